What follows belongs to an exercise in optimizing a design on an open flow for small area; a production flow would make more cautious choices. RTL that was checked went through simulation tests only; none was proved equivalent to the original. Order is by start time. A run may have started before the one above it ended, and the first run may already hold edits. Some runs may be left out. An edit can pass the tests and still lose a function that they never use. Only the layout flow was run in runs 3, 16 to 23, 26, 30, 36, 37 and 39; the RTL was not checked for function there. The clock cells of runs 20 to 41 come from the design's own scripts or RTL, not from TritonCTS. No driver is modelled on the clock port, so clock power and skew are understated where the tree is cut down; a real chip needs a root buffer or a tree. No activity file was given, so power comes from the tool's default toggle rates.

File: design/flow/config.mk
export PLATFORM = sky130hd
export DESIGN_NAME = caa
export DESIGN_NICKNAME = caa
export VERILOG_FILES = /design/flow/design.v
export SDC_FILE = /design/flow/constraint.sdc
export NUM_CORES = 4
export LEC_CHECK = 0
export CAP_MARGIN = 20
export CORE_MARGIN = 2
export CORE_UTILIZATION = 40
export SLEW_MARGIN = 20
File: design/flow/constraint.sdc
create_clock -name core_clock -period 5.0 [get_ports {clk}]
set_input_delay 1.0000 -clock core_clock [delete_from_list [all_inputs] [get_ports {clk}]]
set_output_delay 1.0000 -clock core_clock [all_outputs]
set_load 0.01 [all_outputs]
File: design/flow/design.v
module caa_decode #(
    parameter TERM_EN = 1'b1
) (
    input  wire [23:0] cmd,
    output wire        is_nop,
    output wire        is_start,
    output wire        is_begin,
    output wire        is_data,
    output wire        is_data2,
    output wire        is_end,
    output wire        is_term,
    output wire        is_illegal
);
    wire [3:0]  op  = cmd[23:20];
    wire [3:0]  rsv = cmd[19:16];
    wire [15:0] arg = cmd[15:0];
    wire rsv_ok   = (rsv == 4'h0);
    wire arg_zero = (arg == 16'h0000);
    wire hi_zero  = (arg[15:8] == 8'h00);
    assign is_nop   = rsv_ok && (op == 4'h0) && arg_zero;
    assign is_start = rsv_ok && (op == 4'h1);
    assign is_begin = rsv_ok && (op == 4'h2) && hi_zero;
    assign is_data  = rsv_ok && (op == 4'h3) && hi_zero;
    assign is_end   = rsv_ok && (op == 4'h4) && arg_zero;
    assign is_term  = rsv_ok && (op == 4'h5) && arg_zero && (TERM_EN != 0);
    assign is_data2 = rsv_ok && (op == 4'h6);
    assign is_illegal = !(is_nop || is_start || is_begin || is_data ||
                          is_data2 || is_end || is_term);
endmodule
module caa #(
    parameter        TERM_EN    = 1'b1,
    parameter [15:0] RESET_ADDR = 16'h0200
) (
    input  wire        clk,
    input  wire        rst,
    input  wire        cmd_valid,
    input  wire [23:0] cmd,
    output wire [15:0] cursor_o,
    output wire [15:0] csum_o,
    output wire [15:0] total_o,
    output wire [7:0]  rec_len_o,
    output wire [15:0] rec_addr_o,
    output wire [15:0] rec_csum_o,
    output wire        rec_valid_o,
    output wire [23:0] status_o,
    output wire        err_o,
    output wire [23:0] fcmd_o
);
    localparam [1:0] PH_IDLE = 2'd0;
    localparam [1:0] PH_REC  = 2'd1;
    localparam [1:0] PH_DONE = 2'd2;
    localparam [2:0] E_NONE = 3'd0;
    localparam [2:0] E_ILL  = 3'd1;
    localparam [2:0] E_SEQ  = 3'd2;
    localparam [2:0] E_LEN  = 3'd3;
    localparam [2:0] E_OVR  = 3'd4;
    localparam [2:0] E_UND  = 3'd5;
    localparam [7:0] MAX_LEN = 8'd24;
    reg [15:0] addr_q;
    reg [15:0] csum_q;
    reg [7:0]  len_q;
    reg [4:0]  cnt_q;
    reg [1:0]  phase_q;
    reg [15:0] total_q;
    reg [7:0]  out_len_q;
    reg [15:0] out_addr_q;
    reg [15:0] out_csum_q;
    reg        out_valid_q;
    reg [2:0]  err_q;
    reg [23:0] fcmd_q;
    wire is_nop, is_start, is_begin, is_data, is_data2, is_end, is_term, is_illegal;
    caa_decode #(.TERM_EN(TERM_EN)) u_decode (
        .cmd        (cmd),
        .is_nop     (is_nop),
        .is_start   (is_start),
        .is_begin   (is_begin),
        .is_data    (is_data),
        .is_data2   (is_data2),
        .is_end     (is_end),
        .is_term    (is_term),
        .is_illegal (is_illegal)
    );
    wire [15:0] a16 = cmd[15:0];
    wire [7:0]  n8  = cmd[7:0];
    wire [7:0]  b0  = cmd[15:8];
    wire [7:0]  b1  = cmd[7:0];
    wire halted = (err_q != E_NONE);
    wire in_idle = (phase_q == PH_IDLE);
    wire in_rec  = (phase_q == PH_REC);
    wire in_done = (phase_q == PH_DONE);
    reg seq_ok;
    always @(*) begin
        seq_ok = 1'b0;
        if (is_nop)   seq_ok = 1'b1;
        if (is_start) seq_ok = in_idle || in_done;
        if (is_begin) seq_ok = in_idle;
        if (is_data)  seq_ok = in_rec;
        if (is_data2) seq_ok = in_rec;
        if (is_end)   seq_ok = in_rec;
        if (is_term)  seq_ok = in_idle;
    end
    wire [5:0] cnt_p1 = {1'b0, cnt_q} + 6'd1;
    wire [5:0] cnt_p2 = {1'b0, cnt_q} + 6'd2;
    wire len_bad = (n8 > MAX_LEN);
    wire ovr1    = ({2'b00, cnt_p1} > len_q);
    wire ovr2    = ({2'b00, cnt_p2} > len_q);
    wire und     = ({3'b000, cnt_q} != len_q);
    reg [2:0] fault;
    always @(*) begin
        if (is_illegal)
            fault = E_ILL;
        else if (!seq_ok)
            fault = E_SEQ;
        else if (is_begin && len_bad)
            fault = E_LEN;
        else if ((is_data && ovr1) || (is_data2 && ovr2))
            fault = E_OVR;
        else if (is_end && und)
            fault = E_UND;
        else
            fault = E_NONE;
    end
    wire exec = cmd_valid && !halted;
    wire [15:0] header_sum = {8'h00, n8} + {8'h00, addr_q[15:8]} + {8'h00, addr_q[7:0]};
    wire [15:0] term_sum   = {8'h00, total_q[15:8]} + {8'h00, total_q[7:0]};
    wire [15:0] data_sum   = csum_q + {8'h00, b1};
    wire [15:0] data2_sum  = csum_q + {8'h00, b0} + {8'h00, b1};
    wire [15:0] addr_adv   = addr_q + {8'h00, len_q};
    wire [15:0] total_adv  = total_q + {8'h00, len_q};
    always @(posedge clk) begin
        if (rst) begin
            addr_q      <= RESET_ADDR;
            csum_q      <= 16'h0000;
            len_q       <= 8'h00;
            cnt_q       <= 5'd0;
            phase_q     <= PH_IDLE;
            total_q     <= 16'h0000;
            out_len_q   <= 8'h00;
            out_addr_q  <= 16'h0000;
            out_csum_q  <= 16'h0000;
            out_valid_q <= 1'b0;
            err_q       <= E_NONE;
            fcmd_q      <= 24'h000000;
        end else if (exec) begin
            if (fault != E_NONE) begin
                err_q  <= fault;
                fcmd_q <= cmd;
            end else begin
                if (is_start) begin
                    addr_q      <= a16;
                    total_q     <= 16'h0000;
                    csum_q      <= 16'h0000;
                    len_q       <= 8'h00;
                    cnt_q       <= 5'd0;
                    phase_q     <= PH_IDLE;
                    out_valid_q <= 1'b0;
                end
                if (is_begin) begin
                    len_q       <= n8;
                    cnt_q       <= 5'd0;
                    csum_q      <= header_sum;
                    phase_q     <= PH_REC;
                    out_valid_q <= 1'b0;
                end
                if (is_data) begin
                    csum_q <= data_sum;
                    cnt_q  <= cnt_q + 5'd1;
                end
                if (is_data2) begin
                    csum_q <= data2_sum;
                    cnt_q  <= cnt_q + 5'd2;
                end
                if (is_end) begin
                    out_len_q   <= len_q;
                    out_addr_q  <= addr_q;
                    out_csum_q  <= csum_q;
                    out_valid_q <= 1'b1;
                    addr_q      <= addr_adv;
                    total_q     <= total_adv;
                    phase_q     <= PH_IDLE;
                end
                if (is_term) begin
                    csum_q      <= term_sum;
                    out_len_q   <= 8'h00;
                    out_addr_q  <= total_q;
                    out_csum_q  <= term_sum;
                    out_valid_q <= 1'b1;
                    phase_q     <= PH_DONE;
                end
            end
        end
    end
    assign cursor_o    = addr_q;
    assign csum_o      = csum_q;
    assign total_o     = total_q;
    assign rec_len_o   = out_len_q;
    assign rec_addr_o  = out_addr_q;
    assign rec_csum_o  = out_csum_q;
    assign rec_valid_o = out_valid_q;
    assign err_o       = halted;
    assign fcmd_o      = fcmd_q;
    assign status_o    = {len_q, 3'b000, cnt_q, (TERM_EN != 0), err_q, halted,
                          out_valid_q, phase_q};
endmodule
File: design/flow/run.sh
#!/bin/bash
# synth_recipe.tcl (not shown) runs the flow's synth.tcl, then flattens the netlist and writes it again
# the make line also repeats each setting of config.mk as NAME=value (left out here)
make -C /OpenROAD-flow-scripts/flow DESIGN_CONFIG=/design/flow/config.mk WORK_HOME=/design/flow/orfs CLKGATE_MAP_FILE= SYNTH_SCRIPT=/design/flow/synth_recipe.tcl finish
==> reports/metrics.cfg, run 1 <==
[logic_synthesis]
avgSynthCellArea_um2=8.427
async_reset_ff_share_pct=0
synth_top_area_share_pct=29.84
synth_ff_type=dfxtp_1
ys_ff_latch=131
synth.largest_area_cell=dfxtp_1
synth_cell_types=74
ys_seq_area_share_pct=29.84
ys_top_cells_by_area=dfxtp_1 (30%), ha_1 (8.7%), nor2_1 (5.4%)
syn-cell-area_um2=8790
syn_inst=1043
synth_warnings=1
synth-edff-count=0

[sta]
worst_hold_slack_ns=0.4488
fin_skew_ns=0.01077
fmax_ghz=0.2420
fin_tns_setup_ns=0
rsz0062_at_grt=no
drv_slew=0
fin_crit_ns=4.133
relSlewSlack_pct=40.69
layout_setup_ws_ns=0.8674
worstMarginPinSlew_ns=0.8672
fin_crit_sh_pct=82.65
finalSetupViolations=0
hold_violations=0

[clocking]
numCtsBuffers=17
clock-root-buffer=clkbuf_16
tritoncts=built
cts_hold_buf=0
post-cts-setup-buffers=0
h-tree-depth=4
ctsResizeCount=0
clkLatencyLatePin_ns=0.44
cts.sinks=131
path_clk_slew_ns=0.06
clk_path_buf_depth=2

[finish]
syn_to_final_growth_pct=29.86
fillers=2045
antenna_cells=0
final_nets=1324
layout_common_cells=clkdlybuf4s50_1 (159), dfxtp_1 (131), nor2_1 (126)
final_common_cell=clkdlybuf4s50_1
drive_gt1_share_pct=8.068

[global_route]
grt_usage_pct=27.44
grt_pass1_vias=8449
grt_max_degree=62
grt_overflow_total=0
antenna_found_initial=0
grt_pass1_wl_mm=49.82

[setup_path]
crit_buf_inv=1
startpoint_type=input pin
worstSetupPathType=input pin to flip-flop
crit_fanout=10
crit_family=simple AND/OR/NAND/NOR gates
slowest_delay_ns=0.63
cp_cell_sequence=clkdlybuf4s50_1 > or4_1 > or3_1 > nor3_2 > o41ai_1 > o2111a_1 > nand3_1 > nor2_1 > nor4_1
critPathSlowestCell=or4_1
critical_path_required_ns=5.34
end_kind=flip-flop
critPathArrivalTime_ns=4.47

[detailed_routing]
antenna_left=0
drc=0
vias_per_cell=5.803
first_iter_violations=639
first_pass_iters=8
dr_total_vias=8745
routed_wl_mm=31.82
wire_per_inst_um=21.12

[floorplanning]
die_w_um=152.2
core_area_um2=21690
dieArea_um2=23180
io_pins=165
rows=54
initial_core_util_pct=40.53
die_h_um=152.2

[flow_run]
maxCapViolCount=0

[place]
place.gp.congestion=0.9342
io_buffers=160
dp_hpwl_mm=24.10
post-place-ws_ns=0.4622

[power]
cellPowerDensity_nw_per_um2=225.9
p_leak_nw=4.529
irDropWorstVdd_mv=0.2148

[min_path]
hold_class=flip-flop to flip-flop

[outcome]
status=finished clean

## flip-flops by register name, indices dropped and copies added (netlist names), 2 cells and up
name and cells:
err_q 3, out_len_q 8, total_q 16, csum_q 16, out_addr_q 16, cnt_q 5
addr_q 16, out_csum_q 16, fcmd_q 24, phase_q 2, len_q 8
## where the power goes
part	leakage (nW)	internal [mW]	total [mW]	switching, mW
clock network	0.281	0.697	1.25	0.553
logic	3.19	0.113	0.264	0.151
registers	1.06	1.06	1.06	0.00740
total	4.53	1.87	2.58	0.711
## layout make-up
type	count	area [um^2]	area share, %
Clock inverter	15	150.1	1.315
Tap cell	280	350.3	3.069
Clock buffer	17	425.4	3.727
Inverter	43	161.4	1.414
Timing Repair Buffer	203	1938	16.98
Sequential cell	131	2623	22.97
Multi-Input combinational cell	818	5767	50.52
## metrics by stage
stage | total power [mW] | area (um^2) | std cells | utilization (%)
final | 2.578 | 11410 | 1507 | 52.63
after global placement | 1.347 | 10830 | 1474 | 49.93
after floorplan | 1.230 | 8797 | 1045 | -
after CTS | 2.592 | 11400 | 1506 | 52.58
after global routing | 2.662 | 11410 | 1507 | 52.63
after detailed placement | 1.346 | 10830 | 1474 | 49.93
## worst register-to-register path, cell delays in order (launching register included)
cell and delay (ns):
dfxtp_1 0.53, inv_1 0.24, ha_1 0.35, nor2b_1 0.13, o21ai_1 0.11, nand2b_1 0.07
a2111oi_0 0.79, o2111a_1 0.51, nand3_1 0.50, buf_4 0.37, a22oi_1 0.19, nor2_1 0.06
## routing by layer
layer / share of wire (%) / up-vias / global-route usage (%)
met2: 44 / 339 / 42.75
met4: 2.0 / 0 / 7.299
met5: 0 / - / 0
met3: 6.6 / 44 / 5.148
met1: 47 / 4211 / 39.05
li1: - / 4151 / -
## logic make-up after synthesis
group           synth area share (%)
simple gates                   21.82
compound gates                 20.81
flops                          29.84
buf+inv                        4.740
fa+ha+maj                      13.69
mux                            5.125
xor+xnor                       3.886
other cells                  0.08544
## synth_stat cells (27+ instances only)
cell type and n:
o21ai_0 46, a211oi_1 32, mux2i_1 45, ha_1 61, nor2_1 126, nand2_1 59, nor3_1 45, dfxtp_1 131
nand3_1 27, inv_1 42, a21oi_1 67, clkbuf_1 35
## path summary, 6_finish.rpt
path	startpoint	endpoint	slack (ns)	depth (start not counted)
hold reg to reg	out_csum_q[1]	out_csum_q[1]	0.45	2
setup / recovery	cmd[13]	total_q[12]	0.87	9
hold / removal	out_csum_q[1]	out_csum_q[1]	0.45	2
setup reg to reg	len_q[1]	total_q[0]	0.99	11
==> run 2: changes to the inputs <==
==> design/flow/design.v (replaced) <==
module caa_decode (
    input  wire [23:0] cmd,
    output wire        is_nop,
    output wire        is_start,
    output wire        is_begin,
    output wire        is_data,
    output wire        is_data2,
    output wire        is_end,
    output wire        is_term
);
    wire [3:0] op  = cmd[23:20];
    wire rsv_ok  = (cmd[19:16] == 4'h0);
    wire hi_zero = (cmd[15:8] == 8'h00);
    wire lo_zero = (cmd[7:0] == 8'h00);
    assign is_nop   = rsv_ok && (op == 4'h0) && hi_zero && lo_zero;
    assign is_start = rsv_ok && (op == 4'h1);
    assign is_begin = rsv_ok && (op == 4'h2) && hi_zero;
    assign is_data  = rsv_ok && (op == 4'h3) && hi_zero;
    assign is_end   = rsv_ok && (op == 4'h4) && hi_zero && lo_zero;
    assign is_term  = rsv_ok && (op == 4'h5) && hi_zero && lo_zero;
    assign is_data2 = rsv_ok && (op == 4'h6);
endmodule
module caa (
    input  wire        clk,
    input  wire        rst,
    input  wire        cmd_valid,
    input  wire [23:0] cmd,
    output wire [15:0] cursor_o,
    output wire [15:0] csum_o,
    output wire [15:0] total_o,
    output wire [7:0]  rec_len_o,
    output wire [15:0] rec_addr_o,
    output wire [15:0] rec_csum_o,
    output wire        rec_valid_o,
    output wire [23:0] status_o,
    output wire        err_o,
    output wire [23:0] fcmd_o
);
    reg [15:0] addr_q;
    reg [15:0] csum_q;
    reg [4:0]  len_q;
    reg [4:0]  cnt_q;
    reg [1:0]  phase_q;
    reg [15:0] total_q;
    reg [4:0]  out_len_q;
    reg [15:0] out_addr_q;
    reg [15:0] out_csum_q;
    reg        out_valid_q;
    reg [2:0]  err_q;
    reg [23:0] fcmd_q;
    wire is_nop, is_start, is_begin, is_data, is_data2, is_end, is_term;
    caa_decode u_decode (
        .cmd(cmd), .is_nop(is_nop), .is_start(is_start), .is_begin(is_begin),
        .is_data(is_data), .is_data2(is_data2), .is_end(is_end), .is_term(is_term)
    );
    wire legal = is_nop | is_start | is_begin | is_data | is_data2 | is_end | is_term;
    wire halted  = |err_q;
    wire in_idle = (phase_q == 2'd0);
    wire in_rec  = (phase_q == 2'd1);
    wire in_done = (phase_q == 2'd2);
    wire seq_ok = is_nop | (is_start & (in_idle | in_done)) | (is_begin & in_idle) |
                  ((is_data | is_data2 | is_end) & in_rec) | (is_term & in_idle);
    wire rem0 = (cnt_q == len_q);
    wire rem1 = ((cnt_q + 5'd1) == len_q);
    wire len_bad = (cmd[7:0] > 8'd24);
    wire ovr = (is_data & rem0) | (is_data2 & (rem0 | rem1));
    wire und = is_end & !rem0;
    reg [2:0] code;
    always @(*) begin
        if (!legal)                  code = 3'd1;
        else if (!seq_ok)            code = 3'd2;
        else if (is_begin & len_bad) code = 3'd3;
        else if (ovr)                code = 3'd4;
        else if (und)                code = 3'd5;
        else                         code = 3'd0;
    end
    wire act   = cmd_valid & !halted & !rst;
    wire fault = act & (code != 3'd0);
    wire good  = act & (code == 3'd0);
    wire do_start = good & is_start;
    wire do_begin = good & is_begin;
    wire do_data  = good & (is_data | is_data2);
    wire do_end   = good & is_end;
    wire do_term  = good & is_term;
    wire [4:0]  adv       = len_q & {5{do_end}};
    wire [15:0] addr_sum  = addr_q + {11'd0, adv};
    wire [15:0] total_sum = total_q + {11'd0, adv};
    wire        sel_hdr = do_begin;
    wire        sel_trm = do_term;
    wire [15:0] op_a = sel_hdr ? {8'd0, addr_q[7:0]} :
                       sel_trm ? {8'd0, total_q[7:0]} : csum_q;
    wire [7:0]  op_b = (cmd[15:8] & {8{do_data}}) | (addr_q[15:8] & {8{sel_hdr}}) |
                       (total_q[15:8] & {8{sel_trm}});
    wire [7:0]  op_c = cmd[7:0] & {8{do_data | do_begin}};
    wire [15:0] csum_sum = op_a + {8'd0, op_b} + {8'd0, op_c};
    wire clr = rst | do_start;
    always @(posedge clk) begin
        addr_q  <= rst ? 16'h0200 : do_start ? cmd[15:0] : addr_sum;
        total_q <= clr ? 16'h0000 : total_sum;
        csum_q  <= clr ? 16'h0000 : csum_sum;
        len_q   <= clr ? 5'd0 : do_begin ? cmd[4:0] : len_q;
        cnt_q   <= (clr | do_begin) ? 5'd0 : cnt_q + {3'd0, do_data & is_data2, do_data & is_data};
        phase_q <= clr ? 2'd0 : do_begin ? 2'd1 : do_end ? 2'd0 : do_term ? 2'd2 : phase_q;
        out_len_q   <= (rst | do_term) ? 5'd0 : do_end ? len_q : out_len_q;
        out_addr_q  <= rst ? 16'h0000 : do_end ? addr_q : do_term ? total_q : out_addr_q;
        out_csum_q  <= rst ? 16'h0000 : (do_end | do_term) ? csum_sum : out_csum_q;
        out_valid_q <= (clr | do_begin) ? 1'b0 : (do_end | do_term) ? 1'b1 : out_valid_q;
        err_q  <= rst ? 3'd0 : (err_q | (code & {3{fault}}));
        fcmd_q <= rst ? 24'd0 : (fcmd_q | (cmd & {24{fault}}));
    end
    assign cursor_o    = addr_q;
    assign csum_o      = csum_q;
    assign total_o     = total_q;
    assign rec_len_o   = {3'b000, out_len_q};
    assign rec_addr_o  = out_addr_q;
    assign rec_csum_o  = out_csum_q;
    assign rec_valid_o = out_valid_q;
    assign err_o       = halted;
    assign fcmd_o      = fcmd_q;
    assign status_o    = {3'b000, len_q, 3'b000, cnt_q, 1'b1, err_q, halted,
                          out_valid_q, phase_q};
endmodule
==> run 2 against run 1 <==
Compared with the run above: non-clock buffer count rose by 104; clock power rose by 16%; the layout now fails its checks (setup timing); critical endpoint is now out_csum_q[11]; largest cell class unchanged; combinational power fell by 39%; largest power group unchanged; critical path type unchanged; highest routed layer unchanged; synthesized cell count fell by 22%; register-to-register slack got worse by 0.71 ns; global-route usage rose by 0.089 points; clock skew fell by 0.00089 ns.
==> reports/metrics.cfg, run 2 <==
[detailed_routing]
antenna_left=0  ; unchanged
first_iter_violations=569  ; -11%
first_pass_iters=5  ; -3
vias_per_cell=5.345  ; -7.9%
drc=0  ; unchanged
routed_wl_mm=24.99  ; -21%
dr_total_vias=7109  ; -19%
wire_per_inst_um=18.79  ; -11%

[finish]
layout_common_cells=buf_4 (143), clkdlybuf4s50_1 (129), dfxtp_1 (125)
regMostFlops=fcmd_q
drive_gt1_share_pct=26.52  ; +18 points
final_nets=1152  ; -13%
fillers=1493  ; -27%
multiInputGateArea_um2=4441  ; -23%
regArea_um2=2502  ; -4.6%
syn_to_final_growth_pct=56.45
final_common_cell=buf_4
final_core_util_pct=63.33  ; +11 points
final_cells=1330  ; -12%
antenna_cells=0  ; unchanged
largest_reg_flops=24  ; unchanged

[clocking]
numCtsBuffers=17  ; unchanged
clk_path_buf_depth=2  ; unchanged
cts.sinks=125  ; -4.6%
clock-root-buffer=clkbuf_16
path_clk_slew_ns=0.06  ; about the same
tritoncts=built
h-tree-depth=4  ; unchanged
clkLatencyLatePin_ns=0.43  ; about the same

[logic_synthesis]
synth-edff-count=0  ; unchanged
synthTopCellsByCount=dfxtp_1 (125), nand2_1 (78), a21oi_1 (70)
synth.largest_area_cell=dfxtp_1
ys_seq_area_share_pct=36.11  ; +6.3 points
synth_cell_types=60  ; -19%
syn_inst=815  ; -22%
syn-cell-area_um2=6929  ; -21%
synth.most_common_cell=dfxtp_1
async_reset_ff_share_pct=0  ; unchanged
synth_top_area_share_pct=36.11  ; +6.3 points
synth_warnings=1  ; unchanged
ys_top_cells_by_area=dfxtp_1 (36%), a21oi_1 (5.1%), nand2_1 (4.2%)
synth_ff_type=dfxtp_1
ys_ff_latch=125  ; -4.6%
avgSynthCellArea_um2=8.502  ; +0.89%

[sta]
worstMarginPinSlew_ns=0.9380  ; +0.07085 ns
finalSetupViolations=18  ; +18
relSlewSlack_pct=37.47  ; -3.2 points
hold_violations=0  ; unchanged
fin_skew_ns=0.009885  ; -0.0008852 ns
fin_crit_ns=5.274  ; +1.141 ns
drv_slew=0  ; unchanged
fin_crit_sh_pct=105.5  ; +23 points
fin_tns_setup_ns=-2.122  ; -2.122 ns
worst_hold_slack_ns=0.4471  ; -0.001674 ns
fmax_ghz=0.1896  ; -22%
rsz0062_at_grt=yes
layout_setup_ws_ns=-0.2736  ; -1.141 ns

[global_route]
grt_usage_pct=27.53  ; +0.089 points
grt_max_degree=72  ; +16%
grt_pass1_wl_mm=38.88  ; -22%
grt_overflow_total=0  ; unchanged
grt_pass1_vias=6997  ; -17%
antenna_found_initial=0  ; unchanged

[setup_path]
startpoint_type=input pin
crit_buf_inv=4  ; +3
slowest_delay_ns=0.54  ; -0.09 ns
critPathArrivalTime_ns=5.62  ; +1.15 ns
crit_family=compound AO/OA/AOI/OAI gates
end_kind=flip-flop
worstSetupPathType=input pin to flip-flop
critical_path_required_ns=5.35  ; about the same
crit_fanout=6  ; -4
critPathSlowestCell=fa_1
cp_cell_sequence=buf_2 > nor4_4 > nand2b_1 > buf_4 > a211o_1 > a221o_2 > buf_6 > a2111oi_4 > and2_4 > a222oi_1 > fa_1 > inv_2 > ha_4 > fa_2 > a21o_1 > a211oi_2 > o21a_2 > nor3_2 > xor2_1 > nand3_1 > a21oi_2

[floorplanning]
initial_core_util_pct=40.48  ; -0.045 points
die_w_um=135.6  ; -11%
rows=48  ; -11%
dieArea_um2=18390  ; -21%
core_area_um2=17120  ; -21%
die_h_um=135.6  ; -11%
io_pins=165  ; unchanged

[flow_run]
maxCapViolCount=0  ; unchanged

[place]
io_buffers=154  ; -3.8%
placed_cells=1269  ; -14%
place.gp.congestion=0.8927  ; -4.4%
post-place-ws_ns=-1.191  ; -1.653 ns
dp_hpwl_mm=18.22  ; -24%

[power]
p_sw_share_pct=22.04  ; -5.5 points
irDropWorstVdd_mv=0.2123  ; -1.2%
pwr-share-comb_pct=6.1  ; -4.1 points
p_leak_nw=4.265  ; -5.8%
cellPowerDensity_nw_per_um2=242.0  ; +7.1%
seqPwrFrac_pct=38.6  ; -2.7 points
internal_power_mw=2.045  ; +9.5%
p_clk_share_pct=55.3  ; +6.8 points
p_switching_mw=0.5783  ; -19%

[min_path]
hold_class=flip-flop to flip-flop

[outcome]
status=complete, but fails checks
violations=setup timing

==> run 2: cell types whose count changed after synthesis, sizes merged, moves of 10 or more <==
cell,change
buf,+16
o21ai,-29
nand2,+19
nor2,-63
ha,-40
a211oi,-17
mux2i,-25
clkbuf,-12
o211ai,+17
and3,+15
a22oi,-11
fa,-10
nor4,-10
nor3,-25
==> run 2: through the flow <==
| stage | cell area (um^2) | power [mW] |
|---|---|---|
| 2_1_floorplan | 7029 | 1.097 |
| 3_3_place_gp | 9524 | 1.196 |
| 3_5_place_dp | 9524 | 1.196 |
| 4_1_cts | 10520 | 2.637 |
| 5_1_grt | 10840 | 2.698 |
| 6_report | 10840 | 2.623 |
==> run 2: timing repair <==
| item | in CTS | in global routing |
|---|---|---|
| pin swaps | 51 | 40 |
| endpoints found under the setup margin | 48 | 33 |
| resized for setup | 111 | 61 |
| endpoints found under the hold margin | 0 | 0 |
| setup buffers | 21 | 9 |
| hold buffers | 0 | 0 |
==> run 2: logic make-up after synthesis <==
kind of cell    share of synthesized area [%]
mux                                     3.702
buf+inv                                 7.313
xor+xnor                                5.562
simple gates                            20.33
compound gates                          19.61
flops                                   36.11
fa+ha+maj                               7.259
other cells                            0.1084
==> run 2: routing by layer <==
layer | global-route usage, % | share of wire (%) | vias to the layer above
li1 | - | - | 3414
met1 | 35.93 | 44 | 3418
met2 | 45.17 | 47 | 242
met3 | 5.911 | 6.2 | 35
met4 | 9.317 | 2.3 | 0
met5 | 0 | 0 | -
==> run 2: layout make-up <==
type	count	share of cell area [%]
multi-input cells	590	40.96
repair buffers	307	25.24
flip-flops and latches	125	23.08
clock buffers	20	4.213
well taps	225	2.597
clock inverters	12	2.135
inverters	51	1.766
==> run 2: power groups by stage <==
stage / clock, mW / combinational (mW) / sequential (mW)
detailed placement: 0 / 0.160 / 1.04
global placement: 0 / 0.161 / 1.04
global route: 1.51 / 0.170 / 1.01
floorplan: 0 / 0.0567 / 1.04
finish: 1.45 / 0.160 / 1.01
CTS: 1.46 / 0.159 / 1.01
==> run 2: final timing paths <==
| path | start | end | slack (ns) | depth (start not counted) |
|---|---|---|---|---|
| worst min register to register | fcmd_q[10] | fcmd_q[10] | 0.45 | 2 |
| worst max register to register | cnt_q[0] | out_csum_q[11] | 0.28 | 19 |
| worst max-delay path | cmd[19] | out_csum_q[11] | -0.27 | 21 |
| worst min-delay path | fcmd_q[10] | fcmd_q[10] | 0.45 | 2 |
==> run 2: worst register-to-register path: stages (launching register included) <==
cell,delay (ns)
dfxtp_1,0.31
ha_1,0.24
nand2b_1,0.18
a22o_1,0.18
a22oi_1,0.32
o221ai_4,0.21
a2111oi_4,0.47
buf_4,0.23
buf_4,0.12
mux2_2,0.36
mux2i_4,0.18
fa_1,0.41
inv_1,0.07
ha_1,0.26
a211oi_2,0.27
o21a_2,0.29
nor3_2,0.06
xor2_1,0.19
nand3_1,0.14
a21oi_2,0.15
==> run 3: changes to the inputs <==
--- a/design/flow/design.v
+++ b/design/flow/design.v
@@ -20,4 +20,24 @@
     assign is_term  = rsv_ok && (op == 4'h5) && hi_zero && lo_zero;
     assign is_data2 = rsv_ok && (op == 4'h6);
+endmodule
+module caa_rca #(
+    parameter W = 8
+) (
+    input  wire [W-1:0] a,
+    input  wire [W-1:0] b,
+    input  wire         ci,
+    output wire [W-1:0] s,
+    output wire         co
+);
+    wire [W:0] c;
+    assign c[0] = ci;
+    genvar i;
+    generate
+        for (i = 0; i < W; i = i + 1) begin : g_bit
+            assign s[i]   = a[i] ^ b[i] ^ c[i];
+            assign c[i+1] = (a[i] & b[i]) | (c[i] & (a[i] ^ b[i]));
+        end
+    endgenerate
+    assign co = c[W];
 endmodule
 module caa (
@@ -61,6 +81,8 @@
     wire seq_ok = is_nop | (is_start & (in_idle | in_done)) | (is_begin & in_idle) |
                   ((is_data | is_data2 | is_end) & in_rec) | (is_term & in_idle);
+    wire [4:0] cnt_p1 = cnt_q + 5'd1;
+    wire [4:0] cnt_p2 = cnt_q + 5'd2;
     wire rem0 = (cnt_q == len_q);
-    wire rem1 = ((cnt_q + 5'd1) == len_q);
+    wire rem1 = (cnt_p1 == len_q);
     wire len_bad = (cmd[7:0] > 8'd24);
     wire ovr = (is_data & rem0) | (is_data2 & (rem0 | rem1));
@@ -80,29 +102,34 @@
     wire do_start = good & is_start;
     wire do_begin = good & is_begin;
-    wire do_data  = good & (is_data | is_data2);
+    wire do_data1 = good & is_data;
+    wire do_data2 = good & is_data2;
     wire do_end   = good & is_end;
     wire do_term  = good & is_term;
-    wire [4:0]  adv       = len_q & {5{do_end}};
-    wire [15:0] addr_sum  = addr_q + {11'd0, adv};
-    wire [15:0] total_sum = total_q + {11'd0, adv};
-    wire        sel_hdr = do_begin;
-    wire        sel_trm = do_term;
-    wire [15:0] op_a = sel_hdr ? {8'd0, addr_q[7:0]} :
-                       sel_trm ? {8'd0, total_q[7:0]} : csum_q;
-    wire [7:0]  op_b = (cmd[15:8] & {8{do_data}}) | (addr_q[15:8] & {8{sel_hdr}}) |
-                       (total_q[15:8] & {8{sel_trm}});
-    wire [7:0]  op_c = cmd[7:0] & {8{do_data | do_begin}};
-    wire [15:0] csum_sum = op_a + {8'd0, op_b} + {8'd0, op_c};
+    wire [15:0] addr_adv, total_adv;
+    caa_rca #(16) u_addr  (.a(addr_q),  .b({11'd0, len_q}), .ci(1'b0), .s(addr_adv),  .co());
+    caa_rca #(16) u_total (.a(total_q), .b({11'd0, len_q}), .ci(1'b0), .s(total_adv), .co());
+    wire [7:0] pa = in_rec ? csum_q[7:0] : cmd[20] ? total_q[7:0]  : addr_q[7:0];
+    wire [7:0] pb = in_rec ? cmd[15:8]   : cmd[20] ? total_q[15:8] : addr_q[15:8];
+    wire [7:0] pc = cmd[7:0];
+    wire [7:0] hi = csum_q[15:8] & {8{in_rec}};
+    wire [7:0] cs_s = pa ^ pb ^ pc;
+    wire [7:0] cs_c = (pa & pb) | (pc & (pa ^ pb));
+    wire [7:0] lo_s;
+    wire       lo_c;
+    caa_rca #(8) u_lo (.a(cs_s), .b({cs_c[6:0], 1'b0}), .ci(1'b0), .s(lo_s), .co(lo_c));
+    wire [7:0] hi_s;
+    caa_rca #(8) u_hi (.a(hi), .b({6'd0, cs_c[7] & lo_c, cs_c[7] ^ lo_c}), .ci(1'b0), .s(hi_s), .co());
+    wire [15:0] sum = {hi_s, lo_s};
     wire clr = rst | do_start;
     always @(posedge clk) begin
-        addr_q  <= rst ? 16'h0200 : do_start ? cmd[15:0] : addr_sum;
-        total_q <= clr ? 16'h0000 : total_sum;
-        csum_q  <= clr ? 16'h0000 : csum_sum;
+        addr_q  <= rst ? 16'h0200 : do_start ? cmd[15:0] : do_end ? addr_adv : addr_q;
+        total_q <= clr ? 16'h0000 : do_end ? total_adv : total_q;
+        csum_q  <= clr ? 16'h0000 : (do_begin | do_data1 | do_data2 | do_term) ? sum : csum_q;
         len_q   <= clr ? 5'd0 : do_begin ? cmd[4:0] : len_q;
-        cnt_q   <= (clr | do_begin) ? 5'd0 : cnt_q + {3'd0, do_data & is_data2, do_data & is_data};
+        cnt_q   <= (clr | do_begin) ? 5'd0 : do_data1 ? cnt_p1 : do_data2 ? cnt_p2 : cnt_q;
         phase_q <= clr ? 2'd0 : do_begin ? 2'd1 : do_end ? 2'd0 : do_term ? 2'd2 : phase_q;
         out_len_q   <= (rst | do_term) ? 5'd0 : do_end ? len_q : out_len_q;
         out_addr_q  <= rst ? 16'h0000 : do_end ? addr_q : do_term ? total_q : out_addr_q;
-        out_csum_q  <= rst ? 16'h0000 : (do_end | do_term) ? csum_sum : out_csum_q;
+        out_csum_q  <= rst ? 16'h0000 : (do_end | do_term) ? sum : out_csum_q;
         out_valid_q <= (clr | do_begin) ? 1'b0 : (do_end | do_term) ? 1'b1 : out_valid_q;
         err_q  <= rst ? 3'd0 : (err_q | (code & {3{fault}}));
==> run 3 against run 2 <==
Compared with the run above: register-to-register slack got worse by 0.56 ns; sequential share of layout area increased by 2.5 points; cell count decreased by 12%; clock power is essentially flat; still fails the layout checks on setup timing; first-iteration DRC count shrank 49%; highest routed layer unchanged; critical endpoint is now csum_q[15]; clock skew fell by 0.0022 ns; sequential power is essentially flat; cell area decreased by 9.7%; wire length down 7.0%; synthesized area is 2.7% lower; count of clock-buffer cells in the layout decreased by 2.
==> reports/metrics.cfg, run 3 <==
[finish]
fillers=1440  ; -3.5%
final_common_cell=clkdlybuf4s50_1
layout_common_cells=clkdlybuf4s50_1 (147), dfxtp_1 (125), nand2_1 (84)
design_area_um2=9792  ; -9.7%
syn_to_final_growth_pct=45.25
regMostFlops=fcmd_q
final_nets=1023  ; -11%
drive_gt1_share_pct=17.61  ; -8.9 points
final_core_util_pct=59.26  ; -4.1 points
antenna_cells=0  ; unchanged
final_cells=1174  ; -12%
largest_reg_flops=24  ; unchanged

[sta]
relSlewSlack_pct=32.22  ; -5.2 points
fin_tns_setup_ns=-2.157  ; -0.03466 ns
fmax_ghz=0.1814  ; -4.4%
hold_violations=0  ; unchanged
worst_hold_slack_ns=0.4616  ; +0.01450 ns
layout_setup_ws_ns=-0.5139  ; -0.2403 ns
fin_crit_ns=5.514  ; +0.2403 ns
rsz0062_at_grt=yes
fin_skew_ns=0.007730  ; -0.002155 ns
worstMarginPinSlew_ns=1.016  ; +0.07754 ns
finalSetupViolations=7  ; -11
fin_crit_sh_pct=110.3  ; +4.8 points
drv_slew=0  ; unchanged

[clocking]
h-tree-depth=4  ; unchanged
clk_path_buf_depth=2  ; unchanged
clkLatencyLatePin_ns=0.42  ; about the same
path_clk_slew_ns=0.06  ; about the same
cts_hold_buf=0  ; unchanged
numCtsBuffers=17  ; unchanged
tritoncts=built
clock-root-buffer=clkbuf_16
cts.sinks=125  ; unchanged

[global_route]
grt_pass1_vias=6532  ; -6.6%
grt_usage_pct=26.15  ; -1.4 points
met1_usage_pct=32.70  ; -3.2 points
met2_usage_pct=44.59  ; -0.59 points
grt_pass1_wl_mm=36.25  ; -6.8%
grt_max_degree=53  ; -26%
grt_overflow_total=0  ; unchanged
antenna_found_initial=0  ; unchanged
use_met3_pct=5.367  ; -0.54 points
busiest_layer=met2

[logic_synthesis]
synth_adder_area_share_pct=12.77  ; +5.5 points
yosys.area_share.simple_pct=15.14  ; -5.2 points
avgSynthCellArea_um2=9.110  ; +7.2%
synth_compound_area_share_pct=20.64  ; +1.0 points
synth_top_area_share_pct=37.12  ; +1.0 points
synth.most_common_cell=dfxtp_1
synthTopCellsByCount=dfxtp_1 (125), nand2_1 (84), a21oi_1 (72)
synth_cell_types=64  ; +6.7%
ys_ff_latch=125  ; unchanged
synth_xor_area_share_pct=1.039  ; -4.5 points
ys_top_cells_by_area=dfxtp_1 (37%), fa_1 (6.8%), mux2i_1 (6.8%)
muxShareOfSynthArea_pct=7.164  ; +3.5 points
synth-edff-count=0  ; unchanged
syn-cell-area_um2=6741  ; -2.7%
synth_comb_area_leader=compound AO/OA/AOI/OAI gates
async_reset_ff_share_pct=0  ; unchanged
synth_ff_type=dfxtp_1
ys_seq_area_share_pct=37.12  ; +1.0 points
synth_warnings=1  ; unchanged
syn_inst=740  ; -9.2%
synth.largest_area_cell=dfxtp_1

[outcome]
status=complete, but fails checks
violations=setup timing

[setup_path]
critical_path_required_ns=5.35  ; about the same
cp-startpoint=cmd[2]
ff2ff_path_depth=29  ; +10
worstSetupPathType=input pin to flip-flop
crit_fanout=4  ; -2
rr_startpoint=phase_q[0]
r2r_slack_ns=-0.28  ; -0.56 ns
critPathArrivalTime_ns=5.86  ; +0.24 ns
r2r-end=csum_q[15]
startpoint_type=input pin
crit_end=csum_q[15]
end_kind=flip-flop

[detailed_routing]
routed_wl_mm=23.25  ; -7.0%
first_pass_iters=5  ; unchanged
wire_per_inst_um=19.80  ; +5.4%
vias_per_cell=5.503  ; +2.9%
dr_total_vias=6460  ; -9.1%
drc=0  ; unchanged
antenna_left=0  ; unchanged
first_iter_violations=292  ; -49%

[place]
place.gp.congestion=0.9317  ; +4.4%
placed_cells=1139  ; -10%
post-place-ws_ns=-1.447  ; -0.2559 ns
io_buffers=154  ; unchanged
placed_area_um2=9000  ; -5.5%
dp_hpwl_mm=17.48  ; -4.1%

[power]
p_switching_mw=0.5858  ; +1.3%
p_clk_share_pct=54.0  ; -1.3 points
seqPwrFrac_pct=38.7  ; about the same
p_leak_nw=3.980  ; -6.7%
internal_power_mw=2.058  ; +0.61%
cellPowerDensity_nw_per_um2=270.0  ; +12%
irDropWorstVdd_mv=0.2662  ; +25%
total_power_mw=2.643  ; +0.76%
pwr-share-comb_pct=7.2  ; +1.1 points
p_sw_share_pct=22.16  ; +0.12 points

[flow_run]
maxCapViolCount=0  ; unchanged

[floorplanning]
rows=47  ; -2.1%
die_h_um=133.8  ; -1.3%
io_pins=165  ; unchanged
dieArea_um2=17910  ; -2.6%
die_w_um=133.8  ; -1.3%
core_area_um2=16520  ; -3.5%
initial_core_util_pct=40.80  ; +0.31 points

[min_path]
min_path_cells=2  ; unchanged
hold_class=flip-flop to flip-flop

run 3: cell count changes in the layout (fill, tap and decap cells not counted), moves of 16 or more:
cell	delta
xnor2_1	-18
o211ai_1	-22
a211oi_1	+17
clkdlybuf4s50_1	+18
buf_4	-74
a22o_1	+26
xor2_1	-16
and3_1	-26
nand3_1	-22
mux2i_1	+30
inv_1	-24
run 3: worst min-delay path by stage:
stage | from | to | slack, ns
after floorplan | out_len_q[0] | out_len_q[0] | 0.48
after global placement | out_len_q[4] | out_len_q[4] | 0.44
after detailed placement | out_len_q[0] | out_len_q[0] | 0.45
after CTS | out_len_q[0] | out_len_q[0] | 0.46
after global routing | out_len_q[0] | out_len_q[0] | 0.49
final | out_len_q[0] | out_len_q[0] | 0.46
run 3: power groups by stage:
stage | clock network [mW] | logic (mW) | registers (mW)
finish | 1.43 | 0.191 | 1.02
global route | 1.49 | 0.203 | 1.03
CTS | 1.45 | 0.192 | 1.02
detailed placement | 0 | 0.188 | 1.05
global placement | 0 | 0.188 | 1.04
floorplan | 0 | 0.0769 | 1.05
run 3: cell type report:
type | count | area [um^2] | area share (%)
inverters | 30 | 112.6 | 1.150
well taps | 220 | 275.3 | 2.811
clock inverters | 14 | 239.0 | 2.441
clock buffers | 18 | 439.2 | 4.485
multi-input cells | 538 | 4051 | 41.37
repair buffers | 229 | 2172 | 22.18
flip-flops and latches | 125 | 2502 | 25.56
run 3: critical path, cell delays in order:
cell             delay, ns
clkdlybuf4s50_1       0.51
inv_1                 0.09
fa_1                  0.58
fa_2                  0.22
fa_2                  0.19
inv_2                 0.04
fa_2                  0.34
fa_2                  0.35
fa_2                  0.34
inv_2                 0.06
fa_2                  0.18
inv_2                 0.04
ha_4                  0.26
ha_4                  0.11
inv_2                 0.03
fa_2                  0.32
inv_2                 0.07
ha_4                  0.12
ha_4                  0.13
ha_4                  0.13
ha_4                  0.12
ha_4                  0.14
nor3b_4               0.20
a41oi_2               0.12
a21oi_1               0.14
run 3: logic make-up after synthesis:
group	after synthesis
AND/OR/NAND/NOR	215
other	2
AO/OA/AOI/OAI	202
XOR/XNOR	8
buffers and inverters	85
adder cells (fa/ha/maj)	55
flip-flops	125
multiplexers	48
run 3: routing by layer:
metal / vias up / wire length, um / part of all wire [%]
li1: 3032 / - / -
met1: 3149 / 9963 / 43
met2: 234 / 11450 / 49
met3: 45 / 1154 / 5.0
met4: 0 / 682 / 2.9
met5: - / 0 / 0
run 3: repair_timing:
action	CTS	global route
setup endpoints to repair	14	14
hold endpoints to repair	0	0
pin swaps	18	19
setup buffers	4	0
gates resized for setup	16	11
==> run 4: changes to the inputs <==
--- a/design/flow/design.v
+++ b/design/flow/design.v
@@ -118,6 +118,15 @@
     wire       lo_c;
     caa_rca #(8) u_lo (.a(cs_s), .b({cs_c[6:0], 1'b0}), .ci(1'b0), .s(lo_s), .co(lo_c));
-    wire [7:0] hi_s;
-    caa_rca #(8) u_hi (.a(hi), .b({6'd0, cs_c[7] & lo_c, cs_c[7] ^ lo_c}), .ci(1'b0), .s(hi_s), .co());
+    wire [7:0] hi_1;
+    caa_rca #(8) u_hi (.a(hi), .b(8'd0), .ci(cs_c[7]), .s(hi_1), .co());
+    wire [7:0] ones;
+    assign ones[0] = 1'b1;
+    genvar k;
+    generate
+        for (k = 1; k < 8; k = k + 1) begin : g_ones
+            assign ones[k] = ones[k-1] & hi_1[k-1];
+        end
+    endgenerate
+    wire [7:0] hi_s = hi_1 ^ (ones & {8{lo_c}});
     wire [15:0] sum = {hi_s, lo_s};
     wire clr = rst | do_start;
==> design/flow/flow/run.sh (new file) <==
#!/bin/bash
# Standard ORFS layout, with small port buffers instead of the default delay cells.
set -e
bash standard.sh BUFFER_PORTS_ARGS="-buffer_cell sky130_fd_sc_hd__buf_2" finish > standard.log 2>&1
==> design/flow/standard.sh (new file) <==
#!/bin/bash
# synth_recipe.tcl (not shown) runs the flow's synth.tcl, then flattens the netlist and writes it again
# the make line also repeats each setting of config.mk as NAME=value (left out here)
make -C /OpenROAD-flow-scripts/flow DESIGN_CONFIG=/design/flow/config.mk WORK_HOME=/design/flow/orfs CLKGATE_MAP_FILE= SYNTH_SCRIPT=/design/flow/synth_recipe.tcl "${@:-finish}"
removed: design/flow/run.sh
==> run 4 against run 3 <==
Compared with the run above: the run now finishes clean; maximum frequency grew 17%; largest cell class unchanged; critical path depth shrank 4; critical path type unchanged; global-route usage shrank 0.94 points; highest routed layer unchanged; sequential power is essentially flat; clock skew is essentially flat; cell area shrank 8.6%; wire length grew 6.3%.
==> reports/metrics.cfg, run 4 <==
[outcome]
status=finished clean

[finish]
antenna_cells=0  ; unchanged
drive_gt1_share_pct=26.19  ; +8.6 points
largest_reg_flops=24  ; unchanged
design_area_um2=8951  ; -8.6%
final_nets=1055  ; +3.1%
fillers=1752  ; +22%
layout_common_cells=buf_2 (153), dfxtp_1 (125), a21oi_1 (67)
final_core_util_pct=49.83  ; -9.4 points
regMostFlops=fcmd_q
syn_to_final_growth_pct=22.29
final_common_cell=buf_2

[logic_synthesis]
synth-edff-count=0  ; unchanged
synth.largest_area_cell=dfxtp_1
ys_top_cells_by_area=dfxtp_1 (34%), fa_1 (6.0%), ha_1 (5.6%)
syn_inst=831  ; +12%
yosys.area_share.simple_pct=18.80  ; +3.7 points
synth_ff_type=dfxtp_1
syn-cell-area_um2=7320  ; +8.6%
ys_ff_latch=125  ; unchanged
synth_cell_types=64  ; unchanged
avgSynthCellArea_um2=8.808  ; -3.3%
synth_warnings=1  ; unchanged
synth_adder_area_share_pct=11.66  ; -1.1 points
synthTopCellsByCount=dfxtp_1 (125), a21oi_1 (70), nand2_1 (67)
async_reset_ff_share_pct=0  ; unchanged
muxShareOfSynthArea_pct=3.726  ; -3.4 points
synth_xor_area_share_pct=1.795  ; +0.76 points
ys_seq_area_share_pct=34.19  ; -2.9 points
synth_comb_area_leader=compound AO/OA/AOI/OAI gates
synth_top_area_share_pct=34.19  ; -2.9 points
synth.most_common_cell=dfxtp_1
synth_compound_area_share_pct=23.30  ; +2.7 points

[global_route]
grt_overflow_total=0  ; unchanged
grt_pass1_vias=6660  ; +2.0%
grt_max_degree=63  ; +19%
antenna_found_initial=1  ; +1
grt_usage_pct=25.21  ; -0.94 points
grt_pass1_wl_mm=38.59  ; +6.5%

[detailed_routing]
dr_total_vias=7141  ; +11%
drc=0  ; unchanged
first_pass_iters=7  ; +2
wire_per_inst_um=20.35  ; +2.8%
routed_wl_mm=24.71  ; +6.3%
first_iter_violations=648  ; +120%
antenna_left=0  ; unchanged
vias_per_cell=5.882  ; +6.9%

[min_path]
hold_class=flip-flop to flip-flop
holdCritStartpoint=out_addr_q[10]
min_path_cells=2  ; unchanged
whs_endpoint=out_addr_q[10]

[setup_path]
slowest_delay_ns=0.47  ; -0.11 ns
cp_cell_sequence=clkbuf_4 > buf_4 > mux2i_1 > nor2_1 > a21oi_2 > fa_1 > fa_2 > fa_2 > inv_2 > fa_2 > fa_1 > inv_1 > fa_1 > inv_1 > fa_2 > and4_4 > nand4_1 > nor2_1 > xnor2_1 > nor2_1 > mux2_2
worstSetupPathType=input pin to flip-flop
end_kind=flip-flop
startpoint_type=input pin
critPathArrivalTime_ns=5.05  ; -0.81 ns
critical_path_required_ns=5.32  ; -0.03 ns
cp-startpoint=cmd[20]
ff2ff_path_depth=20  ; -31%
cp_common_cell=fa_2
r2r-end=addr_q[15]
r2r_slack_ns=0.28  ; +0.56 ns
critPathSlowestCell=fa_1
rr_startpoint=addr_q[0]
crit_fanout=8  ; +4

[clocking]
tritoncts=built
post-cts-setup-buffers=0  ; -4
h-tree-depth=4  ; unchanged
clkLatencyLatePin_ns=0.43  ; about the same
cts_hold_buf=0  ; unchanged
numCtsBuffers=17  ; unchanged
cts.sinks=125  ; unchanged
ctsResizeCount=0  ; -16
path_clk_slew_ns=0.06  ; about the same
clk_path_buf_depth=2  ; unchanged
clock-root-buffer=clkbuf_16

[sta]
fin_skew_ns=0.007438  ; -0.0002923 ns
fmax_ghz=0.2114  ; +17%
finalSetupViolations=0  ; -7
fin_crit_sh_pct=94.61  ; -16 points
worstMarginPinSlew_ns=0.7727  ; -0.2428 ns
fin_crit_ns=4.730  ; -0.7835 ns
drv_slew=0  ; unchanged
rsz0062_at_grt=no
hold_violations=0  ; unchanged
worst_hold_slack_ns=0.4455  ; -0.01615 ns
relSlewSlack_pct=48.43  ; +16 points

[floorplanning]
die_w_um=139.3  ; +4.1%
core_area_um2=17960  ; +8.7%
io_pins=165  ; unchanged
dieArea_um2=19400  ; +8.3%
die_h_um=139.3  ; +4.1%
rows=49  ; +4.3%
initial_core_util_pct=40.75  ; -0.050 points

[place]
placed_area_um2=8368  ; -7.0%
dp_hpwl_mm=18.01  ; +3.0%
place.gp.congestion=0.9324  ; about the same
io_buffers=154  ; unchanged

[flow_run]
maxCapViolCount=0  ; unchanged

[power]
p_leak_nw=3.850  ; -3.3%
irDropWorstVdd_mv=0.2488  ; -6.5%
cellPowerDensity_nw_per_um2=270.5  ; +0.19%

-- run 4: cell types whose count changed after synthesis, moves of 17 or more --
cell	change
mux2i_1	-21
a211oi_1	-20
nor2_1	-20
nand4_1	+43
o31ai_1	+29
nor3_1	+17
clkbuf_1	+22
nand2_1	-17
a31oi_1	+18
-- run 4: cells by family after synthesis --
| logic type | Yosys count |
|---|---|
| other | 2 |
| flip-flops | 125 |
| XOR/XNOR | 15 |
| AO/OA/AOI/OAI | 252 |
| multiplexers | 27 |
| AND/OR/NAND/NOR | 251 |
| buffers and inverters | 104 |
| adder cells (fa/ha/maj) | 55 |
-- run 4: per-stage QoR --
step / std cells / setup TNS, ns / worst slack [ns] / power, mW
6_report: 1214 / 0 / 0.2696 / 2.421
5_1_grt: 1214 / 0 / 0.03094 / 2.493
4_1_cts: 1214 / 0 / 0.1414 / 2.438
3_5_place_dp: 1183 / -2.212 / -0.3586 / 1.225
3_3_place_gp: 1183 / -0.4067 / -0.1614 / 1.226
2_1_floorplan: 839 / -0.05978 / -0.05978 / 1.155
-- run 4: worst max-delay path, delay by kind of cell --
family | cells | cell delay [ns]
buffers and inverters | 5 | 0.55
AO/OA/AOI/OAI | 1 | 0.14
XOR/XNOR | 1 | 0.12
adder cells (fa/ha/maj) | 7 | 2.12
AND/OR/NAND/NOR | 5 | 0.61
multiplexers | 2 | 0.49
-- run 4: metal layers --
layer  track usage [%]  wire length (um)
met1             36.08             11420
met2             38.44             11250
met3             5.093              1661
met4             7.602               381
met5                 0                 0
-- run 4: cell type report --
class	count	area [um^2]	area share, %
Sequential cell	125	2502	27.96
Clock buffer	23	478.0	5.340
Multi-Input combinational cell	610	4427	49.45
Inverter	25	93.84	1.048
Timing Repair Buffer	194	1074	11.99
Tap cell	229	286.5	3.201
Clock inverter	8	90.09	1.006
-- run 4: worst max path at each step --
stage                     slack [ns]             end  depth (start not counted)
after floorplan                -0.06  out_csum_q[15]                         24
after global routing            0.03  out_csum_q[15]                         23
after CTS                       0.14  out_csum_q[15]                         21
final                           0.27  out_csum_q[15]                         21
after detailed placement       -0.36  out_csum_q[15]                         21
after global placement         -0.16  out_csum_q[15]                         23
-- run 4: report_power, final --
part	leakage (nW)	total, mW	switching, mW	internal, mW
Combinational	2.55	0.185	0.121	0.0638
Sequential	1.01	1.02	0.00885	1.01
Clock	0.286	1.21	0.450	0.764
Total	3.85	2.42	0.580	1.84
==> run 5: changes to the inputs <==
==> design/flow/run.sh (new file) <==
#!/bin/bash
# synth_recipe.tcl (not shown) runs the flow's synth.tcl, then flattens the netlist and writes it again
# the make line also repeats each setting of config.mk as NAME=value (left out here)
make -C /OpenROAD-flow-scripts/flow DESIGN_CONFIG=/design/flow/config.mk WORK_HOME=/design/flow/orfs CLKGATE_MAP_FILE= SYNTH_SCRIPT=/design/flow/synth_recipe.tcl finish
removed: design/flow/flow/run.sh
removed: design/flow/standard.sh
==> run 5 against run 4 <==
Compared with the run above: still clean on timing, DRC and antenna; synthesized cell count unchanged; die area unchanged; global-route usage up 1.5 points; non-clock buffer count up 9; first-iteration DRC count down 0.31%; wire length up 5.2%; via count up 1.3%; core utilization up 4.9 points; synthesized area unchanged; total power about the same.
==> reports/metrics.cfg, run 5 <==
[min_path]
holdCritStartpoint=out_addr_q[14]
min_path_cells=2  ; unchanged
whs_endpoint=out_addr_q[14]
hold_class=flip-flop to flip-flop

[logic_synthesis]
syn-cell-area_um2=7320  ; unchanged
yosys.area_share.simple_pct=18.80  ; unchanged
synth_top_area_share_pct=34.19  ; unchanged
synth.largest_area_cell=dfxtp_1
synth-edff-count=0  ; unchanged
syn_inst=831  ; unchanged
muxShareOfSynthArea_pct=3.726  ; unchanged
avgSynthCellArea_um2=8.808  ; unchanged
synth_compound_area_share_pct=23.30  ; unchanged
ys_ff_latch=125  ; unchanged
async_reset_ff_share_pct=0  ; unchanged
synth_xor_area_share_pct=1.795  ; unchanged
ys_seq_area_share_pct=34.19  ; unchanged
synth_ff_type=dfxtp_1
ys_top_cells_by_area=dfxtp_1 (34%), fa_1 (6.0%), ha_1 (5.6%)
synth_cell_types=64  ; unchanged
synth_adder_area_share_pct=11.66  ; unchanged
synth.most_common_cell=dfxtp_1
synth_comb_area_leader=compound AO/OA/AOI/OAI gates
synth_warnings=1  ; unchanged
synthTopCellsByCount=dfxtp_1 (125), a21oi_1 (70), nand2_1 (67)

[sta]
fin_crit_ns=4.720  ; -0.01034 ns
hold_violations=0  ; unchanged
rsz0062_at_grt=no
finalSetupViolations=0  ; unchanged
layout_setup_ws_ns=0.2799  ; +0.01034 ns
relSlewSlack_pct=40.18  ; -8.3 points
fin_skew_ns=0.007469  ; +0.00003137 ns
worstMarginPinSlew_ns=0.8974  ; +0.1246 ns
fmax_ghz=0.2119  ; +0.22%
worst_hold_slack_ns=0.4520  ; +0.006521 ns
fin_crit_sh_pct=94.40  ; -0.21 points
drv_slew=0  ; unchanged

[setup_path]
rr_startpoint=addr_q[0]
ff2ff_path_depth=19  ; -5.0%
r2r-end=addr_q[14]
end_kind=flip-flop
crit_fanout=2  ; -6
r2r_slack_ns=0.29  ; about the same
critical_path_required_ns=5.31  ; about the same
critPathArrivalTime_ns=5.03  ; -0.02 ns
startpoint_type=input pin
worstSetupPathType=input pin to flip-flop

[clocking]
cts.sinks=125  ; unchanged
clkLatencyLatePin_ns=0.42  ; about the same
cts_hold_buf=0  ; unchanged
clk_path_buf_depth=2  ; unchanged
numCtsBuffers=17  ; unchanged
tritoncts=built
clock-root-buffer=clkbuf_16
h-tree-depth=4  ; unchanged
path_clk_slew_ns=0.05  ; about the same

[global_route]
grt_pass1_wl_mm=40.37  ; +4.6%
busiest_layer=met2
met2_usage_pct=39.89  ; +1.4 points
antenna_found_initial=0  ; -1
grt_pass1_vias=6751  ; +1.4%
grt_max_degree=63  ; unchanged
met1_usage_pct=37.71  ; +1.6 points
grt_overflow_total=0  ; unchanged
grt_usage_pct=26.66  ; +1.5 points
use_met3_pct=7.192  ; +2.1 points

[floorplanning]
die_h_um=139.3  ; unchanged
io_pins=165  ; unchanged
die_w_um=139.3  ; unchanged
core_area_um2=17960  ; unchanged
initial_core_util_pct=40.75  ; unchanged
dieArea_um2=19400  ; unchanged
rows=49  ; unchanged

[detailed_routing]
routed_wl_mm=25.99  ; +5.2%
first_pass_iters=5  ; -2
vias_per_cell=5.916  ; +0.57%
antenna_left=0  ; unchanged
first_iter_violations=646  ; -0.31%
drc=0  ; unchanged
dr_total_vias=7235  ; +1.3%
wire_per_inst_um=21.25  ; +4.4%

[place]
io_buffers=154  ; unchanged
place.gp.congestion=0.9173  ; -1.6%
dp_hpwl_mm=18.87  ; +4.8%
placed_area_um2=9236  ; +10%
post-place-ws_ns=-0.5574  ; -0.1988 ns

[finish]
final_common_cell=clkdlybuf4s50_1
drive_gt1_share_pct=12.27  ; -14 points
final_core_util_pct=54.77  ; +4.9 points
antenna_cells=0  ; unchanged
design_area_um2=9839  ; +9.9%
layout_common_cells=clkdlybuf4s50_1 (152), dfxtp_1 (125), a21oi_1 (67)
largest_reg_flops=24  ; unchanged
final_nets=1064  ; +0.85%
regMostFlops=fcmd_q
syn_to_final_growth_pct=34.43

[power]
p_clk_share_pct=48.6  ; -1.5 points
p_sw_share_pct=23.96  ; about the same
p_switching_mw=0.5799  ; about the same
internal_power_mw=1.841  ; about the same
pwr-share-comb_pct=9.2  ; +1.6 points
irDropWorstVdd_mv=0.2215  ; -11%
p_leak_nw=3.637  ; -5.5%
cellPowerDensity_nw_per_um2=246.0  ; -9.0%
seqPwrFrac_pct=42.3  ; about the same

[outcome]
status=finished clean

[flow_run]
maxCapViolCount=0  ; unchanged

## run 5: cell counts after synthesis
No cell type changed its count.
## run 5: worst max path at each step
stage | from | end | slack (ns) | cells after the start
3_5_place_dp | cmd[20] | out_csum_q[15] | -0.56 | 22
2_1_floorplan | cmd[20] | out_csum_q[15] | -0.06 | 24
6_report | cmd[1] | out_csum_q[15] | 0.28 | 21
4_1_cts | cmd[20] | out_csum_q[15] | 0.18 | 25
5_1_grt | cmd[20] | out_csum_q[15] | 0.03 | 24
3_3_place_gp | cmd[20] | out_csum_q[15] | -0.54 | 24
## run 5: per-stage QoR
| step | total power [mW] | TNS (ns) | std cells |
|---|---|---|---|
| 6_report | 2.421 | 0 | 1223 |
| 5_1_grt | 2.507 | 0 | 1223 |
| 4_1_cts | 2.439 | 0 | 1223 |
| 3_5_place_dp | 1.262 | -6.217 | 1191 |
| 3_3_place_gp | 1.262 | -5.487 | 1191 |
| 2_1_floorplan | 1.155 | -0.05978 | 839 |
## run 5: layout make-up
cell class	instances	area, um^2
fillers	1680	8124
multi-input cells	610	4453
inverters	25	93.84
well taps	229	286.5
repair buffers	203	1948
clock inverters	6	60.06
clock buffers	25	495.5
flip-flops and latches	125	2502
## run 5: layer usage
metal | vias up | part of all wire [%]
li1 | 3391 | -
met5 | - | 0
met1 | 3483 | 45
met2 | 324 | 45
met4 | 0 | 1.8
met3 | 37 | 8.0
## run 5: power by group through the flow
stage	Sequential, mW	Combinational, mW	Clock [mW]
6_report	1.02	0.222	1.18
4_1_cts	1.02	0.220	1.20
2_1_floorplan	1.05	0.105	0
3_3_place_gp	1.04	0.219	0
5_1_grt	1.02	0.237	1.24
3_5_place_dp	1.04	0.218	0
## run 5: what timing repair did
action	in CTS	in global routing
endpoints found under the setup margin	4	10
setup buffers	1	0
resized for setup	7	10
pin swaps	9	11
cloned	0	0
## run 5: worst max-delay path, cell delays in order
cell	delay, ns
clkdlybuf4s50_1	0.52
inv_1	0.08
fa_1	0.48
inv_2	0.06
ha_2	0.15
inv_1	0.04
fa_2	0.33
fa_2	0.34
inv_2	0.06
fa_2	0.19
fa_2	0.17
inv_1	0.05
fa_2	0.35
inv_2	0.07
fa_2	0.19
and4_4	0.21
nand4_1	0.11
nor2_2	0.14
xnor2_1	0.12
nor2_1	0.07
mux2_4	0.27
## run 5: cells by family (layout without fill, tap and decap cells)
| kind of cell | after synthesis | count (layout) |
|---|---|---|
| simple gates | 251 | 251 |
| mux | 27 | 27 |
| fa+ha+maj | 55 | 55 |
| other cells | 2 | 10 |
| compound gates | 252 | 252 |
| xor+xnor | 15 | 15 |
| flops | 125 | 125 |
| buf+inv | 104 | 259 |
==> run 6: changes to the inputs <==
==> design/flow/flow/run.sh (new file) <==
#!/bin/bash
# Standard ORFS layout, with small port buffers and a lighter clock tree.
set -e
bash standard.sh BUFFER_PORTS_ARGS="-buffer_cell sky130_fd_sc_hd__buf_1" \
  CTS_ARGS="-sink_clustering_enable -repair_clock_nets -dont_use_dummy_load -buf_list sky130_fd_sc_hd__clkbuf_4 -sink_clustering_size 30" \
  finish > standard.log 2>&1
==> design/flow/standard.sh (new file) <==
#!/bin/bash
# synth_recipe.tcl (not shown) runs the flow's synth.tcl, then flattens the netlist and writes it again
# the make line also repeats each setting of config.mk as NAME=value (left out here)
make -C /OpenROAD-flow-scripts/flow DESIGN_CONFIG=/design/flow/config.mk WORK_HOME=/design/flow/orfs CLKGATE_MAP_FILE= SYNTH_SCRIPT=/design/flow/synth_recipe.tcl "${@:-finish}"
removed: design/flow/run.sh
==> run 6 against run 5 <==
Compared with the run above: first-iteration DRC count increased by 2.6%; core utilization decreased by 8.3 points; cell area decreased by 15%; cell count fell by 1.4%; sequential power about the same; wire length fell by 5.0%; highest routed layer unchanged; flip-flop and latch count unchanged; clock power is 58% lower; via count down 1.1%; global-route usage fell by 1.4 points; worst setup slack gained 0.044 ns; critical path depth decreased by 1.
==> reports/metrics.cfg, run 6 <==
[sta]
finalSetupViolations=0  ; unchanged
worstMarginPinSlew_ns=0.8242  ; -0.07319 ns
relSlewSlack_pct=44.88  ; +4.7 points
worst_hold_slack_ns=0.4557  ; +0.003718 ns
fin_crit_ns=4.676  ; -0.04369 ns
layout_setup_ws_ns=0.3236  ; +0.04369 ns
fmax_ghz=0.2138  ; +0.93%
fin_crit_sh_pct=93.53  ; -0.87 points
hold_violations=0  ; unchanged
fin_skew_ns=0.02730  ; +0.01983 ns
drv_slew=0  ; unchanged
fin_tns_setup_ns=0  ; unchanged
rsz0062_at_grt=no

[flow_run]
maxCapViolCount=0  ; unchanged

[setup_path]
end_kind=flip-flop
critical_path_required_ns=5.45  ; +0.14 ns
ff2ff_path_depth=20  ; +1
rr_startpoint=phase_q[0]
critPathArrivalTime_ns=5.12  ; +0.09 ns
startpoint_type=flip-flop
r2r_slack_ns=0.32  ; +0.03 ns
r2r-end=out_csum_q[15]
crit_fanout=12  ; +10
worstSetupPathType=flip-flop to flip-flop

[finish]
final_cells=1206  ; -1.4%
layout_common_cells=buf_1 (153), dfxtp_1 (125), a21oi_1 (69)
fillers=1791  ; +6.6%
syn_to_final_growth_pct=14.17
final_common_cell=buf_1
largest_reg_flops=24  ; unchanged
final_nets=1060  ; -0.38%
drive_gt1_share_pct=9.939  ; -2.3 points
regMostFlops=fcmd_q
final_core_util_pct=46.52  ; -8.3 points

[global_route]
grt_max_degree=63  ; unchanged
grt_pass1_vias=6643  ; -1.6%
grt_usage_pct=25.26  ; -1.4 points
grt_overflow_total=0  ; unchanged
grt_pass1_wl_mm=38.57  ; -4.5%
antenna_found_initial=1  ; +1

[clocking]
cts.sinks=125  ; unchanged
ctsResizeCount=0  ; -7
clk_path_buf_depth=2  ; unchanged
h-tree-depth=4  ; unchanged
cts_hold_buf=0  ; unchanged
clkLatencyLatePin_ns=0.57  ; +0.15 ns
clock-root-buffer=clkbuf_4
tritoncts=built
post-cts-setup-buffers=0  ; -1
numCtsBuffers=17  ; unchanged
path_clk_slew_ns=0.09  ; +0.04 ns

[detailed_routing]
first_pass_iters=5  ; unchanged
dr_total_vias=7158  ; -1.1%
routed_wl_mm=24.69  ; -5.0%
wire_per_inst_um=20.47  ; -3.7%
vias_per_cell=5.935  ; +0.33%
antenna_left=0  ; unchanged
drc=0  ; unchanged
first_iter_violations=663  ; +2.6%

[floorplanning]
die_h_um=139.3  ; unchanged
core_area_um2=17960  ; unchanged
rows=49  ; unchanged
initial_core_util_pct=40.75  ; unchanged
io_pins=165  ; unchanged
die_w_um=139.3  ; unchanged
dieArea_um2=19400  ; unchanged

[power]
cellPowerDensity_nw_per_um2=202.5  ; -18%
irDropWorstVdd_mv=0.1496  ; -32%
p_leak_nw=3.050  ; -16%

[place]
io_buffers=154  ; unchanged
post-place-ws_ns=-0.1993  ; +0.3582 ns
dp_hpwl_mm=18.17  ; -3.7%
placed_cells=1188  ; -0.25%
place.gp.congestion=0.9185  ; +0.13%

[logic_synthesis]
syn_inst=831  ; unchanged
synth-edff-count=0  ; unchanged
synth.largest_area_cell=dfxtp_1
synth_cell_types=64  ; unchanged
synth_warnings=1  ; unchanged
ys_ff_latch=125  ; unchanged
synth_top_area_share_pct=34.19  ; unchanged
ys_top_cells_by_area=dfxtp_1 (34%), fa_1 (6.0%), ha_1 (5.6%)
async_reset_ff_share_pct=0  ; unchanged
synthTopCellsByCount=dfxtp_1 (125), a21oi_1 (70), nand2_1 (67)
ys_seq_area_share_pct=34.19  ; unchanged
syn-cell-area_um2=7320  ; unchanged
avgSynthCellArea_um2=8.808  ; unchanged
synth_ff_type=dfxtp_1
synth.most_common_cell=dfxtp_1

[outcome]
status=finished clean

[min_path]
holdCritStartpoint=out_addr_q[7]
hold_class=flip-flop to flip-flop
whs_endpoint=out_addr_q[7]
min_path_cells=2  ; unchanged

## run 6: cell counts after synthesis
Identical to the previous run, type by type.
## run 6: worst max-delay path by stage
| stage | cells past startpoint | end | slack, ns | startpoint |
|---|---|---|---|---|
| global placement | 21 | out_csum_q[15] | -0.11 | cmd[20] |
| global route | 20 | out_csum_q[15] | 0.07 | phase_q[0] |
| floorplan | 24 | out_csum_q[15] | -0.06 | cmd[20] |
| finish | 20 | out_csum_q[15] | 0.32 | phase_q[0] |
| detailed placement | 21 | out_csum_q[15] | -0.20 | cmd[20] |
| CTS | 20 | out_csum_q[15] | 0.31 | phase_q[0] |
## run 6: layer usage
metal	track usage [%]	routed length (um)	vias to the layer above
met3	5.988	1836	45
met5	0	0	-
met1	35.94	11240	3438
met2	38.16	11060	317
li1	-	-	3358
met4	7.496	558	0
## run 6: area by class of cell
| cell class | count | area (um^2) | share of cell area (%) |
|---|---|---|---|
| multi-input cells | 610 | 4414 | 52.82 |
| flip-flops and latches | 125 | 2502 | 29.94 |
| repair buffers | 199 | 929.6 | 11.12 |
| well taps | 229 | 286.5 | 3.429 |
| clock buffers | 17 | 127.6 | 1.527 |
| inverters | 25 | 93.84 | 1.123 |
| diodes | 1 | 2.502 | 0.02994 |
## run 6: cell families (layout without fill, tap and decap cells)
logic type	Yosys count	in the layout	share of synthesized area (%)
buffers and inverters	104	241	6.427
xor gates and xnor gates	15	15	1.795
AOI/OAI and AO/OA	252	252	23.30
and+or+nand+nor	251	251	18.80
DFF	125	125	34.19
adders and majority gates	55	55	11.66
muxes	27	27	3.726
other	2	11	0.1026
## run 6: report_power, final
part	switching (mW)	leakage, nW	total (mW)	internal, mW
sequential	0.00888	1.01	1.02	1.01
combinational	0.122	1.96	0.180	0.0573
clock	0.337	0.0782	0.492	0.155
total	0.468	3.05	1.69	1.22
## run 6: per-stage QoR
step	instance area, um^2	total power [mW]
global route	8357	1.761
global placement	8227	1.221
finish	8357	1.692
CTS	8354	1.703
floorplan	7410	1.155
detailed placement	8227	1.221
## run 6: worst max-delay path, cell delays in order, from the launching register on
cell	delay [ns]
dfxtp_1	0.33
nor2b_2	0.51
buf_4	0.26
nor2_1	0.06
a21oi_1	0.18
fa_1	0.48
fa_2	0.40
fa_2	0.34
inv_2	0.07
fa_2	0.20
fa_1	0.16
inv_1	0.05
fa_1	0.35
inv_1	0.09
fa_2	0.21
and4_4	0.21
nand4_1	0.10
nor2_1	0.14
xnor2_1	0.12
nor2_1	0.06
mux2_2	0.27
==> run 7: changes to the inputs <==
==> design/flow/flow/run.sh (replaced) <==
#!/bin/bash
# Standard ORFS layout, with small port buffers and a lighter clock tree.
set -e
bash standard.sh BUFFER_PORTS_ARGS="-buffer_cell sky130_fd_sc_hd__buf_1" \
  CTS_ARGS="-sink_clustering_enable -repair_clock_nets -dont_use_dummy_load -buf_list sky130_fd_sc_hd__clkbuf_8 -sink_clustering_size 30" \
  finish > standard.log 2>&1
==> run 7 against run 6 <==
Compared with the run above: cell count is essentially flat; critical path depth is the same; total power grew 9.6%; flip-flop and latch count is the same; synthesized cell count is the same; combinational power is essentially flat; first-iteration DRC count grew 2.7%; count of clock-buffer cells in the layout is the same; clock skew shrank 0.010 ns; core utilization grew 0.58 points; maximum frequency shrank 0.25%; die area is the same; critical path type unchanged; highest routed layer unchanged.
==> reports/metrics.cfg, run 7 <==
[setup_path]
critPathSlowestCell=nor2b_2
critical_path_required_ns=5.33  ; -0.12 ns
slowest_delay_ns=0.51  ; about the same
end_kind=flip-flop
cp_cell_sequence=nor2b_2 > buf_4 > nor2_1 > a21oi_1 > fa_1 > fa_2 > fa_2 > inv_2 > fa_2 > fa_1 > inv_1 > fa_1 > inv_1 > fa_2 > and4_4 > nand4_1 > buf_4 > xnor2_1 > nor4_1 > nor3_1
r2r_slack_ns=0.31  ; about the same
cp_common_cell=fa_2
rr_startpoint=phase_q[0]
r2r-end=csum_q[14]
worstSetupPathType=flip-flop to flip-flop
crit_end=csum_q[14]
crit_fanout=12  ; unchanged
ff2ff_path_depth=20  ; unchanged
critPathArrivalTime_ns=5.02  ; -0.10 ns
crit_buf_inv=5  ; +1
cp-startpoint=phase_q[0]
cp_num_cells=20  ; unchanged
crit_family=adder cells
startpoint_type=flip-flop

[logic_synthesis]
syn_inst=831  ; unchanged
avgSynthCellArea_um2=8.808  ; unchanged
ys_top_cells_by_area=dfxtp_1 (34%), fa_1 (6.0%), ha_1 (5.6%)
async_reset_ff_share_pct=0  ; unchanged
ys_seq_area_share_pct=34.19  ; unchanged
syn-cell-area_um2=7320  ; unchanged
synth_ff_type=dfxtp_1
synth_top_area_share_pct=34.19  ; unchanged
synth.largest_area_cell=dfxtp_1
ys_ff_latch=125  ; unchanged
synth_warnings=1  ; unchanged
synth-edff-count=0  ; unchanged
synth_cell_types=64  ; unchanged
synthTopCellsByCount=dfxtp_1 (125), a21oi_1 (70), nand2_1 (67)
synth.most_common_cell=dfxtp_1

[finish]
final_core_util_pct=47.10  ; +0.58 points
final_cells=1205  ; -0.083%
syn_to_final_growth_pct=15.59
drive_gt1_share_pct=9.939  ; unchanged
antenna_cells=0  ; -1
final_nets=1060  ; unchanged
regMostFlops=fcmd_q
final_common_cell=buf_1
layout_common_cells=buf_1 (153), dfxtp_1 (125), a21oi_1 (69)
fillers=1778  ; -0.73%
largest_reg_flops=24  ; unchanged

[clocking]
path_clk_slew_ns=0.06  ; -0.03 ns
ctsResizeCount=0  ; unchanged
numCtsBuffers=17  ; unchanged
h-tree-depth=4  ; unchanged
post-cts-setup-buffers=0  ; unchanged
clk_path_buf_depth=2  ; unchanged
tritoncts=built
clkLatencyLatePin_ns=0.46  ; -0.11 ns
clock-root-buffer=clkbuf_8
cts.sinks=125  ; unchanged
cts_hold_buf=0  ; unchanged

[detailed_routing]
dr_total_vias=7146  ; -0.17%
drc=0  ; unchanged
routed_wl_mm=24.72  ; +0.11%
antenna_left=0  ; unchanged
wire_per_inst_um=20.51  ; +0.19%
first_pass_iters=5  ; unchanged
first_iter_violations=681  ; +2.7%
vias_per_cell=5.930  ; about the same

[sta]
hold_violations=0  ; unchanged
relSlewSlack_pct=44.30  ; -0.58 points
rsz0062_at_grt=no
drv_slew=0  ; unchanged
fin_skew_ns=0.01707  ; -0.01023 ns
fin_crit_ns=4.688  ; +0.01176 ns
fmax_ghz=0.2133  ; -0.25%
worstMarginPinSlew_ns=0.8328  ; +0.008633 ns
finalSetupViolations=0  ; unchanged
fin_crit_sh_pct=93.76  ; +0.24 points

[floorplanning]
io_pins=165  ; unchanged
rows=49  ; unchanged
dieArea_um2=19400  ; unchanged
initial_core_util_pct=40.75  ; unchanged
die_w_um=139.3  ; unchanged
die_h_um=139.3  ; unchanged
core_area_um2=17960  ; unchanged

[min_path]
min_path_cells=2  ; unchanged
hold_class=flip-flop to flip-flop

[place]
place.gp.congestion=0.9185  ; unchanged
dp_hpwl_mm=18.17  ; unchanged
placed_cells=1188  ; unchanged
io_buffers=154  ; unchanged

[power]
p_leak_nw=3.094  ; +1.4%
irDropWorstVdd_mv=0.1588  ; +6.1%
cellPowerDensity_nw_per_um2=219.1  ; +8.2%

[global_route]
grt_pass1_wl_mm=38.67  ; +0.25%
grt_usage_pct=25.28  ; about the same
grt_max_degree=63  ; unchanged
antenna_found_initial=0  ; -1
grt_pass1_vias=6631  ; -0.18%
grt_overflow_total=0  ; unchanged

[flow_run]
maxCapViolCount=0  ; unchanged

[outcome]
status=finished clean

## run 7: cell counts after synthesis
Identical to the previous run, type by type.
## run 7: cell type report
cell class,count,area [um^2],share of cell area (%)
multi-input cells,610,4414,52.17
clock buffers,17,234.0,2.765
well taps,229,286.5,3.387
repair buffers,199,929.6,10.99
flip-flops and latches,125,2502,29.58
inverters,25,93.84,1.109
## run 7: worst register-to-register path, stage by stage (launching register included)
cell and delay (ns):
dfxtp_1 0.32, nor2b_2 0.51, buf_4 0.27, nor2_1 0.06, a21oi_1 0.18, fa_1 0.48
fa_2 0.40, fa_2 0.34, inv_2 0.07, fa_2 0.20, fa_1 0.16, inv_1 0.05
fa_1 0.35, inv_1 0.09, fa_2 0.21, and4_4 0.21, nand4_1 0.10, buf_4 0.16
xnor2_1 0.13, nor4_1 0.24, nor3_1 0.07
## run 7: worst min path at each step
stage                        start        endpoint
finish               out_addr_q[7]   out_addr_q[7]
global route         out_addr_q[6]   out_addr_q[6]
CTS                 out_addr_q[12]  out_addr_q[12]
detailed placement  out_addr_q[12]  out_addr_q[12]
global placement    out_addr_q[11]  out_addr_q[11]
floorplan            out_addr_q[0]   out_addr_q[0]
## run 7: logic make-up (layout without fill, tap and decap cells)
group | Yosys count | after routing | share of synthesized area, %
AO/OA/AOI/OAI | 252 | 252 | 23.30
XOR/XNOR | 15 | 15 | 1.795
adder cells (fa/ha/maj) | 55 | 55 | 11.66
buffers and inverters | 104 | 241 | 6.427
flip-flops | 125 | 125 | 34.19
multiplexers | 27 | 27 | 3.726
other | 2 | 10 | 0.1026
AND/OR/NAND/NOR | 251 | 251 | 18.80
## run 7: power by group
part	switching, mW	internal, mW	leakage, nW	total [mW]
Combinational	0.123	0.0573	1.96	0.180
Sequential	0.00907	1.01	1.01	1.02
Clock	0.354	0.298	0.122	0.652
Total	0.486	1.37	3.09	1.85
## run 7: layer usage
metal / GRT usage (%) / share of wire (%)
met1: 36.70 / 46
met4: 7.868 / 2.2
met2: 38.29 / 45
met5: 0 / 0
met3: 4.474 / 6.5
## run 7: through the flow
step                      TNS (ns)  setup slack (ns)  total power, mW  hold slack [ns]  cell area (um^2)
after detailed placement   -0.9229           -0.1993            1.221           0.4461              8227
after global routing             0           0.06269            1.923           0.4714              8461
after global placement     -0.1730           -0.1136            1.221           0.4443              8227
final                            0            0.3118            1.854           0.4524              8461
after CTS                        0            0.3097            1.868           0.4563              8461
after floorplan           -0.05978          -0.05978            1.155           0.4741              7410
==> run 8: changes to the inputs <==
==> design/flow/flow/run.sh (replaced) <==
#!/bin/bash
# Standard ORFS layout (standard.sh), with small port buffers and a
# clock tree of small buffers without dummy loads. ORFS writes each tool's
# log under orfs/logs; make's own output goes to standard.log.
set -e
bash standard.sh BUFFER_PORTS_ARGS="-buffer_cell sky130_fd_sc_hd__buf_1" \
  CTS_ARGS="-sink_clustering_enable -repair_clock_nets -dont_use_dummy_load -buf_list sky130_fd_sc_hd__clkbuf_4 -sink_clustering_size 30" \
  finish > standard.log 2>&1
--- a/design/flow/config.mk
+++ b/design/flow/config.mk
@@ -8,4 +8,4 @@
 export CAP_MARGIN = 20
 export CORE_MARGIN = 2
-export CORE_UTILIZATION = 40
+export CORE_UTILIZATION = 60
 export SLEW_MARGIN = 20
==> run 8 against run 7 <==
Compared with the run above: clock power shrank 26%; core utilization up 21 points; synthesized area unchanged; largest cell class unchanged; worst hold slack better by 0.0063 ns; critical endpoint is now addr_q[14]; flip-flop and latch count unchanged; total power is 9.4% lower; still clean.
==> reports/metrics.cfg, run 8 <==
[outcome]
status=finished clean

[detailed_routing]
vias_per_cell=6.612  ; +11%
dr_total_vias=7392  ; +3.4%
first_pass_iters=5  ; unchanged
routed_wl_mm=24.12  ; -2.4%
antenna_left=0  ; unchanged
wire_per_inst_um=21.57  ; +5.2%
first_iter_violations=678  ; -0.44%
drc=0  ; unchanged

[logic_synthesis]
ys_top_cells_by_area=dfxtp_1 (34%), fa_1 (6.0%), ha_1 (5.6%)
synth.most_common_cell=dfxtp_1
synth.largest_area_cell=dfxtp_1
synth_warnings=1  ; unchanged
syn_inst=831  ; unchanged
ys_seq_area_share_pct=34.19  ; unchanged
synth_cell_types=64  ; unchanged
avgSynthCellArea_um2=8.808  ; unchanged
async_reset_ff_share_pct=0  ; unchanged
synth_ff_type=dfxtp_1
synth-edff-count=0  ; unchanged
ys_ff_latch=125  ; unchanged
synthTopCellsByCount=dfxtp_1 (125), a21oi_1 (70), nand2_1 (67)
syn-cell-area_um2=7320  ; unchanged
synth_top_area_share_pct=34.19  ; unchanged

[sta]
finalSetupViolations=0  ; unchanged
fin_crit_sh_pct=96.17  ; +2.4 points
relSlewSlack_pct=38.48  ; -5.8 points
rsz0062_at_grt=no
drv_slew=0  ; unchanged
fin_skew_ns=0.02861  ; +0.01154 ns
hold_violations=0  ; unchanged
worst_hold_slack_ns=0.4586  ; +0.006257 ns
fin_crit_ns=4.808  ; +0.1203 ns
fmax_ghz=0.2080  ; -2.5%
worstMarginPinSlew_ns=0.9157  ; +0.08290 ns
layout_setup_ws_ns=0.1915  ; -0.1203 ns

[finish]
final_common_cell=buf_1
regMostFlops=fcmd_q
drive_gt1_share_pct=9.381  ; -0.56 points
syn_to_final_growth_pct=12.00
final_cells=1118  ; -7.2%
design_area_um2=8198  ; -3.1%
final_nets=1054  ; -0.57%
layout_common_cells=buf_1 (153), dfxtp_1 (124), a21oi_1 (69)
largest_reg_flops=24  ; unchanged

[clocking]
clk_path_buf_depth=2  ; unchanged
clkLatencyLatePin_ns=0.55  ; +0.09 ns
clock-root-buffer=clkbuf_4
cts.sinks=125  ; unchanged
cts_hold_buf=0  ; unchanged
h-tree-depth=4  ; unchanged
numCtsBuffers=17  ; unchanged
tritoncts=built
path_clk_slew_ns=0.11  ; +0.05 ns
post-cts-setup-buffers=0  ; unchanged

[floorplanning]
io_pins=165  ; unchanged
initial_core_util_pct=61.19  ; +20 points
die_w_um=114.5  ; -18%
core_area_um2=11960  ; -33%
rows=40  ; -18%
die_h_um=114.5  ; -18%
dieArea_um2=13100  ; -32%

[power]
p_leak_nw=3.019  ; -2.4%
irDropWorstVdd_mv=0.1278  ; -19%
cellPowerDensity_nw_per_um2=204.8  ; -6.5%

[place]
place.gp.congestion=0.9350  ; +1.8%
io_buffers=154  ; unchanged
post-place-ws_ns=-0.2242  ; -0.02496 ns
dp_hpwl_mm=17.33  ; -4.6%
placed_cells=1100  ; -7.4%
placed_area_um2=8061  ; -2.0%

[setup_path]
critPathArrivalTime_ns=5.21  ; +0.19 ns
worstSetupPathType=flip-flop to flip-flop
crit_family=adder cells
rr_startpoint=addr_q[0]
slowest_delay_ns=0.47  ; -0.04 ns
crit_fanout=5  ; -7
critPathSlowestCell=fa_1
startpoint_type=flip-flop
critical_path_required_ns=5.40  ; +0.07 ns
end_kind=flip-flop
cp_cell_sequence=ha_1 > fa_1 > fa_1 > fa_1 > inv_1 > fa_1 > inv_1 > ha_1 > ha_1 > ha_1 > ha_1 > ha_1 > ha_1 > ha_1 > ha_1 > ha_1 > ha_1 > a22oi_1 > o2bb2ai_1
cp-startpoint=addr_q[0]
crit_buf_inv=2  ; -3
cp_common_cell=ha_1

[min_path]
holdCritStartpoint=out_addr_q[9]
hold_class=flip-flop to flip-flop

[flow_run]
maxCapViolCount=0  ; unchanged

[global_route]
grt_pass1_wl_mm=37.66  ; -2.6%
grt_usage_pct=37.30  ; +12 points
grt_overflow_total=0  ; unchanged
antenna_found_initial=1  ; +1
grt_pass1_vias=6948  ; +4.8%
grt_max_degree=63  ; unchanged

-- run 8: worst min-delay path: stages, from the launching register on --
cell	delay, ns
dfxtp_1	0.33
nand2_1	0.05
a21oi_1	0.05
-- run 8: kinds of logic after synthesis --
family	after synthesis	synth area share, %
flip-flops	125	34.19
adder cells (fa/ha/maj)	55	11.66
AO/OA/AOI/OAI	252	23.30
XOR/XNOR	15	1.795
multiplexers	27	3.726
other	2	0.1026
buffers and inverters	104	6.427
AND/OR/NAND/NOR	251	18.80
-- run 8: power breakdown --
part / internal (mW) / switching (mW)
registers: 1.01 / 0.00929
logic: 0.0561 / 0.122
clock network: 0.155 / 0.325
-- run 8: metrics by stage --
step	utilization [%]	TNS [ns]	power (mW)
6_report	68.54	0	1.679
3_3_place_gp	67.40	-0.3003	1.214
5_1_grt	68.54	0	1.746
2_1_floorplan	-	-0.05978	1.155
4_1_cts	68.46	0	1.679
3_5_place_dp	67.40	-0.8934	1.217
-- run 8: area by class of cell --
cell class | instances | area, um^2
multi-input combinational | 610 | 4414
fill | 1028 | 3764
sequential | 125 | 2504
timing repair buffer | 193 | 872.1
tap | 147 | 183.9
clock buffer | 17 | 127.6
inverter | 25 | 93.84
antenna | 1 | 2.502
-- run 8: layer usage --
| layer | up-vias | part of all wire [%] | track usage, % |
|---|---|---|---|
| met5 | - | 0 | 0 |
| met4 | 0 | 3.1 | 15.69 |
| met3 | 70 | 9.7 | 8.523 |
| met2 | 438 | 45 | 56.25 |
| met1 | 3532 | 42 | 51.55 |
| li1 | 3352 | - | - |
-- run 8: timing repair --
action | CTS | global route
endpoints found under the hold margin | 0 | 0
setup endpoints to repair | 0 | 3
resized for setup | 0 | 2
-- run 8: final timing paths --
check	to	slack [ns]	cells past startpoint
max	addr_q[14]	0.19	19
min	out_addr_q[9]	0.46	2
min reg2reg	out_addr_q[9]	0.46	2
max reg2reg	addr_q[14]	0.19	19
==> run 9: changes to the inputs <==
--- a/design/flow/config.mk
+++ b/design/flow/config.mk
@@ -6,6 +6,7 @@
 export NUM_CORES = 4
 export LEC_CHECK = 0
+export ABC_AREA = 1
 export CAP_MARGIN = 20
 export CORE_MARGIN = 2
-export CORE_UTILIZATION = 60
+export CORE_UTILIZATION = 40
 export SLEW_MARGIN = 20
==> run 9 against run 8 <==
Compared with the run above: first-iteration DRC count is 38% lower; critical path type unchanged; clock power is 2% higher; critical path depth is 3 higher; combinational power is 15% lower; global-route usage is 13 points lower; cell count is 25% higher; register-to-register slack better by 0.05 ns; maximum frequency is 1.0% higher; total power is 1.5% lower; synthesized cell count is 21% higher; synthesized area is 2.0% lower; die area is 45% higher.
==> reports/metrics.cfg, run 9 <==
[outcome]
status=finished clean

[sta]
fin_tns_setup_ns=0  ; unchanged
hold_violations=0  ; unchanged
worstMarginPinSlew_ns=1.035  ; +0.1193 ns
worst_hold_slack_ns=0.4522  ; -0.006420 ns
finalSetupViolations=0  ; unchanged
fin_crit_ns=4.759  ; -0.04918 ns
fmax_ghz=0.2101  ; +1.0%
relSlewSlack_pct=30.93  ; -7.6 points
fin_skew_ns=0.04992  ; +0.02131 ns
layout_setup_ws_ns=0.2407  ; +0.04918 ns
rsz0062_at_grt=no
drv_slew=0  ; unchanged
fin_crit_sh_pct=95.19  ; -0.98 points

[logic_synthesis]
synth-edff-count=0  ; unchanged
syn-cell-area_um2=7173  ; -2.0%
muxShareOfSynthArea_pct=0  ; -3.7 points
synth_comb_area_leader=simple AND/OR/NAND/NOR gates
ys_seq_area_share_pct=34.89  ; +0.70 points
avgSynthCellArea_um2=7.123  ; -19%
synth.largest_area_cell=dfxtp_1
yosys.area_share.simple_pct=30.25  ; +11 points
ys_top_cells_by_area=dfxtp_1 (35%), nand2_1 (12%), nor2_1 (9.0%)
synthTopCellsByCount=nand2_1 (230), nor2_1 (172), dfxtp_1 (125)
synth_cell_types=36  ; -44%
synth_adder_area_share_pct=11.90  ; +0.24 points
synth_warnings=1  ; unchanged
async_reset_ff_share_pct=0  ; unchanged
synth.most_common_cell=nand2_1
synth_compound_area_share_pct=10.19  ; -13 points
ys_ff_latch=125  ; unchanged
synth_top_area_share_pct=34.89  ; +0.70 points
synth_ff_type=dfxtp_1
syn_inst=1007  ; +21%
synth_xor_area_share_pct=1.954  ; +0.16 points

[global_route]
grt_max_degree=57  ; -9.5%
grt_pass1_wl_mm=34.17  ; -9.3%
grt_overflow_total=0  ; unchanged
antenna_found_initial=1  ; unchanged
grt_pass1_vias=6058  ; -13%
grt_usage_pct=24.13  ; -13 points

[finish]
layout_common_cells=nand2_1 (230), nor2_1 (167), buf_1 (154)
syn_to_final_growth_pct=14.32
multiInputGateArea_um2=3976  ; -9.9%
design_area_um2=8200  ; about the same
final_cells=1393  ; +25%
fillers=1882  ; +83%
drive_gt1_share_pct=8.569  ; -0.81 points
final_common_cell=nand2_1
final_core_util_pct=47.08  ; -21 points
largest_reg_flops=24  ; unchanged
regArea_um2=2502  ; about the same
regMostFlops=fcmd_q
final_nets=1251  ; +19%

[setup_path]
crit_fanout=2  ; -3
startpoint_type=flip-flop
critPathArrivalTime_ns=5.19  ; -0.02 ns
end_kind=flip-flop
ff2ff_path_depth=22  ; +3
critical_path_required_ns=5.43  ; +0.03 ns
worstSetupPathType=flip-flop to flip-flop

[floorplanning]
die_w_um=137.9  ; +21%
rows=48  ; +20%
dieArea_um2=19020  ; +45%
die_h_um=137.9  ; +21%
core_area_um2=17420  ; +46%
initial_core_util_pct=41.19  ; -20 points
io_pins=165  ; unchanged

[clocking]
clk_path_buf_depth=2  ; unchanged
tritoncts=built
clock-root-buffer=clkbuf_4
numCtsBuffers=17  ; unchanged
h-tree-depth=4  ; unchanged
path_clk_slew_ns=0.10  ; about the same
cts.sinks=125  ; unchanged
clkLatencyLatePin_ns=0.56  ; about the same

[power]
p_clk_share_pct=29.6  ; +1.0 points
irDropWorstVdd_mv=0.1056  ; -17%
seqPwrFrac_pct=61.2  ; +0.4 points
p_switching_mw=0.4450  ; -2.5%
total_power_mw=1.655  ; -1.5%
pwr-share-comb_pct=9.2  ; -1.4 points
p_sw_share_pct=26.90  ; -0.30 points
p_leak_nw=3.831  ; +27%
internal_power_mw=1.209  ; -1.1%
cellPowerDensity_nw_per_um2=201.8  ; -1.5%

[min_path]
hold_class=flip-flop to flip-flop
min_path_cells=2  ; unchanged

[flow_run]
maxCapViolCount=0  ; unchanged

[detailed_routing]
dr_total_vias=6766  ; -8.5%
routed_wl_mm=22.52  ; -6.6%
wire_per_inst_um=16.17  ; -25%
first_pass_iters=5  ; unchanged
first_iter_violations=419  ; -38%
drc=0  ; unchanged
vias_per_cell=4.857  ; -27%
antenna_left=0  ; unchanged

[place]
place.gp.congestion=0.9047  ; -3.2%
post-place-ws_ns=-0.2587  ; -0.03449 ns
dp_hpwl_mm=17.04  ; -1.7%
placed_cells=1375  ; +25%
io_buffers=154  ; unchanged
placed_area_um2=8055  ; about the same

==> run 9: changes by cell type in the layout (fill, tap and decap cells not counted), sizes merged, moves of 22 or more <==
cell,before,now
and2,24,0
o21ai,34,57
nand4,45,22
nor2,35,187
nand3,14,47
o31ai,32,1
a21oi,71,49
nand2,68,236
inv,24,128
mux2i,25,0
==> run 9: worst paths after layout <==
path / startpoint / to / slack (ns)
worst max-delay path: addr_q[0] / addr_q[15] / 0.24
worst min-delay path: fcmd_q[5] / fcmd_q[5] / 0.45
worst max register to register: addr_q[0] / addr_q[15] / 0.24
worst min register to register: fcmd_q[5] / fcmd_q[5] / 0.45
==> run 9: cell type report <==
class	count	area share, %
multi-input cells	711	48.49
well taps	225	3.433
diodes	1	0.03052
inverters	129	5.935
flip-flops and latches	125	30.52
repair buffers	185	10.04
clock buffers	17	1.556
==> run 9: power by group through the flow <==
| stage | combinational, mW | sequential, mW | clock [mW] |
|---|---|---|---|
| CTS | 0.152 | 1.01 | 0.509 |
| finish | 0.152 | 1.01 | 0.490 |
| detailed placement | 0.152 | 1.04 | 0 |
| global placement | 0.152 | 1.04 | 0 |
| global route | 0.168 | 1.01 | 0.543 |
| floorplan | 0.0918 | 1.04 | 0 |
==> run 9: repair_timing <==
item,CTS,global route
hold buffers,0,0
setup buffers,0,0
endpoints found under the setup margin,0,6
gates resized for setup,0,4
==> run 9: kinds of logic after synthesis <==
kind of cell               Yosys count
other                                2
xor gates and xnor gates            16
adders and majority gates           55
DFF                                125
and+or+nand+nor                    501
buffers and inverters              179
AOI/OAI and AO/OA                  129
==> run 9: critical path, cell delays in order (launching register included) <==
cell and delay [ns]:
dfxtp_1 0.33, ha_1 0.21, fa_1 0.45, fa_1 0.46, fa_1 0.43, inv_1 0.09, fa_1 0.17, inv_1 0.04
ha_1 0.20, ha_1 0.23, ha_1 0.21, ha_1 0.21, ha_1 0.20, ha_1 0.21, ha_1 0.20, ha_1 0.20
ha_1 0.20, ha_1 0.21, xor2_1 0.14, nand2_1 0.06, o21ai_0 0.08, nor2_1 0.10, nor2_1 0.04
==> run 9: routing by layer <==
metal  GRT usage [%]  part of all wire (%)  vias to the layer above
met4           7.426                   1.4                        0
met1           35.44                    48                     3033
met2           35.81                    43                      252
met5               0                     0                        -
met3           4.423                   6.9                       23
li1                -                     -                     3458
==> run 10: changes to the inputs <==
--- a/design/flow/config.mk
+++ b/design/flow/config.mk
@@ -6,5 +6,5 @@
 export NUM_CORES = 4
 export LEC_CHECK = 0
-export ABC_AREA = 1
+export ABC_CLOCK_PERIOD_IN_PS = 20000
 export CAP_MARGIN = 20
 export CORE_MARGIN = 2
==> run 10 against run 9 <==
Compared with the run above: sequential power about the same; critical path depth fell by 2; first-iteration DRC count is 58% higher; worst hold slack improved by 0.0035 ns; critical endpoint is now out_csum_q[15]; non-clock buffer count up 14; sequential share of layout area is 0.57 points lower; flip-flop and latch count unchanged; cell count fell by 13%; wire length up 9.6%; combinational power increased by 18%.
==> reports/metrics.cfg, run 10 <==
[sta]
layout_setup_ws_ns=0.3236  ; +0.08287 ns
fin_skew_ns=0.02730  ; -0.02262 ns
worstMarginPinSlew_ns=0.8242  ; -0.2108 ns
relSlewSlack_pct=44.88  ; +14 points
fin_crit_sh_pct=93.53  ; -1.7 points
fin_crit_ns=4.676  ; -0.08287 ns
fmax_ghz=0.2138  ; +1.8%
fin_tns_setup_ns=0  ; unchanged
rsz0062_at_grt=no
hold_violations=0  ; unchanged
worst_hold_slack_ns=0.4557  ; +0.003466 ns
finalSetupViolations=0  ; unchanged
drv_slew=0  ; unchanged

[logic_synthesis]
synthTopCellsByCount=dfxtp_1 (125), a21oi_1 (70), nand2_1 (67)
synth_top_area_share_pct=34.19  ; -0.70 points
synth_compound_area_share_pct=23.30  ; +13 points
yosys.area_share.simple_pct=18.80  ; -11 points
synth_cell_types=64  ; +78%
ys_top_cells_by_area=dfxtp_1 (34%), fa_1 (6.0%), ha_1 (5.6%)
synth_comb_area_leader=compound AO/OA/AOI/OAI gates
synth.most_common_cell=dfxtp_1
synth_warnings=1  ; unchanged
synth_ff_type=dfxtp_1
syn_inst=831  ; -17%
async_reset_ff_share_pct=0  ; unchanged
syn-cell-area_um2=7320  ; +2.0%
avgSynthCellArea_um2=8.808  ; +24%
ys_ff_latch=125  ; unchanged
synth_xor_area_share_pct=1.795  ; -0.16 points
muxShareOfSynthArea_pct=3.726  ; +3.7 points
ys_seq_area_share_pct=34.19  ; -0.70 points
synth-edff-count=0  ; unchanged
synth.largest_area_cell=dfxtp_1
synth_adder_area_share_pct=11.66  ; -0.24 points

[floorplanning]
io_pins=165  ; unchanged
initial_core_util_pct=40.75  ; -0.44 points
die_w_um=139.3  ; +0.99%
core_area_um2=17960  ; +3.1%
die_h_um=139.3  ; +0.99%
rows=49  ; +2.1%
dieArea_um2=19400  ; +2.0%

[clocking]
cts_hold_buf=0  ; unchanged
h-tree-depth=4  ; unchanged
path_clk_slew_ns=0.09  ; about the same
clk_path_buf_depth=2  ; unchanged
cts.sinks=125  ; unchanged
tritoncts=built
clock-root-buffer=clkbuf_4
ctsResizeCount=0  ; unchanged
post-cts-setup-buffers=0  ; unchanged
clkLatencyLatePin_ns=0.57  ; about the same
numCtsBuffers=17  ; unchanged

[setup_path]
critPathArrivalTime_ns=5.12  ; -0.07 ns
ff2ff_path_depth=20  ; -9.1%
rr_startpoint=phase_q[0]
critical_path_required_ns=5.45  ; +0.02 ns
end_kind=flip-flop
r2r-end=out_csum_q[15]
cp-startpoint=phase_q[0]
crit_fanout=12  ; +10
worstSetupPathType=flip-flop to flip-flop
startpoint_type=flip-flop
crit_end=out_csum_q[15]
r2r_slack_ns=0.32  ; +0.08 ns

[finish]
final_nets=1060  ; -15%
drive_gt1_share_pct=9.939  ; +1.4 points
final_common_cell=buf_1
largest_reg_flops=24  ; unchanged
layout_common_cells=buf_1 (153), dfxtp_1 (125), a21oi_1 (69)
final_cells=1206  ; -13%
regMostFlops=fcmd_q
syn_to_final_growth_pct=14.17

[detailed_routing]
vias_per_cell=5.935  ; +22%
first_pass_iters=5  ; unchanged
first_iter_violations=663  ; +58%
drc=0  ; unchanged
wire_per_inst_um=20.47  ; +27%
antenna_left=0  ; unchanged
routed_wl_mm=24.69  ; +9.6%
dr_total_vias=7158  ; +5.8%

[power]
p_leak_nw=3.050  ; -20%
p_switching_mw=0.4683  ; +5.2%
cellPowerDensity_nw_per_um2=202.5  ; +0.35%
irDropWorstVdd_mv=0.1496  ; +42%
p_clk_share_pct=29.1  ; -0.5 points
p_sw_share_pct=27.68  ; +0.78 points
seqPwrFrac_pct=60.3  ; -0.9 points
internal_power_mw=1.224  ; +1.2%
pwr-share-comb_pct=10.6  ; +1.4 points
total_power_mw=1.692  ; +2.3%

[global_route]
grt_usage_pct=25.26  ; +1.1 points
grt_max_degree=63  ; +11%
antenna_found_initial=1  ; unchanged
grt_pass1_vias=6643  ; +9.7%
grt_pass1_wl_mm=38.57  ; +13%
grt_overflow_total=0  ; unchanged

[outcome]
status=finished clean

[place]
dp_hpwl_mm=18.17  ; +6.7%
post-place-ws_ns=-0.1993  ; +0.05946 ns
place.gp.congestion=0.9185  ; +1.5%
io_buffers=154  ; unchanged
placed_cells=1188  ; -14%

[min_path]
min_path_cells=2  ; unchanged
hold_class=flip-flop to flip-flop

[flow_run]
maxCapViolCount=0  ; unchanged

[run 10: area by class of cell]
cell class / instances / area (um^2)
Antenna cell: 1 / 2.502
Fill cell: 1791 / 9607
Multi-Input combinational cell: 610 / 4414
Sequential cell: 125 / 2502
Tap cell: 229 / 286.5
Clock buffer: 17 / 127.6
Inverter: 25 / 93.84
Timing Repair Buffer: 199 / 929.6
[run 10: how the worst min path moves through the flow]
stage	start	to
finish	out_addr_q[7]	out_addr_q[7]
floorplan	out_addr_q[0]	out_addr_q[0]
global route	out_addr_q[6]	out_addr_q[6]
detailed placement	out_addr_q[12]	out_addr_q[12]
global placement	out_addr_q[11]	out_addr_q[11]
CTS	out_addr_q[7]	out_addr_q[7]
[run 10: layer usage]
layer | global-route usage (%) | up-vias | wire [um]
met4 | 7.496 | 0 | 558
met2 | 38.16 | 317 | 11060
met3 | 5.988 | 45 | 1836
met1 | 35.94 | 3438 | 11240
li1 | - | 3358 | -
met5 | 0 | - | 0
[run 10: kinds of logic after synthesis]
| group | Yosys count |
|---|---|
| xor gates and xnor gates | 15 |
| AOI/OAI and AO/OA | 252 |
| muxes | 27 |
| adders and majority gates | 55 |
| buffers and inverters | 104 |
| other | 2 |
| and+or+nand+nor | 251 |
| DFF | 125 |
[run 10: worst max-delay path: stages (launching register included)]
cell and delay, ns:
dfxtp_1 0.33, nor2b_2 0.51, buf_4 0.26, nor2_1 0.06
a21oi_1 0.18, fa_1 0.48, fa_2 0.40, fa_2 0.34
inv_2 0.07, fa_2 0.20, fa_1 0.16, inv_1 0.05
fa_1 0.35, inv_1 0.09, fa_2 0.21, and4_4 0.21
nand4_1 0.10, nor2_1 0.14, xnor2_1 0.12, nor2_1 0.06
mux2_2 0.27
[run 10: power groups by stage]
stage / clock network (mW) / logic (mW) / registers (mW)
after global routing: 0.545 / 0.193 / 1.02
after floorplan: 0 / 0.105 / 1.05
after CTS: 0.505 / 0.178 / 1.02
final: 0.492 / 0.180 / 1.02
after global placement: 0 / 0.178 / 1.04
after detailed placement: 0 / 0.177 / 1.04
[run 10: per-stage QoR]
| step | utilization [%] | cell area, um^2 |
|---|---|---|
| 6_report | 46.52 | 8357 |
| 5_1_grt | 46.52 | 8357 |
| 2_1_floorplan | - | 7410 |
| 4_1_cts | 46.51 | 8354 |
| 3_5_place_dp | 45.80 | 8227 |
| 3_3_place_gp | 45.80 | 8227 |
==> run 11: changes to the inputs <==
==> design/flow/design.v (replaced) <==
module caa_decode (
    input  wire        rst,
    input  wire        cmd_valid,
    input  wire [23:0] cmd,
    input  wire [1:0]  phase_q,
    input  wire [2:0]  err_q,
    input  wire [4:0]  cnt_q,
    input  wire [4:0]  cnt_p1,
    input  wire [4:0]  len_q,
    input  wire        out_valid_q,
    output wire        nrst,       
    output wire        fs,         
    output wire [2:0]  code,       
    output wire        do_start,
    output wire        do_begin,
    output wire        do_end,
    output wire        do_term,
    output wire        do_d1,      
    output wire        do_d2,      
    output wire        do_cs,      
    output wire        do_ld,      
    output wire        s_ahold,    
    output wire        s_chold,    
    output wire        s_ohold,    
    output wire        s_lhold,    
    output wire        s_nhold,    
    output wire [1:0]  phase_d,
    output wire        out_valid_d
);
    wire [3:0] op  = cmd[23:20];
    wire rsv_ok  = (cmd[19:16] == 4'h0);
    wire hi_zero = (cmd[15:8] == 8'h00);
    wire lo_zero = (cmd[7:0] == 8'h00);
    wire is_nop   = rsv_ok && (op == 4'h0) && hi_zero && lo_zero;
    wire is_start = rsv_ok && (op == 4'h1);
    wire is_begin = rsv_ok && (op == 4'h2) && hi_zero;
    wire is_data  = rsv_ok && (op == 4'h3) && hi_zero;
    wire is_end   = rsv_ok && (op == 4'h4) && hi_zero && lo_zero;
    wire is_term  = rsv_ok && (op == 4'h5) && hi_zero && lo_zero;
    wire is_data2 = rsv_ok && (op == 4'h6);
    wire legal = is_nop | is_start | is_begin | is_data | is_data2 | is_end | is_term;
    wire halted  = |err_q;
    wire in_idle = (phase_q == 2'd0);
    wire in_rec  = (phase_q == 2'd1);
    wire in_done = (phase_q == 2'd2);
    wire seq_ok = is_nop | (is_start & (in_idle | in_done)) | (is_begin & in_idle) |
                  ((is_data | is_data2 | is_end) & in_rec) | (is_term & in_idle);
    wire rem0 = (cnt_q == len_q);
    wire rem1 = (cnt_p1 == len_q);
    wire len_bad = (cmd[7:0] > 8'd24);
    wire ovr = (is_data & rem0) | (is_data2 & (rem0 | rem1));
    wire und = is_end & !rem0;
    reg [2:0] c;
    always @(*) begin
        if (!legal)                  c = 3'd1;
        else if (!seq_ok)            c = 3'd2;
        else if (is_begin & len_bad) c = 3'd3;
        else if (ovr)                c = 3'd4;
        else if (und)                c = 3'd5;
        else                         c = 3'd0;
    end
    assign code = c;
    wire act  = cmd_valid & !halted & !rst;
    wire good = act & (c == 3'd0);
    assign nrst     = !rst;
    assign fs       = act & (c != 3'd0);
    assign do_start = good & is_start;
    assign do_begin = good & is_begin;
    assign do_end   = good & is_end;
    assign do_term  = good & is_term;
    assign do_d1    = good & is_data;
    assign do_d2    = good & is_data2;
    assign do_cs    = good & (is_begin | is_data | is_data2 | is_term);
    assign do_ld    = good & (is_end | is_term);
    assign s_ahold = !rst & !(do_start | do_end);
    assign s_chold = !rst & !(do_start | do_cs);
    assign s_ohold = !rst & !do_ld;
    assign s_lhold = !rst & !(do_start | do_begin);
    assign s_nhold = !rst & !(do_start | do_begin | do_d1 | do_d2);
    wire ph_hold = !rst & !(do_start | do_begin | do_end | do_term);
    assign phase_d[0] = do_begin | (phase_q[0] & ph_hold);
    assign phase_d[1] = do_term  | (phase_q[1] & ph_hold);
    assign out_valid_d = do_ld | (out_valid_q & !rst & !(do_start | do_begin));
endmodule
module caa_sel2 #(
    parameter W = 8
) (
    input  wire [W-1:0] a,
    input  wire         sa,
    input  wire [W-1:0] q,
    input  wire         sq,
    output wire [W-1:0] d
);
    assign d = (a & {W{sa}}) | (q & {W{sq}});
endmodule
module caa_sel3 #(
    parameter W = 8
) (
    input  wire [W-1:0] a,
    input  wire         sa,
    input  wire [W-1:0] b,
    input  wire         sb,
    input  wire [W-1:0] q,
    input  wire         sq,
    output wire [W-1:0] d
);
    assign d = (a & {W{sa}}) | (b & {W{sb}}) | (q & {W{sq}});
endmodule
module caa_sel3s (
    input  wire a,
    input  wire sa,
    input  wire b,
    input  wire sb,
    input  wire q,
    input  wire sq,
    input  wire nrst,
    output wire d
);
    assign d = (a & sa) | (b & sb) | (q & sq) | !nrst;
endmodule
module caa_add16 (
    input  wire [15:0] a,
    input  wire [4:0]  b,
    output wire [15:0] s
);
    wire [16:0] c;
    assign c[0] = 1'b0;
    genvar i;
    generate
        for (i = 0; i < 5; i = i + 1) begin : g_lo
            assign s[i]   = a[i] ^ b[i] ^ c[i];
            assign c[i+1] = (a[i] & b[i]) | (c[i] & (a[i] ^ b[i]));
        end
        for (i = 5; i < 16; i = i + 1) begin : g_hi
            assign s[i]   = a[i] ^ c[i];
            assign c[i+1] = a[i] & c[i];
        end
    endgenerate
endmodule
module caa_cntinc (
    input  wire [4:0] cnt,
    output wire [4:0] p1,
    output wire [4:0] p2
);
    assign p1 = cnt + 5'd1;
    assign p2 = cnt + 5'd2;
endmodule
module caa_csum_add (
    input  wire [7:0]  pa,
    input  wire [7:0]  pb,
    input  wire [7:0]  pc,
    input  wire [7:0]  hi,
    output wire [15:0] s
);
    wire [7:0] cs_s = pa ^ pb ^ pc;
    wire [7:0] cs_c = (pa & pb) | (pc & (pa ^ pb));
    wire [8:0] c;
    assign c[0] = 1'b0;
    assign s[0] = cs_s[0];
    assign c[1] = 1'b0;
    genvar i;
    generate
        for (i = 1; i < 8; i = i + 1) begin : g_lo
            assign s[i]   = cs_s[i] ^ cs_c[i-1] ^ c[i];
            assign c[i+1] = (cs_s[i] & cs_c[i-1]) | (c[i] & (cs_s[i] ^ cs_c[i-1]));
        end
    endgenerate
    wire [8:0] hc;
    wire [7:0] h1;
    assign hc[0] = cs_c[7];
    wire [7:0] ones;
    assign ones[0] = 1'b1;
    generate
        for (i = 0; i < 8; i = i + 1) begin : g_hi
            assign h1[i]   = hi[i] ^ hc[i];
            assign hc[i+1] = hi[i] & hc[i];
            if (i > 0) begin : g_ones
                assign ones[i] = ones[i-1] & h1[i-1];
            end
            assign s[8+i] = h1[i] ^ (ones[i] & c[8]);
        end
    endgenerate
endmodule
module caa (
    input  wire        clk,
    input  wire        rst,
    input  wire        cmd_valid,
    input  wire [23:0] cmd,
    output wire [15:0] cursor_o,
    output wire [15:0] csum_o,
    output wire [15:0] total_o,
    output wire [7:0]  rec_len_o,
    output wire [15:0] rec_addr_o,
    output wire [15:0] rec_csum_o,
    output wire        rec_valid_o,
    output wire [23:0] status_o,
    output wire        err_o,
    output wire [23:0] fcmd_o
);
    reg [15:0] addr_q;
    reg [15:0] csum_q;
    reg [4:0]  len_q;
    reg [4:0]  cnt_q;
    reg [1:0]  phase_q;
    reg [15:0] total_q;
    reg [4:0]  out_len_q;
    reg [15:0] out_addr_q;
    reg [15:0] out_csum_q;
    reg        out_valid_q;
    reg [2:0]  err_q;
    reg [23:0] fcmd_q;
    wire [4:0] cnt_p1, cnt_p2;
    caa_cntinc u_cnt (.cnt(cnt_q), .p1(cnt_p1), .p2(cnt_p2));
    wire nrst, fs, do_start, do_begin, do_end, do_term, do_d1, do_d2, do_cs, do_ld;
    wire s_ahold, s_chold, s_ohold, s_lhold, s_nhold, out_valid_d;
    wire [2:0] code;
    wire [1:0] phase_d;
    caa_decode u_dec (
        .rst(rst), .cmd_valid(cmd_valid), .cmd(cmd), .phase_q(phase_q),
        .err_q(err_q), .cnt_q(cnt_q), .cnt_p1(cnt_p1), .len_q(len_q),
        .out_valid_q(out_valid_q), .nrst(nrst), .fs(fs), .code(code),
        .do_start(do_start), .do_begin(do_begin), .do_end(do_end),
        .do_term(do_term), .do_d1(do_d1), .do_d2(do_d2), .do_cs(do_cs),
        .do_ld(do_ld), .s_ahold(s_ahold), .s_chold(s_chold), .s_ohold(s_ohold),
        .s_lhold(s_lhold), .s_nhold(s_nhold), .phase_d(phase_d),
        .out_valid_d(out_valid_d)
    );
    wire [15:0] addr_adv, total_adv;
    caa_add16 u_aadd (.a(addr_q),  .b(len_q), .s(addr_adv));
    caa_add16 u_tadd (.a(total_q), .b(len_q), .s(total_adv));
    wire in_rec = phase_q[0];    
    wire sel_t  = !phase_q[0] & cmd[20];
    wire sel_a  = !phase_q[0] & !cmd[20];
    wire [7:0] pa, pb;
    caa_sel3 #(8) u_pa (.a(csum_q[7:0]), .sa(in_rec), .b(total_q[7:0]), .sb(sel_t),
                        .q(addr_q[7:0]), .sq(sel_a), .d(pa));
    caa_sel3 #(8) u_pb (.a(cmd[15:8]), .sa(in_rec), .b(total_q[15:8]), .sb(sel_t),
                        .q(addr_q[15:8]), .sq(sel_a), .d(pb));
    wire [15:0] sum;
    caa_csum_add u_sum (.pa(pa), .pb(pb), .pc(cmd[7:0]), .hi(csum_q[15:8] & {8{in_rec}}),
                        .s(sum));
    wire [15:0] addr_d, total_d, csum_d, out_addr_d, out_csum_d;
    wire [4:0]  len_d, cnt_d, out_len_d;
    wire [2:0]  err_d;
    wire [23:0] fcmd_d;
    caa_sel3 #(9) u_addr_lo (.a(cmd[8:0]), .sa(do_start), .b(addr_adv[8:0]), .sb(do_end),
                             .q(addr_q[8:0]), .sq(s_ahold), .d(addr_d[8:0]));
    caa_sel3s     u_addr_9  (.a(cmd[9]), .sa(do_start), .b(addr_adv[9]), .sb(do_end),
                             .q(addr_q[9]), .sq(s_ahold), .nrst(nrst), .d(addr_d[9]));
    caa_sel3 #(6) u_addr_hi (.a(cmd[15:10]), .sa(do_start), .b(addr_adv[15:10]), .sb(do_end),
                             .q(addr_q[15:10]), .sq(s_ahold), .d(addr_d[15:10]));
    caa_sel2 #(16) u_total (.a(total_adv), .sa(do_end), .q(total_q), .sq(s_ahold), .d(total_d));
    caa_sel2 #(16) u_csum  (.a(sum), .sa(do_cs), .q(csum_q), .sq(s_chold), .d(csum_d));
    caa_sel2 #(16) u_ocsum (.a(sum), .sa(do_ld), .q(out_csum_q), .sq(s_ohold), .d(out_csum_d));
    caa_sel3 #(16) u_oaddr (.a(addr_q), .sa(do_end), .b(total_q), .sb(do_term),
                            .q(out_addr_q), .sq(s_ohold), .d(out_addr_d));
    caa_sel2 #(5)  u_olen  (.a(len_q), .sa(do_end), .q(out_len_q), .sq(s_ohold), .d(out_len_d));
    caa_sel2 #(5)  u_len   (.a(cmd[4:0]), .sa(do_begin), .q(len_q), .sq(s_lhold), .d(len_d));
    caa_sel3 #(5)  u_cntd  (.a(cnt_p1), .sa(do_d1), .b(cnt_p2), .sb(do_d2),
                            .q(cnt_q), .sq(s_nhold), .d(cnt_d));
    caa_sel2 #(3)  u_err   (.a(code), .sa(fs), .q(err_q), .sq(nrst), .d(err_d));
    caa_sel2 #(24) u_fcmd  (.a(cmd), .sa(fs), .q(fcmd_q), .sq(nrst), .d(fcmd_d));
    always @(posedge clk) begin
        addr_q      <= addr_d;
        total_q     <= total_d;
        csum_q      <= csum_d;
        len_q       <= len_d;
        cnt_q       <= cnt_d;
        phase_q     <= phase_d;
        out_len_q   <= out_len_d;
        out_addr_q  <= out_addr_d;
        out_csum_q  <= out_csum_d;
        out_valid_q <= out_valid_d;
        err_q       <= err_d;
        fcmd_q      <= fcmd_d;
    end
    wire halted = |err_q;
    assign cursor_o    = addr_q;
    assign csum_o      = csum_q;
    assign total_o     = total_q;
    assign rec_len_o   = {3'b000, out_len_q};
    assign rec_addr_o  = out_addr_q;
    assign rec_csum_o  = out_csum_q;
    assign rec_valid_o = out_valid_q;
    assign err_o       = halted;
    assign fcmd_o      = fcmd_q;
    assign status_o    = {3'b000, len_q, 3'b000, cnt_q, 1'b1, err_q, halted,
                          out_valid_q, phase_q};
endmodule
==> design/flow/flow/run.sh (replaced) <==
#!/bin/bash
# Standard ORFS layout (standard.sh), with small port buffers and a
# clock tree of small buffers without dummy loads. ORFS writes each tool's
# log under orfs/logs; make's own output goes to standard.log.
set -e
bash standard.sh BUFFER_PORTS_ARGS="-buffer_cell sky130_fd_sc_hd__buf_1" \
  CTS_ARGS="-sink_clustering_enable -repair_clock_nets -dont_use_dummy_load -buf_list {sky130_fd_sc_hd__clkbuf_4 sky130_fd_sc_hd__clkbuf_8} -sink_clustering_size 30" \
  finish > standard.log 2>&1
--- a/design/flow/config.mk
+++ b/design/flow/config.mk
@@ -6,7 +6,7 @@
 export NUM_CORES = 4
 export LEC_CHECK = 0
-export ABC_CLOCK_PERIOD_IN_PS = 20000
 export CAP_MARGIN = 20
 export CORE_MARGIN = 2
 export CORE_UTILIZATION = 40
 export SLEW_MARGIN = 20
+export SYNTH_HIERARCHICAL = 1
==> run 11 against run 10 <==
Compared with the run above: worst setup slack lost 0.12 ns; die area shrank 13%; core utilization grew 0.25 points; global-route usage shrank 1.9 points; maximum frequency shrank 2.5%; non-clock buffer count shrank 17; cell area shrank 12%; synthesized cell count shrank 30%; critical endpoint is now csum_q[13].
==> reports/metrics.cfg, run 11 <==
[finish]
fillers=1561  ; -13%
final_nets=830  ; -22%
syn_to_final_growth_pct=15.70
multiInputGateArea_um2=3283  ; -26%
antenna_cells=0  ; -1
regArea_um2=2502  ; unchanged
layout_common_cells=buf_1 (154), dfxtp_1 (125), inv_1 (67)
final_common_cell=buf_1
drive_gt1_share_pct=12.73  ; +2.8 points
design_area_um2=7350  ; -12%
regMostFlops=fcmd_q
largest_reg_flops=24  ; unchanged

[sta]
relSlewSlack_pct=26.95  ; -18 points
hold_violations=0  ; unchanged
fin_crit_sh_pct=95.92  ; +2.4 points
fin_crit_ns=4.796  ; +0.1198 ns
rsz0062_at_grt=no
fin_tns_setup_ns=0  ; unchanged
layout_setup_ws_ns=0.2038  ; -0.1198 ns
worstMarginPinSlew_ns=1.093  ; +0.2691 ns
fmax_ghz=0.2085  ; -2.5%
drv_slew=0  ; unchanged
finalSetupViolations=0  ; unchanged
fin_skew_ns=0.03005  ; +0.002747 ns

[global_route]
busiest_layer=met2
antenna_found_initial=0  ; -1
use_met3_pct=5.576  ; -0.41 points
grt_pass1_vias=5324  ; -20%
grt_max_degree=54  ; -14%
grt_pass1_wl_mm=29.82  ; -23%
met2_usage_pct=35.82  ; -2.3 points
met1_usage_pct=31.84  ; -4.1 points
grt_overflow_total=0  ; unchanged
grt_usage_pct=23.33  ; -1.9 points

[floorplanning]
core_area_um2=15710  ; -13%
die_h_um=130.0  ; -6.6%
die_w_um=130.0  ; -6.6%
rows=46  ; -6.1%
initial_core_util_pct=40.43  ; -0.32 points
dieArea_um2=16910  ; -13%
io_pins=165  ; unchanged

[clocking]
clkLatencyLatePin_ns=0.45  ; -0.12 ns
tritoncts=built
path_clk_slew_ns=0.07  ; -0.02 ns
h-tree-depth=4  ; unchanged
clk_path_buf_depth=2  ; unchanged
cts.sinks=125  ; unchanged
clock-root-buffer=clkbuf_8
numCtsBuffers=17  ; unchanged
post-cts-setup-buffers=0  ; unchanged

[detailed_routing]
first_iter_violations=726  ; +9.5%
first_pass_iters=7  ; +2
antenna_left=0  ; unchanged
dr_total_vias=5486  ; -23%
routed_wl_mm=19.64  ; -20%
wire_per_inst_um=20.41  ; -0.29%
vias_per_cell=5.703  ; -3.9%
drc=0  ; unchanged

[power]
cellPowerDensity_nw_per_um2=247.1  ; +22%
internal_power_mw=1.362  ; +11%
p_switching_mw=0.4543  ; -3.0%
seqPwrFrac_pct=56.5  ; -3.8 points
p_sw_share_pct=25.02  ; -2.7 points
irDropWorstVdd_mv=0.1734  ; +16%
pwr-share-comb_pct=7.9  ; -2.7 points
p_clk_share_pct=35.6  ; +6.5 points
p_leak_nw=3.380  ; +11%

[logic_synthesis]
ys_seq_area_share_pct=39.39  ; +5.2 points
syn-cell-area_um2=6352  ; -13%
synth.largest_area_cell=dfxtp_1
synth_warnings=8  ; +7
avgSynthCellArea_um2=10.86  ; +23%
synth-edff-count=0  ; unchanged
ys_top_cells_by_area=dfxtp_1 (39%), a22o_1 (8.8%), a222oi_1 (8.2%)
synth.most_common_cell=dfxtp_1
syn_inst=585  ; -30%
synth_top_area_share_pct=39.39  ; +5.2 points
synth_cell_types=54  ; -16%
synthTopCellsByCount=dfxtp_1 (125), inv_1 (69), a22o_1 (64)
async_reset_ff_share_pct=0  ; unchanged
synth_ff_type=dfxtp_1
ys_ff_latch=125  ; unchanged

[min_path]
hold_class=flip-flop to flip-flop

[setup_path]
cp_cell_sequence=buf_1 > nor2b_4 > a222oi_1 > inv_1 > fa_1 > ha_2 > fa_2 > fa_2 > fa_2 > fa_2 > fa_2 > inv_2 > fa_2 > and4b_1 > nand3_2 > xnor2_1 > a22o_1
crit_fanout=7  ; -5
slowest_delay_ns=0.48  ; -0.03 ns
critical_path_required_ns=5.34  ; -0.11 ns
startpoint_type=input pin
critPathArrivalTime_ns=5.13  ; about the same
worstSetupPathType=input pin to flip-flop
end_kind=flip-flop
critPathSlowestCell=fa_1
cp_common_cell=fa_2

[flow_run]
maxCapViolCount=0  ; unchanged

[place]
dp_hpwl_mm=14.70  ; -19%
io_buffers=154  ; unchanged
place.gp.congestion=0.9178  ; about the same
post-place-ws_ns=-0.2867  ; -0.08741 ns
placed_area_um2=7113  ; -14%

[outcome]
status=finished clean

[run 11: cell types whose count changed in the layout (fill, tap and decap cells not counted), moves of 25 or more]
cell / previous run / this run
o31ai_1: 32 / 2
a22o_1: 20 / 64
a222oi_1: 0 / 52
a21oi_1: 69 / 3
nand4_1: 45 / 4
nor2_1: 35 / 10
inv_1: 23 / 67
nand2_1: 66 / 15
mux2i_1: 25 / 0
o21ai_0: 34 / 6
[run 11: power by group through the flow]
| stage | clock [mW] | combinational [mW] | sequential (mW) |
|---|---|---|---|
| finish | 0.646 | 0.143 | 1.03 |
| global route | 0.704 | 0.155 | 1.03 |
| CTS | 0.662 | 0.142 | 1.03 |
| detailed placement | 0 | 0.142 | 1.05 |
| global placement | 0 | 0.139 | 1.05 |
| floorplan | 0 | 0.0799 | 1.05 |
[run 11: area by class of cell]
type | instances | area share, %
flip-flops and latches | 125 | 34.05
repair buffers | 182 | 10.90
well taps | 216 | 3.677
clock buffers | 17 | 3.184
multi-input cells | 353 | 44.67
inverters | 69 | 3.524
[run 11: through the flow]
stage	total power [mW]	utilization, %	hold slack, ns	instances
after floorplan	1.135	-	0.5049	593
final	1.816	46.78	0.4701	962
after CTS	1.830	46.76	0.4703	962
after global routing	1.887	46.78	0.4819	962
after global placement	1.187	45.27	0.4456	945
after detailed placement	1.189	45.27	0.4532	945
[run 11: logic make-up after synthesis]
kind of cell	synth area share, %
fa+ha+maj	13.43
compound gates	24.80
simple gates	8.194
other cells	0.1182
xor+xnor	3.585
flops	39.39
buf+inv	10.48
[run 11: critical path: cells and delay by family]
family / cells / cell delay [ns]
AOI/OAI and AO/OA: 2 / 0.53
xor gates and xnor gates: 1 / 0.09
adders and majority gates: 8 / 2.60
buffers and inverters: 3 / 0.33
and+or+nand+nor: 3 / 0.59
[run 11: worst paths after layout]
kind              slack, ns  cells past startpoint             end      startpoint
hold reg to reg        0.47                      2  out_addr_q[15]  out_addr_q[15]
setup reg to reg       0.21                     18      addr_q[15]        len_q[0]
setup / recovery       0.20                     17      csum_q[13]         cmd[20]
hold / removal         0.47                      2  out_addr_q[15]  out_addr_q[15]
[run 11: what timing repair did]
item                       in CTS  in global routing
gates resized for setup         0                  1
hold buffers                    0                  0
setup endpoints to repair       0                  1
[run 11: modules after synthesis, one instance, submodules excluded, a selection]
module,flip-flops and latches,times used,cells
caa,125,1,151
caa_decode,0,1,122
caa_cntinc,0,1,13
caa_sel3s,0,1,3
caa_csum_add,0,1,49
caa_add16,0,2,16
[run 11: metal layers]
layer	wire, um	vias up
met5	0	-
met4	432	0
met3	1648	28
met2	9031	272
met1	8523	2671
li1	-	2515
==> run 12: changes to the inputs <==
==> design/flow/flow/run.sh (replaced) <==
#!/bin/bash
# Standard ORFS layout (standard.sh), with small port buffers and a
# clock tree of small buffers without dummy loads. ORFS writes each tool's
# log under orfs/logs; make's own output goes to standard.log.
set -e
bash standard.sh BUFFER_PORTS_ARGS="-buffer_cell sky130_fd_sc_hd__buf_1" \
  CTS_ARGS="-sink_clustering_enable -repair_clock_nets -dont_use_dummy_load -buf_list sky130_fd_sc_hd__clkbuf_8 -sink_clustering_size 30" \
  finish > standard.log 2>&1
==> run 12 against run 11 <==
Compared with the run above: global-route usage unchanged; critical path depth unchanged; worst setup slack is the same; register-to-register slack hardly changed; die area unchanged.
==> reports/metrics.cfg, run 12 <==
[finish]
fillers=1561  ; unchanged
regArea_um2=2502  ; unchanged
final_cells=962  ; unchanged
antenna_cells=0  ; unchanged
final_nets=830  ; unchanged
largest_reg_flops=24  ; unchanged
regMostFlops=fcmd_q
syn_to_final_growth_pct=15.70  ; unchanged
drive_gt1_share_pct=12.73  ; unchanged
final_common_cell=buf_1
layout_common_cells=buf_1 (154), dfxtp_1 (125), inv_1 (67)
multiInputGateArea_um2=3283  ; unchanged

[place]
placed_cells=945  ; unchanged
dp_hpwl_mm=14.70  ; unchanged
place.gp.congestion=0.9178  ; unchanged
io_buffers=154  ; unchanged

[flow_run]
maxCapViolCount=0  ; unchanged

[global_route]
grt_overflow_total=0  ; unchanged
grt_pass1_vias=5324  ; unchanged
grt_usage_pct=23.33  ; unchanged
antenna_found_initial=0  ; unchanged
grt_max_degree=54  ; unchanged
grt_pass1_wl_mm=29.82  ; unchanged

[sta]
fin_crit_ns=4.796  ; unchanged
fin_crit_sh_pct=95.92  ; unchanged
fmax_ghz=0.2085  ; unchanged
rsz0062_at_grt=no
drv_slew=0  ; unchanged
finalSetupViolations=0  ; unchanged
worstMarginPinSlew_ns=1.093  ; unchanged
hold_violations=0  ; unchanged
fin_skew_ns=0.03005  ; unchanged
relSlewSlack_pct=26.95  ; unchanged

[clocking]
cts_hold_buf=0  ; unchanged
clk_path_buf_depth=2  ; unchanged
clock-root-buffer=clkbuf_8
cts.sinks=125  ; unchanged
clkLatencyLatePin_ns=0.45  ; about the same
path_clk_slew_ns=0.07  ; about the same
h-tree-depth=4  ; unchanged
numCtsBuffers=17  ; unchanged
tritoncts=built

[power]
cellPowerDensity_nw_per_um2=247.1  ; unchanged
p_leak_nw=3.380  ; unchanged
p_switching_mw=0.4543  ; unchanged
irDropWorstVdd_mv=0.1734  ; unchanged
seqPwrFrac_pct=56.5  ; about the same
p_sw_share_pct=25.02  ; unchanged
total_power_mw=1.816  ; unchanged
p_clk_share_pct=35.6  ; about the same
pwr-share-comb_pct=7.9  ; about the same
internal_power_mw=1.362  ; unchanged

[detailed_routing]
antenna_left=0  ; unchanged
wire_per_inst_um=20.41  ; unchanged
first_iter_violations=726  ; unchanged
dr_total_vias=5486  ; unchanged
routed_wl_mm=19.64  ; unchanged
vias_per_cell=5.703  ; unchanged
first_pass_iters=7  ; unchanged
drc=0  ; unchanged

[floorplanning]
core_area_um2=15710  ; unchanged
rows=46  ; unchanged
io_pins=165  ; unchanged
initial_core_util_pct=40.43  ; unchanged
die_w_um=130.0  ; unchanged
die_h_um=130.0  ; unchanged
dieArea_um2=16910  ; unchanged

[min_path]
min_path_cells=2  ; unchanged
whs_endpoint=out_addr_q[15]
hold_class=flip-flop to flip-flop
holdCritStartpoint=out_addr_q[15]

[setup_path]
cp_common_cell=fa_2
critical_path_required_ns=5.34  ; about the same
end_kind=flip-flop
worstSetupPathType=input pin to flip-flop
rr_startpoint=len_q[0]
r2r-end=addr_q[15]
critPathArrivalTime_ns=5.13  ; about the same
crit_fanout=7  ; unchanged
cp_cell_sequence=buf_1 > nor2b_4 > a222oi_1 > inv_1 > fa_1 > ha_2 > fa_2 > fa_2 > fa_2 > fa_2 > fa_2 > inv_2 > fa_2 > and4b_1 > nand3_2 > xnor2_1 > a22o_1
startpoint_type=input pin
ff2ff_path_depth=18  ; unchanged
r2r_slack_ns=0.21  ; about the same
slowest_delay_ns=0.48  ; about the same
critPathSlowestCell=fa_1

[logic_synthesis]
ys_ff_latch=125  ; unchanged
synth_ff_type=dfxtp_1
synth_cell_types=54  ; unchanged
synth-edff-count=0  ; unchanged
ys_seq_area_share_pct=39.39  ; unchanged
synth_top_area_share_pct=39.39  ; unchanged
synthTopCellsByCount=dfxtp_1 (125), inv_1 (69), a22o_1 (64)
synth.largest_area_cell=dfxtp_1
syn_inst=585  ; unchanged
avgSynthCellArea_um2=10.86  ; unchanged
ys_top_cells_by_area=dfxtp_1 (39%), a22o_1 (8.8%), a222oi_1 (8.2%)
synth.most_common_cell=dfxtp_1
syn-cell-area_um2=6352  ; unchanged
async_reset_ff_share_pct=0  ; unchanged
synth_warnings=8  ; unchanged

[outcome]
status=finished clean

-- run 12: cell counts in the layout (fill, tap and decap cells not counted) --
No cell type changed its count.
-- run 12: repair_timing --
action                     4_1_cts  5_1_grt
resized for setup                0        1
setup buffers                    0        0
setup endpoints to repair        0        1
-- run 12: final cells by class --
type,count,share of cell area [%]
inverters,69,3.524
repair buffers,182,10.90
flip-flops and latches,125,34.05
clock buffers,17,3.184
multi-input cells,353,44.67
well taps,216,3.677
-- run 12: worst max-delay path by stage --
stage / startpoint / end / slack [ns] / depth (start not counted)
after floorplan: cmd[20] / csum_q[15] / 0.02 / 18
after global placement: cmd[20] / out_csum_q[11] / -0.18 / 16
after detailed placement: cmd[20] / csum_q[12] / -0.29 / 17
after CTS: cmd[20] / csum_q[13] / 0.19 / 17
after global routing: len_q[0] / addr_q[15] / 0.01 / 18
final: cmd[20] / csum_q[13] / 0.20 / 17
-- run 12: modules after synthesis, one instance, submodules excluded, excerpt --
module	area, um^2	cells
caa	2674	151
caa_add16	226.5	16
caa_cntinc	97.59	13
caa_csum_add	558.0	49
caa_decode	799.5	122
caa_sel3s	16.27	3
-- run 12: kinds of logic after synthesis --
group           Yosys count  share of synthesized area [%]
compound gates          171                          24.80
flops                   125                          39.39
buf+inv                 115                          10.48
simple gates             91                          8.194
fa+ha+maj                55                          13.43
xor+xnor                 26                          3.585
other cells               2                         0.1182
-- run 12: critical path, delay by kind of cell --
| kind | cells | cell delay [ns] |
|---|---|---|
| simple gates | 3 | 0.59 |
| compound gates | 2 | 0.53 |
| buf+inv | 3 | 0.33 |
| fa+ha+maj | 8 | 2.60 |
| xor+xnor | 1 | 0.09 |
-- run 12: power groups by stage --
stage	Combinational, mW	Clock, mW	Sequential [mW]
detailed placement	0.142	0	1.05
floorplan	0.0799	0	1.05
CTS	0.142	0.662	1.03
finish	0.143	0.646	1.03
global placement	0.139	0	1.05
global route	0.155	0.704	1.03
-- run 12: routing by layer --
layer	share of wire, %	global-route usage (%)
met1	43	31.84
met2	46	35.82
met3	8.4	5.576
met4	2.2	9.171
met5	0	0
-- run 12: metrics by stage --
step           instance area [um^2]  hold slack (ns)  utilization [%]  TNS (ns)  worst slack [ns]
3_5_place_dp                   7113           0.4532            45.27    -3.863           -0.2867
4_1_cts                        7347           0.4703            46.76         0            0.1935
3_3_place_gp                   7113           0.4456            45.27    -2.090           -0.1810
2_1_floorplan                  6435           0.5049                -         0           0.01555
6_report                       7350           0.4701            46.78         0            0.2038
5_1_grt                        7350           0.4819            46.78         0           0.01284
==> run 13: changes to the inputs <==
==> design/flow/flow/run.sh (replaced) <==
#!/bin/bash
# Standard ORFS layout (standard.sh), with small port buffers and a
# clock tree of small buffers without dummy loads. ORFS writes each tool's
# log under orfs/logs; make's own output goes to standard.log.
set -e
bash standard.sh BUFFER_PORTS_ARGS="-buffer_cell sky130_fd_sc_hd__buf_1" \
  CTS_ARGS="-sink_clustering_enable -repair_clock_nets -dont_use_dummy_load -buf_list sky130_fd_sc_hd__clkbuf_8 -sink_clustering_max_diameter 100 -sink_clustering_size 20" \
  finish > standard.log 2>&1
==> run 13 against run 12 <==
Compared with the run above: still clean; core utilization did not move; cell count stayed put; flip-flop and latch count stayed put; critical endpoint unchanged; largest cell class unchanged; highest routed layer unchanged.
==> reports/metrics.cfg, run 13 <==
[floorplanning]
core_area_um2=15710  ; unchanged
dieArea_um2=16910  ; unchanged
io_pins=165  ; unchanged
initial_core_util_pct=40.43  ; unchanged
die_w_um=130.0  ; unchanged
rows=46  ; unchanged
die_h_um=130.0  ; unchanged

[logic_synthesis]
synth-edff-count=0  ; unchanged
synth.largest_area_cell=dfxtp_1
avgSynthCellArea_um2=10.86  ; unchanged
synth_cell_types=54  ; unchanged
synthTopCellsByCount=dfxtp_1 (125), inv_1 (69), a22o_1 (64)
async_reset_ff_share_pct=0  ; unchanged
syn_inst=585  ; unchanged
synth_top_area_share_pct=39.39  ; unchanged
ys_top_cells_by_area=dfxtp_1 (39%), a22o_1 (8.8%), a222oi_1 (8.2%)
synth.most_common_cell=dfxtp_1
ys_seq_area_share_pct=39.39  ; unchanged
synth_ff_type=dfxtp_1
synth_warnings=8  ; unchanged
ys_ff_latch=125  ; unchanged
syn-cell-area_um2=6352  ; unchanged

[detailed_routing]
vias_per_cell=5.703  ; unchanged
wire_per_inst_um=20.41  ; unchanged
first_iter_violations=726  ; unchanged
drc=0  ; unchanged
first_pass_iters=7  ; unchanged
antenna_left=0  ; unchanged
routed_wl_mm=19.64  ; unchanged
dr_total_vias=5486  ; unchanged

[finish]
design_area_um2=7350  ; unchanged
regArea_um2=2502  ; unchanged
drive_gt1_share_pct=12.73  ; unchanged
multiInputGateArea_um2=3283  ; unchanged
antenna_cells=0  ; unchanged
final_common_cell=buf_1
regMostFlops=fcmd_q
fillers=1561  ; unchanged
syn_to_final_growth_pct=15.70  ; unchanged
final_core_util_pct=46.78  ; unchanged
final_cells=962  ; unchanged
layout_common_cells=buf_1 (154), dfxtp_1 (125), inv_1 (67)
largest_reg_flops=24  ; unchanged
final_nets=830  ; unchanged

[min_path]
hold_class=flip-flop to flip-flop
whs_endpoint=out_addr_q[15]
min_path_cells=2  ; unchanged
holdCritStartpoint=out_addr_q[15]

[sta]
relSlewSlack_pct=26.95  ; unchanged
worstMarginPinSlew_ns=1.093  ; unchanged
fin_crit_sh_pct=95.92  ; unchanged
fin_skew_ns=0.03005  ; unchanged
drv_slew=0  ; unchanged
finalSetupViolations=0  ; unchanged
worst_hold_slack_ns=0.4701  ; unchanged
rsz0062_at_grt=no
fmax_ghz=0.2085  ; unchanged
fin_crit_ns=4.796  ; unchanged
hold_violations=0  ; unchanged

[clocking]
clock-root-buffer=clkbuf_8
h-tree-depth=4  ; unchanged
numCtsBuffers=17  ; unchanged
post-cts-setup-buffers=0  ; unchanged
path_clk_slew_ns=0.07  ; about the same
clk_path_buf_depth=2  ; unchanged
tritoncts=built
cts.sinks=125  ; unchanged
cts_hold_buf=0  ; unchanged
clkLatencyLatePin_ns=0.45  ; about the same
ctsResizeCount=0  ; unchanged

[setup_path]
cp-startpoint=cmd[20]
critical_path_required_ns=5.34  ; about the same
startpoint_type=input pin
rr_startpoint=len_q[0]
critPathArrivalTime_ns=5.13  ; about the same
end_kind=flip-flop
r2r_slack_ns=0.21  ; about the same
worstSetupPathType=input pin to flip-flop
crit_fanout=7  ; unchanged
r2r-end=addr_q[15]
ff2ff_path_depth=18  ; unchanged

[global_route]
grt_pass1_vias=5324  ; unchanged
grt_usage_pct=23.33  ; unchanged
antenna_found_initial=0  ; unchanged
grt_max_degree=54  ; unchanged
grt_overflow_total=0  ; unchanged
grt_pass1_wl_mm=29.82  ; unchanged

[flow_run]
maxCapViolCount=0  ; unchanged

[power]
cellPowerDensity_nw_per_um2=247.1  ; unchanged
irDropWorstVdd_mv=0.1734  ; unchanged
total_power_mw=1.816  ; unchanged
p_leak_nw=3.380  ; unchanged

[place]
place.gp.congestion=0.9178  ; unchanged
placed_cells=945  ; unchanged
dp_hpwl_mm=14.70  ; unchanged
io_buffers=154  ; unchanged
placed_area_um2=7113  ; unchanged

[outcome]
status=finished clean

run 13: layout make-up:
cell class	count	share of cell area [%]
inverters	69	3.524
repair buffers	182	10.90
flip-flops and latches	125	34.05
well taps	216	3.677
multi-input cells	353	44.67
clock buffers	17	3.184
run 13: metal layers:
layer / vias up / global-route usage, % / share of wire, %
met1: 2671 / 31.84 / 43
met2: 272 / 35.82 / 46
met5: - / 0 / 0
met4: 0 / 9.171 / 2.2
li1: 2515 / - / -
met3: 28 / 5.576 / 8.4
run 13: cells by family after synthesis:
logic type | synth area share (%)
buffers and inverters | 10.48
adder cells (fa/ha/maj) | 13.43
AO/OA/AOI/OAI | 24.80
XOR/XNOR | 3.585
other | 0.1182
AND/OR/NAND/NOR | 8.194
flip-flops | 39.39
run 13: through the flow:
step / setup TNS (ns) / worst slack, ns
finish: 0 / 0.2038
global route: 0 / 0.01284
detailed placement: -3.863 / -0.2867
global placement: -2.090 / -0.1810
floorplan: 0 / 0.01555
CTS: 0 / 0.1935
run 13: modules after synthesis (local to each module, per instance), a selection:
module | cells inside | times used | flops+latches | cell area (um^2)
caa_decode | 122 | 1 | 0 | 799.5
caa_add16 | 16 | 2 | 0 | 226.5
caa_csum_add | 49 | 1 | 0 | 558.0
caa | 151 | 1 | 125 | 2674
caa_sel3s | 3 | 1 | 0 | 16.27
caa_cntinc | 13 | 1 | 0 | 97.59
run 13: critical path, cell delays in order:
cell	delay, ns
buf_1	0.14
nor2b_4	0.18
a222oi_1	0.29
inv_1	0.13
fa_1	0.48
ha_2	0.20
fa_2	0.34
fa_2	0.35
fa_2	0.35
fa_2	0.35
fa_2	0.34
inv_2	0.06
fa_2	0.19
and4b_1	0.29
nand3_2	0.12
xnor2_1	0.09
a22o_1	0.24
run 13: worst max-delay path by stage:
stage,slack (ns),cells past startpoint,endpoint
after global placement,-0.18,16,out_csum_q[11]
after detailed placement,-0.29,17,csum_q[12]
after floorplan,0.02,18,csum_q[15]
after global routing,0.01,18,addr_q[15]
final,0.20,17,csum_q[13]
after CTS,0.19,17,csum_q[13]
run 13: power by group:
part	total (mW)	switching (mW)	internal (mW)	leakage [nW]
sequential	1.03	0.0121	1.01	1.01
clock	0.646	0.348	0.298	0.122
combinational	0.143	0.0944	0.0488	2.25
==> run 14: changes to the inputs <==
==> design/flow/flow/run.sh (replaced) <==
#!/bin/bash
# Standard ORFS layout (standard.sh), with small port buffers and a
# clock tree of small buffers without dummy loads. ORFS writes each tool's
# log under orfs/logs; make's own output goes to standard.log.
set -e
bash standard.sh BUFFER_PORTS_ARGS="-buffer_cell sky130_fd_sc_hd__buf_1" \
  CTS_ARGS="-sink_clustering_enable -repair_clock_nets -dont_use_dummy_load -buf_list sky130_fd_sc_hd__clkbuf_8 -sink_clustering_max_diameter 300 -sink_clustering_size 40" \
  finish > standard.log 2>&1
==> run 14 against run 13 <==
Compared with the run above: highest routed layer unchanged; cell area stayed put; via count stayed put; still clean; sequential power about the same; synthesized cell count is the same; critical endpoint unchanged; synthesized area did not move; non-clock buffer count unchanged; clock skew is the same; wire length is the same; worst setup slack unchanged; flip-flop and latch count did not move; count of clock-buffer cells in the layout unchanged; die area unchanged.
==> reports/metrics.cfg, run 14 <==
[setup_path]
r2r_slack_ns=0.21  ; about the same
critical_path_required_ns=5.34  ; about the same
critPathArrivalTime_ns=5.13  ; about the same
worstSetupPathType=input pin to flip-flop
ff2ff_path_depth=18  ; unchanged
r2r-end=addr_q[15]
rr_startpoint=len_q[0]
startpoint_type=input pin
end_kind=flip-flop
crit_fanout=7  ; unchanged

[detailed_routing]
dr_total_vias=5486  ; unchanged
drc=0  ; unchanged
wire_per_inst_um=20.41  ; unchanged
antenna_left=0  ; unchanged
routed_wl_mm=19.64  ; unchanged
first_pass_iters=7  ; unchanged
highest_layer=met4
met3_length_mm=1.648  ; unchanged
vias_per_cell=5.703  ; unchanged
drt-met1-wl_mm=8.523  ; unchanged
route.met2.wl_mm=9.031  ; unchanged
first_iter_violations=726  ; unchanged

[logic_synthesis]
async_reset_ff_share_pct=0  ; unchanged
synth_cell_types=54  ; unchanged
ys_ff_latch=125  ; unchanged
syn-cell-area_um2=6352  ; unchanged
syn_inst=585  ; unchanged
synth.most_common_cell=dfxtp_1
avgSynthCellArea_um2=10.86  ; unchanged
ys_top_cells_by_area=dfxtp_1 (39%), a22o_1 (8.8%), a222oi_1 (8.2%)
ys_seq_area_share_pct=39.39  ; unchanged
synth_top_area_share_pct=39.39  ; unchanged
synthTopCellsByCount=dfxtp_1 (125), inv_1 (69), a22o_1 (64)
synth_ff_type=dfxtp_1
synth-edff-count=0  ; unchanged
synth_warnings=8  ; unchanged
synth.largest_area_cell=dfxtp_1

[clocking]
cts_hold_buf=0  ; unchanged
clkLatencyLatePin_ns=0.45  ; about the same
numCtsBuffers=17  ; unchanged
clk_path_buf_depth=2  ; unchanged
clock-root-buffer=clkbuf_8
path_clk_slew_ns=0.07  ; about the same
h-tree-depth=4  ; unchanged
cts.sinks=125  ; unchanged
tritoncts=built

[global_route]
grt_pass1_wl_mm=29.82  ; unchanged
antenna_found_initial=0  ; unchanged
grt_max_degree=54  ; unchanged
grt_usage_pct=23.33  ; unchanged
grt_overflow_total=0  ; unchanged
grt_pass1_vias=5324  ; unchanged

[finish]
final_nets=830  ; unchanged
drive_gt1_share_pct=12.73  ; unchanged
syn_to_final_growth_pct=15.70  ; unchanged
final_cells=962  ; unchanged
layout_common_cells=buf_1 (154), dfxtp_1 (125), inv_1 (67)
final_core_util_pct=46.78  ; unchanged
largest_reg_flops=24  ; unchanged
antenna_cells=0  ; unchanged
design_area_um2=7350  ; unchanged
final_common_cell=buf_1
regMostFlops=fcmd_q

[sta]
fin_skew_ns=0.03005  ; unchanged
fmax_ghz=0.2085  ; unchanged
rsz0062_at_grt=no
drv_slew=0  ; unchanged
fin_crit_sh_pct=95.92  ; unchanged
hold_violations=0  ; unchanged
finalSetupViolations=0  ; unchanged
worstMarginPinSlew_ns=1.093  ; unchanged
relSlewSlack_pct=26.95  ; unchanged
fin_crit_ns=4.796  ; unchanged
fin_tns_setup_ns=0  ; unchanged

[min_path]
min_path_cells=2  ; unchanged
whs_endpoint=out_addr_q[15]
holdCritStartpoint=out_addr_q[15]
hold_class=flip-flop to flip-flop

[power]
p_leak_nw=3.380  ; unchanged
irDropWorstVdd_mv=0.1734  ; unchanged
total_power_mw=1.816  ; unchanged
cellPowerDensity_nw_per_um2=247.1  ; unchanged

[place]
placed_cells=945  ; unchanged
placed_area_um2=7113  ; unchanged
dp_hpwl_mm=14.70  ; unchanged
place.gp.congestion=0.9178  ; unchanged
io_buffers=154  ; unchanged

[floorplanning]
core_area_um2=15710  ; unchanged
rows=46  ; unchanged
dieArea_um2=16910  ; unchanged
initial_core_util_pct=40.43  ; unchanged
die_h_um=130.0  ; unchanged
die_w_um=130.0  ; unchanged
io_pins=165  ; unchanged

[outcome]
status=finished clean

[flow_run]
maxCapViolCount=0  ; unchanged

-- run 14: cell counts after synthesis --
Identical to the previous run, type by type.
-- run 14: worst max path at each step --
stage | to | slack (ns) | cells after the start | startpoint
floorplan | csum_q[15] | 0.02 | 18 | cmd[20]
global placement | out_csum_q[11] | -0.18 | 16 | cmd[20]
detailed placement | csum_q[12] | -0.29 | 17 | cmd[20]
CTS | csum_q[13] | 0.19 | 17 | cmd[20]
global route | addr_q[15] | 0.01 | 18 | len_q[0]
finish | csum_q[13] | 0.20 | 17 | cmd[20]
-- run 14: kinds of logic (layout without fill, tap and decap cells) --
group	count (synthesis)	after routing	synth area share, %
adders and majority gates	55	55	13.43
other	2	10	0.1182
DFF	125	125	39.39
buffers and inverters	115	268	10.48
AOI/OAI and AO/OA	171	171	24.80
xor gates and xnor gates	26	26	3.585
and+or+nand+nor	91	91	8.194
-- run 14: critical path: stages --
cell,delay [ns]
buf_1,0.14
nor2b_4,0.18
a222oi_1,0.29
inv_1,0.13
fa_1,0.48
ha_2,0.20
fa_2,0.34
fa_2,0.35
fa_2,0.35
fa_2,0.35
fa_2,0.34
inv_2,0.06
fa_2,0.19
and4b_1,0.29
nand3_2,0.12
xnor2_1,0.09
a22o_1,0.24
-- run 14: metal layers --
layer | up-vias | track usage, %
met3 | 28 | 5.576
met4 | 0 | 9.171
met1 | 2671 | 31.84
li1 | 2515 | -
met2 | 272 | 35.82
met5 | - | 0
-- run 14: Yosys stat by module, one instance, submodules excluded, a selection --
| module | cells inside | copies in the design | flip-flops and latches | cell area [um^2] |
|---|---|---|---|---|
| caa_csum_add | 49 | 1 | 0 | 558.0 |
| caa_sel3s | 3 | 1 | 0 | 16.27 |
| caa_add16 | 16 | 2 | 0 | 226.5 |
| caa | 151 | 1 | 125 | 2674 |
| caa_cntinc | 13 | 1 | 0 | 97.59 |
| caa_decode | 122 | 1 | 0 | 799.5 |
-- run 14: stage by stage --
step	worst slack, ns	hold slack (ns)
finish	0.2038	0.4701
global route	0.01284	0.4819
CTS	0.1935	0.4703
detailed placement	-0.2867	0.4532
global placement	-0.1810	0.4456
floorplan	0.01555	0.5049
-- run 14: layout make-up --
class / count / area (um^2)
Timing Repair Buffer: 182 / 800.8
Clock buffer: 17 / 234.0
Multi-Input combinational cell: 353 / 3283
Fill cell: 1561 / 8363
Tap cell: 216 / 270.3
Sequential cell: 125 / 2502
Inverter: 69 / 259.0
-- run 14: timing repair --
| item | CTS | global route |
|---|---|---|
| resized for setup | 0 | 1 |
| endpoints found under the hold margin | 0 | 0 |
| endpoints found under the setup margin | 0 | 1 |
| setup buffers | 0 | 0 |
-- run 14: where the power goes --
part	switching [mW]	leakage, nW	internal (mW)
clock network	0.348	0.122	0.298
logic	0.0944	2.25	0.0488
registers	0.0121	1.01	1.01
==> run 15: changes to the inputs <==
==> design/flow/flow/run.sh (replaced) <==
#!/bin/bash
# Standard ORFS layout (standard.sh), with small port buffers and a
# clock tree of small buffers without dummy loads. ORFS writes each tool's
# log under orfs/logs; make's own output goes to standard.log.
set -e
bash standard.sh BUFFER_PORTS_ARGS="-buffer_cell sky130_fd_sc_hd__buf_1" \
  CTS_ARGS="-sink_clustering_enable -repair_clock_nets -dont_use_dummy_load -buf_list sky130_fd_sc_hd__clkbuf_8 -sink_clustering_size 30" \
  finish > standard.log 2>&1
--- a/design/flow/config.mk
+++ b/design/flow/config.mk
@@ -6,4 +6,5 @@
 export NUM_CORES = 4
 export LEC_CHECK = 0
+export ABC_AREA = 1
 export CAP_MARGIN = 20
 export CORE_MARGIN = 2
==> run 15 against run 14 <==
Compared with the run above: clock power hardly changed; wire length decreased by 4.6%; total power decreased by 0.48%; register-to-register slack improved by 0.33 ns; global-route usage down 2.1 points; first-iteration DRC count down 49%; combinational power is 4% lower; synthesized cell count grew 58%; cell area rose by 5.1%; worst setup slack improved by 0.021 ns; highest routed layer unchanged.
==> reports/metrics.cfg, run 15 <==
[logic_synthesis]
synth.largest_area_cell=dfxtp_1
synth_comb_area_leader=simple AND/OR/NAND/NOR gates
syn_inst=926  ; +58%
synthTopCellsByCount=nand2_1 (457), dfxtp_1 (125), nand3_1 (68)
avgSynthCellArea_um2=7.373  ; -32%
ys_seq_area_share_pct=36.65  ; -2.7 points
muxShareOfSynthArea_pct=0  ; unchanged
synth.most_common_cell=nand2_1
synth_top_area_share_pct=36.65  ; -2.7 points
synth_compound_area_share_pct=0.8246  ; -24 points
yosys.area_share.simple_pct=38.26  ; +30 points
synth_warnings=8  ; unchanged
synth_ff_type=dfxtp_1
synth_adder_area_share_pct=12.50  ; -0.94 points
async_reset_ff_share_pct=0  ; unchanged
syn-cell-area_um2=6828  ; +7.5%
synth_cell_types=36  ; -33%
synth-edff-count=0  ; unchanged
ys_ff_latch=125  ; unchanged
synth_xor_area_share_pct=2.034  ; -1.6 points
ys_top_cells_by_area=dfxtp_1 (37%), nand2_1 (25%), fa_1 (6.5%)

[setup_path]
startpoint_type=input pin
critPathArrivalTime_ns=5.16  ; +0.03 ns
r2r_slack_ns=0.54  ; +0.33 ns
crit_fanout=4  ; -3
critical_path_required_ns=5.38  ; +0.04 ns
rr_startpoint=phase_q[0]
ff2ff_path_depth=17  ; -1
crit_end=out_csum_q[9]
r2r-end=out_csum_q[9]
end_kind=flip-flop
worstSetupPathType=input pin to flip-flop
cp-startpoint=cmd[20]

[detailed_routing]
antenna_left=0  ; unchanged
drc=0  ; unchanged
first_pass_iters=5  ; -2
vias_per_cell=4.710  ; -17%
wire_per_inst_um=14.35  ; -30%
dr_total_vias=6147  ; +12%
first_iter_violations=372  ; -49%
routed_wl_mm=18.73  ; -4.6%

[finish]
layout_common_cells=nand2_1 (457), buf_1 (153), dfxtp_1 (125)
final_common_cell=nand2_1
syn_to_final_growth_pct=13.12
final_cells=1305  ; +36%
largest_reg_flops=24  ; unchanged
drive_gt1_share_pct=9.493  ; -3.2 points
antenna_cells=0  ; unchanged
final_core_util_pct=46.41  ; -0.36 points
final_nets=1169  ; +41%
regMostFlops=fcmd_q

[power]
seqPwrFrac_pct=56.7  ; +0.2 points
p_leak_nw=3.889  ; +15%
internal_power_mw=1.354  ; -0.56%
irDropWorstVdd_mv=0.1634  ; -5.8%
pwr-share-comb_pct=7.6  ; -0.3 points
p_switching_mw=0.4532  ; -0.24%
p_sw_share_pct=25.08  ; +0.060 points
p_clk_share_pct=35.7  ; about the same
cellPowerDensity_nw_per_um2=234.0  ; -5.3%

[global_route]
met1_usage_pct=30.34  ; -1.5 points
grt_usage_pct=21.22  ; -2.1 points
grt_pass1_wl_mm=29.68  ; -0.46%
met2_usage_pct=31.81  ; -4.0 points
busiest_layer=met2
use_met3_pct=4.692  ; -0.88 points
grt_pass1_vias=5610  ; +5.4%
grt_max_degree=54  ; unchanged
antenna_found_initial=0  ; unchanged
grt_overflow_total=0  ; unchanged

[clocking]
h-tree-depth=4  ; unchanged
clk_path_buf_depth=2  ; unchanged
path_clk_slew_ns=0.07  ; about the same
cts.sinks=125  ; unchanged
clkLatencyLatePin_ns=0.45  ; about the same
clock-root-buffer=clkbuf_8
tritoncts=built
numCtsBuffers=17  ; unchanged

[floorplanning]
rows=47  ; +2.2%
die_h_um=134.7  ; +3.6%
core_area_um2=16640  ; +5.9%
dieArea_um2=18130  ; +7.2%
die_w_um=134.7  ; +3.6%
io_pins=165  ; unchanged
initial_core_util_pct=41.03  ; +0.60 points

[place]
place.gp.congestion=0.9303  ; +1.4%
io_buffers=154  ; unchanged
placed_cells=1288  ; +36%
dp_hpwl_mm=14.32  ; -2.6%

[sta]
fin_skew_ns=0.02321  ; -0.006840 ns
finalSetupViolations=0  ; unchanged
fin_crit_sh_pct=95.50  ; -0.42 points
relSlewSlack_pct=43.11  ; +16 points
worstMarginPinSlew_ns=0.8524  ; -0.2409 ns
fmax_ghz=0.2094  ; +0.44%
fin_crit_ns=4.775  ; -0.02119 ns
hold_violations=0  ; unchanged
drv_slew=0  ; unchanged
rsz0062_at_grt=no

[flow_run]
maxCapViolCount=0  ; unchanged

[min_path]
hold_class=flip-flop to flip-flop
holdCritStartpoint=fcmd_q[21]

[outcome]
status=finished clean

## run 15: cell families (layout without fill, tap and decap cells)
logic type	Yosys count	after routing
AND/OR/NAND/NOR	620	620
flip-flops	125	125
buffers and inverters	101	252
adder cells (fa/ha/maj)	55	55
XOR/XNOR	15	15
AO/OA/AOI/OAI	8	8
other	2	10
## run 15: worst min path at each step
stage / endpoint / depth (start not counted) / slack, ns
floorplan: out_csum_q[13] / 2 / 0.46
detailed placement: out_csum_q[6] / 2 / 0.43
global route: fcmd_q[9] / 2 / 0.47
global placement: out_len_q[2] / 2 / 0.43
CTS: fcmd_q[21] / 2 / 0.45
finish: fcmd_q[21] / 2 / 0.44
## run 15: critical path, cell delays in order
cell,delay [ns]
clkbuf_2,0.15
inv_1,0.06
nor2_2,0.15
nand2_1,0.07
nand3_1,0.12
fa_1,0.44
ha_1,0.22
fa_2,0.41
fa_2,0.40
fa_2,0.40
fa_2,0.40
fa_1,0.42
inv_1,0.09
fa_2,0.21
inv_1,0.08
ha_1,0.21
xor2_1,0.18
nand2_1,0.08
nand2_1,0.07
## run 15: per-module statistics from Yosys, one instance, submodules excluded, a selection
module / cells / cell area, um^2 / copies in the design / flip-flops and latches
caa: 163 / 2701 / 1 / 125
caa_csum_add: 59 / 590.6 / 1 / 0
caa_cntinc: 20 / 117.6 / 1 / 0
caa_decode: 143 / 729.4 / 1 / 0
caa_sel3s: 7 / 31.28 / 1 / 0
caa_add16: 20 / 236.5 / 2 / 0
## run 15: repair_timing
item / CTS / global route
hold endpoints to repair: 0 / 0
setup buffers: 0 / 0
setup endpoints to repair: 0 / 14
hold buffers: 0 / 0
resized for setup: 0 / 2
## run 15: per-stage QoR
stage	hold WS, ns	power, mW	setup TNS (ns)	setup slack [ns]	area (um^2)
2_1_floorplan	0.4618	1.132	0	0.01012	6870
3_3_place_gp	0.4272	1.182	-4.420	-0.3423	7486
3_5_place_dp	0.4322	1.183	-5.344	-0.3942	7486
4_1_cts	0.4464	1.827	0	0.07679	7720
5_1_grt	0.4723	1.877	0	0.03023	7724
6_report	0.4423	1.807	0	0.2250	7724
## run 15: final cells by class
cell class / count / area [um^2]
fillers: 1720 / 8919
multi-input cells: 708 / 3731
flip-flops and latches: 125 / 2502
repair buffers: 180 / 774.5
clock buffers: 17 / 234.0
inverters: 55 / 206.4
well taps: 220 / 275.3
## run 15: routing by layer
metal,vias up,part of all wire (%)
met3,22,5.7
met2,183,44
li1,3145,-
met1,2797,49
met5,-,0
met4,0,1.6
## run 15: power groups by stage
stage / combinational, mW / sequential (mW) / clock [mW]
after floorplan: 0.0779 / 1.05 / 0
after global placement: 0.136 / 1.05 / 0
after detailed placement: 0.137 / 1.05 / 0
after CTS: 0.137 / 1.02 / 0.665
after global routing: 0.152 / 1.03 / 0.699
final: 0.137 / 1.02 / 0.646
==> run 16: changes to the inputs <==
--- a/design/flow/design.v
+++ b/design/flow/design.v
@@ -28,49 +28,48 @@
     output wire        out_valid_d
 );
-    wire [3:0] op  = cmd[23:20];
-    wire rsv_ok  = (cmd[19:16] == 4'h0);
-    wire hi_zero = (cmd[15:8] == 8'h00);
-    wire lo_zero = (cmd[7:0] == 8'h00);
-    wire is_nop   = rsv_ok && (op == 4'h0) && hi_zero && lo_zero;
-    wire is_start = rsv_ok && (op == 4'h1);
-    wire is_begin = rsv_ok && (op == 4'h2) && hi_zero;
-    wire is_data  = rsv_ok && (op == 4'h3) && hi_zero;
-    wire is_end   = rsv_ok && (op == 4'h4) && hi_zero && lo_zero;
-    wire is_term  = rsv_ok && (op == 4'h5) && hi_zero && lo_zero;
-    wire is_data2 = rsv_ok && (op == 4'h6);
-    wire legal = is_nop | is_start | is_begin | is_data | is_data2 | is_end | is_term;
-    wire halted  = |err_q;
-    wire in_idle = (phase_q == 2'd0);
-    wire in_rec  = (phase_q == 2'd1);
-    wire in_done = (phase_q == 2'd2);
-    wire seq_ok = is_nop | (is_start & (in_idle | in_done)) | (is_begin & in_idle) |
-                  ((is_data | is_data2 | is_end) & in_rec) | (is_term & in_idle);
+    wire [3:0] op = cmd[23:20];
+    wire rz = (cmd[19:16] == 4'h0);
+    wire hz = (cmd[15:8] == 8'h00);
+    wire lz = (cmd[7:0] == 8'h00);
+    wire w_nop   = (op == 4'h0) & hz & lz;
+    wire w_start = (op == 4'h1);
+    wire w_begin = (op == 4'h2) & hz;
+    wire w_data  = (op == 4'h3) & hz;
+    wire w_end   = (op == 4'h4) & hz & lz;
+    wire w_term  = (op == 4'h5) & hz & lz;
+    wire w_data2 = (op == 4'h6);
+    wire in_rec  = phase_q[0];
+    wire in_idle = !phase_q[0] & !phase_q[1];
     wire rem0 = (cnt_q == len_q);
     wire rem1 = (cnt_p1 == len_q);
     wire len_bad = (cmd[7:0] > 8'd24);
-    wire ovr = (is_data & rem0) | (is_data2 & (rem0 | rem1));
-    wire und = is_end & !rem0;
-    reg [2:0] c;
-    always @(*) begin
-        if (!legal)                  c = 3'd1;
-        else if (!seq_ok)            c = 3'd2;
-        else if (is_begin & len_bad) c = 3'd3;
-        else if (ovr)                c = 3'd4;
-        else if (und)                c = 3'd5;
-        else                         c = 3'd0;
-    end
-    assign code = c;
-    wire act  = cmd_valid & !halted & !rst;
-    wire good = act & (c == 3'd0);
+    wire g_start = w_start & !in_rec;
+    wire g_begin = w_begin & in_idle & !len_bad;
+    wire g_d1    = w_data & in_rec & !rem0;
+    wire g_d2    = w_data2 & in_rec & !rem0 & !rem1;
+    wire g_end   = w_end & in_rec & rem0;
+    wire g_term  = w_term & in_idle;
+    wire g_any   = w_nop | g_start | g_begin | g_d1 | g_d2 | g_end | g_term;
+    wire e_seq = (w_start & in_rec) | ((w_begin | w_term) & !in_idle) |
+                 ((w_data | w_data2 | w_end) & !in_rec);
+    wire e_len = w_begin & in_idle & len_bad;
+    wire e_ovr = in_rec & ((w_data & rem0) | (w_data2 & (rem0 | rem1)));
+    wire e_und = w_end & in_rec & !rem0;
+    wire legal = rz & (w_nop | w_start | w_begin | w_data | w_end | w_term | w_data2);
+    assign code[0] = !legal | (rz & (e_len | e_und));
+    assign code[1] = rz & (e_seq | e_len);
+    assign code[2] = rz & (e_ovr | e_und);
+    wire act = cmd_valid & !(|err_q) & !rst;
+    wire ka  = act & rz;
     assign nrst     = !rst;
-    assign fs       = act & (c != 3'd0);
-    assign do_start = good & is_start;
-    assign do_begin = good & is_begin;
-    assign do_end   = good & is_end;
-    assign do_term  = good & is_term;
-    assign do_d1    = good & is_data;
-    assign do_d2    = good & is_data2;
-    assign do_cs    = good & (is_begin | is_data | is_data2 | is_term);
-    assign do_ld    = good & (is_end | is_term);
+    assign fs       = act & !(rz & g_any);
+    assign do_start = ka & g_start;
+    assign do_begin = ka & g_begin;
+    assign do_end   = ka & g_end;
+    assign do_term  = ka & g_term;
+    assign do_d1    = ka & g_d1;
+    assign do_d2    = ka & g_d2;
+    assign do_cs    = ka & (g_begin | g_d1 | g_d2 | g_term);
+    assign do_ld    = ka & (g_end | g_term);
     assign s_ahold = !rst & !(do_start | do_end);
     assign s_chold = !rst & !(do_start | do_cs);
@@ -181,4 +180,16 @@
         end
     endgenerate
+endmodule
+module caa_or3sel #(
+    parameter W = 8
+) (
+    input  wire [W-1:0] c,
+    input  wire [W-1:0] a,
+    input  wire         sa,
+    input  wire [W-1:0] b,
+    input  wire         sb,
+    output wire [W-1:0] d
+);
+    assign d = c | (a & {W{sa}}) | (b & {W{sb}});
 endmodule
 module caa (
@@ -235,6 +246,6 @@
     caa_sel3 #(8) u_pa (.a(csum_q[7:0]), .sa(in_rec), .b(total_q[7:0]), .sb(sel_t),
                         .q(addr_q[7:0]), .sq(sel_a), .d(pa));
-    caa_sel3 #(8) u_pb (.a(cmd[15:8]), .sa(in_rec), .b(total_q[15:8]), .sb(sel_t),
-                        .q(addr_q[15:8]), .sq(sel_a), .d(pb));
+    caa_or3sel #(8) u_pb (.c(cmd[15:8]), .a(total_q[15:8]), .sa(sel_t),
+                          .b(addr_q[15:8]), .sb(sel_a), .d(pb));
     wire [15:0] sum;
     caa_csum_add u_sum (.pa(pa), .pb(pb), .pc(cmd[7:0]), .hi(csum_q[15:8] & {8{in_rec}}),
--- a/design/flow/config.mk
+++ b/design/flow/config.mk
@@ -6,8 +6,8 @@
 export NUM_CORES = 4
 export LEC_CHECK = 0
-export ABC_AREA = 1
 export CAP_MARGIN = 20
 export CORE_MARGIN = 2
 export CORE_UTILIZATION = 40
+export GPL_TIMING_DRIVEN = 0
 export SLEW_MARGIN = 20
 export SYNTH_HIERARCHICAL = 1
==> run 16 against run 15 <==
Compared with the run above: synthesized cell count down 40%; via count fell by 15%; first-iteration DRC count up 50%; non-clock buffer count increased by 19; critical path depth is 1 lower; clock power shrank 2%; highest routed layer unchanged; maximum frequency shrank 2.3%.
==> reports/metrics.cfg, run 16 <==
[outcome]
status=finished clean

[sta]
relSlewSlack_pct=30.18  ; -13 points
finalSetupViolations=0  ; unchanged
layout_setup_ws_ns=0.1116  ; -0.1134 ns
fin_crit_ns=4.888  ; +0.1134 ns
rsz0062_at_grt=no
fin_skew_ns=0.02121  ; -0.002000 ns
fmax_ghz=0.2046  ; -2.3%
hold_violations=0  ; unchanged
worstMarginPinSlew_ns=1.047  ; +0.1949 ns
drv_slew=0  ; unchanged
fin_crit_sh_pct=97.77  ; +2.3 points
worst_hold_slack_ns=0.4684  ; +0.02607 ns

[min_path]
min_path_cells=1  ; -1
hold_class=flip-flop to flip-flop

[clocking]
clk_path_buf_depth=2  ; unchanged
numCtsBuffers=17  ; unchanged
cts.sinks=125  ; unchanged
clock-root-buffer=clkbuf_8
clkLatencyLatePin_ns=0.44  ; about the same
path_clk_slew_ns=0.07  ; about the same
h-tree-depth=4  ; unchanged
cts_hold_buf=0  ; unchanged
tritoncts=built

[setup_path]
crit_fanout=11  ; +7
end_kind=flip-flop
cp_common_cell=fa_2
critPathArrivalTime_ns=5.22  ; +0.06 ns
ff2ff_path_depth=18  ; +1
critical_path_required_ns=5.33  ; -0.05 ns
critPathSlowestCell=fa_1
slowest_delay_ns=0.48  ; +0.04 ns
worstSetupPathType=input pin to flip-flop
cp_cell_sequence=buf_4 > nor2b_4 > buf_6 > a221o_1 > fa_1 > ha_2 > fa_2 > fa_2 > fa_2 > fa_2 > fa_2 > inv_2 > fa_2 > and4b_1 > buf_6 > nand2_2 > xnor2_2 > a22o_1
startpoint_type=input pin

[detailed_routing]
vias_per_cell=5.649  ; +20%
antenna_left=0  ; unchanged
wire_per_inst_um=19.38  ; +35%
routed_wl_mm=17.91  ; -4.4%
dr_total_vias=5220  ; -15%
first_iter_violations=558  ; +50%
drc=0  ; unchanged
first_pass_iters=6  ; +1

[power]
p_clk_share_pct=33.2  ; -2.5 points
p_sw_share_pct=25.64  ; +0.56 points
p_switching_mw=0.4893  ; +8.0%
seqPwrFrac_pct=55.0  ; -1.7 points
cellPowerDensity_nw_per_um2=257.7  ; +10%
p_leak_nw=3.478  ; -11%
irDropWorstVdd_mv=0.1322  ; -19%
internal_power_mw=1.419  ; +4.8%
total_power_mw=1.909  ; +5.6%
pwr-share-comb_pct=11.9  ; +4.3 points

[floorplanning]
dieArea_um2=16570  ; -8.6%
core_area_um2=15200  ; -8.7%
die_w_um=128.7  ; -4.4%
io_pins=165  ; unchanged
die_h_um=128.7  ; -4.4%
rows=45  ; -4.3%
initial_core_util_pct=40.92  ; -0.11 points

[logic_synthesis]
syn-cell-area_um2=6221  ; -8.9%
ys_seq_area_share_pct=40.23  ; +3.6 points
async_reset_ff_share_pct=0  ; unchanged
synth_ff_type=dfxtp_1
synth.most_common_cell=dfxtp_1
synth_top_area_share_pct=40.23  ; +3.6 points
synth_cell_types=60  ; +67%
avgSynthCellArea_um2=11.23  ; +52%
ys_top_cells_by_area=dfxtp_1 (40%), a22o_1 (9.2%), a222oi_1 (7.1%)
synth_warnings=7  ; -1
ys_ff_latch=125  ; unchanged
synthTopCellsByCount=dfxtp_1 (125), a22o_1 (65), inv_1 (58)
synth.largest_area_cell=dfxtp_1
synth-edff-count=0  ; unchanged
syn_inst=554  ; -40%

[finish]
final_nets=820  ; -30%
layout_common_cells=buf_1 (153), dfxtp_1 (124), a22o_1 (65)
drive_gt1_share_pct=15.76  ; +6.3 points
final_cells=924  ; -29%
design_area_um2=7407  ; -4.1%
fillers=1474  ; -14%
regMostFlops=fcmd_q
syn_to_final_growth_pct=19.07
largest_reg_flops=24  ; unchanged
final_common_cell=buf_1
antenna_cells=0  ; unchanged

[global_route]
grt_pass1_vias=4941  ; -12%
grt_max_degree=21  ; -61%
grt_pass1_wl_mm=27.34  ; -7.9%
antenna_found_initial=0  ; unchanged
grt_overflow_total=0  ; unchanged
grt_usage_pct=21.55  ; +0.33 points

[place]
io_buffers=154  ; unchanged
place.gp.congestion=0.8808  ; -5.3%
dp_hpwl_mm=13.53  ; -5.5%
placed_area_um2=7117  ; -4.9%
placed_cells=905  ; -30%
post-place-ws_ns=-0.5800  ; -0.1858 ns

[flow_run]
maxCapViolCount=0  ; unchanged

run 16: cell count changes in the layout (fill, tap and decap cells not counted), moves of 21 or more:
cell and change:
nand3_1 -62, a222oi_1 +44, a22o_1 +65, nor2_1 -28, a22o_2 +22, buf_6 +21
nand2_1 -450
run 16: timing repair:
| action | CTS | global route |
|---|---|---|
| setup buffers | 0 | 2 |
| setup endpoints to repair | 12 | 15 |
| resized for setup | 2 | 14 |
run 16: final timing paths:
kind                     start            to  slack, ns
setup / recovery       cmd[20]    csum_q[12]       0.11
hold / removal    out_len_q[2]  out_len_q[2]       0.47
setup reg to reg      len_q[0]    addr_q[15]       0.27
hold reg to reg   out_len_q[2]  out_len_q[2]       0.47
run 16: power groups by stage:
stage | Clock (mW) | Sequential (mW) | Combinational [mW]
floorplan | 0 | 1.08 | 0.125
global placement | 0 | 1.07 | 0.220
detailed placement | 0 | 1.07 | 0.225
CTS | 0.651 | 1.05 | 0.225
global route | 0.688 | 1.05 | 0.248
finish | 0.633 | 1.05 | 0.226
run 16: cell families after synthesis:
kind of cell | Yosys count | synth area share (%)
compound gates | 171 | 24.84
xor+xnor | 25 | 3.520
fa+ha+maj | 55 | 13.72
buf+inv | 101 | 9.976
flops | 125 | 40.23
other cells | 2 | 0.1207
simple gates | 75 | 7.603
run 16: worst max-delay path: cells and delay by family:
kind | cells | cell delay (ns)
compound gates | 2 | 0.62
xor+xnor | 1 | 0.07
simple gates | 3 | 0.42
fa+ha+maj | 8 | 2.60
buf+inv | 4 | 0.49
run 16: metrics by stage:
stage,utilization [%],TNS (ns)
3_5_place_dp,46.81,-8.806
6_report,48.72,0
2_1_floorplan,-,0
3_3_place_gp,46.68,-8.142
4_1_cts,48.37,0
5_1_grt,48.72,0
run 16: layout make-up:
cell class / count / area, um^2 / share of cell area (%)
sequential: 125 / 2506 / 33.83
tap: 188 / 235.2 / 3.176
clock buffer: 17 / 234.0 / 3.159
timing repair buffer: 157 / 611.8 / 8.260
buffer: 42 / 405.4 / 5.473
inverter: 59 / 221.5 / 2.990
multi-input combinational: 336 / 3193 / 43.11
run 16: per-module statistics from Yosys (local to each module, per instance), excerpt:
module / flops+latches / cells inside / times used
caa_csum_add: 0 / 49 / 1
caa: 125 / 151 / 1
caa_decode: 0 / 99 / 1
caa_add16: 0 / 16 / 2
caa_sel3s: 0 / 3 / 1
caa_cntinc: 0 / 13 / 1
run 16: per-layer routing:
metal	vias up	wire [um]	track usage, %
li1	2446	-	-
met1	2563	8078	29.39
met2	188	8540	34.92
met3	23	1033	3.784
met4	0	255	6.905
met5	-	0	0
==> run 17: changes to the inputs <==
--- a/design/flow/config.mk
+++ b/design/flow/config.mk
@@ -9,5 +9,4 @@
 export CORE_MARGIN = 2
 export CORE_UTILIZATION = 40
-export GPL_TIMING_DRIVEN = 0
 export SLEW_MARGIN = 20
 export SYNTH_HIERARCHICAL = 1
==> run 17 against run 16 <==
Compared with the run above: worst hold slack got worse by 0.0050 ns; highest routed layer unchanged; flip-flop and latch count did not move; register-to-register slack improved by 0.05 ns; still clean; synthesized cell count did not move; core utilization fell by 1.8 points; worst setup slack improved by 0.054 ns.
==> reports/metrics.cfg, run 17 <==
[sta]
fin_crit_ns=4.835  ; -0.05389 ns
rsz0062_at_grt=no
drv_slew=0  ; unchanged
hold_violations=0  ; unchanged
fin_skew_ns=0.03055  ; +0.009340 ns
relSlewSlack_pct=37.04  ; +6.9 points
worstMarginPinSlew_ns=0.9434  ; -0.1039 ns
fmax_ghz=0.2068  ; +1.1%
fin_crit_sh_pct=96.69  ; -1.1 points
finalSetupViolations=0  ; unchanged

[floorplanning]
core_area_um2=15200  ; unchanged
initial_core_util_pct=40.92  ; unchanged
die_w_um=128.7  ; unchanged
die_h_um=128.7  ; unchanged
io_pins=165  ; unchanged
dieArea_um2=16570  ; unchanged
rows=45  ; unchanged

[flow_run]
maxCapViolCount=0  ; unchanged

[logic_synthesis]
syn-cell-area_um2=6221  ; unchanged
syn_inst=554  ; unchanged
avgSynthCellArea_um2=11.23  ; unchanged
synth_compound_area_share_pct=24.84  ; unchanged
ys_seq_area_share_pct=40.23  ; unchanged
async_reset_ff_share_pct=0  ; unchanged
synth.most_common_cell=dfxtp_1
synth_cell_types=60  ; unchanged
ys_top_cells_by_area=dfxtp_1 (40%), a22o_1 (9.2%), a222oi_1 (7.1%)
synth_ff_type=dfxtp_1
synth_top_area_share_pct=40.23  ; unchanged
synth_comb_area_leader=compound AO/OA/AOI/OAI gates
synth-edff-count=0  ; unchanged
ys_ff_latch=125  ; unchanged
synth_xor_area_share_pct=3.520  ; unchanged
synthTopCellsByCount=dfxtp_1 (125), a22o_1 (65), inv_1 (58)
muxShareOfSynthArea_pct=0  ; unchanged
yosys.area_share.simple_pct=7.603  ; unchanged
synth.largest_area_cell=dfxtp_1
synth_warnings=7  ; unchanged
synth_adder_area_share_pct=13.72  ; unchanged

[setup_path]
cp_num_cells=17  ; -1
rr_startpoint=addr_q[0]
r2r_slack_ns=0.32  ; +0.05 ns
crit_buf_inv=4  ; unchanged
ff2ff_path_depth=18  ; unchanged
crit_fanout=6  ; -5
worstSetupPathType=input pin to flip-flop
cp_cell_sequence=buf_1 > nor2b_2 > buf_4 > a222oi_1 > inv_1 > fa_1 > fa_2 > fa_2 > fa_2 > fa_2 > fa_2 > inv_2 > fa_2 > and4b_1 > nand2_1 > xnor2_1 > a22o_1
r2r-end=addr_q[15]
critical_path_required_ns=5.32  ; about the same
cp-startpoint=cmd[20]
slowest_delay_ns=0.52  ; +0.04 ns
end_kind=flip-flop
cp_common_cell=fa_2
crit_family=adder cells
startpoint_type=input pin
critPathArrivalTime_ns=5.15  ; -0.07 ns
crit_end=csum_q[14]
critPathSlowestCell=fa_1

[global_route]
grt_max_degree=36  ; +71%
met1_usage_pct=29.74  ; +0.35 points
met2_usage_pct=34.30  ; -0.62 points
grt_pass1_vias=4943  ; +0.040%
use_met3_pct=5.780  ; +2.0 points
grt_usage_pct=21.82  ; +0.27 points
grt_overflow_total=0  ; unchanged
antenna_found_initial=0  ; unchanged
busiest_layer=met2
grt_pass1_wl_mm=27.57  ; +0.83%

[detailed_routing]
vias_per_cell=5.789  ; +2.5%
dr_total_vias=5216  ; -0.077%
routed_wl_mm=18.15  ; +1.3%
first_iter_violations=549  ; -1.6%
wire_per_inst_um=20.14  ; +3.9%
first_pass_iters=9  ; +3
antenna_left=0  ; unchanged
drc=0  ; unchanged

[clocking]
path_clk_slew_ns=0.07  ; about the same
clk_path_buf_depth=2  ; unchanged
clock-root-buffer=clkbuf_8
cts.sinks=125  ; unchanged
cts_hold_buf=0  ; unchanged
h-tree-depth=4  ; unchanged
clkLatencyLatePin_ns=0.44  ; about the same
numCtsBuffers=17  ; unchanged
tritoncts=built

[finish]
final_cells=901  ; -2.5%
final_common_cell=buf_1
final_nets=797  ; -2.8%
syn_to_final_growth_pct=14.68
regMostFlops=fcmd_q
layout_common_cells=buf_1 (154), dfxtp_1 (125), a22o_1 (65)
fillers=1485  ; +0.75%
largest_reg_flops=24  ; unchanged
antenna_cells=0  ; unchanged
drive_gt1_share_pct=12.90  ; -2.9 points
final_core_util_pct=46.93  ; -1.8 points

[power]
p_leak_nw=3.308  ; -4.9%
irDropWorstVdd_mv=0.1256  ; -5.0%
cellPowerDensity_nw_per_um2=265.8  ; +3.1%

[min_path]
hold_class=flip-flop to flip-flop
min_path_cells=2  ; +1

[place]
placed_cells=884  ; -2.3%
place.gp.congestion=0.8464  ; -3.9%
io_buffers=154  ; unchanged
dp_hpwl_mm=13.39  ; -0.99%

[outcome]
status=finished clean

-- run 17: metal layers --
metal  share of wire [%]  up-vias
met1                  44     2545
li1                    -     2403
met3                 8.2       16
met5                   0        -
met2                  46      252
met4                 1.2        0
-- run 17: repair_timing --
item / in CTS / in global routing
setup endpoints to repair: 0 / 10
setup buffers: 0 / 0
gates resized for setup: 0 / 1
-- run 17: cells by family (layout without fill, tap and decap cells) --
| group | Yosys count | in the layout |
|---|---|---|
| XOR/XNOR | 25 | 25 |
| AO/OA/AOI/OAI | 171 | 171 |
| flip-flops | 125 | 125 |
| adder cells (fa/ha/maj) | 55 | 55 |
| AND/OR/NAND/NOR | 75 | 75 |
| other | 2 | 10 |
| buffers and inverters | 101 | 252 |
-- run 17: worst min path at each step --
stage | to | slack [ns] | start
CTS | out_addr_q[1] | 0.46 | out_addr_q[1]
global route | fcmd_q[20] | 0.48 | fcmd_q[20]
detailed placement | out_addr_q[1] | 0.45 | out_addr_q[1]
floorplan | out_addr_q[10] | 0.50 | out_addr_q[10]
finish | out_addr_q[1] | 0.46 | out_addr_q[1]
global placement | out_addr_q[3] | 0.44 | out_addr_q[3]
-- run 17: report_power, final --
group,switching [mW],total [mW],internal (mW)
combinational,0.133,0.216,0.0829
clock,0.336,0.634,0.298
sequential,0.0184,1.05,1.03
total,0.488,1.90,1.41
-- run 17: layout make-up --
class                           count  area (um^2)  share of cell area, %
Sequential cell                   125         2502                  35.08
Clock buffer                       17        234.0                  3.280
Tap cell                          188        235.2                  3.297
Timing Repair Buffer              176        743.2                  10.42
Inverter                           59        221.5                  3.104
Multi-Input combinational cell    336         3198                  44.83
-- run 17: per-module statistics from Yosys, one instance, submodules excluded, excerpt --
module / cells / times used / flops+latches
caa_cntinc: 13 / 1 / 0
caa_decode: 99 / 1 / 0
caa: 151 / 1 / 125
caa_sel3s: 3 / 1 / 0
caa_csum_add: 49 / 1 / 0
caa_add16: 16 / 2 / 0
-- run 17: worst reg2reg max path: cells and delay by family (launching register included) --
family / cells / cell delay [ns]
adders and majority gates: 15 / 3.70
DFF: 1 / 0.38
AOI/OAI and AO/OA: 1 / 0.29
xor gates and xnor gates: 1 / 0.16
buffers and inverters: 1 / 0.06
-- run 17: stage by stage --
step / setup WS [ns] / TNS, ns / instance area (um^2) / power (mW) / hold slack, ns
after global routing: 0.02058 / 0 / 7134 / 1.978 / 0.4798
final: 0.1655 / 0 / 7134 / 1.896 / 0.4634
after floorplan: 0.003226 / 0 / 6284 / 1.205 / 0.5048
after global placement: -0.2815 / -3.513 / 6888 / 1.278 / 0.4429
after CTS: 0.1133 / 0 / 7122 / 1.915 / 0.4647
after detailed placement: -0.3592 / -4.602 / 6888 / 1.283 / 0.4451
==> run 18: changes to the inputs <==
--- a/design/flow/design.v
+++ b/design/flow/design.v
@@ -3,10 +3,9 @@
     input  wire        cmd_valid,
     input  wire [23:0] cmd,
-    input  wire [1:0]  phase_q,
+    input  wire [1:0]  st_q,       
     input  wire [2:0]  err_q,
     input  wire [4:0]  cnt_q,
     input  wire [4:0]  cnt_p1,
     input  wire [4:0]  len_q,
-    input  wire        out_valid_q,
     output wire        nrst,       
     output wire        fs,         
@@ -25,6 +24,5 @@
     output wire        s_lhold,    
     output wire        s_nhold,    
-    output wire [1:0]  phase_d,
-    output wire        out_valid_d
+    output wire [1:0]  st_d
 );
     wire [3:0] op = cmd[23:20];
@@ -39,6 +37,6 @@
     wire w_term  = (op == 4'h5) & hz & lz;
     wire w_data2 = (op == 4'h6);
-    wire in_rec  = phase_q[0];
-    wire in_idle = !phase_q[0] & !phase_q[1];
+    wire in_rec  = !st_q[1] & st_q[0];
+    wire in_idle = !st_q[0];
     wire rem0 = (cnt_q == len_q);
     wire rem1 = (cnt_p1 == len_q);
@@ -78,7 +76,6 @@
     assign s_nhold = !rst & !(do_start | do_begin | do_d1 | do_d2);
     wire ph_hold = !rst & !(do_start | do_begin | do_end | do_term);
-    assign phase_d[0] = do_begin | (phase_q[0] & ph_hold);
-    assign phase_d[1] = do_term  | (phase_q[1] & ph_hold);
-    assign out_valid_d = do_ld | (out_valid_q & !rst & !(do_start | do_begin));
+    assign st_d[1] = do_ld | (st_q[1] & ph_hold);
+    assign st_d[0] = do_begin | do_term | (st_q[0] & ph_hold);
 endmodule
 module caa_sel2 #(
@@ -213,10 +210,9 @@
     reg [4:0]  len_q;
     reg [4:0]  cnt_q;
-    reg [1:0]  phase_q;
+    reg [1:0]  st_q;        
     reg [15:0] total_q;
     reg [4:0]  out_len_q;
     reg [15:0] out_addr_q;
     reg [15:0] out_csum_q;
-    reg        out_valid_q;
     reg [2:0]  err_q;
     reg [23:0] fcmd_q;
@@ -224,23 +220,23 @@
     caa_cntinc u_cnt (.cnt(cnt_q), .p1(cnt_p1), .p2(cnt_p2));
     wire nrst, fs, do_start, do_begin, do_end, do_term, do_d1, do_d2, do_cs, do_ld;
-    wire s_ahold, s_chold, s_ohold, s_lhold, s_nhold, out_valid_d;
+    wire s_ahold, s_chold, s_ohold, s_lhold, s_nhold;
     wire [2:0] code;
-    wire [1:0] phase_d;
+    wire [1:0] st_d;
     caa_decode u_dec (
-        .rst(rst), .cmd_valid(cmd_valid), .cmd(cmd), .phase_q(phase_q),
+        .rst(rst), .cmd_valid(cmd_valid), .cmd(cmd), .st_q(st_q),
         .err_q(err_q), .cnt_q(cnt_q), .cnt_p1(cnt_p1), .len_q(len_q),
-        .out_valid_q(out_valid_q), .nrst(nrst), .fs(fs), .code(code),
+        .nrst(nrst), .fs(fs), .code(code),
         .do_start(do_start), .do_begin(do_begin), .do_end(do_end),
         .do_term(do_term), .do_d1(do_d1), .do_d2(do_d2), .do_cs(do_cs),
         .do_ld(do_ld), .s_ahold(s_ahold), .s_chold(s_chold), .s_ohold(s_ohold),
-        .s_lhold(s_lhold), .s_nhold(s_nhold), .phase_d(phase_d),
-        .out_valid_d(out_valid_d)
+        .s_lhold(s_lhold), .s_nhold(s_nhold), .st_d(st_d)
     );
     wire [15:0] addr_adv, total_adv;
     caa_add16 u_aadd (.a(addr_q),  .b(len_q), .s(addr_adv));
     caa_add16 u_tadd (.a(total_q), .b(len_q), .s(total_adv));
-    wire in_rec = phase_q[0];    
-    wire sel_t  = !phase_q[0] & cmd[20];
-    wire sel_a  = !phase_q[0] & !cmd[20];
+    wire [1:0] phase = {st_q[1] & st_q[0], !st_q[1] & st_q[0]};
+    wire in_rec = phase[0];
+    wire sel_t  = !in_rec & cmd[20];
+    wire sel_a  = !in_rec & !cmd[20];
     wire [7:0] pa, pb;
     caa_sel3 #(8) u_pa (.a(csum_q[7:0]), .sa(in_rec), .b(total_q[7:0]), .sb(sel_t),
@@ -278,9 +274,8 @@
         len_q       <= len_d;
         cnt_q       <= cnt_d;
-        phase_q     <= phase_d;
+        st_q        <= st_d;
         out_len_q   <= out_len_d;
         out_addr_q  <= out_addr_d;
         out_csum_q  <= out_csum_d;
-        out_valid_q <= out_valid_d;
         err_q       <= err_d;
         fcmd_q      <= fcmd_d;
@@ -293,8 +288,8 @@
     assign rec_addr_o  = out_addr_q;
     assign rec_csum_o  = out_csum_q;
-    assign rec_valid_o = out_valid_q;
+    assign rec_valid_o = st_q[1];
     assign err_o       = halted;
     assign fcmd_o      = fcmd_q;
     assign status_o    = {3'b000, len_q, 3'b000, cnt_q, 1'b1, err_q, halted,
-                          out_valid_q, phase_q};
-endmodule
+                          st_q[1], phase};
+endmodule
==> run 18 against run 17 <==
Compared with the run above: still clean; clock power about the same; total power decreased by 0.46%; core utilization about the same; first-iteration DRC count increased by 2.7%; flip-flop and latch count decreased by 1; synthesized area increased by 0.20%; critical endpoint is now out_csum_q[15]; largest cell class unchanged; largest power group unchanged; highest routed layer unchanged.
==> reports/metrics.cfg, run 18 <==
[clocking]
cts_hold_buf=0  ; unchanged
post-cts-setup-buffers=0  ; unchanged
clk_path_buf_depth=2  ; unchanged
h-tree-depth=4  ; unchanged
clkLatencyLatePin_ns=0.45  ; about the same
tritoncts=built
numCtsBuffers=17  ; unchanged
cts.sinks=124  ; -0.80%
path_clk_slew_ns=0.07  ; about the same
clock-root-buffer=clkbuf_8

[floorplanning]
dieArea_um2=16600  ; +0.19%
die_w_um=128.8  ; about the same
io_pins=165  ; unchanged
die_h_um=128.8  ; about the same
core_area_um2=15200  ; unchanged
rows=45  ; unchanged
initial_core_util_pct=41.00  ; +0.082 points

[logic_synthesis]
async_reset_ff_share_pct=0  ; unchanged
synth_ff_type=dfxtp_1
ys_seq_area_share_pct=39.82  ; -0.40 points
synth-edff-count=0  ; unchanged
syn-cell-area_um2=6233  ; +0.20%
synth_top_area_share_pct=39.82  ; -0.40 points
synth.most_common_cell=dfxtp_1
synth_cell_types=60  ; unchanged
ys_top_cells_by_area=dfxtp_1 (40%), a22o_1 (8.9%), a222oi_1 (7.1%)
synth.largest_area_cell=dfxtp_1
synthTopCellsByCount=dfxtp_1 (124), a22o_1 (63), inv_1 (59)
ys_ff_latch=124  ; -0.80%
avgSynthCellArea_um2=11.09  ; -1.2%
syn_inst=562  ; +1.4%
synth_warnings=7  ; unchanged

[detailed_routing]
first_iter_violations=564  ; +2.7%
first_pass_iters=8  ; -1
wire_per_inst_um=19.85  ; -1.4%
dr_total_vias=5245  ; +0.56%
drc=0  ; unchanged
antenna_left=0  ; unchanged
vias_per_cell=5.783  ; -0.11%
routed_wl_mm=18.00  ; -0.78%

[global_route]
grt_pass1_vias=4898  ; -0.91%
grt_pass1_wl_mm=27.42  ; -0.53%
grt_max_degree=54  ; +50%
antenna_found_initial=0  ; unchanged
grt_overflow_total=0  ; unchanged
grt_usage_pct=21.55  ; -0.27 points

[place]
place.gp.congestion=0.9027  ; +6.7%
placed_area_um2=6894  ; about the same
io_buffers=154  ; unchanged
dp_hpwl_mm=13.27  ; -0.88%

[finish]
regMostFlops=fcmd_q
drive_gt1_share_pct=12.38  ; -0.52 points
largest_reg_flops=24  ; unchanged
antenna_cells=0  ; unchanged
design_area_um2=7138  ; about the same
final_nets=803  ; +0.75%
fillers=1448  ; -2.5%
syn_to_final_growth_pct=14.51
layout_common_cells=buf_1 (154), dfxtp_1 (124), a22o_1 (63)
final_common_cell=buf_1

[sta]
rsz0062_at_grt=no
fin_crit_sh_pct=95.54  ; -1.2 points
fmax_ghz=0.2093  ; +1.2%
hold_violations=0  ; unchanged
finalSetupViolations=0  ; unchanged
relSlewSlack_pct=32.12  ; -4.9 points
worst_hold_slack_ns=0.4684  ; +0.005000 ns
drv_slew=0  ; unchanged
worstMarginPinSlew_ns=1.017  ; +0.07364 ns
fin_skew_ns=0.02750  ; -0.003055 ns
fin_crit_ns=4.777  ; -0.05762 ns

[flow_run]
maxCapViolCount=0  ; unchanged

[setup_path]
end_kind=flip-flop
critical_path_required_ns=5.34  ; +0.02 ns
worstSetupPathType=input pin to flip-flop
crit_fanout=6  ; unchanged
critPathArrivalTime_ns=5.11  ; -0.04 ns
startpoint_type=input pin

[outcome]
status=finished clean

[power]
p_leak_nw=3.252  ; -1.7%
cellPowerDensity_nw_per_um2=264.4  ; -0.51%
irDropWorstVdd_mv=0.1404  ; +12%

[min_path]
hold_class=flip-flop to flip-flop

run 18: logic make-up (layout without fill, tap and decap cells):
group                    after synthesis  in the layout  share of synthesized area (%)
AO/OA/AOI/OAI                        164            164                          23.95
flip-flops                           124            124                          39.82
buffers and inverters                104            253                          10.26
AND/OR/NAND/NOR                       88             88                          8.651
adder cells (fa/ha/maj)               55             55                          13.69
XOR/XNOR                              25             25                          3.513
other                                  2             10                         0.1205
run 18: final cells by class:
type,count,area (um^2),share of cell area (%)
sequential,124,2482,34.78
timing repair buffer,177,750.7,10.52
clock buffer,17,234.0,3.278
tap,188,235.2,3.295
inverter,59,221.5,3.103
multi-input combinational,342,3214,45.03
run 18: worst paths after layout:
path / from / to / slack (ns) / cells past startpoint
max reg2reg: addr_q[0] / addr_q[15] / 0.26 / 18
min: out_addr_q[11] / out_addr_q[11] / 0.47 / 2
min reg2reg: out_addr_q[11] / out_addr_q[11] / 0.47 / 2
max: cmd[20] / out_csum_q[15] / 0.22 / 16
run 18: power breakdown:
group          switching [mW]  leakage (nW)  internal [mW]
Sequential             0.0192          1.01           1.02
Clock                   0.339         0.122          0.298
Combinational           0.131          2.12         0.0807
run 18: per-stage QoR:
step / power (mW) / setup TNS [ns] / std cells / setup slack (ns) / util, %
after global placement: 1.266 / -2.514 / 890 / -0.2217 / 45.35
final: 1.887 / 0 / 907 / 0.2231 / 46.95
after global routing: 1.966 / 0 / 907 / 0.001434 / 46.95
after floorplan: 1.196 / 0 / 570 / 0.0002789 / -
after detailed placement: 1.270 / -4.664 / 890 / -0.3503 / 45.35
after CTS: 1.902 / 0 / 907 / 0.1409 / 46.89
run 18: routing by layer:
metal,vias up,global-route usage (%),part of all wire [%]
met2,209,32.59,46
met4,0,7.864,1.4
met3,21,4.491,6.4
li1,2422,-,-
met1,2593,30.49,47
met5,-,0,0
run 18: what timing repair did:
action | CTS | global route
setup endpoints to repair | 0 | 5
gates resized for setup | 0 | 1
endpoints found under the hold margin | 0 | 0
run 18: critical path, stage by stage:
cell	delay [ns]
buf_1	0.12
nor2_1	0.37
a221o_1	0.26
fa_1	0.44
ha_2	0.21
fa_2	0.34
fa_2	0.34
fa_2	0.35
fa_2	0.34
fa_2	0.34
inv_2	0.07
fa_2	0.20
and4b_1	0.28
nand3_2	0.11
xnor2_1	0.08
a22o_2	0.26
run 18: Yosys stat by module, one instance, submodules excluded, a selection:
module / cells inside / area, um^2 / flops+latches
caa_add16: 16 / 226.5 / 0
caa_csum_add: 49 / 561.8 / 0
caa_sel3s: 3 / 16.27 / 0
caa_cntinc: 13 / 97.59 / 0
caa: 153 / 2685 / 124
caa_decode: 105 / 683.2 / 0
==> run 19: changes to the inputs <==
--- a/design/flow/config.mk
+++ b/design/flow/config.mk
@@ -8,5 +8,5 @@
 export CAP_MARGIN = 20
 export CORE_MARGIN = 2
-export CORE_UTILIZATION = 40
+export CORE_UTILIZATION = 65
 export SLEW_MARGIN = 20
 export SYNTH_HIERARCHICAL = 1
==> run 19 against run 18 <==
Compared with the run above: still clean; cell area fell by 0.89%; register-to-register slack got worse by 0.03 ns; clock power barely moved; worst setup slack got worse by 0.080 ns; core utilization rose by 29 points; combinational power barely moved; critical endpoint is now csum_q[15]; highest routed layer unchanged.
==> reports/metrics.cfg, run 19 <==
[outcome]
status=finished clean

[finish]
fillers=686  ; -53%
layout_common_cells=buf_1 (154), dfxtp_1 (124), a22o_1 (63)
final_common_cell=buf_1
drive_gt1_share_pct=12.66  ; +0.28 points
antenna_cells=0  ; unchanged
final_nets=803  ; unchanged
multiInputGateArea_um2=3224  ; +0.31%
regArea_um2=2482  ; unchanged
regMostFlops=fcmd_q
syn_to_final_growth_pct=13.49
final_cells=848  ; -6.5%
final_core_util_pct=76.20  ; +29 points
largest_reg_flops=24  ; unchanged

[detailed_routing]
dr_total_vias=5346  ; +1.9%
antenna_left=0  ; unchanged
highest_layer=met4
wire_per_inst_um=19.63  ; -1.1%
drt-met1-wl_mm=7.414  ; -12%
route.met2.wl_mm=7.601  ; -7.5%
drc=0  ; unchanged
first_iter_violations=529  ; -6.2%
vias_per_cell=6.304  ; +9.0%
met3_length_mm=1.407  ; +23%
routed_wl_mm=16.64  ; -7.6%
first_pass_iters=9  ; +1

[setup_path]
critical_path_required_ns=5.31  ; -0.03 ns
rr_startpoint=st_q[1]
worstSetupPathType=input pin to flip-flop
end_kind=flip-flop
cp-startpoint=cmd[20]
crit_fanout=6  ; unchanged
startpoint_type=input pin
critPathArrivalTime_ns=5.17  ; +0.06 ns

[sta]
finalSetupViolations=0  ; unchanged
rsz0062_at_grt=no
fin_skew_ns=0.02483  ; -0.002668 ns
relSlewSlack_pct=37.97  ; +5.8 points
drv_slew=0  ; unchanged
worstMarginPinSlew_ns=0.9295  ; -0.08760 ns
hold_violations=0  ; unchanged
fin_crit_sh_pct=97.13  ; +1.6 points
fin_crit_ns=4.857  ; +0.07969 ns
fmax_ghz=0.2059  ; -1.6%

[clocking]
post-cts-setup-buffers=0  ; unchanged
numCtsBuffers=17  ; unchanged
clkLatencyLatePin_ns=0.43  ; -0.02 ns
h-tree-depth=4  ; unchanged
clock-root-buffer=clkbuf_8
path_clk_slew_ns=0.06  ; about the same
tritoncts=built
cts.sinks=124  ; unchanged
clk_path_buf_depth=2  ; unchanged

[logic_synthesis]
synthTopCellsByCount=dfxtp_1 (124), a22o_1 (63), inv_1 (59)
avgSynthCellArea_um2=11.09  ; unchanged
synth.largest_area_cell=dfxtp_1
synth-edff-count=0  ; unchanged
async_reset_ff_share_pct=0  ; unchanged
ys_ff_latch=124  ; unchanged
syn-cell-area_um2=6233  ; unchanged
synth_top_area_share_pct=39.82  ; unchanged
ys_seq_area_share_pct=39.82  ; unchanged
synth_cell_types=60  ; unchanged
syn_inst=562  ; unchanged
synth_warnings=7  ; unchanged
synth_ff_type=dfxtp_1
ys_top_cells_by_area=dfxtp_1 (40%), a22o_1 (8.9%), a222oi_1 (7.1%)
synth.most_common_cell=dfxtp_1

[floorplanning]
die_w_um=101.9  ; -21%
rows=35  ; -22%
core_area_um2=9284  ; -39%
dieArea_um2=10390  ; -37%
io_pins=165  ; unchanged
die_h_um=101.9  ; -21%
initial_core_util_pct=67.14  ; +26 points

[global_route]
grt_pass1_vias=4913  ; +0.31%
grt_usage_pct=32.28  ; +11 points
antenna_found_initial=0  ; unchanged
grt_max_degree=54  ; unchanged
grt_overflow_total=0  ; unchanged
grt_pass1_wl_mm=26.00  ; -5.2%

[place]
placed_cells=831  ; -6.6%
place.gp.congestion=0.9877  ; +9.4%
dp_hpwl_mm=11.96  ; -9.9%
io_buffers=154  ; unchanged

[flow_run]
maxCapViolCount=0  ; unchanged

[power]
cellPowerDensity_nw_per_um2=267.4  ; +1.1%
irDropWorstVdd_mv=0.2134  ; +52%
total_power_mw=1.892  ; +0.25%
p_leak_nw=3.256  ; +0.12%

[min_path]
hold_class=flip-flop to flip-flop
holdCritStartpoint=out_addr_q[10]

run 19: cell counts after synthesis:
No cell type changed its count.
run 19: what timing repair did:
item	in CTS	in global routing
endpoints found under the setup margin	0	13
hold buffers	0	0
resized for setup	0	3
run 19: kinds of logic (layout without fill, tap and decap cells):
family	count (synthesis)	in the layout	share of synthesized area [%]
compound gates	164	164	23.95
other cells	2	10	0.1205
xor+xnor	25	25	3.513
flops	124	124	39.82
fa+ha+maj	55	55	13.69
buf+inv	104	253	10.26
simple gates	88	88	8.651
run 19: per-layer routing:
layer,up-vias,track usage [%]
met2,287,49.54
met1,2618,46.35
met5,-,0
met3,23,7.456
met4,0,8.410
li1,2418,-
run 19: layout make-up:
type | count | area share (%)
multi-input combinational | 342 | 45.58
sequential | 124 | 35.09
timing repair buffer | 177 | 10.61
clock buffer | 17 | 3.307
inverter | 59 | 3.131
tap | 129 | 2.282
run 19: Yosys stat by module (local to each module, per instance), a selection:
| module | copies in the design | cells |
|---|---|---|
| caa_add16 | 2 | 16 |
| caa_csum_add | 1 | 49 |
| caa_decode | 1 | 105 |
| caa | 1 | 153 |
| caa_sel3s | 1 | 3 |
| caa_cntinc | 1 | 13 |
run 19: path summary, 6_finish.rpt:
kind / end / slack, ns / cells past startpoint
setup / recovery: csum_q[15] / 0.14 / 16
hold / removal: out_addr_q[10] / 0.46 / 2
hold reg to reg: out_addr_q[10] / 0.46 / 2
setup reg to reg: csum_q[15] / 0.23 / 17
run 19: worst max-delay path: stages:
cell and delay, ns:
buf_1 0.19, nor2_2 0.12, a221o_1 0.38, fa_1 0.49
ha_2 0.20, fa_2 0.35, fa_2 0.35, fa_2 0.35
fa_2 0.36, fa_2 0.35, inv_2 0.07, fa_2 0.22
and4b_1 0.28, nand3_2 0.11, xnor2_1 0.09, a22o_2 0.26
run 19: report_power, final:
part | switching [mW] | total (mW) | internal (mW)
logic | 0.132 | 0.215 | 0.0828
registers | 0.0187 | 1.04 | 1.02
clock network | 0.340 | 0.639 | 0.299
total | 0.491 | 1.89 | 1.40
run 19: per-stage QoR:
step / TNS, ns / worst slack [ns] / hold WS (ns) / cell area, um^2
final: 0 / 0.1434 / 0.4626 / 7074
after global routing: 0 / 0.01750 / 0.4868 / 7074
after CTS: 0 / 0.04790 / 0.4682 / 7054
after detailed placement: -5.248 / -0.3923 / 0.4524 / 6820
after global placement: -2.338 / -0.2096 / 0.4429 / 6820
after floorplan: 0 / 0.0002789 / 0.5051 / 6281
==> run 20: changes to the inputs <==
==> design/flow/flow/run.sh (replaced) <==
#!/bin/bash
# The standard ORFS layout (standard.sh) with two changes: small port
# buffers (buf_1) and, in place of TritonCTS, the two-level clock tree of
# flow/cts_pre.tcl. ORFS writes each tool's log under orfs/logs; make's own
# output goes to standard.log.
set -e
bash standard.sh BUFFER_PORTS_ARGS="-buffer_cell sky130_fd_sc_hd__buf_1" \
  PRE_CTS_TCL="$PWD/flow/cts_pre.tcl" CTS_CLK_NET=clk CTS_K=4 \
  CTS_LEAF_BUF=sky130_fd_sc_hd__clkbuf_16 CTS_ROOT_BUF="" \
  finish > standard.log 2>&1
==> design/flow/flow/cts_pre.tcl (new file) <==
# Replaces TritonCTS with a two-level clock tree: the flip-flops are split by
# position into CTS_K groups (recursive median cuts), each driven by one
# CTS_LEAF_BUF placed at its group's centroid; the leaf buffers are driven by
# the clock port, or by one CTS_ROOT_BUF when CTS_ROOT_BUF is set.
proc my_split { items k } {
  # items: list of {iterm x y}; split into k groups by alternating median cuts
  if { $k <= 1 || [llength $items] <= 1 } { return [list $items] }
  set xs [lmap it $items {lindex $it 1}]
  set ys [lmap it $items {lindex $it 2}]
  set w [expr {[tcl::mathfunc::max {*}$xs] - [tcl::mathfunc::min {*}$xs]}]
  set h [expr {[tcl::mathfunc::max {*}$ys] - [tcl::mathfunc::min {*}$ys]}]
  set idx [expr {$w >= $h ? 1 : 2}]
  set sorted [lsort -integer -index $idx $items]
  set k1 [expr {$k / 2}]
  set k2 [expr {$k - $k1}]
  set n1 [expr {int(round([llength $sorted] * double($k1) / $k))}]
  set a [lrange $sorted 0 [expr {$n1 - 1}]]
  set b [lrange $sorted $n1 end]
  return [concat [my_split $a $k1] [my_split $b $k2]]
}

proc clock_tree_synthesis { args } {
  set db [ord::get_db]
  set block [ord::get_db_block]
  set clk_net [$block findNet $::env(CTS_CLK_NET)]
  set k $::env(CTS_K)
  set leaf_master [$db findMaster $::env(CTS_LEAF_BUF)]
  set items {}
  foreach it [$clk_net getITerms] {
    set inst [$it getInst]
    set bb [$inst getBBox]
    set x [expr {([$bb xMin] + [$bb xMax]) / 2}]
    set y [expr {([$bb yMin] + [$bb yMax]) / 2}]
    lappend items [list $it $x $y]
  }
  puts "my_cts: [llength $items] sinks, $k groups of $::env(CTS_LEAF_BUF)"
  set drv_net $clk_net
  if { [info exists ::env(CTS_ROOT_BUF)] && $::env(CTS_ROOT_BUF) ne "" } {
    set root [odb::dbInst_create $block [$db findMaster $::env(CTS_ROOT_BUF)] clkbuf_root]
    set root_net [odb::dbNet_create $block clknet_root]
    $root_net setSigType CLOCK
    [$root findITerm A] connect $clk_net
    [$root findITerm X] connect $root_net
    set drv_net $root_net
    set rx 0; set ry 0
  }
  set groups [my_split $items $k]
  set i 0
  set cxs {}; set cys {}
  foreach g $groups {
    set buf [odb::dbInst_create $block $leaf_master clkbuf_leaf_$i]
    set net [odb::dbNet_create $block clknet_leaf_$i]
    $net setSigType CLOCK
    set sx 0; set sy 0
    foreach it $g {
      set iterm [lindex $it 0]
      $iterm disconnect
      $iterm connect $net
      incr sx [lindex $it 1]; incr sy [lindex $it 2]
    }
    set cx [expr {$sx / [llength $g]}]
    set cy [expr {$sy / [llength $g]}]
    lappend cxs $cx; lappend cys $cy
    [$buf findITerm A] connect $drv_net
    [$buf findITerm X] connect $net
    $buf setLocation $cx $cy
    $buf setPlacementStatus PLACED
    puts "my_cts: leaf $i drives [llength $g] sinks at ($cx, $cy)"
    incr i
  }
  if { $drv_net ne $clk_net } {
    set n [llength $cxs]
    set rx [expr {int([tcl::mathop::+ {*}$cxs] / $n)}]
    set ry [expr {int([tcl::mathop::+ {*}$cys] / $n)}]
    $root setLocation $rx $ry
    $root setPlacementStatus PLACED
  }
  set_propagated_clock [all_clocks]
}
--- a/design/flow/config.mk
+++ b/design/flow/config.mk
@@ -8,5 +8,5 @@
 export CAP_MARGIN = 20
 export CORE_MARGIN = 2
-export CORE_UTILIZATION = 65
+export CORE_UTILIZATION = 40
 export SLEW_MARGIN = 20
 export SYNTH_HIERARCHICAL = 1
==> run 20 against run 19 <==
Compared with the run above: sequential power is essentially flat; sequential share of layout area grew 0.10 points; first-iteration DRC count grew 17%; total power shrank 13%; maximum frequency is essentially flat; critical path depth is the same; cell count grew 5.4%; largest cell class unchanged; synthesized cell count is the same; clock skew shrank 0.013 ns; register-to-register slack gained 0.06 ns; wire length grew 6.3%; synthesized area is the same.
==> reports/metrics.cfg, run 20 <==
[place]
placed_area_um2=6894  ; +1.1%
place.gp.congestion=0.9027  ; -8.6%
dp_hpwl_mm=13.27  ; +11%
io_buffers=154  ; unchanged

[detailed_routing]
wire_per_inst_um=19.79  ; +0.82%
drc=0  ; unchanged
antenna_left=0  ; unchanged
routed_wl_mm=17.69  ; +6.3%
vias_per_cell=5.794  ; -8.1%
first_pass_iters=6  ; -3
dr_total_vias=5180  ; -3.1%
first_iter_violations=620  ; +17%

[logic_synthesis]
synth_compound_area_share_pct=23.95  ; unchanged
syn-cell-area_um2=6233  ; unchanged
async_reset_ff_share_pct=0  ; unchanged
ys_ff_latch=124  ; unchanged
synth_ff_type=dfxtp_1
synth_top_area_share_pct=39.82  ; unchanged
synth_warnings=7  ; unchanged
avgSynthCellArea_um2=11.09  ; unchanged
synth-edff-count=0  ; unchanged
synth_comb_area_leader=compound AO/OA/AOI/OAI gates
synth.most_common_cell=dfxtp_1
ys_seq_area_share_pct=39.82  ; unchanged
synth_adder_area_share_pct=13.69  ; unchanged
synthTopCellsByCount=dfxtp_1 (124), a22o_1 (63), inv_1 (59)
ys_top_cells_by_area=dfxtp_1 (40%), a22o_1 (8.9%), a222oi_1 (7.1%)
synth_xor_area_share_pct=3.513  ; unchanged
synth_cell_types=60  ; unchanged
muxShareOfSynthArea_pct=0  ; unchanged
yosys.area_share.simple_pct=8.651  ; unchanged
synth.largest_area_cell=dfxtp_1
syn_inst=562  ; unchanged

[power]
cellPowerDensity_nw_per_um2=234.2  ; -12%
p_leak_nw=3.203  ; -1.6%
irDropWorstVdd_mv=0.1817  ; -15%
total_power_mw=1.652  ; -13%

[outcome]
status=finished clean

[sta]
fmax_ghz=0.2060  ; about the same
worstMarginPinSlew_ns=1.006  ; +0.07617 ns
fin_crit_ns=4.855  ; -0.001299 ns
rsz0062_at_grt=yes
relSlewSlack_pct=32.34  ; -5.6 points
hold_violations=0  ; unchanged
drv_slew=0  ; unchanged
fin_skew_ns=0.01224  ; -0.01259 ns
fin_crit_sh_pct=97.11  ; about the same
finalSetupViolations=0  ; unchanged

[finish]
design_area_um2=7054  ; -0.28%
fillers=1443  ; +110%
regArea_um2=2482  ; unchanged
layout_common_cells=buf_1 (153), dfxtp_1 (124), a22o_1 (63)
regMostFlops=fcmd_q
multiInputGateArea_um2=3253  ; +0.89%
syn_to_final_growth_pct=13.17
largest_reg_flops=24  ; unchanged
final_common_cell=buf_1
antenna_cells=0  ; unchanged
drive_gt1_share_pct=11.90  ; -0.76 points
final_nets=790  ; -1.6%

[clocking]
cts_hold_buf=0  ; unchanged
post-cts-setup-buffers=0  ; unchanged
clkLatencyLatePin_ns=0.18  ; -0.25 ns
path_clk_slew_ns=0.11  ; +0.05 ns

[setup_path]
cp_cell_sequence=buf_8 > nor2b_4 > a221o_1 > fa_1 > ha_2 > fa_2 > fa_2 > fa_2 > fa_2 > fa_2 > inv_2 > fa_2 > and4b_4 > nand3_2 > xnor2_1 > a22o_2
cp-startpoint=cmd[20]
crit_buf_inv=2  ; unchanged
critPathSlowestCell=fa_1
slowest_delay_ns=0.47  ; -0.02 ns
ff2ff_path_depth=18  ; +1
cp_num_cells=16  ; unchanged
end_kind=flip-flop
rr_startpoint=addr_q[0]
crit_fanout=6  ; unchanged
critPathArrivalTime_ns=4.93  ; -0.24 ns
critical_path_required_ns=5.07  ; -0.24 ns
worstSetupPathType=input pin to flip-flop
cp_common_cell=fa_2
crit_family=adder cells
startpoint_type=input pin

[min_path]
holdCritStartpoint=out_addr_q[11]
min_path_cells=2  ; unchanged
hold_class=flip-flop to flip-flop

[floorplanning]
die_w_um=128.8  ; +26%
rows=45  ; +29%
initial_core_util_pct=41.00  ; -26 points
core_area_um2=15200  ; +64%
io_pins=165  ; unchanged
die_h_um=128.8  ; +26%
dieArea_um2=16600  ; +60%

[global_route]
grt_pass1_vias=4815  ; -2.0%
grt_usage_pct=20.12  ; -12 points
grt_overflow_total=0  ; unchanged
grt_pass1_wl_mm=27.01  ; +3.9%
grt_max_degree=54  ; unchanged
antenna_found_initial=0  ; unchanged

[flow_run]
maxCapViolCount=0  ; unchanged

[run 20: final timing paths]
path / to / slack, ns
min: out_addr_q[11] / 0.48
max: out_csum_q[15] / 0.14
max reg2reg: addr_q[15] / 0.29
min reg2reg: out_addr_q[11] / 0.48
[run 20: timing repair]
item | in CTS | in global routing
pin swaps | 1 | 2
gates resized for setup | 5 | 9
cloned | 0 | 0
setup endpoints to repair | 16 | 12
[run 20: power by group]
part | internal, mW | switching (mW)
logic | 0.0822 | 0.131
clock network | 0.150 | 0.252
registers | 1.02 | 0.0190
total | 1.25 | 0.402
[run 20: worst min-delay path: cells and delay by family (launching register included)]
family | cells | cell delay (ns)
flops | 1 | 0.34
compound gates | 1 | 0.06
buf+inv | 1 | 0.05
[run 20: Yosys stat by module (local to each module, per instance), a selection]
module	times used	flip-flops and latches
caa	1	124
caa_sel3s	1	0
caa_csum_add	1	0
caa_add16	2	0
caa_cntinc	1	0
caa_decode	1	0
[run 20: kinds of logic (layout without fill, tap and decap cells)]
logic type               after synthesis  in the layout
other                                  2             10
XOR/XNOR                              25             25
adder cells (fa/ha/maj)               55             55
flip-flops                           124            124
buffers and inverters                104            240
AO/OA/AOI/OAI                        164            164
AND/OR/NAND/NOR                       88             88
[run 20: layer usage]
layer | wire [um] | global-route usage, % | share of wire, %
met1 | 8269 | 30.36 | 47
met2 | 8068 | 32.18 | 46
met3 | 1071 | 1.663 | 6.1
met4 | 281 | 2.941 | 1.6
met5 | 0 | 0 | 0
[run 20: layout make-up]
type	instances	area share (%)
Multi-Input combinational cell	342	46.12
Tap cell	188	3.335
Buffer	4	1.419
Sequential cell	124	35.19
Timing Repair Buffer	177	10.80
Inverter	59	3.139
[run 20: through the flow]
| stage | hold WS, ns | setup TNS (ns) | setup slack, ns | utilization (%) | instances |
|---|---|---|---|---|---|
| after floorplan | 0.5051 | 0 | 0.0002789 | - | 570 |
| after global placement | 0.4439 | -2.514 | -0.2217 | 45.35 | 890 |
| after detailed placement | 0.4542 | -4.664 | -0.3503 | 45.35 | 890 |
| after CTS | 0.4843 | 0 | 0.05638 | 46.09 | 894 |
| after global routing | 0.5037 | -0.04384 | -0.02611 | 46.40 | 894 |
| final | 0.4809 | 0 | 0.1447 | 46.40 | 894 |
==> run 21: changes to the inputs <==
--- a/design/flow/flow/run.sh
+++ b/design/flow/flow/run.sh
@@ -7,4 +7,4 @@
 bash standard.sh BUFFER_PORTS_ARGS="-buffer_cell sky130_fd_sc_hd__buf_1" \
   PRE_CTS_TCL="$PWD/flow/cts_pre.tcl" CTS_CLK_NET=clk CTS_K=4 \
-  CTS_LEAF_BUF=sky130_fd_sc_hd__clkbuf_16 CTS_ROOT_BUF="" \
+  CTS_LEAF_BUF=sky130_fd_sc_hd__clkbuf_16 CTS_ROOT_BUF="sky130_fd_sc_hd__clkbuf_8" \
   finish > standard.log 2>&1
==> run 21 against run 20 <==
Compared with the run above: maximum frequency is 0.63% higher; global-route usage barely moved; still clean on timing, DRC and antenna; highest routed layer unchanged; register-to-register slack hardly changed; synthesized cell count stayed put; cell count up 0.11%; critical path type unchanged; clock skew hardly changed; die area did not move; critical path depth stayed put.
==> reports/metrics.cfg, run 21 <==
[finish]
syn_to_final_growth_pct=12.59
antenna_cells=0  ; unchanged
largest_reg_flops=24  ; unchanged
regMostFlops=fcmd_q
final_common_cell=buf_1
layout_common_cells=buf_1 (154), dfxtp_1 (124), a22o_1 (63)
drive_gt1_share_pct=10.89  ; -1.0 points
final_cells=895  ; +0.11%
final_core_util_pct=46.16  ; -0.24 points
design_area_um2=7018  ; -0.51%
final_nets=791  ; +0.13%

[sta]
rsz0062_at_grt=no
fmax_ghz=0.2073  ; +0.63%
finalSetupViolations=0  ; unchanged
fin_crit_ns=4.825  ; -0.03038 ns
relSlewSlack_pct=33.33  ; +0.99 points
worstMarginPinSlew_ns=0.9990  ; -0.006678 ns
fin_crit_sh_pct=96.50  ; -0.61 points
worst_hold_slack_ns=0.4821  ; +0.001197 ns
hold_violations=0  ; unchanged
fin_skew_ns=0.01257  ; +0.0003310 ns
drv_slew=0  ; unchanged

[logic_synthesis]
avgSynthCellArea_um2=11.09  ; unchanged
synth_top_area_share_pct=39.82  ; unchanged
synth_xor_area_share_pct=3.513  ; unchanged
synthTopCellsByCount=dfxtp_1 (124), a22o_1 (63), inv_1 (59)
syn-cell-area_um2=6233  ; unchanged
synth_comb_area_leader=compound AO/OA/AOI/OAI gates
async_reset_ff_share_pct=0  ; unchanged
ys_seq_area_share_pct=39.82  ; unchanged
synth_cell_types=60  ; unchanged
yosys.area_share.simple_pct=8.651  ; unchanged
synth.largest_area_cell=dfxtp_1
synth.most_common_cell=dfxtp_1
synth_ff_type=dfxtp_1
ys_top_cells_by_area=dfxtp_1 (40%), a22o_1 (8.9%), a222oi_1 (7.1%)
synth_compound_area_share_pct=23.95  ; unchanged
synth_warnings=7  ; unchanged
synth-edff-count=0  ; unchanged
synth_adder_area_share_pct=13.69  ; unchanged
syn_inst=562  ; unchanged
muxShareOfSynthArea_pct=0  ; unchanged
ys_ff_latch=124  ; unchanged

[place]
placed_cells=890  ; unchanged
place.gp.congestion=0.9027  ; unchanged
placed_area_um2=6894  ; unchanged
dp_hpwl_mm=13.27  ; unchanged
io_buffers=154  ; unchanged

[global_route]
grt_pass1_vias=4797  ; -0.37%
grt_overflow_total=0  ; unchanged
grt_usage_pct=20.11  ; about the same
grt_max_degree=54  ; unchanged
grt_pass1_wl_mm=26.98  ; -0.13%
antenna_found_initial=0  ; unchanged

[outcome]
status=finished clean

[setup_path]
end_kind=flip-flop
cp_num_cells=16  ; unchanged
r2r-end=addr_q[15]
r2r_slack_ns=0.29  ; about the same
critical_path_required_ns=5.29  ; +0.22 ns
cp_common_cell=fa_2
cp_cell_sequence=buf_1 > nor2_1 > a221o_1 > fa_1 > ha_2 > fa_2 > fa_2 > fa_2 > fa_2 > fa_2 > inv_2 > fa_2 > and4b_1 > nand3_2 > xnor2_1 > a22o_2
crit_buf_inv=2  ; unchanged
critPathArrivalTime_ns=5.11  ; +0.18 ns
crit_family=adder cells
worstSetupPathType=input pin to flip-flop
ff2ff_path_depth=18  ; unchanged
slowest_delay_ns=0.43  ; -0.04 ns
startpoint_type=input pin
crit_fanout=6  ; unchanged
critPathSlowestCell=fa_1
rr_startpoint=addr_q[0]

[min_path]
holdCritStartpoint=out_addr_q[5]
whs_endpoint=out_addr_q[5]
min_path_cells=2  ; unchanged
hold_class=flip-flop to flip-flop

[power]
cellPowerDensity_nw_per_um2=243.2  ; +3.8%
irDropWorstVdd_mv=0.1800  ; -0.94%
p_leak_nw=3.187  ; -0.52%

[clocking]
cts_hold_buf=0  ; unchanged
path_clk_slew_ns=0.11  ; about the same
clkLatencyLatePin_ns=0.39  ; +0.21 ns
post-cts-setup-buffers=0  ; unchanged

[detailed_routing]
first_pass_iters=6  ; unchanged
antenna_left=0  ; unchanged
routed_wl_mm=17.62  ; -0.38%
first_iter_violations=585  ; -5.6%
wire_per_inst_um=19.69  ; -0.49%
dr_total_vias=5194  ; +0.27%
drc=0  ; unchanged
vias_per_cell=5.803  ; +0.16%

[floorplanning]
io_pins=165  ; unchanged
core_area_um2=15200  ; unchanged
die_w_um=128.8  ; unchanged
die_h_um=128.8  ; unchanged
rows=45  ; unchanged
dieArea_um2=16600  ; unchanged
initial_core_util_pct=41.00  ; unchanged

[flow_run]
maxCapViolCount=0  ; unchanged

[run 21: changes by cell type in the layout (fill, tap and decap cells not counted), sizes merged]
cell	previous run	this run
clkbuf	4	5
[run 21: per-stage QoR]
stage               TNS (ns)  power, mW  worst slack, ns
global placement      -2.514      1.266          -0.2217
CTS                        0      1.722          0.07581
global route               0      1.779         0.002964
detailed placement    -4.664      1.270          -0.3503
finish                     0      1.707           0.1751
floorplan                  0      1.196        0.0002789
[run 21: metal layers]
metal	vias to the layer above	share of wire [%]	routed length (um)	global-route usage (%)
li1	2395	-	-	-
met1	2554	46	8102	30.36
met2	223	46	8019	32.21
met3	22	7.1	1254	1.788
met4	0	1.4	246	2.621
met5	-	0	0	0
[run 21: worst register-to-register path, cell delays in order, from the launching register on]
cell      delay (ns)
dfxtp_1         0.39
ha_1            0.24
fa_1            0.38
fa_1            0.41
fa_1            0.40
fa_1            0.41
ha_1            0.21
ha_1            0.18
ha_1            0.20
ha_1            0.19
ha_1            0.18
ha_1            0.19
ha_1            0.19
ha_1            0.19
ha_1            0.19
ha_1            0.18
xor2_1          0.16
a222oi_1        0.28
inv_1           0.08
[run 21: cells by family after synthesis]
group / Yosys count
compound gates: 164
xor+xnor: 25
flops: 124
other cells: 2
fa+ha+maj: 55
simple gates: 88
buf+inv: 104
[run 21: worst max-delay path by stage]
| stage | startpoint | endpoint | slack, ns |
|---|---|---|---|
| after detailed placement | cmd[20] | out_csum_q[15] | -0.35 |
| after CTS | cmd[20] | out_csum_q[15] | 0.08 |
| after global routing | cmd[20] | out_csum_q[15] | 0.003 |
| after floorplan | cmd[20] | csum_q[15] | 0.0003 |
| after global placement | cmd[20] | out_csum_q[15] | -0.22 |
| final | cmd[20] | out_csum_q[15] | 0.18 |
[run 21: final cells by class]
type / count / area, um^2
Sequential cell: 124 / 2482
Fill cell: 1447 / 8184
Multi-Input combinational cell: 342 / 3214
Tap cell: 188 / 235.2
Timing Repair Buffer: 177 / 750.7
Buffer: 5 / 113.9
Inverter: 59 / 221.5
[run 21: what timing repair did]
action | 4_1_cts | 5_1_grt
hold endpoints to repair | 0 | 0
resized for setup | 0 | 1
setup endpoints to repair | 0 | 10
[run 21: report_power, final]
group	total (mW)	switching, mW	internal, mW
combinational	0.212	0.131	0.0809
sequential	1.04	0.0190	1.02
clock	0.457	0.292	0.165
[run 21: per-module statistics from Yosys, one instance, submodules excluded, a selection]
module / area [um^2] / flops+latches / cells
caa_cntinc: 97.59 / 0 / 13
caa_csum_add: 561.8 / 0 / 49
caa_decode: 683.2 / 0 / 105
caa_sel3s: 16.27 / 0 / 3
caa_add16: 226.5 / 0 / 16
caa: 2685 / 124 / 153
==> run 22: changes to the inputs <==
--- a/design/flow/flow/run.sh
+++ b/design/flow/flow/run.sh
@@ -6,5 +6,5 @@
 set -e
 bash standard.sh BUFFER_PORTS_ARGS="-buffer_cell sky130_fd_sc_hd__buf_1" \
-  PRE_CTS_TCL="$PWD/flow/cts_pre.tcl" CTS_CLK_NET=clk CTS_K=4 \
-  CTS_LEAF_BUF=sky130_fd_sc_hd__clkbuf_16 CTS_ROOT_BUF="sky130_fd_sc_hd__clkbuf_8" \
+  PRE_CTS_TCL="$PWD/flow/cts_pre.tcl" CTS_CLK_NET=clk CTS_K=6 \
+  CTS_LEAF_BUF=sky130_fd_sc_hd__clkbuf_16 CTS_ROOT_BUF="sky130_fd_sc_hd__clkbuf_16" \
   finish > standard.log 2>&1
==> run 22 against run 21 <==
Compared with the run above: clock skew hardly changed; cell area is 1.0% higher; cell count increased by 0.22%; sequential power about the same; wire length rose by 1.2%; via count grew 0.29%; combinational power hardly changed; total power grew 6.3%; flip-flop and latch count unchanged; worst setup slack better by 0.033 ns; global-route usage grew 0.18 points; sequential share of layout area shrank 0.36 points; critical path type unchanged; largest cell class unchanged; largest power group unchanged.
==> reports/metrics.cfg, run 22 <==
[logic_synthesis]
muxShareOfSynthArea_pct=0  ; unchanged
ys_ff_latch=124  ; unchanged
synth_compound_area_share_pct=23.95  ; unchanged
synth_xor_area_share_pct=3.513  ; unchanged
synth_cell_types=60  ; unchanged
avgSynthCellArea_um2=11.09  ; unchanged
synth.most_common_cell=dfxtp_1
syn-cell-area_um2=6233  ; unchanged
async_reset_ff_share_pct=0  ; unchanged
synth_warnings=7  ; unchanged
synth.largest_area_cell=dfxtp_1
synth_top_area_share_pct=39.82  ; unchanged
ys_seq_area_share_pct=39.82  ; unchanged
syn_inst=562  ; unchanged
yosys.area_share.simple_pct=8.651  ; unchanged
synth-edff-count=0  ; unchanged
ys_top_cells_by_area=dfxtp_1 (40%), a22o_1 (8.9%), a222oi_1 (7.1%)
synth_comb_area_leader=compound AO/OA/AOI/OAI gates
synth_ff_type=dfxtp_1
synthTopCellsByCount=dfxtp_1 (124), a22o_1 (63), inv_1 (59)
synth_adder_area_share_pct=13.69  ; unchanged

[finish]
syn_to_final_growth_pct=13.73
antenna_cells=0  ; unchanged
layout_common_cells=buf_1 (153), dfxtp_1 (124), a22o_1 (63)
final_common_cell=buf_1
largest_reg_flops=24  ; unchanged
drive_gt1_share_pct=11.57  ; +0.67 points
fillers=1444  ; -0.21%
final_nets=793  ; +0.25%
design_area_um2=7089  ; +1.0%
regMostFlops=fcmd_q

[min_path]
hold_class=flip-flop to flip-flop

[sta]
finalSetupViolations=0  ; unchanged
fin_tns_setup_ns=0  ; unchanged
worstMarginPinSlew_ns=1.049  ; +0.04998 ns
fmax_ghz=0.2087  ; +0.68%
drv_slew=0  ; unchanged
fin_skew_ns=0.01247  ; -0.0001029 ns
rsz0062_at_grt=no
fin_crit_sh_pct=95.85  ; -0.65 points
fin_crit_ns=4.792  ; -0.03256 ns
layout_setup_ws_ns=0.2076  ; +0.03256 ns
worst_hold_slack_ns=0.4748  ; -0.007313 ns
hold_violations=0  ; unchanged
relSlewSlack_pct=29.99  ; -3.3 points

[detailed_routing]
antenna_left=0  ; unchanged
first_iter_violations=643  ; +9.9%
dr_total_vias=5209  ; +0.29%
vias_per_cell=5.807  ; about the same
routed_wl_mm=17.83  ; +1.2%
first_pass_iters=9  ; +3
wire_per_inst_um=19.88  ; +0.95%
drc=0  ; unchanged

[floorplanning]
dieArea_um2=16600  ; unchanged
die_w_um=128.8  ; unchanged
io_pins=165  ; unchanged
initial_core_util_pct=41.00  ; unchanged
core_area_um2=15200  ; unchanged
die_h_um=128.8  ; unchanged
rows=45  ; unchanged

[place]
placed_area_um2=6894  ; unchanged
io_buffers=154  ; unchanged
dp_hpwl_mm=13.27  ; unchanged
place.gp.congestion=0.9027  ; unchanged
post-place-ws_ns=-0.3503  ; unchanged

[setup_path]
critPathSlowestCell=fa_1
crit_fanout=6  ; unchanged
critPathArrivalTime_ns=5.03  ; -0.08 ns
cp_cell_sequence=clkbuf_2 > nor2b_4 > a222oi_1 > inv_1 > fa_1 > ha_2 > fa_2 > fa_2 > fa_2 > fa_2 > fa_2 > inv_2 > fa_2 > and4b_2 > nand3_2 > xnor2_1 > a22o_2
worstSetupPathType=input pin to flip-flop
startpoint_type=input pin
end_kind=flip-flop
critical_path_required_ns=5.24  ; -0.05 ns
slowest_delay_ns=0.45  ; +0.02 ns
cp_common_cell=fa_2

[global_route]
grt_max_degree=54  ; unchanged
grt_overflow_total=0  ; unchanged
grt_pass1_wl_mm=27.16  ; +0.66%
grt_usage_pct=20.29  ; +0.18 points
grt_pass1_vias=4806  ; +0.19%
antenna_found_initial=0  ; unchanged

[outcome]
status=finished clean

[power]
cellPowerDensity_nw_per_um2=255.8  ; +5.2%
p_leak_nw=3.223  ; +1.2%
irDropWorstVdd_mv=0.1558  ; -13%

[clocking]
path_clk_slew_ns=0.08  ; -0.03 ns
clkLatencyLatePin_ns=0.35  ; -0.04 ns
post-cts-setup-buffers=0  ; unchanged

[flow_run]
maxCapViolCount=0  ; unchanged

[run 22: cell count changes in the layout (fill, tap and decap cells not counted), sizes merged]
cell and delta:
clkbuf +3, buf -1
[run 22: what timing repair did]
action / CTS / global route
endpoints found under the setup margin: 0 / 12
hold buffers: 0 / 0
gates resized for setup: 0 / 5
hold endpoints to repair: 0 / 0
[run 22: power by group]
group          internal (mW)  switching [mW]
combinational         0.0812           0.131
sequential              1.02          0.0190
clock                  0.252           0.313
[run 22: worst paths after layout]
check	from	to	slack [ns]	depth (start not counted)
max	cmd[20]	out_csum_q[15]	0.21	17
min	out_addr_q[0]	out_addr_q[0]	0.47	2
max reg2reg	addr_q[0]	addr_q[15]	0.28	18
min reg2reg	out_addr_q[0]	out_addr_q[0]	0.47	2
[run 22: modules after synthesis (local to each module, per instance), excerpt]
module,flip-flops and latches,cells inside,times used
caa_csum_add,0,49,1
caa_add16,0,16,2
caa_cntinc,0,13,1
caa,124,153,1
caa_decode,0,105,1
caa_sel3s,0,3,1
[run 22: cell families after synthesis]
kind of cell	count (synthesis)
XOR/XNOR	25
buffers and inverters	104
AND/OR/NAND/NOR	88
AO/OA/AOI/OAI	164
other	2
flip-flops	124
adder cells (fa/ha/maj)	55
[run 22: per-stage QoR]
step | instances | utilization (%) | power, mW
after global routing | 897 | 46.63 | 1.890
final | 897 | 46.63 | 1.814
after global placement | 890 | 45.35 | 1.266
after CTS | 897 | 46.50 | 1.832
after floorplan | 570 | - | 1.196
after detailed placement | 890 | 45.35 | 1.270
[run 22: metal layers]
| metal | GRT usage, % | part of all wire (%) | vias to the layer above | wire (um) |
|---|---|---|---|---|
| met2 | 32.74 | 45 | 242 | 8111 |
| met4 | 2.941 | 1.6 | 0 | 284 |
| li1 | - | - | 2404 | - |
| met1 | 30.20 | 45 | 2542 | 8044 |
| met5 | 0 | 0 | - | 0 |
| met3 | 1.954 | 7.8 | 21 | 1390 |
[run 22: final cells by class]
cell class	instances	area [um^2]	share of cell area [%]
inverter	59	221.5	3.124
tap	188	235.2	3.318
buffer	7	175.2	2.471
multi-input combinational	342	3223	45.46
sequential	124	2482	35.02
timing repair buffer	177	752.0	10.61
[run 22: worst max-delay path, delay by kind of cell]
family	cells	cell delay, ns
AO/OA/AOI/OAI	2	0.56
buffers and inverters	3	0.29
XOR/XNOR	1	0.08
AND/OR/NAND/NOR	3	0.53
adder cells (fa/ha/maj)	8	2.57
==> run 23: changes to the inputs <==
--- a/design/flow/flow/run.sh
+++ b/design/flow/flow/run.sh
@@ -6,5 +6,5 @@
 set -e
 bash standard.sh BUFFER_PORTS_ARGS="-buffer_cell sky130_fd_sc_hd__buf_1" \
-  PRE_CTS_TCL="$PWD/flow/cts_pre.tcl" CTS_CLK_NET=clk CTS_K=6 \
-  CTS_LEAF_BUF=sky130_fd_sc_hd__clkbuf_16 CTS_ROOT_BUF="sky130_fd_sc_hd__clkbuf_16" \
+  PRE_CTS_TCL="$PWD/flow/cts_pre.tcl" CTS_CLK_NET=clk CTS_K=4 \
+  CTS_LEAF_BUF=sky130_fd_sc_hd__clkbuf_16 CTS_ROOT_BUF="sky130_fd_sc_hd__clkbuf_8" \
   finish > standard.log 2>&1
--- a/design/flow/config.mk
+++ b/design/flow/config.mk
@@ -8,5 +8,5 @@
 export CAP_MARGIN = 20
 export CORE_MARGIN = 2
-export CORE_UTILIZATION = 40
+export CORE_UTILIZATION = 60
 export SLEW_MARGIN = 20
 export SYNTH_HIERARCHICAL = 1
==> run 23 against run 22 <==
Compared with the run above: still clean on timing, DRC and antenna; die area down 32%; combinational power about the same; cell area is 2.0% lower; cell count fell by 6.1%.
==> reports/metrics.cfg, run 23 <==
[global_route]
grt_pass1_wl_mm=25.79  ; -5.1%
grt_max_degree=54  ; unchanged
antenna_found_initial=0  ; unchanged
grt_pass1_vias=4819  ; +0.27%
grt_usage_pct=27.97  ; +7.7 points
grt_overflow_total=0  ; unchanged

[floorplanning]
initial_core_util_pct=61.20  ; +20 points
die_w_um=105.9  ; -18%
core_area_um2=10180  ; -33%
die_h_um=105.9  ; -18%
io_pins=165  ; unchanged
dieArea_um2=11220  ; -32%
rows=37  ; -18%

[setup_path]
worstSetupPathType=input pin to flip-flop
end_kind=flip-flop
cp_common_cell=fa_2
startpoint_type=input pin
r2r_slack_ns=0.22  ; -0.06 ns
cp_cell_sequence=buf_1 > nor2b_2 > a222oi_1 > inv_1 > fa_1 > ha_2 > fa_2 > fa_2 > fa_2 > fa_2 > fa_2 > inv_2 > fa_2 > and4b_1 > nand3_2 > xnor2_1 > a22o_2
crit_fanout=6  ; unchanged
critPathArrivalTime_ns=5.14  ; +0.11 ns
crit_family=adder cells
slowest_delay_ns=0.46  ; about the same
critical_path_required_ns=5.28  ; +0.04 ns
critPathSlowestCell=fa_1
crit_buf_inv=3  ; unchanged

[logic_synthesis]
synth_cell_types=60  ; unchanged
ys_top_cells_by_area=dfxtp_1 (40%), a22o_1 (8.9%), a222oi_1 (7.1%)
synthTopCellsByCount=dfxtp_1 (124), a22o_1 (63), inv_1 (59)
synth.largest_area_cell=dfxtp_1
synth_warnings=7  ; unchanged
ys_ff_latch=124  ; unchanged
avgSynthCellArea_um2=11.09  ; unchanged
synth-edff-count=0  ; unchanged
synth.most_common_cell=dfxtp_1
synth_ff_type=dfxtp_1
async_reset_ff_share_pct=0  ; unchanged
syn_inst=562  ; unchanged
synth_top_area_share_pct=39.82  ; unchanged
syn-cell-area_um2=6233  ; unchanged
ys_seq_area_share_pct=39.82  ; unchanged

[power]
irDropWorstVdd_mv=0.2268  ; +46%
p_leak_nw=3.181  ; -1.3%
cellPowerDensity_nw_per_um2=245.0  ; -4.2%

[place]
post-place-ws_ns=-0.3184  ; +0.03188 ns
place.gp.congestion=0.9484  ; +5.1%
dp_hpwl_mm=12.08  ; -9.0%
io_buffers=154  ; unchanged

[detailed_routing]
first_iter_violations=456  ; -29%
antenna_left=0  ; unchanged
wire_per_inst_um=19.38  ; -2.5%
routed_wl_mm=16.31  ; -8.5%
dr_total_vias=5210  ; +0.019%
vias_per_cell=6.188  ; +6.6%
drc=0  ; unchanged
first_pass_iters=9  ; unchanged

[flow_run]
maxCapViolCount=0  ; unchanged

[finish]
antenna_cells=0  ; unchanged
drive_gt1_share_pct=10.76  ; -0.80 points
syn_to_final_growth_pct=11.42
fillers=838  ; -42%
final_nets=790  ; -0.38%
final_common_cell=buf_1
largest_reg_flops=24  ; unchanged
layout_common_cells=buf_1 (154), dfxtp_1 (124), a22o_1 (63)
regMostFlops=fcmd_q

[sta]
worstMarginPinSlew_ns=0.9789  ; -0.07004 ns
fin_crit_ns=4.866  ; +0.07325 ns
relSlewSlack_pct=34.14  ; +4.1 points
fin_skew_ns=0.01759  ; +0.005128 ns
hold_violations=0  ; unchanged
worst_hold_slack_ns=0.4789  ; +0.004100 ns
drv_slew=0  ; unchanged
finalSetupViolations=0  ; unchanged
rsz0062_at_grt=no
fin_crit_sh_pct=97.31  ; +1.5 points
layout_setup_ws_ns=0.1344  ; -0.07325 ns
fmax_ghz=0.2055  ; -1.5%

[clocking]
clkLatencyLatePin_ns=0.39  ; +0.04 ns
path_clk_slew_ns=0.12  ; +0.04 ns
post-cts-setup-buffers=0  ; unchanged
ctsResizeCount=0  ; unchanged
cts_hold_buf=0  ; unchanged

[outcome]
status=finished clean

[min_path]
hold_class=flip-flop to flip-flop

run 23: cell counts after synthesis:
No cell type changed its count.
run 23: path summary, 6_finish.rpt:
check | from | endpoint | depth (start not counted)
worst max register to register | st_q[1] | out_csum_q[15] | 17
worst min register to register | out_addr_q[8] | out_addr_q[8] | 2
worst max-delay path | cmd[20] | out_csum_q[15] | 17
worst min-delay path | out_addr_q[8] | out_addr_q[8] | 2
run 23: through the flow:
step	TNS (ns)	cell area [um^2]	util [%]	cells	power, mW
after detailed placement	-4.222	6822	66.98	837	1.267
after CTS	0	6935	68.10	842	1.712
final	0	6945	68.19	842	1.702
after global routing	0	6945	68.19	842	1.763
after floorplan	0	6281	-	570	1.196
after global placement	-2.580	6822	66.98	837	1.260
run 23: per-module statistics from Yosys, one instance, submodules excluded, a selection:
module | flops+latches | times used | cell area, um^2 | cells inside
caa_decode | 0 | 1 | 683.2 | 105
caa_sel3s | 0 | 1 | 16.27 | 3
caa_csum_add | 0 | 1 | 561.8 | 49
caa_cntinc | 0 | 1 | 97.59 | 13
caa_add16 | 0 | 2 | 226.5 | 16
caa | 124 | 1 | 2685 | 153
run 23: per-layer routing:
| metal | GRT usage, % | up-vias | part of all wire (%) |
|---|---|---|---|
| met5 | 0 | - | 0 |
| met3 | 2.820 | 26 | 7.5 |
| li1 | - | 2390 | - |
| met2 | 44.65 | 251 | 45 |
| met4 | 4.981 | 0 | 1.9 |
| met1 | 41.83 | 2543 | 45 |
run 23: area by class of cell:
type                    count  area, um^2  share of cell area [%]
repair buffers            176       743.2                   10.70
multi-input cells         342        3214                   46.28
well taps                 136       170.2                   2.450
flip-flops and latches    124        2482                   35.74
plain buffers               5       113.9                   1.639
inverters                  59       221.5                   3.189
run 23: cells by family after synthesis:
family	Yosys count	share of synthesized area (%)
compound gates	164	23.95
xor+xnor	25	3.513
buf+inv	104	10.26
fa+ha+maj	55	13.69
simple gates	88	8.651
other cells	2	0.1205
flops	124	39.82
run 23: power breakdown:
part	internal (mW)	total [mW]	switching, mW
Combinational	0.0813	0.210	0.129
Clock	0.165	0.454	0.288
Sequential	1.02	1.04	0.0192
Total	1.27	1.70	0.437
run 23: worst min-delay path, cell delays in order, from the launching register on:
cell and delay [ns]:
dfxtp_1 0.35, a222oi_1 0.06, inv_1 0.05
==> run 24: changes to the inputs <==
--- a/design/flow/design.v
+++ b/design/flow/design.v
@@ -4,8 +4,9 @@
     input  wire [23:0] cmd,
     input  wire [1:0]  st_q,       
-    input  wire [2:0]  err_q,
-    input  wire [4:0]  cnt_q,
-    input  wire [4:0]  cnt_p1,
-    input  wire [4:0]  len_q,
+    input  wire        halted,
+    input  wire        in_rec,
+    input  wire        in_idle,
+    input  wire        rem0,       
+    input  wire        rem1,       
     output wire        nrst,       
     output wire        fs,         
@@ -26,27 +27,83 @@
     output wire [1:0]  st_d
 );
+    wire rz, len_bad, w_nop, w_start, w_begin, w_data, w_end, w_term, w_data2;
+    caa_word u_word (
+        .cmd(cmd), .rz(rz), .len_bad(len_bad), .w_nop(w_nop), .w_start(w_start),
+        .w_begin(w_begin), .w_data(w_data), .w_end(w_end), .w_term(w_term),
+        .w_data2(w_data2)
+    );
+    wire g_start, g_begin, g_d1, g_d2, g_end, g_term, g_any;
+    caa_check u_check (
+        .rz(rz), .len_bad(len_bad), .w_nop(w_nop), .w_start(w_start),
+        .w_begin(w_begin), .w_data(w_data), .w_end(w_end), .w_term(w_term),
+        .w_data2(w_data2), .in_rec(in_rec), .in_idle(in_idle), .rem0(rem0),
+        .rem1(rem1), .g_start(g_start), .g_begin(g_begin), .g_d1(g_d1),
+        .g_d2(g_d2), .g_end(g_end), .g_term(g_term), .g_any(g_any), .code(code)
+    );
+    caa_ctl u_ctl (
+        .rst(rst), .cmd_valid(cmd_valid), .halted(halted), .st_q(st_q),
+        .g_start(g_start), .g_begin(g_begin), .g_d1(g_d1), .g_d2(g_d2),
+        .g_end(g_end), .g_term(g_term), .g_any(g_any), .nrst(nrst), .fs(fs),
+        .do_start(do_start), .do_begin(do_begin), .do_end(do_end),
+        .do_term(do_term), .do_d1(do_d1), .do_d2(do_d2), .do_cs(do_cs),
+        .do_ld(do_ld), .s_ahold(s_ahold), .s_chold(s_chold), .s_ohold(s_ohold),
+        .s_lhold(s_lhold), .s_nhold(s_nhold), .st_d(st_d)
+    );
+endmodule
+module caa_word (
+    input  wire [23:0] cmd,
+    output wire        rz,
+    output wire        len_bad,    
+    output wire        w_nop,
+    output wire        w_start,
+    output wire        w_begin,
+    output wire        w_data,
+    output wire        w_end,
+    output wire        w_term,
+    output wire        w_data2
+);
     wire [3:0] op = cmd[23:20];
-    wire rz = (cmd[19:16] == 4'h0);
     wire hz = (cmd[15:8] == 8'h00);
     wire lz = (cmd[7:0] == 8'h00);
-    wire w_nop   = (op == 4'h0) & hz & lz;
-    wire w_start = (op == 4'h1);
-    wire w_begin = (op == 4'h2) & hz;
-    wire w_data  = (op == 4'h3) & hz;
-    wire w_end   = (op == 4'h4) & hz & lz;
-    wire w_term  = (op == 4'h5) & hz & lz;
-    wire w_data2 = (op == 4'h6);
-    wire in_rec  = !st_q[1] & st_q[0];
-    wire in_idle = !st_q[0];
-    wire rem0 = (cnt_q == len_q);
-    wire rem1 = (cnt_p1 == len_q);
-    wire len_bad = (cmd[7:0] > 8'd24);
-    wire g_start = w_start & !in_rec;
-    wire g_begin = w_begin & in_idle & !len_bad;
-    wire g_d1    = w_data & in_rec & !rem0;
-    wire g_d2    = w_data2 & in_rec & !rem0 & !rem1;
-    wire g_end   = w_end & in_rec & rem0;
-    wire g_term  = w_term & in_idle;
-    wire g_any   = w_nop | g_start | g_begin | g_d1 | g_d2 | g_end | g_term;
+    assign rz      = (cmd[19:16] == 4'h0);
+    assign len_bad = (cmd[7:0] > 8'd24);
+    assign w_nop   = (op == 4'h0) & hz & lz;
+    assign w_start = (op == 4'h1);
+    assign w_begin = (op == 4'h2) & hz;
+    assign w_data  = (op == 4'h3) & hz;
+    assign w_end   = (op == 4'h4) & hz & lz;
+    assign w_term  = (op == 4'h5) & hz & lz;
+    assign w_data2 = (op == 4'h6);
+endmodule
+module caa_check (
+    input  wire       rz,
+    input  wire       len_bad,
+    input  wire       w_nop,
+    input  wire       w_start,
+    input  wire       w_begin,
+    input  wire       w_data,
+    input  wire       w_end,
+    input  wire       w_term,
+    input  wire       w_data2,
+    input  wire       in_rec,
+    input  wire       in_idle,
+    input  wire       rem0,
+    input  wire       rem1,
+    output wire       g_start,
+    output wire       g_begin,
+    output wire       g_d1,
+    output wire       g_d2,
+    output wire       g_end,
+    output wire       g_term,
+    output wire       g_any,
+    output wire [2:0] code
+);
+    assign g_start = rz & w_start & !in_rec;
+    assign g_begin = rz & w_begin & in_idle & !len_bad;
+    assign g_d1    = rz & w_data & in_rec & !rem0;
+    assign g_d2    = rz & w_data2 & in_rec & !rem0 & !rem1;
+    assign g_end   = rz & w_end & in_rec & rem0;
+    assign g_term  = rz & w_term & in_idle;
+    assign g_any   = (rz & w_nop) | g_start | g_begin | g_d1 | g_d2 | g_end | g_term;
     wire e_seq = (w_start & in_rec) | ((w_begin | w_term) & !in_idle) |
                  ((w_data | w_data2 | w_end) & !in_rec);
@@ -58,16 +115,45 @@
     assign code[1] = rz & (e_seq | e_len);
     assign code[2] = rz & (e_ovr | e_und);
-    wire act = cmd_valid & !(|err_q) & !rst;
-    wire ka  = act & rz;
+endmodule
+module caa_ctl (
+    input  wire       rst,
+    input  wire       cmd_valid,
+    input  wire       halted,
+    input  wire [1:0] st_q,
+    input  wire       g_start,
+    input  wire       g_begin,
+    input  wire       g_d1,
+    input  wire       g_d2,
+    input  wire       g_end,
+    input  wire       g_term,
+    input  wire       g_any,
+    output wire       nrst,
+    output wire       fs,
+    output wire       do_start,
+    output wire       do_begin,
+    output wire       do_end,
+    output wire       do_term,
+    output wire       do_d1,
+    output wire       do_d2,
+    output wire       do_cs,
+    output wire       do_ld,
+    output wire       s_ahold,
+    output wire       s_chold,
+    output wire       s_ohold,
+    output wire       s_lhold,
+    output wire       s_nhold,
+    output wire [1:0] st_d
+);
+    wire act = cmd_valid & !halted & !rst;
     assign nrst     = !rst;
-    assign fs       = act & !(rz & g_any);
-    assign do_start = ka & g_start;
-    assign do_begin = ka & g_begin;
-    assign do_end   = ka & g_end;
-    assign do_term  = ka & g_term;
-    assign do_d1    = ka & g_d1;
-    assign do_d2    = ka & g_d2;
-    assign do_cs    = ka & (g_begin | g_d1 | g_d2 | g_term);
-    assign do_ld    = ka & (g_end | g_term);
+    assign fs       = act & !g_any;
+    assign do_start = act & g_start;
+    assign do_begin = act & g_begin;
+    assign do_end   = act & g_end;
+    assign do_term  = act & g_term;
+    assign do_d1    = act & g_d1;
+    assign do_d2    = act & g_d2;
+    assign do_cs    = act & (g_begin | g_d1 | g_d2 | g_term);
+    assign do_ld    = act & (g_end | g_term);
     assign s_ahold = !rst & !(do_start | do_end);
     assign s_chold = !rst & !(do_start | do_cs);
@@ -190,4 +276,22 @@
     assign d = c | (a & {W{sa}}) | (b & {W{sb}});
 endmodule
+module caa_state (
+    input  wire [1:0] st_q,
+    input  wire [2:0] err_q,
+    input  wire [4:0] cnt_q,
+    input  wire [4:0] cnt_p1,
+    input  wire [4:0] len_q,
+    output wire       halted,
+    output wire       in_rec,
+    output wire       in_idle,
+    output wire       rem0,
+    output wire       rem1
+);
+    assign halted  = |err_q;
+    assign in_rec  = !st_q[1] & st_q[0];
+    assign in_idle = !st_q[0];
+    assign rem0 = (cnt_q == len_q);
+    assign rem1 = (cnt_p1 == len_q);
+endmodule
 module caa (
     input  wire        clk,
@@ -223,7 +327,12 @@
     wire [2:0] code;
     wire [1:0] st_d;
+    wire halted, in_rec, in_idle, rem0, rem1;
+    caa_state u_st (
+        .st_q(st_q), .err_q(err_q), .cnt_q(cnt_q), .cnt_p1(cnt_p1), .len_q(len_q),
+        .halted(halted), .in_rec(in_rec), .in_idle(in_idle), .rem0(rem0), .rem1(rem1)
+    );
     caa_decode u_dec (
         .rst(rst), .cmd_valid(cmd_valid), .cmd(cmd), .st_q(st_q),
-        .err_q(err_q), .cnt_q(cnt_q), .cnt_p1(cnt_p1), .len_q(len_q),
+        .halted(halted), .in_rec(in_rec), .in_idle(in_idle), .rem0(rem0), .rem1(rem1),
         .nrst(nrst), .fs(fs), .code(code),
         .do_start(do_start), .do_begin(do_begin), .do_end(do_end),
@@ -235,6 +344,5 @@
     caa_add16 u_aadd (.a(addr_q),  .b(len_q), .s(addr_adv));
     caa_add16 u_tadd (.a(total_q), .b(len_q), .s(total_adv));
-    wire [1:0] phase = {st_q[1] & st_q[0], !st_q[1] & st_q[0]};
-    wire in_rec = phase[0];
+    wire [1:0] phase = {st_q[1] & st_q[0], in_rec};
     wire sel_t  = !in_rec & cmd[20];
     wire sel_a  = !in_rec & !cmd[20];
@@ -281,5 +389,4 @@
         fcmd_q      <= fcmd_d;
     end
-    wire halted = |err_q;
     assign cursor_o    = addr_q;
     assign csum_o      = csum_q;
--- a/design/flow/config.mk
+++ b/design/flow/config.mk
@@ -8,5 +8,5 @@
 export CAP_MARGIN = 20
 export CORE_MARGIN = 2
-export CORE_UTILIZATION = 60
+export CORE_UTILIZATION = 40
 export SLEW_MARGIN = 20
 export SYNTH_HIERARCHICAL = 1
==> run 24 against run 23 <==
Compared with the run above: register-to-register slack gained 0.09 ns; critical endpoint is now csum_q[13]; still clean; synthesized cell count is 3.0% lower; wire length is 3.5% higher.
==> reports/metrics.cfg, run 24 <==
[place]
placed_cells=873  ; +4.3%
place.gp.congestion=0.8893  ; -6.2%
io_buffers=154  ; unchanged
dp_hpwl_mm=12.61  ; +4.4%

[finish]
final_cells=879  ; +4.4%
largest_reg_flops=24  ; unchanged
layout_common_cells=buf_1 (154), dfxtp_1 (124), a22o_1 (63)
final_common_cell=buf_1
antenna_cells=0  ; unchanged
final_nets=775  ; -1.9%
drive_gt1_share_pct=11.00  ; +0.23 points
regMostFlops=fcmd_q
syn_to_final_growth_pct=12.56

[sta]
fin_crit_ns=4.808  ; -0.05725 ns
worstMarginPinSlew_ns=0.9996  ; +0.02071 ns
relSlewSlack_pct=33.29  ; -0.85 points
finalSetupViolations=0  ; unchanged
fmax_ghz=0.2080  ; +1.2%
hold_violations=0  ; unchanged
rsz0062_at_grt=no
fin_skew_ns=0.009872  ; -0.007721 ns
fin_crit_sh_pct=96.17  ; -1.1 points
fin_tns_setup_ns=0  ; unchanged
drv_slew=0  ; unchanged

[logic_synthesis]
ys_top_cells_by_area=dfxtp_1 (41%), a22o_1 (9.0%), a222oi_1 (7.2%)
async_reset_ff_share_pct=0  ; unchanged
synthTopCellsByCount=dfxtp_1 (124), a22o_1 (63), inv_1 (59)
syn_inst=545  ; -3.0%
avgSynthCellArea_um2=11.20  ; +1.0%
ys_ff_latch=124  ; unchanged
synth-edff-count=0  ; unchanged
synth_cell_types=49  ; -18%
synth.most_common_cell=dfxtp_1
synth_warnings=7  ; unchanged
synth_ff_type=dfxtp_1
syn-cell-area_um2=6106  ; -2.0%
ys_seq_area_share_pct=40.66  ; +0.83 points
synth_top_area_share_pct=40.66  ; +0.83 points
synth.largest_area_cell=dfxtp_1

[setup_path]
crit_fanout=6  ; unchanged
rr_startpoint=len_q[0]
r2r-end=addr_q[15]
ff2ff_path_depth=18  ; +1
worstSetupPathType=input pin to flip-flop
critical_path_required_ns=5.30  ; +0.02 ns
startpoint_type=input pin
critPathArrivalTime_ns=5.10  ; -0.04 ns
end_kind=flip-flop
r2r_slack_ns=0.31  ; +0.09 ns

[floorplanning]
die_w_um=127.6  ; +20%
io_pins=165  ; unchanged
dieArea_um2=16270  ; +45%
core_area_um2=15030  ; +48%
rows=45  ; +22%
die_h_um=127.6  ; +20%
initial_core_util_pct=40.62  ; -21 points

[global_route]
antenna_found_initial=0  ; unchanged
grt_usage_pct=19.49  ; -8.5 points
grt_pass1_wl_mm=25.76  ; -0.11%
grt_overflow_total=0  ; unchanged
grt_pass1_vias=4638  ; -3.8%
grt_max_degree=38  ; -30%

[min_path]
min_path_cells=1  ; -1
hold_class=flip-flop to flip-flop
whs_endpoint=fcmd_q[6]
holdCritStartpoint=fcmd_q[6]

[detailed_routing]
first_iter_violations=561  ; +23%
antenna_left=0  ; unchanged
wire_per_inst_um=19.21  ; -0.84%
drc=0  ; unchanged
dr_total_vias=5005  ; -3.9%
first_pass_iters=7  ; -2
vias_per_cell=5.694  ; -8.0%
routed_wl_mm=16.89  ; +3.5%

[clocking]
clkLatencyLatePin_ns=0.40  ; about the same
path_clk_slew_ns=0.12  ; about the same
cts_hold_buf=0  ; unchanged

[power]
p_leak_nw=3.192  ; +0.33%
cellPowerDensity_nw_per_um2=240.1  ; -2.0%
irDropWorstVdd_mv=0.1635  ; -28%
seqPwrFrac_pct=61.6  ; +0.6 points
p_switching_mw=0.4174  ; -4.4%
internal_power_mw=1.233  ; -2.6%
p_sw_share_pct=25.29  ; -0.36 points
total_power_mw=1.650  ; -3.0%
pwr-share-comb_pct=10.0  ; -2.4 points
p_clk_share_pct=28.3  ; +1.6 points

[flow_run]
maxCapViolCount=0  ; unchanged

[outcome]
status=finished clean

==> run 24: cell types whose count changed after synthesis, moves of 3 or more <==
cell,previous run,this run
a21oi_1,5,2
and2_1,10,13
and2_2,0,3
clkbuf_1,3,0
nand3_1,8,11
nor3_1,8,5
==> run 24: timing repair <==
item | in CTS | in global routing
setup buffers | 0 | 1
setup endpoints to repair | 0 | 15
gates resized for setup | 0 | 3
==> run 24: metrics by stage <==
stage	instance area [um^2]	setup WS, ns	hold WS, ns	util [%]
after floorplan	6177	-0.006608	0.4458	-
after global placement	6743	-0.2015	0.4455	44.85
after detailed placement	6743	-0.3672	0.4520	44.85
after CTS	6857	0.04343	0.4866	45.61
after global routing	6873	0.02007	0.5037	45.72
final	6873	0.1916	0.4850	45.72
==> run 24: cell type report <==
class,count,area [um^2]
tap,188,235.2
fill,1446,8160
sequential,124,2482
buffer,5,113.9
inverter,59,221.5
multi-input combinational,329,3092
timing repair buffer,174,728.2
==> run 24: worst max-delay path: stages <==
cell and delay, ns:
buf_1 0.12, nor2_1 0.39, a221o_1 0.26, fa_1 0.43, ha_2 0.20, fa_2 0.34, fa_2 0.35, fa_2 0.34
fa_2 0.34, fa_2 0.34, inv_2 0.06, fa_2 0.19, and4b_2 0.29, nand3_1 0.12, xnor2_1 0.09, a22o_1 0.24
==> run 24: worst max-delay path by stage <==
stage | cells after the start | end | from | slack, ns
2_1_floorplan | 18 | csum_q[15] | cmd[20] | -0.007
3_3_place_gp | 16 | out_csum_q[13] | cmd[20] | -0.20
3_5_place_dp | 16 | csum_q[13] | cmd[20] | -0.37
4_1_cts | 17 | csum_q[13] | st_q[0] | 0.04
5_1_grt | 20 | csum_q[13] | cmd[20] | 0.02
6_report | 16 | csum_q[13] | cmd[20] | 0.19
==> run 24: per-layer routing <==
metal,part of all wire (%),wire (um),vias up,GRT usage [%]
met5,0,0,-,0
met4,1.8,301,0,3.167
met3,6.8,1146,21,1.968
met2,46,7806,204,32.15
met1,45,7633,2453,28.23
li1,-,-,2327,-
==> run 24: cell families after synthesis <==
kind of cell,after synthesis,share of synthesized area (%)
AO/OA/AOI/OAI,152,22.99
adder cells (fa/ha/maj),55,13.98
AND/OR/NAND/NOR,87,8.668
buffers and inverters,100,10.00
XOR/XNOR,25,3.586
other,2,0.1230
flip-flops,124,40.66
==> run 24: Yosys stat by module, one instance, submodules excluded, a selection <==
module	cells inside	times used	area, um^2	flops+latches
caa	150	1	2654	124
caa_csum_add	49	1	549.3	0
caa_add16	16	2	226.5	0
caa_ctl	26	1	178.9	0
caa_check	25	1	161.4	0
caa_state	17	1	131.4	0
caa_word	23	1	127.6	0
caa_cntinc	13	1	97.59	0
caa_sel3s	3	1	16.27	0
==> run 24: power groups by stage <==
stage	Combinational [mW]	Clock, mW	Sequential [mW]
3_5_place_dp	0.166	0	1.04
4_1_cts	0.167	0.480	1.02
5_1_grt	0.183	0.511	1.02
6_report	0.166	0.467	1.02
2_1_floorplan	0.104	0	1.05
3_3_place_gp	0.164	0	1.04
==> run 25: changes to the inputs <==
--- a/design/flow/config.mk
+++ b/design/flow/config.mk
@@ -6,7 +6,7 @@
 export NUM_CORES = 4
 export LEC_CHECK = 0
-export CAP_MARGIN = 20
+export CAP_MARGIN = 0
 export CORE_MARGIN = 2
 export CORE_UTILIZATION = 40
-export SLEW_MARGIN = 20
+export SLEW_MARGIN = 0
 export SYNTH_HIERARCHICAL = 1
==> run 25 against run 24 <==
Compared with the run above: worst hold slack stayed put; total power stayed put; largest cell class unchanged; critical endpoint unchanged; highest routed layer unchanged; synthesized cell count stayed put; first-iteration DRC count stayed put; still clean on timing, DRC and antenna; critical path type unchanged; via count stayed put; die area stayed put.
==> reports/metrics.cfg, run 25 <==
[logic_synthesis]
synth_comb_area_leader=compound AO/OA/AOI/OAI gates
synth_compound_area_share_pct=22.99  ; unchanged
synth_ff_type=dfxtp_1
synth_adder_area_share_pct=13.98  ; unchanged
synth.most_common_cell=dfxtp_1
synth_cell_types=49  ; unchanged
syn-cell-area_um2=6106  ; unchanged
synth_top_area_share_pct=40.66  ; unchanged
synth-edff-count=0  ; unchanged
async_reset_ff_share_pct=0  ; unchanged
avgSynthCellArea_um2=11.20  ; unchanged
ys_ff_latch=124  ; unchanged
yosys.area_share.simple_pct=8.668  ; unchanged
muxShareOfSynthArea_pct=0  ; unchanged
synth.largest_area_cell=dfxtp_1
synth_xor_area_share_pct=3.586  ; unchanged
ys_top_cells_by_area=dfxtp_1 (41%), a22o_1 (9.0%), a222oi_1 (7.2%)
synth_warnings=7  ; unchanged
synthTopCellsByCount=dfxtp_1 (124), a22o_1 (63), inv_1 (59)
syn_inst=545  ; unchanged
ys_seq_area_share_pct=40.66  ; unchanged

[power]
internal_power_mw=1.233  ; unchanged
p_clk_share_pct=28.3  ; about the same
cellPowerDensity_nw_per_um2=240.1  ; unchanged
p_sw_share_pct=25.29  ; unchanged
pwr-share-comb_pct=10.0  ; about the same
seqPwrFrac_pct=61.6  ; about the same
irDropWorstVdd_mv=0.1635  ; unchanged
p_switching_mw=0.4174  ; unchanged
total_power_mw=1.650  ; unchanged
p_leak_nw=3.192  ; unchanged

[global_route]
antenna_found_initial=0  ; unchanged
grt_pass1_wl_mm=25.76  ; unchanged
grt_pass1_vias=4638  ; unchanged
grt_overflow_total=0  ; unchanged
grt_usage_pct=19.49  ; unchanged
grt_max_degree=38  ; unchanged

[floorplanning]
io_pins=165  ; unchanged
initial_core_util_pct=40.62  ; unchanged
core_area_um2=15030  ; unchanged
die_h_um=127.6  ; unchanged
rows=45  ; unchanged
dieArea_um2=16270  ; unchanged
die_w_um=127.6  ; unchanged

[finish]
final_cells=879  ; unchanged
largest_reg_flops=24  ; unchanged
fillers=1446  ; unchanged
syn_to_final_growth_pct=12.56  ; unchanged
final_nets=775  ; unchanged
antenna_cells=0  ; unchanged
regMostFlops=fcmd_q
layout_common_cells=buf_1 (154), dfxtp_1 (124), a22o_1 (63)
drive_gt1_share_pct=11.00  ; unchanged
final_common_cell=buf_1
final_core_util_pct=45.72  ; unchanged

[setup_path]
critical_path_required_ns=5.30  ; about the same
worstSetupPathType=input pin to flip-flop
critPathArrivalTime_ns=5.10  ; about the same
end_kind=flip-flop
startpoint_type=input pin
crit_fanout=6  ; unchanged

[place]
dp_hpwl_mm=12.61  ; unchanged
io_buffers=154  ; unchanged
place.gp.congestion=0.8893  ; unchanged
placed_cells=873  ; unchanged

[min_path]
hold_class=flip-flop to flip-flop

[detailed_routing]
drt-met1-wl_mm=7.633  ; unchanged
wire_per_inst_um=19.21  ; unchanged
first_iter_violations=561  ; unchanged
dr_total_vias=5005  ; unchanged
highest_layer=met4
met3_length_mm=1.146  ; unchanged
drc=0  ; unchanged
route.met2.wl_mm=7.806  ; unchanged
first_pass_iters=7  ; unchanged
antenna_left=0  ; unchanged
routed_wl_mm=16.89  ; unchanged
vias_per_cell=5.694  ; unchanged

[sta]
worst_hold_slack_ns=0.4850  ; unchanged
fin_crit_sh_pct=96.17  ; unchanged
fin_tns_setup_ns=0  ; unchanged
drv_slew=0  ; unchanged
rsz0062_at_grt=no
fin_crit_ns=4.808  ; unchanged
finalSetupViolations=0  ; unchanged
worstMarginPinSlew_ns=0.9996  ; unchanged
relSlewSlack_pct=33.29  ; unchanged
hold_violations=0  ; unchanged
fin_skew_ns=0.009872  ; unchanged
fmax_ghz=0.2080  ; unchanged

[clocking]
path_clk_slew_ns=0.12  ; about the same
clkLatencyLatePin_ns=0.40  ; about the same
cts_hold_buf=0  ; unchanged

[flow_run]
maxCapViolCount=0  ; unchanged

[outcome]
status=finished clean

## run 25: cell counts after synthesis
Identical to the previous run, type by type.
## run 25: cell families (layout without fill, tap and decap cells)
kind of cell               Yosys count  after routing
AOI/OAI and AO/OA                  152            152
xor gates and xnor gates            25             25
adders and majority gates           55             55
buffers and inverters              100            238
DFF                                124            124
other                                2             10
and+or+nand+nor                     87             87
## run 25: metrics by stage
step | area [um^2] | setup slack [ns]
2_1_floorplan | 6177 | -0.006608
3_3_place_gp | 6743 | -0.2015
3_5_place_dp | 6743 | -0.3672
4_1_cts | 6857 | 0.04343
5_1_grt | 6873 | 0.02007
6_report | 6873 | 0.1916
## run 25: final timing paths
path	from	to	slack, ns	cells past startpoint
setup / recovery	cmd[20]	csum_q[13]	0.19	16
hold / removal	fcmd_q[6]	fcmd_q[6]	0.48	1
setup reg to reg	len_q[0]	addr_q[15]	0.31	18
hold reg to reg	fcmd_q[6]	fcmd_q[6]	0.48	1
## run 25: cell type report
| cell class | instances | area [um^2] | share of cell area, % |
|---|---|---|---|
| Multi-Input combinational cell | 329 | 3092 | 44.98 |
| Timing Repair Buffer | 174 | 728.2 | 10.60 |
| Buffer | 5 | 113.9 | 1.657 |
| Sequential cell | 124 | 2482 | 36.12 |
| Inverter | 59 | 221.5 | 3.222 |
| Tap cell | 188 | 235.2 | 3.423 |
## run 25: power groups by stage
stage,Combinational (mW),Sequential [mW],Clock [mW]
2_1_floorplan,0.104,1.05,0
3_3_place_gp,0.164,1.04,0
3_5_place_dp,0.166,1.04,0
4_1_cts,0.167,1.02,0.480
5_1_grt,0.183,1.02,0.511
6_report,0.166,1.02,0.467
## run 25: Yosys stat by module, one instance, submodules excluded, a selection
module / cells / copies in the design / flip-flops and latches
caa: 150 / 1 / 124
caa_add16: 16 / 2 / 0
caa_check: 25 / 1 / 0
caa_cntinc: 13 / 1 / 0
caa_csum_add: 49 / 1 / 0
caa_ctl: 26 / 1 / 0
caa_sel3s: 3 / 1 / 0
caa_state: 17 / 1 / 0
caa_word: 23 / 1 / 0
## run 25: routing by layer
metal / vias up / track usage [%]
li1: 2327 / -
met2: 204 / 32.15
met4: 0 / 3.167
met5: - / 0
met1: 2453 / 28.23
met3: 21 / 1.968
## run 25: critical path, stage by stage
cell     delay, ns
buf_1         0.12
nor2_1        0.39
a221o_1       0.26
fa_1          0.43
ha_2          0.20
fa_2          0.34
fa_2          0.35
fa_2          0.34
fa_2          0.34
fa_2          0.34
inv_2         0.06
fa_2          0.19
and4b_2       0.29
nand3_1       0.12
xnor2_1       0.09
a22o_1        0.24
## run 25: repair_timing
action,CTS,global route
setup buffers,0,1
resized for setup,0,3
endpoints found under the hold margin,0,0
endpoints found under the setup margin,0,15
==> run 26: changes to the inputs <==
--- a/design/flow/design.v
+++ b/design/flow/design.v
@@ -294,4 +294,14 @@
     assign rem1 = (cnt_p1 == len_q);
 endmodule
+module caa_orsel #(
+    parameter W = 8
+) (
+    input  wire [W-1:0] c,
+    input  wire [W-1:0] a,
+    input  wire         sa,
+    output wire [W-1:0] d
+);
+    assign d = c | (a & {W{sa}});
+endmodule
 module caa (
     input  wire        clk,
@@ -341,31 +351,35 @@
         .s_lhold(s_lhold), .s_nhold(s_nhold), .st_d(st_d)
     );
-    wire [15:0] addr_adv, total_adv;
-    caa_add16 u_aadd (.a(addr_q),  .b(len_q), .s(addr_adv));
+    wire [15:0] total_adv;
     caa_add16 u_tadd (.a(total_q), .b(len_q), .s(total_adv));
     wire [1:0] phase = {st_q[1] & st_q[0], in_rec};
+    wire sel_c  = in_rec & cmd[21];
+    wire sel_e  = in_rec & !cmd[21];
     wire sel_t  = !in_rec & cmd[20];
-    wire sel_a  = !in_rec & !cmd[20];
-    wire [7:0] pa, pb;
-    caa_sel3 #(8) u_pa (.a(csum_q[7:0]), .sa(in_rec), .b(total_q[7:0]), .sb(sel_t),
-                        .q(addr_q[7:0]), .sq(sel_a), .d(pa));
+    wire sel_b  = !in_rec & !cmd[20];
+    wire [7:0] pa, pb, pc, hi;
+    caa_sel3 #(8) u_pa (.a(csum_q[7:0]), .sa(sel_c), .b(total_q[7:0]), .sb(sel_t),
+                        .q(addr_q[7:0]), .sq(sel_e | sel_b), .d(pa));
     caa_or3sel #(8) u_pb (.c(cmd[15:8]), .a(total_q[15:8]), .sa(sel_t),
-                          .b(addr_q[15:8]), .sb(sel_a), .d(pb));
+                          .b(addr_q[15:8]), .sb(sel_b), .d(pb));
+    caa_sel2 #(8) u_hi (.a(csum_q[15:8]), .sa(sel_c), .q(addr_q[15:8]), .sq(sel_e), .d(hi));
+    caa_orsel #(5) u_pc (.c(cmd[4:0]), .a(len_q), .sa(sel_e), .d(pc[4:0]));
+    assign pc[7:5] = cmd[7:5];
     wire [15:0] sum;
-    caa_csum_add u_sum (.pa(pa), .pb(pb), .pc(cmd[7:0]), .hi(csum_q[15:8] & {8{in_rec}}),
-                        .s(sum));
+    caa_csum_add u_sum (.pa(pa), .pb(pb), .pc(pc), .hi(hi), .s(sum));
     wire [15:0] addr_d, total_d, csum_d, out_addr_d, out_csum_d;
     wire [4:0]  len_d, cnt_d, out_len_d;
     wire [2:0]  err_d;
     wire [23:0] fcmd_d;
-    caa_sel3 #(9) u_addr_lo (.a(cmd[8:0]), .sa(do_start), .b(addr_adv[8:0]), .sb(do_end),
+    caa_sel3 #(9) u_addr_lo (.a(cmd[8:0]), .sa(do_start), .b(sum[8:0]), .sb(do_end),
                              .q(addr_q[8:0]), .sq(s_ahold), .d(addr_d[8:0]));
-    caa_sel3s     u_addr_9  (.a(cmd[9]), .sa(do_start), .b(addr_adv[9]), .sb(do_end),
+    caa_sel3s     u_addr_9  (.a(cmd[9]), .sa(do_start), .b(sum[9]), .sb(do_end),
                              .q(addr_q[9]), .sq(s_ahold), .nrst(nrst), .d(addr_d[9]));
-    caa_sel3 #(6) u_addr_hi (.a(cmd[15:10]), .sa(do_start), .b(addr_adv[15:10]), .sb(do_end),
+    caa_sel3 #(6) u_addr_hi (.a(cmd[15:10]), .sa(do_start), .b(sum[15:10]), .sb(do_end),
                              .q(addr_q[15:10]), .sq(s_ahold), .d(addr_d[15:10]));
     caa_sel2 #(16) u_total (.a(total_adv), .sa(do_end), .q(total_q), .sq(s_ahold), .d(total_d));
     caa_sel2 #(16) u_csum  (.a(sum), .sa(do_cs), .q(csum_q), .sq(s_chold), .d(csum_d));
-    caa_sel2 #(16) u_ocsum (.a(sum), .sa(do_ld), .q(out_csum_q), .sq(s_ohold), .d(out_csum_d));
+    caa_sel3 #(16) u_ocsum (.a(csum_q), .sa(do_end), .b(sum), .sb(do_term),
+                            .q(out_csum_q), .sq(s_ohold), .d(out_csum_d));
     caa_sel3 #(16) u_oaddr (.a(addr_q), .sa(do_end), .b(total_q), .sb(do_term),
                             .q(out_addr_q), .sq(s_ohold), .d(out_addr_d));
--- a/design/flow/config.mk
+++ b/design/flow/config.mk
@@ -6,7 +6,7 @@
 export NUM_CORES = 4
 export LEC_CHECK = 0
-export CAP_MARGIN = 0
+export CAP_MARGIN = 20
 export CORE_MARGIN = 2
 export CORE_UTILIZATION = 40
-export SLEW_MARGIN = 0
+export SLEW_MARGIN = 20
 export SYNTH_HIERARCHICAL = 1
==> run 26 against run 25 <==
Compared with the run above: register-to-register slack got worse by 0.12 ns; clock skew is 0.0039 ns higher; cell count up 2.6%; highest routed layer unchanged.
==> reports/metrics.cfg, run 26 <==
[outcome]
status=finished clean

[power]
cellPowerDensity_nw_per_um2=238.3  ; -0.75%
p_leak_nw=3.298  ; +3.4%
irDropWorstVdd_mv=0.1866  ; +14%

[finish]
syn_to_final_growth_pct=16.17
final_nets=787  ; +1.5%
final_common_cell=buf_1
regMostFlops=fcmd_q
regArea_um2=2482  ; unchanged
multiInputGateArea_um2=3003  ; -2.9%
layout_common_cells=buf_1 (152), dfxtp_1 (124), inv_1 (73)
drive_gt1_share_pct=13.51  ; +2.5 points
fillers=1406  ; -2.8%
antenna_cells=0  ; unchanged
final_cells=902  ; +2.6%
largest_reg_flops=24  ; unchanged

[setup_path]
critPathArrivalTime_ns=5.17  ; +0.07 ns
end_kind=flip-flop
crit_fanout=5  ; -1
worstSetupPathType=input pin to flip-flop
crit_family=adder cells
critPathSlowestCell=fa_1
startpoint_type=input pin
slowest_delay_ns=0.45  ; +0.02 ns
rr_startpoint=st_q[0]
cp_num_cells=18  ; +2
crit_end=addr_q[13]
r2r-end=addr_q[13]
cp_cell_sequence=buf_8 > and2_4 > a222oi_1 > inv_1 > fa_1 > ha_2 > fa_2 > fa_2 > fa_2 > fa_2 > fa_2 > inv_2 > fa_2 > and4b_4 > nand3_4 > xnor2_2 > a222oi_1 > inv_1
r2r_slack_ns=0.19  ; -0.12 ns
ff2ff_path_depth=20  ; +2
critical_path_required_ns=5.27  ; -0.03 ns
cp-startpoint=cmd[21]
crit_buf_inv=4  ; +2
cp_common_cell=fa_2

[detailed_routing]
dr_total_vias=5357  ; +7.0%
first_pass_iters=8  ; +1
first_iter_violations=665  ; +19%
routed_wl_mm=18.69  ; +11%
drc=0  ; unchanged
antenna_left=0  ; unchanged
vias_per_cell=5.939  ; +4.3%
wire_per_inst_um=20.73  ; +7.9%

[sta]
worstMarginPinSlew_ns=1.092  ; +0.09201 ns
drv_slew=0  ; unchanged
fin_crit_ns=4.894  ; +0.08546 ns
fin_crit_sh_pct=97.88  ; +1.7 points
layout_setup_ws_ns=0.1062  ; -0.08546 ns
rsz0062_at_grt=yes
hold_violations=0  ; unchanged
fin_skew_ns=0.01377  ; +0.003901 ns
fmax_ghz=0.2043  ; -1.7%
finalSetupViolations=0  ; unchanged
relSlewSlack_pct=27.15  ; -6.1 points

[floorplanning]
rows=44  ; -2.2%
initial_core_util_pct=41.21  ; +0.59 points
die_w_um=126.8  ; -0.57%
die_h_um=126.8  ; -0.57%
dieArea_um2=16080  ; -1.1%
core_area_um2=14640  ; -2.6%
io_pins=165  ; unchanged

[logic_synthesis]
synthTopCellsByCount=dfxtp_1 (124), inv_1 (75), a22o_1 (61)
synth_top_area_share_pct=41.14  ; +0.48 points
syn-cell-area_um2=6035  ; -1.2%
async_reset_ff_share_pct=0  ; unchanged
synth_cell_types=51  ; +4.1%
synth.largest_area_cell=dfxtp_1
ys_seq_area_share_pct=41.14  ; +0.48 points
synth.most_common_cell=dfxtp_1
synth-edff-count=0  ; unchanged
ys_ff_latch=124  ; unchanged
synth_ff_type=dfxtp_1
syn_inst=554  ; +1.7%
avgSynthCellArea_um2=10.89  ; -2.8%
ys_top_cells_by_area=dfxtp_1 (41%), a222oi_1 (10%), a22o_1 (8.9%)
synth_warnings=7  ; unchanged

[clocking]
path_clk_slew_ns=0.12  ; about the same
clkLatencyLatePin_ns=0.39  ; about the same
cts_hold_buf=0  ; unchanged

[place]
io_buffers=154  ; unchanged
placed_cells=893  ; +2.3%
place.gp.congestion=0.8419  ; -5.3%
dp_hpwl_mm=13.87  ; +10%
post-place-ws_ns=-0.5220  ; -0.1548 ns

[global_route]
grt_usage_pct=22.36  ; +2.9 points
antenna_found_initial=0  ; unchanged
grt_pass1_vias=5141  ; +11%
grt_max_degree=43  ; +13%
grt_pass1_wl_mm=29.16  ; +13%
grt_overflow_total=0  ; unchanged

[min_path]
hold_class=flip-flop to flip-flop
holdCritStartpoint=out_csum_q[5]

[flow_run]
maxCapViolCount=0  ; unchanged

run 26: per-stage QoR:
stage / area (um^2) / hold slack [ns] / TNS (ns) / utilization [%] / total power [mW]
floorplan: 6125 / 0.4458 / -0.5931 / - / 1.157
global placement: 6808 / 0.4470 / -4.758 / 46.49 / 1.221
detailed placement: 6808 / 0.4511 / -7.757 / 46.49 / 1.225
CTS: 6934 / 0.4796 / 0 / 47.35 / 1.675
global route: 7010 / 0.5023 / -0.07197 / 47.87 / 1.733
finish: 7010 / 0.4797 / 0 / 47.87 / 1.671
run 26: per-module statistics from Yosys (local to each module, per instance), a selection:
module / copies in the design / area [um^2] / cells / flops+latches
caa: 1 / 2628 / 145 / 124
caa_check: 1 / 161.4 / 25 / 0
caa_cntinc: 1 / 97.59 / 13 / 0
caa_csum_add: 1 / 549.3 / 49 / 0
caa_ctl: 1 / 178.9 / 26 / 0
caa_sel3s: 1 / 16.27 / 3 / 0
run 26: cells by family (layout without fill, tap and decap cells):
family	Yosys count	in the layout	synth area share (%)
xor gates and xnor gates	24	24	3.483
other	2	10	0.1245
AOI/OAI and AO/OA	165	165	25.25
adders and majority gates	40	40	10.53
and+or+nand+nor	81	81	8.169
buffers and inverters	117	273	11.13
DFF	124	124	41.14
muxes	1	1	0.1659
run 26: metal layers:
| metal | global-route usage [%] | part of all wire (%) | vias up |
|---|---|---|---|
| met5 | 0 | 0 | - |
| met3 | 2.235 | 7.2 | 26 |
| li1 | - | - | 2406 |
| met2 | 38.08 | 48 | 253 |
| met1 | 31.18 | 43 | 2672 |
| met4 | 4.137 | 1.8 | 0 |
run 26: area by class of cell:
cell class                 instances  share of cell area (%)
tap                              184                   3.284
sequential                       124                   35.41
timing repair buffer             193                   12.83
buffer                             5                   1.624
multi-input combinational        321                   42.83
inverter                          75                   4.016
run 26: how the worst min path moves through the flow:
| stage | end | slack, ns | cells after the start |
|---|---|---|---|
| after floorplan | st_q[0] | 0.45 | 1 |
| after global placement | out_csum_q[10] | 0.45 | 2 |
| after detailed placement | out_csum_q[6] | 0.45 | 2 |
| after CTS | out_addr_q[13] | 0.48 | 2 |
| after global routing | fcmd_q[13] | 0.50 | 1 |
| final | out_csum_q[5] | 0.48 | 2 |
run 26: worst register-to-register path, cell delays in order, from the launching register on:
cell and delay [ns]:
dfxtp_1 0.33, inv_1 0.10, nor2_4 0.07, buf_4 0.14, and2_4 0.15, a222oi_1 0.33
inv_1 0.09, fa_1 0.45, ha_2 0.20, fa_2 0.34, fa_2 0.34, fa_2 0.34
fa_2 0.34, fa_2 0.34, inv_2 0.06, fa_2 0.20, and4b_4 0.25, nand3_4 0.10
xnor2_2 0.09, a222oi_1 0.33, inv_1 0.09
run 26: power breakdown:
| part | leakage [nW] | internal (mW) | switching [mW] |
|---|---|---|---|
| sequential | 1.00 | 1.01 | 0.0119 |
| clock | 0.0565 | 0.165 | 0.296 |
| combinational | 2.24 | 0.0722 | 0.119 |
run 26: what timing repair did:
action                                 in CTS  in global routing
endpoints found under the hold margin       0                  0
pin swaps                                   2                  1
gates cloned                                0                  0
setup endpoints to repair                   5                 16
resized for setup                           6                  9
setup buffers                               0                  4
==> run 27: changes to the inputs <==
==> design/flow/design.v: back to that of run 24 <==
--- a/design/flow/flow/run.sh
+++ b/design/flow/flow/run.sh
@@ -6,5 +6,5 @@
 set -e
 bash standard.sh BUFFER_PORTS_ARGS="-buffer_cell sky130_fd_sc_hd__buf_1" \
-  PRE_CTS_TCL="$PWD/flow/cts_pre.tcl" CTS_CLK_NET=clk CTS_K=4 \
+  PRE_CTS_TCL="$PWD/flow/cts_pre.tcl" CTS_CLK_NET=clk CTS_K=5 \
   CTS_LEAF_BUF=sky130_fd_sc_hd__clkbuf_16 CTS_ROOT_BUF="sky130_fd_sc_hd__clkbuf_8" \
   finish > standard.log 2>&1
==> run 27 against run 26 <==
Compared with the run above: clock power is 8.7% higher; cell count down 2.4%; synthesized cell count fell by 1.6%; still clean; synthesized area grew 1.2%; highest routed layer unchanged; cell area fell by 1.6%; die area grew 1.1%; critical endpoint is now csum_q[13]; register-to-register slack gained 0.12 ns; total power increased by 0.80%.
==> reports/metrics.cfg, run 27 <==
[global_route]
grt_max_degree=38  ; -12%
grt_usage_pct=19.61  ; -2.7 points
grt_pass1_wl_mm=25.88  ; -11%
grt_overflow_total=0  ; unchanged
grt_pass1_vias=4662  ; -9.3%
antenna_found_initial=0  ; unchanged

[floorplanning]
rows=45  ; +2.3%
die_w_um=127.6  ; +0.57%
dieArea_um2=16270  ; +1.1%
core_area_um2=15030  ; +2.7%
die_h_um=127.6  ; +0.57%
io_pins=165  ; unchanged
initial_core_util_pct=40.62  ; -0.59 points

[power]
p_sw_share_pct=24.82  ; -0.74 points
irDropWorstVdd_mv=0.2153  ; +15%
p_switching_mw=0.4179  ; -2.1%
p_clk_share_pct=29.8  ; +2.2 points
seqPwrFrac_pct=60.4  ; -0.5 points
p_leak_nw=3.204  ; -2.9%
pwr-share-comb_pct=9.8  ; -1.7 points
cellPowerDensity_nw_per_um2=244.1  ; +2.4%
internal_power_mw=1.266  ; +1.8%

[finish]
regMostFlops=fcmd_q
largest_reg_flops=24  ; unchanged
final_common_cell=buf_1
final_cells=880  ; -2.4%
fillers=1442  ; +2.6%
syn_to_final_growth_pct=12.97
final_nets=776  ; -1.4%
antenna_cells=0  ; unchanged
drive_gt1_share_pct=11.13  ; -2.4 points
layout_common_cells=buf_1 (154), dfxtp_1 (124), a22o_1 (63)
design_area_um2=6898  ; -1.6%

[clocking]
clkLatencyLatePin_ns=0.39  ; about the same
path_clk_slew_ns=0.09  ; -0.03 ns

[logic_synthesis]
ys_seq_area_share_pct=40.66  ; -0.48 points
synth-edff-count=0  ; unchanged
synth_ff_type=dfxtp_1
avgSynthCellArea_um2=11.20  ; +2.9%
syn_inst=545  ; -1.6%
synth_cell_types=49  ; -3.9%
synth_top_area_share_pct=40.66  ; -0.48 points
synth.largest_area_cell=dfxtp_1
synth_warnings=7  ; unchanged
syn-cell-area_um2=6106  ; +1.2%
ys_ff_latch=124  ; unchanged
ys_top_cells_by_area=dfxtp_1 (41%), a22o_1 (9.0%), a222oi_1 (7.2%)
synth.most_common_cell=dfxtp_1
synthTopCellsByCount=dfxtp_1 (124), a22o_1 (63), inv_1 (59)
async_reset_ff_share_pct=0  ; unchanged

[setup_path]
end_kind=flip-flop
startpoint_type=input pin
critPathArrivalTime_ns=5.10  ; -0.07 ns
crit_fanout=6  ; +1
worstSetupPathType=input pin to flip-flop
critical_path_required_ns=5.28  ; about the same

[min_path]
hold_class=flip-flop to flip-flop

[detailed_routing]
first_iter_violations=517  ; -22%
met3_length_mm=1.239  ; -7.7%
wire_per_inst_um=19.18  ; -7.5%
dr_total_vias=5026  ; -6.2%
routed_wl_mm=16.87  ; -9.7%
first_pass_iters=7  ; -1
route.met2.wl_mm=7.876  ; -12%
highest_layer=met4
drc=0  ; unchanged
vias_per_cell=5.711  ; -3.8%
antenna_left=0  ; unchanged
drt-met1-wl_mm=7.508  ; -7.3%

[place]
io_buffers=154  ; unchanged
placed_cells=873  ; -2.2%
place.gp.congestion=0.8893  ; +5.6%
placed_area_um2=6743  ; -0.96%
dp_hpwl_mm=12.61  ; -9.1%

[sta]
fin_skew_ns=0.01729  ; +0.003513 ns
worstMarginPinSlew_ns=0.9786  ; -0.1130 ns
fin_crit_sh_pct=96.39  ; -1.5 points
fmax_ghz=0.2075  ; +1.5%
fin_crit_ns=4.819  ; -0.07457 ns
hold_violations=0  ; unchanged
relSlewSlack_pct=34.69  ; +7.5 points
finalSetupViolations=0  ; unchanged
drv_slew=0  ; unchanged
rsz0062_at_grt=no
fin_tns_setup_ns=0  ; unchanged

[flow_run]
maxCapViolCount=0  ; unchanged

[outcome]
status=finished clean

==> run 27: final cells by class <==
| type | count | area (um^2) | share of cell area [%] |
|---|---|---|---|
| plain buffers | 6 | 138.9 | 2.013 |
| inverters | 59 | 221.5 | 3.211 |
| multi-input cells | 329 | 3092 | 44.82 |
| flip-flops and latches | 124 | 2482 | 35.99 |
| well taps | 188 | 235.2 | 3.410 |
| repair buffers | 174 | 728.2 | 10.56 |
==> run 27: power by group through the flow <==
stage	registers, mW	logic (mW)	clock network, mW
floorplan	1.05	0.104	0
global placement	1.04	0.164	0
detailed placement	1.04	0.166	0
CTS	1.02	0.167	0.521
global route	1.02	0.183	0.556
finish	1.02	0.166	0.501
==> run 27: repair_timing <==
item,CTS,global route
gates resized for setup,0,3
hold buffers,0,0
setup buffers,0,1
endpoints found under the setup margin,0,16
==> run 27: modules after synthesis (local to each module, per instance), excerpt <==
module	area (um^2)	times used
caa_cntinc	97.59	1
caa_add16	226.5	2
caa_check	161.4	1
caa_ctl	178.9	1
caa_state	131.4	1
caa	2654	1
==> run 27: worst paths after layout <==
check	from	to	slack [ns]	cells past startpoint
hold reg to reg	out_len_q[0]	out_len_q[0]	0.48	1
setup reg to reg	st_q[0]	csum_q[13]	0.31	17
setup / recovery	cmd[20]	csum_q[13]	0.18	16
hold / removal	out_len_q[0]	out_len_q[0]	0.48	1
==> run 27: per-stage QoR <==
step | utilization (%) | hold WS (ns) | total power [mW] | setup WS [ns]
2_1_floorplan | - | 0.4458 | 1.150 | -0.006608
3_3_place_gp | 44.85 | 0.4455 | 1.202 | -0.2015
3_5_place_dp | 44.85 | 0.4520 | 1.205 | -0.3672
4_1_cts | 45.78 | 0.4805 | 1.705 | 0.03209
5_1_grt | 45.88 | 0.4995 | 1.758 | 0.02344
6_report | 45.88 | 0.4792 | 1.684 | 0.1807
==> run 27: worst max-delay path, stage by stage <==
cell and delay (ns):
buf_1 0.12, nor2_1 0.39, a221o_1 0.26, fa_1 0.43, ha_2 0.20, fa_2 0.34
fa_2 0.35, fa_2 0.34, fa_2 0.34, fa_2 0.34, inv_2 0.06, fa_2 0.19
and4b_2 0.29, nand3_1 0.12, xnor2_1 0.08, a22o_1 0.24
==> run 27: logic make-up (layout without fill, tap and decap cells) <==
kind of cell,Yosys count,in the layout,share of synthesized area (%)
buffers and inverters,100,239,10.00
and+or+nand+nor,87,87,8.668
xor gates and xnor gates,25,25,3.586
other,2,10,0.1230
DFF,124,124,40.66
adders and majority gates,55,55,13.98
AOI/OAI and AO/OA,152,152,22.99
==> run 27: routing by layer <==
metal	GRT usage (%)	vias up
li1	-	2320
met1	28.33	2458
met2	32.34	230
met3	2.303	18
met4	2.909	0
met5	0	-
==> run 28: changes to the inputs <==
--- a/design/flow/flow/run.sh
+++ b/design/flow/flow/run.sh
@@ -6,5 +6,5 @@
 set -e
 bash standard.sh BUFFER_PORTS_ARGS="-buffer_cell sky130_fd_sc_hd__buf_1" \
-  PRE_CTS_TCL="$PWD/flow/cts_pre.tcl" CTS_CLK_NET=clk CTS_K=5 \
+  PRE_CTS_TCL="$PWD/flow/cts_pre.tcl" CTS_CLK_NET=clk CTS_K=4 \
   CTS_LEAF_BUF=sky130_fd_sc_hd__clkbuf_16 CTS_ROOT_BUF="sky130_fd_sc_hd__clkbuf_8" \
   finish > standard.log 2>&1
--- a/design/flow/config.mk
+++ b/design/flow/config.mk
@@ -8,5 +8,5 @@
 export CAP_MARGIN = 20
 export CORE_MARGIN = 2
-export CORE_UTILIZATION = 40
+export CORE_UTILIZATION = 50
 export SLEW_MARGIN = 20
 export SYNTH_HIERARCHICAL = 1
==> run 28 against run 27 <==
Compared with the run above: first-iteration DRC count shrank 10%; maximum frequency down 0.27%; critical path depth grew 1; critical endpoint is now out_csum_q[15]; cell area shrank 0.87%; still clean on timing, DRC and antenna; worst hold slack worse by 0.00091 ns; register-to-register slack lost 0.03 ns.
==> reports/metrics.cfg, run 28 <==
[global_route]
grt_overflow_total=0  ; unchanged
antenna_found_initial=0  ; unchanged
grt_max_degree=38  ; unchanged
grt_usage_pct=23.84  ; +4.2 points
grt_pass1_wl_mm=25.17  ; -2.7%
grt_pass1_vias=4536  ; -2.7%

[finish]
layout_common_cells=buf_1 (154), dfxtp_1 (124), a22o_1 (63)
syn_to_final_growth_pct=11.99
drive_gt1_share_pct=11.24  ; +0.11 points
final_common_cell=buf_1
final_nets=778  ; +0.26%
regMostFlops=fcmd_q
largest_reg_flops=24  ; unchanged
design_area_um2=6838  ; -0.87%
fillers=1066  ; -26%
antenna_cells=0  ; unchanged

[logic_synthesis]
syn-cell-area_um2=6106  ; unchanged
ys_top_cells_by_area=dfxtp_1 (41%), a22o_1 (9.0%), a222oi_1 (7.2%)
avgSynthCellArea_um2=11.20  ; unchanged
synth.most_common_cell=dfxtp_1
synth_cell_types=49  ; unchanged
syn_inst=545  ; unchanged
ys_seq_area_share_pct=40.66  ; unchanged
ys_ff_latch=124  ; unchanged
synth_ff_type=dfxtp_1
synthTopCellsByCount=dfxtp_1 (124), a22o_1 (63), inv_1 (59)
synth_top_area_share_pct=40.66  ; unchanged
async_reset_ff_share_pct=0  ; unchanged
synth.largest_area_cell=dfxtp_1
synth-edff-count=0  ; unchanged
synth_warnings=7  ; unchanged

[sta]
relSlewSlack_pct=35.93  ; +1.2 points
fmax_ghz=0.2069  ; -0.27%
worstMarginPinSlew_ns=0.9600  ; -0.01856 ns
fin_skew_ns=0.01029  ; -0.006993 ns
drv_slew=0  ; unchanged
fin_crit_sh_pct=96.65  ; +0.26 points
hold_violations=0  ; unchanged
fin_tns_setup_ns=0  ; unchanged
finalSetupViolations=0  ; unchanged
worst_hold_slack_ns=0.4783  ; -0.0009080 ns
fin_crit_ns=4.832  ; +0.01302 ns
rsz0062_at_grt=no

[detailed_routing]
antenna_left=0  ; unchanged
vias_per_cell=5.899  ; +3.3%
wire_per_inst_um=19.41  ; +1.2%
first_pass_iters=9  ; +2
first_iter_violations=465  ; -10%
highest_layer=met4
dr_total_vias=4961  ; -1.3%
routed_wl_mm=16.32  ; -3.3%
route.met2.wl_mm=7.458  ; -5.3%
drt-met1-wl_mm=7.447  ; -0.81%
met3_length_mm=1.212  ; -2.2%
drc=0  ; unchanged

[floorplanning]
io_pins=165  ; unchanged
rows=40  ; -11%
dieArea_um2=13110  ; -19%
core_area_um2=11960  ; -20%
die_w_um=114.5  ; -10%
die_h_um=114.5  ; -10%
initial_core_util_pct=51.05  ; +10 points

[flow_run]
maxCapViolCount=0  ; unchanged

[clocking]
cts_hold_buf=0  ; unchanged
clkLatencyLatePin_ns=0.39  ; about the same
path_clk_slew_ns=0.11  ; +0.02 ns

[min_path]
whs_endpoint=out_addr_q[6]
hold_class=flip-flop to flip-flop
min_path_cells=2  ; +1
holdCritStartpoint=out_addr_q[6]

[setup_path]
r2r-end=out_csum_q[15]
rr_startpoint=st_q[0]
r2r_slack_ns=0.28  ; -0.03 ns
ff2ff_path_depth=18  ; +1
critPathArrivalTime_ns=5.12  ; +0.02 ns
critical_path_required_ns=5.29  ; about the same
worstSetupPathType=input pin to flip-flop
end_kind=flip-flop
startpoint_type=input pin
crit_fanout=6  ; unchanged

[power]
total_power_mw=1.647  ; -2.2%
irDropWorstVdd_mv=0.1824  ; -15%
cellPowerDensity_nw_per_um2=240.8  ; -1.3%
p_leak_nw=3.206  ; about the same

[place]
place.gp.congestion=0.8920  ; +0.30%
dp_hpwl_mm=12.06  ; -4.3%
placed_area_um2=6721  ; -0.32%
io_buffers=154  ; unchanged

[outcome]
status=finished clean

==> run 28: cell types whose count changed in the layout (fill, tap and decap cells not counted) <==
cell       previous run  this run
nor2_4                1         0
buf_4                20        23
clkbuf_16             5         4
and4b_1               2         3
and4b_2               1         0
nor2_2                2         3
==> run 28: layout make-up <==
class | instances | area [um^2] | area share, %
well taps | 147 | 183.9 | 2.690
multi-input cells | 329 | 3085 | 45.12
repair buffers | 177 | 750.7 | 10.98
inverters | 59 | 221.5 | 3.239
flip-flops and latches | 124 | 2482 | 36.30
plain buffers | 5 | 113.9 | 1.665
==> run 28: timing repair <==
action | in CTS | in global routing
setup buffers | 0 | 0
setup endpoints to repair | 0 | 10
resized for setup | 0 | 1
==> run 28: power by group <==
part	internal, mW	switching, mW
sequential	1.01	0.0113
combinational	0.0643	0.107
clock	0.165	0.294
total	1.24	0.411
==> run 28: metrics by stage <==
step / utilization, % / cells / setup slack [ns]
3_5_place_dp: 56.19 / 836 / -0.3450
6_report: 57.17 / 841 / 0.1677
2_1_floorplan: - / 553 / -0.006608
4_1_cts: 57.14 / 841 / 0.07913
5_1_grt: 57.17 / 841 / 0.007874
3_3_place_gp: 56.19 / 836 / -0.2108
==> run 28: worst max-delay path by stage <==
stage	slack (ns)	startpoint	end	cells past startpoint
after floorplan	-0.007	cmd[20]	csum_q[15]	18
after global placement	-0.21	cmd[20]	out_csum_q[13]	16
after detailed placement	-0.34	cmd[20]	out_csum_q[13]	16
after CTS	0.08	cmd[20]	csum_q[14]	16
after global routing	0.008	cmd[20]	csum_q[13]	16
final	0.17	cmd[20]	out_csum_q[15]	17
==> run 28: layer usage <==
metal	GRT usage (%)	up-vias
met5	0	-
met4	2.683	0
met3	2.435	14
met2	37.59	202
met1	36.43	2420
li1	-	2325
==> run 28: kinds of logic (layout without fill, tap and decap cells) <==
logic type      after synthesis  after routing  synth area share, %
compound gates              152            152                22.99
simple gates                 87             87                8.668
buf+inv                     100            241                10.00
fa+ha+maj                    55             55                13.98
other cells                   2             10               0.1230
flops                       124            124                40.66
xor+xnor                     25             25                3.586
==> run 28: worst max-delay path, cell delays in order <==
cell and delay [ns]:
buf_1 0.13, nor2b_2 0.22, a222oi_1 0.30, inv_1 0.10
fa_1 0.45, ha_2 0.20, fa_2 0.34, fa_2 0.35
fa_2 0.35, fa_2 0.34, fa_2 0.34, inv_2 0.06
fa_2 0.20, and4b_1 0.29, nand3_4 0.11, xnor2_2 0.07
a22o_2 0.26
==> run 28: per-module statistics from Yosys, one instance, submodules excluded, a selection <==
module        flops+latches  cell area, um^2
caa                     124             2654
caa_csum_add              0            549.3
caa_add16                 0            226.5
caa_ctl                   0            178.9
caa_check                 0            161.4
caa_state                 0            131.4
caa_word                  0            127.6
caa_cntinc                0            97.59
caa_sel3s                 0            16.27
==> run 29: changes to the inputs <==
--- a/design/flow/flow/run.sh
+++ b/design/flow/flow/run.sh
@@ -6,5 +6,5 @@
 set -e
 bash standard.sh BUFFER_PORTS_ARGS="-buffer_cell sky130_fd_sc_hd__buf_1" \
-  PRE_CTS_TCL="$PWD/flow/cts_pre.tcl" CTS_CLK_NET=clk CTS_K=4 \
+  PRE_GLOBAL_PLACE_TCL="$PWD/flow/gpl_pre.tcl" PRE_CTS_TCL="$PWD/flow/cts_pre.tcl" CTS_CLK_NET=clk CTS_K=4 \
   CTS_LEAF_BUF=sky130_fd_sc_hd__clkbuf_16 CTS_ROOT_BUF="sky130_fd_sc_hd__clkbuf_8" \
   finish > standard.log 2>&1
==> design/flow/flow/gpl_pre.tcl (new file) <==
# Port buffers: buf_2 on the inputs, buf_1 on the outputs. global_place.tcl
# calls buffer_ports once for both; this splits the call.
rename buffer_ports orig_buffer_ports
proc buffer_ports { args } {
  orig_buffer_ports -inputs -buffer_cell sky130_fd_sc_hd__buf_2
  orig_buffer_ports -outputs -buffer_cell sky130_fd_sc_hd__buf_1
}
--- a/design/flow/config.mk
+++ b/design/flow/config.mk
@@ -8,5 +8,5 @@
 export CAP_MARGIN = 20
 export CORE_MARGIN = 2
-export CORE_UTILIZATION = 50
+export CORE_UTILIZATION = 40
 export SLEW_MARGIN = 20
 export SYNTH_HIERARCHICAL = 1
==> run 29 against run 28 <==
Compared with the run above: still clean on timing, DRC and antenna; worst hold slack worse by 0.0018 ns; clock skew decreased by 0.0039 ns; worst setup slack got worse by 0.0018 ns; via count is 0.36% lower; first-iteration DRC count grew 36%; cell area grew 0.38%; sequential share of layout area decreased by 0.14 points; die area rose by 24%; synthesized area is the same; largest cell class unchanged; largest power group unchanged.
==> reports/metrics.cfg, run 29 <==
[floorplanning]
initial_core_util_pct=40.62  ; -10 points
rows=45  ; +13%
die_h_um=127.6  ; +11%
dieArea_um2=16270  ; +24%
io_pins=165  ; unchanged
core_area_um2=15030  ; +26%
die_w_um=127.6  ; +11%

[finish]
regMostFlops=fcmd_q
antenna_cells=0  ; unchanged
syn_to_final_growth_pct=12.42
drive_gt1_share_pct=13.97  ; +2.7 points
fillers=1437  ; +35%
final_cells=875  ; +4.0%
design_area_um2=6864  ; +0.38%
largest_reg_flops=24  ; unchanged
layout_common_cells=buf_1 (128), dfxtp_1 (124), a22o_1 (63)
final_nets=771  ; -0.90%
final_common_cell=buf_1
final_core_util_pct=45.66  ; -12 points

[logic_synthesis]
syn-cell-area_um2=6106  ; unchanged
ys_ff_latch=124  ; unchanged
async_reset_ff_share_pct=0  ; unchanged
synth-edff-count=0  ; unchanged
synth_cell_types=49  ; unchanged
ys_seq_area_share_pct=40.66  ; unchanged
synth_ff_type=dfxtp_1
synth_top_area_share_pct=40.66  ; unchanged
avgSynthCellArea_um2=11.20  ; unchanged
synth.most_common_cell=dfxtp_1
synth_warnings=7  ; unchanged
syn_inst=545  ; unchanged
ys_top_cells_by_area=dfxtp_1 (41%), a22o_1 (9.0%), a222oi_1 (7.2%)
synthTopCellsByCount=dfxtp_1 (124), a22o_1 (63), inv_1 (59)
synth.largest_area_cell=dfxtp_1

[place]
io_buffers=154  ; unchanged
placed_area_um2=6750  ; +0.43%
place.gp.congestion=0.8824  ; -1.1%
placed_cells=870  ; +4.1%
dp_hpwl_mm=12.40  ; +2.8%
post-place-ws_ns=-0.2614  ; +0.08354 ns

[setup_path]
r2r_slack_ns=0.29  ; about the same
cp_cell_sequence=buf_2 > nor2b_1 > a221o_1 > fa_1 > ha_2 > fa_2 > fa_2 > fa_2 > fa_2 > fa_2 > inv_2 > fa_2 > and4b_1 > nand3_1 > xnor2_1 > a22o_1
r2r-end=addr_q[15]
slowest_delay_ns=0.43  ; -0.02 ns
critical_path_required_ns=5.29  ; about the same
end_kind=flip-flop
rr_startpoint=len_q[0]
crit_fanout=6  ; unchanged
ff2ff_path_depth=18  ; unchanged
critPathSlowestCell=fa_1
startpoint_type=input pin
cp_common_cell=fa_2
worstSetupPathType=input pin to flip-flop
critPathArrivalTime_ns=5.12  ; about the same

[sta]
fin_tns_setup_ns=0  ; unchanged
worst_hold_slack_ns=0.4765  ; -0.001826 ns
hold_violations=0  ; unchanged
drv_slew=0  ; unchanged
fin_skew_ns=0.006418  ; -0.003875 ns
fin_crit_sh_pct=96.68  ; about the same
relSlewSlack_pct=43.36  ; +7.4 points
layout_setup_ws_ns=0.1660  ; -0.001753 ns
finalSetupViolations=0  ; unchanged
fin_crit_ns=4.834  ; +0.001753 ns
fmax_ghz=0.2069  ; about the same
rsz0062_at_grt=no
worstMarginPinSlew_ns=0.8496  ; -0.1104 ns

[detailed_routing]
route.met2.wl_mm=7.555  ; +1.3%
dr_total_vias=4943  ; -0.36%
wire_per_inst_um=18.99  ; -2.1%
drt-met1-wl_mm=7.562  ; +1.5%
first_pass_iters=6  ; -3
met3_length_mm=1.190  ; -1.8%
highest_layer=met4
vias_per_cell=5.649  ; -4.2%
first_iter_violations=634  ; +36%
antenna_left=0  ; unchanged
routed_wl_mm=16.62  ; +1.8%
drc=0  ; unchanged

[global_route]
grt_usage_pct=19.55  ; -4.3 points
grt_pass1_vias=4711  ; +3.9%
antenna_found_initial=0  ; unchanged
grt_max_degree=34  ; -11%
grt_pass1_wl_mm=26.07  ; +3.6%
grt_overflow_total=0  ; unchanged

[clocking]
cts_hold_buf=0  ; unchanged
path_clk_slew_ns=0.11  ; about the same
post-cts-setup-buffers=0  ; unchanged
ctsResizeCount=0  ; unchanged
clkLatencyLatePin_ns=0.38  ; about the same

[min_path]
min_path_cells=2  ; unchanged
hold_class=flip-flop to flip-flop
holdCritStartpoint=out_addr_q[12]
whs_endpoint=out_addr_q[12]

[power]
total_power_mw=1.640  ; -0.43%
cellPowerDensity_nw_per_um2=238.9  ; -0.81%
irDropWorstVdd_mv=0.1905  ; +4.4%
p_leak_nw=3.242  ; +1.1%

[flow_run]
maxCapViolCount=0  ; unchanged

[outcome]
status=finished clean

## run 29: cell types whose count changed in the layout (fill, tap and decap cells not counted), sizes merged
cell / change
buf: -7
## run 29: worst max-delay path by stage
| stage | startpoint | to | slack (ns) |
|---|---|---|---|
| after global placement | cmd[20] | out_csum_q[13] | -0.14 |
| after CTS | cmd[20] | out_csum_q[13] | 0.17 |
| final | cmd[20] | out_csum_q[13] | 0.17 |
| after detailed placement | cmd[20] | out_csum_q[13] | -0.26 |
| after global routing | cmd[20] | out_csum_q[13] | 0.002 |
| after floorplan | cmd[20] | csum_q[15] | -0.007 |
## run 29: area by class of cell
| type | instances | area (um^2) | area share (%) |
|---|---|---|---|
| inverters | 59 | 221.5 | 3.226 |
| flip-flops and latches | 124 | 2482 | 36.16 |
| repair buffers | 170 | 728.2 | 10.61 |
| plain buffers | 5 | 113.9 | 1.659 |
| multi-input cells | 329 | 3083 | 44.91 |
| well taps | 188 | 235.2 | 3.427 |
## run 29: layer usage
| metal | vias up | global-route usage [%] |
|---|---|---|
| met2 | 193 | 31.80 |
| met3 | 22 | 2.806 |
| li1 | 2308 | - |
| met4 | 0 | 3.491 |
| met1 | 2420 | 28.04 |
| met5 | - | 0 |
## run 29: power by group
part | internal [mW] | leakage (nW) | switching [mW] | total, mW
logic | 0.0626 | 2.18 | 0.104 | 0.167
clock network | 0.165 | 0.0565 | 0.290 | 0.455
registers | 1.01 | 1.00 | 0.0115 | 1.02
total | 1.23 | 3.24 | 0.406 | 1.64
## run 29: logic make-up after synthesis
family          synth area share (%)
flops                          40.66
buf+inv                        10.00
compound gates                 22.99
xor+xnor                       3.586
simple gates                   8.668
other cells                   0.1230
fa+ha+maj                      13.98
## run 29: modules after synthesis, one instance, submodules excluded, a selection
module / area, um^2 / cells
caa_state: 131.4 / 17
caa_add16: 226.5 / 16
caa_sel3s: 16.27 / 3
caa_word: 127.6 / 23
caa: 2654 / 150
caa_cntinc: 97.59 / 13
caa_csum_add: 549.3 / 49
caa_ctl: 178.9 / 26
caa_check: 161.4 / 25
## run 29: critical path: cells and delay by family
family / cells / cell delay (ns)
fa+ha+maj: 8 / 2.52
compound gates: 2 / 0.51
simple gates: 3 / 0.82
buf+inv: 2 / 0.18
xor+xnor: 1 / 0.09
==> run 30: changes to the inputs <==
--- a/design/flow/design.v
+++ b/design/flow/design.v
@@ -248,4 +248,9 @@
         end
     endgenerate
+    wire [7:4] gp = cs_s[7:4] ^ cs_c[6:3];
+    wire [7:4] gg = cs_s[7:4] & cs_c[6:3];
+    wire g47 = gg[7] | (gp[7] & gg[6]) | (gp[7] & gp[6] & gg[5]) |
+               (gp[7] & gp[6] & gp[5] & gg[4]);
+    wire c8 = g47 | (&gp & c[4]);
     wire [8:0] hc;
     wire [7:0] h1;
@@ -260,5 +265,5 @@
                 assign ones[i] = ones[i-1] & h1[i-1];
             end
-            assign s[8+i] = h1[i] ^ (ones[i] & c[8]);
+            assign s[8+i] = h1[i] ^ (ones[i] & c8);
         end
     endgenerate
--- a/design/flow/flow/run.sh
+++ b/design/flow/flow/run.sh
@@ -6,5 +6,5 @@
 set -e
 bash standard.sh BUFFER_PORTS_ARGS="-buffer_cell sky130_fd_sc_hd__buf_1" \
-  PRE_GLOBAL_PLACE_TCL="$PWD/flow/gpl_pre.tcl" PRE_CTS_TCL="$PWD/flow/cts_pre.tcl" CTS_CLK_NET=clk CTS_K=4 \
+  PRE_CTS_TCL="$PWD/flow/cts_pre.tcl" CTS_CLK_NET=clk CTS_K=4 \
   CTS_LEAF_BUF=sky130_fd_sc_hd__clkbuf_16 CTS_ROOT_BUF="sky130_fd_sc_hd__clkbuf_8" \
   finish > standard.log 2>&1
removed: design/flow/flow/gpl_pre.tcl
==> run 30 against run 29 <==
Compared with the run above: register-to-register slack about the same; die area up 1.3%; first-iteration DRC count down 26%; largest cell class unchanged; maximum frequency up 2.3%; sequential power about the same; combinational power up 5%; cell count up 0.91%; wire length up 3.2%; clock power up 2%; still clean on timing, DRC and antenna.
==> reports/metrics.cfg, run 30 <==
[floorplanning]
initial_core_util_pct=40.83  ; +0.22 points
die_h_um=128.3  ; +0.62%
core_area_um2=15150  ; +0.75%
dieArea_um2=16470  ; +1.3%
die_w_um=128.3  ; +0.62%
rows=45  ; unchanged
io_pins=165  ; unchanged

[flow_run]
maxCapViolCount=0  ; unchanged

[logic_synthesis]
syn-cell-area_um2=6185  ; +1.3%
yosys.area_share.simple_pct=8.477  ; -0.19 points
avgSynthCellArea_um2=11.22  ; +0.19%
synth_top_area_share_pct=40.14  ; -0.52 points
ys_seq_area_share_pct=40.14  ; -0.52 points
synth.most_common_cell=dfxtp_1
synth_comb_area_leader=compound AO/OA/AOI/OAI gates
synth_ff_type=dfxtp_1
synth_adder_area_share_pct=14.28  ; +0.31 points
synth_compound_area_share_pct=23.75  ; +0.76 points
async_reset_ff_share_pct=0  ; unchanged
synth_warnings=7  ; unchanged
synth_xor_area_share_pct=3.682  ; +0.096 points
ys_top_cells_by_area=dfxtp_1 (40%), a22o_1 (8.9%), ha_1 (7.5%)
synth-edff-count=0  ; unchanged
synthTopCellsByCount=dfxtp_1 (124), a22o_1 (63), inv_1 (55)
synth_cell_types=53  ; +8.2%
ys_ff_latch=124  ; unchanged
muxShareOfSynthArea_pct=0  ; unchanged
syn_inst=551  ; +1.1%
synth.largest_area_cell=dfxtp_1

[finish]
layout_common_cells=buf_1 (154), dfxtp_1 (124), a22o_1 (63)
final_core_util_pct=45.60  ; -0.059 points
final_nets=782  ; +1.4%
fillers=1458  ; +1.5%
syn_to_final_growth_pct=11.67
antenna_cells=0  ; unchanged
largest_reg_flops=24  ; unchanged
drive_gt1_share_pct=9.640  ; -4.3 points
regMostFlops=fcmd_q
final_common_cell=buf_1
design_area_um2=6907  ; +0.62%

[detailed_routing]
antenna_left=0  ; unchanged
drc=0  ; unchanged
routed_wl_mm=17.14  ; +3.2%
first_pass_iters=6  ; unchanged
dr_total_vias=5128  ; +3.7%
vias_per_cell=5.807  ; +2.8%
first_iter_violations=466  ; -26%
wire_per_inst_um=19.42  ; +2.2%

[sta]
drv_slew=0  ; unchanged
fin_crit_ns=4.724  ; -0.1101 ns
relSlewSlack_pct=32.94  ; -10 points
layout_setup_ws_ns=0.2760  ; +0.1101 ns
fin_crit_sh_pct=94.48  ; -2.2 points
fin_tns_setup_ns=0  ; unchanged
rsz0062_at_grt=no
worstMarginPinSlew_ns=1.006  ; +0.1563 ns
fin_skew_ns=0.009820  ; +0.003402 ns
hold_violations=0  ; unchanged
finalSetupViolations=0  ; unchanged
fmax_ghz=0.2117  ; +2.3%

[outcome]
status=finished clean

[setup_path]
crit_fanout=7  ; +1
crit_family=adder cells
cp_common_cell=ha_1
critPathSlowestCell=dfxtp_1
critPathArrivalTime_ns=5.01  ; -0.11 ns
startpoint_type=flip-flop
cp_cell_sequence=ha_1 > fa_1 > fa_1 > fa_1 > fa_1 > ha_1 > ha_1 > ha_1 > ha_1 > ha_1 > ha_1 > ha_1 > ha_1 > ha_1 > ha_1 > xor2_1 > a222oi_1 > inv_1
slowest_delay_ns=0.43  ; about the same
crit_buf_inv=1  ; -1
end_kind=flip-flop
worstSetupPathType=flip-flop to flip-flop
critical_path_required_ns=5.28  ; about the same

[min_path]
hold_class=flip-flop to flip-flop

[power]
p_clk_share_pct=28.0  ; +0.2 points
pwr-share-comb_pct=10.6  ; +0.4 points
p_switching_mw=0.4222  ; +4.0%
p_sw_share_pct=25.46  ; +0.70 points
p_leak_nw=3.185  ; -1.8%
internal_power_mw=1.236  ; +0.19%
cellPowerDensity_nw_per_um2=240.1  ; +0.50%
irDropWorstVdd_mv=0.1764  ; -7.4%
seqPwrFrac_pct=61.3  ; -0.8 points
total_power_mw=1.658  ; +1.1%

[place]
dp_hpwl_mm=12.93  ; +4.3%
io_buffers=154  ; unchanged
placed_area_um2=6787  ; +0.54%
place.gp.congestion=0.8987  ; +1.8%
post-place-ws_ns=-0.1305  ; +0.1310 ns

[global_route]
grt_max_degree=54  ; +59%
grt_pass1_wl_mm=26.29  ; +0.85%
grt_usage_pct=19.69  ; +0.14 points
grt_overflow_total=0  ; unchanged
antenna_found_initial=0  ; unchanged
grt_pass1_vias=4778  ; +1.4%

[clocking]
post-cts-setup-buffers=0  ; unchanged
ctsResizeCount=0  ; unchanged
cts_hold_buf=0  ; unchanged
path_clk_slew_ns=0.12  ; about the same
clkLatencyLatePin_ns=0.39  ; about the same

run 30: area by class of cell:
cell class                      count  area (um^2)  share of cell area, %
Sequential cell                   124         2482                  35.94
Inverter                           55        206.4                  2.989
Multi-Input combinational cell    340         3163                  45.80
Timing Repair Buffer              171        705.7                  10.22
Buffer                              5        113.9                  1.649
Tap cell                          188        235.2                  3.406
run 30: logic make-up (layout without fill, tap and decap cells):
logic type / count (synthesis) / count (layout)
AOI/OAI and AO/OA: 161 / 161
xor gates and xnor gates: 26 / 26
adders and majority gates: 58 / 58
buffers and inverters: 95 / 231
DFF: 124 / 124
other: 2 / 10
and+or+nand+nor: 85 / 85
run 30: modules after synthesis, one instance, submodules excluded, excerpt:
module	copies in the design	flops+latches	area [um^2]	cells inside
caa_cntinc	1	0	97.59	13
caa_sel3s	1	0	16.27	3
caa_state	1	0	131.4	17
caa	1	124	2654	150
caa_word	1	0	127.6	23
caa_csum_add	1	0	628.1	55
caa_add16	2	0	226.5	16
caa_ctl	1	0	178.9	26
run 30: final timing paths:
path / startpoint / endpoint / slack [ns] / depth (start not counted)
setup / recovery: len_q[0] / addr_q[15] / 0.28 / 18
hold / removal: out_csum_q[11] / out_csum_q[11] / 0.48 / 1
setup reg to reg: len_q[0] / addr_q[15] / 0.28 / 18
hold reg to reg: out_csum_q[11] / out_csum_q[11] / 0.48 / 1
run 30: metrics by stage:
step	hold WS, ns	std cells
global route	0.4966	883
detailed placement	0.4504	878
floorplan	0.4458	559
finish	0.4811	883
CTS	0.4839	883
global placement	0.4445	878
run 30: power groups by stage:
stage / registers [mW] / clock network, mW / logic [mW]
after global placement: 1.04 / 0 / 0.171
after CTS: 1.02 / 0.478 / 0.177
final: 1.02 / 0.465 / 0.176
after detailed placement: 1.04 / 0 / 0.176
after global routing: 1.02 / 0.504 / 0.194
after floorplan: 1.05 / 0 / 0.111
run 30: layer usage:
layer | wire length (um) | GRT usage, % | part of all wire (%) | up-vias
li1 | - | - | - | 2349
met1 | 7744 | 28.89 | 45 | 2539
met2 | 7847 | 32.23 | 46 | 218
met3 | 1271 | 2.037 | 7.4 | 22
met4 | 281 | 2.844 | 1.6 | 0
met5 | 0 | 0 | 0 | -
==> run 31: changes to the inputs <==
--- a/design/flow/design.v
+++ b/design/flow/design.v
@@ -248,9 +248,4 @@
         end
     endgenerate
-    wire [7:4] gp = cs_s[7:4] ^ cs_c[6:3];
-    wire [7:4] gg = cs_s[7:4] & cs_c[6:3];
-    wire g47 = gg[7] | (gp[7] & gg[6]) | (gp[7] & gp[6] & gg[5]) |
-               (gp[7] & gp[6] & gp[5] & gg[4]);
-    wire c8 = g47 | (&gp & c[4]);
     wire [8:0] hc;
     wire [7:0] h1;
@@ -265,5 +260,5 @@
                 assign ones[i] = ones[i-1] & h1[i-1];
             end
-            assign s[8+i] = h1[i] ^ (ones[i] & c8);
+            assign s[8+i] = h1[i] ^ (ones[i] & c[8]);
         end
     endgenerate
--- a/design/flow/config.mk
+++ b/design/flow/config.mk
@@ -9,4 +9,5 @@
 export CORE_MARGIN = 2
 export CORE_UTILIZATION = 40
+export PLACE_DENSITY = 0.45
 export SLEW_MARGIN = 20
 export SYNTH_HIERARCHICAL = 1
==> run 31 against run 30 <==
Compared with the run above: clock skew about the same; synthesized cell count decreased by 1.1%; die area decreased by 1.2%; first-iteration DRC count decreased by 11%; via count is 3.7% lower; largest power group unchanged.
==> reports/metrics.cfg, run 31 <==
[finish]
drive_gt1_share_pct=11.78  ; +2.1 points
antenna_cells=0  ; unchanged
syn_to_final_growth_pct=13.26
final_cells=884  ; +0.11%
final_core_util_pct=46.00  ; +0.40 points
final_nets=780  ; -0.26%
design_area_um2=6915  ; +0.13%
final_common_cell=buf_1
regMostFlops=fcmd_q
largest_reg_flops=24  ; unchanged
layout_common_cells=buf_1 (154), dfxtp_1 (124), a22o_1 (63)

[place]
placed_cells=879  ; +0.11%
io_buffers=154  ; unchanged
dp_hpwl_mm=13.04  ; +0.87%
placed_area_um2=6792  ; about the same
place.gp.congestion=0.8523  ; -5.2%

[global_route]
grt_max_degree=38  ; -30%
grt_pass1_wl_mm=26.81  ; +2.0%
grt_pass1_vias=4633  ; -3.0%
grt_overflow_total=0  ; unchanged
antenna_found_initial=0  ; unchanged
grt_usage_pct=20.57  ; +0.88 points

[floorplanning]
core_area_um2=15030  ; -0.74%
dieArea_um2=16270  ; -1.2%
rows=45  ; unchanged
initial_core_util_pct=40.62  ; -0.22 points
die_h_um=127.6  ; -0.62%
die_w_um=127.6  ; -0.62%
io_pins=165  ; unchanged

[logic_synthesis]
ys_seq_area_share_pct=40.66  ; +0.52 points
synth.largest_area_cell=dfxtp_1
synth-edff-count=0  ; unchanged
ys_top_cells_by_area=dfxtp_1 (41%), a22o_1 (9.0%), a222oi_1 (7.2%)
ys_ff_latch=124  ; unchanged
synth.most_common_cell=dfxtp_1
synth_top_area_share_pct=40.66  ; +0.52 points
synth_cell_types=49  ; -7.5%
synthTopCellsByCount=dfxtp_1 (124), a22o_1 (63), inv_1 (59)
async_reset_ff_share_pct=0  ; unchanged
avgSynthCellArea_um2=11.20  ; -0.19%
syn_inst=545  ; -1.1%
syn-cell-area_um2=6106  ; -1.3%
synth_warnings=7  ; unchanged
synth_ff_type=dfxtp_1

[sta]
fin_crit_sh_pct=95.86  ; +1.4 points
relSlewSlack_pct=35.38  ; +2.4 points
fin_crit_ns=4.793  ; +0.06880 ns
drv_slew=0  ; unchanged
worstMarginPinSlew_ns=0.9693  ; -0.03659 ns
fmax_ghz=0.2086  ; -1.4%
fin_tns_setup_ns=0  ; unchanged
fin_skew_ns=0.01006  ; +0.0002402 ns
hold_violations=0  ; unchanged
finalSetupViolations=0  ; unchanged
rsz0062_at_grt=no

[detailed_routing]
drc=0  ; unchanged
antenna_left=0  ; unchanged
dr_total_vias=4938  ; -3.7%
first_pass_iters=7  ; +1
routed_wl_mm=17.49  ; +2.0%
first_iter_violations=417  ; -11%
vias_per_cell=5.586  ; -3.8%
wire_per_inst_um=19.78  ; +1.9%

[power]
p_switching_mw=0.4185  ; -0.87%
cellPowerDensity_nw_per_um2=239.5  ; -0.23%
seqPwrFrac_pct=61.4  ; about the same
p_leak_nw=3.220  ; +1.1%
pwr-share-comb_pct=10.6  ; about the same
irDropWorstVdd_mv=0.2047  ; +16%
p_sw_share_pct=25.27  ; -0.19 points
total_power_mw=1.656  ; -0.11%
internal_power_mw=1.238  ; +0.15%
p_clk_share_pct=28.0  ; about the same

[setup_path]
end_kind=flip-flop
critical_path_required_ns=5.30  ; +0.02 ns
crit_fanout=7  ; unchanged
startpoint_type=input pin
critPathArrivalTime_ns=5.09  ; +0.08 ns
worstSetupPathType=input pin to flip-flop

[min_path]
hold_class=flip-flop to flip-flop

[flow_run]
maxCapViolCount=0  ; unchanged

[clocking]
clkLatencyLatePin_ns=0.39  ; about the same
cts_hold_buf=0  ; unchanged
post-cts-setup-buffers=0  ; unchanged
path_clk_slew_ns=0.12  ; about the same

[outcome]
status=finished clean

## run 31: changes by cell type in the layout (fill, tap and decap cells not counted), moves of 2 or more
cell and change:
o21ai_1 -2, xnor2_1 -2, nand2_1 +2, ha_1 -5, fa_2 +3, buf_4 +8, o2111ai_1 -2, o211ai_1 -2
inv_1 +3, a21oi_1 -3, fa_1 -2, and4_1 -2
## run 31: through the flow
stage | hold slack [ns] | setup WS, ns
6_report | 0.4754 | 0.2072
5_1_grt | 0.4989 | 0.01052
4_1_cts | 0.4824 | 0.1313
3_5_place_dp | 0.4509 | -0.4407
3_3_place_gp | 0.4416 | -0.3063
2_1_floorplan | 0.4458 | -0.006608
## run 31: layout make-up
class | instances | area, um^2
multi-input cells | 329 | 3097
fillers | 1466 | 8118
repair buffers | 179 | 765.7
inverters | 59 | 221.5
flip-flops and latches | 124 | 2482
plain buffers | 5 | 113.9
well taps | 188 | 235.2
## run 31: per-module statistics from Yosys, one instance, submodules excluded, a selection
module        flip-flops and latches  cells  times used
caa_state                          0     17           1
caa_csum_add                       0     49           1
caa_add16                          0     16           2
caa_cntinc                         0     13           1
caa                              124    150           1
caa_check                          0     25           1
caa_sel3s                          0      3           1
caa_ctl                            0     26           1
## run 31: repair_timing
action                                  in CTS  in global routing
pin swaps                                    0                  0
resized for setup                            1                  2
endpoints found under the setup margin       4                  5
## run 31: worst max-delay path: stages
cell and delay (ns):
buf_1 0.13, nor2b_4 0.18, a222oi_1 0.31, inv_1 0.10, fa_1 0.45, ha_2 0.20
fa_2 0.34, fa_2 0.34, fa_2 0.35, fa_2 0.35, fa_2 0.34, inv_2 0.06
fa_2 0.20, and4b_1 0.29, nand3_1 0.13, xnor2_1 0.09, a22o_1 0.23
## run 31: cells by family after synthesis
family / synth area share [%]
AOI/OAI and AO/OA: 22.99
DFF: 40.66
buffers and inverters: 10.00
and+or+nand+nor: 8.668
adders and majority gates: 13.98
xor gates and xnor gates: 3.586
other: 0.1230
## run 31: power by group through the flow
stage	Combinational [mW]	Sequential (mW)	Clock, mW
final	0.176	1.02	0.463
after global routing	0.195	1.02	0.516
after CTS	0.177	1.02	0.487
after detailed placement	0.177	1.04	0
after global placement	0.175	1.04	0
after floorplan	0.104	1.05	0
## run 31: routing by layer
layer	up-vias	wire, um	share of wire, %	track usage (%)
li1	2327	-	-	-
met1	2403	8135	47	30.72
met2	187	7801	45	32.75
met3	21	1201	6.9	2.010
met4	0	349	2.0	3.555
met5	-	0	0	0
## run 31: path summary, 6_finish.rpt
check,from,end,slack [ns],depth (start not counted)
setup / recovery,cmd[20],csum_q[13],0.21,17
hold / removal,out_addr_q[7],out_addr_q[7],0.48,2
setup reg to reg,st_q[0],csum_q[13],0.23,18
hold reg to reg,out_addr_q[7],out_addr_q[7],0.48,2
==> run 32: changes to the inputs <==
--- a/design/flow/config.mk
+++ b/design/flow/config.mk
@@ -9,5 +9,5 @@
 export CORE_MARGIN = 2
 export CORE_UTILIZATION = 40
-export PLACE_DENSITY = 0.45
+export PLACE_DENSITY = 0.8
 export SLEW_MARGIN = 20
 export SYNTH_HIERARCHICAL = 1
==> run 32 against run 31 <==
Compared with the run above: die area unchanged; total power down 0.78%; combinational power down 3%; clock skew barely moved; cell count decreased by 0.23%; largest cell class unchanged; highest routed layer unchanged.
==> reports/metrics.cfg, run 32 <==
[logic_synthesis]
synthTopCellsByCount=dfxtp_1 (124), a22o_1 (63), inv_1 (59)
synth_cell_types=49  ; unchanged
synth_top_area_share_pct=40.66  ; unchanged
avgSynthCellArea_um2=11.20  ; unchanged
synth.most_common_cell=dfxtp_1
synth-edff-count=0  ; unchanged
ys_seq_area_share_pct=40.66  ; unchanged
syn-cell-area_um2=6106  ; unchanged
synth.largest_area_cell=dfxtp_1
ys_top_cells_by_area=dfxtp_1 (41%), a22o_1 (9.0%), a222oi_1 (7.2%)
syn_inst=545  ; unchanged
synth_warnings=7  ; unchanged
ys_ff_latch=124  ; unchanged
async_reset_ff_share_pct=0  ; unchanged
synth_ff_type=dfxtp_1

[power]
cellPowerDensity_nw_per_um2=238.3  ; -0.50%
total_power_mw=1.643  ; -0.78%
p_leak_nw=3.205  ; -0.45%
irDropWorstVdd_mv=0.1741  ; -15%

[detailed_routing]
routed_wl_mm=16.76  ; -4.2%
first_iter_violations=525  ; +26%
antenna_left=0  ; unchanged
dr_total_vias=5016  ; +1.6%
first_pass_iters=8  ; +1
vias_per_cell=5.687  ; +1.8%
wire_per_inst_um=19.00  ; -4.0%
drc=0  ; unchanged

[place]
dp_hpwl_mm=12.46  ; -4.4%
placed_cells=877  ; -0.23%
io_buffers=154  ; unchanged
post-place-ws_ns=-0.3706  ; +0.07009 ns
place.gp.congestion=0.8708  ; +2.2%

[floorplanning]
die_w_um=127.6  ; unchanged
die_h_um=127.6  ; unchanged
io_pins=165  ; unchanged
core_area_um2=15030  ; unchanged
dieArea_um2=16270  ; unchanged
rows=45  ; unchanged
initial_core_util_pct=40.62  ; unchanged

[global_route]
antenna_found_initial=0  ; unchanged
grt_usage_pct=19.65  ; -0.92 points
grt_overflow_total=0  ; unchanged
grt_max_degree=54  ; +42%
grt_pass1_vias=4664  ; +0.67%
grt_pass1_wl_mm=26.04  ; -2.9%

[sta]
hold_violations=0  ; unchanged
worstMarginPinSlew_ns=0.9607  ; -0.008592 ns
finalSetupViolations=0  ; unchanged
rsz0062_at_grt=no
fin_crit_sh_pct=96.96  ; +1.1 points
layout_setup_ws_ns=0.1521  ; -0.05509 ns
relSlewSlack_pct=35.88  ; +0.50 points
fmax_ghz=0.2063  ; -1.1%
fin_tns_setup_ns=0  ; unchanged
drv_slew=0  ; unchanged
fin_skew_ns=0.01027  ; +0.0002105 ns
fin_crit_ns=4.848  ; +0.05509 ns

[finish]
largest_reg_flops=24  ; unchanged
antenna_cells=0  ; unchanged
regMostFlops=fcmd_q
drive_gt1_share_pct=11.38  ; -0.40 points
final_nets=778  ; -0.26%
final_cells=882  ; -0.23%
fillers=1405  ; -4.2%
syn_to_final_growth_pct=12.93
final_common_cell=buf_1
layout_common_cells=buf_1 (154), dfxtp_1 (124), a22o_1 (63)

[setup_path]
end_kind=flip-flop
critical_path_required_ns=5.29  ; about the same
crit_fanout=6  ; -1
startpoint_type=input pin
slowest_delay_ns=0.43  ; -0.02 ns
cp_cell_sequence=buf_1 > nor2_1 > a221o_1 > fa_1 > ha_2 > fa_2 > fa_2 > fa_2 > fa_2 > fa_2 > inv_2 > fa_2 > and4b_1 > nand2_1 > xnor2_1 > a22o_1
worstSetupPathType=input pin to flip-flop
critPathArrivalTime_ns=5.13  ; +0.04 ns
critPathSlowestCell=fa_1
cp_common_cell=fa_2

[outcome]
status=finished clean

[clocking]
path_clk_slew_ns=0.11  ; about the same
clkLatencyLatePin_ns=0.38  ; about the same
post-cts-setup-buffers=0  ; unchanged
cts_hold_buf=0  ; unchanged

[flow_run]
maxCapViolCount=0  ; unchanged

[min_path]
hold_class=flip-flop to flip-flop

[run 32: cell counts after synthesis]
No cell type changed its count.
[run 32: cell type report]
class                      count  area, um^2  share of cell area (%)
sequential                   124        2482                   36.00
buffer                         5       113.9                   1.651
inverter                      59       221.5                   3.212
tap                          188       235.2                   3.411
multi-input combinational    329        3092                   44.84
timing repair buffer         177       750.7                   10.89
[run 32: where the power goes]
group | switching [mW] | total, mW | internal [mW]
clock network | 0.290 | 0.456 | 0.165
registers | 0.0109 | 1.02 | 1.01
logic | 0.107 | 0.171 | 0.0638
total | 0.408 | 1.64 | 1.23
[run 32: kinds of logic after synthesis]
logic type                 Yosys count  synth area share (%)
AOI/OAI and AO/OA                  152                 22.99
DFF                                124                 40.66
and+or+nand+nor                     87                 8.668
buffers and inverters              100                 10.00
xor gates and xnor gates            25                 3.586
other                                2                0.1230
adders and majority gates           55                 13.98
[run 32: routing by layer]
| metal | vias up | part of all wire [%] | global-route usage (%) |
|---|---|---|---|
| met5 | - | 0 | 0 |
| li1 | 2329 | - | - |
| met3 | 19 | 7.5 | 1.884 |
| met4 | 0 | 2.2 | 3.943 |
| met2 | 240 | 46 | 32.56 |
| met1 | 2428 | 44 | 28.11 |
[run 32: repair_timing]
item / 4_1_cts / 5_1_grt
setup endpoints to repair: 0 / 10
resized for setup: 0 / 1
endpoints found under the hold margin: 0 / 0
[run 32: path summary, 6_finish.rpt]
check                                    from            end  slack, ns  depth (start not counted)
worst min-delay path            out_addr_q[5]  out_addr_q[5]       0.48                          2
worst min register to register  out_addr_q[5]  out_addr_q[5]       0.48                          2
worst max-delay path                  cmd[20]     csum_q[12]       0.15                         16
worst max register to register        st_q[0]     csum_q[12]       0.28                         18
[run 32: stage by stage]
| stage | hold slack, ns | cell area [um^2] | utilization [%] |
|---|---|---|---|
| 3_3_place_gp | 0.4419 | 6773 | 45.05 |
| 6_report | 0.4771 | 6895 | 45.87 |
| 5_1_grt | 0.5018 | 6895 | 45.87 |
| 2_1_floorplan | 0.4458 | 6177 | - |
| 4_1_cts | 0.4779 | 6893 | 45.85 |
| 3_5_place_dp | 0.4484 | 6779 | 45.09 |
[run 32: worst max-delay path, delay by kind of cell]
| family | cells | cell delay, ns |
|---|---|---|
| xor+xnor | 1 | 0.10 |
| simple gates | 3 | 0.84 |
| buf+inv | 2 | 0.19 |
| compound gates | 2 | 0.48 |
| fa+ha+maj | 8 | 2.53 |
[run 32: modules after synthesis (local to each module, per instance), a selection]
module | copies in the design | cell area (um^2) | flops+latches
caa | 1 | 2654 | 124
caa_add16 | 2 | 226.5 | 0
caa_check | 1 | 161.4 | 0
caa_cntinc | 1 | 97.59 | 0
caa_csum_add | 1 | 549.3 | 0
caa_ctl | 1 | 178.9 | 0
caa_sel3s | 1 | 16.27 | 0
caa_state | 1 | 131.4 | 0
caa_word | 1 | 127.6 | 0
==> run 33: changes to the inputs <==
--- a/design/flow/flow/run.sh
+++ b/design/flow/flow/run.sh
@@ -8,3 +8,3 @@
   PRE_CTS_TCL="$PWD/flow/cts_pre.tcl" CTS_CLK_NET=clk CTS_K=4 \
   CTS_LEAF_BUF=sky130_fd_sc_hd__clkbuf_16 CTS_ROOT_BUF="sky130_fd_sc_hd__clkbuf_8" \
-  finish > standard.log 2>&1
+  REMOVE_ABC_BUFFERS=1 finish > standard.log 2>&1
--- a/design/flow/config.mk
+++ b/design/flow/config.mk
@@ -9,5 +9,4 @@
 export CORE_MARGIN = 2
 export CORE_UTILIZATION = 40
-export PLACE_DENSITY = 0.8
 export SLEW_MARGIN = 20
 export SYNTH_HIERARCHICAL = 1
==> run 33 against run 32 <==
Compared with the run above: first-iteration DRC count shrank 8.4%; global-route usage grew 0.69 points; flip-flop and latch count is the same; maximum frequency shrank 0.35%; synthesized area is the same; clock skew grew 0.0041 ns; combinational power grew 4%; highest routed layer unchanged.
==> reports/metrics.cfg, run 33 <==
[power]
irDropWorstVdd_mv=0.1692  ; -2.8%
p_leak_nw=3.288  ; +2.6%
total_power_mw=1.662  ; +1.1%
cellPowerDensity_nw_per_um2=237.1  ; -0.53%

[global_route]
busiest_layer=met2
met1_usage_pct=29.13  ; +1.0 points
grt_pass1_vias=4833  ; +3.6%
use_met3_pct=1.717  ; -0.17 points
grt_overflow_total=0  ; unchanged
antenna_found_initial=0  ; unchanged
grt_pass1_wl_mm=26.90  ; +3.3%
met2_usage_pct=34.07  ; +1.5 points
grt_max_degree=32  ; -41%
grt_usage_pct=20.34  ; +0.69 points

[finish]
regMostFlops=fcmd_q
syn_to_final_growth_pct=14.84
final_nets=790  ; +1.5%
design_area_um2=7012  ; +1.7%
final_common_cell=buf_1
largest_reg_flops=24  ; unchanged
antenna_cells=0  ; unchanged
layout_common_cells=buf_1 (153), dfxtp_1 (124), a22o_1 (63)
drive_gt1_share_pct=13.60  ; +2.2 points

[floorplanning]
io_pins=165  ; unchanged
core_area_um2=15030  ; unchanged
dieArea_um2=16270  ; unchanged
rows=45  ; unchanged
die_w_um=127.6  ; unchanged
die_h_um=127.6  ; unchanged
initial_core_util_pct=40.62  ; unchanged

[detailed_routing]
vias_per_cell=5.629  ; -1.0%
dr_total_vias=5032  ; +0.32%
first_iter_violations=481  ; -8.4%
first_pass_iters=10  ; +2
drc=0  ; unchanged
routed_wl_mm=17.15  ; +2.3%
wire_per_inst_um=19.18  ; +0.96%
antenna_left=0  ; unchanged

[logic_synthesis]
synth.most_common_cell=dfxtp_1
ys_top_cells_by_area=dfxtp_1 (41%), a22o_1 (9.0%), a222oi_1 (7.2%)
synth_adder_area_share_pct=13.98  ; unchanged
synth.largest_area_cell=dfxtp_1
synth_comb_area_leader=compound AO/OA/AOI/OAI gates
async_reset_ff_share_pct=0  ; unchanged
syn_inst=545  ; unchanged
synth_compound_area_share_pct=22.99  ; unchanged
syn-cell-area_um2=6106  ; unchanged
synth_cell_types=49  ; unchanged
synth-edff-count=0  ; unchanged
ys_seq_area_share_pct=40.66  ; unchanged
synth_ff_type=dfxtp_1
synth_warnings=7  ; unchanged
synth_top_area_share_pct=40.66  ; unchanged
muxShareOfSynthArea_pct=0  ; unchanged
synth_xor_area_share_pct=3.586  ; unchanged
yosys.area_share.simple_pct=8.668  ; unchanged
avgSynthCellArea_um2=11.20  ; unchanged
synthTopCellsByCount=dfxtp_1 (124), a22o_1 (63), inv_1 (59)
ys_ff_latch=124  ; unchanged

[setup_path]
crit_fanout=10  ; +4
ff2ff_path_depth=16  ; -2
end_kind=flip-flop
critical_path_required_ns=5.29  ; about the same
startpoint_type=input pin
critPathSlowestCell=fa_1
critPathArrivalTime_ns=5.15  ; +0.02 ns
cp_cell_sequence=buf_4 > nor2b_4 > buf_4 > a221o_1 > fa_1 > fa_2 > fa_2 > fa_2 > fa_2 > fa_2 > inv_2 > fa_2 > and4b_2 > xor2_1 > a22o_1
slowest_delay_ns=0.53  ; +0.10 ns
worstSetupPathType=input pin to flip-flop
cp_common_cell=fa_2
r2r_slack_ns=0.27  ; about the same

[place]
io_buffers=154  ; unchanged
place.gp.congestion=0.8600  ; -1.2%
placed_area_um2=6828  ; +0.72%
dp_hpwl_mm=12.82  ; +2.9%
post-place-ws_ns=-0.8898  ; -0.5192 ns

[sta]
layout_setup_ws_ns=0.1351  ; -0.01705 ns
fin_crit_sh_pct=97.30  ; +0.34 points
fmax_ghz=0.2056  ; -0.35%
fin_tns_setup_ns=0  ; unchanged
drv_slew=0  ; unchanged
finalSetupViolations=0  ; unchanged
fin_crit_ns=4.865  ; +0.01705 ns
relSlewSlack_pct=31.22  ; -4.7 points
fin_skew_ns=0.01435  ; +0.004077 ns
worst_hold_slack_ns=0.4777  ; +0.0005380 ns
hold_violations=0  ; unchanged
worstMarginPinSlew_ns=1.031  ; +0.06983 ns

[min_path]
hold_class=flip-flop to flip-flop
min_path_cells=2  ; unchanged

[outcome]
status=finished clean

[flow_run]
maxCapViolCount=0  ; unchanged

[clocking]
path_clk_slew_ns=0.12  ; about the same
post-cts-setup-buffers=0  ; unchanged
clkLatencyLatePin_ns=0.39  ; about the same

-- run 33: area by class of cell --
type                            instances  area (um^2)
Fill cell                            1456         8021
Multi-Input combinational cell        329         3110
Sequential cell                       124         2482
Timing Repair Buffer                  189        848.3
Tap cell                              188        235.2
Inverter                               59        221.5
Buffer                                  5        113.9
-- run 33: worst max-delay path: cells and delay by family --
family	cells	cell delay [ns]
xor gates and xnor gates	1	0.17
and+or+nand+nor	2	0.43
AOI/OAI and AO/OA	2	0.61
buffers and inverters	3	0.36
adders and majority gates	7	2.57
-- run 33: worst paths after layout --
| path | from | endpoint |
|---|---|---|
| worst max-delay path | cmd[20] | out_csum_q[11] |
| worst min-delay path | out_addr_q[15] | out_addr_q[15] |
| worst max register to register | st_q[0] | out_csum_q[11] |
| worst min register to register | out_addr_q[15] | out_addr_q[15] |
-- run 33: metal layers --
metal	wire (um)	vias up
met5	0	-
met4	307	0
met3	1054	17
met2	7885	196
met1	7902	2468
li1	-	2351
-- run 33: stage by stage --
stage | instances | utilization, %
2_1_floorplan | 512 | -
3_3_place_gp | 889 | 45.42
3_5_place_dp | 889 | 45.42
4_1_cts | 894 | 46.35
5_1_grt | 894 | 46.64
6_report | 894 | 46.64
-- run 33: power breakdown --
group	leakage, nW	total [mW]	internal, mW	switching [mW]
Combinational	2.23	0.178	0.0676	0.111
Clock	0.0565	0.467	0.166	0.302
Sequential	1.00	1.02	1.01	0.0105
Total	3.29	1.66	1.24	0.423
-- run 33: logic make-up after synthesis --
group / Yosys count
AOI/OAI and AO/OA: 152
DFF: 124
buffers and inverters: 100
and+or+nand+nor: 87
adders and majority gates: 55
xor gates and xnor gates: 25
other: 2
-- run 33: per-module statistics from Yosys (local to each module, per instance), excerpt --
module        flip-flops and latches  cells
caa_sel3s                          0      3
caa_csum_add                       0     49
caa_ctl                            0     26
caa_state                          0     17
caa_word                           0     23
caa_add16                          0     16
caa_check                          0     25
caa_cntinc                         0     13
caa                              124    150
-- run 33: timing repair --
item	in CTS	in global routing
pin swaps	4	16
cloned	0	0
hold buffers	0	0
setup endpoints to repair	18	16
gates resized for setup	11	10
==> run 34: changes to the inputs <==
--- a/design/flow/flow/run.sh
+++ b/design/flow/flow/run.sh
@@ -8,3 +8,3 @@
   PRE_CTS_TCL="$PWD/flow/cts_pre.tcl" CTS_CLK_NET=clk CTS_K=4 \
   CTS_LEAF_BUF=sky130_fd_sc_hd__clkbuf_16 CTS_ROOT_BUF="sky130_fd_sc_hd__clkbuf_8" \
-  REMOVE_ABC_BUFFERS=1 finish > standard.log 2>&1
+  POST_GLOBAL_ROUTE_TCL="$PWD/flow/grt_post.tcl" finish > standard.log 2>&1
==> design/flow/flow/grt_post.tcl (new file) <==
# Area recovery after global routing: downsize gates that are off the
# critical paths (OpenROAD's power recovery), then repair any slew or
# capacitance limit the downsizing broke, and fix timing again.
log_cmd global_route -start_incremental
log_cmd repair_timing -recover_power 100 -verbose
repair_design_helper
log_cmd detailed_placement
log_cmd global_route -end_incremental
log_cmd estimate_parasitics -global_routing
repair_timing_helper
log_cmd global_route -start_incremental
log_cmd detailed_placement
log_cmd global_route -end_incremental
log_cmd estimate_parasitics -global_routing
==> run 34 against run 33 <==
Compared with the run above: worst setup slack improved by 0.044 ns; via count is essentially flat; sequential share of layout area increased by 1.1 points; cell area decreased by 3.0%; synthesized area unchanged; die area is the same; total power down 0.70%; wire length shrank 1.5%; core utilization fell by 1.4 points; critical path depth is 1 higher; sequential power about the same; first-iteration DRC count rose by 6.4%.
==> reports/metrics.cfg, run 34 <==
[place]
io_buffers=154  ; unchanged
place.gp.congestion=0.8893  ; +3.4%
dp_hpwl_mm=12.61  ; -1.7%

[sta]
finalSetupViolations=0  ; unchanged
drv_slew=0  ; unchanged
fmax_ghz=0.2074  ; +0.91%
fin_crit_ns=4.821  ; -0.04364 ns
fin_crit_sh_pct=96.43  ; -0.87 points
relSlewSlack_pct=35.04  ; +3.8 points
fin_skew_ns=0.01177  ; -0.002576 ns
worstMarginPinSlew_ns=0.9733  ; -0.05723 ns
hold_violations=0  ; unchanged

[global_route]
grt_pass1_vias=4638  ; -4.0%
grt_pass1_wl_mm=25.76  ; -4.3%
busiest_layer=met2
use_met3_pct=1.968  ; +0.25 points
met1_usage_pct=28.23  ; -0.90 points
grt_max_degree=38  ; +19%
grt_usage_pct=19.49  ; -0.86 points
grt_overflow_total=0  ; unchanged
met2_usage_pct=32.15  ; -1.9 points
antenna_found_initial=0  ; unchanged

[detailed_routing]
first_iter_violations=512  ; +6.4%
routed_wl_mm=16.89  ; -1.5%
dr_total_vias=5027  ; -0.099%
wire_per_inst_um=19.20  ; about the same
drc=0  ; unchanged
vias_per_cell=5.713  ; +1.5%
first_pass_iters=9  ; -1
antenna_left=0  ; unchanged

[finish]
drive_gt1_share_pct=8.526  ; -5.1 points
final_common_cell=buf_1
largest_reg_flops=24  ; unchanged
antenna_cells=0  ; unchanged
final_core_util_pct=45.26  ; -1.4 points
layout_common_cells=buf_1 (154), dfxtp_1 (124), a22o_1 (63)
regMostFlops=fcmd_q
final_nets=776  ; -1.8%
syn_to_final_growth_pct=11.43

[logic_synthesis]
synth-edff-count=0  ; unchanged
synth_warnings=7  ; unchanged
synthTopCellsByCount=dfxtp_1 (124), a22o_1 (63), inv_1 (59)
synth_ff_type=dfxtp_1
ys_ff_latch=124  ; unchanged
synth.most_common_cell=dfxtp_1
synth_top_area_share_pct=40.66  ; unchanged
async_reset_ff_share_pct=0  ; unchanged
synth.largest_area_cell=dfxtp_1
syn_inst=545  ; unchanged
ys_seq_area_share_pct=40.66  ; unchanged
synth_cell_types=49  ; unchanged
ys_top_cells_by_area=dfxtp_1 (41%), a22o_1 (9.0%), a222oi_1 (7.2%)
avgSynthCellArea_um2=11.20  ; unchanged
syn-cell-area_um2=6106  ; unchanged

[floorplanning]
io_pins=165  ; unchanged
rows=45  ; unchanged
die_w_um=127.6  ; unchanged
core_area_um2=15030  ; unchanged
die_h_um=127.6  ; unchanged
dieArea_um2=16270  ; unchanged
initial_core_util_pct=40.62  ; unchanged

[flow_run]
maxCapViolCount=0  ; unchanged

[setup_path]
crit_fanout=6  ; -4
rr_startpoint=st_q[0]
end_kind=flip-flop
r2r-end=csum_q[15]
worstSetupPathType=input pin to flip-flop
ff2ff_path_depth=17  ; +1
crit_end=csum_q[15]
critical_path_required_ns=5.30  ; about the same
r2r_slack_ns=0.30  ; +0.03 ns
cp-startpoint=cmd[20]
startpoint_type=input pin
critPathArrivalTime_ns=5.12  ; -0.03 ns

[power]
p_clk_share_pct=28.5  ; +0.4 points
pwr-share-comb_pct=9.9  ; -0.8 points
p_sw_share_pct=25.43  ; about the same
p_leak_nw=3.157  ; -4.0%
p_switching_mw=0.4197  ; -0.77%
internal_power_mw=1.231  ; -0.68%
cellPowerDensity_nw_per_um2=242.6  ; +2.3%
total_power_mw=1.650  ; -0.70%
seqPwrFrac_pct=61.6  ; +0.4 points
irDropWorstVdd_mv=0.1649  ; -2.5%

[clocking]
cts_hold_buf=0  ; unchanged
ctsResizeCount=0  ; -11
post-cts-setup-buffers=0  ; unchanged
path_clk_slew_ns=0.12  ; about the same
clkLatencyLatePin_ns=0.40  ; about the same

[min_path]
hold_class=flip-flop to flip-flop

[outcome]
status=finished clean

-- run 34: changes by cell type in the layout (fill, tap and decap cells not counted), sizes merged --
cell	change
buf	-22
clkbuf	+8
-- run 34: cells by family after synthesis --
| logic type | after synthesis | share of synthesized area [%] |
|---|---|---|
| other | 2 | 0.1230 |
| DFF | 124 | 40.66 |
| adders and majority gates | 55 | 13.98 |
| AOI/OAI and AO/OA | 152 | 22.99 |
| xor gates and xnor gates | 25 | 3.586 |
| and+or+nand+nor | 87 | 8.668 |
| buffers and inverters | 100 | 10.00 |
-- run 34: worst max-delay path, stage by stage --
cell and delay, ns:
buf_1 0.12, nor2_1 0.40, a221o_1 0.27, fa_1 0.43
ha_2 0.20, fa_2 0.34, fa_2 0.35, fa_2 0.34
fa_2 0.34, fa_2 0.33, inv_1 0.07, fa_1 0.19
and4b_1 0.27, nand3_1 0.12, xnor2_1 0.09, a22o_2 0.26
-- run 34: Yosys stat by module (local to each module, per instance), a selection --
module | flip-flops and latches | area (um^2)
caa_state | 0 | 131.4
caa_check | 0 | 161.4
caa_word | 0 | 127.6
caa | 124 | 2654
caa_ctl | 0 | 178.9
caa_csum_add | 0 | 549.3
caa_sel3s | 0 | 16.27
caa_cntinc | 0 | 97.59
-- run 34: metrics by stage --
step | TNS (ns) | worst slack (ns) | instance area (um^2) | instances | hold slack, ns
floorplan | -0.02057 | -0.006608 | 6177 | 553 | 0.4458
finish | 0 | 0.1787 | 6804 | 880 | 0.4854
detailed placement | -4.486 | -0.3672 | 6743 | 873 | 0.4520
global placement | -2.185 | -0.2015 | 6743 | 873 | 0.4455
CTS | 0 | 0.04343 | 6857 | 878 | 0.4866
-- run 34: layout make-up --
| class | count | area (um^2) |
|---|---|---|
| repair buffers | 175 | 706.9 |
| flip-flops and latches | 124 | 2482 |
| inverters | 59 | 221.5 |
| multi-input cells | 329 | 3044 |
| well taps | 188 | 235.2 |
| plain buffers | 5 | 113.9 |
| fillers | 1459 | 8229 |
-- run 34: worst min-delay path by stage --
stage | from | slack, ns | depth (start not counted) | endpoint
after detailed placement | fcmd_q[7] | 0.45 | 1 | fcmd_q[7]
after floorplan | st_q[0] | 0.45 | 1 | st_q[0]
after CTS | out_len_q[0] | 0.49 | 1 | out_len_q[0]
after global placement | out_addr_q[12] | 0.45 | 2 | out_addr_q[12]
final | out_len_q[0] | 0.49 | 1 | out_len_q[0]
-- run 34: power groups by stage --
| stage | clock, mW | sequential [mW] | combinational [mW] |
|---|---|---|---|
| final | 0.470 | 1.02 | 0.163 |
| after floorplan | 0 | 1.05 | 0.104 |
| after global placement | 0 | 1.04 | 0.164 |
| after CTS | 0.480 | 1.02 | 0.167 |
| after detailed placement | 0 | 1.04 | 0.166 |
-- run 34: routing by layer --
| layer | part of all wire (%) | wire length (um) |
|---|---|---|
| met4 | 1.8 | 303 |
| met1 | 45 | 7540 |
| met5 | 0 | 0 |
| met3 | 6.7 | 1132 |
| met2 | 47 | 7915 |
==> run 35: changes to the inputs <==
--- a/design/flow/flow/run.sh
+++ b/design/flow/flow/run.sh
@@ -6,5 +6,5 @@
 set -e
 bash standard.sh BUFFER_PORTS_ARGS="-buffer_cell sky130_fd_sc_hd__buf_1" \
-  PRE_CTS_TCL="$PWD/flow/cts_pre.tcl" CTS_CLK_NET=clk CTS_K=4 \
+  PRE_GLOBAL_PLACE_TCL="$PWD/flow/gpl_pre.tcl" PRE_CTS_TCL="$PWD/flow/cts_pre.tcl" CTS_CLK_NET=clk CTS_K=4 \
   CTS_LEAF_BUF=sky130_fd_sc_hd__clkbuf_16 CTS_ROOT_BUF="sky130_fd_sc_hd__clkbuf_8" \
   POST_GLOBAL_ROUTE_TCL="$PWD/flow/grt_post.tcl" finish > standard.log 2>&1
==> design/flow/flow/gpl_pre.tcl (new file) <==
# Port buffers: buf_2 on the inputs, buf_1 on the outputs. global_place.tcl
# calls buffer_ports once for both; this splits the call.
rename buffer_ports orig_buffer_ports
proc buffer_ports { args } {
  orig_buffer_ports -inputs -buffer_cell sky130_fd_sc_hd__buf_2
  orig_buffer_ports -outputs -buffer_cell sky130_fd_sc_hd__buf_1
}
==> run 35 against run 34 <==
Compared with the run above: still clean; sequential share of layout area barely moved; wire length fell by 1.5%; flip-flop and latch count did not move; die area did not move; cell area barely moved; register-to-register slack barely moved; global-route usage rose by 0.070 points; synthesized area did not move; synthesized cell count did not move; sequential power barely moved.
==> reports/metrics.cfg, run 35 <==
[outcome]
status=finished clean

[logic_synthesis]
synth.most_common_cell=dfxtp_1
syn-cell-area_um2=6106  ; unchanged
ys_seq_area_share_pct=40.66  ; unchanged
synth_ff_type=dfxtp_1
async_reset_ff_share_pct=0  ; unchanged
syn_inst=545  ; unchanged
synthTopCellsByCount=dfxtp_1 (124), a22o_1 (63), inv_1 (59)
synth_cell_types=49  ; unchanged
ys_ff_latch=124  ; unchanged
synth_top_area_share_pct=40.66  ; unchanged
synth_warnings=7  ; unchanged
ys_top_cells_by_area=dfxtp_1 (41%), a22o_1 (9.0%), a222oi_1 (7.2%)
avgSynthCellArea_um2=11.20  ; unchanged
synth-edff-count=0  ; unchanged
synth.largest_area_cell=dfxtp_1

[floorplanning]
rows=45  ; unchanged
dieArea_um2=16270  ; unchanged
core_area_um2=15030  ; unchanged
die_w_um=127.6  ; unchanged
die_h_um=127.6  ; unchanged
io_pins=165  ; unchanged
initial_core_util_pct=40.62  ; unchanged

[finish]
drive_gt1_share_pct=11.94  ; +3.4 points
syn_to_final_growth_pct=11.52  ; about the same
regMostFlops=fcmd_q
antenna_cells=0  ; unchanged
fillers=1448  ; -0.75%
design_area_um2=6809  ; about the same
largest_reg_flops=24  ; unchanged
regArea_um2=2482  ; unchanged
layout_common_cells=buf_1 (128), dfxtp_1 (124), a22o_1 (63)
multiInputGateArea_um2=3043  ; about the same
final_common_cell=buf_1
final_nets=771  ; -0.64%

[setup_path]
slowest_delay_ns=0.43  ; about the same
ff2ff_path_depth=18  ; +1
rr_startpoint=st_q[0]
r2r_slack_ns=0.29  ; about the same
cp_common_cell=fa_2
critical_path_required_ns=5.29  ; about the same
startpoint_type=input pin
crit_buf_inv=2  ; unchanged
critPathArrivalTime_ns=5.14  ; +0.02 ns
end_kind=flip-flop
critPathSlowestCell=fa_1
worstSetupPathType=input pin to flip-flop
cp_cell_sequence=buf_2 > nor2b_1 > a221o_1 > fa_1 > ha_2 > fa_2 > fa_2 > fa_2 > fa_2 > fa_2 > inv_2 > fa_1 > and4b_1 > nand3_1 > xnor2_1 > a22o_1
r2r-end=out_csum_q[13]
crit_fanout=6  ; unchanged
crit_family=adder cells

[power]
total_power_mw=1.638  ; -0.74%
irDropWorstVdd_mv=0.1927  ; +17%
p_leak_nw=3.220  ; +2.0%
cellPowerDensity_nw_per_um2=240.6  ; -0.82%

[sta]
drv_slew=0  ; unchanged
fin_skew_ns=0.007964  ; -0.003808 ns
fin_crit_ns=4.850  ; +0.02904 ns
fmax_ghz=0.2062  ; -0.60%
finalSetupViolations=0  ; unchanged
relSlewSlack_pct=30.66  ; -4.4 points
fin_tns_setup_ns=0  ; unchanged
worstMarginPinSlew_ns=1.036  ; +0.06294 ns
fin_crit_sh_pct=97.01  ; +0.58 points
hold_violations=0  ; unchanged

[detailed_routing]
drc=0  ; unchanged
met3_length_mm=1.251  ; +11%
route.met2.wl_mm=7.641  ; -3.5%
drt-met1-wl_mm=7.452  ; -1.2%
first_pass_iters=9  ; unchanged
antenna_left=0  ; unchanged
highest_layer=met4
first_iter_violations=540  ; +5.5%
wire_per_inst_um=19.02  ; -0.93%
dr_total_vias=4948  ; -1.6%
vias_per_cell=5.655  ; -1.0%
routed_wl_mm=16.64  ; -1.5%

[place]
io_buffers=154  ; unchanged
dp_hpwl_mm=12.40  ; -1.7%
place.gp.congestion=0.8824  ; -0.78%
placed_area_um2=6750  ; +0.11%

[clocking]
clkLatencyLatePin_ns=0.38  ; -0.02 ns
post-cts-setup-buffers=0  ; unchanged
cts_hold_buf=0  ; unchanged
ctsResizeCount=0  ; unchanged
path_clk_slew_ns=0.11  ; about the same

[global_route]
grt_pass1_vias=4711  ; +1.6%
grt_overflow_total=0  ; unchanged
grt_pass1_wl_mm=26.07  ; +1.2%
grt_usage_pct=19.55  ; +0.070 points
antenna_found_initial=0  ; unchanged
grt_max_degree=34  ; -11%

[min_path]
min_path_cells=2  ; +1
holdCritStartpoint=out_addr_q[12]
hold_class=flip-flop to flip-flop
whs_endpoint=out_addr_q[12]

[flow_run]
maxCapViolCount=0  ; unchanged

==> run 35: cell types whose count changed in the layout (fill, tap and decap cells not counted), moves of 2 or more <==
cell,delta
clkbuf_1,-3
nor3_1,+2
nor3_2,-2
buf_4,-2
buf_1,-26
buf_2,+26
==> run 35: power breakdown <==
group          total [mW]  internal [mW]  switching, mW
combinational       0.164         0.0607          0.103
clock               0.457          0.165          0.292
sequential           1.02           1.01         0.0116
total                1.64           1.23          0.406
==> run 35: layout make-up <==
cell class                 count  area share [%]
multi-input combinational    329           44.69
sequential                   124           36.46
tap                          188           3.455
inverter                      59           3.252
buffer                         5           1.672
timing repair buffer         170           10.47
==> run 35: worst max-delay path by stage <==
stage | endpoint | cells after the start | start
final | out_csum_q[13] | 16 | cmd[20]
after CTS | out_csum_q[13] | 16 | cmd[20]
after detailed placement | out_csum_q[13] | 16 | cmd[20]
after global placement | out_csum_q[13] | 16 | cmd[20]
after floorplan | csum_q[15] | 18 | cmd[20]
==> run 35: worst register-to-register path: cells and delay by family (launching register included) <==
family / cells / cell delay (ns)
adders and majority gates: 8 / 2.52
buffers and inverters: 3 / 0.28
DFF: 1 / 0.39
and+or+nand+nor: 4 / 0.77
AOI/OAI and AO/OA: 2 / 0.56
xor gates and xnor gates: 1 / 0.09
==> run 35: logic make-up after synthesis <==
group	Yosys count	synth area share (%)
fa+ha+maj	55	13.98
buf+inv	100	10.00
simple gates	87	8.668
xor+xnor	25	3.586
compound gates	152	22.99
other cells	2	0.1230
flops	124	40.66
==> run 35: per-module statistics from Yosys, one instance, submodules excluded, a selection <==
module | times used | cell area, um^2 | cells inside | flip-flops and latches
caa | 1 | 2654 | 150 | 124
caa_add16 | 2 | 226.5 | 16 | 0
caa_check | 1 | 161.4 | 25 | 0
caa_cntinc | 1 | 97.59 | 13 | 0
caa_csum_add | 1 | 549.3 | 49 | 0
caa_ctl | 1 | 178.9 | 26 | 0
caa_sel3s | 1 | 16.27 | 3 | 0
caa_state | 1 | 131.4 | 17 | 0
caa_word | 1 | 127.6 | 23 | 0
==> run 35: metal layers <==
layer | track usage, % | vias to the layer above
met3 | 2.806 | 22
met2 | 31.80 | 200
met5 | 0 | -
met4 | 3.491 | 0
li1 | - | 2310
met1 | 28.04 | 2416
==> run 35: stage by stage <==
step / setup WS, ns / std cells / hold WS [ns] / utilization (%)
2_1_floorplan: -0.006608 / 553 / 0.4458 / -
3_3_place_gp: -0.1416 / 869 / 0.4446 / 44.87
3_5_place_dp: -0.2614 / 870 / 0.4479 / 44.90
4_1_cts: 0.1694 / 875 / 0.4783 / 45.66
6_report: 0.1497 / 875 / 0.4766 / 45.29
==> run 36: changes to the inputs <==
--- a/design/flow/design.v
+++ b/design/flow/design.v
@@ -248,4 +248,9 @@
         end
     endgenerate
+    wire [7:4] gp = cs_s[7:4] ^ cs_c[6:3];
+    wire [7:4] gg = cs_s[7:4] & cs_c[6:3];
+    wire g47 = gg[7] | (gp[7] & gg[6]) | (gp[7] & gp[6] & gg[5]) |
+               (gp[7] & gp[6] & gp[5] & gg[4]);
+    wire c8 = g47 | (&gp & c[4]);
     wire [8:0] hc;
     wire [7:0] h1;
@@ -260,5 +265,5 @@
                 assign ones[i] = ones[i-1] & h1[i-1];
             end
-            assign s[8+i] = h1[i] ^ (ones[i] & c[8]);
+            assign s[8+i] = h1[i] ^ (ones[i] & c8);
         end
     endgenerate
--- a/design/flow/flow/run.sh
+++ b/design/flow/flow/run.sh
@@ -6,5 +6,5 @@
 set -e
 bash standard.sh BUFFER_PORTS_ARGS="-buffer_cell sky130_fd_sc_hd__buf_1" \
-  PRE_GLOBAL_PLACE_TCL="$PWD/flow/gpl_pre.tcl" PRE_CTS_TCL="$PWD/flow/cts_pre.tcl" CTS_CLK_NET=clk CTS_K=4 \
+  PRE_CTS_TCL="$PWD/flow/cts_pre.tcl" CTS_CLK_NET=clk CTS_K=4 \
   CTS_LEAF_BUF=sky130_fd_sc_hd__clkbuf_16 CTS_ROOT_BUF="sky130_fd_sc_hd__clkbuf_8" \
   POST_GLOBAL_ROUTE_TCL="$PWD/flow/grt_post.tcl" finish > standard.log 2>&1
removed: design/flow/flow/gpl_pre.tcl
==> run 36 against run 35 <==
Compared with the run above: still clean; synthesized area up 1.3%; sequential power about the same; cell area is 0.97% higher; die area is 1.3% higher; worst setup slack improved by 0.12 ns; cell count increased by 1.0%; via count increased by 3.1%; wire length grew 3.2%; largest cell class unchanged; largest power group unchanged; highest routed layer unchanged.
==> reports/metrics.cfg, run 36 <==
[outcome]
status=finished clean

[global_route]
grt_overflow_total=0  ; unchanged
grt_max_degree=54  ; +59%
grt_usage_pct=19.69  ; +0.14 points
grt_pass1_vias=4778  ; +1.4%
antenna_found_initial=0  ; unchanged
grt_pass1_wl_mm=26.29  ; +0.85%

[logic_synthesis]
ys_ff_latch=124  ; unchanged
synth.most_common_cell=dfxtp_1
synth_top_area_share_pct=40.14  ; -0.52 points
synth.largest_area_cell=dfxtp_1
ys_seq_area_share_pct=40.14  ; -0.52 points
synth_cell_types=53  ; +8.2%
ys_top_cells_by_area=dfxtp_1 (40%), a22o_1 (8.9%), ha_1 (7.5%)
syn-cell-area_um2=6185  ; +1.3%
synthTopCellsByCount=dfxtp_1 (124), a22o_1 (63), inv_1 (55)
async_reset_ff_share_pct=0  ; unchanged
synth_ff_type=dfxtp_1
synth_warnings=7  ; unchanged
syn_inst=551  ; +1.1%
avgSynthCellArea_um2=11.22  ; +0.19%
synth-edff-count=0  ; unchanged

[finish]
drive_gt1_share_pct=8.046  ; -3.9 points
final_cells=884  ; +1.0%
final_common_cell=buf_1
regMostFlops=fcmd_q
final_core_util_pct=45.39  ; +0.10 points
syn_to_final_growth_pct=11.17
final_nets=783  ; +1.6%
layout_common_cells=buf_1 (154), dfxtp_1 (124), a22o_1 (63)
antenna_cells=0  ; unchanged
largest_reg_flops=24  ; unchanged

[sta]
fin_skew_ns=0.01196  ; +0.003996 ns
hold_violations=0  ; unchanged
drv_slew=0  ; unchanged
finalSetupViolations=0  ; unchanged
fin_crit_sh_pct=94.53  ; -2.5 points
worstMarginPinSlew_ns=1.086  ; +0.04980 ns
fmax_ghz=0.2116  ; +2.6%
relSlewSlack_pct=27.60  ; -3.1 points
fin_crit_ns=4.727  ; -0.1237 ns

[place]
place.gp.congestion=0.8987  ; +1.8%
dp_hpwl_mm=12.93  ; +4.3%
io_buffers=154  ; unchanged
placed_cells=878  ; +0.92%

[detailed_routing]
vias_per_cell=5.771  ; +2.1%
first_iter_violations=562  ; +4.1%
drc=0  ; unchanged
first_pass_iters=8  ; -1
routed_wl_mm=17.18  ; +3.2%
dr_total_vias=5102  ; +3.1%
wire_per_inst_um=19.43  ; +2.2%
antenna_left=0  ; unchanged

[setup_path]
critical_path_required_ns=5.28  ; about the same
critPathArrivalTime_ns=5.01  ; -0.13 ns
worstSetupPathType=flip-flop to flip-flop
end_kind=flip-flop
startpoint_type=flip-flop
crit_fanout=7  ; +1

[clocking]
path_clk_slew_ns=0.12  ; about the same
post-cts-setup-buffers=0  ; unchanged
ctsResizeCount=0  ; unchanged
clkLatencyLatePin_ns=0.39  ; about the same
cts_hold_buf=0  ; unchanged

[floorplanning]
die_h_um=128.3  ; +0.62%
die_w_um=128.3  ; +0.62%
dieArea_um2=16470  ; +1.3%
rows=45  ; unchanged
io_pins=165  ; unchanged
core_area_um2=15150  ; +0.75%
initial_core_util_pct=40.83  ; +0.22 points

[power]
irDropWorstVdd_mv=0.1784  ; -7.4%
p_leak_nw=3.167  ; -1.7%
cellPowerDensity_nw_per_um2=240.7  ; about the same

[min_path]
hold_class=flip-flop to flip-flop

[flow_run]
maxCapViolCount=0  ; unchanged

==> run 36: cell families after synthesis <==
group	synth area share (%)
adders and majority gates	14.28
DFF	40.14
xor gates and xnor gates	3.682
buffers and inverters	9.549
other	0.1214
and+or+nand+nor	8.477
AOI/OAI and AO/OA	23.75
==> run 36: area by class of cell <==
class | instances | area [um^2]
plain buffers | 5 | 113.9
repair buffers | 172 | 704.4
multi-input cells | 340 | 3133
fillers | 1463 | 8270
flip-flops and latches | 124 | 2482
well taps | 188 | 235.2
inverters | 55 | 206.4
==> run 36: routing by layer <==
metal	share of wire (%)	wire length (um)	track usage (%)
met5	0	0	0
met4	1.3	226	2.844
met3	7.5	1281	2.037
met2	45	7799	32.23
met1	46	7872	28.89
==> run 36: report_power, final <==
group | leakage, nW | total (mW) | internal, mW | switching (mW)
logic | 2.11 | 0.173 | 0.0621 | 0.111
registers | 1.00 | 1.02 | 1.01 | 0.0112
clock network | 0.0565 | 0.465 | 0.165 | 0.299
==> run 36: stage by stage <==
step	hold WS (ns)	cell area [um^2]	power, mW	TNS [ns]	setup WS (ns)
floorplan	0.4458	6225	1.157	0	0.02175
global placement	0.4445	6787	1.210	-0.09520	-0.04768
detailed placement	0.4504	6787	1.215	-0.3189	-0.1305
CTS	0.4839	6900	1.672	0	0.2866
finish	0.4817	6875	1.655	0	0.2734
==> run 36: path summary, 6_finish.rpt <==
kind / start / endpoint / slack [ns] / depth (start not counted)
worst max-delay path: len_q[0] / addr_q[15] / 0.27 / 18
worst min-delay path: out_csum_q[11] / out_csum_q[11] / 0.48 / 1
worst max register to register: len_q[0] / addr_q[15] / 0.27 / 18
worst min register to register: out_csum_q[11] / out_csum_q[11] / 0.48 / 1
==> run 36: modules after synthesis, one instance, submodules excluded, a selection <==
module / area (um^2) / times used / flip-flops and latches / cells inside
caa: 2654 / 1 / 124 / 150
caa_csum_add: 628.1 / 1 / 0 / 55
caa_add16: 226.5 / 2 / 0 / 16
caa_ctl: 178.9 / 1 / 0 / 26
caa_check: 161.4 / 1 / 0 / 25
caa_state: 131.4 / 1 / 0 / 17
caa_word: 127.6 / 1 / 0 / 23
caa_cntinc: 97.59 / 1 / 0 / 13
caa_sel3s: 16.27 / 1 / 0 / 3
==> run 36: worst max-delay path: stages (launching register included) <==
cell      delay [ns]
dfxtp_1         0.44
ha_1            0.25
fa_1            0.38
fa_1            0.39
fa_1            0.38
fa_1            0.40
ha_1            0.20
ha_1            0.18
ha_1            0.18
ha_1            0.19
ha_1            0.18
ha_1            0.19
ha_1            0.18
ha_1            0.18
ha_1            0.18
ha_1            0.19
xor2_1          0.16
a222oi_1        0.30
inv_1           0.08
==> run 37: changes to the inputs <==
==> design/flow/design.v: back to that of run 26 <==
==> run 37 against run 36 <==
Compared with the run above: still clean; synthesized area is 2.4% lower; maximum frequency fell by 3.2%; synthesized cell count rose by 0.54%; die area shrank 2.4%; via count grew 4.4%; clock power barely moved; critical path type is now input pin to flip-flop; critical endpoint is now addr_q[13]; largest power group unchanged.
==> reports/metrics.cfg, run 37 <==
[clocking]
cts_hold_buf=0  ; unchanged
ctsResizeCount=6  ; +6
path_clk_slew_ns=0.12  ; about the same
clkLatencyLatePin_ns=0.39  ; about the same
post-cts-setup-buffers=0  ; unchanged

[sta]
fin_crit_sh_pct=97.67  ; +3.1 points
drv_slew=0  ; unchanged
fin_tns_setup_ns=0  ; unchanged
worst_hold_slack_ns=0.4817  ; unchanged
relSlewSlack_pct=35.66  ; +8.1 points
fin_skew_ns=0.01493  ; +0.002969 ns
fin_crit_ns=4.884  ; +0.1571 ns
worstMarginPinSlew_ns=0.9616  ; -0.1245 ns
fmax_ghz=0.2048  ; -3.2%
finalSetupViolations=0  ; unchanged
hold_violations=0  ; unchanged

[floorplanning]
die_w_um=126.8  ; -1.2%
dieArea_um2=16080  ; -2.4%
rows=44  ; -2.2%
die_h_um=126.8  ; -1.2%
io_pins=165  ; unchanged
initial_core_util_pct=41.21  ; +0.37 points
core_area_um2=14640  ; -3.3%

[logic_synthesis]
synth_compound_area_share_pct=25.25  ; +1.5 points
synthTopCellsByCount=dfxtp_1 (124), inv_1 (75), a22o_1 (61)
synth_ff_type=dfxtp_1
yosys.area_share.simple_pct=8.169  ; -0.31 points
synth_adder_area_share_pct=10.53  ; -3.7 points
synth.most_common_cell=dfxtp_1
avgSynthCellArea_um2=10.89  ; -3.0%
synth_xor_area_share_pct=3.483  ; -0.20 points
synth-edff-count=0  ; unchanged
muxShareOfSynthArea_pct=0.1659  ; +0.17 points
syn-cell-area_um2=6035  ; -2.4%
synth_top_area_share_pct=41.14  ; +1.0 points
async_reset_ff_share_pct=0  ; unchanged
synth_warnings=7  ; unchanged
ys_ff_latch=124  ; unchanged
synth_comb_area_leader=compound AO/OA/AOI/OAI gates
synth.largest_area_cell=dfxtp_1
syn_inst=554  ; +0.54%
ys_top_cells_by_area=dfxtp_1 (41%), a222oi_1 (10%), a22o_1 (8.9%)
synth_cell_types=51  ; -3.8%
ys_seq_area_share_pct=41.14  ; +1.0 points

[setup_path]
r2r_slack_ns=0.20  ; -0.07 ns
critical_path_required_ns=5.27  ; about the same
startpoint_type=input pin
rr_startpoint=st_q[0]
crit_buf_inv=4  ; +3
worstSetupPathType=input pin to flip-flop
ff2ff_path_depth=20  ; +2
critPathSlowestCell=fa_1
crit_family=adder cells
slowest_delay_ns=0.45  ; about the same
critPathArrivalTime_ns=5.16  ; +0.15 ns
r2r-end=addr_q[13]
cp-startpoint=cmd[21]
cp_cell_sequence=buf_8 > and2_4 > a222oi_1 > inv_1 > fa_1 > ha_2 > fa_2 > fa_2 > fa_2 > fa_2 > fa_2 > inv_2 > fa_2 > and4b_4 > nand3_4 > xnor2_2 > a222oi_1 > inv_1
crit_fanout=5  ; -2
end_kind=flip-flop
cp_num_cells=18  ; unchanged
cp_common_cell=fa_2
crit_end=addr_q[13]

[global_route]
grt_overflow_total=0  ; unchanged
antenna_found_initial=0  ; unchanged
met2_usage_pct=38.08  ; +5.8 points
use_met3_pct=2.235  ; +0.20 points
grt_max_degree=43  ; -20%
grt_usage_pct=22.36  ; +2.7 points
met1_usage_pct=31.18  ; +2.3 points
busiest_layer=met2
grt_pass1_wl_mm=29.16  ; +11%
grt_pass1_vias=5141  ; +7.6%

[power]
p_leak_nw=3.285  ; +3.8%
p_switching_mw=0.4268  ; +1.3%
p_clk_share_pct=27.7  ; -0.4 points
p_sw_share_pct=25.54  ; +0.076 points
cellPowerDensity_nw_per_um2=239.2  ; -0.62%
internal_power_mw=1.244  ; +0.87%
total_power_mw=1.671  ; +0.97%
seqPwrFrac_pct=60.9  ; -0.6 points
pwr-share-comb_pct=11.4  ; +0.9 points
irDropWorstVdd_mv=0.1856  ; +4.0%

[place]
dp_hpwl_mm=13.87  ; +7.3%
io_buffers=154  ; unchanged
place.gp.congestion=0.8419  ; -6.3%
placed_cells=893  ; +1.7%

[finish]
final_nets=788  ; +0.64%
layout_common_cells=buf_1 (152), dfxtp_1 (124), inv_1 (73)
multiInputGateArea_um2=2984  ; -4.8%
regArea_um2=2482  ; unchanged
largest_reg_flops=24  ; unchanged
antenna_cells=0  ; unchanged
fillers=1414  ; -3.3%
final_common_cell=buf_1
drive_gt1_share_pct=12.24  ; +4.2 points
regMostFlops=fcmd_q
final_cells=903  ; +2.1%
final_core_util_pct=47.70  ; +2.3 points
syn_to_final_growth_pct=15.76

[detailed_routing]
first_iter_violations=694  ; +23%
antenna_left=0  ; unchanged
wire_per_inst_um=20.67  ; +6.3%
first_pass_iters=6  ; -2
drc=0  ; unchanged
routed_wl_mm=18.66  ; +8.6%
vias_per_cell=5.897  ; +2.2%
dr_total_vias=5325  ; +4.4%

[outcome]
status=finished clean

[min_path]
hold_class=flip-flop to flip-flop
min_path_cells=2  ; +1

[flow_run]
maxCapViolCount=0  ; unchanged

-- run 37: changes by cell type after synthesis, sizes merged, moves of 3 or more --
cell / change
a222oi: +16
a22o: -8
a21o: +5
fa: -3
inv: +20
ha: -15
and4: -3
and2: -7
-- run 37: power by group through the flow --
| stage | Sequential, mW | Clock, mW | Combinational (mW) |
|---|---|---|---|
| 3_3_place_gp | 1.04 | 0 | 0.182 |
| 3_5_place_dp | 1.04 | 0 | 0.186 |
| 6_report | 1.02 | 0.462 | 0.191 |
| 4_1_cts | 1.02 | 0.470 | 0.187 |
| 2_1_floorplan | 1.05 | 0 | 0.110 |
-- run 37: modules after synthesis (local to each module, per instance), a selection --
module,times used,cells,flops+latches,area [um^2]
caa,1,145,124,2628
caa_add16,1,16,0,226.5
caa_ctl,1,26,0,178.9
caa_state,1,17,0,131.4
caa_word,1,23,0,127.6
caa_cntinc,1,13,0,97.59
-- run 37: logic make-up after synthesis --
group | after synthesis
simple gates | 81
other cells | 2
mux | 1
compound gates | 165
flops | 124
buf+inv | 117
xor+xnor | 24
fa+ha+maj | 40
-- run 37: worst register-to-register path, cell delays in order (launching register included) --
cell and delay, ns:
dfxtp_1 0.33, inv_1 0.10, nor2_4 0.07, buf_4 0.14
and2_4 0.15, a222oi_1 0.33, inv_1 0.09, fa_1 0.45
ha_2 0.20, fa_2 0.34, fa_2 0.34, fa_2 0.34
fa_2 0.34, fa_2 0.34, inv_2 0.06, fa_2 0.20
and4b_4 0.25, nand3_4 0.10, xnor2_2 0.09, a222oi_1 0.33
inv_1 0.09
-- run 37: per-stage QoR --
step | setup WS [ns] | cell area [um^2]
CTS | 0.00006573 | 6934
finish | 0.1163 | 6985
detailed placement | -0.5220 | 6808
floorplan | -0.09657 | 6125
global placement | -0.3259 | 6808
-- run 37: worst min path at each step --
stage,slack (ns),end,from
6_report,0.48,out_addr_q[0],out_addr_q[0]
4_1_cts,0.48,out_addr_q[13],out_addr_q[13]
2_1_floorplan,0.45,st_q[0],st_q[0]
3_5_place_dp,0.45,out_csum_q[6],out_csum_q[6]
3_3_place_gp,0.45,out_csum_q[10],out_csum_q[10]
-- run 37: area by class of cell --
class | count | share of cell area [%]
Sequential cell | 124 | 35.54
Tap cell | 184 | 3.296
Multi-Input combinational cell | 321 | 42.72
Buffer | 5 | 1.630
Inverter | 75 | 4.030
Timing Repair Buffer | 194 | 12.79
-- run 37: metal layers --
metal / part of all wire (%) / vias up
li1: - / 2411
met1: 43 / 2622
met2: 48 / 263
met3: 7.5 / 29
met4: 2.1 / 0
met5: 0 / -
==> run 38: changes to the inputs <==
==> design/flow/design.v: back to that of run 24 <==
--- a/design/flow/flow/run.sh
+++ b/design/flow/flow/run.sh
@@ -8,3 +8,3 @@
   PRE_CTS_TCL="$PWD/flow/cts_pre.tcl" CTS_CLK_NET=clk CTS_K=4 \
   CTS_LEAF_BUF=sky130_fd_sc_hd__clkbuf_16 CTS_ROOT_BUF="sky130_fd_sc_hd__clkbuf_8" \
-  POST_GLOBAL_ROUTE_TCL="$PWD/flow/grt_post.tcl" finish > standard.log 2>&1
+  POST_CTS_TCL="$PWD/flow/cts_post.tcl" POST_GLOBAL_ROUTE_TCL="$PWD/flow/grt_post.tcl" finish > standard.log 2>&1
==> design/flow/flow/cts_post.tcl (new file) <==
# Area recovery after clock tree synthesis, as after global routing.
log_cmd repair_timing -recover_power 100 -verbose
repair_design_helper
log_cmd detailed_placement
log_cmd estimate_parasitics -placement
repair_timing_helper
log_cmd detailed_placement
==> run 38 against run 37 <==
Compared with the run above: wire length decreased by 9.6%; total power decreased by 1.6%; cell count decreased by 2.5%; cell area decreased by 2.5%; die area increased by 1.1%; register-to-register slack improved by 0.12 ns; clock skew decreased by 0.0072 ns.
==> reports/metrics.cfg, run 38 <==
[setup_path]
r2r-end=addr_q[15]
critical_path_required_ns=5.30  ; +0.03 ns
critPathArrivalTime_ns=5.10  ; -0.06 ns
crit_end=csum_q[13]
worstSetupPathType=input pin to flip-flop
r2r_slack_ns=0.32  ; +0.12 ns
rr_startpoint=len_q[0]
end_kind=flip-flop
cp-startpoint=cmd[20]
ff2ff_path_depth=18  ; -10%
crit_fanout=6  ; +1
startpoint_type=input pin

[detailed_routing]
vias_per_cell=5.738  ; -2.7%
drc=0  ; unchanged
first_iter_violations=610  ; -12%
dr_total_vias=5049  ; -5.2%
routed_wl_mm=16.88  ; -9.6%
wire_per_inst_um=19.18  ; -7.2%
antenna_left=0  ; unchanged
first_pass_iters=6  ; unchanged

[global_route]
grt_overflow_total=0  ; unchanged
antenna_found_initial=0  ; unchanged
busiest_layer=met2
met2_usage_pct=32.24  ; -5.8 points
grt_max_degree=38  ; -12%
grt_pass1_wl_mm=25.79  ; -12%
use_met3_pct=1.968  ; -0.27 points
grt_pass1_vias=4652  ; -9.5%
grt_usage_pct=19.50  ; -2.9 points
met1_usage_pct=28.19  ; -3.0 points

[place]
place.gp.congestion=0.8893  ; +5.6%
placed_area_um2=6743  ; -0.96%
io_buffers=154  ; unchanged
post-place-ws_ns=-0.3672  ; +0.1548 ns
dp_hpwl_mm=12.61  ; -9.1%

[sta]
finalSetupViolations=0  ; unchanged
drv_slew=0  ; unchanged
fmax_ghz=0.2085  ; +1.8%
hold_violations=0  ; unchanged
fin_skew_ns=0.007771  ; -0.007159 ns
relSlewSlack_pct=35.19  ; -0.47 points
fin_crit_sh_pct=95.94  ; -1.7 points
fin_crit_ns=4.797  ; -0.08662 ns
layout_setup_ws_ns=0.2029  ; +0.08662 ns
worstMarginPinSlew_ns=0.9711  ; +0.009504 ns
worst_hold_slack_ns=0.4846  ; +0.002941 ns
fin_tns_setup_ns=0  ; unchanged

[finish]
drive_gt1_share_pct=8.671  ; -3.6 points
regMostFlops=fcmd_q
final_nets=776  ; -1.5%
final_common_cell=buf_1
syn_to_final_growth_pct=11.56
layout_common_cells=buf_1 (154), dfxtp_1 (124), a22o_1 (63)
fillers=1454  ; +2.8%
design_area_um2=6812  ; -2.5%
largest_reg_flops=24  ; unchanged
antenna_cells=0  ; unchanged

[logic_synthesis]
syn_inst=545  ; -1.6%
synth_compound_area_share_pct=22.99  ; -2.3 points
avgSynthCellArea_um2=11.20  ; +2.9%
synthTopCellsByCount=dfxtp_1 (124), a22o_1 (63), inv_1 (59)
synth-edff-count=0  ; unchanged
synth_xor_area_share_pct=3.586  ; +0.10 points
ys_ff_latch=124  ; unchanged
ys_seq_area_share_pct=40.66  ; -0.48 points
muxShareOfSynthArea_pct=0  ; -0.17 points
yosys.area_share.simple_pct=8.668  ; +0.50 points
syn-cell-area_um2=6106  ; +1.2%
ys_top_cells_by_area=dfxtp_1 (41%), a22o_1 (9.0%), a222oi_1 (7.2%)
synth.largest_area_cell=dfxtp_1
synth_ff_type=dfxtp_1
synth_adder_area_share_pct=13.98  ; +3.4 points
synth_warnings=7  ; unchanged
synth_comb_area_leader=compound AO/OA/AOI/OAI gates
synth.most_common_cell=dfxtp_1
synth_cell_types=49  ; -3.9%
synth_top_area_share_pct=40.66  ; -0.48 points
async_reset_ff_share_pct=0  ; unchanged

[min_path]
hold_class=flip-flop to flip-flop

[outcome]
status=finished clean

[floorplanning]
io_pins=165  ; unchanged
die_w_um=127.6  ; +0.57%
rows=45  ; +2.3%
die_h_um=127.6  ; +0.57%
dieArea_um2=16270  ; +1.1%
initial_core_util_pct=40.62  ; -0.59 points
core_area_um2=15030  ; +2.7%

[flow_run]
maxCapViolCount=0  ; unchanged

[power]
p_leak_nw=3.157  ; -3.9%
cellPowerDensity_nw_per_um2=241.5  ; +0.94%
irDropWorstVdd_mv=0.1623  ; -13%
total_power_mw=1.645  ; -1.6%

[clocking]
clkLatencyLatePin_ns=0.40  ; about the same
path_clk_slew_ns=0.11  ; about the same

[run 38: cell count changes after synthesis, moves of 2 or more]
cell | before | now
a222oi_1 | 60 | 44
inv_1 | 75 | 59
ha_1 | 22 | 33
and2_1 | 6 | 13
a22o_2 | 16 | 22
a21o_1 | 6 | 1
fa_1 | 18 | 22
a22o_1 | 61 | 63
[run 38: logic make-up (layout without fill, tap and decap cells)]
kind of cell             after synthesis  in the layout
AO/OA/AOI/OAI                        152            152
XOR/XNOR                              25             25
adder cells (fa/ha/maj)               55             55
buffers and inverters                100            239
flip-flops                           124            124
other                                  2             10
AND/OR/NAND/NOR                       87             87
[run 38: worst min-delay path by stage]
stage | to | from | cells past startpoint | slack (ns)
3_3_place_gp | out_addr_q[12] | out_addr_q[12] | 2 | 0.45
3_5_place_dp | fcmd_q[7] | fcmd_q[7] | 1 | 0.45
6_report | out_csum_q[5] | out_csum_q[5] | 1 | 0.48
2_1_floorplan | st_q[0] | st_q[0] | 1 | 0.45
[run 38: worst max-delay path: stages]
cell and delay [ns]:
buf_1 0.12, nor2b_2 0.22, a222oi_1 0.36, inv_1 0.11
fa_1 0.53, fa_2 0.41, fa_2 0.35, fa_2 0.34
fa_2 0.34, fa_2 0.33, inv_1 0.07, fa_1 0.19
and4b_2 0.29, nand3_1 0.12, xnor2_1 0.09, a22o_1 0.24
[run 38: metal layers]
metal	vias to the layer above	part of all wire [%]	wire length, um
met5	-	0	0
met4	0	1.9	329
met3	25	6.9	1160
met2	231	46	7823
met1	2473	45	7564
li1	2320	-	-
[run 38: layout make-up]
type	count	area (um^2)	share of cell area (%)
multi-input cells	329	3054	44.84
flip-flops and latches	124	2482	36.44
repair buffers	175	704.4	10.34
well taps	188	235.2	3.453
inverters	59	221.5	3.251
plain buffers	5	113.9	1.672
[run 38: stage by stage]
stage	std cells	utilization, %
6_report	880	45.31
3_3_place_gp	873	44.85
2_1_floorplan	553	-
3_5_place_dp	873	44.85
[run 38: per-module statistics from Yosys, one instance, submodules excluded, a selection]
module / flops+latches / times used / area [um^2]
caa_ctl: 0 / 1 / 178.9
caa: 124 / 1 / 2654
caa_cntinc: 0 / 1 / 97.59
caa_sel3s: 0 / 1 / 16.27
caa_word: 0 / 1 / 127.6
caa_csum_add: 0 / 1 / 549.3
caa_state: 0 / 1 / 131.4
caa_check: 0 / 1 / 161.4
caa_add16: 0 / 2 / 226.5
[run 38: power breakdown]
group	leakage (nW)	internal (mW)	switching, mW
sequential	1.00	1.01	0.0112
combinational	2.10	0.0583	0.103
clock	0.0565	0.165	0.301
==> run 39: changes to the inputs <==
--- a/design/flow/design.v
+++ b/design/flow/design.v
@@ -174,5 +174,19 @@
     output wire [W-1:0] d
 );
-    assign d = (a & {W{sa}}) | (q & {W{sq}});
+    genvar i;
+    generate
+        for (i = 0; i < W; i = i + 1) begin : g_bit
+            caa_ao22 u_bit (.a(a[i]), .sa(sa), .b(q[i]), .sb(sq), .d(d[i]));
+        end
+    endgenerate
+endmodule
+module caa_ao22 (
+    input  wire a,
+    input  wire sa,
+    input  wire b,
+    input  wire sb,
+    output wire d
+);
+    assign d = (a & sa) | (b & sb);
 endmodule
 module caa_sel3 #(
@@ -187,5 +201,22 @@
     output wire [W-1:0] d
 );
-    assign d = (a & {W{sa}}) | (b & {W{sb}}) | (q & {W{sq}});
+    genvar i;
+    generate
+        for (i = 0; i < W; i = i + 1) begin : g_bit
+            caa_ao222 u_bit (.a(a[i]), .sa(sa), .b(b[i]), .sb(sb), .c(q[i]), .sc(sq),
+                             .d(d[i]));
+        end
+    endgenerate
+endmodule
+module caa_ao222 (
+    input  wire a,
+    input  wire sa,
+    input  wire b,
+    input  wire sb,
+    input  wire c,
+    input  wire sc,
+    output wire d
+);
+    assign d = (a & sa) | (b & sb) | (c & sc);
 endmodule
 module caa_sel3s (
--- a/design/flow/flow/run.sh
+++ b/design/flow/flow/run.sh
@@ -8,3 +8,3 @@
   PRE_CTS_TCL="$PWD/flow/cts_pre.tcl" CTS_CLK_NET=clk CTS_K=4 \
   CTS_LEAF_BUF=sky130_fd_sc_hd__clkbuf_16 CTS_ROOT_BUF="sky130_fd_sc_hd__clkbuf_8" \
-  POST_CTS_TCL="$PWD/flow/cts_post.tcl" POST_GLOBAL_ROUTE_TCL="$PWD/flow/grt_post.tcl" finish > standard.log 2>&1
+  POST_GLOBAL_ROUTE_TCL="$PWD/flow/grt_post.tcl" finish > standard.log 2>&1
removed: design/flow/flow/cts_post.tcl
==> run 39 against run 38 <==
Compared with the run above: worst setup slack better by 0.012 ns; sequential power about the same; combinational power up 7%; worst hold slack better by 0.0028 ns; critical path type unchanged; largest power group unchanged.
==> reports/metrics.cfg, run 39 <==
[outcome]
status=finished clean

[logic_synthesis]
syn_inst=523  ; -4.0%
yosys.area_share.simple_pct=9.321  ; +0.65 points
syn-cell-area_um2=5839  ; -4.4%
synth.most_common_cell=dfxtp_1
synth_xor_area_share_pct=3.750  ; +0.16 points
async_reset_ff_share_pct=0  ; unchanged
ys_ff_latch=124  ; unchanged
synth-edff-count=0  ; unchanged
synth_cell_types=45  ; -8.2%
synth_top_area_share_pct=42.51  ; +1.9 points
synthTopCellsByCount=dfxtp_1 (124), a22o_1 (85), inv_1 (61)
ys_top_cells_by_area=dfxtp_1 (43%), a22o_1 (13%), a222oi_1 (7.5%)
synth_ff_type=dfxtp_1
muxShareOfSynthArea_pct=0  ; unchanged
synth_compound_area_share_pct=23.57  ; +0.58 points
avgSynthCellArea_um2=11.17  ; -0.34%
synth_comb_area_leader=compound AO/OA/AOI/OAI gates
synth.largest_area_cell=dfxtp_1
synth_adder_area_share_pct=14.61  ; +0.64 points
synth_warnings=7  ; unchanged
ys_seq_area_share_pct=42.51  ; +1.9 points

[clocking]
ctsResizeCount=0
clkLatencyLatePin_ns=0.39  ; about the same
post-cts-setup-buffers=0
cts_hold_buf=0
path_clk_slew_ns=0.11  ; about the same

[detailed_routing]
first_iter_violations=469  ; -23%
first_pass_iters=7  ; +1
antenna_left=0  ; unchanged
routed_wl_mm=16.89  ; about the same
wire_per_inst_um=19.10  ; -0.39%
drc=0  ; unchanged
dr_total_vias=5002  ; -0.93%
vias_per_cell=5.658  ; -1.4%

[sta]
fmax_ghz=0.2090  ; +0.24%
fin_crit_sh_pct=95.71  ; -0.23 points
relSlewSlack_pct=24.21  ; -11 points
finalSetupViolations=0  ; unchanged
worstMarginPinSlew_ns=1.137  ; +0.1658 ns
fin_skew_ns=0.01218  ; +0.004405 ns
fin_crit_ns=4.785  ; -0.01166 ns
hold_violations=0  ; unchanged
drv_slew=0  ; unchanged
layout_setup_ws_ns=0.2146  ; +0.01166 ns

[finish]
multiInputGateArea_um2=3024  ; -0.98%
final_common_cell=buf_1
antenna_cells=0  ; unchanged
drive_gt1_share_pct=6.286  ; -2.4 points
regArea_um2=2482  ; unchanged
regMostFlops=fcmd_q
syn_to_final_growth_pct=17.23
fillers=1391  ; -4.3%
final_nets=784  ; +1.0%
largest_reg_flops=24  ; unchanged
final_core_util_pct=47.46  ; +2.1 points
final_cells=884  ; +0.45%
layout_common_cells=buf_1 (153), dfxtp_1 (124), a22o_1 (85)

[power]
p_sw_share_pct=25.27  ; about the same
internal_power_mw=1.236  ; +0.55%
pwr-share-comb_pct=10.4  ; +0.6 points
seqPwrFrac_pct=61.6  ; -0.2 points
irDropWorstVdd_mv=0.1730  ; +6.6%
cellPowerDensity_nw_per_um2=241.7  ; about the same
p_clk_share_pct=28.0  ; -0.3 points
p_switching_mw=0.4180  ; +0.65%
p_leak_nw=3.193  ; +1.1%
total_power_mw=1.654  ; +0.58%

[setup_path]
startpoint_type=input pin
worstSetupPathType=input pin to flip-flop
crit_fanout=6  ; unchanged
end_kind=flip-flop
critical_path_required_ns=5.29  ; about the same
critPathArrivalTime_ns=5.07  ; -0.03 ns

[floorplanning]
die_h_um=124.8  ; -2.1%
dieArea_um2=15580  ; -4.2%
io_pins=165  ; unchanged
initial_core_util_pct=40.48  ; -0.13 points
core_area_um2=14420  ; -4.1%
rows=44  ; -2.2%
die_w_um=124.8  ; -2.1%

[global_route]
grt_max_degree=34  ; -11%
grt_overflow_total=0  ; unchanged
antenna_found_initial=0  ; unchanged
grt_usage_pct=20.51  ; +1.0 points
grt_pass1_vias=4740  ; +1.9%
grt_pass1_wl_mm=26.47  ; +2.6%

[place]
dp_hpwl_mm=12.24  ; -2.9%
place.gp.congestion=0.8507  ; -4.3%
post-place-ws_ns=-0.2925  ; +0.07471 ns
placed_cells=879  ; +0.69%
io_buffers=154  ; unchanged

[flow_run]
maxCapViolCount=0  ; unchanged

[min_path]
hold_class=flip-flop to flip-flop

run 39: routing by layer:
metal	up-vias	GRT usage (%)	routed length, um
met5	-	0	0
met1	2439	30.50	7878
met3	22	2.191	1164
met2	204	32.34	7485
met4	0	4.314	358
li1	2337	-	-
run 39: power groups by stage:
stage / Combinational, mW / Clock (mW) / Sequential (mW)
after CTS: 0.175 / 0.482 / 1.02
after global placement: 0.172 / 0 / 1.04
final: 0.172 / 0.464 / 1.02
after detailed placement: 0.174 / 0 / 1.04
after floorplan: 0.0933 / 0 / 1.05
run 39: metrics by stage:
stage	hold WS (ns)	setup TNS, ns	instance area [um^2]
after floorplan	0.4458	0	5887
after global placement	0.4567	-1.760	6780
after detailed placement	0.4568	-3.853	6780
after CTS	0.4897	0	6894
final	0.4874	0	6845
run 39: critical path, stage by stage:
cell,delay [ns]
clkbuf_2,0.12
nor2b_2,0.20
a222oi_1,0.25
inv_1,0.11
fa_1,0.50
ha_2,0.21
fa_2,0.34
fa_2,0.34
fa_2,0.35
fa_2,0.35
fa_1,0.37
inv_1,0.08
fa_1,0.19
inv_1,0.07
ha_1,0.18
xor2_1,0.17
a22o_1,0.24
run 39: area by class of cell:
cell class	count	area share, %
Multi-Input combinational cell	330	44.18
Sequential cell	124	36.26
Timing Repair Buffer	180	11.19
Tap cell	184	3.363
Inverter	61	3.345
Buffer	5	1.663
run 39: cell families after synthesis:
| logic type | Yosys count |
|---|---|
| other cells | 2 |
| fa+ha+maj | 55 |
| buf+inv | 77 |
| compound gates | 152 |
| xor+xnor | 25 |
| flops | 124 |
| simple gates | 88 |
run 39: final timing paths:
path | start | endpoint | slack (ns) | cells after the start
setup reg to reg | st_q[0] | out_csum_q[9] | 0.24 | 18
hold / removal | out_csum_q[15] | out_csum_q[15] | 0.49 | 1
hold reg to reg | out_csum_q[15] | out_csum_q[15] | 0.49 | 1
setup / recovery | cmd[20] | out_csum_q[9] | 0.21 | 17
run 39: Yosys stat by module (local to each module, per instance), excerpt:
| module | cell area [um^2] | flops+latches | cells inside |
|---|---|---|---|
| caa_word | 127.6 | 0 | 23 |
| caa_cntinc | 97.59 | 0 | 13 |
| caa_sel3s | 16.27 | 0 | 3 |
| caa_ctl | 178.9 | 0 | 26 |
| caa | 2654 | 124 | 150 |
| caa_state | 131.4 | 0 | 17 |
| caa_csum_add | 566.8 | 0 | 51 |
| caa_ao222 | 13.76 | 0 | 2 |
| caa_add16 | 226.5 | 0 | 16 |
| caa_ao22 | 8.758 | 0 | 1 |
| caa_check | 161.4 | 0 | 25 |
==> run 40: changes to the inputs <==
--- a/design/flow/design.v
+++ b/design/flow/design.v
@@ -174,19 +174,5 @@
     output wire [W-1:0] d
 );
-    genvar i;
-    generate
-        for (i = 0; i < W; i = i + 1) begin : g_bit
-            caa_ao22 u_bit (.a(a[i]), .sa(sa), .b(q[i]), .sb(sq), .d(d[i]));
-        end
-    endgenerate
-endmodule
-module caa_ao22 (
-    input  wire a,
-    input  wire sa,
-    input  wire b,
-    input  wire sb,
-    output wire d
-);
-    assign d = (a & sa) | (b & sb);
+    assign d = (a & {W{sa}}) | (q & {W{sq}});
 endmodule
 module caa_sel3 #(
@@ -201,22 +187,5 @@
     output wire [W-1:0] d
 );
-    genvar i;
-    generate
-        for (i = 0; i < W; i = i + 1) begin : g_bit
-            caa_ao222 u_bit (.a(a[i]), .sa(sa), .b(b[i]), .sb(sb), .c(q[i]), .sc(sq),
-                             .d(d[i]));
-        end
-    endgenerate
-endmodule
-module caa_ao222 (
-    input  wire a,
-    input  wire sa,
-    input  wire b,
-    input  wire sb,
-    input  wire c,
-    input  wire sc,
-    output wire d
-);
-    assign d = (a & sa) | (b & sb) | (c & sc);
+    assign d = (a & {W{sa}}) | (b & {W{sb}}) | (q & {W{sq}});
 endmodule
 module caa_sel3s (
--- a/design/flow/flow/run.sh
+++ b/design/flow/flow/run.sh
@@ -7,4 +7,4 @@
 bash standard.sh BUFFER_PORTS_ARGS="-buffer_cell sky130_fd_sc_hd__buf_1" \
   PRE_CTS_TCL="$PWD/flow/cts_pre.tcl" CTS_CLK_NET=clk CTS_K=4 \
-  CTS_LEAF_BUF=sky130_fd_sc_hd__clkbuf_16 CTS_ROOT_BUF="sky130_fd_sc_hd__clkbuf_8" \
+  CTS_LEAF_BUF=sky130_fd_sc_hd__clkbuf_16 CTS_ROOT_BUF="" \
   POST_GLOBAL_ROUTE_TCL="$PWD/flow/grt_post.tcl" finish > standard.log 2>&1
==> run 40 against run 39 <==
Compared with the run above: first-iteration DRC count increased by 9.4%; sequential power hardly changed; worst setup slack got worse by 0.077 ns; critical path depth stayed put; sequential share of layout area about the same; synthesized cell count up 4.2%; global-route usage is 1.1 points lower; largest power group unchanged; highest routed layer unchanged.
==> reports/metrics.cfg, run 40 <==
[outcome]
status=finished clean

[place]
io_buffers=154  ; unchanged
post-place-ws_ns=-0.3672  ; -0.07471 ns
placed_cells=873  ; -0.68%
placed_area_um2=6743  ; -0.55%
dp_hpwl_mm=12.61  ; +3.0%
place.gp.congestion=0.8893  ; +4.5%

[global_route]
grt_pass1_wl_mm=25.71  ; -2.9%
grt_pass1_vias=4609  ; -2.8%
grt_max_degree=38  ; +12%
grt_overflow_total=0  ; unchanged
antenna_found_initial=0  ; unchanged
grt_usage_pct=19.44  ; -1.1 points

[sta]
finalSetupViolations=0  ; unchanged
worstMarginPinSlew_ns=0.9600  ; -0.1769 ns
fin_crit_ns=4.863  ; +0.07735 ns
layout_setup_ws_ns=0.1372  ; -0.07735 ns
fmax_ghz=0.2056  ; -1.6%
relSlewSlack_pct=35.93  ; +12 points
hold_violations=0  ; unchanged
fin_crit_sh_pct=97.26  ; +1.5 points
fin_skew_ns=0.01093  ; -0.001246 ns
drv_slew=0  ; unchanged

[logic_synthesis]
ys_seq_area_share_pct=40.66  ; -1.9 points
syn_inst=545  ; +4.2%
synth.most_common_cell=dfxtp_1
synth-edff-count=0  ; unchanged
synth_warnings=7  ; unchanged
synth_top_area_share_pct=40.66  ; -1.9 points
synth_ff_type=dfxtp_1
synthTopCellsByCount=dfxtp_1 (124), a22o_1 (63), inv_1 (59)
syn-cell-area_um2=6106  ; +4.6%
avgSynthCellArea_um2=11.20  ; +0.34%
ys_top_cells_by_area=dfxtp_1 (41%), a22o_1 (9.0%), a222oi_1 (7.2%)
synth.largest_area_cell=dfxtp_1
async_reset_ff_share_pct=0  ; unchanged
synth_cell_types=49  ; +8.9%
ys_ff_latch=124  ; unchanged

[floorplanning]
die_w_um=127.6  ; +2.2%
initial_core_util_pct=40.62  ; +0.13 points
io_pins=165  ; unchanged
core_area_um2=15030  ; +4.2%
rows=45  ; +2.3%
die_h_um=127.6  ; +2.2%
dieArea_um2=16270  ; +4.4%

[detailed_routing]
antenna_left=0  ; unchanged
dr_total_vias=5043  ; +0.82%
routed_wl_mm=16.80  ; -0.52%
first_iter_violations=513  ; +9.4%
vias_per_cell=5.744  ; +1.5%
first_pass_iters=9  ; +2
drc=0  ; unchanged
wire_per_inst_um=19.13  ; +0.16%

[finish]
drive_gt1_share_pct=10.29  ; +4.0 points
regMostFlops=fcmd_q
layout_common_cells=buf_1 (153), dfxtp_1 (124), a22o_1 (63)
final_cells=878  ; -0.68%
antenna_cells=0  ; unchanged
multiInputGateArea_um2=3097  ; +2.4%
regArea_um2=2482  ; unchanged
syn_to_final_growth_pct=12.13
final_core_util_pct=45.54  ; -1.9 points
final_common_cell=buf_1
final_nets=774  ; -1.3%
design_area_um2=6847  ; about the same
fillers=1451  ; +4.3%
largest_reg_flops=24  ; unchanged

[setup_path]
crit_family=adder cells
worstSetupPathType=input pin to flip-flop
slowest_delay_ns=0.44  ; -0.06 ns
end_kind=flip-flop
critPathArrivalTime_ns=4.94  ; -0.13 ns
cp_cell_sequence=buf_2 > nor2b_4 > a222oi_1 > inv_1 > fa_1 > ha_2 > fa_2 > fa_2 > fa_2 > fa_2 > fa_2 > inv_2 > fa_2 > and4b_4 > nand3_2 > xnor2_2 > a22o_1
crit_buf_inv=3  ; -1
critPathSlowestCell=fa_1
startpoint_type=input pin
critical_path_required_ns=5.07  ; -0.22 ns
crit_fanout=6  ; unchanged
cp_common_cell=fa_2

[power]
irDropWorstVdd_mv=0.1646  ; -4.8%
cellPowerDensity_nw_per_um2=231.9  ; -4.0%
p_leak_nw=3.173  ; -0.61%

[clocking]
cts_hold_buf=0  ; unchanged
path_clk_slew_ns=0.12  ; about the same
clkLatencyLatePin_ns=0.18  ; -0.21 ns
post-cts-setup-buffers=0  ; unchanged
ctsResizeCount=4  ; +4

[flow_run]
maxCapViolCount=0  ; unchanged

[min_path]
hold_class=flip-flop to flip-flop

[run 40: cell type report]
type	instances	share of cell area (%)
multi-input combinational	329	45.23
sequential	124	36.26
inverter	59	3.235
buffer	4	1.462
timing repair buffer	174	10.38
tap	188	3.436
[run 40: report_power, final]
group	internal, mW	total, mW	switching [mW]
logic	0.0612	0.165	0.104
clock network	0.150	0.406	0.256
registers	1.01	1.02	0.0111
total	1.22	1.59	0.371
[run 40: per-module statistics from Yosys, one instance, submodules excluded, a selection]
module / times used / cells inside / area [um^2] / flip-flops and latches
caa: 1 / 150 / 2654 / 124
caa_add16: 2 / 16 / 226.5 / 0
caa_check: 1 / 25 / 161.4 / 0
caa_state: 1 / 17 / 131.4 / 0
caa_cntinc: 1 / 13 / 97.59 / 0
caa_sel3s: 1 / 3 / 16.27 / 0
[run 40: per-stage QoR]
stage / hold slack (ns) / setup TNS (ns) / power (mW)
after floorplan: 0.4458 / -0.02057 / 1.150
after global placement: 0.4455 / -2.185 / 1.202
after detailed placement: 0.4520 / -4.486 / 1.205
final: 0.4851 / 0 / 1.588
after CTS: 0.4865 / 0 / 1.604
[run 40: cell families (layout without fill, tap and decap cells)]
group | Yosys count | count (layout) | share of synthesized area, %
AO/OA/AOI/OAI | 152 | 152 | 22.99
flip-flops | 124 | 124 | 40.66
buffers and inverters | 100 | 237 | 10.00
AND/OR/NAND/NOR | 87 | 87 | 8.668
adder cells (fa/ha/maj) | 55 | 55 | 13.98
XOR/XNOR | 25 | 25 | 3.586
other | 2 | 10 | 0.1230
[run 40: worst paths after layout]
path / depth (start not counted) / from / endpoint / slack [ns]
max: 17 / cmd[20] / csum_q[13] / 0.14
min: 1 / out_len_q[0] / out_len_q[0] / 0.49
max reg2reg: 17 / st_q[0] / csum_q[13] / 0.29
min reg2reg: 1 / out_len_q[0] / out_len_q[0] / 0.49
[run 40: worst reg2reg max path, cell delays in order (launching register included)]
cell     delay (ns)
dfxtp_1        0.40
inv_1          0.13
nor2_4         0.28
nor2_2         0.14
a221o_1        0.38
fa_1           0.46
ha_2           0.20
fa_2           0.34
fa_2           0.35
fa_2           0.34
fa_2           0.34
fa_2           0.34
inv_2          0.06
fa_2           0.19
and4b_4        0.24
nand3_2        0.10
xnor2_2        0.07
a22o_1         0.23
[run 40: metal layers]
metal / GRT usage (%) / part of all wire (%)
met5: 0 / 0
met1: 28.41 / 45
met3: 1.926 / 6.7
met2: 32.18 / 47
met4: 2.392 / 1.2
==> run 41: changes to the inputs <==
==> design/flow/flow/run.sh (replaced) <==
#!/bin/bash
# The standard ORFS layout (standard.sh, its synthesis unchanged) with
# three changes:
#  - port buffers are sky130_fd_sc_hd__buf_1 (every input and output port
#    still gets one);
#  - in place of TritonCTS, flow/cts_pre.tcl builds a two-level clock tree:
#    one clkbuf_8 root driving four clkbuf_16 leaves, each leaf driving the
#    flip-flops of one quarter of the placement;
#  - after global routing, flow/grt_post.tcl downsizes gates that are off the
#    critical paths (OpenROAD's power recovery), then repairs slew,
#    capacitance and timing again.
# ORFS writes each tool's full log under orfs/logs; make's own output goes to
# standard.log.
set -e
bash standard.sh BUFFER_PORTS_ARGS="-buffer_cell sky130_fd_sc_hd__buf_1" \
  PRE_CTS_TCL="$PWD/flow/cts_pre.tcl" CTS_CLK_NET=clk CTS_K=4 \
  CTS_LEAF_BUF=sky130_fd_sc_hd__clkbuf_16 CTS_ROOT_BUF="sky130_fd_sc_hd__clkbuf_8" \
  POST_GLOBAL_ROUTE_TCL="$PWD/flow/grt_post.tcl" finish > standard.log 2>&1
==> run 41 against run 40 <==
Compared with the run above: still clean; synthesized cell count did not move; total power up 4.0%; core utilization fell by 0.28 points; combinational power is essentially flat; die area unchanged; critical path type unchanged; largest power group unchanged; highest routed layer unchanged.
==> reports/metrics.cfg, run 41 <==
[logic_synthesis]
synth_cell_types=49  ; unchanged
syn-cell-area_um2=6106  ; unchanged
synth_ff_type=dfxtp_1
synth-edff-count=0  ; unchanged
synth_warnings=7  ; unchanged
synth.most_common_cell=dfxtp_1
avgSynthCellArea_um2=11.20  ; unchanged
ys_seq_area_share_pct=40.66  ; unchanged
async_reset_ff_share_pct=0  ; unchanged
synth.largest_area_cell=dfxtp_1
synthTopCellsByCount=dfxtp_1 (124), a22o_1 (63), inv_1 (59)
ys_top_cells_by_area=dfxtp_1 (41%), a22o_1 (9.0%), a222oi_1 (7.2%)
ys_ff_latch=124  ; unchanged
syn_inst=545  ; unchanged
synth_top_area_share_pct=40.66  ; unchanged

[finish]
final_cells=880  ; +0.23%
largest_reg_flops=24  ; unchanged
final_common_cell=buf_1
layout_common_cells=buf_1 (154), dfxtp_1 (124), a22o_1 (63)
drive_gt1_share_pct=8.526  ; -1.8 points
antenna_cells=0  ; unchanged
syn_to_final_growth_pct=11.43
regMostFlops=fcmd_q
final_nets=776  ; +0.26%

[sta]
fmax_ghz=0.2074  ; +0.86%
layout_setup_ws_ns=0.1787  ; +0.04152 ns
fin_skew_ns=0.01177  ; +0.0008432 ns
fin_crit_sh_pct=96.43  ; -0.83 points
worstMarginPinSlew_ns=0.9733  ; +0.01335 ns
drv_slew=0  ; unchanged
relSlewSlack_pct=35.04  ; -0.89 points
fin_crit_ns=4.821  ; -0.04152 ns
fin_tns_setup_ns=0  ; unchanged
worst_hold_slack_ns=0.4854  ; +0.0003130 ns
hold_violations=0  ; unchanged
finalSetupViolations=0  ; unchanged

[floorplanning]
die_h_um=127.6  ; unchanged
dieArea_um2=16270  ; unchanged
io_pins=165  ; unchanged
core_area_um2=15030  ; unchanged
die_w_um=127.6  ; unchanged
initial_core_util_pct=40.62  ; unchanged
rows=45  ; unchanged

[detailed_routing]
dr_total_vias=5027  ; -0.32%
routed_wl_mm=16.89  ; +0.55%
drc=0  ; unchanged
first_iter_violations=512  ; -0.19%
wire_per_inst_um=19.20  ; +0.32%
antenna_left=0  ; unchanged
first_pass_iters=9  ; unchanged
vias_per_cell=5.713  ; -0.54%

[place]
place.gp.congestion=0.8893  ; unchanged
dp_hpwl_mm=12.61  ; unchanged
placed_cells=873  ; unchanged
io_buffers=154  ; unchanged
post-place-ws_ns=-0.3672  ; unchanged

[setup_path]
cp_cell_sequence=buf_1 > nor2_1 > a221o_1 > fa_1 > ha_2 > fa_2 > fa_2 > fa_2 > fa_2 > fa_2 > inv_1 > fa_1 > and4b_1 > nand3_1 > xnor2_1 > a22o_2
end_kind=flip-flop
critPathSlowestCell=fa_1
r2r-end=csum_q[15]
rr_startpoint=st_q[0]
r2r_slack_ns=0.30  ; about the same
crit_family=adder cells
worstSetupPathType=input pin to flip-flop
crit_buf_inv=2  ; -1
cp_common_cell=fa_2
critical_path_required_ns=5.30  ; +0.23 ns
critPathArrivalTime_ns=5.12  ; +0.18 ns
ff2ff_path_depth=17  ; unchanged
crit_fanout=6  ; unchanged
slowest_delay_ns=0.43  ; about the same
startpoint_type=input pin

[power]
irDropWorstVdd_mv=0.1649  ; +0.21%
cellPowerDensity_nw_per_um2=242.6  ; +4.6%
pwr-share-comb_pct=9.9  ; -0.5 points
p_leak_nw=3.157  ; -0.51%
seqPwrFrac_pct=61.6  ; -2.5 points
p_sw_share_pct=25.43  ; +2.1 points
internal_power_mw=1.231  ; +1.1%
p_clk_share_pct=28.5  ; +2.9 points
p_switching_mw=0.4197  ; +13%

[clocking]
post-cts-setup-buffers=0  ; unchanged
path_clk_slew_ns=0.12  ; about the same
cts_hold_buf=0  ; unchanged
ctsResizeCount=0  ; -4
clkLatencyLatePin_ns=0.40  ; +0.22 ns

[min_path]
holdCritStartpoint=out_len_q[0]
hold_class=flip-flop to flip-flop
min_path_cells=1  ; unchanged
whs_endpoint=out_len_q[0]

[global_route]
antenna_found_initial=0  ; unchanged
grt_usage_pct=19.49  ; +0.045 points
grt_pass1_vias=4638  ; +0.63%
grt_max_degree=38  ; unchanged
grt_pass1_wl_mm=25.76  ; +0.19%
grt_overflow_total=0  ; unchanged

[outcome]
status=finished clean

[flow_run]
maxCapViolCount=0  ; unchanged

-- run 41: cell counts after synthesis --
No cell type changed its count.
-- run 41: through the flow --
step	util, %	total power, mW	cell area (um^2)
floorplan	-	1.150	6177
global placement	44.85	1.202	6743
detailed placement	44.85	1.205	6743
CTS	45.61	1.664	6857
finish	45.26	1.650	6804
-- run 41: power groups by stage --
stage	registers (mW)	logic, mW	clock network, mW
CTS	1.02	0.167	0.480
detailed placement	1.04	0.166	0
floorplan	1.05	0.104	0
finish	1.02	0.163	0.470
global placement	1.04	0.164	0
-- run 41: Yosys stat by module (local to each module, per instance), a selection --
module | flops+latches | cell area, um^2 | cells inside
caa | 124 | 2654 | 150
caa_cntinc | 0 | 97.59 | 13
caa_state | 0 | 131.4 | 17
caa_check | 0 | 161.4 | 25
caa_ctl | 0 | 178.9 | 26
caa_add16 | 0 | 226.5 | 16
caa_word | 0 | 127.6 | 23
caa_csum_add | 0 | 549.3 | 49
-- run 41: logic make-up (layout without fill, tap and decap cells) --
logic type | Yosys count | in the layout | share of synthesized area (%)
AOI/OAI and AO/OA | 152 | 152 | 22.99
DFF | 124 | 124 | 40.66
buffers and inverters | 100 | 239 | 10.00
and+or+nand+nor | 87 | 87 | 8.668
adders and majority gates | 55 | 55 | 13.98
xor gates and xnor gates | 25 | 25 | 3.586
other | 2 | 10 | 0.1230
-- run 41: area by class of cell --
class                           count  area, um^2
Buffer                              5       113.9
Fill cell                        1459        8229
Inverter                           59       221.5
Multi-Input combinational cell    329        3044
Sequential cell                   124        2482
Tap cell                          188       235.2
Timing Repair Buffer              175       706.9
-- run 41: layer usage --
| layer | up-vias | GRT usage [%] | wire (um) |
|---|---|---|---|
| li1 | 2327 | - | - |
| met1 | 2464 | 28.23 | 7540 |
| met2 | 215 | 32.15 | 7915 |
| met3 | 21 | 1.968 | 1132 |
| met4 | 0 | 3.167 | 303 |
| met5 | - | 0 | 0 |
-- run 41: how the worst max path moves through the flow --
stage	start	endpoint	cells after the start
floorplan	cmd[20]	csum_q[15]	18
global placement	cmd[20]	out_csum_q[13]	16
finish	cmd[20]	csum_q[15]	16
CTS	st_q[0]	csum_q[13]	17
detailed placement	cmd[20]	csum_q[13]	16

[re-timing with driven ports]
The flow's constraints put no driver on any port. The routed layouts listed below were extracted and timed again, unchanged, in two steps.
Step 1, drivers: a clkbuf_16 drives clk and a buf_2 each remaining input, both assumed.
Step 2 also shifts input and output timing later by t, the mid clock arrival at the registers, as if the neighbouring blocks saw the same clock.
a / b / c = ideal / step 1 / step 2; a / b = the first two.
run	t (ns)	setup WS [ns]	hold slack, ns	latest minus earliest clock arrival (ns)	worst data-port slew with drivers (ns)
run 1	0.478	0.867 / 0.888 / 0.410	0.449 / 0.449 / 0.449	0.012 / 0.011	0.03
run 2	0.466	-0.274 / -0.253 / -0.719	0.447 / 0.447 / 0.447	0.010 / 0.010	0.05
run 3	0.455	-0.514 / -0.504 / -0.959	0.462 / 0.462 / 0.462	0.008 / 0.008	0.06
run 4	0.466	0.270 / 0.278 / -0.188	0.445 / 0.445 / 0.445	0.008 / 0.008	0.05
run 5	0.465	0.280 / 0.293 / -0.166	0.452 / 0.452 / 0.452	0.008 / 0.008	0.04
run 6	0.591	0.324 / 0.324 / -0.188	0.456 / 0.456 / 0.456	0.027 / 0.027	0.07
run 7	0.488	0.312 / 0.292 / -0.196	0.452 / 0.452 / 0.452	0.017 / 0.017	0.06
run 8	0.577	0.192 / 0.192 / -0.216	0.459 / 0.459 / 0.459	0.029 / 0.029	0.04
run 9	0.570	0.241 / 0.241 / -0.235	0.452 / 0.452 / 0.452	0.050 / 0.050	0.04
run 10	0.591	0.324 / 0.324 / -0.188	0.456 / 0.456 / 0.456	0.027 / 0.027	0.07
run 11	0.473	0.204 / 0.211 / -0.254	0.470 / 0.470 / 0.470	0.030 / 0.030	0.04
run 12	0.473	0.204 / 0.211 / -0.254	0.470 / 0.470 / 0.470	0.030 / 0.030	0.04
run 13	0.473	0.204 / 0.211 / -0.254	0.470 / 0.470 / 0.470	0.030 / 0.030	0.04
run 14	0.473	0.204 / 0.211 / -0.254	0.470 / 0.470 / 0.470	0.030 / 0.030	0.04
run 15	0.477	0.225 / 0.238 / -0.239	0.442 / 0.442 / 0.442	0.023 / 0.023	0.06
run 16	0.466	0.112 / 0.121 / -0.345	0.468 / 0.468 / 0.468	0.021 / 0.022	0.05
run 17	0.459	0.165 / 0.181 / -0.278	0.463 / 0.463 / 0.463	0.031 / 0.030	0.04
run 18	0.468	0.223 / 0.238 / -0.230	0.468 / 0.468 / 0.468	0.027 / 0.028	0.03
run 19	0.447	0.143 / 0.144 / -0.302	0.463 / 0.463 / 0.463	0.024 / 0.025	0.05
run 20	0.259	0.145 / 0.192 / -0.067	0.481 / 0.481 / 0.481	0.013 / 0.012	0.05
run 21	0.419	0.175 / 0.188 / -0.232	0.482 / 0.482 / 0.482	0.013 / 0.013	0.03
run 22	0.383	0.208 / 0.224 / -0.159	0.475 / 0.475 / 0.475	0.013 / 0.012	0.03
run 23	0.414	0.134 / 0.148 / -0.266	0.479 / 0.479 / 0.479	0.018 / 0.018	0.04
run 24	0.435	0.192 / 0.207 / -0.228	0.485 / 0.485 / 0.485	0.010 / 0.010	0.05
run 25	0.435	0.192 / 0.207 / -0.228	0.485 / 0.485 / 0.485	0.010 / 0.010	0.05
run 26	0.419	0.106 / 0.099 / -0.320	0.480 / 0.480 / 0.480	0.014 / 0.014	0.06
run 27	0.421	0.181 / 0.195 / -0.226	0.479 / 0.479 / 0.479	0.018 / 0.018	0.05
run 28	0.427	0.168 / 0.180 / -0.247	0.478 / 0.478 / 0.478	0.010 / 0.011	0.04
run 29	0.417	0.166 / 0.184 / -0.233	0.477 / 0.477 / 0.477	0.008 / 0.008	0.05
run 30	0.425	0.276 / 0.276 / -0.072	0.481 / 0.481 / 0.481	0.010 / 0.010	0.05
run 31	0.425	0.207 / 0.212 / -0.213	0.475 / 0.475 / 0.475	0.010 / 0.010	0.06
run 32	0.411	0.152 / 0.169 / -0.242	0.477 / 0.477 / 0.477	0.011 / 0.010	0.04
run 33	0.424	0.135 / 0.148 / -0.276	0.478 / 0.478 / 0.478	0.015 / 0.014	0.07
run 34	0.435	0.179 / 0.195 / -0.240	0.485 / 0.485 / 0.485	0.012 / 0.012	0.05
run 35	0.416	0.150 / 0.168 / -0.248	0.477 / 0.477 / 0.477	0.008 / 0.008	0.05
run 36	0.427	0.273 / 0.273 / -0.088	0.482 / 0.482 / 0.482	0.012 / 0.012	0.05
run 37	0.417	0.116 / 0.109 / -0.309	0.482 / 0.482 / 0.482	0.015 / 0.015	0.06
run 38	0.436	0.203 / 0.219 / -0.217	0.485 / 0.485 / 0.485	0.007 / 0.008	0.05
run 39	0.426	0.215 / 0.231 / -0.195	0.487 / 0.487 / 0.487	0.012 / 0.012	0.05
run 40	0.262	0.137 / 0.204 / -0.057	0.485 / 0.485 / 0.485	0.011 / 0.011	0.05
run 41	0.435	0.179 / 0.195 / -0.240	0.485 / 0.485 / 0.485	0.012 / 0.012	0.05
With both steps, setup timing fails in 38 of these runs, where it was met with ideal ports.
